Background: an optimization exercise with open tools, aiming at small area, a short achievable clock period and few clock cycles per item. Do not read the settings as production practice. At most, simulation tests tie the RTL to the original design; equivalence was not proved. The runs stand in the order in which they began. Some may have run side by side, so a run need not build on the results above it, and the first need not be the original design. Not every run is shown, and edits may drop behaviour that the tests do not exercise. Only the layout flow was run in runs 2 to 4, 9 to 14, 18, 21 to 26, 28, 31, 32, 35, 36, 38 and 42; the RTL was not checked for function there.

File: design/flow/run.sh
#!/bin/bash
# synth_recipe.tcl (not shown) runs the flow's synth.tcl, then flattens the netlist and writes it again
# the make line also repeats each setting of config.mk as NAME=value (left out here)
make -C /OpenROAD-flow-scripts/flow DESIGN_CONFIG=/design/flow/config.mk WORK_HOME=/design/flow/orfs CLKGATE_MAP_FILE= SYNTH_SCRIPT=/design/flow/synth_recipe.tcl finish
File: design/flow/config.mk
export PLATFORM = sky130hd
export DESIGN_NAME = sm3_core
export DESIGN_NICKNAME = sm3_core
export VERILOG_FILES = /design/flow/design.v
export SDC_FILE = /design/flow/constraint.sdc
export NUM_CORES = 4
export LEC_CHECK = 0
export CAP_MARGIN = 20
export CORE_MARGIN = 2
export CORE_UTILIZATION = 40
export PLACE_DENSITY = 0.6
export SLEW_MARGIN = 20
File: design/flow/constraint.sdc
create_clock -name core_clock -period 20.0 [get_ports {clk}]
set_input_delay 4.0000 -clock core_clock [delete_from_list [all_inputs] [get_ports {clk}]]
set_output_delay 4.0000 -clock core_clock [all_outputs]
set_load 0.01 [all_outputs]
File: design/flow/design.v
module sm3_core (
    input  wire         clk,
    input  wire         rst,         
    input  wire         start_i,
    input  wire         first_i,
    input  wire [511:0] block_i,     
    output wire         ready_o,
    output reg          done_o,
    output wire [255:0] digest_o     
);
    localparam [255:0] IV = {32'h7380166F, 32'h4914B2B9, 32'h172442D7, 32'hDA8A0600,
                             32'hA96F30BC, 32'h163138AA, 32'hE38DEE4D, 32'hB0FB0E4E};
    localparam [31:0]  T0 = 32'h79CC4519;
    localparam [31:0]  T1 = 32'h7A879D8A;
    localparam [1:0] S_IDLE  = 2'd0;
    localparam [1:0] S_ROUND = 2'd1;
    localparam [1:0] S_FINAL = 2'd2;
    function [31:0] rotl;
        input [31:0] x;
        input [4:0]  n;
        begin
            rotl = (x << n) | (x >> (6'd32 - {1'b0, n}));
        end
    endfunction
    function [31:0] p0;
        input [31:0] x;
        begin
            p0 = x ^ {x[22:0], x[31:23]} ^ {x[14:0], x[31:15]};
        end
    endfunction
    function [31:0] p1;
        input [31:0] x;
        begin
            p1 = x ^ {x[16:0], x[31:17]} ^ {x[8:0], x[31:9]};
        end
    endfunction
    reg [1:0]   state_q;
    reg [5:0]   round_q;
    reg [255:0] v_q;                     
    reg [31:0]  a_q, b_q, c_q, d_q, e_q, f_q, g_q, h_q;
    reg [511:0] w_q;                     
    wire [31:0] w_j   = w_q[511:480];    
    wire [31:0] w_j3  = w_q[415:384];    
    wire [31:0] w_j4  = w_q[383:352];    
    wire [31:0] w_j7  = w_q[287:256];    
    wire [31:0] w_j10 = w_q[191:160];    
    wire [31:0] w_j13 = w_q[95:64];      
    wire [31:0] w_new = p1(w_j ^ w_j7 ^ {w_j13[16:0], w_j13[31:17]})
                        ^ {w_j3[24:0], w_j3[31:25]} ^ w_j10;    
    wire [31:0] w_p   = w_j ^ w_j4;                              
    wire        early = (round_q < 6'd16);
    wire [31:0] k_j   = rotl(early ? T0 : T1, round_q[4:0]);
    wire [31:0] a_r12 = {a_q[19:0], a_q[31:20]};
    wire [31:0] ss_t  = a_r12 + e_q + k_j;
    wire [31:0] ss1   = {ss_t[24:0], ss_t[31:25]};
    wire [31:0] ss2   = ss1 ^ a_r12;
    wire [31:0] ff    = early ? (a_q ^ b_q ^ c_q)
                              : ((a_q & b_q) | (a_q & c_q) | (b_q & c_q));
    wire [31:0] gg    = early ? (e_q ^ f_q ^ g_q)
                              : ((e_q & f_q) | (~e_q & g_q));
    wire [31:0] tt1   = ff + d_q + ss2 + w_p;
    wire [31:0] tt2   = gg + h_q + ss1 + w_j;
    wire [255:0] v_in = first_i ? IV : v_q;
    assign ready_o  = (state_q == S_IDLE);
    assign digest_o = v_q;
    always @(posedge clk) begin
        if (rst) begin
            state_q <= S_IDLE;
            round_q <= 6'd0;
            done_o  <= 1'b0;
            v_q     <= IV;
        end else begin
            done_o <= 1'b0;
            case (state_q)
                S_IDLE: begin
                    if (start_i) begin
                        v_q     <= v_in;
                        a_q     <= v_in[255:224];
                        b_q     <= v_in[223:192];
                        c_q     <= v_in[191:160];
                        d_q     <= v_in[159:128];
                        e_q     <= v_in[127:96];
                        f_q     <= v_in[95:64];
                        g_q     <= v_in[63:32];
                        h_q     <= v_in[31:0];
                        w_q     <= block_i;
                        round_q <= 6'd0;
                        state_q <= S_ROUND;
                    end
                end
                S_ROUND: begin
                    a_q <= tt1;
                    b_q <= a_q;
                    c_q <= {b_q[22:0], b_q[31:23]};
                    d_q <= c_q;
                    e_q <= p0(tt2);
                    f_q <= e_q;
                    g_q <= {f_q[12:0], f_q[31:13]};
                    h_q <= g_q;
                    w_q <= {w_q[479:0], w_new};
                    round_q <= round_q + 6'd1;
                    if (round_q == 6'd63)
                        state_q <= S_FINAL;
                end
                S_FINAL: begin
                    v_q     <= v_q ^ {a_q, b_q, c_q, d_q, e_q, f_q, g_q, h_q};
                    done_o  <= 1'b1;
                    state_q <= S_IDLE;
                end
                default: state_q <= S_IDLE;
            endcase
        end
    end
endmodule
==> results of run 1 <==
[worst paths after layout]
kind | end | depth (start not counted)
setup / recovery | a_q[31] | 35
hold / removal | w_q[46] | 2
setup reg to reg | a_q[31] | 35
hold reg to reg | w_q[46] | 2
[cells in the final DEF (no fill, tap or decap), drive strengths merged, types with 12 or more instances in the layout]
cell,synthesis,routed
clkinv,3,47
xor2,117,117
fa,188,188
nor2,497,497
diode,0,12
clkdlybuf4s50,0,771
nor2b,19,19
a21oi,382,382
edfxtp,768,768
nand3b,206,206
clkbuf,359,163
o22ai,22,22
o21ai,473,473
a22oi,12,12
buf,42,75
o21a,22,22
a211oi,96,96
nor3,64,64
dfxtp,265,265
mux2i,50,50
nand2b,134,134
o21bai,13,13
a21o,40,40
xnor2,320,320
a31oi,30,30
nand2,2005,2005
nand3,149,149
ha,100,100
o211ai,18,18
inv,250,253
[layout make-up]
cell class / count / area (um2)
Antenna cell: 12 / 30.03
Clock buffer: 162 / 3248
Clock inverter: 56 / 554.3
Fill cell: 14220 / 76180
Inverter: 253 / 949.7
Multi-Input combinational cell: 5105 / 29880
Sequential cell: 1033 / 28370
Tap cell: 2016 / 2522
Timing Repair Buffer: 847 / 8404
[state kept, by name, summed over array words and instances, names as in the netlist]
register	count
done_o	1
f_q	32
c_q	32
h_q	32
a_q	32
e_q	32
d_q	32
state_q	2
b_q	32
v_q	256
g_q	32
w_q	512
round_q	6
[logic make-up (layout without fill, tap and decap cells)]
group                      after synthesis  count (layout)  synth area share (%)
AOI/OAI and AO/OA                     1185            1185                 11.34
xor gates and xnor gates               441             441                 6.485
adders and majority gates              298             298                 8.435
buffers and inverters                  654            1318                 4.077
DFF                                   1033            1033                 46.78
muxes                                   58              58                0.9739
other                                    0              12                     0
and+or+nand+nor                       3123            3123                 21.91
[metal layers]
layer	routed length, um	part of all wire, %
met5	28	0.010
met3	22080	8.0
met1	109700	40
met2	129600	47
met4	13760	5.0
[worst max-delay path: cells and delay by family (launching register included)]
family / cells / cell delay (ns)
AO/OA/AOI/OAI: 18 / 4.57
XOR/XNOR: 3 / 0.70
adder cells (fa/ha/maj): 6 / 2.73
buffers and inverters: 4 / 1.80
flip-flops: 1 / 0.85
AND/OR/NAND/NOR: 4 / 0.48
[through the flow]
step,cell area (um2),setup WS [ns],hold slack (ns),cells,util (%)
finish,73950,8.504,0.5013,9484,49.26
global route,73940,7.815,0.5165,9478,49.25
CTS,73900,8.657,0.5015,9470,49.22
detailed placement,70090,8.752,0.4902,9252,46.69
global placement,70090,8.874,0.4774,9252,46.69
floorplan,60650,3.688,0.4836,6792,-
==> run_results.csv, run 1 <==
group,metric,value,unit
outcome,status,"no timing/DRC/antenna violations",
grt,grt.busiest_layer,"met2",
clock_network,cts-root-buf,"clkbuf_16",
sta,grt_setup_unrepaired,"false",
clock_network,clk_pin_slew,0.07,ns
drt,drc_errors,0,
die,die_h,393.4,um
die,die_x,393.4,um
hold_path,worstHoldStart,"w_q[14]",
die,coreArea,0.1501,mm2
logic_synthesis,yosys_warnings,1,
grt,met2_usage,55.84,%
run,maxCapViolations,0,
clock_network,htree_levels,3,
clock_network,tritoncts,"built",
critical_path,worst_setup_path_start_kind,"register",
sta,tns,0,ns
logic_synthesis,ys_seq_elements,1033,
hold_path,hold_class,"register to register",
sta,skew,0.04387,ns
drt,drtAntennaViolNets,0,
drt,vias,53220,
sta,max_freq,0.08699,GHz
logic_synthesis,synth_top_cell_area_share,38.03,%
drt,vias_per_cell,5.611,
cells_and_area,area_delta_synth_final,21.95,%
sta,finalCritPeriodShare,57.48,%
placed_design,io_buffers,773,
critical_path,cp_slowest_cell,"dfxtp_1",
critical_path,cpPeakStageDelay,0.85,ns
drt,routedWlPerCell,29.01,um
drt,drt-initial-drc-count,6419,
clock_network,cts.repair.resized,0,
logic_synthesis,ys_types,83,
die,die_area,0.1547,mm2
grt,grt_max_degree,194,
logic_synthesis,synthCells,6792,
drt,drtPass1Iterations,8,
logic_synthesis,syn-num-nets,7596,
critical_path,crit_top_cell,"o21ai_0",
placed_design,hpwl,210100,um
critical_path,crit_path_max_fanout,44,
logic_synthesis,syn_avg_cell_area,8.928,um2
critical_path,cp.required,20.46,ns
logic_synthesis,yosys-top-cells-count,"nand2_1 (2,005), edfxtp_1 (768), nor2_1 (497)",
die,rows,142,
clock_network,post_cts_buffers,0,
die,start_util,40.39,%
critical_path,r2r-start,"round_q[5]",
sta,maxSlewViolCount,0,
grt,grt_usage,34.38,%
grt,gr-total-overflow,0,
critical_path,reg2reg_slack,8.50,ns
grt,grt_pass1_wl,380900,um
critical_path,end_kind,"register",
grt,met3_usage,5.661,%
sta,worstMarginPinSlew,1.363,ns
clock_network,numCtsBuffers,115,
clock_network,clock_sinks,1033,
logic_synthesis,netlist_area,0.06064,mm2
placed_design,place_congestion,0.9706,
grt,antenna_found_initial,12,
logic_synthesis,yosysMostFrequentCell,"nand2_1",
logic_synthesis,synthTopCellsByArea,"edfxtp_1 (38%), nand2_1 (12%), dfxtp_1 (8.7%)",
die,ios,774,
sta,max-slew-margin-rel,9.160,%
sta,fin_crit,11.50,ns
grt,grt_pass1_vias,49920,
grt,grt_util_met1,45.15,%
sta,setup_viol,0,
logic_synthesis,ys_seq_area_share,46.78,%
logic_synthesis,synth-edff-count,768,
critical_path,cp-startpoint,"round_q[5]",
clock_network,insertion_delay,0.77,ns
critical_path,cp.arrival,11.96,ns
critical_path,crit_type,"register to register",
logic_synthesis,async_flop_share,0,%
clock_network,holdBufCountCts,0,
logic_synthesis,ys.flop_type,"edfxtp_1",
sta,finalHoldViolCount,0,
clock_network,cts_buffer_depth,3,
cells_and_area,drive_gt1_share,3.930,%
cells_and_area,final_nets,8159,
logic_synthesis,yosys.area.top_type,"edfxtp_1",
drt,wirelength,275200,um
Testbench counts, summed over its fixed seeds: cycles 84,488, items 1,280.
Power of run 1 is left out: the tool's default activity adds up to more than one toggle a clock period on the data nets, which glitch-free logic cannot reach.
==> inputs of run 2 (changes only) <==
==> design/flow/design.v (replaced) <==
module sm3_core (
    input  wire         clk,
    input  wire         rst,         
    input  wire         start_i,
    input  wire         first_i,
    input  wire [511:0] block_i,     
    output wire         ready_o,
    output reg          done_o,
    output wire [255:0] digest_o     
);
    localparam integer NR = 1;               
    localparam integer NC = 64 / NR;         
    localparam integer CW = (NC > 32) ? 6 : (NC > 16) ? 5 : (NC > 8) ? 4 : 3;
    localparam [255:0] IV = {32'h7380166F, 32'h4914B2B9, 32'h172442D7, 32'hDA8A0600,
                             32'hA96F30BC, 32'h163138AA, 32'hE38DEE4D, 32'hB0FB0E4E};
    localparam [31:0]  T0 = 32'h79CC4519;
    localparam [31:0]  T1 = 32'h7A879D8A;
    function [31:0] p0;
        input [31:0] x;
        begin
            p0 = x ^ {x[22:0], x[31:23]} ^ {x[14:0], x[31:15]};
        end
    endfunction
    function [31:0] p1;
        input [31:0] x;
        begin
            p1 = x ^ {x[16:0], x[31:17]} ^ {x[8:0], x[31:9]};
        end
    endfunction
    function [31:0] ktab;
        input [5:0] j;
        reg   [63:0] t2;
        begin
            t2   = (j < 6'd16) ? {T0, T0} : {T1, T1};
            t2   = t2 << j[4:0];
            ktab = t2[63:32];
        end
    endfunction
    reg              busy_q;                 
    reg  [CW-1:0]    cnt_q;                  
    reg              cv_q;                   
    reg              vf_q;                   
    reg  [255:0]     v_q;                    
    reg  [255:0]     s_q;                    
    reg  [511:0]     w_q;                    
    reg  [32*NR-1:0] k_q;                    
    wire [31:0] wv [0:15+NR];                
    genvar gi;
    generate
        for (gi = 0; gi < 16; gi = gi + 1) begin : g_wv
            assign wv[gi] = w_q[511-32*gi -: 32];
        end
        for (gi = 16; gi < 16 + NR; gi = gi + 1) begin : g_wx
            assign wv[gi] = p1(wv[gi-16] ^ wv[gi-9] ^ {wv[gi-3][16:0], wv[gi-3][31:17]})
                            ^ {wv[gi-13][24:0], wv[gi-13][31:25]} ^ wv[gi-6];
        end
    endgenerate
    wire [31:0] ra [0:NR], rb [0:NR], rc [0:NR], rd [0:NR];
    wire [31:0] re [0:NR], rf [0:NR], rg [0:NR], rh [0:NR];
    assign {ra[0], rb[0], rc[0], rd[0], re[0], rf[0], rg[0], rh[0]} = s_q;
    generate
        for (gi = 0; gi < NR; gi = gi + 1) begin : g_rnd
            wire [5:0]  j     = NR * cnt_q + gi;    
            wire        early = (j < 6'd16);
            wire [31:0] a12   = {ra[gi][19:0], ra[gi][31:20]};
            wire [31:0] kj    = k_q[32*NR-1-32*gi -: 32];
            wire [31:0] s0s   = a12 ^ re[gi] ^ kj;
            wire [31:0] s0c   = (a12 & re[gi]) | (a12 & kj) | (re[gi] & kj);
            wire [31:0] sst   = s0s + {s0c[30:0], 1'b0};
            wire [31:0] ss1   = {sst[24:0], sst[31:25]};
            wire [31:0] ss2   = ss1 ^ a12;
            wire [31:0] ff    = early ? (ra[gi] ^ rb[gi] ^ rc[gi])
                                      : ((ra[gi] & rb[gi]) | (ra[gi] & rc[gi]) | (rb[gi] & rc[gi]));
            wire [31:0] gg    = early ? (re[gi] ^ rf[gi] ^ rg[gi])
                                      : ((re[gi] & rf[gi]) | (~re[gi] & rg[gi]));
            wire [31:0] wp    = wv[gi] ^ wv[gi+4];
            wire [31:0] t1s   = ff ^ rd[gi] ^ wp;
            wire [31:0] t1c   = {((ff & rd[gi]) | (ff & wp) | (rd[gi] & wp)), 1'b0};
            wire [31:0] u1s   = t1s ^ t1c ^ ss2;
            wire [31:0] u1c   = {((t1s & t1c) | (t1s & ss2) | (t1c & ss2)), 1'b0};
            wire [31:0] tt1   = u1s + u1c;
            wire [31:0] t2s   = gg ^ rh[gi] ^ wv[gi];
            wire [31:0] t2c   = {((gg & rh[gi]) | (gg & wv[gi]) | (rh[gi] & wv[gi])), 1'b0};
            wire [31:0] u2s   = t2s ^ t2c ^ ss1;
            wire [31:0] u2c   = {((t2s & t2c) | (t2s & ss1) | (t2c & ss1)), 1'b0};
            wire [31:0] tt2   = u2s + u2c;
            assign ra[gi+1] = tt1;
            assign rb[gi+1] = ra[gi];
            assign rc[gi+1] = {rb[gi][22:0], rb[gi][31:23]};
            assign rd[gi+1] = rc[gi];
            assign re[gi+1] = p0(tt2);
            assign rf[gi+1] = re[gi];
            assign rg[gi+1] = {rf[gi][12:0], rf[gi][31:13]};
            assign rh[gi+1] = rg[gi];
        end
    endgenerate
    wire [255:0] s_next = {ra[NR], rb[NR], rc[NR], rd[NR], re[NR], rf[NR], rg[NR], rh[NR]};
    wire [511:0] w_next;
    generate
        if (NR < 16) begin : g_wsh
            assign w_next[511:32*NR] = w_q[511-32*NR:0];
        end
        for (gi = 0; gi < NR; gi = gi + 1) begin : g_wn
            assign w_next[32*NR-1-32*gi -: 32] = wv[16+gi];
        end
    endgenerate
    wire [5:0]       j_next = busy_q ? NR * (cnt_q + 1'b1) : 6'd0;
    wire [32*NR-1:0] k_next;
    generate
        for (gi = 0; gi < NR; gi = gi + 1) begin : g_kn
            assign k_next[32*NR-1-32*gi -: 32] = ktab(j_next + gi);
        end
    endgenerate
    wire         last   = busy_q & (cnt_q == NC - 1);
    wire         acc    = start_i & ~busy_q;
    wire         sel_iv = first_i | ~cv_q;           
    wire [255:0] v_in   = sel_iv ? IV : v_q;
    wire [255:0] v_use  = vf_q ? IV : v_q;
    assign ready_o  = ~busy_q;
    assign digest_o = v_q;
    always @(posedge clk) begin
        if (busy_q) begin
            s_q <= s_next;
            w_q <= w_next;
        end else begin
            s_q <= v_in;
            w_q <= block_i;
        end
        if (last)
            v_q <= v_use ^ s_next;
        k_q <= k_next;
        if (rst) begin
            busy_q <= 1'b0;
            cnt_q  <= {CW{1'b0}};
            cv_q   <= 1'b0;
            done_o <= 1'b0;
        end else begin
            done_o <= last;
            if (busy_q)
                cnt_q <= cnt_q + 1'b1;
            if (acc) begin
                busy_q <= 1'b1;
                cv_q   <= 1'b1;
                vf_q   <= sel_iv;
            end else if (last) begin
                busy_q <= 1'b0;
            end
        end
    end
endmodule
==> run 2 against run 1 <==
Effect of this change:
- sequential share of layout area fell by 1.8 points
- flip-flop and latch count rose by 33
- final cell count fell by 23%
- synthesized cell count fell by 30%
- critical path type unchanged
- highest routed layer unchanged
==> run_results.csv, run 2 <==
group,metric,value,unit
cells_and_area,area_delta_synth_final,25.25,%
cells_and_area,regArea,0.02392,mm2
logic_synthesis,ys_types,69,
clock_network,cts_buffer_depth,3,
cells_and_area,top_register,"w_q",
die,die_x,365.3,um
cells_and_area,drive_gt1_share,14.04,%
grt,grt_max_degree,185,
clock_network,insertion_delay,0.76,ns
clock_network,post_cts_buffers,0,
sta,skew,0.04516,ns
sta,fin_crit,8.327,ns
logic_synthesis,ys_seq_elements,1066,
sta,setup_viol,0,
sta,finalHoldViolCount,0,
placed_design,hpwl,164700,um
sta,worstMarginPinSlew,1.356,ns
cells_and_area,largest_register_ffs,512,
sta,finalCritPeriodShare,41.63,%
logic_synthesis,synthTopCellsByArea,"dfxtp_1 (31%), edfxtp_1 (15%), mux2_2 (12%)",
critical_path,cp.arrival,8.82,ns
cells_and_area,reg.largest.list,"w_q x512, s_q x256, v_q x256",
sta,maxSlewViolCount,0,
logic_synthesis,syn_avg_cell_area,10.94,um2
outcome,status,"no timing/DRC/antenna violations",
clock_network,numCtsBuffers,116,
sta,max-slew-margin-rel,9.586,%
logic_synthesis,yosys_warnings,1,
drt,vias_per_cell,5.165,
critical_path,crit_type,"register to register",
drt,routedWlPerCell,27.92,um
cells_and_area,multi_input_area,0.02650,mm2
clock_network,clk_pin_slew,0.06,ns
run,maxCapViolations,0,
logic_synthesis,ys.flop_type,"dfxtp_1",
critical_path,crit_path_max_fanout,5,
placed_design,place_congestion,0.9538,
sta,grt_setup_unrepaired,"false",
cells_and_area,mostFrequentLayoutCells,"dfxtp_1 (808), clkdlybuf4s50_1 (773), mux2_2 (547)",
logic_synthesis,yosys.area.top_type,"dfxtp_1",
clock_network,cts-root-buf,"clkbuf_16",
sta,max_freq,0.1201,GHz
die,rows,132,
die,die_area,0.1334,mm2
logic_synthesis,yosysMostFrequentCell,"dfxtp_1",
grt,grt_pass1_vias,36600,
cells_and_area,final_common_cell,"dfxtp_1",
drt,vias,37750,
die,die_h,365.3,um
logic_synthesis,synthCells,4771,
critical_path,cp.required,20.49,ns
clock_network,htree_levels,3,
logic_synthesis,synth-edff-count,257,
grt,antenna_found_initial,20,
sta,tns,0,ns
clock_network,tritoncts,"built",
die,ios,774,
logic_synthesis,synth_top_cell_area_share,31.02,%
grt,grt_pass1_wl,278300,um
critical_path,worst_setup_path_start_kind,"register",
clock_network,clock_sinks,1066,
clock_network,holdBufCountCts,0,
logic_synthesis,netlist_area,0.05222,mm2
grt,grt_usage,29.87,%
critical_path,end_kind,"register",
placed_design,io_buffers,773,
drt,drtPass1Iterations,5,
clock_network,cts.repair.resized,0,
drt,drt-initial-drc-count,3379,
logic_synthesis,yosys-top-cells-count,"dfxtp_1 (809), mux2_2 (547), xnor2_1 (531)",
drt,drc_errors,0,
grt,gr-total-overflow,0,
logic_synthesis,async_flop_share,0,%
cells_and_area,final_nets,6272,
die,coreArea,0.1295,mm2
drt,drtAntennaViolNets,0,
logic_synthesis,ys_seq_area_share,45.80,%
die,start_util,40.33,%
logic_synthesis,syn-num-nets,5574,
cells_and_area,fillers,11840,
hold_path,hold_class,"register to register",
drt,wirelength,204100,um
==> run 2: changes by cell type after synthesis, sizes merged, moves of 221 or more <==
cell / change
nand2: -1685
edfxtp: -511
a21oi: -221
o21ai: -233
mux2: +539
dfxtp: +544
==> run 2: cell type report <==
class,instances,share of cell area [%]
Sequential cell,1066,36.57
Inverter,251,1.444
Clock buffer,162,4.886
Multi-Input combinational cell,3217,40.52
Clock inverter,48,0.8341
Timing Repair Buffer,817,12.39
Tap cell,1742,3.333
Antenna cell,6,0.02296
==> run 2: worst paths after layout <==
check             slack (ns)     start  depth (start not counted)  endpoint
hold reg to reg         0.45   w_q[99]                          1  w_q[131]
hold / removal          0.45   w_q[99]                          1  w_q[131]
setup reg to reg       11.67  s_q[249]                         20  v_q[255]
setup / recovery       11.67  s_q[249]                         20  v_q[255]
==> run 2: stage by stage <==
step | setup slack (ns) | cells | hold WS, ns | utilization, % | area [um2]
floorplan | 7.194 | 4771 | 0.4181 | - | 52220
global placement | 11.60 | 7093 | 0.4356 | 47.61 | 61650
detailed placement | 11.64 | 7093 | 0.4383 | 47.61 | 61650
CTS | 11.64 | 7303 | 0.4525 | 50.50 | 65390
global route | 11.02 | 7307 | 0.4593 | 50.51 | 65400
finish | 11.67 | 7309 | 0.4514 | 50.51 | 65400
==> run 2: cell families after synthesis <==
logic type / synth area share, %
and+or+nand+nor: 8.171
adders and majority gates: 9.580
buffers and inverters: 3.513
muxes: 13.23
DFF: 45.80
xor gates and xnor gates: 11.55
AOI/OAI and AO/OA: 8.152
==> run 2: worst max-delay path: stages, from the launching register on <==
cell and delay (ns):
dfxtp_1 0.62, fa_1 0.48, ha_1 0.36, a2111oi_0 0.60
a21oi_1 0.26, o41ai_2 0.52, o211ai_1 0.33, a31o_2 0.36
a41oi_1 0.22, xnor2_1 0.33, xor2_1 0.29, fa_1 0.44
ha_1 0.39, a21oi_1 0.20, a21oi_1 0.16, o311ai_0 0.92
nor2_1 0.16, o41ai_1 0.79, o311ai_0 0.27, xnor2_1 0.30
xnor2_1 0.10
==> run 2: routing by layer <==
layer / part of all wire, % / up-vias / global-route usage (%)
met4: 3.2 / 20 / 8.819
met5: 0.066 / - / 0
li1: - / 17550 / -
met3: 6.5 / 244 / 5.825
met2: 49 / 1391 / 51.53
met1: 41 / 18540 / 37.76
Power of run 2 is left out for the same reason.
==> inputs of run 3 (changes only) <==
--- a/design/flow/design.v
+++ b/design/flow/design.v
@@ -9,5 +9,5 @@
     output wire [255:0] digest_o     
 );
-    localparam integer NR = 1;               
+    localparam integer NR = 2;               
     localparam integer NC = 64 / NR;         
     localparam integer CW = (NC > 32) ? 6 : (NC > 16) ? 5 : (NC > 8) ? 4 : 3;
--- a/design/flow/config.mk
+++ b/design/flow/config.mk
@@ -10,3 +10,4 @@
 export CORE_UTILIZATION = 40
 export PLACE_DENSITY = 0.6
+export SETUP_SLACK_MARGIN = 5
 export SLEW_MARGIN = 20
==> run 3 against run 2 <==
Effect of this change:
- still clean
- clock skew increased by 0.021 ns
- global-route usage increased by 11 points
- synthesized cell count increased by 34%
- critical path depth increased by 44
- worst setup slack got worse by 6.3 ns
- cell area increased by 23%
- wire length increased by 68%
- final cell count increased by 30%
- critical path type unchanged
- largest cell class unchanged
==> run_results.csv, run 3 <==
group,metric,value,unit
logic_synthesis,yosys.area.top_type,"dfxtp_1",
die,die_h,406.6,um
clock_network,htree_levels,3,
grt,grt_usage,40.48,%
grt,grt_pass1_wl,444000,um
sta,finalHoldViolCount,0,
critical_path,cp.arrival,15.11,ns
die,die_area,0.1653,mm2
clock_network,cts-root-buf,"clkbuf_16",
logic_synthesis,ys_seq_area_share,36.85,%
placed_design,place_congestion,1.039,
critical_path,r2r-start,"k_q[42]",
clock_network,holdBufCountCts,0,
cells_and_area,drive_gt1_share,14.58,%
drt,routedWlPerCell,36.21,um
critical_path,crit_path_max_fanout,6,
sta,finalCritPeriodShare,73.09,%
die,start_util,40.33,%
critical_path,cp-startpoint,"k_q[42]",
drt,wirelength,343200,um
logic_synthesis,netlist_area,0.06483,mm2
drt,drtAntennaViolNets,0,
sta,max_freq,0.06841,GHz
drt,drtPass1Iterations,7,
clock_network,numCtsBuffers,121,
logic_synthesis,synth_top_cell_area_share,24.95,%
placed_design,pre_cts_slack,3.761,ns
placed_design,hpwl,287800,um
drt,drt-initial-drc-count,6782,
sta,setup_viol,0,
logic_synthesis,ys_types,82,
run,maxCapViolations,0,
grt,gr-total-overflow,0,
cells_and_area,final_common_cell,"xnor2_1",
cells_and_area,final_nets,8273,
critical_path,end_kind,"register",
sta,worstMarginPinSlew,1.401,ns
critical_path,crit_type,"register to register",
cells_and_area,area_delta_synth_final,24.58,%
logic_synthesis,ys.flop_type,"dfxtp_1",
die,rows,147,
die,coreArea,0.1608,mm2
logic_synthesis,async_flop_share,0,%
clock_network,insertion_delay,0.81,ns
cells_and_area,largest_register_ffs,512,
sta,fin_crit,14.62,ns
grt,antenna_found_initial,67,
cells_and_area,fillers,15120,
clock_network,clk_pin_slew,0.06,ns
logic_synthesis,syn-num-nets,7493,
cells_and_area,top_register,"w_q",
critical_path,cp.required,20.50,ns
sta,skew,0.06567,ns
sta,max-slew-margin-rel,5.929,%
hold_path,worstHoldStart,"w_q[9]",
logic_synthesis,yosys_warnings,1,
critical_path,cp_slowest_cell,"dfxtp_1",
cells_and_area,reg.largest.list,"w_q x512, s_q x256, v_q x256",
logic_synthesis,yosysMostFrequentCell,"xnor2_1",
die,die_x,406.6,um
die,ios,774,
logic_synthesis,synthTopCellsByArea,"dfxtp_1 (25%), edfxtp_1 (12%), xnor2_1 (12%)",
drt,vias_per_cell,5.555,
drt,vias,52650,
logic_synthesis,synthCells,6408,
hold_path,hold_class,"register to register",
placed_design,io_buffers,773,
logic_synthesis,ys_seq_elements,1065,
clock_network,cts_buffer_depth,3,
cells_and_area,mostFrequentLayoutCells,"xnor2_1 (807), clkdlybuf4s50_1 (773), dfxtp_1 (767)",
drt,drc_errors,0,
sta,tns,0,ns
clock_network,clock_sinks,1065,
sta,maxSlewViolCount,0,
logic_synthesis,synth-edff-count,257,
sta,setup_slack,5.382,ns
cells_and_area,fin_util,50.24,%
sta,grt_setup_unrepaired,"true",
critical_path,worst_setup_path_start_kind,"register",
critical_path,cpPeakStageDelay,0.55,ns
grt,grt_max_degree,169,
grt,grt_pass1_vias,49870,
logic_synthesis,syn_avg_cell_area,10.12,um2
outcome,status,"no timing/DRC/antenna violations",
logic_synthesis,yosys-top-cells-count,"xnor2_1 (872), dfxtp_1 (808), inv_1 (610)",
clock_network,tritoncts,"built",
[run 3: routing by layer]
metal  track usage (%)  vias to the layer above  routed length [um]
li1                  -                    22690                   -
met5                 0                        -                 192
met1             53.07                    26360              137200
met2             61.16                     2920              149900
met3             9.265                      645               32790
met4             23.33                       30               23150
[run 3: final timing paths]
| path | endpoint | cells after the start | slack, ns |
|---|---|---|---|
| hold reg to reg | w_q[73] | 1 | 0.45 |
| setup / recovery | v_q[98] | 64 | 5.38 |
| hold / removal | w_q[73] | 1 | 0.45 |
| setup reg to reg | v_q[98] | 64 | 5.38 |
[run 3: stage by stage]
step	cells	area [um2]	hold WS, ns
2_1_floorplan	6408	64830	0.4321
3_3_place_gp	9174	75330	0.4356
3_5_place_dp	9175	75360	0.4397
4_1_cts	9415	79800	0.4543
5_1_grt	9467	80740	0.4633
6_report	9478	80770	0.4525
[run 3: cell type report]
cell class	count	area [um2]	area share [%]
sequential	1065	23980	29.69
antenna	26	65.06	0.08056
clock buffer	181	3548	4.393
clock inverter	46	430.4	0.5329
multi-input combinational	4465	38740	47.96
tap	2160	2703	3.346
timing repair buffer	923	9002	11.15
inverter	612	2305	2.854
[run 3: logic make-up (layout without fill, tap and decap cells)]
logic type / Yosys count / count (layout) / share of synthesized area [%]
flip-flops: 1065 / 1065 / 36.85
AND/OR/NAND/NOR: 1252 / 1252 / 8.810
other: 0 / 26 / 0
adder cells (fa/ha/maj): 569 / 569 / 15.34
AO/OA/AOI/OAI: 943 / 943 / 8.754
XOR/XNOR: 1127 / 1127 / 15.30
multiplexers: 574 / 574 / 9.854
buffers and inverters: 878 / 1762 / 5.089
[run 3: what timing repair did]
item | in CTS | in global routing
gates resized for setup | 71 | 119
setup buffers | 13 | 36
endpoints found under the setup margin | 104 | 105
pin swaps | 10 | 45
gates cloned | 0 | 0
endpoints found under the hold margin | 0 | 0
[run 3: worst max-delay path: cells and delay by family (launching register included)]
kind / cells / cell delay, ns
and+or+nand+nor: 10 / 1.52
AOI/OAI and AO/OA: 33 / 7.00
DFF: 1 / 0.55
adders and majority gates: 8 / 3.43
buffers and inverters: 6 / 0.76
xor gates and xnor gates: 7 / 1.01
Power of run 3 is left out for the same reason.
==> inputs of run 4 (changes only) <==
--- a/design/flow/design.v
+++ b/design/flow/design.v
@@ -9,5 +9,5 @@
     output wire [255:0] digest_o     
 );
-    localparam integer NR = 2;               
+    localparam integer NR = 1;               
     localparam integer NC = 64 / NR;         
     localparam integer CW = (NC > 32) ? 6 : (NC > 16) ? 5 : (NC > 8) ? 4 : 3;
--- a/design/flow/config.mk
+++ b/design/flow/config.mk
@@ -6,8 +6,7 @@
 export NUM_CORES = 4
 export LEC_CHECK = 0
-export CAP_MARGIN = 20
+export CAP_MARGIN = 70
 export CORE_MARGIN = 2
 export CORE_UTILIZATION = 40
 export PLACE_DENSITY = 0.6
-export SETUP_SLACK_MARGIN = 5
-export SLEW_MARGIN = 20
+export SLEW_MARGIN = 70
==> run 4 against run 3 <==
Effect of this change:
- still clean on timing, DRC and antenna
- die area fell by 19%
- synthesized cell count fell by 26%
- fmax rose by 92%
- wire length fell by 40%
- sequential share of layout area rose by 5.6 points
- count of clock-buffer cells in the layout fell by 11
- register-to-register slack improved by 7.0 ns
- first-iteration DRC count fell by 50%
- synthesized area fell by 19%
- worst hold slack got worse by 0.013 ns
- global-route usage fell by 10 points
- clock skew fell by 0.022 ns
- critical path type unchanged
==> run_results.csv, run 4 <==
group,metric,value,unit
drt,routedWlPerCell,27.80,um
sta,finalHoldViolCount,0,
logic_synthesis,netlist_area,0.05222,mm2
grt,gr-total-overflow,0,
die,ios,774,
critical_path,worst_setup_path_start_kind,"register",
logic_synthesis,yosysMostFrequentCell,"dfxtp_1",
placed_design,dpl-instance-area,0.06377,mm2
placed_design,place_congestion,0.9538,
cells_and_area,top_register,"w_q",
logic_synthesis,async_flop_share,0,%
cells_and_area,final_nets,6343,
clock_network,clk_pin_slew,0.06,ns
sta,skew,0.04349,ns
logic_synthesis,synthCells,4771,
die,die_x,365.3,um
cells_and_area,design_area,0.06792,mm2
clock_network,holdBufCountCts,0,
sta,whs,0.4397,ns
grt,grt_max_degree,69,
grt,met3_usage,6.488,%
clock_network,htree_levels,3,
critical_path,cp.required,20.47,ns
cells_and_area,reg.largest.list,"w_q x512, s_q x256, v_q x256",
critical_path,end_kind,"register",
drt,drc_errors,0,
cells_and_area,area_delta_synth_final,30.08,%
logic_synthesis,syn-num-nets,5574,
clock_network,cts_buffer_depth,3,
cells_and_area,mostFrequentLayoutCells,"clkdlybuf4s50_1 (773), dfxtp_1 (762), mux2_2 (547)",
logic_synthesis,synth-edff-count,257,
clock_network,cts.repair.resized,0,
logic_synthesis,ys_seq_area_share,45.80,%
cells_and_area,final_common_cell,"clkdlybuf4s50_1",
die,die_area,0.1334,mm2
die,rows,132,
drt,wirelength,205400,um
clock_network,tritoncts,"built",
drt,drtAntennaViolNets,0,
grt,grt_usage,30.19,%
logic_synthesis,ys.flop_type,"dfxtp_1",
drt,vias,38030,
placed_design,post-place-cells,7162,
clock_network,clock_sinks,1066,
cells_and_area,drive_gt1_share,19.21,%
sta,worstMarginPinSlew,0.4982,ns
die,die_h,365.3,um
sta,tns,0,ns
sta,max-slew-margin-rel,66.54,%
grt,grt.busiest_layer,"met2",
sta,maxSlewViolCount,0,
clock_network,post_cts_buffers,0,
placed_design,hpwl,168700,um
clock_network,cts-root-buf,"clkbuf_16",
logic_synthesis,yosys_warnings,1,
die,coreArea,0.1295,mm2
critical_path,crit_path_max_fanout,5,
sta,setup_viol,0,
placed_design,io_buffers,773,
run,maxCapViolations,0,
sta,finalCritPeriodShare,38.02,%
critical_path,crit_type,"register to register",
sta,grt_setup_unrepaired,"false",
grt,grt_pass1_vias,37290,
logic_synthesis,synth_top_cell_area_share,31.02,%
logic_synthesis,yosys.area.top_type,"dfxtp_1",
logic_synthesis,ys_types,69,
drt,vias_per_cell,5.147,
clock_network,numCtsBuffers,117,
cells_and_area,stdcell_count,7389,
die,start_util,40.33,%
logic_synthesis,ys_seq_elements,1066,
grt,antenna_found_initial,21,
drt,drt-initial-drc-count,3365,
grt,grt_pass1_wl,281900,um
outcome,status,"no timing/DRC/antenna violations",
sta,max_freq,0.1315,GHz
critical_path,cp.arrival,8.07,ns
sta,fin_crit,7.604,ns
logic_synthesis,synthTopCellsByArea,"dfxtp_1 (31%), edfxtp_1 (15%), mux2_2 (12%)",
critical_path,reg2reg_slack,12.40,ns
grt,grt_util_met1,37.67,%
cells_and_area,largest_register_ffs,512,
hold_path,hold_class,"register to register",
drt,drtPass1Iterations,8,
logic_synthesis,syn_avg_cell_area,10.94,um2
clock_network,insertion_delay,0.76,ns
logic_synthesis,yosys-top-cells-count,"dfxtp_1 (809), mux2_2 (547), xnor2_1 (531)",
grt,met2_usage,52.04,%
==> run 4: cell count changes after synthesis, sizes merged, moves of 70 or more <==
cell / change
fa: -188
inv: -362
xor2: -108
xnor2: -343
o21ai: -78
nor2b: -70
nand2: -121
ha: -94
a21oi: -140
==> run 4: cells by family after synthesis <==
family                     share of synthesized area [%]
buffers and inverters                              3.513
DFF                                                45.80
adders and majority gates                          9.580
and+or+nand+nor                                    8.171
AOI/OAI and AO/OA                                  8.152
muxes                                              13.23
xor gates and xnor gates                           11.55
==> run 4: worst paths after layout <==
check / start / end / cells after the start
max: s_q[245] / v_q[250] / 27
min: w_q[345] / w_q[377] / 1
max reg2reg: s_q[245] / v_q[250] / 27
min reg2reg: w_q[345] / w_q[377] / 1
==> run 4: metal layers <==
metal,share of wire (%),wire (um),vias to the layer above
met5,0.047,97,-
met3,7.0,14390,232
met1,40,82680,18720
li1,-,-,17670
met2,49,101500,1394
met4,3.3,6716,16
==> run 4: area by class of cell <==
type                    instances  area [um2]
fillers                     11600       61560
repair buffers                887        9128
multi-input cells            3217       27740
inverters                     251       944.7
flip-flops and latches       1066       23970
well taps                    1742        2180
clock buffers                 170        3388
clock inverters                46       543.0
diodes                         10       25.02
==> run 4: critical path, cell delays in order, from the launching register on <==
cell,delay [ns]
dfxtp_2,0.40
fa_1,0.57
ha_1,0.21
inv_1,0.07
fa_1,0.49
nor2b_1,0.19
o21bai_1,0.11
a21oi_1,0.37
o41ai_4,0.13
buf_1,0.16
o211ai_1,0.19
buf_1,0.18
a31o_2,0.26
a31oi_1,0.12
xnor2_1,0.30
xor2_1,0.31
fa_1,0.47
ha_1,0.31
a21o_1,0.16
a21oi_1,0.28
o21bai_1,0.16
a41oi_2,0.33
nor4_2,0.08
clkdlybuf4s15_2,0.25
or3_1,0.48
a21o_1,0.22
a21oi_1,0.20
xnor3_1,0.32
==> run 4: metrics by stage <==
stage,utilization (%),setup WS [ns]
2_1_floorplan,-,7.194
3_3_place_gp,47.61,11.60
3_5_place_dp,49.25,12.45
4_1_cts,52.29,12.43
5_1_grt,52.45,12.00
6_report,52.46,12.40
Power of run 4 is left out for the same reason.
==> inputs of run 5 (changes only) <==
--- a/design/flow/design.v
+++ b/design/flow/design.v
@@ -26,4 +26,20 @@
         begin
             p1 = x ^ {x[16:0], x[31:17]} ^ {x[8:0], x[31:9]};
+        end
+    endfunction
+    function [31:0] add32;
+        input [31:0] x, y;
+        reg   [31:0] g, p;
+        integer i, d;
+        begin
+            g = x & y;
+            p = x ^ y;
+            for (d = 1; d < 32; d = d * 2)
+                for (i = 0; i < 32; i = i + 1)
+                    if (i & d) begin
+                        g[i] = g[i] | (p[i] & g[(i & ~(d - 1)) - 1]);
+                        p[i] = p[i] & p[(i & ~(d - 1)) - 1];
+                    end
+            add32 = x ^ y ^ {g[30:0], 1'b0};
         end
     endfunction
@@ -67,5 +83,5 @@
             wire [31:0] s0s   = a12 ^ re[gi] ^ kj;
             wire [31:0] s0c   = (a12 & re[gi]) | (a12 & kj) | (re[gi] & kj);
-            wire [31:0] sst   = s0s + {s0c[30:0], 1'b0};
+            wire [31:0] sst   = add32(s0s, {s0c[30:0], 1'b0});
             wire [31:0] ss1   = {sst[24:0], sst[31:25]};
             wire [31:0] ss2   = ss1 ^ a12;
@@ -79,10 +95,10 @@
             wire [31:0] u1s   = t1s ^ t1c ^ ss2;
             wire [31:0] u1c   = {((t1s & t1c) | (t1s & ss2) | (t1c & ss2)), 1'b0};
-            wire [31:0] tt1   = u1s + u1c;
+            wire [31:0] tt1   = add32(u1s, u1c);
             wire [31:0] t2s   = gg ^ rh[gi] ^ wv[gi];
             wire [31:0] t2c   = {((gg & rh[gi]) | (gg & wv[gi]) | (rh[gi] & wv[gi])), 1'b0};
             wire [31:0] u2s   = t2s ^ t2c ^ ss1;
             wire [31:0] u2c   = {((t2s & t2c) | (t2s & ss1) | (t2c & ss1)), 1'b0};
-            wire [31:0] tt2   = u2s + u2c;
+            wire [31:0] tt2   = add32(u2s, u2c);
             assign ra[gi+1] = tt1;
             assign rb[gi+1] = ra[gi];
--- a/design/flow/config.mk
+++ b/design/flow/config.mk
@@ -6,7 +6,7 @@
 export NUM_CORES = 4
 export LEC_CHECK = 0
-export CAP_MARGIN = 70
+export CAP_MARGIN = 20
 export CORE_MARGIN = 2
 export CORE_UTILIZATION = 40
 export PLACE_DENSITY = 0.6
-export SLEW_MARGIN = 70
+export SLEW_MARGIN = 20
==> run 5 against run 4 <==
Effect of this change:
- worst hold slack better by 0.0094 ns
- still clean on timing, DRC and antenna
- critical path type unchanged
- worst setup slack better by 0.38 ns
- global-route usage up 1.0 points
- fmax is 5.3% higher
- critical path depth decreased by 6
- die area fell by 1.2%
- non-clock buffer count decreased by 74
- first-iteration DRC count is 4.7% lower
- synthesized cell count down 0.63%
- via count fell by 0.87%
- utilization shrank 1.6 points
==> run_results.csv, run 5 <==
group,metric,value,unit
outcome,status,"no timing/DRC/antenna violations",
die,die_x,363.1,um
die,die_area,0.1318,mm2
grt,grt_max_degree,165,
logic_synthesis,synthTopCellsByArea,"dfxtp_1 (31%), edfxtp_1 (15%), mux2_2 (12%)",
placed_design,place_congestion,0.9846,
logic_synthesis,yosysMostFrequentCell,"dfxtp_1",
critical_path,r2r-end,"v_q[124]",
hold_path,hold_class,"register to register",
drt,vias,37700,
critical_path,end_kind,"register",
sta,max-slew-margin-rel,24.43,%
logic_synthesis,syn-num-nets,5553,
cells_and_area,final_common_cell,"dfxtp_1",
critical_path,worst_setup_path_start_kind,"register",
drt,wirelength,210200,um
critical_path,crit_type,"register to register",
grt,gr-total-overflow,0,
cells_and_area,fin_util,50.89,%
logic_synthesis,yosys.area.top_type,"dfxtp_1",
logic_synthesis,async_flop_share,0,%
logic_synthesis,synthCells,4741,
clock_network,cts_buffer_depth,3,
logic_synthesis,synth-edff-count,257,
logic_synthesis,netlist_area,0.05157,mm2
die,die_h,363.1,um
cells_and_area,largest_register_ffs,512,
clock_network,clock_sinks,1066,
logic_synthesis,ys_types,67,
die,ios,774,
critical_path,cp-startpoint,"s_q[101]",
grt,grt_pass1_vias,37440,
logic_synthesis,ys_seq_elements,1066,
critical_path,critPathCapture,"v_q[124]",
critical_path,r2r-start,"s_q[101]",
sta,setup_viol,0,
cells_and_area,mostFrequentLayoutCells,"dfxtp_1 (808), clkdlybuf4s50_1 (773), mux2_2 (538)",
clock_network,holdBufCountCts,0,
clock_network,post_cts_buffers,0,
sta,worstMarginPinSlew,1.134,ns
critical_path,reg2reg_slack,12.78,ns
cells_and_area,reg.largest.list,"w_q x512, s_q x256, v_q x256",
sta,tns,0,ns
drt,drt-initial-drc-count,3208,
critical_path,cp.required,20.51,ns
die,coreArea,0.1277,mm2
clock_network,htree_levels,3,
placed_design,pre_cts_slack,13.04,ns
logic_synthesis,syn_avg_cell_area,10.88,um2
clock_network,clk_pin_slew,0.07,ns
grt,grt_usage,31.22,%
drt,drc_errors,0,
critical_path,crit_path_max_fanout,7,
logic_synthesis,ys.flop_type,"dfxtp_1",
drt,drtAntennaViolNets,0,
sta,max_freq,0.1385,GHz
clock_network,insertion_delay,0.78,ns
drt,drtPass1Iterations,6,
sta,grt_setup_unrepaired,"false",
critical_path,cp.arrival,7.73,ns
cells_and_area,top_register,"w_q",
sta,skew,0.07030,ns
sta,maxSlewViolCount,0,
critical_path,rr_worst_depth,21,
logic_synthesis,yosys_warnings,1,
cells_and_area,fillers,11670,
drt,routedWlPerCell,29.12,um
sta,fin_crit,7.219,ns
sta,finalCritPeriodShare,36.09,%
die,start_util,40.39,%
sta,finalHoldViolCount,0,
cells_and_area,drive_gt1_share,14.33,%
cells_and_area,area_delta_synth_final,26.00,%
placed_design,io_buffers,773,
die,rows,131,
clock_network,cts-root-buf,"clkbuf_16",
logic_synthesis,yosys-top-cells-count,"dfxtp_1 (809), mux2_2 (538), xnor2_1 (492)",
cells_and_area,final_nets,6260,
logic_synthesis,ys_seq_area_share,46.37,%
grt,grt_pass1_wl,286600,um
sta,setup_slack,12.78,ns
logic_synthesis,synth_top_cell_area_share,31.40,%
drt,vias_per_cell,5.221,
clock_network,cts.repair.resized,0,
clock_network,tritoncts,"built",
placed_design,post-place-cells,6989,
grt,antenna_found_initial,37,
placed_design,hpwl,169400,um
run,maxCapViolations,0,
cells_and_area,stdcell_count,7220,
clock_network,numCtsBuffers,118,
==> run 5: metal layers <==
metal / up-vias / track usage, % / wire length [um]
met1: 18470 / 34.52 / 75950
met5: - / 0 / 203
li1: 17210 / - / -
met2: 1577 / 56.09 / 106900
met3: 409 / 6.522 / 14540
met4: 30 / 16.47 / 12620
==> run 5: through the flow <==
step           instance area (um2)  hold slack, ns
2_1_floorplan                51570          0.4181
3_3_place_gp                 60870          0.4366
3_5_place_dp                 60870          0.4384
4_1_cts                      64930          0.4490
5_1_grt                      64970          0.4607
6_report                     64980          0.4491
==> run 5: logic make-up after synthesis <==
kind of cell | count (synthesis) | share of synthesized area (%)
compound gates | 586 | 7.036
flops | 1066 | 46.37
xor+xnor | 663 | 11.57
buf+inv | 524 | 3.814
simple gates | 1036 | 8.797
mux | 570 | 12.37
fa+ha+maj | 296 | 10.05
==> run 5: critical path, stage by stage, from the launching register on <==
cell,delay [ns]
dfxtp_1,0.67
fa_1,0.54
ha_1,0.35
o211ai_1,0.12
o211ai_1,0.36
nand4_1,0.22
a21oi_2,0.25
o221ai_1,0.22
a31oi_1,0.30
a21oi_1,0.12
xnor2_1,0.47
fa_1,0.53
ha_1,0.33
o21ai_0,0.18
nand2b_1,0.15
a31o_4,0.29
a2111oi_0,0.39
nor3_1,0.13
xor2_1,0.52
xor2_1,0.17
xnor2_1,0.50
xnor2_1,0.15
==> run 5: worst min-delay path by stage <==
stage / start / to / slack, ns / cells after the start
2_1_floorplan: cv_q / cv_q / 0.42 / 1
3_3_place_gp: w_q[220] / w_q[252] / 0.44 / 1
3_5_place_dp: w_q[308] / w_q[340] / 0.44 / 1
4_1_cts: w_q[453] / w_q[485] / 0.45 / 1
5_1_grt: w_q[326] / w_q[358] / 0.46 / 1
6_report: w_q[453] / w_q[485] / 0.45 / 1
==> run 5: area by class of cell <==
type	count	area (um2)	area share (%)
flip-flops and latches	1066	23920	36.81
well taps	1662	2079	3.200
repair buffers	813	8058	12.40
clock inverters	42	444.2	0.6836
inverters	298	1120	1.723
diodes	11	27.53	0.04236
multi-input cells	3151	25720	39.58
clock buffers	177	3615	5.563
Testbench counts for the RTL of run 5, summed over its fixed seeds: cycles 83,208, items 1,280.
Power of run 5 is left out for the same reason.
==> inputs of run 6 (changes only) <==
--- a/design/flow/config.mk
+++ b/design/flow/config.mk
@@ -6,7 +6,7 @@
 export NUM_CORES = 4
 export LEC_CHECK = 0
-export CAP_MARGIN = 20
+export CAP_MARGIN = 70
 export CORE_MARGIN = 2
 export CORE_UTILIZATION = 40
 export PLACE_DENSITY = 0.6
-export SLEW_MARGIN = 20
+export SLEW_MARGIN = 70
==> run 6 against run 5 <==
Effect of this change:
- still clean on timing, DRC and antenna
- sequential share of layout area is 1.0 points lower
- clock skew fell by 0.0012 ns
- final cell count is 0.55% higher
- flip-flop and latch count unchanged
- synthesized area did not move
- cell area grew 3.1%
==> run_results.csv, run 6 <==
group,metric,value,unit
grt,grt_usage,31.36,%
logic_synthesis,yosys_warnings,1,
cells_and_area,largest_register_ffs,512,
critical_path,crit_path_max_fanout,7,
clock_network,cts.repair.resized,0,
die,ios,774,
critical_path,worst_setup_path_start_kind,"register",
cells_and_area,area_delta_synth_final,29.91,%
grt,gr-total-overflow,0,
sta,maxSlewViolCount,0,
sta,worstMarginPinSlew,0.4723,ns
sta,tns,0,ns
cells_and_area,mostFrequentLayoutCells,"clkdlybuf4s50_1 (768), dfxtp_1 (757), mux2_2 (538)",
critical_path,end_kind,"register",
clock_network,cts_buffer_depth,3,
clock_network,clock_sinks,1066,
cells_and_area,reg.largest.list,"w_q x512, s_q x256, v_q x256",
sta,finalCritPeriodShare,35.05,%
logic_synthesis,ys_types,67,
sta,setup_viol,0,
clock_network,numCtsBuffers,116,
hold_path,hold_class,"register to register",
drt,vias,37750,
sta,fin_crit,7.009,ns
grt,grt_max_degree,64,
outcome,status,"no timing/DRC/antenna violations",
clock_network,insertion_delay,0.76,ns
cells_and_area,final_common_cell,"clkdlybuf4s50_1",
logic_synthesis,yosys-top-cells-count,"dfxtp_1 (809), mux2_2 (538), xnor2_1 (492)",
logic_synthesis,netlist_area,0.05157,mm2
die,die_x,363.1,um
cells_and_area,drive_gt1_share,18.53,%
logic_synthesis,synth_top_cell_area_share,31.40,%
run,maxCapViolations,0,
clock_network,htree_levels,3,
drt,vias_per_cell,5.199,
cells_and_area,top_register,"w_q",
die,coreArea,0.1277,mm2
placed_design,place_congestion,0.9846,
placed_design,io_buffers,773,
sta,finalHoldViolCount,0,
critical_path,crit_type,"register to register",
logic_synthesis,synthTopCellsByArea,"dfxtp_1 (31%), edfxtp_1 (15%), mux2_2 (12%)",
logic_synthesis,yosys.area.top_type,"dfxtp_1",
logic_synthesis,syn-num-nets,5553,
cells_and_area,final_nets,6309,
drt,drc_errors,0,
grt,antenna_found_initial,38,
logic_synthesis,yosysMostFrequentCell,"dfxtp_1",
clock_network,holdBufCountCts,0,
sta,max-slew-margin-rel,68.29,%
die,start_util,40.39,%
drt,drtAntennaViolNets,0,
drt,routedWlPerCell,28.95,um
clock_network,clk_pin_slew,0.06,ns
logic_synthesis,ys_seq_area_share,46.37,%
drt,drt-initial-drc-count,3306,
sta,max_freq,0.1427,GHz
critical_path,cp.arrival,7.50,ns
logic_synthesis,synth-edff-count,257,
clock_network,cts-root-buf,"clkbuf_16",
sta,grt_setup_unrepaired,"false",
grt,grt_pass1_vias,37610,
sta,skew,0.06908,ns
clock_network,tritoncts,"built",
cells_and_area,fin_util,52.47,%
drt,wirelength,210200,um
logic_synthesis,synthCells,4741,
die,die_area,0.1318,mm2
logic_synthesis,ys.flop_type,"dfxtp_1",
clock_network,post_cts_buffers,0,
die,die_h,363.1,um
placed_design,hpwl,173100,um
logic_synthesis,syn_avg_cell_area,10.88,um2
drt,drtPass1Iterations,6,
logic_synthesis,ys_seq_elements,1066,
sta,whs,0.4440,ns
logic_synthesis,async_flop_share,0,%
die,rows,131,
critical_path,cp.required,20.49,ns
grt,grt_pass1_wl,287900,um
-- run 6: cell counts after synthesis --
No cell type changed its count.
-- run 6: per-stage QoR --
stage / instances / cell area [um2] / worst slack [ns]
floorplan: 4741 / 51570 / 7.318
CTS: 7245 / 66820 / 13.13
global placement: 6989 / 60870 / 13.05
global route: 7253 / 66980 / 12.58
detailed placement: 7039 / 63080 / 13.15
finish: 7260 / 67000 / 12.99
-- run 6: layout make-up --
cell class | instances | area, um2
fillers | 11390 | 60690
multi-input cells | 3151 | 26990
flip-flops and latches | 1066 | 23980
repair buffers | 864 | 9050
clock buffers | 167 | 3297
well taps | 1662 | 2079
inverters | 298 | 1121
clock inverters | 39 | 441.7
diodes | 13 | 32.53
-- run 6: kinds of logic (layout without fill, tap and decap cells) --
logic type               Yosys count  count (layout)  synth area share (%)
adder cells (fa/ha/maj)          296             296                 10.05
AND/OR/NAND/NOR                 1036            1036                 8.797
other                              0              13                     0
XOR/XNOR                         663             663                 11.57
multiplexers                     570             570                 12.37
flip-flops                      1066            1066                 46.37
buffers and inverters            524            1368                 3.814
AO/OA/AOI/OAI                    586             586                 7.036
-- run 6: worst paths after layout --
path / slack [ns] / cells past startpoint / startpoint / end
hold reg to reg: 0.44 / 1 / w_q[47] / w_q[79]
setup reg to reg: 12.99 / 23 / s_q[99] / v_q[101]
setup / recovery: 12.99 / 23 / s_q[99] / v_q[101]
hold / removal: 0.44 / 1 / w_q[47] / w_q[79]
-- run 6: critical path: stages, from the launching register on --
cell	delay, ns
dfxtp_1	0.54
fa_1	0.51
ha_1	0.43
o211ai_1	0.15
o211ai_1	0.36
nand4_1	0.22
a21oi_2	0.24
o221ai_1	0.22
nand2_1	0.16
a21oi_1	0.11
o21ba_2	0.23
xnor2_1	0.28
fa_1	0.48
ha_1	0.37
o211ai_1	0.27
o211ai_2	0.18
a31o_4	0.31
and3_4	0.18
o2111ai_4	0.25
nand2_1	0.19
a311oi_4	0.40
buf_2	0.24
xor2_1	0.29
xor2_1	0.11
-- run 6: per-layer routing --
metal | wire length, um | GRT usage (%) | vias to the layer above
met1 | 75820 | 34.56 | 18510
met3 | 13790 | 6.267 | 395
met4 | 13020 | 17.16 | 34
met5 | 218 | 0 | -
li1 | - | - | 17270
met2 | 107400 | 56.42 | 1536
Power of run 6 is left out for the same reason.
==> inputs of run 7 (changes only) <==
==> design/flow/flow/run.sh (new file) <==
#!/bin/bash
# Layout flow: the standard ORFS flow (standard synthesis unchanged),
# with each input and output port buffered by a small buf_1 cell instead of
# the delay buffer the placer picks by default.
set -euo pipefail
cd "$(dirname "$0")/.."
bash standard.sh "BUFFER_PORTS_ARGS=-buffer_cell sky130_fd_sc_hd__buf_1" finish > flow_make.log 2>&1
==> design/flow/standard.sh (new file) <==
#!/bin/bash
# synth_recipe.tcl (not shown) runs the flow's synth.tcl, then flattens the netlist and writes it again
# the make line also repeats each setting of config.mk as NAME=value (left out here)
make -C /OpenROAD-flow-scripts/flow DESIGN_CONFIG=/design/flow/config.mk WORK_HOME=/design/flow/orfs CLKGATE_MAP_FILE= SYNTH_SCRIPT=/design/flow/synth_recipe.tcl "${@:-finish}"
--- a/design/flow/config.mk
+++ b/design/flow/config.mk
@@ -6,7 +6,7 @@
 export NUM_CORES = 4
 export LEC_CHECK = 0
-export CAP_MARGIN = 70
+export CAP_MARGIN = 20
 export CORE_MARGIN = 2
 export CORE_UTILIZATION = 40
 export PLACE_DENSITY = 0.6
-export SLEW_MARGIN = 70
+export SLEW_MARGIN = 20
removed: design/flow/run.sh
==> run 7 against run 6 <==
Effect of this change:
- clock skew down 0.0055 ns
- die area stayed put
- via count decreased by 0.72%
- non-clock buffer count down 54
- synthesized cell count unchanged
- count of clock-buffer cells in the layout fell by 12
- critical path depth down 21
- final cell count shrank 0.70%
- register-to-register slack worse by 0.11 ns
- still clean
==> run_results.csv, run 7 <==
group,metric,value,unit
cells_and_area,mostFrequentLayoutCells,"dfxtp_1 (808), buf_1 (773), mux2_2 (538)",
drt,wl_met1,77070,um
placed_design,hpwl,168000,um
sta,max-slew-margin-rel,22.93,%
drt,drtPass1Iterations,6,
drt,drt-initial-drc-count,3200,
logic_synthesis,async_flop_share,0,%
cells_and_area,reg.largest.list,"w_q x512, s_q x256, v_q x256",
clock_network,insertion_delay,0.77,ns
logic_synthesis,netlist_area,0.05157,mm2
clock_network,holdBufCountCts,0,
clock_network,clock_sinks,1066,
logic_synthesis,syn_avg_cell_area,10.88,um2
drt,routed.top_layer,"met5",
die,start_util,40.39,%
drt,vias,37480,
sta,finalHoldViolCount,0,
grt,antenna_found_initial,18,
critical_path,cp.arrival,3.14,ns
outcome,status,"no timing/DRC/antenna violations",
placed_design,io_buffers,773,
drt,drc_errors,0,
cells_and_area,top_register,"w_q",
hold_path,hold_depth,1,
drt,vias_per_cell,5.198,
sta,finalCritPeriodShare,35.69,%
critical_path,rr_worst_depth,20,
clock_network,tritoncts,"built",
drt,wirelength,207800,um
logic_synthesis,synthCells,4741,
grt,grt_pass1_wl,282400,um
logic_synthesis,ys_types,67,
hold_path,hold_class,"register to register",
clock_network,clk_pin_slew,0.07,ns
drt,dr_wl_met3,13500,um
die,rows,131,
drt,drtAntennaViolNets,0,
logic_synthesis,syn-num-nets,5553,
sta,skew,0.06362,ns
die,die_x,363.1,um
cells_and_area,fin_util,46.99,%
cells_and_area,largest_register_ffs,512,
cells_and_area,final_nets,6253,
clock_network,htree_levels,3,
placed_design,place_congestion,0.9715,
logic_synthesis,yosysMostFrequentCell,"dfxtp_1",
sta,maxSlewViolCount,0,
sta,setup_slack,12.86,ns
sta,fin_crit,7.137,ns
critical_path,end_kind,"primary output",
cells_and_area,drive_gt1_share,14.28,%
critical_path,cpPeakStageDelay,1.10,ns
die,coreArea,0.1277,mm2
grt,grt_usage,30.77,%
cells_and_area,final_common_cell,"dfxtp_1",
grt,grt_pass1_vias,36970,
sta,grt_setup_unrepaired,"false",
critical_path,crit_type,"register to primary output",
critical_path,worst_setup_path_start_kind,"register",
cells_and_area,design_area,0.05999,mm2
logic_synthesis,yosys-top-cells-count,"dfxtp_1 (809), mux2_2 (538), xnor2_1 (492)",
sta,worstMarginPinSlew,1.152,ns
die,die_h,363.1,um
clock_network,post_cts_buffers,0,
placed_design,pre_cts_slack,12.86,ns
cells_and_area,area_delta_synth_final,16.33,%
grt,grt_max_degree,202,
critical_path,cp_slowest_cell,"clkinv_2",
clock_network,cts.repair.resized,0,
sta,max_freq,0.1401,GHz
sta,tns,0,ns
critical_path,crit_path_max_fanout,50,
logic_synthesis,synth_top_cell_area_share,31.40,%
logic_synthesis,ys.flop_type,"dfxtp_1",
die,ios,774,
drt,routed-wl-met2,104100,um
clock_network,cts_buffer_depth,3,
die,die_area,0.1318,mm2
logic_synthesis,yosys.area.top_type,"dfxtp_1",
placed_design,dpl-instance-area,0.05601,mm2
sta,setup_viol,0,
critical_path,cp_cell_sequence,"clkinv_2 > buf_1",
run,maxCapViolations,0,
logic_synthesis,synth-edff-count,257,
logic_synthesis,ys_seq_elements,1066,
logic_synthesis,ys_seq_area_share,46.37,%
drt,routedWlPerCell,28.82,um
clock_network,cts-root-buf,"clkbuf_16",
grt,gr-total-overflow,0,
clock_network,numCtsBuffers,114,
critical_path,cp.required,16.00,ns
logic_synthesis,synthTopCellsByArea,"dfxtp_1 (31%), edfxtp_1 (15%), mux2_2 (12%)",
logic_synthesis,yosys_warnings,1,
[run 7: critical path: cells and delay by family (launching register included)]
family | cells | cell delay [ns]
buf+inv | 2 | 1.49
flops | 1 | 0.90
[run 7: cell families after synthesis]
group           after synthesis  share of synthesized area (%)
flops                      1066                          46.37
simple gates               1036                          8.797
xor+xnor                    663                          11.57
compound gates              586                          7.036
mux                         570                          12.37
buf+inv                     524                          3.814
fa+ha+maj                   296                          10.05
[run 7: final cells by class]
| class | instances | area [um2] |
|---|---|---|
| Multi-Input combinational cell | 3151 | 25710 |
| Sequential cell | 1066 | 23920 |
| Clock inverter | 58 | 669.4 |
| Tap cell | 1662 | 2079 |
| Antenna cell | 9 | 22.52 |
| Clock buffer | 155 | 3282 |
| Fill cell | 12040 | 67690 |
| Inverter | 298 | 1120 |
| Timing Repair Buffer | 810 | 3192 |
[run 7: final timing paths]
| kind | startpoint | endpoint | slack (ns) |
|---|---|---|---|
| worst max-delay path | busy_q | ready_o | 12.86 |
| worst min-delay path | w_q[11] | w_q[43] | 0.43 |
| worst max register to register | s_q[101] | v_q[122] | 12.88 |
| worst min register to register | w_q[11] | w_q[43] | 0.43 |
[run 7: layer usage]
layer	vias up	track usage (%)
met5	-	0
met4	16	17.26
met3	361	6.532
met2	1414	53.87
met1	18500	34.74
li1	17190	-
[run 7: through the flow]
| stage | std cells | hold WS (ns) |
|---|---|---|
| finish | 7209 | 0.4314 |
| global route | 7205 | 0.4582 |
| CTS | 7199 | 0.4323 |
| detailed placement | 6986 | 0.4388 |
| global placement | 6986 | 0.4357 |
| floorplan | 4741 | 0.4181 |
Power of run 7 is left out for the same reason.
==> inputs of run 8 (changes only) <==
--- a/design/flow/config.mk
+++ b/design/flow/config.mk
@@ -9,4 +9,6 @@
 export CORE_MARGIN = 2
 export CORE_UTILIZATION = 40
+export CTS_BUF_LIST = sky130_fd_sc_hd__clkbuf_8
+export CTS_CLUSTER_SIZE = 24
 export PLACE_DENSITY = 0.6
 export SLEW_MARGIN = 20
==> run 8 against run 7 <==
Effect of this change:
- count of clock-buffer cells in the layout increased by 71
- flip-flop and latch count unchanged
- utilization decreased by 0.084 points
- worst hold slack gained 0.015 ns
- die area is the same
- wire length increased by 0.41%
- highest routed layer unchanged
- final cell count rose by 1.9%
- still clean
- cell area is 0.18% lower
- worst setup slack worse by 0.11 ns
- critical endpoint unchanged
==> run_results.csv, run 8 <==
group,metric,value,unit
drt,wirelength,208600,um
sta,worstMarginPinSlew,1.259,ns
grt,gr-total-overflow,0,
clock_network,holdBufCountCts,0,
critical_path,crit_path_max_fanout,50,
cells_and_area,final_nets,6325,
hold_path,hold_class,"register to register",
clock_network,cts_buffer_depth,3,
cells_and_area,regArea,0.02392,mm2
clock_network,cts.repair.resized,0,
placed_design,place_congestion,0.9715,
grt,antenna_found_initial,16,
logic_synthesis,ys_seq_elements,1066,
logic_synthesis,ys_seq_area_share,46.37,%
grt,grt_pass1_wl,284100,um
logic_synthesis,synth_top_cell_area_share,31.40,%
drt,vias,37980,
placed_design,hpwl,168000,um
cells_and_area,multi_input_area,0.02571,mm2
logic_synthesis,yosys_warnings,1,
sta,max_freq,0.1379,GHz
cells_and_area,area_delta_synth_final,16.12,%
logic_synthesis,synthTopCellsByArea,"dfxtp_1 (31%), edfxtp_1 (15%), mux2_2 (12%)",
clock_network,tritoncts,"built",
die,coreArea,0.1277,mm2
critical_path,cp.arrival,3.25,ns
sta,grt_setup_unrepaired,"false",
cells_and_area,top_register,"w_q",
critical_path,end_kind,"primary output",
sta,skew,0.05661,ns
die,die_h,363.1,um
critical_path,cp.required,16.00,ns
grt,grt_pass1_vias,37510,
clock_network,cts-root-buf,"clkbuf_8",
logic_synthesis,netlist_area,0.05157,mm2
placed_design,io_buffers,773,
drt,vias_per_cell,5.173,
sta,max-slew-margin-rel,15.47,%
logic_synthesis,syn-num-nets,5553,
die,die_area,0.1318,mm2
cells_and_area,largest_register_ffs,512,
drt,routed.top_layer,"met5",
grt,grt_usage,30.97,%
logic_synthesis,syn_avg_cell_area,10.88,um2
sta,finalCritPeriodShare,36.26,%
clock_network,clock_sinks,1066,
cells_and_area,drive_gt1_share,15.36,%
logic_synthesis,yosys.area.top_type,"dfxtp_1",
clock_network,clk_pin_slew,0.06,ns
cells_and_area,fillers,12140,
cells_and_area,design_area,0.05988,mm2
grt,grt_max_degree,202,
sta,maxSlewViolCount,0,
logic_synthesis,yosys-top-cells-count,"dfxtp_1 (809), mux2_2 (538), xnor2_1 (492)",
outcome,status,"no timing/DRC/antenna violations",
cells_and_area,reg.largest.list,"w_q x512, s_q x256, v_q x256",
sta,setup_viol,0,
logic_synthesis,synthCells,4741,
run,maxCapViolations,0,
drt,drc_errors,0,
clock_network,post_cts_buffers,0,
placed_design,dpl-instance-area,0.05601,mm2
logic_synthesis,async_flop_share,0,%
logic_synthesis,ys.flop_type,"dfxtp_1",
critical_path,worst_setup_path_start_kind,"register",
drt,drtAntennaViolNets,0,
drt,routed-wl-met2,104300,um
clock_network,htree_levels,4,
logic_synthesis,synth-edff-count,257,
logic_synthesis,ys_types,67,
drt,routedWlPerCell,28.41,um
drt,wl_met1,77320,um
die,start_util,40.39,%
clock_network,insertion_delay,0.91,ns
sta,finalHoldViolCount,0,
drt,drt-initial-drc-count,3086,
logic_synthesis,yosysMostFrequentCell,"dfxtp_1",
cells_and_area,mostFrequentLayoutCells,"dfxtp_1 (808), buf_1 (773), mux2_2 (538)",
sta,fin_crit,7.252,ns
cells_and_area,final_common_cell,"dfxtp_1",
sta,tns,0,ns
clock_network,numCtsBuffers,187,
drt,dr_wl_met3,13790,um
drt,drtPass1Iterations,6,
die,ios,774,
die,die_x,363.1,um
die,rows,131,
critical_path,crit_type,"register to primary output",
## run 8: layer usage
| metal | vias up | global-route usage, % |
|---|---|---|
| li1 | 17370 | - |
| met1 | 18690 | 34.54 |
| met2 | 1541 | 54.00 |
| met3 | 375 | 7.191 |
| met4 | 8 | 17.91 |
| met5 | - | 0 |
## run 8: cell type report
| type | instances | area share (%) |
|---|---|---|
| Tap cell | 1662 | 3.472 |
| Multi-Input combinational cell | 3151 | 42.93 |
| Inverter | 298 | 1.870 |
| Antenna cell | 12 | 0.05014 |
| Sequential cell | 1066 | 39.94 |
| Clock buffer | 226 | 5.194 |
| Timing Repair Buffer | 809 | 5.317 |
| Clock inverter | 119 | 1.224 |
## run 8: worst max-delay path, stage by stage, from the launching register on
cell      delay, ns
dfxtp_4        0.87
clkinv_2       1.09
buf_1          0.38
## run 8: path summary, 6_finish.rpt
path / from / end / slack, ns / depth (start not counted)
setup / recovery: busy_q / ready_o / 12.75 / 2
hold / removal: w_q[225] / w_q[257] / 0.45 / 1
setup reg to reg: s_q[99] / v_q[122] / 12.84 / 20
hold reg to reg: w_q[225] / w_q[257] / 0.45 / 1
## run 8: cells by family (layout without fill, tap and decap cells)
| logic type | Yosys count | count (layout) | share of synthesized area, % |
|---|---|---|---|
| and+or+nand+nor | 1036 | 1036 | 8.797 |
| muxes | 570 | 570 | 12.37 |
| adders and majority gates | 296 | 296 | 10.05 |
| DFF | 1066 | 1066 | 46.37 |
| AOI/OAI and AO/OA | 586 | 586 | 7.036 |
| buffers and inverters | 524 | 1452 | 3.814 |
| other | 0 | 12 | 0 |
| xor gates and xnor gates | 663 | 663 | 11.57 |
## run 8: metrics by stage
| stage | utilization (%) | hold WS, ns | worst slack, ns | cells |
|---|---|---|---|---|
| 2_1_floorplan | - | 0.4181 | 7.318 | 4741 |
| 3_3_place_gp | 43.87 | 0.4357 | 12.83 | 6986 |
| 3_5_place_dp | 43.87 | 0.4388 | 12.86 | 6986 |
| 4_1_cts | 46.88 | 0.4480 | 12.60 | 7331 |
| 5_1_grt | 46.89 | 0.4517 | 12.57 | 7336 |
| 6_report | 46.90 | 0.4460 | 12.75 | 7343 |
Power of run 8 is left out for the same reason.
==> inputs of run 9 (changes only) <==
--- a/design/flow/design.v
+++ b/design/flow/design.v
@@ -54,4 +54,5 @@
     endfunction
     reg              busy_q;                 
+    reg              rdy_q;                  
     reg  [CW-1:0]    cnt_q;                  
     reg              cv_q;                   
@@ -133,5 +134,5 @@
     wire [255:0] v_in   = sel_iv ? IV : v_q;
     wire [255:0] v_use  = vf_q ? IV : v_q;
-    assign ready_o  = ~busy_q;
+    assign ready_o  = rdy_q;
     assign digest_o = v_q;
     always @(posedge clk) begin
@@ -148,4 +149,5 @@
         if (rst) begin
             busy_q <= 1'b0;
+            rdy_q  <= 1'b1;
             cnt_q  <= {CW{1'b0}};
             cv_q   <= 1'b0;
@@ -157,8 +159,10 @@
             if (acc) begin
                 busy_q <= 1'b1;
+                rdy_q  <= 1'b0;
                 cv_q   <= 1'b1;
                 vf_q   <= sel_iv;
             end else if (last) begin
                 busy_q <= 1'b0;
+                rdy_q  <= 1'b1;
             end
         end
--- a/design/flow/config.mk
+++ b/design/flow/config.mk
@@ -8,7 +8,5 @@
 export CAP_MARGIN = 20
 export CORE_MARGIN = 2
-export CORE_UTILIZATION = 40
-export CTS_BUF_LIST = sky130_fd_sc_hd__clkbuf_8
-export CTS_CLUSTER_SIZE = 24
-export PLACE_DENSITY = 0.6
+export CORE_UTILIZATION = 60
+export PLACE_DENSITY = 0.75
 export SLEW_MARGIN = 20
==> run 9 against run 8 <==
Effect of this change:
- sequential share of layout area up 0.45 points
- non-clock buffer count down 8
- still clean on timing, DRC and antenna
- clock skew down 0.032 ns
- highest routed layer unchanged
- synthesized area increased by 0.31%
- utilization is 23 points higher
- first-iteration DRC count up 49%
- die area is 33% lower
==> run_results.csv, run 9 <==
group,metric,value,unit
outcome,status,"no timing/DRC/antenna violations",
critical_path,crit_type,"register to register",
cells_and_area,mostFrequentLayoutCells,"dfxtp_1 (809), buf_1 (773), mux2_2 (539)",
clock_network,holdBufCountCts,0,
placed_design,pre_cts_slack,12.93,ns
logic_synthesis,yosys.area.top_type,"dfxtp_1",
critical_path,rr_worst_depth,22,
sta,fin_crit,7.237,ns
cells_and_area,design_area,0.05927,mm2
logic_synthesis,yosysMostFrequentCell,"dfxtp_1",
logic_synthesis,yosys_warnings,1,
cells_and_area,final_common_cell,"dfxtp_1",
cells_and_area,drive_gt1_share,13.93,%
cells_and_area,final_nets,6237,
logic_synthesis,ys_types,76,
grt,gr-total-overflow,0,
die,die_x,297.6,um
logic_synthesis,synth-adder-area-share,10.02,%
cells_and_area,largest_register_ffs,512,
logic_synthesis,synth_top_cell_area_share,31.35,%
sta,finalCritPeriodShare,36.19,%
drt,vias,38930,
sta,worstMarginPinSlew,1.182,ns
clock_network,clk_pin_slew,0.07,ns
logic_synthesis,yosys-top-cells-count,"dfxtp_1 (810), mux2_2 (539), xnor2_1 (500)",
logic_synthesis,syn_avg_cell_area,10.92,um2
sta,grt_setup_unrepaired,"false",
clock_network,clock_sinks,1067,
run,maxCapViolations,0,
drt,wirelength,197800,um
logic_synthesis,yosys.area_share.simple,8.599,%
logic_synthesis,synthTopCellsByArea,"dfxtp_1 (31%), edfxtp_1 (15%), mux2_2 (12%)",
sta,max_freq,0.1382,GHz
die,die_area,0.08858,mm2
logic_synthesis,synth_compound_area_share,7.133,%
cells_and_area,reg.largest.list,"w_q x512, s_q x256, v_q x256",
critical_path,cp.arrival,7.69,ns
cells_and_area,top_register,"w_q",
drt,drt-initial-drc-count,4592,
clock_network,insertion_delay,0.70,ns
logic_synthesis,async_flop_share,0,%
clock_network,htree_levels,3,
clock_network,tritoncts,"built",
die,coreArea,0.08528,mm2
logic_synthesis,synth-edff-count,257,
placed_design,place_congestion,1.026,
sta,maxSlewViolCount,0,
grt,grt_max_degree,182,
sta,setup_slack,12.76,ns
logic_synthesis,ys_seq_area_share,46.27,%
drt,drtPass1Iterations,7,
die,start_util,60.66,%
hold_path,hold_depth,1,
grt,grt_usage,43.46,%
die,die_h,297.6,um
sta,setup_viol,0,
hold_path,hold_class,"register to register",
clock_network,cts-root-buf,"clkbuf_16",
clock_network,cts.repair.resized,0,
sta,tns,0,ns
sta,skew,0.02510,ns
logic_synthesis,ys_seq_elements,1067,
logic_synthesis,synth_comb_area_leader,"multiplexers",
clock_network,numCtsBuffers,109,
grt,antenna_found_initial,39,
critical_path,end_kind,"register",
logic_synthesis,synth_xor_xnor_area_share,11.70,%
clock_network,post_cts_buffers,0,
drt,vias_per_cell,5.821,
logic_synthesis,ys.flop_type,"dfxtp_1",
clock_network,cts_buffer_depth,3,
critical_path,worst_setup_path_start_kind,"register",
placed_design,io_buffers,773,
die,rows,107,
drt,drtAntennaViolNets,0,
drt,routedWlPerCell,29.58,um
cells_and_area,fin_util,69.50,%
grt,grt_pass1_wl,271200,um
sta,finalHoldViolCount,0,
critical_path,crit_path_max_fanout,5,
critical_path,cp.required,20.45,ns
drt,drc_errors,0,
logic_synthesis,syn-num-nets,5551,
logic_synthesis,synth.area.mux_share,12.49,%
placed_design,hpwl,158700,um
die,ios,774,
sta,max-slew-margin-rel,21.20,%
cells_and_area,fillers,6526,
cells_and_area,area_delta_synth_final,14.57,%
logic_synthesis,synthCells,4739,
placed_design,dpl-instance-area,0.05549,mm2
grt,grt_pass1_vias,37040,
logic_synthesis,netlist_area,0.05173,mm2
==> run 9: layout make-up <==
class,instances,area (um2),area share (%)
Multi-Input combinational cell,3150,25860,43.63
Sequential cell,1067,23940,40.39
Clock buffer,173,3294,5.558
Timing Repair Buffer,801,3161,5.333
Tap cell,1144,1431,2.415
Inverter,296,1112,1.877
Clock inverter,34,417.9,0.7051
Antenna cell,23,57.56,0.09711
==> run 9: worst max-delay path: stages (launching register included) <==
cell,delay [ns]
dfxtp_1,0.70
fa_1,0.52
ha_1,0.31
a211oi_2,0.27
o211ai_1,0.18
nand2_1,0.21
o2111ai_1,0.22
a211oi_1,0.25
o21bai_1,0.16
a21o_1,0.23
a21o_1,0.21
xnor2_1,0.38
fa_1,0.50
ha_1,0.33
o21a_1,0.24
o2111ai_2,0.27
o21ai_0,0.19
o21a_1,0.23
o21ai_0,0.21
nand2b_1,0.10
xor2_1,0.61
xor3_2,0.50
xnor2_1,0.14
==> run 9: cells by family (layout without fill, tap and decap cells) <==
family | Yosys count | after routing
flip-flops | 1067 | 1067
buffers and inverters | 522 | 1304
other | 0 | 23
AND/OR/NAND/NOR | 1018 | 1018
adder cells (fa/ha/maj) | 296 | 296
multiplexers | 578 | 578
XOR/XNOR | 675 | 675
AO/OA/AOI/OAI | 583 | 583
==> run 9: per-layer routing <==
metal / up-vias / wire, um / global-route usage (%)
met2: 2192 / 88340 / 66.68
met3: 432 / 21790 / 10.66
li1: 17170 / - / -
met4: 22 / 12460 / 23.99
met1: 19120 / 75100 / 56.57
met5: - / 151 / 0
==> run 9: metrics by stage <==
| step | hold WS [ns] | instances |
|---|---|---|
| floorplan | 0.4321 | 4739 |
| global placement | 0.4356 | 6456 |
| detailed placement | 0.4388 | 6458 |
| CTS | 0.4516 | 6665 |
| global route | 0.4588 | 6681 |
| finish | 0.4493 | 6688 |
==> run 9: path summary, 6_finish.rpt <==
kind	to	slack, ns	startpoint
min reg2reg	w_q[360]	0.45	w_q[328]
max reg2reg	v_q[111]	12.76	s_q[246]
max	v_q[111]	12.76	s_q[246]
min	w_q[360]	0.45	w_q[328]
Power of run 9 is left out for the same reason.
==> inputs of run 10 (changes only) <==
==> design/flow/flow/run.sh (replaced) <==
#!/bin/bash
# Layout flow: the standard ORFS flow (standard synthesis unchanged),
# with each input and output port buffered by a small buf_1 cell instead of
# the delay buffer the placer picks by default, and a clock tree without
# dummy balancing loads.
set -euo pipefail
cd "$(dirname "$0")/.."
bash standard.sh "BUFFER_PORTS_ARGS=-buffer_cell sky130_fd_sc_hd__buf_1" \
  "CTS_ARGS=-sink_clustering_enable -repair_clock_nets -dont_use_dummy_load -sink_clustering_size 30 -sink_clustering_max_diameter 80" \
  finish > flow_make.log 2>&1
--- a/design/flow/config.mk
+++ b/design/flow/config.mk
@@ -8,5 +8,5 @@
 export CAP_MARGIN = 20
 export CORE_MARGIN = 2
-export CORE_UTILIZATION = 60
-export PLACE_DENSITY = 0.75
+export CORE_UTILIZATION = 40
+export PLACE_DENSITY = 0.6
 export SLEW_MARGIN = 20
==> run 10 against run 9 <==
Effect of this change:
- worst hold slack worse by 0.027 ns
- cell area is 2.6% lower
- final cell count rose by 6.5%
- flip-flop and latch count stayed put
- via count decreased by 3.6%
- clock skew rose by 0.070 ns
==> run_results.csv, run 10 <==
group,metric,value,unit
outcome,status,"no timing/DRC/antenna violations",
clock_network,numCtsBuffers,56,
drt,routed-wl-met2,102800,um
die,ios,774,
logic_synthesis,ys.flop_type,"dfxtp_1",
drt,wl_met1,86790,um
grt,grt_pass1_wl,287800,um
sta,finalHoldViolCount,0,
critical_path,cp.required,20.40,ns
grt,grt_pass1_vias,35930,
run,maxCapViolations,0,
placed_design,post-place-cells,7047,
sta,skew,0.09470,ns
die,start_util,40.41,%
logic_synthesis,async_flop_share,0,%
logic_synthesis,synthTopCellsByArea,"dfxtp_1 (31%), edfxtp_1 (15%), mux2_2 (12%)",
drt,vias_per_cell,5.272,
clock_network,insertion_delay,0.75,ns
cells_and_area,mostFrequentLayoutCells,"dfxtp_1 (809), buf_1 (773), mux2_2 (539)",
drt,vias,37550,
cells_and_area,stdcell_count,7122,
die,rows,131,
clock_network,holdBufCountCts,0,
critical_path,r2r-start,"s_q[97]",
logic_synthesis,synth_top_cell_area_share,31.35,%
grt,gr-total-overflow,0,
clock_network,cts-root-buf,"clkbuf_16",
clock_network,clock_sinks,1067,
die,die_area,0.1322,mm2
hold_path,hold_depth,1,
cells_and_area,area_delta_synth_final,11.58,%
cells_and_area,design_area,0.05772,mm2
logic_synthesis,synth-edff-count,257,
cells_and_area,largest_register_ffs,512,
logic_synthesis,netlist_area,0.05173,mm2
logic_synthesis,ys_seq_area_share,46.27,%
logic_synthesis,yosysMostFrequentCell,"dfxtp_1",
placed_design,io_buffers,773,
critical_path,crit_type,"register to register",
critical_path,end_kind,"register",
critical_path,worst_setup_path_start_kind,"register",
sta,grt_setup_unrepaired,"false",
drt,routed.top_layer,"met5",
critical_path,reg2reg_slack,12.89,ns
hold_path,worstHoldEndpoint,"w_q[85]",
logic_synthesis,ys_seq_elements,1067,
sta,finalCritPeriodShare,35.56,%
drt,routedWlPerCell,30.19,um
cells_and_area,reg.largest.list,"w_q x512, s_q x256, v_q x256",
drt,wirelength,215000,um
drt,dr_wl_met3,16000,um
drt,drc_errors,0,
logic_synthesis,yosys.area.top_type,"dfxtp_1",
sta,max_freq,0.1406,GHz
sta,tns,0,ns
sta,setup_viol,0,
sta,fin_crit,7.113,ns
grt,grt_max_degree,182,
hold_path,worstHoldStart,"w_q[53]",
logic_synthesis,yosys_warnings,1,
placed_design,hpwl,175500,um
drt,drt-initial-drc-count,3927,
clock_network,clk_pin_slew,0.12,ns
cells_and_area,top_register,"w_q",
sta,maxSlewViolCount,0,
placed_design,dpl-instance-area,0.05627,mm2
sta,whs,0.4227,ns
cells_and_area,drive_gt1_share,12.36,%
placed_design,place_congestion,1.008,
cells_and_area,final_common_cell,"dfxtp_1",
sta,max-slew-margin-rel,24.60,%
die,coreArea,0.1280,mm2
critical_path,rr_worst_depth,22,
clock_network,cts_buffer_depth,3,
critical_path,crit_path_max_fanout,6,
sta,worstMarginPinSlew,1.131,ns
grt,grt_usage,31.53,%
clock_network,htree_levels,2,
drt,drtAntennaViolNets,0,
logic_synthesis,ys_types,76,
logic_synthesis,synthCells,4739,
critical_path,cp.arrival,7.51,ns
drt,drtPass1Iterations,7,
die,die_x,363.6,um
clock_network,cts.repair.resized,0,
cells_and_area,final_nets,6188,
hold_path,hold_class,"register to register",
grt,antenna_found_initial,61,
logic_synthesis,yosys-top-cells-count,"dfxtp_1 (810), mux2_2 (539), xnor2_1 (500)",
logic_synthesis,syn_avg_cell_area,10.92,um2
clock_network,post_cts_buffers,0,
clock_network,tritoncts,"built",
die,die_h,363.6,um
critical_path,r2r-end,"v_q[122]",
logic_synthesis,syn-num-nets,5551,
## run 10: through the flow
| stage | setup slack, ns | utilization, % |
|---|---|---|
| floorplan | 7.215 | - |
| global placement | 13.09 | 43.94 |
| detailed placement | 12.98 | 43.96 |
| CTS | 12.97 | 45.05 |
| global route | 12.57 | 45.08 |
| finish | 12.89 | 45.09 |
## run 10: final cells by class
type                            count  area, um2
Fill cell                       12300      70290
Multi-Input combinational cell   3150      25850
Sequential cell                  1067      23940
Timing Repair Buffer              805       3204
Tap cell                         1729       2163
Clock buffer                       56       1401
Inverter                          296       1112
Antenna cell                       19      47.55
## run 10: logic make-up after synthesis
family / synth area share [%]
xor gates and xnor gates: 11.70
AOI/OAI and AO/OA: 7.133
buffers and inverters: 3.793
DFF: 46.27
muxes: 12.49
and+or+nand+nor: 8.599
adders and majority gates: 10.02
## run 10: worst max-delay path: stages, from the launching register on
cell	delay [ns]
dfxtp_1	0.71
fa_1	0.52
ha_1	0.24
a211oi_2	0.23
o211ai_1	0.24
nand2_1	0.22
o2111ai_1	0.21
a211oi_1	0.27
o21bai_1	0.12
a21o_1	0.22
a21o_1	0.21
xnor2_1	0.38
fa_1	0.50
ha_1	0.33
o21a_1	0.25
o2111ai_2	0.29
nor3_4	0.08
or3_1	0.42
fa_1	0.45
xor2_1	0.41
xnor2_1	0.15
xnor2_1	0.23
xnor2_1	0.10
## run 10: worst max path at each step
| stage | endpoint | from | slack [ns] |
|---|---|---|---|
| 2_1_floorplan | v_q[0] | busy_q | 7.22 |
| 4_1_cts | v_q[98] | s_q[233] | 12.97 |
| 5_1_grt | v_q[122] | s_q[252] | 12.57 |
| 3_3_place_gp | v_q[98] | s_q[252] | 13.09 |
| 6_report | v_q[122] | s_q[97] | 12.89 |
| 3_5_place_dp | v_q[98] | s_q[252] | 12.98 |
## run 10: routing by layer
metal | GRT usage (%) | vias to the layer above
met1 | 40.57 | 18780
li1 | - | 16970
met4 | 13.01 | 28
met5 | 0 | -
met3 | 5.594 | 299
met2 | 52.31 | 1464
Power of run 10 is left out for the same reason.
==> inputs of run 11 (changes only) <==
==> design/flow/flow/run.sh (replaced) <==
#!/bin/bash
# Layout flow: the standard ORFS flow (standard synthesis unchanged),
# with each input and output port buffered by a small buf_1 cell instead of
# the delay buffer the placer picks by default.
set -euo pipefail
cd "$(dirname "$0")/.."
bash standard.sh "BUFFER_PORTS_ARGS=-buffer_cell sky130_fd_sc_hd__buf_1" finish > flow_make.log 2>&1
--- a/design/flow/config.mk
+++ b/design/flow/config.mk
@@ -6,4 +6,5 @@
 export NUM_CORES = 4
 export LEC_CHECK = 0
+export ABC_AREA = 1
 export CAP_MARGIN = 20
 export CORE_MARGIN = 2
==> run 11 against run 10 <==
Effect of this change:
- non-clock buffer count down 5
- first-iteration DRC count up 18%
- still clean
- critical endpoint is now s_q[120]
- wire length up 1.0%
- cell area up 5.0%
- synthesized cell count up 32%
- via count up 16%
- critical path type is now primary input to register
==> run_results.csv, run 11 <==
group,metric,value,unit
logic_synthesis,ys_seq_area_share,46.00,%
drt,vias,43480,
grt,grt_pass1_wl,300700,um
hold_path,worstHoldStart,"w_q[450]",
clock_network,htree_levels,3,
critical_path,critPathCapture,"s_q[120]",
grt,antenna_found_initial,23,
placed_design,dpl-instance-area,0.05650,mm2
clock_network,post_cts_buffers,0,
run,maxCapViolations,0,
die,rows,132,
logic_synthesis,synthTopCellsByArea,"dfxtp_1 (31%), nand2_1 (16%), edfxtp_1 (15%)",
clock_network,cts.repair.resized,0,
critical_path,cp.arrival,7.19,ns
grt,grt_max_degree,219,
cells_and_area,mostFrequentLayoutCells,"nand2_1 (2,267), dfxtp_1 (809), buf_1 (773)",
sta,skew,0.04036,ns
critical_path,end_kind,"register",
sta,grt_setup_unrepaired,"false",
sta,finalCritPeriodShare,32.97,%
logic_synthesis,synth_top_cell_area_share,31.17,%
clock_network,tritoncts,"built",
drt,drtAntennaViolNets,0,
sta,setup_slack,13.41,ns
cells_and_area,top_register,"w_q",
die,start_util,40.23,%
clock_network,cts-root-buf,"clkbuf_16",
cells_and_area,area_delta_synth_final,16.47,%
die,die_h,364.6,um
clock_network,numCtsBuffers,118,
logic_synthesis,yosys_warnings,1,
sta,max_freq,0.1517,GHz
placed_design,post-place-cells,8562,
placed_design,hpwl,171700,um
logic_synthesis,yosys-top-cells-count,"nand2_1 (2,267), dfxtp_1 (810), inv_1 (648)",
cells_and_area,drive_gt1_share,4.360,%
drt,routedWlPerCell,24.71,um
logic_synthesis,ys_seq_elements,1067,
logic_synthesis,async_flop_share,0,%
clock_network,clock_sinks,1067,
die,coreArea,0.1293,mm2
critical_path,crit_path_max_fanout,125,
grt,grt.busiest_layer,"met2",
placed_design,pre_cts_slack,12.74,ns
outcome,status,"no timing/DRC/antenna violations",
die,die_x,364.6,um
sta,fin_crit,6.593,ns
cells_and_area,reg.largest.list,"w_q x512, s_q x256, v_q x256",
logic_synthesis,netlist_area,0.05202,mm2
logic_synthesis,yosysMostFrequentCell,"nand2_1",
drt,vias_per_cell,4.948,
clock_network,clk_pin_slew,0.06,ns
clock_network,holdBufCountCts,0,
die,die_area,0.1330,mm2
placed_design,io_buffers,773,
critical_path,crit_type,"primary input to register",
hold_path,hold_class,"register to register",
critical_path,reg2reg_slack,13.42,ns
sta,max-slew-margin-rel,20.74,%
grt,gr-total-overflow,0,
drt,wirelength,217200,um
grt,grt_util_met1,40.64,%
cells_and_area,final_common_cell,"nand2_1",
drt,drt-initial-drc-count,4615,
sta,finalHoldViolCount,0,
clock_network,insertion_delay,0.77,ns
sta,worstMarginPinSlew,1.189,ns
cells_and_area,multi_input_area,0.02469,mm2
cells_and_area,regArea,0.02394,mm2
sta,maxSlewViolCount,0,
cells_and_area,largest_register_ffs,512,
logic_synthesis,yosys.area.top_type,"dfxtp_1",
critical_path,worst_setup_path_start_kind,"primary input",
critical_path,cp.required,20.60,ns
clock_network,cts_buffer_depth,3,
logic_synthesis,synthCells,6248,
critical_path,cp-startpoint,"first_i",
logic_synthesis,syn-num-nets,7060,
drt,drtPass1Iterations,6,
critical_path,r2r-end,"v_q[98]",
cells_and_area,final_nets,7752,
grt,grt_pass1_vias,41650,
placed_design,place_congestion,0.9978,
sta,setup_viol,0,
cells_and_area,design_area,0.06059,mm2
sta,tns,0,ns
grt,met3_usage,5.737,%
critical_path,rr_worst_depth,29,
logic_synthesis,ys_types,54,
grt,met2_usage,53.60,%
die,ios,774,
cells_and_area,fillers,12890,
logic_synthesis,syn_avg_cell_area,8.327,um2
critical_path,r2r-start,"s_q[254]",
grt,grt_usage,32.12,%
drt,drc_errors,0,
logic_synthesis,ys.flop_type,"dfxtp_1",
cells_and_area,stdcell_count,8788,
logic_synthesis,synth-edff-count,257,
==> run 11: cell types whose count changed in the layout (fill, tap and decap cells not counted), moves of 97 or more <==
cell | before | now
inv_1 | 294 | 648
nand3_1 | 36 | 185
xnor2_1 | 500 | 66
o21ai_0 | 215 | 312
mux2_2 | 539 | 31
nand2_1 | 409 | 2267
xor2_1 | 162 | 506
nand2b_1 | 129 | 0
==> run 11: area by class of cell <==
type | count | area share [%]
Sequential cell | 1067 | 39.50
Clock buffer | 169 | 5.604
Multi-Input combinational cell | 4291 | 40.76
Antenna cell | 5 | 0.02065
Tap cell | 1742 | 3.597
Timing Repair Buffer | 800 | 5.268
Clock inverter | 52 | 1.132
Inverter | 662 | 4.118
==> run 11: cell families after synthesis <==
kind of cell	after synthesis	share of synthesized area (%)
AOI/OAI and AO/OA	538	5.385
xor gates and xnor gates	575	9.747
and+or+nand+nor	2846	21.57
DFF	1067	46.00
muxes	36	0.7672
adders and majority gates	296	9.962
buffers and inverters	890	6.563
==> run 11: how the worst min path moves through the flow <==
stage,to,slack (ns),depth (start not counted)
after floorplan,w_q[128],0.40,2
after global placement,w_q[172],0.41,2
after detailed placement,w_q[481],0.41,2
after CTS,w_q[482],0.42,2
after global routing,w_q[54],0.43,2
final,w_q[482],0.42,2
==> run 11: through the flow <==
step | util, % | hold WS [ns]
after floorplan | - | 0.4030
after global placement | 43.69 | 0.4064
after detailed placement | 43.69 | 0.4074
after CTS | 46.84 | 0.4151
after global routing | 46.85 | 0.4308
final | 46.85 | 0.4186
==> run 11: critical path: stages <==
cell,delay (ns)
buf_1,0.07
nor2_1,0.10
clkinv_1,0.07
buf_4,0.18
nor2_4,0.11
buf_12,0.40
clkinv_2,0.72
buf_4,0.48
buf_4,0.41
nor2_1,0.21
a21oi_1,0.06
==> run 11: metal layers <==
metal	part of all wire [%]	routed length (um)	up-vias
li1	-	-	20650
met4	5.0	10960	10
met2	47	102500	1906
met5	0.031	68	-
met3	7.2	15710	387
met1	40	87940	20540
Power of run 11 is left out for the same reason.
==> inputs of run 12 (changes only) <==
--- a/design/flow/design.v
+++ b/design/flow/design.v
@@ -55,4 +55,5 @@
     reg              busy_q;                 
     reg              rdy_q;                  
+    reg              rdyo_q;                 
     reg  [CW-1:0]    cnt_q;                  
     reg              cv_q;                   
@@ -130,24 +131,23 @@
     endgenerate
     wire         last   = busy_q & (cnt_q == NC - 1);
-    wire         acc    = start_i & ~busy_q;
+    wire         acc    = start_i & rdy_q;
     wire         sel_iv = first_i | ~cv_q;           
-    wire [255:0] v_in   = sel_iv ? IV : v_q;
+    wire         ld_iv  = rdy_q & sel_iv;            
+    wire         ld_v   = rdy_q & ~sel_iv;           
     wire [255:0] v_use  = vf_q ? IV : v_q;
-    assign ready_o  = rdy_q;
+    wire         busy_n = ~rst & (acc | (busy_q & ~last));
+    wire         rdy_n  = rst | (~acc & (rdy_q | last));
+    assign ready_o  = rdyo_q;
     assign digest_o = v_q;
     always @(posedge clk) begin
-        if (busy_q) begin
-            s_q <= s_next;
-            w_q <= w_next;
-        end else begin
-            s_q <= v_in;
-            w_q <= block_i;
-        end
+        s_q <= ({256{busy_q}} & s_next) | ({256{ld_v}} & v_q) | ({256{ld_iv}} & IV);
+        w_q <= ({512{busy_q}} & w_next) | ({512{rdy_q}} & block_i);
         if (last)
             v_q <= v_use ^ s_next;
         k_q <= k_next;
+        busy_q <= busy_n;
+        rdy_q  <= rdy_n;
+        rdyo_q <= ~busy_n;
         if (rst) begin
-            busy_q <= 1'b0;
-            rdy_q  <= 1'b1;
             cnt_q  <= {CW{1'b0}};
             cv_q   <= 1'b0;
@@ -158,11 +158,6 @@
                 cnt_q <= cnt_q + 1'b1;
             if (acc) begin
-                busy_q <= 1'b1;
-                rdy_q  <= 1'b0;
                 cv_q   <= 1'b1;
                 vf_q   <= sel_iv;
-            end else if (last) begin
-                busy_q <= 1'b0;
-                rdy_q  <= 1'b1;
             end
         end
--- a/design/flow/config.mk
+++ b/design/flow/config.mk
@@ -6,5 +6,4 @@
 export NUM_CORES = 4
 export LEC_CHECK = 0
-export ABC_AREA = 1
 export CAP_MARGIN = 20
 export CORE_MARGIN = 2
==> run 12 against run 11 <==
Effect of this change:
- critical path type is now register to register
- highest routed layer unchanged
- fmax shrank 13%
- non-clock buffer count is 19 higher
- utilization shrank 0.058 points
- still clean on timing, DRC and antenna
- synthesized cell count is 25% lower
- critical endpoint is now v_q[255]
- worst setup slack got worse by 0.96 ns
==> run_results.csv, run 12 <==
group,metric,value,unit
placed_design,pre_cts_slack,12.54,ns
critical_path,cpPeakStageDelay,0.60,ns
sta,finalHoldViolCount,0,
logic_synthesis,synth-edff-count,257,
run,maxCapViolations,0,
cells_and_area,top_register,"w_q",
clock_network,insertion_delay,0.75,ns
clock_network,cts-root-buf,"clkbuf_16",
critical_path,r2r-end,"v_q[255]",
logic_synthesis,netlist_area,0.05022,mm2
die,die_h,358.3,um
placed_design,io_buffers,773,
sta,fin_crit,7.552,ns
die,coreArea,0.1251,mm2
cells_and_area,final_common_cell,"dfxtp_1",
critical_path,reg2reg_slack,12.45,ns
placed_design,post-place-cells,6893,
cells_and_area,largest_register_ffs,512,
grt,grt_pass1_vias,35990,
critical_path,crit_type,"register to register",
drt,vias_per_cell,5.350,
cells_and_area,stdcell_count,7113,
cells_and_area,drive_gt1_share,5.682,%
hold_path,hold_class,"register to register",
logic_synthesis,yosys-top-cells-count,"dfxtp_1 (811), a22o_1 (603), xnor2_1 (550)",
sta,max-slew-margin-rel,20.86,%
sta,setup_viol,0,
critical_path,critPathCapture,"v_q[255]",
drt,drtAntennaViolNets,0,
placed_design,hpwl,159400,um
critical_path,cp.arrival,8.03,ns
critical_path,rr_worst_depth,26,
drt,drc_errors,0,
die,die_x,358.3,um
logic_synthesis,syn-num-nets,5505,
drt,drt-initial-drc-count,3979,
grt,grt_max_degree,215,
critical_path,crit_buf_inv,2,
die,ios,774,
outcome,status,"no timing/DRC/antenna violations",
clock_network,numCtsBuffers,113,
clock_network,cts.repair.resized,0,
logic_synthesis,ys_seq_elements,1068,
drt,vias,38060,
sta,maxSlewViolCount,0,
logic_synthesis,yosysMostFrequentCell,"dfxtp_1",
clock_network,tritoncts,"built",
cells_and_area,reg.largest.list,"w_q x512, s_q x256, v_q x256",
die,rows,130,
clock_network,cts_buffer_depth,3,
clock_network,clk_pin_slew,0.06,ns
cells_and_area,final_nets,6170,
critical_path,crit_path_max_fanout,5,
critical_path,worst_setup_path_start_kind,"register",
hold_path,hold_depth,1,
logic_synthesis,synth.area.mux_share,1.395,%
logic_synthesis,synthTopCellsByArea,"dfxtp_1 (32%), edfxtp_1 (15%), a22o_1 (11%)",
clock_network,post_cts_buffers,0,
sta,skew,0.02665,ns
logic_synthesis,ys.flop_type,"dfxtp_1",
critical_path,crit_top_cell,"a21oi_1",
clock_network,clock_sinks,1068,
grt,grt_pass1_wl,276000,um
grt,antenna_found_initial,9,
grt,grt_usage,30.70,%
die,die_area,0.1284,mm2
drt,wirelength,202800,um
sta,worstMarginPinSlew,1.183,ns
logic_synthesis,synth_compound_area_share,16.10,%
sta,tns,0,ns
placed_design,place_congestion,0.9717,
cells_and_area,mostFrequentLayoutCells,"dfxtp_1 (809), buf_1 (773), a22o_1 (603)",
sta,setup_slack,12.45,ns
critical_path,r2r-start,"s_q[249]",
logic_synthesis,ys_types,76,
logic_synthesis,syn_avg_cell_area,10.70,um2
grt,gr-total-overflow,0,
logic_synthesis,synthCells,4693,
cells_and_area,area_delta_synth_final,16.56,%
sta,grt_setup_unrepaired,"false",
logic_synthesis,yosys.area.top_type,"dfxtp_1",
critical_path,end_kind,"register",
clock_network,holdBufCountCts,0,
critical_path,cp-startpoint,"s_q[249]",
critical_path,cp_slowest_cell,"a41oi_1",
critical_path,cp.required,20.48,ns
critical_path,cp_num_cells,26,
drt,drtPass1Iterations,5,
logic_synthesis,yosys.area_share.simple,8.304,%
sta,max_freq,0.1324,GHz
die,start_util,40.15,%
logic_synthesis,yosys_warnings,1,
sta,finalCritPeriodShare,37.76,%
logic_synthesis,synth_comb_area_leader,"compound AO/OA/AOI/OAI gates",
hold_path,worstHoldStart,"w_q[47]",
logic_synthesis,synth_top_cell_area_share,32.33,%
critical_path,path_delay_family,"compound AO/OA/AOI/OAI gates",
clock_network,htree_levels,3,
logic_synthesis,async_flop_share,0,%
logic_synthesis,synth_xor_xnor_area_share,11.95,%
drt,routedWlPerCell,28.51,um
logic_synthesis,synth-adder-area-share,10.32,%
logic_synthesis,ys_seq_area_share,47.70,%
==> run 12: cell count changes in the layout (fill, tap and decap cells not counted), sizes merged, moves of 133 or more <==
cell    previous run  this run
a22o               1       603
inv              662       300
nand2           2283       414
nand2b             0       133
nand3            193        48
xnor2             66       561
xor2             507       109
==> run 12: layout make-up <==
type,instances,area [um2]
Inverter,297,1115
Clock inverter,49,598.1
Clock buffer,164,3323
Sequential cell,1068,23960
Antenna cell,7,17.52
Tap cell,1650,2064
Fill cell,11920,66550
Timing Repair Buffer,819,3284
Multi-Input combinational cell,3059,24170
==> run 12: through the flow <==
stage | hold slack (ns) | area [um2] | util [%]
CTS | 0.4437 | 58520 | 46.78
global route | 0.4607 | 58520 | 46.79
floorplan | 0.4331 | 50220 | -
global placement | 0.4355 | 54600 | 43.65
finish | 0.4478 | 58530 | 46.80
detailed placement | 0.4396 | 54600 | 43.65
==> run 12: cells by family after synthesis <==
kind of cell,count (synthesis)
DFF,1068
buffers and inverters,566
muxes,66
adders and majority gates,296
AOI/OAI and AO/OA,1081
xor gates and xnor gates,671
and+or+nand+nor,945
==> run 12: worst min-delay path by stage <==
stage,end,slack [ns]
final,w_q[79],0.45
after global placement,w_q[508],0.44
after CTS,w_q[79],0.44
after global routing,w_q[160],0.46
after floorplan,w_q[128],0.43
after detailed placement,w_q[56],0.44
==> run 12: per-layer routing <==
| metal | global-route usage [%] | vias to the layer above | wire length [um] |
|---|---|---|---|
| met5 | 0 | - | 26 |
| li1 | - | 17390 | - |
| met4 | 13.80 | 4 | 9629 |
| met3 | 5.457 | 306 | 14510 |
| met1 | 39.12 | 18780 | 81620 |
| met2 | 50.84 | 1581 | 96970 |
Power of run 12 is left out for the same reason.
==> inputs of run 13 (changes only) <==
==> design/flow/flow/run.sh (replaced) <==
#!/bin/bash
# Layout flow: the standard ORFS flow (standard synthesis unchanged),
# with each input and output port buffered by a small buf_1 cell instead of
# the delay buffer the placer picks by default, and a clock tree without
# dummy balancing loads.
set -euo pipefail
cd "$(dirname "$0")/.."
bash standard.sh "BUFFER_PORTS_ARGS=-buffer_cell sky130_fd_sc_hd__buf_1" \
  "CTS_ARGS=-sink_clustering_enable -repair_clock_nets -dont_use_dummy_load -sink_clustering_size 20 -sink_clustering_max_diameter 60" \
  finish > flow_make.log 2>&1
--- a/design/flow/config.mk
+++ b/design/flow/config.mk
@@ -6,4 +6,5 @@
 export NUM_CORES = 4
 export LEC_CHECK = 0
+export ABC_AREA = 1
 export CAP_MARGIN = 20
 export CORE_MARGIN = 2
==> run 13 against run 12 <==
Effect of this change:
- non-clock buffer count shrank 8
- critical path depth grew 2
- worst hold slack lost 0.018 ns
- global-route usage grew 2.6 points
- die area grew 2.1%
- wire length grew 10%
- synthesized cell count grew 16%
- count of clock-buffer cells in the layout shrank 60
- highest routed layer unchanged
==> run_results.csv, run 13 <==
group,metric,value,unit
clock_network,holdBufCountCts,0,
cells_and_area,largest_register_ffs,512,
clock_network,tritoncts,"built",
critical_path,cpPeakStageDelay,0.60,ns
clock_network,post_cts_buffers,0,
clock_network,cts.repair.resized,0,
critical_path,crit_path_max_fanout,11,
sta,worstMarginPinSlew,1.130,ns
sta,finalHoldViolCount,0,
grt,gr-total-overflow,0,
drt,drt-initial-drc-count,4721,
logic_synthesis,ys_seq_elements,1068,
logic_synthesis,yosysMostFrequentCell,"nand2_1",
cells_and_area,regArea,0.02396,mm2
drt,vias_per_cell,5.351,
placed_design,place_congestion,1.009,
sta,setup_viol,0,
grt,grt_pass1_wl,304800,um
drt,routed.top_layer,"met5",
cells_and_area,reg.largest.list,"w_q x512, s_q x256, v_q x256",
cells_and_area,final_common_cell,"nand2_1",
critical_path,end_kind,"register",
critical_path,crit_type,"register to register",
die,rows,131,
critical_path,cp_slowest_cell,"fa_1",
drt,drtPass1Iterations,6,
hold_path,hold_class,"register to register",
cells_and_area,final_nets,6944,
logic_synthesis,syn-num-nets,6272,
drt,wirelength,223900,um
cells_and_area,area_delta_synth_final,13.77,%
clock_network,insertion_delay,0.74,ns
run,maxCapViolations,0,
logic_synthesis,syn_avg_cell_area,9.390,um2
placed_design,io_buffers,773,
placed_design,hpwl,179000,um
logic_synthesis,synthTopCellsByArea,"dfxtp_1 (32%), edfxtp_1 (15%), fa_1 (7.7%)",
sta,max_freq,0.1523,GHz
grt,antenna_found_initial,48,
clock_network,numCtsBuffers,104,
logic_synthesis,ys_types,54,
logic_synthesis,async_flop_share,0,%
die,coreArea,0.1274,mm2
drt,routed-wl-met2,103800,um
sta,finalCritPeriodShare,32.84,%
cells_and_area,drive_gt1_share,4.160,%
cells_and_area,mostFrequentLayoutCells,"nand2_1 (1,009), dfxtp_1 (809), buf_1 (773)",
cells_and_area,top_register,"w_q",
drt,wl_met1,89970,um
sta,grt_setup_unrepaired,"false",
sta,setup_slack,13.43,ns
die,die_x,362.0,um
logic_synthesis,synthCells,5460,
die,ios,774,
clock_network,cts_buffer_depth,3,
critical_path,worst_setup_path_start_kind,"register",
sta,skew,0.09724,ns
logic_synthesis,yosys.area.top_type,"dfxtp_1",
drt,drc_errors,0,
critical_path,crit_top_cell,"nand2_1",
grt,grt_max_degree,196,
logic_synthesis,ys.flop_type,"dfxtp_1",
logic_synthesis,netlist_area,0.05127,mm2
logic_synthesis,yosys_warnings,1,
die,die_area,0.1311,mm2
sta,tns,0,ns
drt,routedWlPerCell,28.64,um
grt,grt_pass1_vias,39490,
grt,grt_usage,33.28,%
die,die_h,362.0,um
cells_and_area,multi_input_area,0.02382,mm2
critical_path,cp.required,20.43,ns
logic_synthesis,synth-edff-count,257,
logic_synthesis,yosys-top-cells-count,"nand2_1 (1,009), dfxtp_1 (811), inv_1 (667)",
drt,vias,41830,
clock_network,cts-root-buf,"clkbuf_16",
placed_design,pre_cts_slack,13.13,ns
drt,dr_wl_met3,17990,um
die,start_util,40.26,%
cells_and_area,fillers,12370,
outcome,status,"no timing/DRC/antenna violations",
sta,maxSlewViolCount,0,
logic_synthesis,ys_seq_area_share,46.72,%
critical_path,cp.arrival,6.99,ns
sta,max-slew-margin-rel,23.89,%
clock_network,clk_pin_slew,0.08,ns
clock_network,htree_levels,3,
sta,fin_crit,6.567,ns
logic_synthesis,synth_top_cell_area_share,31.67,%
drt,drtAntennaViolNets,0,
clock_network,clock_sinks,1068,
-- run 13: cells by family (layout without fill, tap and decap cells) --
family                     Yosys count  after routing  share of synthesized area [%]
AOI/OAI and AO/OA                 1085           1085                          13.95
DFF                               1068           1068                          46.72
and+or+nand+nor                   1487           1487                          11.93
xor gates and xnor gates           557            557                          9.650
muxes                               36             36                         0.7785
other                                0             25                              0
adders and majority gates          296            296                          10.11
buffers and inverters              931           1601                          6.860
-- run 13: final cells by class --
| cell class | count | area share, % |
|---|---|---|
| multi-input cells | 3461 | 40.83 |
| diodes | 25 | 0.1073 |
| clock buffers | 104 | 4.462 |
| inverters | 686 | 4.427 |
| well taps | 1662 | 3.565 |
| flip-flops and latches | 1068 | 41.08 |
| repair buffers | 811 | 5.528 |
-- run 13: path summary, 6_finish.rpt --
path	start	to	slack, ns	depth (start not counted)
hold reg to reg	w_q[179]	w_q[211]	0.43	2
hold / removal	w_q[179]	w_q[211]	0.43	2
setup / recovery	s_q[112]	v_q[98]	13.43	28
setup reg to reg	s_q[112]	v_q[98]	13.43	28
-- run 13: worst max-delay path: cells and delay by family, from the launching register on --
family,cells,cell delay (ns)
AOI/OAI and AO/OA,4,0.91
DFF,1,0.51
adders and majority gates,5,2.03
and+or+nand+nor,12,1.16
buffers and inverters,4,0.51
xor gates and xnor gates,3,1.17
-- run 13: metal layers --
layer	track usage, %	vias to the layer above
li1	-	19080
met1	42.59	20380
met2	54.08	2002
met3	6.001	352
met4	16.49	12
met5	0	-
-- run 13: metrics by stage --
stage          hold WS [ns]  cells  utilization, %  instance area, um2
3_3_place_gp         0.4356   7687           43.69               55640
3_5_place_dp         0.4395   7687           43.69               55640
2_1_floorplan        0.4331   5460               -               51270
5_1_grt              0.4589   7812           45.79               58320
6_report             0.4301   7817           45.80               58330
4_1_cts              0.4325   7791           45.74               58250
Power of run 13 is left out for the same reason.
==> inputs of run 14 (changes only) <==
==> design/flow/design.v (replaced) <==
module sm3_core (
    input  wire         clk,
    input  wire         rst,         
    input  wire         start_i,
    input  wire         first_i,
    input  wire [511:0] block_i,     
    output wire         ready_o,
    output reg          done_o,
    output wire [255:0] digest_o     
);
    localparam [255:0] IV = {32'h7380166F, 32'h4914B2B9, 32'h172442D7, 32'hDA8A0600,
                             32'hA96F30BC, 32'h163138AA, 32'hE38DEE4D, 32'hB0FB0E4E};
    localparam [31:0]  T0 = 32'h79CC4519;
    localparam [31:0]  T1 = 32'h7A879D8A;
    function [31:0] rot;             
        input [31:0] x;
        input integer n;
        begin
            rot = (x << n) | (x >> (32 - n));
        end
    endfunction
    function [31:0] p0;
        input [31:0] x;
        begin
            p0 = x ^ rot(x, 9) ^ rot(x, 17);
        end
    endfunction
    function [31:0] p1;
        input [31:0] x;
        begin
            p1 = x ^ rot(x, 15) ^ rot(x, 23);
        end
    endfunction
    function [31:0] cy;
        input [31:0] x, y;
        reg   [31:0] g, p;
        integer i, d;
        begin
            g = x & y;
            p = x ^ y;
            for (d = 1; d < 32; d = d * 2)
                for (i = 0; i < 32; i = i + 1)
                    if (i & d) begin
                        g[i] = g[i] | (p[i] & g[(i & ~(d - 1)) - 1]);
                        p[i] = p[i] & p[(i & ~(d - 1)) - 1];
                    end
            cy = {g[30:0], 1'b0};
        end
    endfunction
    function [31:0] ktab;
        input [5:0] j;
        reg   [63:0] t2;
        begin
            t2   = (j < 6'd16) ? {T0, T0} : {T1, T1};
            t2   = t2 << j[4:0];
            ktab = t2[63:32];
        end
    endfunction
    reg              busy_q;                 
    reg              rdy_q;                  
    reg              rdyo_q;                 
    reg  [5:0]       cnt_q;                  
    reg              cv_q;                   
    reg              rcv_q;                  
    reg              rncv_q;                 
    reg              vf_q;                   
    reg  [255:0]     v_q;                    
    reg  [255:0]     s_q;                    
    reg  [511:0]     w_q;                    
    reg  [31:0]      k_q;                    
    wire [31:0] w0  = w_q[511:480];          
    wire [31:0] w3  = w_q[415:384];
    wire [31:0] w4  = w_q[383:352];
    wire [31:0] w7  = w_q[287:256];
    wire [31:0] w10 = w_q[191:160];
    wire [31:0] w13 = w_q[95:64];
    wire [31:0] w16 = p1(w0 ^ w7 ^ rot(w13, 15)) ^ rot(w3, 7) ^ w10;    
    wire [31:0] wp  = w0 ^ w4;                                          
    wire [31:0] a, b, c, d, e, f, g, h;
    assign {a, b, c, d, e, f, g, h} = s_q;
    wire        early = (cnt_q < 6'd16);
    wire [31:0] a12   = rot(a, 12);
    wire [31:0] s0s   = a12 ^ e ^ k_q;
    wire [31:0] s0c   = {((a12 & e) | (a12 & k_q) | (e & k_q)), 1'b0};
    wire [31:0] sp    = s0s ^ s0c;
    wire [31:0] sc    = cy(s0s, s0c);
    wire [31:0] rp    = rot(sp, 7);
    wire [31:0] rc    = rot(sc, 7);
    wire [31:0] rp2   = rp ^ a12;
    wire [31:0] ff    = early ? (a ^ b ^ c) : ((a & b) | (a & c) | (b & c));
    wire [31:0] gg    = early ? (e ^ f ^ g) : ((e & f) | (~e & g));
    wire [31:0] t1s   = ff ^ d ^ wp;
    wire [31:0] t1c   = {((ff & d) | (ff & wp) | (d & wp)), 1'b0};
    wire [31:0] t1a   = t1s & t1c;
    wire [31:0] t1o   = t1s | t1c;
    wire [31:0] u1s   = (t1s ^ t1c ^ rp2) ^ rc;
    wire [31:0] u1m   = (rc & ((rp2 & t1a) | (~rp2 & t1o))) | (~rc & ((rp2 & t1o) | (~rp2 & t1a)));
    wire [31:0] u1c   = {u1m[30:0], 1'b0};
    wire [31:0] q1    = u1s ^ u1c;
    wire [31:0] k1    = cy(u1s, u1c);        
    wire [31:0] t2s   = gg ^ h ^ w0;
    wire [31:0] t2c   = {((gg & h) | (gg & w0) | (h & w0)), 1'b0};
    wire [31:0] t2a   = t2s & t2c;
    wire [31:0] t2o   = t2s | t2c;
    wire [31:0] u2s   = (t2s ^ t2c ^ rp) ^ rc;
    wire [31:0] u2m   = (rc & ((rp & t2a) | (~rp & t2o))) | (~rc & ((rp & t2o) | (~rp & t2a)));
    wire [31:0] u2c   = {u2m[30:0], 1'b0};
    wire [31:0] q2    = u2s ^ u2c;
    wire [31:0] k2    = cy(u2s, u2c);        
    wire [31:0] pq2   = p0(q2);
    wire [31:0] a_n   = q1 ^ k1;
    wire [31:0] e_n   = (k2 ^ rot(k2, 9)) ^ (rot(k2, 17) ^ pq2);
    wire [255:0] s_next = {a_n, a, rot(b, 9), c, e_n, e, rot(f, 19), g};
    wire [255:0] v_use = vf_q ? IV : v_q;
    wire [31:0]  va    = v_use[255:224];
    wire [31:0]  ve    = v_use[127:96];
    wire [31:0]  fa_n  = (q1 ^ va) ^ k1;
    wire [31:0]  fe_n  = (k2 ^ rot(k2, 9)) ^ (rot(k2, 17) ^ (pq2 ^ ve));
    wire [255:0] v_next = {fa_n, v_use[223:128] ^ s_next[223:128],
                           fe_n, v_use[95:0] ^ s_next[95:0]};
    wire [511:0] w_next = {w_q[479:0], w16};
    wire         last   = busy_q & (cnt_q == 6'd63);
    wire         acc    = start_i & rdy_q;
    wire         sel_iv = first_i | ~cv_q;             
    wire         ld_v   = rcv_q & ~first_i;            
    wire         ld_iv  = rncv_q | (rdy_q & first_i);  
    wire         busy_n = ~rst & (acc | (busy_q & ~last));
    wire         rdy_n  = rst | (~acc & (rdy_q | last));
    wire         cv_n   = ~rst & (cv_q | acc);
    wire [5:0]   cnt_n  = busy_q ? cnt_q + 6'd1 : 6'd0;
    assign ready_o  = rdyo_q;
    assign digest_o = v_q;
    always @(posedge clk) begin
        s_q <= ({256{busy_q}} & s_next) | ({256{ld_v}} & v_q) | ({256{ld_iv}} & IV);
        w_q <= ({512{busy_q}} & w_next) | ({512{rdy_q}} & block_i);
        if (last)
            v_q <= v_next;
        k_q <= ktab(cnt_n);
        busy_q <= busy_n;
        rdy_q  <= rdy_n;
        rdyo_q <= ~busy_n;
        cv_q   <= cv_n;
        rcv_q  <= rdy_n & cv_n;
        rncv_q <= rdy_n & ~cv_n;
        if (rst) begin
            cnt_q  <= 6'd0;
            done_o <= 1'b0;
        end else begin
            cnt_q  <= cnt_n;
            done_o <= last;
            if (acc)
                vf_q <= sel_iv;
        end
    end
endmodule
==> run 14 against run 13 <==
Effect of this change:
- global-route usage down 1.6 points
- die area is 4.1% higher
- highest routed layer unchanged
- flip-flop and latch count grew 2
- critical endpoint is now s_q[102]
- cell area is 3.8% higher
==> run_results.csv, run 14 <==
group,metric,value,unit
clock_network,numCtsBuffers,105,
critical_path,rr_worst_depth,31,
cells_and_area,top_register,"w_q",
drt,wirelength,221900,um
die,die_h,369.3,um
clock_network,cts.repair.resized,0,
logic_synthesis,ys_seq_area_share,44.95,%
sta,setup_slack,13.42,ns
outcome,status,"no timing/DRC/antenna violations",
clock_network,clk_pin_slew,0.08,ns
sta,maxSlewViolCount,0,
sta,max-slew-margin-rel,21.20,%
die,die_x,369.3,um
clock_network,cts-root-buf,"clkbuf_16",
critical_path,cp.required,20.51,ns
logic_synthesis,yosysMostFrequentCell,"nand2_1",
clock_network,clock_sinks,1070,
cells_and_area,reg.largest.list,"w_q x512, s_q x256, v_q x256",
die,die_area,0.1364,mm2
logic_synthesis,async_flop_share,0,%
logic_synthesis,yosys.area.top_type,"dfxtp_1",
placed_design,pre_cts_slack,13.30,ns
hold_path,worstHoldEndpoint,"w_q[261]",
drt,drtPass1Iterations,6,
sta,finalCritPeriodShare,32.89,%
logic_synthesis,yosys-top-cells-count,"nand2_1 (1,057), dfxtp_1 (813), inv_1 (631)",
critical_path,end_kind,"register",
grt,gr-total-overflow,0,
clock_network,insertion_delay,0.74,ns
cells_and_area,mostFrequentLayoutCells,"nand2_1 (1,056), dfxtp_1 (811), buf_1 (773)",
drt,vias,42640,
critical_path,crit_path_max_fanout,20,
hold_path,worstHoldStart,"w_q[229]",
drt,drc_errors,0,
cells_and_area,final_nets,7229,
drt,drt-initial-drc-count,4157,
die,start_util,40.14,%
logic_synthesis,synth_top_cell_area_share,30.49,%
grt,grt_pass1_wl,304300,um
cells_and_area,drive_gt1_share,3.616,%
cells_and_area,stdcell_count,8149,
critical_path,worst_setup_path_start_kind,"register",
sta,fin_crit,6.578,ns
critical_path,reg2reg_slack,13.42,ns
sta,worstMarginPinSlew,1.182,ns
placed_design,post-place-cells,8024,
critical_path,crit_top_cell,"nand2_1",
drt,drtAntennaViolNets,0,
logic_synthesis,syn-num-nets,6577,
cells_and_area,area_delta_synth_final,13.39,%
placed_design,place_congestion,0.9776,
run,maxCapViolations,0,
critical_path,cpPeakStageDelay,0.71,ns
grt,grt_pass1_vias,40660,
clock_network,holdBufCountCts,0,
logic_synthesis,syn_avg_cell_area,9.346,um2
clock_network,cts_buffer_depth,3,
logic_synthesis,ys.flop_type,"dfxtp_1",
logic_synthesis,synth-edff-count,257,
logic_synthesis,ys_seq_elements,1070,
sta,skew,0.1047,ns
logic_synthesis,yosys_warnings,1,
hold_path,hold_depth,1,
cells_and_area,multi_input_area,0.02597,mm2
clock_network,post_cts_buffers,0,
die,coreArea,0.1330,mm2
critical_path,cp.arrival,7.08,ns
cells_and_area,largest_register_ffs,512,
sta,finalHoldViolCount,0,
die,rows,134,
cells_and_area,final_common_cell,"nand2_1",
logic_synthesis,netlist_area,0.05337,mm2
die,ios,774,
hold_path,hold_class,"register to register",
critical_path,cp_slowest_cell,"dfxtp_1",
drt,vias_per_cell,5.233,
sta,grt_setup_unrepaired,"false",
critical_path,r2r-end,"s_q[102]",
clock_network,tritoncts,"built",
critical_path,crit_type,"register to register",
logic_synthesis,ys_types,54,
grt,antenna_found_initial,35,
sta,tns,0,ns
critical_path,cp-startpoint,"s_q[251]",
sta,setup_viol,0,
logic_synthesis,synthTopCellsByArea,"dfxtp_1 (30%), edfxtp_1 (14%), xor2_1 (7.9%)",
logic_synthesis,synthCells,5711,
clock_network,htree_levels,3,
placed_design,hpwl,175800,um
cells_and_area,fillers,12950,
grt,grt_usage,31.67,%
placed_design,io_buffers,773,
sta,max_freq,0.1520,GHz
cells_and_area,regArea,0.02400,mm2
grt,grt_max_degree,186,
drt,routedWlPerCell,27.23,um
critical_path,r2r-start,"s_q[251]",
[run 14: worst max path at each step]
stage                     cells past startpoint       end
after detailed placement                      8  s_q[248]
after global routing                         29  s_q[102]
final                                        31  s_q[102]
after CTS                                    31  s_q[102]
after floorplan                               9     rcv_q
after global placement                        8  s_q[157]
[run 14: per-layer routing]
metal  part of all wire (%)  GRT usage [%]
met5                  0.050              0
met4                    5.6          16.30
met3                    7.4          5.572
met2                     47          52.74
met1                     39          39.23
[run 14: per-stage QoR]
step / hold slack, ns / area (um2) / utilization (%)
3_3_place_gp: 0.4378 / 57840 / 43.51
5_1_grt: 0.4265 / 60500 / 45.50
4_1_cts: 0.3884 / 60470 / 45.48
6_report: 0.3987 / 60520 / 45.52
2_1_floorplan: 0.4240 / 53370 / -
3_5_place_dp: 0.4393 / 57840 / 43.51
[run 14: area by class of cell]
| class | instances | area share [%] |
|---|---|---|
| multi-input combinational | 3733 | 42.92 |
| clock buffer | 105 | 4.341 |
| antenna | 20 | 0.08269 |
| inverter | 639 | 3.982 |
| timing repair buffer | 814 | 5.365 |
| tap | 1768 | 3.655 |
| sequential | 1070 | 39.66 |
[run 14: logic make-up after synthesis]
kind of cell	share of synthesized area, %
buf+inv	6.423
compound gates	14.29
xor+xnor	12.42
simple gates	11.57
fa+ha+maj	10.02
mux	0.3258
flops	44.95
[run 14: critical path: cells and delay by family, from the launching register on]
family	cells	cell delay (ns)
adders and majority gates	3	1.27
xor gates and xnor gates	1	0.18
buffers and inverters	2	0.21
DFF	1	0.71
AOI/OAI and AO/OA	4	1.21
and+or+nand+nor	21	2.76
Power of run 14 is left out for the same reason.
==> inputs of run 15 (changes only) <==
==> design/flow/design.v (replaced) <==
module sm3_core (
    input  wire         clk,
    input  wire         rst,         
    input  wire         start_i,
    input  wire         first_i,
    input  wire [511:0] block_i,     
    output wire         ready_o,
    output reg          done_o,
    output wire [255:0] digest_o     
);
    localparam integer NR = 1;               
    localparam integer NC = 64 / NR;         
    localparam integer CW = (NC > 32) ? 6 : (NC > 16) ? 5 : (NC > 8) ? 4 : 3;
    localparam [255:0] IV = {32'h7380166F, 32'h4914B2B9, 32'h172442D7, 32'hDA8A0600,
                             32'hA96F30BC, 32'h163138AA, 32'hE38DEE4D, 32'hB0FB0E4E};
    localparam [31:0]  T0 = 32'h79CC4519;
    localparam [31:0]  T1 = 32'h7A879D8A;
    function [31:0] p0;
        input [31:0] x;
        begin
            p0 = x ^ {x[22:0], x[31:23]} ^ {x[14:0], x[31:15]};
        end
    endfunction
    function [31:0] p1;
        input [31:0] x;
        begin
            p1 = x ^ {x[16:0], x[31:17]} ^ {x[8:0], x[31:9]};
        end
    endfunction
    function [31:0] add32;
        input [31:0] x, y;
        reg   [31:0] g, p;
        integer i, d;
        begin
            g = x & y;
            p = x ^ y;
            for (d = 1; d < 32; d = d * 2)
                for (i = 0; i < 32; i = i + 1)
                    if (i & d) begin
                        g[i] = g[i] | (p[i] & g[(i & ~(d - 1)) - 1]);
                        p[i] = p[i] & p[(i & ~(d - 1)) - 1];
                    end
            add32 = x ^ y ^ {g[30:0], 1'b0};
        end
    endfunction
    function [31:0] ktab;
        input [5:0] j;
        reg   [63:0] t2;
        begin
            t2   = (j < 6'd16) ? {T0, T0} : {T1, T1};
            t2   = t2 << j[4:0];
            ktab = t2[63:32];
        end
    endfunction
    reg              busy_q;                 
    reg              rdy_q;                  
    reg              rdyo_q;                 
    reg  [CW-1:0]    cnt_q;                  
    reg              cv_q;                   
    reg              rcv_q;                  
    reg              rncv_q;                 
    reg              vf_q;                   
    reg  [255:0]     v_q;                    
    reg  [255:0]     s_q;                    
    reg  [511:0]     w_q;                    
    reg  [32*NR-1:0] k_q;                    
    wire [31:0] wv [0:15+NR];                
    genvar gi;
    generate
        for (gi = 0; gi < 16; gi = gi + 1) begin : g_wv
            assign wv[gi] = w_q[511-32*gi -: 32];
        end
        for (gi = 16; gi < 16 + NR; gi = gi + 1) begin : g_wx
            assign wv[gi] = p1(wv[gi-16] ^ wv[gi-9] ^ {wv[gi-3][16:0], wv[gi-3][31:17]})
                            ^ {wv[gi-13][24:0], wv[gi-13][31:25]} ^ wv[gi-6];
        end
    endgenerate
    wire [31:0] ra [0:NR], rb [0:NR], rc [0:NR], rd [0:NR];
    wire [31:0] re [0:NR], rf [0:NR], rg [0:NR], rh [0:NR];
    assign {ra[0], rb[0], rc[0], rd[0], re[0], rf[0], rg[0], rh[0]} = s_q;
    generate
        for (gi = 0; gi < NR; gi = gi + 1) begin : g_rnd
            wire [5:0]  j     = NR * cnt_q + gi;    
            wire        early = (j < 6'd16);
            wire [31:0] a12   = {ra[gi][19:0], ra[gi][31:20]};
            wire [31:0] kj    = k_q[32*NR-1-32*gi -: 32];
            wire [31:0] s0s   = a12 ^ re[gi] ^ kj;
            wire [31:0] s0c   = (a12 & re[gi]) | (a12 & kj) | (re[gi] & kj);
            wire [31:0] sst   = add32(s0s, {s0c[30:0], 1'b0});
            wire [31:0] ss1   = {sst[24:0], sst[31:25]};
            wire [31:0] ss2   = ss1 ^ a12;
            wire [31:0] ff    = early ? (ra[gi] ^ rb[gi] ^ rc[gi])
                                      : ((ra[gi] & rb[gi]) | (ra[gi] & rc[gi]) | (rb[gi] & rc[gi]));
            wire [31:0] gg    = early ? (re[gi] ^ rf[gi] ^ rg[gi])
                                      : ((re[gi] & rf[gi]) | (~re[gi] & rg[gi]));
            wire [31:0] wp    = wv[gi] ^ wv[gi+4];
            wire [31:0] t1s   = ff ^ rd[gi] ^ wp;
            wire [31:0] t1c   = {((ff & rd[gi]) | (ff & wp) | (rd[gi] & wp)), 1'b0};
            wire [31:0] u1s   = t1s ^ t1c ^ ss2;
            wire [31:0] u1c   = {((t1s & t1c) | (t1s & ss2) | (t1c & ss2)), 1'b0};
            wire [31:0] tt1   = add32(u1s, u1c);
            wire [31:0] t2s   = gg ^ rh[gi] ^ wv[gi];
            wire [31:0] t2c   = {((gg & rh[gi]) | (gg & wv[gi]) | (rh[gi] & wv[gi])), 1'b0};
            wire [31:0] u2s   = t2s ^ t2c ^ ss1;
            wire [31:0] u2c   = {((t2s & t2c) | (t2s & ss1) | (t2c & ss1)), 1'b0};
            wire [31:0] tt2   = add32(u2s, u2c);
            assign ra[gi+1] = tt1;
            assign rb[gi+1] = ra[gi];
            assign rc[gi+1] = {rb[gi][22:0], rb[gi][31:23]};
            assign rd[gi+1] = rc[gi];
            assign re[gi+1] = p0(tt2);
            assign rf[gi+1] = re[gi];
            assign rg[gi+1] = {rf[gi][12:0], rf[gi][31:13]};
            assign rh[gi+1] = rg[gi];
        end
    endgenerate
    wire [255:0] s_next = {ra[NR], rb[NR], rc[NR], rd[NR], re[NR], rf[NR], rg[NR], rh[NR]};
    wire [511:0] w_next;
    generate
        if (NR < 16) begin : g_wsh
            assign w_next[511:32*NR] = w_q[511-32*NR:0];
        end
        for (gi = 0; gi < NR; gi = gi + 1) begin : g_wn
            assign w_next[32*NR-1-32*gi -: 32] = wv[16+gi];
        end
    endgenerate
    wire [5:0]       j_next = busy_q ? NR * (cnt_q + 1'b1) : 6'd0;
    wire [32*NR-1:0] k_next;
    generate
        for (gi = 0; gi < NR; gi = gi + 1) begin : g_kn
            assign k_next[32*NR-1-32*gi -: 32] = ktab(j_next + gi);
        end
    endgenerate
    wire         last   = busy_q & (cnt_q == NC - 1);
    wire         acc    = start_i & rdy_q;
    wire         sel_iv = first_i | ~cv_q;           
    wire         ld_v   = rcv_q & ~first_i;          
    wire         ld_iv  = rncv_q | (rdy_q & first_i);  
    wire [255:0] v_use  = vf_q ? IV : v_q;
    wire         busy_n = ~rst & (acc | (busy_q & ~last));
    wire         rdy_n  = rst | (~acc & (rdy_q | last));
    wire         cv_n   = ~rst & (cv_q | acc);
    assign ready_o  = rdyo_q;
    assign digest_o = v_q;
    always @(posedge clk) begin
        s_q <= ({256{busy_q}} & s_next) | ({256{ld_v}} & v_q) | ({256{ld_iv}} & IV);
        w_q <= ({512{busy_q}} & w_next) | ({512{rdy_q}} & block_i);
        if (last)
            v_q <= v_use ^ s_next;
        k_q <= k_next;
        busy_q <= busy_n;
        rdy_q  <= rdy_n;
        rdyo_q <= ~busy_n;
        cv_q   <= cv_n;
        rcv_q  <= rdy_n & cv_n;
        rncv_q <= rdy_n & ~cv_n;
        if (rst) begin
            cnt_q  <= {CW{1'b0}};
            done_o <= 1'b0;
        end else begin
            done_o <= last;
            if (busy_q)
                cnt_q <= cnt_q + 1'b1;
            if (acc)
                vf_q   <= sel_iv;
        end
    end
endmodule
--- a/design/flow/flow/run.sh
+++ b/design/flow/flow/run.sh
@@ -7,4 +7,4 @@
 cd "$(dirname "$0")/.."
 bash standard.sh "BUFFER_PORTS_ARGS=-buffer_cell sky130_fd_sc_hd__buf_1" \
-  "CTS_ARGS=-sink_clustering_enable -repair_clock_nets -dont_use_dummy_load -sink_clustering_size 20 -sink_clustering_max_diameter 60" \
+  "CTS_ARGS=-sink_clustering_enable -repair_clock_nets -dont_use_dummy_load -buf_list sky130_fd_sc_hd__clkbuf_4 -root_buf sky130_fd_sc_hd__clkbuf_16 -sink_clustering_size 10 -sink_clustering_max_diameter 40" \
   finish > flow_make.log 2>&1
==> run 15 against run 14 <==
Effect of this change:
- non-clock buffer count down 4
- synthesized cell count decreased by 6.6%
- wire length about the same
- worst hold slack got worse by 0.025 ns
- sequential share of layout area up 2.5 points
- critical endpoint is now v_q[122]
- flip-flop and latch count is the same
- count of clock-buffer cells in the layout is 73 higher
- worst setup slack lost 0.084 ns
- fmax down 1.3%
- global-route usage is 1.4 points higher
- critical path type unchanged
- via count is 2.7% lower
- clock skew up 0.086 ns
==> run_results.csv, run 15 <==
group,metric,value,unit
clock_network,tritoncts,"built",
placed_design,post-place-cells,7562,
logic_synthesis,synth_top_cell_area_share,31.83,%
placed_design,io_buffers,773,
clock_network,cts.repair.resized,0,
drt,drtAntennaViolNets,0,
critical_path,cpPeakStageDelay,0.67,ns
grt,met3_usage,7.138,%
logic_synthesis,syn-num-nets,6146,
sta,worstMarginPinSlew,1.167,ns
clock_network,cts-root-buf,"clkbuf_16",
cells_and_area,fillers,12600,
drt,wirelength,221800,um
logic_synthesis,yosys.area.top_type,"dfxtp_1",
drt,vias_per_cell,5.346,
logic_synthesis,synthCells,5334,
clock_network,cts_buffer_depth,3,
critical_path,crit_type,"register to register",
clock_network,clock_sinks,1070,
critical_path,crit_path_max_fanout,11,
drt,drc_errors,0,
die,ios,774,
die,coreArea,0.1272,mm2
run,maxCapViolations,0,
die,die_h,361.5,um
cells_and_area,multi_input_area,0.02387,mm2
cells_and_area,design_area,0.05693,mm2
logic_synthesis,ys_types,58,
logic_synthesis,async_flop_share,0,%
logic_synthesis,synthTopCellsByArea,"dfxtp_1 (32%), edfxtp_1 (15%), fa_1 (7.7%)",
drt,drt-initial-drc-count,4518,
grt,met2_usage,53.78,%
sta,fin_crit,6.663,ns
placed_design,hpwl,175500,um
logic_synthesis,ys_seq_area_share,46.92,%
cells_and_area,final_common_cell,"nand2_1",
die,start_util,40.20,%
sta,finalHoldViolCount,0,
logic_synthesis,yosys-top-cells-count,"nand2_1 (991), dfxtp_1 (813), inv_1 (615)",
sta,skew,0.1911,ns
grt,gr-total-overflow,0,
cells_and_area,fin_util,44.76,%
drt,routedWlPerCell,28.58,um
sta,tns,0,ns
cells_and_area,stdcell_count,7759,
clock_network,clk_pin_slew,0.11,ns
grt,grt_util_met1,40.84,%
critical_path,worst_setup_path_start_kind,"register",
placed_design,dpl-instance-area,0.05553,mm2
critical_path,end_kind,"register",
cells_and_area,largest_register_ffs,512,
sta,finalCritPeriodShare,33.31,%
grt,grt_pass1_wl,300600,um
critical_path,rr_worst_depth,29,
drt,drtPass1Iterations,5,
grt,grt.busiest_layer,"met2",
sta,max-slew-margin-rel,22.21,%
die,die_area,0.1307,mm2
cells_and_area,reg.largest.list,"w_q x512, s_q x256, v_q x256",
critical_path,cp_slowest_cell,"xnor2_1",
critical_path,reg2reg_slack,13.34,ns
cells_and_area,drive_gt1_share,5.413,%
die,rows,131,
die,die_x,361.5,um
sta,grt_setup_unrepaired,"false",
clock_network,holdBufCountCts,0,
critical_path,cp.required,20.48,ns
clock_network,insertion_delay,0.88,ns
sta,maxSlewViolCount,0,
hold_path,hold_depth,2,
logic_synthesis,syn_avg_cell_area,9.586,um2
cells_and_area,final_nets,6892,
grt,grt_pass1_vias,39220,
critical_path,crit_top_cell,"nand2_1",
sta,max_freq,0.1501,GHz
hold_path,hold_class,"register to register",
placed_design,place_congestion,0.9816,
outcome,status,"no timing/DRC/antenna violations",
logic_synthesis,yosys_warnings,1,
logic_synthesis,yosysMostFrequentCell,"nand2_1",
logic_synthesis,netlist_area,0.05113,mm2
cells_and_area,top_register,"w_q",
clock_network,htree_levels,4,
logic_synthesis,synth-edff-count,257,
clock_network,post_cts_buffers,0,
cells_and_area,regArea,0.02400,mm2
clock_network,numCtsBuffers,178,
logic_synthesis,ys_seq_elements,1070,
cells_and_area,area_delta_synth_final,11.33,%
critical_path,cp.arrival,7.14,ns
sta,setup_viol,0,
cells_and_area,mostFrequentLayoutCells,"nand2_1 (991), dfxtp_1 (811), buf_1 (773)",
logic_synthesis,ys.flop_type,"dfxtp_1",
drt,vias,41480,
grt,antenna_found_initial,49,
grt,grt_max_degree,228,
grt,grt_usage,33.04,%
-- run 15: logic make-up (layout without fill, tap and decap cells) --
group | count (synthesis) | in the layout | synth area share, %
buf+inv | 867 | 1611 | 6.426
mux | 35 | 35 | 0.7610
simple gates | 1488 | 1488 | 12.04
other cells | 0 | 19 | 0
xor+xnor | 556 | 556 | 9.651
fa+ha+maj | 296 | 296 | 10.14
compound gates | 1022 | 1022 | 14.07
flops | 1070 | 1070 | 46.92
-- run 15: worst max-delay path, delay by kind of cell (launching register included) --
family,cells,cell delay [ns]
compound gates,1,0.17
buf+inv,2,0.15
flops,1,0.62
simple gates,17,1.68
xor+xnor,4,1.62
fa+ha+maj,5,2.06
-- run 15: final cells by class --
type / count / area share [%]
flip-flops and latches: 1070 / 42.16
inverters: 623 / 4.128
clock buffers: 178 / 2.378
well taps: 1662 / 3.653
multi-input cells: 3397 / 41.92
repair buffers: 810 / 5.673
diodes: 19 / 0.08352
-- run 15: final timing paths --
kind / end / from
min reg2reg: s_q[148] / v_q[148]
min: s_q[148] / v_q[148]
max reg2reg: v_q[122] / s_q[251]
max: v_q[122] / s_q[251]
-- run 15: metal layers --
metal,part of all wire (%),vias to the layer above
li1,-,19020
met1,40,20140
met2,47,1909
met3,7.8,384
met4,5.8,28
met5,0.078,-
-- run 15: metrics by stage --
stage                     setup WS, ns  hold slack (ns)
after floorplan                  7.233           0.4145
after global placement           13.37           0.4369
after detailed placement         13.35           0.4395
after CTS                        13.44           0.3570
after global routing             12.92           0.3657
final                            13.34           0.3737
Testbench counts for the RTL of run 15, summed over its fixed seeds: cycles 83,208, items 1,280.
Power of run 15 is left out for the same reason.
==> inputs of run 16 (changes only) <==
==> design/flow/flow/run.sh (replaced) <==
#!/bin/bash
# Layout flow: the standard ORFS flow (standard synthesis unchanged),
# with each input and output port buffered by a small buf_1 cell instead of
# the delay buffer the placer picks by default, and a clock tree without
# dummy balancing loads.
set -euo pipefail
cd "$(dirname "$0")/.."
bash standard.sh "BUFFER_PORTS_ARGS=-buffer_cell sky130_fd_sc_hd__buf_1" \
  "CTS_ARGS=-sink_clustering_enable -repair_clock_nets -dont_use_dummy_load -sink_clustering_size 20 -sink_clustering_max_diameter 60" \
  finish > flow_make.log 2>&1
--- a/design/flow/config.mk
+++ b/design/flow/config.mk
@@ -10,4 +10,5 @@
 export CORE_MARGIN = 2
 export CORE_UTILIZATION = 40
+export GPL_TIMING_DRIVEN = 1
 export PLACE_DENSITY = 0.6
 export SLEW_MARGIN = 20
==> run 16 against run 15 <==
Effect of this change:
- non-clock buffer count unchanged
- still clean
- worst hold slack gained 0.046 ns
- fmax grew 0.77%
- clock skew fell by 0.11 ns
- critical path depth is 4 lower
- count of clock-buffer cells in the layout is 74 lower
- sequential share of layout area shrank 0.92 points
- global-route usage decreased by 0.19 points
- wire length shrank 0.28%
- largest cell class unchanged
- first-iteration DRC count decreased by 0.55%
- utilization increased by 1.0 points
- synthesized cell count unchanged
==> run_results.csv, run 16 <==
group,metric,value,unit
sta,skew,0.07851,ns
cells_and_area,drive_gt1_share,4.247,%
logic_synthesis,ys_types,58,
critical_path,cpPeakStageDelay,0.68,ns
sta,tns,0,ns
placed_design,post-place-cells,7562,
clock_network,htree_levels,3,
logic_synthesis,ys_seq_area_share,46.92,%
sta,grt_setup_unrepaired,"false",
sta,setup_viol,0,
hold_path,hold_class,"register to register",
logic_synthesis,synthCells,5334,
cells_and_area,stdcell_count,7692,
logic_synthesis,yosys-top-cells-count,"nand2_1 (991), dfxtp_1 (813), inv_1 (615)",
cells_and_area,area_delta_synth_final,13.81,%
critical_path,crit_type,"register to register",
cells_and_area,final_nets,6818,
drt,drtAntennaViolNets,0,
placed_design,pre_cts_slack,13.35,ns
clock_network,clk_pin_slew,0.08,ns
sta,setup_slack,13.39,ns
grt,grt_usage,32.85,%
critical_path,cp.arrival,7.03,ns
logic_synthesis,syn-num-nets,6146,
die,rows,131,
grt,grt_pass1_wl,299700,um
drt,routedWlPerCell,28.75,um
cells_and_area,final_common_cell,"nand2_1",
sta,maxSlewViolCount,0,
placed_design,hpwl,175500,um
run,maxCapViolations,0,
clock_network,numCtsBuffers,104,
drt,drt-initial-drc-count,4493,
clock_network,cts.repair.resized,0,
logic_synthesis,synthTopCellsByArea,"dfxtp_1 (32%), edfxtp_1 (15%), fa_1 (7.7%)",
cells_and_area,reg.largest.list,"w_q x512, s_q x256, v_q x256",
drt,wirelength,221100,um
placed_design,place_congestion,0.9816,
clock_network,cts_buffer_depth,3,
die,ios,774,
logic_synthesis,netlist_area,0.05113,mm2
placed_design,io_buffers,773,
sta,max-slew-margin-rel,21.51,%
die,die_area,0.1307,mm2
clock_network,insertion_delay,0.75,ns
sta,finalCritPeriodShare,33.06,%
drt,drtPass1Iterations,5,
critical_path,crit_path_max_fanout,11,
sta,worstMarginPinSlew,1.177,ns
drt,drc_errors,0,
logic_synthesis,ys_seq_elements,1070,
grt,antenna_found_initial,45,
logic_synthesis,yosysMostFrequentCell,"nand2_1",
cells_and_area,top_register,"w_q",
clock_network,tritoncts,"built",
grt,gr-total-overflow,0,
critical_path,worst_setup_path_start_kind,"register",
die,start_util,40.20,%
grt,grt_max_degree,228,
grt,grt_pass1_vias,38680,
cells_and_area,largest_register_ffs,512,
sta,max_freq,0.1512,GHz
sta,fin_crit,6.612,ns
clock_network,post_cts_buffers,0,
cells_and_area,fillers,12380,
logic_synthesis,async_flop_share,0,%
logic_synthesis,synth-edff-count,257,
logic_synthesis,yosys.area.top_type,"dfxtp_1",
cells_and_area,mostFrequentLayoutCells,"nand2_1 (991), dfxtp_1 (811), buf_1 (773)",
clock_network,clock_sinks,1070,
drt,vias,41230,
die,die_x,361.5,um
critical_path,cp.required,20.42,ns
critical_path,crit_top_cell,"nand2_1",
logic_synthesis,synth_top_cell_area_share,31.83,%
die,die_h,361.5,um
logic_synthesis,syn_avg_cell_area,9.586,um2
logic_synthesis,ys.flop_type,"dfxtp_1",
sta,finalHoldViolCount,0,
clock_network,holdBufCountCts,0,
drt,vias_per_cell,5.360,
outcome,status,"no timing/DRC/antenna violations",
clock_network,cts-root-buf,"clkbuf_16",
critical_path,end_kind,"register",
critical_path,cp_slowest_cell,"xnor2_1",
logic_synthesis,yosys_warnings,1,
die,coreArea,0.1272,mm2
==> run 16: cell counts after synthesis <==
No cell type changed its count.
==> run 16: final cells by class <==
cell class | instances | area (um2) | area share [%]
Sequential cell | 1070 | 24000 | 41.24
Multi-Input combinational cell | 3397 | 23870 | 41.01
Timing Repair Buffer | 810 | 3229 | 5.549
Clock buffer | 104 | 2603 | 4.472
Inverter | 623 | 2350 | 4.038
Tap cell | 1662 | 2079 | 3.573
Antenna cell | 26 | 65.06 | 0.1118
==> run 16: worst max-delay path: cells and delay by family (launching register included) <==
kind,cells,cell delay [ns]
buf+inv,3,0.26
flops,1,0.65
xor+xnor,4,1.56
fa+ha+maj,5,2.17
simple gates,12,1.38
compound gates,1,0.31
==> run 16: metrics by stage <==
step	area (um2)	util (%)	hold WS, ns
finish	58190	45.75	0.4201
CTS	58130	45.70	0.4044
detailed placement	55530	43.66	0.4395
global route	58160	45.73	0.4223
floorplan	51130	-	0.4145
global placement	55530	43.66	0.4369
==> run 16: cells by family after synthesis <==
group	after synthesis	synth area share [%]
buf+inv	867	6.426
xor+xnor	556	9.651
compound gates	1022	14.07
flops	1070	46.92
mux	35	0.7610
fa+ha+maj	296	10.14
simple gates	1488	12.04
==> run 16: layer usage <==
layer,track usage (%),vias up,wire [um]
li1,-,18850,-
met1,41.25,20110,87740
met2,53.70,1896,103300
met3,5.705,368,16690
met4,18.02,16,13290
met5,0,-,104
==> run 16: worst paths after layout <==
check | from | to | slack [ns] | cells past startpoint
worst min register to register | w_q[223] | w_q[255] | 0.42 | 1
worst min-delay path | w_q[223] | w_q[255] | 0.42 | 1
worst max register to register | s_q[122] | v_q[122] | 13.39 | 25
worst max-delay path | s_q[122] | v_q[122] | 13.39 | 25
Power of run 16 is left out for the same reason.
==> inputs of run 17 (changes only) <==
--- a/design/flow/flow/run.sh
+++ b/design/flow/flow/run.sh
@@ -7,4 +7,4 @@
 cd "$(dirname "$0")/.."
 bash standard.sh "BUFFER_PORTS_ARGS=-buffer_cell sky130_fd_sc_hd__buf_1" \
-  "CTS_ARGS=-sink_clustering_enable -repair_clock_nets -dont_use_dummy_load -sink_clustering_size 20 -sink_clustering_max_diameter 60" \
+  "CTS_ARGS=-sink_clustering_enable -repair_clock_nets -dont_use_dummy_load -buf_list sky130_fd_sc_hd__clkbuf_8 -root_buf sky130_fd_sc_hd__clkbuf_16 -sink_clustering_size 16 -sink_clustering_max_diameter 50" \
   finish > flow_make.log 2>&1
--- a/design/flow/config.mk
+++ b/design/flow/config.mk
@@ -10,5 +10,4 @@
 export CORE_MARGIN = 2
 export CORE_UTILIZATION = 40
-export GPL_TIMING_DRIVEN = 1
 export PLACE_DENSITY = 0.6
 export SLEW_MARGIN = 20
==> run 17 against run 16 <==
Effect of this change:
- still clean on timing, DRC and antenna
- via count decreased by 0.14%
- cell area decreased by 1.3%
- worst hold slack got worse by 0.032 ns
- die area unchanged
- synthesized area unchanged
- global-route usage increased by 0.16 points
- final cell count increased by 0.27%
- count of clock-buffer cells in the layout increased by 29
- first-iteration DRC count decreased by 3.8%
- critical path type unchanged
- highest routed layer unchanged
==> run_results.csv, run 17 <==
group,metric,value,unit
outcome,status,"no timing/DRC/antenna violations",
drt,drt-initial-drc-count,4323,
critical_path,crit_top_cell,"nand2_1",
logic_synthesis,ys.flop_type,"dfxtp_1",
clock_network,cts_buffer_depth,3,
sta,tns,0,ns
critical_path,crit_path_max_fanout,11,
sta,skew,0.1143,ns
grt,grt_usage,33.01,%
logic_synthesis,synth_top_cell_area_share,31.83,%
critical_path,crit_buf_inv,2,
critical_path,path_delay_family,"adder cells",
cells_and_area,final_common_cell,"nand2_1",
die,die_x,361.5,um
clock_network,clk_pin_slew,0.10,ns
hold_path,hold_depth,1,
die,coreArea,0.1272,mm2
placed_design,place_congestion,0.9816,
logic_synthesis,yosys.area.top_type,"dfxtp_1",
cells_and_area,area_delta_synth_final,12.33,%
clock_network,clock_sinks,1070,
critical_path,worst_setup_path_start_kind,"register",
critical_path,cp.arrival,7.05,ns
critical_path,critPathCapture,"v_q[122]",
die,start_util,40.20,%
grt,antenna_found_initial,46,
logic_synthesis,synthCells,5334,
logic_synthesis,syn_avg_cell_area,9.586,um2
drt,drtPass1Iterations,6,
sta,finalHoldViolCount,0,
die,die_h,361.5,um
cells_and_area,regArea,0.02400,mm2
critical_path,cp.required,20.41,ns
sta,setup_viol,0,
critical_path,end_kind,"register",
critical_path,rr_worst_depth,25,
critical_path,r2r-end,"v_q[122]",
sta,maxSlewViolCount,0,
cells_and_area,fillers,12520,
drt,vias,41170,
clock_network,htree_levels,4,
grt,grt_pass1_wl,300300,um
logic_synthesis,syn-num-nets,6146,
logic_synthesis,ys_seq_elements,1070,
clock_network,cts.repair.resized,0,
cells_and_area,largest_register_ffs,512,
logic_synthesis,async_flop_share,0,%
logic_synthesis,yosys-top-cells-count,"nand2_1 (991), dfxtp_1 (813), inv_1 (615)",
cells_and_area,drive_gt1_share,4.723,%
critical_path,cp_slowest_cell,"xnor2_1",
hold_path,hold_class,"register to register",
sta,grt_setup_unrepaired,"false",
critical_path,cp-startpoint,"s_q[114]",
logic_synthesis,synthTopCellsByArea,"dfxtp_1 (32%), edfxtp_1 (15%), fa_1 (7.7%)",
die,rows,131,
drt,wirelength,221600,um
critical_path,cp_num_cells,25,
clock_network,tritoncts,"built",
grt,grt_pass1_vias,38930,
sta,finalCritPeriodShare,33.17,%
grt,gr-total-overflow,0,
clock_network,numCtsBuffers,133,
critical_path,reg2reg_slack,13.37,ns
clock_network,insertion_delay,0.78,ns
cells_and_area,reg.largest.list,"w_q x512, s_q x256, v_q x256",
logic_synthesis,yosys_warnings,1,
critical_path,r2r-start,"s_q[114]",
placed_design,hpwl,175500,um
cells_and_area,final_nets,6848,
die,ios,774,
logic_synthesis,netlist_area,0.05113,mm2
cells_and_area,multi_input_area,0.02387,mm2
drt,routedWlPerCell,28.73,um
die,die_area,0.1307,mm2
critical_path,cpPeakStageDelay,0.66,ns
logic_synthesis,synth-edff-count,257,
sta,max-slew-margin-rel,17.42,%
clock_network,post_cts_buffers,0,
sta,fin_crit,6.635,ns
logic_synthesis,ys_types,58,
run,maxCapViolations,0,
drt,drtAntennaViolNets,0,
sta,max_freq,0.1507,GHz
placed_design,io_buffers,773,
grt,grt_max_degree,228,
drt,drc_errors,0,
cells_and_area,top_register,"w_q",
sta,worstMarginPinSlew,1.239,ns
critical_path,crit_type,"register to register",
logic_synthesis,ys_seq_area_share,46.92,%
logic_synthesis,yosysMostFrequentCell,"nand2_1",
cells_and_area,mostFrequentLayoutCells,"nand2_1 (991), dfxtp_1 (811), buf_1 (773)",
clock_network,cts-root-buf,"clkbuf_16",
drt,vias_per_cell,5.338,
clock_network,holdBufCountCts,0,
[run 17: kinds of logic (layout without fill, tap and decap cells)]
| family | count (synthesis) | after routing | synth area share [%] |
|---|---|---|---|
| AOI/OAI and AO/OA | 1022 | 1022 | 14.07 |
| xor gates and xnor gates | 556 | 556 | 9.651 |
| adders and majority gates | 296 | 296 | 10.14 |
| buffers and inverters | 867 | 1567 | 6.426 |
| DFF | 1070 | 1070 | 46.92 |
| muxes | 35 | 35 | 0.7610 |
| other | 0 | 17 | 0 |
| and+or+nand+nor | 1488 | 1488 | 12.04 |
[run 17: per-layer routing]
metal / track usage [%] / share of wire, % / vias to the layer above
met5: 0 / 0.076 / -
met4: 17.96 / 6.0 / 26
met3: 6.619 / 7.5 / 376
met2: 53.78 / 47 / 1847
met1: 41.10 / 40 / 20060
li1: - / - / 18870
[run 17: worst min-delay path by stage]
stage               slack (ns)     start  endpoint
finish                    0.39   w_q[57]   w_q[89]
global route              0.42   w_q[57]   w_q[89]
CTS                       0.39   w_q[57]   w_q[89]
detailed placement        0.44  w_q[235]  w_q[267]
global placement          0.44   w_q[61]   w_q[93]
floorplan                 0.41    rncv_q  s_q[113]
[run 17: final cells by class]
| cell class | count | share of cell area (%) |
|---|---|---|
| Clock buffer | 133 | 3.207 |
| Sequential cell | 1070 | 41.79 |
| Inverter | 623 | 4.091 |
| Tap cell | 1662 | 3.620 |
| Antenna cell | 17 | 0.07406 |
| Timing Repair Buffer | 811 | 5.670 |
| Multi-Input combinational cell | 3397 | 41.55 |
[run 17: through the flow]
stage / setup slack [ns] / hold slack [ns] / std cells / utilization [%] / area (um2)
finish: 13.37 / 0.3880 / 7713 / 45.16 / 57440
global route: 13.00 / 0.4246 / 7708 / 45.15 / 57430
CTS: 13.47 / 0.3908 / 7695 / 45.10 / 57370
detailed placement: 13.35 / 0.4395 / 7562 / 43.66 / 55530
global placement: 13.37 / 0.4369 / 7562 / 43.66 / 55530
floorplan: 7.233 / 0.4145 / 5334 / - / 51130
Power of run 17 is left out for the same reason.
==> inputs of run 18 (changes only) <==
--- a/design/flow/design.v
+++ b/design/flow/design.v
@@ -30,15 +30,19 @@
     function [31:0] add32;
         input [31:0] x, y;
-        reg   [31:0] g, p;
+        reg   [31:0] g, p, gn, pn;
         integer i, d;
         begin
             g = x & y;
             p = x ^ y;
-            for (d = 1; d < 32; d = d * 2)
-                for (i = 0; i < 32; i = i + 1)
-                    if (i & d) begin
-                        g[i] = g[i] | (p[i] & g[(i & ~(d - 1)) - 1]);
-                        p[i] = p[i] & p[(i & ~(d - 1)) - 1];
-                    end
+            for (d = 1; d < 32; d = d * 2) begin
+                gn = g;
+                pn = p;
+                for (i = d; i < 32; i = i + 1) begin
+                    gn[i] = g[i] | (p[i] & g[i - d]);
+                    pn[i] = p[i] & p[i - d];
+                end
+                g = gn;
+                p = pn;
+            end
             add32 = x ^ y ^ {g[30:0], 1'b0};
         end
==> design/flow/flow/run.sh (replaced) <==
#!/bin/bash
# Layout flow: the standard ORFS flow (standard synthesis unchanged),
# with each input and output port buffered by a small buf_1 cell instead of
# the delay buffer the placer picks by default, and a clock tree without
# dummy balancing loads.
set -euo pipefail
cd "$(dirname "$0")/.."
bash standard.sh "BUFFER_PORTS_ARGS=-buffer_cell sky130_fd_sc_hd__buf_1" \
  "CTS_ARGS=-sink_clustering_enable -repair_clock_nets -dont_use_dummy_load -sink_clustering_size 20 -sink_clustering_max_diameter 60" \
  finish > flow_make.log 2>&1
==> run 18 against run 17 <==
Effect of this change:
- worst hold slack gained 0.047 ns
- non-clock buffer count grew 3
- clock skew shrank 0.0021 ns
- wire length grew 12%
- die area grew 2.4%
- utilization grew 0.80 points
- first-iteration DRC count grew 21%
- flip-flop and latch count is the same
- critical endpoint is now s_q[121]
- largest cell class is now multi-input combinational cells
==> run_results.csv, run 18 <==
group,metric,value,unit
hold_path,worstHoldEndpoint,"w_q[67]",
cells_and_area,stdcell_count,8201,
cells_and_area,top_register,"w_q",
grt,antenna_found_initial,36,
drt,vias,44760,
critical_path,crit_type,"register to register",
drt,drtAntennaViolNets,0,
cells_and_area,mostFrequentLayoutCells,"nand2_1 (1,257), dfxtp_1 (811), buf_1 (773)",
hold_path,worstHoldStart,"w_q[35]",
drt,routedWlPerCell,30.18,um
logic_synthesis,synth_xor_xnor_area_share,9.467,%
clock_network,insertion_delay,0.75,ns
logic_synthesis,synth-edff-count,257,
die,rows,132,
critical_path,r2r-end,"s_q[121]",
clock_network,holdBufCountCts,0,
sta,max-slew-margin-rel,16.58,%
die,coreArea,0.1298,mm2
sta,worstMarginPinSlew,1.238,ns
clock_network,htree_levels,3,
drt,drt-initial-drc-count,5242,
sta,fin_crit,7.313,ns
clock_network,clk_pin_slew,0.08,ns
clock_network,cts-root-buf,"clkbuf_16",
cells_and_area,final_common_cell,"nand2_1",
logic_synthesis,synth.area.mux_share,0.05732,%
placed_design,dpl-instance-area,0.05696,mm2
placed_design,io_buffers,773,
logic_synthesis,netlist_area,0.05239,mm2
clock_network,clock_sinks,1070,
critical_path,cp.arrival,7.79,ns
cells_and_area,reg.largest.list,"w_q x512, s_q x256, v_q x256",
placed_design,place_congestion,1.019,
clock_network,cts.repair.resized,0,
cells_and_area,design_area,0.05966,mm2
logic_synthesis,yosys_warnings,1,
critical_path,crit_top_cell,"nand2_1",
clock_network,cts_buffer_depth,3,
logic_synthesis,yosys-top-cells-count,"nand2_1 (1,257), dfxtp_1 (813), inv_1 (660)",
critical_path,cp_slowest_cell,"o21ai_0",
grt,gr-total-overflow,0,
logic_synthesis,ys_seq_area_share,45.80,%
logic_synthesis,synth_compound_area_share,14.34,%
sta,tns,0,ns
critical_path,end_kind,"register",
critical_path,crit_path_max_fanout,5,
logic_synthesis,synthCells,5767,
sta,skew,0.1122,ns
sta,maxSlewViolCount,0,
hold_path,hold_class,"register to register",
logic_synthesis,ys_types,51,
logic_synthesis,synthTopCellsByArea,"dfxtp_1 (31%), edfxtp_1 (15%), nand2_1 (9.0%)",
sta,max_freq,0.1367,GHz
cells_and_area,area_delta_synth_final,13.87,%
logic_synthesis,async_flop_share,0,%
critical_path,rr_worst_depth,29,
logic_synthesis,synth_top_cell_area_share,31.07,%
logic_synthesis,syn-num-nets,6570,
critical_path,cp.required,20.48,ns
grt,grt_pass1_wl,336500,um
sta,finalHoldViolCount,0,
logic_synthesis,yosysMostFrequentCell,"nand2_1",
die,ios,774,
logic_synthesis,synth-adder-area-share,9.548,%
drt,vias_per_cell,5.458,
cells_and_area,largest_register_ffs,512,
die,die_x,365.9,um
hold_path,hold_depth,1,
logic_synthesis,yosys.area_share.simple,14.28,%
clock_network,tritoncts,"built",
cells_and_area,final_nets,7247,
logic_synthesis,ys.flop_type,"dfxtp_1",
critical_path,r2r-start,"s_q[110]",
logic_synthesis,ys_seq_elements,1070,
critical_path,reg2reg_slack,12.69,ns
sta,grt_setup_unrepaired,"false",
drt,drtPass1Iterations,6,
sta,setup_viol,0,
outcome,status,"no timing/DRC/antenna violations",
clock_network,numCtsBuffers,106,
die,start_util,40.36,%
clock_network,post_cts_buffers,0,
logic_synthesis,synth_comb_area_leader,"compound AO/OA/AOI/OAI gates",
run,maxCapViolations,0,
cells_and_area,drive_gt1_share,2.810,%
logic_synthesis,yosys.area.top_type,"dfxtp_1",
critical_path,cpPeakStageDelay,0.83,ns
die,die_area,0.1339,mm2
drt,drc_errors,0,
placed_design,hpwl,199400,um
grt,grt_usage,35.79,%
critical_path,worst_setup_path_start_kind,"register",
grt,grt_pass1_vias,42440,
logic_synthesis,syn_avg_cell_area,9.084,um2
drt,wirelength,247500,um
placed_design,post-place-cells,8078,
grt,grt_max_degree,180,
die,die_h,365.9,um
sta,finalCritPeriodShare,36.56,%
==> run 18: cell types whose count changed in the layout (fill, tap and decap cells not counted), sizes merged, moves of 19 or more <==
cell / previous run / this run
a21oi: 127 / 162
nor2: 220 / 287
nand4: 3 / 22
mux2: 31 / 0
inv: 620 / 662
nand3: 212 / 240
nand2: 1019 / 1263
clkbuf: 133 / 106
==> run 18: final cells by class <==
| type | instances | area (um2) |
|---|---|---|
| fill | 12910 | 70160 |
| clock buffer | 106 | 2653 |
| multi-input combinational | 3789 | 25000 |
| antenna | 17 | 42.54 |
| tap | 1742 | 2180 |
| timing repair buffer | 814 | 3279 |
| inverter | 663 | 2505 |
| sequential | 1070 | 24000 |
==> run 18: cells by family (layout without fill, tap and decap cells) <==
family | after synthesis | in the layout
adders and majority gates | 287 | 287
AOI/OAI and AO/OA | 1083 | 1083
and+or+nand+nor | 1856 | 1856
DFF | 1070 | 1070
buffers and inverters | 908 | 1583
xor gates and xnor gates | 560 | 560
other | 0 | 17
muxes | 3 | 3
==> run 18: worst max-delay path by stage <==
stage                          end     start  slack, ns  depth (start not counted)
after floorplan              rcv_q  cnt_q[0]       7.25                         11
after global placement    s_q[120]  s_q[111]      13.04                         28
after detailed placement  s_q[120]  s_q[110]      12.99                         28
after CTS                 s_q[120]  s_q[110]      12.94                         28
after global routing      s_q[121]  s_q[110]      12.57                         29
final                     s_q[121]  s_q[110]      12.69                         29
==> run 18: metrics by stage <==
step | util (%) | hold WS (ns) | setup WS (ns)
global route | 45.94 | 0.4426 | 12.57
finish | 45.96 | 0.4354 | 12.69
floorplan | - | 0.4331 | 7.251
global placement | 43.86 | 0.4364 | 13.04
detailed placement | 43.88 | 0.4395 | 12.99
CTS | 45.92 | 0.4361 | 12.94
==> run 18: worst max-delay path, delay by kind of cell, from the launching register on <==
family / cells / cell delay [ns]
and+or+nand+nor: 16 / 2.41
DFF: 1 / 0.77
buffers and inverters: 4 / 0.35
AOI/OAI and AO/OA: 4 / 1.39
adders and majority gates: 5 / 2.14
==> run 18: routing by layer <==
metal / track usage, % / vias to the layer above / share of wire (%)
met5: 0 / - / 0.097
met4: 18.49 / 34 / 6.1
met3: 7.252 / 433 / 8.4
met2: 57.53 / 2365 / 46
met1: 45.51 / 21680 / 39
li1: - / 20250 / -
Power of run 18 is left out for the same reason.
==> inputs of run 19 (changes only) <==
--- a/design/flow/design.v
+++ b/design/flow/design.v
@@ -30,19 +30,15 @@
     function [31:0] add32;
         input [31:0] x, y;
-        reg   [31:0] g, p, gn, pn;
+        reg   [31:0] g, p;
         integer i, d;
         begin
             g = x & y;
             p = x ^ y;
-            for (d = 1; d < 32; d = d * 2) begin
-                gn = g;
-                pn = p;
-                for (i = d; i < 32; i = i + 1) begin
-                    gn[i] = g[i] | (p[i] & g[i - d]);
-                    pn[i] = p[i] & p[i - d];
-                end
-                g = gn;
-                p = pn;
-            end
+            for (d = 1; d < 32; d = d * 2)
+                for (i = 0; i < 32; i = i + 1)
+                    if (i & d) begin
+                        g[i] = g[i] | (p[i] & g[(i & ~(d - 1)) - 1]);
+                        p[i] = p[i] & p[(i & ~(d - 1)) - 1];
+                    end
             add32 = x ^ y ^ {g[30:0], 1'b0};
         end
==> run 19 against run 18 <==
Effect of this change:
- still clean
- count of clock-buffer cells in the layout is 2 lower
- global-route usage is 2.9 points lower
- worst setup slack better by 0.70 ns
- die area is 2.4% lower
- register-to-register slack improved by 0.70 ns
- worst hold slack lost 0.015 ns
- clock skew down 0.034 ns
- wire length shrank 11%
- flip-flop and latch count unchanged
- highest routed layer unchanged
==> run_results.csv, run 19 <==
group,metric,value,unit
die,die_h,361.5,um
drt,vias,41230,
sta,maxSlewViolCount,0,
logic_synthesis,yosys.area.top_type,"dfxtp_1",
sta,worstMarginPinSlew,1.177,ns
sta,grt_setup_unrepaired,"false",
run,maxCapViolations,0,
die,ios,774,
critical_path,end_kind,"register",
logic_synthesis,async_flop_share,0,%
grt,antenna_found_initial,45,
critical_path,worst_setup_path_start_kind,"register",
critical_path,reg2reg_slack,13.39,ns
sta,max-slew-margin-rel,21.51,%
logic_synthesis,syn_avg_cell_area,9.586,um2
logic_synthesis,synth_top_cell_area_share,31.83,%
placed_design,io_buffers,773,
critical_path,cpPeakStageDelay,0.68,ns
die,die_area,0.1307,mm2
sta,finalHoldViolCount,0,
die,start_util,40.20,%
logic_synthesis,yosysMostFrequentCell,"nand2_1",
die,coreArea,0.1272,mm2
logic_synthesis,synth-edff-count,257,
grt,met2_usage,53.70,%
critical_path,cp.required,20.42,ns
die,rows,131,
drt,drt-initial-drc-count,4493,
grt,grt.busiest_layer,"met2",
clock_network,cts.repair.resized,0,
cells_and_area,top_register,"w_q",
sta,setup_viol,0,
cells_and_area,final_common_cell,"nand2_1",
hold_path,worstHoldEndpoint,"w_q[255]",
clock_network,numCtsBuffers,104,
outcome,status,"no timing/DRC/antenna violations",
cells_and_area,reg.largest.list,"w_q x512, s_q x256, v_q x256",
clock_network,clock_sinks,1070,
critical_path,crit_top_cell,"nand2_1",
drt,vias_per_cell,5.360,
cells_and_area,regArea,0.02400,mm2
cells_and_area,area_delta_synth_final,13.81,%
logic_synthesis,ys_types,58,
cells_and_area,drive_gt1_share,4.247,%
grt,grt_usage,32.85,%
drt,routedWlPerCell,28.75,um
grt,met3_usage,5.705,%
sta,finalCritPeriodShare,33.06,%
sta,skew,0.07851,ns
sta,fin_crit,6.612,ns
grt,grt_util_met1,41.25,%
hold_path,hold_class,"register to register",
logic_synthesis,ys.flop_type,"dfxtp_1",
cells_and_area,fillers,12380,
sta,tns,0,ns
clock_network,cts_buffer_depth,3,
grt,grt_pass1_wl,299700,um
logic_synthesis,syn-num-nets,6146,
cells_and_area,multi_input_area,0.02387,mm2
critical_path,cp_slowest_cell,"xnor2_1",
clock_network,holdBufCountCts,0,
clock_network,cts-root-buf,"clkbuf_16",
logic_synthesis,ys_seq_elements,1070,
clock_network,clk_pin_slew,0.08,ns
logic_synthesis,synthCells,5334,
logic_synthesis,synthTopCellsByArea,"dfxtp_1 (32%), edfxtp_1 (15%), fa_1 (7.7%)",
critical_path,r2r-end,"v_q[122]",
sta,max_freq,0.1512,GHz
logic_synthesis,ys_seq_area_share,46.92,%
placed_design,hpwl,175500,um
critical_path,crit_path_max_fanout,11,
grt,gr-total-overflow,0,
die,die_x,361.5,um
drt,drtAntennaViolNets,0,
placed_design,place_congestion,0.9816,
critical_path,crit_type,"register to register",
clock_network,insertion_delay,0.75,ns
hold_path,hold_depth,1,
cells_and_area,final_nets,6818,
critical_path,rr_worst_depth,25,
grt,grt_pass1_vias,38680,
cells_and_area,largest_register_ffs,512,
clock_network,htree_levels,3,
clock_network,tritoncts,"built",
cells_and_area,mostFrequentLayoutCells,"nand2_1 (991), dfxtp_1 (811), buf_1 (773)",
logic_synthesis,yosys-top-cells-count,"nand2_1 (991), dfxtp_1 (813), inv_1 (615)",
grt,grt_max_degree,228,
logic_synthesis,netlist_area,0.05113,mm2
hold_path,worstHoldStart,"w_q[223]",
critical_path,cp.arrival,7.03,ns
clock_network,post_cts_buffers,0,
drt,wirelength,221100,um
drt,drc_errors,0,
drt,drtPass1Iterations,5,
logic_synthesis,yosys_warnings,1,
critical_path,r2r-start,"s_q[122]",
run 19: kinds of logic (layout without fill, tap and decap cells):
group                    count (synthesis)  count (layout)  share of synthesized area (%)
AO/OA/AOI/OAI                         1022            1022                          14.07
AND/OR/NAND/NOR                       1488            1488                          12.04
multiplexers                            35              35                         0.7610
XOR/XNOR                               556             556                          9.651
other                                    0              26                              0
flip-flops                            1070            1070                          46.92
adder cells (fa/ha/maj)                296             296                          10.14
buffers and inverters                  867            1537                          6.426
run 19: worst max-delay path: cells and delay by family (launching register included):
family	cells	cell delay (ns)
and+or+nand+nor	12	1.38
AOI/OAI and AO/OA	1	0.31
adders and majority gates	5	2.17
buffers and inverters	3	0.26
xor gates and xnor gates	4	1.56
DFF	1	0.65
run 19: worst max-delay path by stage:
| stage | from | endpoint | slack [ns] | depth (start not counted) |
|---|---|---|---|---|
| after floorplan | cnt_q[0] | rcv_q | 7.23 | 11 |
| after global placement | first_i | s_q[181] | 13.37 | 7 |
| after detailed placement | first_i | s_q[237] | 13.35 | 8 |
| after CTS | s_q[231] | v_q[122] | 13.51 | 25 |
| after global routing | s_q[251] | v_q[122] | 13.00 | 30 |
| final | s_q[122] | v_q[122] | 13.39 | 25 |
run 19: final cells by class:
| class | count | share of cell area (%) |
|---|---|---|
| Multi-Input combinational cell | 3397 | 41.01 |
| Inverter | 623 | 4.038 |
| Clock buffer | 104 | 4.472 |
| Antenna cell | 26 | 0.1118 |
| Sequential cell | 1070 | 41.24 |
| Timing Repair Buffer | 810 | 5.549 |
| Tap cell | 1662 | 3.573 |
run 19: through the flow:
step	setup WS, ns	hold WS, ns	std cells	util [%]	cell area [um2]
2_1_floorplan	7.233	0.4145	5334	-	51130
3_3_place_gp	13.37	0.4369	7562	43.66	55530
3_5_place_dp	13.35	0.4395	7562	43.66	55530
4_1_cts	13.51	0.4044	7666	45.70	58130
5_1_grt	13.00	0.4223	7679	45.73	58160
6_report	13.39	0.4201	7692	45.75	58190
run 19: metal layers:
layer / vias to the layer above / part of all wire [%]
met5: - / 0.047
met4: 16 / 6.0
met3: 368 / 7.5
met1: 20110 / 40
met2: 1896 / 47
li1: 18850 / -
Testbench counts for the RTL of run 19, summed over its fixed seeds: cycles 83,208, items 1,280.
Power of run 19 is left out for the same reason.
==> inputs of run 20 (changes only) <==
--- a/design/flow/flow/run.sh
+++ b/design/flow/flow/run.sh
@@ -7,4 +7,4 @@
 cd "$(dirname "$0")/.."
 bash standard.sh "BUFFER_PORTS_ARGS=-buffer_cell sky130_fd_sc_hd__buf_1" \
-  "CTS_ARGS=-sink_clustering_enable -repair_clock_nets -dont_use_dummy_load -sink_clustering_size 20 -sink_clustering_max_diameter 60" \
-  finish > flow_make.log 2>&1
+  "CTS_ARGS=-sink_clustering_enable -repair_clock_nets -dont_use_dummy_load -buf_list sky130_fd_sc_hd__clkbuf_8 -root_buf sky130_fd_sc_hd__clkbuf_16 -sink_clustering_size 16 -sink_clustering_max_diameter 50" \
+  ABC_LOAD_IN_FF=15 finish > flow_make.log 2>&1
==> run 20 against run 19 <==
Effect of this change:
- final cell count increased by 0.10%
- register-to-register slack got worse by 0.02 ns
- first-iteration DRC count increased by 1.8%
- synthesized cell count unchanged
- worst hold slack got worse by 0.0038 ns
- wire length decreased by 1.3%
- cell area decreased by 1.5%
- global-route usage decreased by 0.19 points
- fmax decreased by 0.37%
- sequential share of layout area increased by 0.61 points
- critical endpoint unchanged
==> run_results.csv, run 20 <==
group,metric,value,unit
logic_synthesis,yosys.area.top_type,"dfxtp_1",
logic_synthesis,syn_avg_cell_area,9.602,um2
critical_path,crit_path_max_fanout,11,
logic_synthesis,synth_top_cell_area_share,31.78,%
cells_and_area,largest_register_ffs,512,
die,start_util,40.21,%
run,maxCapViolations,0,
drt,wirelength,218400,um
critical_path,crit_buf_inv,4,
drt,drtAntennaViolNets,0,
die,coreArea,0.1274,mm2
cells_and_area,final_common_cell,"nand2_1",
logic_synthesis,ys_types,56,
critical_path,path_delay_family,"adder cells",
logic_synthesis,yosys-top-cells-count,"nand2_1 (999), dfxtp_1 (813), inv_1 (599)",
hold_path,hold_class,"register to register",
die,die_area,0.1309,mm2
logic_synthesis,ys_seq_area_share,46.85,%
grt,antenna_found_initial,29,
logic_synthesis,netlist_area,0.05122,mm2
drt,drtPass1Iterations,7,
logic_synthesis,yosys_warnings,1,
clock_network,cts.repair.resized,0,
drt,routedWlPerCell,28.36,um
grt,grt_pass1_wl,298400,um
sta,maxSlewViolCount,0,
clock_network,cts_buffer_depth,3,
clock_network,htree_levels,3,
logic_synthesis,synthTopCellsByArea,"dfxtp_1 (32%), edfxtp_1 (15%), fa_1 (7.7%)",
clock_network,numCtsBuffers,114,
logic_synthesis,syn-num-nets,6146,
die,ios,774,
cells_and_area,fillers,12500,
sta,skew,0.1217,ns
logic_synthesis,yosysMostFrequentCell,"nand2_1",
placed_design,io_buffers,773,
grt,gr-total-overflow,0,
logic_synthesis,async_flop_share,0,%
critical_path,r2r-start,"s_q[228]",
logic_synthesis,synth-edff-count,257,
critical_path,reg2reg_slack,13.36,ns
hold_path,hold_depth,1,
sta,max_freq,0.1507,GHz
critical_path,worst_setup_path_start_kind,"register",
placed_design,dpl-instance-area,0.05561,mm2
critical_path,crit_type,"register to register",
grt,grt_max_degree,216,
sta,finalCritPeriodShare,33.18,%
cells_and_area,mostFrequentLayoutCells,"nand2_1 (999), dfxtp_1 (811), buf_1 (773)",
die,die_h,361.8,um
cells_and_area,area_delta_synth_final,11.96,%
clock_network,holdBufCountCts,0,
grt,grt_usage,32.66,%
critical_path,cpPeakStageDelay,0.64,ns
logic_synthesis,ys_seq_elements,1070,
placed_design,hpwl,173700,um
sta,max-slew-margin-rel,21.61,%
die,die_x,361.8,um
hold_path,worstHoldEndpoint,"w_q[243]",
cells_and_area,top_register,"w_q",
die,rows,131,
critical_path,rr_worst_depth,27,
outcome,status,"no timing/DRC/antenna violations",
clock_network,post_cts_buffers,0,
critical_path,crit_top_cell,"nand2_1",
grt,grt_pass1_vias,39070,
hold_path,worstHoldStart,"w_q[211]",
critical_path,r2r-end,"v_q[122]",
drt,drt-initial-drc-count,4576,
logic_synthesis,ys.flop_type,"dfxtp_1",
sta,worstMarginPinSlew,1.164,ns
cells_and_area,final_nets,6829,
sta,finalHoldViolCount,0,
placed_design,place_congestion,0.9849,
clock_network,tritoncts,"built",
logic_synthesis,synthCells,5334,
clock_network,clk_pin_slew,0.10,ns
critical_path,cp.arrival,7.04,ns
clock_network,insertion_delay,0.73,ns
drt,drc_errors,0,
critical_path,end_kind,"register",
drt,vias_per_cell,5.350,
critical_path,cp.required,20.40,ns
cells_and_area,design_area,0.05734,mm2
clock_network,cts-root-buf,"clkbuf_16",
sta,tns,0,ns
sta,fin_crit,6.637,ns
cells_and_area,drive_gt1_share,4.738,%
critical_path,cp_slowest_cell,"fa_1",
cells_and_area,reg.largest.list,"w_q x512, s_q x256, v_q x256",
clock_network,clock_sinks,1070,
drt,vias,41190,
sta,grt_setup_unrepaired,"false",
sta,setup_viol,0,
cells_and_area,fin_util,45.02,%
-- run 20: cell types whose count changed after synthesis, sizes merged --
cell and delta:
inv -10, clkinv +10, clkbuf -10, buf +10
-- run 20: layer usage --
layer  GRT usage [%]  vias up  part of all wire, %
met2           52.42     2011                   46
li1                -    18840                    -
met4           19.44       10                  6.6
met5               0        -                0.032
met1           40.73    19910                   39
met3           6.539      428                  8.2
-- run 20: logic make-up after synthesis --
family                     Yosys count  share of synthesized area [%]
adders and majority gates          296                          10.12
AOI/OAI and AO/OA                 1022                          14.14
muxes                               35                         0.7598
DFF                               1070                          46.85
buffers and inverters              867                          6.396
xor gates and xnor gates           556                          9.936
and+or+nand+nor                   1488                          11.81
-- run 20: worst max path at each step --
stage	startpoint	slack (ns)	to	depth (start not counted)
6_report	s_q[228]	13.36	v_q[122]	27
5_1_grt	s_q[228]	12.88	v_q[122]	27
4_1_cts	s_q[228]	13.43	v_q[122]	27
3_5_place_dp	first_i	13.36	s_q[2]	8
3_3_place_gp	first_i	13.39	s_q[247]	8
2_1_floorplan	cnt_q[0]	7.24	rcv_q	11
-- run 20: per-stage QoR --
| step | hold slack [ns] | instances | setup slack (ns) |
|---|---|---|---|
| 6_report | 0.4163 | 7700 | 13.36 |
| 5_1_grt | 0.4265 | 7689 | 12.88 |
| 4_1_cts | 0.4079 | 7677 | 13.43 |
| 3_5_place_dp | 0.4396 | 7563 | 13.36 |
| 3_3_place_gp | 0.4375 | 7563 | 13.39 |
| 2_1_floorplan | 0.4145 | 5334 | 7.241 |
-- run 20: area by class of cell --
cell class	instances	area (um2)	share of cell area, %
Inverter	623	2352	4.102
Antenna cell	23	57.56	0.1004
Sequential cell	1070	24000	41.86
Clock buffer	114	1670	2.913
Timing Repair Buffer	811	3212	5.602
Tap cell	1662	2079	3.627
Multi-Input combinational cell	3397	23970	41.80
Power of run 20 is left out for the same reason.
==> inputs of run 21 (changes only) <==
--- a/design/flow/design.v
+++ b/design/flow/design.v
@@ -97,12 +97,10 @@
             wire [31:0] t1s   = ff ^ rd[gi] ^ wp;
             wire [31:0] t1c   = {((ff & rd[gi]) | (ff & wp) | (rd[gi] & wp)), 1'b0};
-            wire [31:0] u1s   = t1s ^ t1c ^ ss2;
-            wire [31:0] u1c   = {((t1s & t1c) | (t1s & ss2) | (t1c & ss2)), 1'b0};
-            wire [31:0] tt1   = add32(u1s, u1c);
+            wire [31:0] x1    = add32(t1s, t1c);
+            wire [31:0] tt1   = add32(x1, ss2);
             wire [31:0] t2s   = gg ^ rh[gi] ^ wv[gi];
             wire [31:0] t2c   = {((gg & rh[gi]) | (gg & wv[gi]) | (rh[gi] & wv[gi])), 1'b0};
-            wire [31:0] u2s   = t2s ^ t2c ^ ss1;
-            wire [31:0] u2c   = {((t2s & t2c) | (t2s & ss1) | (t2c & ss1)), 1'b0};
-            wire [31:0] tt2   = add32(u2s, u2c);
+            wire [31:0] x2    = add32(t2s, t2c);
+            wire [31:0] tt2   = add32(x2, ss1);
             assign ra[gi+1] = tt1;
             assign rb[gi+1] = ra[gi];
--- a/design/flow/flow/run.sh
+++ b/design/flow/flow/run.sh
@@ -8,3 +8,3 @@
 bash standard.sh "BUFFER_PORTS_ARGS=-buffer_cell sky130_fd_sc_hd__buf_1" \
   "CTS_ARGS=-sink_clustering_enable -repair_clock_nets -dont_use_dummy_load -buf_list sky130_fd_sc_hd__clkbuf_8 -root_buf sky130_fd_sc_hd__clkbuf_16 -sink_clustering_size 16 -sink_clustering_max_diameter 50" \
-  ABC_LOAD_IN_FF=15 finish > flow_make.log 2>&1
+  finish > flow_make.log 2>&1
==> run 21 against run 20 <==
Effect of this change:
- sequential share of layout area is 0.67 points lower
- global-route usage down 0.18 points
- still clean on timing, DRC and antenna
- largest cell class is now multi-input combinational cells
- die area up 1.5%
- wire length up 2.3%
- flip-flop and latch count stayed put
- first-iteration DRC count down 5.5%
- non-clock buffer count decreased by 4
==> run_results.csv, run 21 <==
group,metric,value,unit
drt,drc_errors,0,
clock_network,tritoncts,"built",
grt,met2_usage,54.08,%
grt,antenna_found_initial,34,
logic_synthesis,synth_comb_area_leader,"compound AO/OA/AOI/OAI gates",
die,die_area,0.1329,mm2
logic_synthesis,synth-edff-count,257,
critical_path,r2r-end,"s_q[113]",
drt,drtPass1Iterations,6,
logic_synthesis,synthCells,5632,
logic_synthesis,yosys.area.top_type,"dfxtp_1",
outcome,status,"no timing/DRC/antenna violations",
cells_and_area,area_delta_synth_final,12.06,%
critical_path,rr_worst_depth,27,
sta,finalHoldViolCount,0,
die,start_util,40.21,%
logic_synthesis,syn-num-nets,6452,
logic_synthesis,synth_top_cell_area_share,31.30,%
clock_network,clock_sinks,1070,
grt,grt_pass1_vias,40100,
logic_synthesis,ys_seq_area_share,46.14,%
cells_and_area,drive_gt1_share,3.676,%
cells_and_area,reg.largest.list,"w_q x512, s_q x256, v_q x256",
cells_and_area,top_register,"w_q",
drt,routedWlPerCell,27.68,um
logic_synthesis,synth.area.mux_share,0.1540,%
logic_synthesis,synth_compound_area_share,14.41,%
die,die_x,364.6,um
clock_network,cts-root-buf,"clkbuf_16",
drt,drt-initial-drc-count,4324,
die,die_h,364.6,um
hold_path,hold_depth,1,
sta,max_freq,0.1529,GHz
logic_synthesis,netlist_area,0.05200,mm2
grt,grt_util_met1,39.73,%
placed_design,io_buffers,773,
cells_and_area,largest_register_ffs,512,
sta,finalCritPeriodShare,32.71,%
hold_path,worstHoldEndpoint,"w_q[481]",
cells_and_area,final_common_cell,"nand2_1",
drt,vias_per_cell,5.338,
logic_synthesis,yosys_warnings,1,
grt,met3_usage,5.644,%
grt,grt_max_degree,184,
grt,gr-total-overflow,0,
logic_synthesis,yosys-top-cells-count,"nand2_1 (1,232), dfxtp_1 (813), inv_1 (565)",
logic_synthesis,ys_types,55,
drt,drtAntennaViolNets,0,
sta,setup_viol,0,
critical_path,reg2reg_slack,13.46,ns
run,maxCapViolations,0,
sta,maxSlewViolCount,0,
clock_network,numCtsBuffers,119,
logic_synthesis,async_flop_share,0,%
critical_path,worst_setup_path_start_kind,"register",
logic_synthesis,synth-adder-area-share,9.437,%
critical_path,end_kind,"register",
drt,wirelength,223300,um
placed_design,place_congestion,0.9717,
hold_path,worstHoldStart,"w_q[449]",
logic_synthesis,ys_seq_elements,1070,
critical_path,r2r-start,"cnt_q[4]",
logic_synthesis,synth_xor_xnor_area_share,10.23,%
hold_path,hold_class,"register to register",
grt,grt_usage,32.48,%
critical_path,cp.required,20.53,ns
logic_synthesis,synthTopCellsByArea,"dfxtp_1 (31%), edfxtp_1 (15%), nand2_1 (8.9%)",
drt,vias,43070,
logic_synthesis,ys.flop_type,"dfxtp_1",
clock_network,post_cts_buffers,0,
clock_network,cts_buffer_depth,3,
sta,whs,0.3805,ns
cells_and_area,final_nets,7133,
clock_network,cts.repair.resized,0,
sta,fin_crit,6.542,ns
logic_synthesis,syn_avg_cell_area,9.233,um2
sta,grt_setup_unrepaired,"false",
die,rows,132,
placed_design,hpwl,178500,um
die,ios,774,
sta,tns,0,ns
critical_path,cp.arrival,7.08,ns
die,coreArea,0.1293,mm2
grt,grt.busiest_layer,"met2",
critical_path,crit_path_max_fanout,63,
sta,worstMarginPinSlew,1.079,ns
logic_synthesis,yosys.area_share.simple,13.63,%
clock_network,insertion_delay,0.73,ns
clock_network,clk_pin_slew,0.09,ns
critical_path,crit_type,"register to register",
sta,max-slew-margin-rel,28.04,%
sta,skew,0.1051,ns
clock_network,htree_levels,3,
cells_and_area,fillers,12630,
logic_synthesis,yosysMostFrequentCell,"nand2_1",
clock_network,holdBufCountCts,0,
grt,grt_pass1_wl,301800,um
cells_and_area,mostFrequentLayoutCells,"nand2_1 (1,231), dfxtp_1 (811), buf_1 (773)",
[run 21: changes by cell type after synthesis, sizes merged, moves of 7 or more]
cell    delta
clkinv    -10
clkbuf    +15
ha        +58
buf       -12
xor2      +47
fa        -50
a21o       +7
inv       -34
a21oi     +37
nand2    +236
o21ai     +14
mux2      -31
[run 21: cells by family (layout without fill, tap and decap cells)]
logic type	Yosys count	after routing
AND/OR/NAND/NOR	1740	1740
AO/OA/AOI/OAI	1083	1083
buffers and inverters	826	1505
adder cells (fa/ha/maj)	304	304
XOR/XNOR	601	601
flip-flops	1070	1070
other	0	15
multiplexers	8	8
[run 21: per-layer routing]
layer / vias up / part of all wire (%)
li1: 19890 / -
met5: - / 0.090
met1: 20810 / 38
met2: 1898 / 48
met4: 28 / 6.3
met3: 440 / 7.3
[run 21: per-stage QoR]
stage	area (um2)	worst slack, ns	util (%)	cells
2_1_floorplan	52000	7.216	-	5632
3_3_place_gp	56490	13.39	43.68	7933
3_5_place_dp	56490	13.42	43.68	7933
4_1_cts	58220	13.40	45.02	8052
5_1_grt	58260	12.82	45.05	8063
6_report	58270	13.46	45.06	8068
[run 21: worst max-delay path by stage]
stage	startpoint	depth (start not counted)	slack, ns	endpoint
floorplan	cnt_q[0]	11	7.22	rcv_q
global placement	cnt_q[4]	27	13.39	s_q[113]
detailed placement	cnt_q[4]	27	13.42	s_q[113]
CTS	cnt_q[4]	27	13.40	s_q[113]
global route	cnt_q[4]	27	12.82	s_q[113]
finish	cnt_q[4]	27	13.46	s_q[113]
[run 21: area by class of cell]
class | instances | area, um2 | area share (%)
well taps | 1742 | 2180 | 3.740
multi-input cells | 3736 | 24910 | 42.74
clock buffers | 119 | 1739 | 2.985
diodes | 15 | 37.54 | 0.06441
inverters | 579 | 2185 | 3.749
flip-flops and latches | 1070 | 24000 | 41.19
repair buffers | 807 | 3223 | 5.531
[run 21: critical path: stages (launching register included)]
cell	delay (ns)
dfxtp_1	0.38
nor2_4	0.11
buf_4	0.50
o21ai_0	0.23
xor2_1	0.22
fa_1	0.49
inv_1	0.04
ha_1	0.32
nand2_1	0.09
nor2_1	0.10
nand2_1	0.06
nand2_1	0.12
inv_1	0.10
o21bai_1	0.20
a21oi_1	0.12
o21ai_0	0.27
a21oi_1	0.13
xnor2_1	0.15
ha_1	0.34
a21oi_1	0.15
o21ai_0	0.11
a21oi_2	0.17
nand2_4	0.17
fa_1	0.46
xor2_1	0.41
xor2_1	0.17
a22oi_1	0.62
nand2_1	0.15
Power of run 21 is left out for the same reason.
==> inputs of run 22 (changes only) <==
--- a/design/flow/design.v
+++ b/design/flow/design.v
@@ -65,4 +65,5 @@
     reg  [511:0]     w_q;                    
     reg  [32*NR-1:0] k_q;                    
+    reg              early_q;                
     wire [31:0] wv [0:15+NR];                
     genvar gi;
@@ -82,5 +83,5 @@
         for (gi = 0; gi < NR; gi = gi + 1) begin : g_rnd
             wire [5:0]  j     = NR * cnt_q + gi;    
-            wire        early = (j < 6'd16);
+            wire        early = early_q;
             wire [31:0] a12   = {ra[gi][19:0], ra[gi][31:20]};
             wire [31:0] kj    = k_q[32*NR-1-32*gi -: 32];
@@ -147,4 +148,5 @@
             v_q <= v_use ^ s_next;
         k_q <= k_next;
+        early_q <= (j_next < 6'd16);
         busy_q <= busy_n;
         rdy_q  <= rdy_n;
==> run 22 against run 21 <==
Effect of this change:
- synthesized area about the same
- via count fell by 1.6%
- die area barely moved
- largest cell class unchanged
==> run_results.csv, run 22 <==
group,metric,value,unit
outcome,status,"no timing/DRC/antenna violations",
clock_network,tritoncts,"built",
cells_and_area,fin_util,45.09,%
logic_synthesis,syn-num-nets,6380,
sta,fin_crit,6.716,ns
cells_and_area,largest_register_ffs,512,
sta,setup_slack,13.28,ns
clock_network,cts.repair.resized,0,
drt,dr_wl_met3,15050,um
cells_and_area,fillers,12770,
run,maxCapViolations,0,
drt,routed.top_layer,"met5",
logic_synthesis,async_flop_share,0,%
logic_synthesis,netlist_area,0.05198,mm2
critical_path,cp.required,20.48,ns
sta,finalHoldViolCount,0,
drt,wl_met1,83430,um
placed_design,place_congestion,0.9782,
critical_path,worst_setup_path_start_kind,"register",
sta,skew,0.1186,ns
sta,tns,0,ns
hold_path,hold_depth,1,
sta,finalCritPeriodShare,33.58,%
die,die_area,0.1329,mm2
cells_and_area,top_register,"w_q",
logic_synthesis,synthCells,5560,
logic_synthesis,ys_seq_area_share,46.19,%
sta,setup_viol,0,
cells_and_area,drive_gt1_share,4.318,%
die,start_util,40.20,%
critical_path,end_kind,"register",
grt,grt_max_degree,210,
grt,grt_pass1_wl,295600,um
clock_network,clk_pin_slew,0.10,ns
drt,routedWlPerCell,27.12,um
logic_synthesis,synth_top_cell_area_share,31.35,%
critical_path,cp_slowest_cell,"buf_4",
drt,drt-initial-drc-count,3959,
logic_synthesis,ys.flop_type,"dfxtp_1",
logic_synthesis,yosys-top-cells-count,"nand2_1 (1,121), dfxtp_1 (814), inv_1 (565)",
critical_path,cpPeakStageDelay,0.65,ns
critical_path,cp_num_cells,30,
placed_design,hpwl,173400,um
clock_network,htree_levels,4,
clock_network,numCtsBuffers,133,
critical_path,crit_path_max_fanout,64,
drt,routed-wl-met2,105700,um
logic_synthesis,synth-edff-count,257,
logic_synthesis,syn_avg_cell_area,9.349,um2
clock_network,insertion_delay,0.77,ns
cells_and_area,mostFrequentLayoutCells,"nand2_1 (1,121), dfxtp_1 (811), buf_1 (773)",
grt,grt_pass1_vias,40240,
sta,maxSlewViolCount,0,
cells_and_area,final_nets,7075,
drt,drtAntennaViolNets,0,
cells_and_area,area_delta_synth_final,12.17,%
logic_synthesis,ys_types,56,
die,die_h,364.5,um
critical_path,rr_worst_depth,30,
cells_and_area,reg.largest.list,"w_q x512, s_q x256, v_q x256",
sta,max-slew-margin-rel,23.88,%
die,rows,132,
logic_synthesis,yosysMostFrequentCell,"nand2_1",
clock_network,post_cts_buffers,0,
logic_synthesis,yosys_warnings,1,
drt,vias,42390,
critical_path,path_delay_family,"adder cells",
die,ios,774,
clock_network,cts-root-buf,"clkbuf_16",
die,coreArea,0.1293,mm2
drt,wirelength,217200,um
grt,antenna_found_initial,26,
grt,grt_usage,31.76,%
sta,worstMarginPinSlew,1.142,ns
sta,grt_setup_unrepaired,"false",
critical_path,cp.arrival,7.20,ns
placed_design,pre_cts_slack,13.25,ns
logic_synthesis,synthTopCellsByArea,"dfxtp_1 (31%), edfxtp_1 (15%), nand2_1 (8.1%)",
clock_network,clock_sinks,1071,
drt,drc_errors,0,
logic_synthesis,yosys.area.top_type,"dfxtp_1",
drt,drtPass1Iterations,6,
critical_path,crit_buf_inv,5,
drt,vias_per_cell,5.292,
cells_and_area,final_common_cell,"nand2_1",
critical_path,crit_top_cell,"nand2_1",
clock_network,holdBufCountCts,0,
die,die_x,364.5,um
sta,max_freq,0.1489,GHz
grt,gr-total-overflow,0,
clock_network,cts_buffer_depth,3,
critical_path,crit_type,"register to register",
hold_path,hold_class,"register to register",
logic_synthesis,ys_seq_elements,1071,
placed_design,io_buffers,773,
run 22: changes by cell type after synthesis, sizes merged, moves of 4 or more:
cell	before	now
clkbuf	222	218
inv	577	581
nand2	1255	1146
a21oi	164	159
nand3	213	206
nor2	223	227
xor2	400	407
mux2	0	28
nand3b	11	17
xnor2	199	206
run 22: cell type report:
| type | count | area, um2 | share of cell area [%] |
|---|---|---|---|
| Antenna cell | 14 | 35.03 | 0.06008 |
| Clock buffer | 133 | 1842 | 3.159 |
| Inverter | 584 | 2203 | 3.779 |
| Multi-Input combinational cell | 3661 | 24860 | 42.63 |
| Sequential cell | 1071 | 24020 | 41.20 |
| Tap cell | 1742 | 2180 | 3.738 |
| Timing Repair Buffer | 804 | 3172 | 5.439 |
run 22: path summary, 6_finish.rpt:
kind / endpoint / slack, ns / startpoint
max: v_q[122] / 13.28 / early_q
min: w_q[344] / 0.37 / w_q[312]
max reg2reg: v_q[122] / 13.28 / early_q
min reg2reg: w_q[344] / 0.37 / w_q[312]
run 22: kinds of logic after synthesis:
family / share of synthesized area, %
simple gates: 12.74
compound gates: 14.36
flops: 46.19
buf+inv: 6.013
xor+xnor: 10.49
fa+ha+maj: 9.440
mux: 0.7606
run 22: routing by layer:
metal | up-vias | global-route usage [%]
met2 | 1727 | 53.92
met3 | 410 | 6.362
li1 | 19700 | -
met1 | 20530 | 37.69
met5 | - | 0
met4 | 20 | 17.33
run 22: through the flow:
| step | hold WS (ns) | instance area, um2 | cells |
|---|---|---|---|
| global placement | 0.4356 | 56430 | 7862 |
| detailed placement | 0.4386 | 56430 | 7862 |
| CTS | 0.3984 | 58280 | 7995 |
| global route | 0.4140 | 58300 | 8004 |
| floorplan | 0.4145 | 51980 | 5560 |
| finish | 0.3721 | 58310 | 8009 |
run 22: worst reg2reg max path, delay by kind of cell, from the launching register on:
kind	cells	cell delay [ns]
AOI/OAI and AO/OA	8	1.41
DFF	1	0.31
xor gates and xnor gates	4	0.95
adders and majority gates	4	1.68
and+or+nand+nor	9	0.84
buffers and inverters	5	1.32
Power of run 22 is left out for the same reason.
==> inputs of run 23 (changes only) <==
--- a/design/flow/design.v
+++ b/design/flow/design.v
@@ -42,4 +42,20 @@
                     end
             add32 = x ^ y ^ {g[30:0], 1'b0};
+        end
+    endfunction
+    function [31:0] add32t;
+        input [31:0] x, y, z;
+        reg   [31:0] g, p;
+        integer i, d;
+        begin
+            g = (y & x & ~z) | (~y & x & z);
+            p = (y & (x | ~z)) | (~y & (x | z));
+            for (d = 1; d < 32; d = d * 2)
+                for (i = 0; i < 32; i = i + 1)
+                    if (i & d) begin
+                        g[i] = g[i] | (p[i] & g[(i & ~(d - 1)) - 1]);
+                        p[i] = p[i] & p[(i & ~(d - 1)) - 1];
+                    end
+            add32t = (x ^ z) ^ (y ^ {g[30:0], 1'b0});
         end
     endfunction
@@ -99,9 +115,9 @@
             wire [31:0] t1c   = {((ff & rd[gi]) | (ff & wp) | (rd[gi] & wp)), 1'b0};
             wire [31:0] x1    = add32(t1s, t1c);
-            wire [31:0] tt1   = add32(x1, ss2);
+            wire [31:0] tt1   = add32t(x1, ss1, a12);    
             wire [31:0] t2s   = gg ^ rh[gi] ^ wv[gi];
             wire [31:0] t2c   = {((gg & rh[gi]) | (gg & wv[gi]) | (rh[gi] & wv[gi])), 1'b0};
             wire [31:0] x2    = add32(t2s, t2c);
-            wire [31:0] tt2   = add32(x2, ss1);
+            wire [31:0] tt2   = add32t(x2, ss1, 32'd0);  
             assign ra[gi+1] = tt1;
             assign rb[gi+1] = ra[gi];
==> run 23 against run 22 <==
Effect of this change:
- global-route usage is 0.51 points lower
- highest routed layer unchanged
- die area rose by 4.0%
- wire length rose by 2.5%
- final cell count grew 6.6%
- count of clock-buffer cells in the layout is 16 lower
- synthesized area rose by 4.0%
- still clean on timing, DRC and antenna
- cell area increased by 3.3%
- critical endpoint unchanged
- first-iteration DRC count is 17% higher
- sequential share of layout area down 1.3 points
- worst hold slack better by 0.047 ns
==> run_results.csv, run 23 <==
group,metric,value,unit
drt,drt-initial-drc-count,4627,
logic_synthesis,async_flop_share,0,%
drt,drtAntennaViolNets,0,
placed_design,dpl-instance-area,0.05853,mm2
critical_path,crit_buf_inv,6,
drt,drc_errors,0,
cells_and_area,drive_gt1_share,4.422,%
sta,max-slew-margin-rel,22.03,%
logic_synthesis,ys_types,53,
sta,maxSlewViolCount,0,
sta,grt_setup_unrepaired,"false",
die,coreArea,0.1338,mm2
die,die_x,371.7,um
run,maxCapViolations,0,
grt,antenna_found_initial,13,
cells_and_area,top_register,"w_q",
logic_synthesis,synth-adder-area-share,8.821,%
sta,finalHoldViolCount,0,
critical_path,cpPeakStageDelay,0.60,ns
cells_and_area,final_nets,7576,
sta,max_freq,0.1498,GHz
sta,worstMarginPinSlew,1.166,ns
critical_path,cp.required,20.43,ns
placed_design,io_buffers,773,
die,die_area,0.1381,mm2
placed_design,hpwl,176400,um
critical_path,end_kind,"register",
critical_path,path_delay_family,"adder cells",
logic_synthesis,syn-num-nets,6897,
critical_path,crit_top_cell,"nand2_1",
sta,skew,0.1164,ns
logic_synthesis,synth.area.mux_share,0.3332,%
drt,routedWlPerCell,26.10,um
placed_design,place_congestion,0.9890,
clock_network,htree_levels,3,
logic_synthesis,yosys_warnings,1,
drt,drtPass1Iterations,8,
grt,grt_pass1_wl,306300,um
logic_synthesis,yosysMostFrequentCell,"nand2_1",
cells_and_area,largest_register_ffs,512,
critical_path,cp.arrival,7.11,ns
logic_synthesis,synthCells,6085,
sta,setup_slack,13.32,ns
critical_path,worst_setup_path_start_kind,"register",
die,die_h,371.7,um
logic_synthesis,synth-edff-count,257,
logic_synthesis,synth_compound_area_share,14.05,%
logic_synthesis,syn_avg_cell_area,8.886,um2
sta,setup_viol,0,
clock_network,post_cts_buffers,0,
sta,tns,0,ns
grt,grt_pass1_vias,42250,
outcome,status,"no timing/DRC/antenna violations",
clock_network,tritoncts,"built",
drt,vias_per_cell,5.263,
sta,fin_crit,6.677,ns
clock_network,insertion_delay,0.74,ns
critical_path,crit_path_max_fanout,61,
clock_network,cts_buffer_depth,3,
logic_synthesis,ys_seq_elements,1071,
grt,grt_max_degree,159,
logic_synthesis,netlist_area,0.05407,mm2
clock_network,cts.repair.resized,0,
grt,grt_usage,31.25,%
clock_network,clock_sinks,1071,
grt,gr-total-overflow,0,
critical_path,crit_type,"register to register",
cells_and_area,mostFrequentLayoutCells,"nand2_1 (1,390), dfxtp_1 (810), buf_1 (773)",
cells_and_area,design_area,0.06025,mm2
logic_synthesis,synthTopCellsByArea,"dfxtp_1 (30%), edfxtp_1 (14%), nand2_1 (9.6%)",
clock_network,clk_pin_slew,0.07,ns
sta,finalCritPeriodShare,33.39,%
clock_network,cts-root-buf,"clkbuf_16",
logic_synthesis,synth_top_cell_area_share,30.14,%
cells_and_area,final_common_cell,"nand2_1",
logic_synthesis,yosys.area.top_type,"dfxtp_1",
logic_synthesis,ys.flop_type,"dfxtp_1",
hold_path,hold_class,"register to register",
cells_and_area,reg.largest.list,"w_q x512, s_q x256, v_q x256",
clock_network,numCtsBuffers,117,
die,rows,134,
logic_synthesis,yosys.area_share.simple,16.26,%
logic_synthesis,synth_xor_xnor_area_share,9.781,%
drt,wirelength,222800,um
die,ios,774,
critical_path,cp_slowest_cell,"buf_4",
logic_synthesis,synth_comb_area_leader,"simple AND/OR/NAND/NOR gates",
drt,vias,44920,
clock_network,holdBufCountCts,0,
logic_synthesis,yosys-top-cells-count,"nand2_1 (1,390), dfxtp_1 (814), inv_1 (627)",
cells_and_area,area_delta_synth_final,11.43,%
logic_synthesis,ys_seq_area_share,44.41,%
placed_design,pre_cts_slack,13.36,ns
die,start_util,40.41,%
[run 23: logic make-up after synthesis]
group	count (synthesis)
AOI/OAI and AO/OA	1114
adders and majority gates	296
xor gates and xnor gates	590
DFF	1071
and+or+nand+nor	2095
buffers and inverters	901
muxes	18
[run 23: final timing paths]
| check | startpoint | to | slack, ns | cells past startpoint |
|---|---|---|---|---|
| worst max-delay path | early_q | v_q[122] | 13.32 | 30 |
| worst min-delay path | w_q[2] | w_q[34] | 0.42 | 1 |
| worst max register to register | early_q | v_q[122] | 13.32 | 30 |
| worst min register to register | w_q[2] | w_q[34] | 0.42 | 1 |
[run 23: final cells by class]
cell class | instances | area (um2)
Sequential cell | 1071 | 24020
Clock buffer | 117 | 1712
Tap cell | 1768 | 2212
Timing Repair Buffer | 808 | 3189
Antenna cell | 5 | 12.51
Multi-Input combinational cell | 4113 | 26640
Inverter | 653 | 2465
Fill cell | 13320 | 73540
[run 23: per-stage QoR]
stage / cells / utilization, % / hold WS (ns)
2_1_floorplan: 6085 / - / 0.4145
3_3_place_gp: 8412 / 43.73 / 0.4351
3_5_place_dp: 8413 / 43.74 / 0.4395
4_1_cts: 8530 / 45.02 / 0.4212
5_1_grt: 8534 / 45.03 / 0.4312
6_report: 8535 / 45.03 / 0.4192
[run 23: metal layers]
layer	share of wire, %	GRT usage (%)	vias up	wire length, um
met1	39	37.79	21470	86560
met4	5.3	14.62	12	11770
met2	48	53.03	1832	107500
met5	0.055	0	-	123
met3	7.6	6.531	373	16840
li1	-	-	21230	-
Power of run 23 is left out for the same reason.
==> inputs of run 24 (changes only) <==
--- a/design/flow/design.v
+++ b/design/flow/design.v
@@ -44,20 +44,4 @@
         end
     endfunction
-    function [31:0] add32t;
-        input [31:0] x, y, z;
-        reg   [31:0] g, p;
-        integer i, d;
-        begin
-            g = (y & x & ~z) | (~y & x & z);
-            p = (y & (x | ~z)) | (~y & (x | z));
-            for (d = 1; d < 32; d = d * 2)
-                for (i = 0; i < 32; i = i + 1)
-                    if (i & d) begin
-                        g[i] = g[i] | (p[i] & g[(i & ~(d - 1)) - 1]);
-                        p[i] = p[i] & p[(i & ~(d - 1)) - 1];
-                    end
-            add32t = (x ^ z) ^ (y ^ {g[30:0], 1'b0});
-        end
-    endfunction
     function [31:0] ktab;
         input [5:0] j;
@@ -82,4 +66,5 @@
     reg  [32*NR-1:0] k_q;                    
     reg              early_q;                
+    reg              late_q;                 
     wire [31:0] wv [0:15+NR];                
     genvar gi;
@@ -109,15 +94,15 @@
             wire [31:0] ff    = early ? (ra[gi] ^ rb[gi] ^ rc[gi])
                                       : ((ra[gi] & rb[gi]) | (ra[gi] & rc[gi]) | (rb[gi] & rc[gi]));
-            wire [31:0] gg    = early ? (re[gi] ^ rf[gi] ^ rg[gi])
-                                      : ((re[gi] & rf[gi]) | (~re[gi] & rg[gi]));
+            wire [31:0] gg    = late_q ? ((re[gi] & rf[gi]) | (~re[gi] & rg[gi]))
+                                       : (re[gi] ^ rf[gi] ^ rg[gi]);
             wire [31:0] wp    = wv[gi] ^ wv[gi+4];
             wire [31:0] t1s   = ff ^ rd[gi] ^ wp;
             wire [31:0] t1c   = {((ff & rd[gi]) | (ff & wp) | (rd[gi] & wp)), 1'b0};
             wire [31:0] x1    = add32(t1s, t1c);
-            wire [31:0] tt1   = add32t(x1, ss1, a12);    
+            wire [31:0] tt1   = add32(x1, ss2);
             wire [31:0] t2s   = gg ^ rh[gi] ^ wv[gi];
             wire [31:0] t2c   = {((gg & rh[gi]) | (gg & wv[gi]) | (rh[gi] & wv[gi])), 1'b0};
             wire [31:0] x2    = add32(t2s, t2c);
-            wire [31:0] tt2   = add32t(x2, ss1, 32'd0);  
+            wire [31:0] tt2   = add32(x2, ss1);
             assign ra[gi+1] = tt1;
             assign rb[gi+1] = ra[gi];
@@ -165,4 +150,5 @@
         k_q <= k_next;
         early_q <= (j_next < 6'd16);
+        late_q  <= (j_next >= 6'd16);
         busy_q <= busy_n;
         rdy_q  <= rdy_n;
==> run 24 against run 23 <==
Effect of this change:
- sequential share of layout area rose by 1.5 points
- via count shrank 4.8%
- flip-flop and latch count is 1 higher
- register-to-register slack gained 0.25 ns
- worst hold slack better by 0.021 ns
- utilization barely moved
- clock skew increased by 0.0016 ns
- fmax grew 3.9%
- synthesized cell count down 9.2%
==> run_results.csv, run 24 <==
group,metric,value,unit
critical_path,worst_setup_path_start_kind,"register",
die,die_x,364.3,um
sta,worstMarginPinSlew,1.169,ns
logic_synthesis,ys_seq_elements,1072,
hold_path,hold_class,"register to register",
placed_design,io_buffers,773,
critical_path,cpPeakStageDelay,0.48,ns
clock_network,tritoncts,"built",
die,rows,132,
critical_path,cp_slowest_cell,"fa_1",
sta,whs,0.4402,ns
cells_and_area,final_nets,7027,
clock_network,clock_sinks,1072,
cells_and_area,final_common_cell,"nand2_1",
grt,grt_max_degree,178,
die,die_h,364.3,um
logic_synthesis,syn_avg_cell_area,9.398,um2
run,maxCapViolations,0,
logic_synthesis,synth_top_cell_area_share,31.43,%
drt,drtAntennaViolNets,0,
drt,vias_per_cell,5.372,
outcome,status,"no timing/DRC/antenna violations",
logic_synthesis,synth_comb_area_leader,"compound AO/OA/AOI/OAI gates",
die,start_util,40.20,%
logic_synthesis,netlist_area,0.05192,mm2
drt,vias,42750,
critical_path,end_kind,"register",
cells_and_area,mostFrequentLayoutCells,"nand2_1 (1,076), dfxtp_1 (813), buf_1 (773)",
sta,finalHoldViolCount,0,
placed_design,place_congestion,0.9762,
logic_synthesis,yosys.area_share.simple,12.55,%
clock_network,insertion_delay,0.74,ns
logic_synthesis,synth_xor_xnor_area_share,10.38,%
grt,gr-total-overflow,0,
cells_and_area,fin_util,45.02,%
logic_synthesis,yosys_warnings,1,
cells_and_area,drive_gt1_share,4.480,%
sta,grt_setup_unrepaired,"false",
clock_network,htree_levels,3,
sta,tns,0,ns
sta,max-slew-margin-rel,21.25,%
logic_synthesis,yosysMostFrequentCell,"nand2_1",
clock_network,cts.repair.resized,0,
die,die_area,0.1327,mm2
drt,routedWlPerCell,28.06,um
sta,max_freq,0.1556,GHz
logic_synthesis,synth.area.mux_share,0.8001,%
logic_synthesis,ys_types,57,
critical_path,crit_type,"register to register",
drt,drt-initial-drc-count,4603,
cells_and_area,reg.largest.list,"w_q x512, s_q x256, v_q x256",
critical_path,cp.required,20.43,ns
logic_synthesis,syn-num-nets,6344,
grt,antenna_found_initial,34,
sta,maxSlewViolCount,0,
cells_and_area,largest_register_ffs,512,
logic_synthesis,synth_compound_area_share,14.44,%
clock_network,cts_buffer_depth,3,
critical_path,crit_path_max_fanout,42,
clock_network,clk_pin_slew,0.10,ns
logic_synthesis,synthTopCellsByArea,"dfxtp_1 (31%), edfxtp_1 (15%), nand2_1 (7.8%)",
sta,setup_viol,0,
logic_synthesis,synth-adder-area-share,9.452,%
die,coreArea,0.1292,mm2
cells_and_area,area_delta_synth_final,11.99,%
clock_network,holdBufCountCts,0,
logic_synthesis,async_flop_share,0,%
logic_synthesis,yosys-top-cells-count,"nand2_1 (1,076), dfxtp_1 (815), inv_1 (573)",
grt,grt_usage,32.40,%
grt,grt_pass1_wl,299600,um
drt,wirelength,223300,um
logic_synthesis,ys.flop_type,"dfxtp_1",
sta,fin_crit,6.428,ns
logic_synthesis,yosys.area.top_type,"dfxtp_1",
logic_synthesis,ys_seq_area_share,46.29,%
clock_network,numCtsBuffers,121,
clock_network,post_cts_buffers,0,
clock_network,cts-root-buf,"clkbuf_16",
drt,drtPass1Iterations,7,
grt,grt_pass1_vias,39440,
logic_synthesis,synthCells,5524,
sta,finalCritPeriodShare,32.14,%
die,ios,774,
logic_synthesis,synth-edff-count,257,
sta,skew,0.1180,ns
cells_and_area,top_register,"w_q",
drt,drc_errors,0,
critical_path,cp.arrival,6.86,ns
placed_design,hpwl,177900,um
==> run 24: cell count changes in the layout (fill, tap and decap cells not counted), moves of 9 or more <==
cell,previous run,this run
mux2_2,0,28
inv_1,625,573
nand2_1,1390,1076
nand3_1,253,191
o21bai_1,7,16
nand2_2,55,33
xnor2_1,187,204
a21oi_1,173,153
nor2_1,272,225
nand3b_1,42,9
o21ai_0,381,338
==> run 24: path summary, 6_finish.rpt <==
| kind | from | endpoint | slack (ns) | depth (start not counted) |
|---|---|---|---|---|
| max reg2reg | late_q | v_q[122] | 13.57 | 28 |
| min | w_q[476] | w_q[508] | 0.44 | 1 |
| min reg2reg | w_q[476] | w_q[508] | 0.44 | 1 |
| max | late_q | v_q[122] | 13.57 | 28 |
==> run 24: worst max-delay path: cells and delay by family, from the launching register on <==
| kind | cells | cell delay [ns] |
|---|---|---|
| AO/OA/AOI/OAI | 8 | 1.43 |
| adder cells (fa/ha/maj) | 4 | 1.61 |
| XOR/XNOR | 6 | 1.27 |
| AND/OR/NAND/NOR | 5 | 0.52 |
| flip-flops | 1 | 0.31 |
| buffers and inverters | 5 | 0.99 |
==> run 24: layer usage <==
layer	up-vias	wire length [um]	global-route usage, %
met5	-	239	0
met4	34	12500	16.39
met3	414	18550	7.060
met2	1994	103100	51.87
met1	20760	88850	41.15
li1	19550	-	-
==> run 24: cell type report <==
cell class,count,area [um2]
multi-input combinational,3616,24740
timing repair buffer,802,3144
inverter,594,2243
tap,1742,2180
sequential,1072,24040
antenna,11,27.53
clock buffer,121,1767
fill,12720,71010
==> run 24: kinds of logic (layout without fill, tap and decap cells) <==
logic type      Yosys count  after routing
buf+inv                 836           1517
flops                  1072           1072
fa+ha+maj               304            304
other cells               0             11
simple gates           1587           1587
xor+xnor                609            609
mux                      38             38
compound gates         1078           1078
==> run 24: per-stage QoR <==
stage / instance area (um2) / setup slack [ns] / cells
6_report: 58140 / 13.57 / 7958
5_1_grt: 58140 / 13.13 / 7957
4_1_cts: 58110 / 13.61 / 7947
3_5_place_dp: 56350 / 13.56 / 7826
3_3_place_gp: 56350 / 13.62 / 7826
2_1_floorplan: 51920 / 7.237 / 5524
Power of run 24 is left out for the same reason.
==> inputs of run 25 (changes only) <==
--- a/design/flow/design.v
+++ b/design/flow/design.v
@@ -65,6 +65,4 @@
     reg  [511:0]     w_q;                    
     reg  [32*NR-1:0] k_q;                    
-    reg              early_q;                
-    reg              late_q;                 
     wire [31:0] wv [0:15+NR];                
     genvar gi;
@@ -84,5 +82,5 @@
         for (gi = 0; gi < NR; gi = gi + 1) begin : g_rnd
             wire [5:0]  j     = NR * cnt_q + gi;    
-            wire        early = early_q;
+            wire        early = (j < 6'd16);
             wire [31:0] a12   = {ra[gi][19:0], ra[gi][31:20]};
             wire [31:0] kj    = k_q[32*NR-1-32*gi -: 32];
@@ -94,6 +92,6 @@
             wire [31:0] ff    = early ? (ra[gi] ^ rb[gi] ^ rc[gi])
                                       : ((ra[gi] & rb[gi]) | (ra[gi] & rc[gi]) | (rb[gi] & rc[gi]));
-            wire [31:0] gg    = late_q ? ((re[gi] & rf[gi]) | (~re[gi] & rg[gi]))
-                                       : (re[gi] ^ rf[gi] ^ rg[gi]);
+            wire [31:0] gg    = early ? (re[gi] ^ rf[gi] ^ rg[gi])
+                                      : ((re[gi] & rf[gi]) | (~re[gi] & rg[gi]));
             wire [31:0] wp    = wv[gi] ^ wv[gi+4];
             wire [31:0] t1s   = ff ^ rd[gi] ^ wp;
@@ -149,6 +147,4 @@
             v_q <= v_use ^ s_next;
         k_q <= k_next;
-        early_q <= (j_next < 6'd16);
-        late_q  <= (j_next >= 6'd16);
         busy_q <= busy_n;
         rdy_q  <= rdy_n;
--- a/design/flow/config.mk
+++ b/design/flow/config.mk
@@ -10,4 +10,5 @@
 export CORE_MARGIN = 2
 export CORE_UTILIZATION = 40
-export PLACE_DENSITY = 0.6
+export GPL_ROUTABILITY_DRIVEN = 0
+export PLACE_DENSITY = 0.7
 export SLEW_MARGIN = 20
==> run 25 against run 24 <==
Effect of this change:
- synthesized area up 0.16%
- register-to-register slack worse by 0.33 ns
- worst setup slack worse by 0.33 ns
- via count up 2.1%
- final cell count up 1.4%
- flip-flop and latch count down 2
- count of clock-buffer cells in the layout down 4
- global-route usage down 1.4 points
- non-clock buffer count down 3
- utilization about the same
- highest routed layer unchanged
==> run_results.csv, run 25 <==
group,metric,value,unit
outcome,status,"no timing/DRC/antenna violations",
logic_synthesis,synthTopCellsByArea,"dfxtp_1 (31%), edfxtp_1 (15%), nand2_1 (8.9%)",
hold_path,hold_class,"register to register",
drt,vias,43670,
drt,routedWlPerCell,26.41,um
drt,drtAntennaViolNets,0,
cells_and_area,final_common_cell,"nand2_1",
sta,worstMarginPinSlew,1.100,ns
cells_and_area,reg.largest.list,"w_q x512, s_q x256, v_q x256",
drt,drtPass1Iterations,6,
logic_synthesis,async_flop_share,0,%
clock_network,cts-root-buf,"clkbuf_16",
critical_path,worst_setup_path_start_kind,"register",
grt,met2_usage,51.31,%
drt,vias_per_cell,5.414,
critical_path,crit_type,"register to register",
die,die_x,364.6,um
grt,grt_pass1_wl,292300,um
die,die_h,364.6,um
clock_network,cts.repair.resized,0,
sta,max_freq,0.1480,GHz
critical_path,crit_top_cell,"xor2_1",
logic_synthesis,yosys.area.top_type,"dfxtp_1",
sta,tns,0,ns
grt,grt_util_met1,35.21,%
logic_synthesis,ys_seq_area_share,46.14,%
logic_synthesis,syn-num-nets,6452,
cells_and_area,mostFrequentLayoutCells,"nand2_1 (1,231), dfxtp_1 (811), buf_1 (773)",
die,coreArea,0.1293,mm2
logic_synthesis,ys_types,55,
drt,drc_errors,0,
clock_network,tritoncts,"built",
grt,met3_usage,6.094,%
cells_and_area,drive_gt1_share,3.523,%
clock_network,numCtsBuffers,117,
die,ios,774,
critical_path,cp.arrival,7.19,ns
clock_network,clock_sinks,1070,
sta,skew,0.1007,ns
critical_path,crit_path_max_fanout,63,
placed_design,io_buffers,773,
drt,wirelength,213000,um
sta,grt_setup_unrepaired,"false",
drt,drt-initial-drc-count,5002,
critical_path,cpPeakStageDelay,0.63,ns
grt,gr-total-overflow,0,
sta,setup_viol,0,
die,rows,132,
critical_path,cp.required,20.43,ns
grt,grt_max_degree,239,
clock_network,holdBufCountCts,0,
logic_synthesis,yosys-top-cells-count,"nand2_1 (1,232), dfxtp_1 (813), inv_1 (565)",
placed_design,hpwl,169400,um
cells_and_area,area_delta_synth_final,11.87,%
clock_network,insertion_delay,0.74,ns
cells_and_area,largest_register_ffs,512,
critical_path,cp_slowest_cell,"buf_4",
logic_synthesis,yosys_warnings,1,
critical_path,cp-startpoint,"cnt_q[4]",
cells_and_area,top_register,"w_q",
logic_synthesis,ys_seq_elements,1070,
logic_synthesis,syn_avg_cell_area,9.233,um2
die,start_util,40.21,%
critical_path,r2r-start,"cnt_q[4]",
clock_network,cts_buffer_depth,3,
grt,antenna_found_initial,30,
clock_network,post_cts_buffers,0,
sta,fin_crit,6.758,ns
grt,grt.busiest_layer,"met2",
sta,finalHoldViolCount,0,
die,die_area,0.1329,mm2
sta,finalCritPeriodShare,33.79,%
clock_network,clk_pin_slew,0.08,ns
critical_path,end_kind,"register",
logic_synthesis,yosysMostFrequentCell,"nand2_1",
grt,grt_usage,31.05,%
hold_path,worstHoldStart,"w_q[310]",
sta,maxSlewViolCount,0,
cells_and_area,fin_util,44.98,%
critical_path,path_delay_family,"adder cells",
grt,grt_pass1_vias,41510,
logic_synthesis,netlist_area,0.05200,mm2
logic_synthesis,ys.flop_type,"dfxtp_1",
logic_synthesis,synth_top_cell_area_share,31.30,%
critical_path,crit_buf_inv,4,
logic_synthesis,synth-edff-count,257,
run,maxCapViolations,0,
logic_synthesis,synthCells,5632,
clock_network,htree_levels,3,
cells_and_area,final_nets,7123,
cells_and_area,fillers,12430,
sta,max-slew-margin-rel,26.64,%
==> run 25: final timing paths <==
check	to	slack (ns)	cells past startpoint
setup reg to reg	v_q[122]	13.24	28
hold / removal	w_q[342]	0.42	1
hold reg to reg	w_q[342]	0.42	1
setup / recovery	v_q[122]	13.24	28
==> run 25: cell type report <==
| type | count | area (um2) | share of cell area (%) |
|---|---|---|---|
| inverter | 579 | 2185 | 3.755 |
| sequential | 1070 | 24000 | 41.26 |
| antenna | 23 | 57.56 | 0.09894 |
| tap | 1742 | 2180 | 3.747 |
| clock buffer | 117 | 1712 | 2.942 |
| timing repair buffer | 799 | 3134 | 5.388 |
| multi-input combinational | 3736 | 24900 | 42.81 |
==> run 25: through the flow <==
step / cells / worst slack [ns] / hold WS [ns] / cell area [um2]
floorplan: 5632 / 7.216 / 0.4145 / 52000
global placement: 7926 / 13.05 / 0.4349 / 56400
detailed placement: 7926 / 12.97 / 0.4399 / 56400
CTS: 8043 / 13.25 / 0.4198 / 58110
global route: 8060 / 12.77 / 0.4269 / 58160
finish: 8066 / 13.24 / 0.4177 / 58170
==> run 25: metal layers <==
| layer | up-vias | share of wire (%) |
|---|---|---|
| li1 | 19860 | - |
| met1 | 20920 | 35 |
| met2 | 2302 | 48 |
| met3 | 576 | 8.7 |
| met4 | 10 | 8.6 |
| met5 | - | 0.029 |
==> run 25: cells by family after synthesis <==
kind of cell / Yosys count / synth area share [%]
flops: 1070 / 46.14
xor+xnor: 601 / 10.23
simple gates: 1740 / 13.63
fa+ha+maj: 304 / 9.437
compound gates: 1083 / 14.41
buf+inv: 826 / 5.999
mux: 8 / 0.1540
Power of run 25 is left out for the same reason.
==> inputs of run 26 (changes only) <==
--- a/design/flow/design.v
+++ b/design/flow/design.v
@@ -65,4 +65,6 @@
     reg  [511:0]     w_q;                    
     reg  [32*NR-1:0] k_q;                    
+    reg              early_q;                
+    reg              late_q;                 
     wire [31:0] wv [0:15+NR];                
     genvar gi;
@@ -82,5 +84,5 @@
         for (gi = 0; gi < NR; gi = gi + 1) begin : g_rnd
             wire [5:0]  j     = NR * cnt_q + gi;    
-            wire        early = (j < 6'd16);
+            wire        early = early_q;
             wire [31:0] a12   = {ra[gi][19:0], ra[gi][31:20]};
             wire [31:0] kj    = k_q[32*NR-1-32*gi -: 32];
@@ -92,6 +94,6 @@
             wire [31:0] ff    = early ? (ra[gi] ^ rb[gi] ^ rc[gi])
                                       : ((ra[gi] & rb[gi]) | (ra[gi] & rc[gi]) | (rb[gi] & rc[gi]));
-            wire [31:0] gg    = early ? (re[gi] ^ rf[gi] ^ rg[gi])
-                                      : ((re[gi] & rf[gi]) | (~re[gi] & rg[gi]));
+            wire [31:0] gg    = late_q ? ((re[gi] & rf[gi]) | (~re[gi] & rg[gi]))
+                                       : (re[gi] ^ rf[gi] ^ rg[gi]);
             wire [31:0] wp    = wv[gi] ^ wv[gi+4];
             wire [31:0] t1s   = ff ^ rd[gi] ^ wp;
@@ -146,5 +148,12 @@
         if (last)
             v_q <= v_use ^ s_next;
-        k_q <= k_next;
+        if (!busy_q)
+            k_q <= T0;
+        else if (cnt_q == 6'd15)
+            k_q <= {T1[15:0], T1[31:16]};
+        else
+            k_q <= {k_q[30:0], k_q[31]};
+        early_q <= (j_next < 6'd16);
+        late_q  <= (j_next >= 6'd16);
         busy_q <= busy_n;
         rdy_q  <= rdy_n;
--- a/design/flow/config.mk
+++ b/design/flow/config.mk
@@ -10,5 +10,4 @@
 export CORE_MARGIN = 2
 export CORE_UTILIZATION = 40
-export GPL_ROUTABILITY_DRIVEN = 0
-export PLACE_DENSITY = 0.7
+export PLACE_DENSITY = 0.6
 export SLEW_MARGIN = 20
==> run 26 against run 25 <==
Effect of this change:
- still clean
- utilization increased by 0.093 points
- synthesized area is 1.5% lower
- wire length grew 2.3%
- die area is 1.5% lower
- via count is 5.9% lower
- clock skew is 0.0018 ns higher
- critical path depth decreased by 1
- final cell count decreased by 4.4%
- count of clock-buffer cells in the layout up 3
- worst setup slack better by 0.33 ns
- critical path type unchanged
- largest cell class unchanged
- highest routed layer unchanged
==> run_results.csv, run 26 <==
group,metric,value,unit
clock_network,numCtsBuffers,120,
grt,antenna_found_initial,38,
outcome,status,"no timing/DRC/antenna violations",
clock_network,post_cts_buffers,0,
clock_network,clock_sinks,1072,
critical_path,r2r-start,"late_q",
grt,grt_pass1_wl,297000,um
cells_and_area,top_register,"w_q",
logic_synthesis,ys_types,60,
die,coreArea,0.1274,mm2
cells_and_area,final_common_cell,"nand2_1",
drt,vias,41090,
grt,grt_usage,32.29,%
critical_path,critPathCapture,"v_q[122]",
logic_synthesis,syn-num-nets,6152,
sta,skew,0.1025,ns
logic_synthesis,yosys-top-cells-count,"nand2_1 (992), dfxtp_1 (815), inv_1 (555)",
placed_design,hpwl,173800,um
drt,drc_errors,0,
sta,maxSlewViolCount,0,
die,start_util,40.20,%
critical_path,cpPeakStageDelay,0.53,ns
cells_and_area,drive_gt1_share,5.122,%
critical_path,crit_buf_inv,5,
hold_path,hold_class,"register to register",
critical_path,path_delay_family,"adder cells",
logic_synthesis,ys.flop_type,"dfxtp_1",
sta,setup_viol,0,
logic_synthesis,netlist_area,0.05120,mm2
clock_network,cts.repair.resized,0,
cells_and_area,area_delta_synth_final,12.13,%
cells_and_area,largest_register_ffs,512,
clock_network,cts_buffer_depth,3,
placed_design,io_buffers,773,
critical_path,crit_top_cell,"xor2_1",
critical_path,cp-startpoint,"late_q",
logic_synthesis,synth-edff-count,257,
sta,tns,0,ns
logic_synthesis,yosysMostFrequentCell,"nand2_1",
die,rows,131,
critical_path,end_kind,"register",
clock_network,htree_levels,3,
critical_path,crit_type,"register to register",
drt,vias_per_cell,5.329,
clock_network,holdBufCountCts,0,
sta,grt_setup_unrepaired,"false",
drt,wirelength,217800,um
logic_synthesis,synth_top_cell_area_share,31.87,%
critical_path,cp.required,20.45,ns
die,die_area,0.1309,mm2
die,ios,774,
logic_synthesis,yosys_warnings,1,
critical_path,worst_setup_path_start_kind,"register",
sta,worstMarginPinSlew,1.121,ns
logic_synthesis,yosys.area.top_type,"dfxtp_1",
drt,routedWlPerCell,28.25,um
critical_path,r2r-end,"v_q[122]",
logic_synthesis,ys_seq_elements,1072,
logic_synthesis,ys_seq_area_share,46.94,%
critical_path,reg2reg_slack,13.57,ns
grt,gr-total-overflow,0,
cells_and_area,reg.largest.list,"w_q x512, s_q x256, v_q x256",
drt,drtAntennaViolNets,0,
clock_network,cts-root-buf,"clkbuf_16",
sta,finalHoldViolCount,0,
die,die_x,361.8,um
logic_synthesis,async_flop_share,0,%
grt,grt_pass1_vias,38910,
critical_path,cp_num_cells,27,
sta,max_freq,0.1556,GHz
drt,drtPass1Iterations,6,
grt,grt_max_degree,152,
run,maxCapViolations,0,
logic_synthesis,syn_avg_cell_area,9.591,um2
clock_network,clk_pin_slew,0.10,ns
clock_network,insertion_delay,0.73,ns
drt,drt-initial-drc-count,3721,
critical_path,cp.arrival,6.88,ns
sta,finalCritPeriodShare,32.13,%
clock_network,tritoncts,"built",
critical_path,crit_path_max_fanout,65,
sta,fin_crit,6.426,ns
placed_design,place_congestion,0.9780,
sta,whs,0.4151,ns
logic_synthesis,synthTopCellsByArea,"dfxtp_1 (32%), edfxtp_1 (15%), a22o_1 (7.4%)",
die,die_h,361.8,um
cells_and_area,mostFrequentLayoutCells,"nand2_1 (992), dfxtp_1 (813), buf_1 (773)",
sta,max-slew-margin-rel,25.24,%
cells_and_area,final_nets,6849,
logic_synthesis,synthCells,5338,
critical_path,rr_worst_depth,27,
critical_path,cp_slowest_cell,"buf_4",
-- run 26: cells by family (layout without fill, tap and decap cells) --
| group | after synthesis | after routing | synth area share (%) |
|---|---|---|---|
| compound gates | 1005 | 1005 | 13.99 |
| xor+xnor | 603 | 603 | 10.54 |
| fa+ha+maj | 298 | 298 | 9.438 |
| buf+inv | 800 | 1495 | 5.939 |
| flops | 1072 | 1072 | 46.94 |
| mux | 31 | 31 | 0.6745 |
| other cells | 0 | 16 | 0 |
| simple gates | 1529 | 1529 | 12.48 |
-- run 26: area by class of cell --
cell class                      count  area [um2]
Clock buffer                      120        1753
Fill cell                       12560       69950
Sequential cell                  1072       24040
Inverter                          567        2143
Multi-Input combinational cell   3466       24140
Timing Repair Buffer              808        3214
Antenna cell                       16       40.04
Tap cell                         1662        2079
-- run 26: metrics by stage --
| step | area, um2 | cells | worst slack (ns) | util [%] |
|---|---|---|---|---|
| after floorplan | 51200 | 5338 | 7.301 | - |
| after global placement | 55610 | 7575 | 13.46 | 43.67 |
| after detailed placement | 55610 | 7575 | 13.49 | 43.67 |
| after CTS | 57370 | 7695 | 13.65 | 45.04 |
| after global routing | 57390 | 7705 | 13.08 | 45.06 |
| final | 57410 | 7711 | 13.57 | 45.08 |
-- run 26: per-layer routing --
metal	up-vias	global-route usage, %	share of wire [%]
met5	-	0	0.12
met4	38	15.07	4.9
met3	347	6.948	7.4
met2	1682	53.86	48
met1	20030	39.81	40
li1	18990	-	-
-- run 26: worst min path at each step --
stage / endpoint / depth (start not counted) / startpoint / slack [ns]
global route: w_q[60] / 1 / w_q[28] / 0.43
detailed placement: k_q[25] / 2 / k_q[24] / 0.44
global placement: w_q[322] / 1 / w_q[290] / 0.44
floorplan: s_q[113] / 2 / rncv_q / 0.41
CTS: k_q[24] / 1 / k_q[23] / 0.41
finish: k_q[24] / 1 / k_q[23] / 0.42
Power of run 26 is left out for the same reason.
==> inputs of run 27 (changes only) <==
==> design/flow/design.v (replaced) <==
module sm3_core (
    input  wire         clk,
    input  wire         rst,         
    input  wire         start_i,
    input  wire         first_i,
    input  wire [511:0] block_i,     
    output wire         ready_o,
    output reg          done_o,
    output wire [255:0] digest_o     
);
    localparam [255:0] IV = {32'h7380166F, 32'h4914B2B9, 32'h172442D7, 32'hDA8A0600,
                             32'hA96F30BC, 32'h163138AA, 32'hE38DEE4D, 32'hB0FB0E4E};
    localparam [31:0]  T0 = 32'h79CC4519;
    localparam [31:0]  T1 = 32'h7A879D8A;
    function [31:0] p0;
        input [31:0] x;
        begin
            p0 = x ^ {x[22:0], x[31:23]} ^ {x[14:0], x[31:15]};
        end
    endfunction
    function [31:0] p1;
        input [31:0] x;
        begin
            p1 = x ^ {x[16:0], x[31:17]} ^ {x[8:0], x[31:9]};
        end
    endfunction
    function [31:0] add32;
        input [31:0] x, y;
        reg   [31:0] g, p;
        integer i, d;
        begin
            g = x & y;
            p = x ^ y;
            for (d = 1; d < 32; d = d * 2)
                for (i = 0; i < 32; i = i + 1)
                    if (i & d) begin
                        g[i] = g[i] | (p[i] & g[(i & ~(d - 1)) - 1]);
                        p[i] = p[i] & p[(i & ~(d - 1)) - 1];
                    end
            add32 = x ^ y ^ {g[30:0], 1'b0};
        end
    endfunction
    reg          busy_q;                 
    reg          rdy_q;                  
    reg          rdyo_q;                 
    reg  [5:0]   cnt_q;                  
    reg          early_q;                
    reg          late_q;                 
    reg          cv_q;                   
    reg          rcv_q;                  
    reg          rncv_q;                 
    reg          vf_q;                   
    reg  [255:0] v_q;                    
    reg  [255:0] s_q;                    
    reg  [511:0] w_q;                    
    reg  [31:0]  k_q;                    
    wire [31:0] w0  = w_q[511:480];      
    wire [31:0] w3  = w_q[415:384];
    wire [31:0] w4  = w_q[383:352];
    wire [31:0] w7  = w_q[287:256];
    wire [31:0] w10 = w_q[191:160];
    wire [31:0] w13 = w_q[95:64];
    wire [31:0] w16 = p1(w0 ^ w7 ^ {w13[16:0], w13[31:17]})
                      ^ {w3[24:0], w3[31:25]} ^ w10;         
    wire [31:0] wp  = w0 ^ w4;                               
    wire [31:0] a, b, c, d, e, f, g, h;
    assign {a, b, c, d, e, f, g, h} = s_q;
    wire [31:0] a12 = {a[19:0], a[31:20]};
    wire [31:0] s0s = a12 ^ e ^ k_q;
    wire [31:0] s0c = (a12 & e) | (a12 & k_q) | (e & k_q);
    wire [31:0] sst = add32(s0s, {s0c[30:0], 1'b0});
    wire [31:0] ss1 = {sst[24:0], sst[31:25]};
    wire [31:0] ss2 = ss1 ^ a12;
    wire [31:0] ff  = early_q ? (a ^ b ^ c) : ((a & b) | (a & c) | (b & c));
    wire [31:0] gg  = late_q ? ((e & f) | (~e & g)) : (e ^ f ^ g);
    wire [31:0] t1s = ff ^ d ^ wp;
    wire [31:0] t1c = {((ff & d) | (ff & wp) | (d & wp)), 1'b0};
    wire [31:0] x1  = add32(t1s, t1c);
    wire [31:0] tt1 = add32(x1, ss2);
    wire [31:0] t2s = gg ^ h ^ w0;
    wire [31:0] t2c = {((gg & h) | (gg & w0) | (h & w0)), 1'b0};
    wire [31:0] x2  = add32(t2s, t2c);
    wire [31:0] tt2 = add32(x2, ss1);
    wire [255:0] s_next = {tt1, a, {b[22:0], b[31:23]}, c,
                           p0(tt2), e, {f[12:0], f[31:13]}, g};
    wire [511:0] w_next = {w_q[479:0], w16};
    wire         last   = busy_q & (cnt_q == 6'd63);
    wire         acc    = start_i & rdy_q;
    wire         sel_iv = first_i | ~cv_q;             
    wire         ld_v   = rcv_q & ~first_i;            
    wire         ld_iv  = rncv_q | (rdy_q & first_i);  
    wire [255:0] v_use  = vf_q ? IV : v_q;
    wire         busy_n = ~rst & (acc | (busy_q & ~last));
    wire         rdy_n  = rst | (~acc & (rdy_q | last));
    wire         cv_n   = ~rst & (cv_q | acc);
    wire [5:0]   j_next = busy_q ? cnt_q + 6'd1 : 6'd0;
    assign ready_o  = rdyo_q;
    assign digest_o = v_q;
    always @(posedge clk) begin
        s_q <= ({256{busy_q}} & s_next) | ({256{ld_v}} & v_q) | ({256{ld_iv}} & IV);
        w_q <= ({512{busy_q}} & w_next) | ({512{rdy_q}} & block_i);
        if (last)
            v_q <= v_use ^ s_next;
        if (!busy_q)
            k_q <= T0;
        else if (cnt_q == 6'd15)
            k_q <= {T1[15:0], T1[31:16]};
        else
            k_q <= {k_q[30:0], k_q[31]};
        early_q <= (j_next < 6'd16);
        late_q  <= (j_next >= 6'd16);
        busy_q <= busy_n;
        rdy_q  <= rdy_n;
        rdyo_q <= ~busy_n;
        cv_q   <= cv_n;
        rcv_q  <= rdy_n & cv_n;
        rncv_q <= rdy_n & ~cv_n;
        if (rst) begin
            cnt_q  <= 6'd0;
            done_o <= 1'b0;
        end else begin
            done_o <= last;
            if (busy_q)
                cnt_q <= cnt_q + 6'd1;
            if (acc)
                vf_q <= sel_iv;
        end
    end
endmodule
==> run 27 against run 26 <==
Effect of this change:
- still clean
- first-iteration DRC count is 27% higher
- sequential share of layout area is 0.071 points higher
- utilization hardly changed
- critical endpoint unchanged
- largest cell class unchanged
- highest routed layer unchanged
==> run_results.csv, run 27 <==
group,metric,value,unit
cells_and_area,final_common_cell,"nand2_1",
drt,routedWlPerCell,28.13,um
grt,grt_pass1_wl,293500,um
logic_synthesis,synthTopCellsByArea,"dfxtp_1 (32%), edfxtp_1 (15%), nand2_1 (7.5%)",
placed_design,hpwl,172300,um
sta,fin_crit,6.321,ns
logic_synthesis,ys_types,60,
cells_and_area,mostFrequentLayoutCells,"nand2_1 (1,021), dfxtp_1 (813), buf_1 (773)",
placed_design,pre_cts_slack,13.21,ns
sta,maxSlewViolCount,0,
sta,tns,0,ns
logic_synthesis,yosys_warnings,1,
cells_and_area,fin_util,45.06,%
grt,antenna_found_initial,46,
clock_network,cts.repair.resized,0,
logic_synthesis,ys_seq_area_share,47.01,%
sta,finalHoldViolCount,0,
hold_path,worstHoldEndpoint,"w_q[322]",
critical_path,cp.arrival,6.70,ns
logic_synthesis,yosys.area.top_type,"dfxtp_1",
critical_path,r2r-start,"late_q",
hold_path,hold_depth,1,
cells_and_area,top_register,"w_q",
critical_path,r2r-end,"v_q[122]",
logic_synthesis,ys.flop_type,"dfxtp_1",
clock_network,clk_pin_slew,0.10,ns
logic_synthesis,syn_avg_cell_area,9.561,um2
sta,grt_setup_unrepaired,"false",
cells_and_area,largest_register_ffs,512,
critical_path,end_kind,"register",
critical_path,reg2reg_slack,13.68,ns
clock_network,tritoncts,"built",
cells_and_area,drive_gt1_share,4.838,%
critical_path,rr_worst_depth,27,
die,die_x,361.5,um
hold_path,hold_class,"register to register",
grt,gr-total-overflow,0,
logic_synthesis,synthCells,5347,
grt,grt_usage,32.06,%
logic_synthesis,syn-num-nets,6161,
die,start_util,40.20,%
drt,wirelength,217000,um
cells_and_area,fillers,12470,
placed_design,place_congestion,0.9979,
sta,setup_viol,0,
cells_and_area,final_nets,6852,
critical_path,cp-startpoint,"late_q",
logic_synthesis,async_flop_share,0,%
drt,drc_errors,0,
grt,grt_pass1_vias,38550,
logic_synthesis,netlist_area,0.05113,mm2
sta,setup_slack,13.68,ns
logic_synthesis,synth-edff-count,257,
clock_network,clock_sinks,1072,
clock_network,cts_buffer_depth,3,
clock_network,holdBufCountCts,0,
grt,met2_usage,51.58,%
grt,grt_max_degree,224,
drt,vias,41290,
logic_synthesis,synth_top_cell_area_share,31.91,%
placed_design,io_buffers,773,
die,coreArea,0.1272,mm2
logic_synthesis,ys_seq_elements,1072,
clock_network,htree_levels,3,
die,ios,774,
cells_and_area,reg.largest.list,"w_q x512, s_q x256, v_q x256",
drt,vias_per_cell,5.353,
clock_network,insertion_delay,0.73,ns
die,die_area,0.1307,mm2
sta,max-slew-margin-rel,27.06,%
sta,worstMarginPinSlew,1.093,ns
sta,finalCritPeriodShare,31.60,%
critical_path,cp.required,20.38,ns
grt,grt.busiest_layer,"met2",
sta,skew,0.1108,ns
critical_path,crit_path_max_fanout,65,
critical_path,worst_setup_path_start_kind,"register",
clock_network,cts-root-buf,"clkbuf_16",
cells_and_area,area_delta_synth_final,12.09,%
die,rows,131,
clock_network,numCtsBuffers,120,
logic_synthesis,yosys-top-cells-count,"nand2_1 (1,021), dfxtp_1 (815), inv_1 (553)",
drt,drt-initial-drc-count,4727,
logic_synthesis,yosysMostFrequentCell,"nand2_1",
critical_path,crit_type,"register to register",
grt,met3_usage,6.110,%
sta,max_freq,0.1582,GHz
hold_path,worstHoldStart,"w_q[290]",
grt,grt_util_met1,40.93,%
drt,drtPass1Iterations,6,
clock_network,post_cts_buffers,0,
outcome,status,"no timing/DRC/antenna violations",
drt,drtAntennaViolNets,0,
run,maxCapViolations,0,
die,die_h,361.5,um
-- run 27: changes by cell type after synthesis, moves of 4 or more --
cell,change
nand2_1,+29
nand3_1,-8
a22o_1,-7
nor2_1,+7
or2_1,-5
xor2_1,+5
clkbuf_1,-4
nand2_2,-4
nand3_2,-4
o21ai_1,+4
-- run 27: layout make-up --
class	instances	area (um2)	share of cell area (%)
Sequential cell	1072	24040	41.95
Timing Repair Buffer	802	3182	5.552
Inverter	565	2141	3.736
Antenna cell	16	40.04	0.06986
Multi-Input combinational cell	3477	24070	42.01
Clock buffer	120	1753	3.059
Tap cell	1662	2079	3.629
-- run 27: how the worst max path moves through the flow --
stage,end,slack (ns),depth (start not counted)
after floorplan,rcv_q,7.34,11
after global placement,s_q[156],13.22,7
after detailed placement,s_q[164],13.21,7
after CTS,v_q[122],13.74,27
after global routing,v_q[98],13.12,30
final,v_q[122],13.68,27
-- run 27: layer usage --
| metal | part of all wire [%] | vias to the layer above |
|---|---|---|
| met5 | 0.12 | - |
| met4 | 5.7 | 40 |
| met3 | 7.7 | 407 |
| met2 | 47 | 1892 |
| met1 | 40 | 20000 |
| li1 | - | 18960 |
-- run 27: kinds of logic after synthesis --
logic type,Yosys count,share of synthesized area (%)
mux,31,0.6755
fa+ha+maj,298,9.452
xor+xnor,608,10.62
buf+inv,798,5.930
compound gates,994,13.79
simple gates,1546,12.53
flops,1072,47.01
-- run 27: worst max-delay path, stage by stage (launching register included) --
cell	delay, ns
dfxtp_1	0.30
inv_1	0.04
buf_4	0.49
o21ai_0	0.20
xor2_1	0.21
fa_1	0.49
inv_1	0.05
ha_1	0.33
nand3_1	0.10
nand3_1	0.10
nand2_1	0.06
nand2_1	0.14
inv_1	0.10
o21bai_1	0.22
a21oi_1	0.13
o21ai_0	0.27
a21oi_1	0.13
xnor2_1	0.16
ha_1	0.40
nand2_1	0.16
o21ai_1	0.10
a21oi_2	0.16
nand2_4	0.20
fa_1	0.48
xor2_1	0.35
xor2_1	0.28
xor2_2	0.18
xor2_1	0.09
-- run 27: stage by stage --
| stage | instances | instance area, um2 | hold slack (ns) |
|---|---|---|---|
| global route | 7714 | 57310 | 0.4157 |
| global placement | 7578 | 55520 | 0.4363 |
| detailed placement | 7578 | 55520 | 0.4395 |
| CTS | 7698 | 57270 | 0.4179 |
| finish | 7714 | 57310 | 0.4260 |
| floorplan | 5347 | 51130 | 0.4150 |
Testbench counts for the RTL of run 27, summed over its fixed seeds: cycles 83,208, items 1,280.
Power of run 27 is left out for the same reason.
==> inputs of run 28 (changes only) <==
--- a/design/flow/design.v
+++ b/design/flow/design.v
@@ -72,6 +72,6 @@
     wire [31:0] ss1 = {sst[24:0], sst[31:25]};
     wire [31:0] ss2 = ss1 ^ a12;
-    wire [31:0] ff  = early_q ? (a ^ b ^ c) : ((a & b) | (a & c) | (b & c));
-    wire [31:0] gg  = late_q ? ((e & f) | (~e & g)) : (e ^ f ^ g);
+    wire [31:0] ff  = ({32{early_q}} & (a ^ b ^ c)) | ({32{late_q}} & ((a & b) | (a & c) | (b & c)));
+    wire [31:0] gg  = ({32{late_q}} & ((e & f) | (~e & g))) | ({32{early_q}} & (e ^ f ^ g));
     wire [31:0] t1s = ff ^ d ^ wp;
     wire [31:0] t1c = {((ff & d) | (ff & wp) | (d & wp)), 1'b0};
==> run 28 against run 27 <==
Effect of this change:
- critical endpoint unchanged
- count of clock-buffer cells in the layout up 1
- wire length down 0.39%
- still clean
- worst hold slack worse by 0.017 ns
- via count up 1.8%
- flip-flop and latch count unchanged
==> run_results.csv, run 28 <==
group,metric,value,unit
sta,max-slew-margin-rel,16.62,%
clock_network,clk_pin_slew,0.10,ns
grt,grt_pass1_vias,39320,
critical_path,end_kind,"register",
grt,grt_pass1_wl,294200,um
drt,vias_per_cell,5.326,
cells_and_area,area_delta_synth_final,12.15,%
cells_and_area,top_register,"w_q",
drt,drt-initial-drc-count,4135,
drt,routedWlPerCell,27.39,um
cells_and_area,largest_register_ffs,512,
clock_network,cts_buffer_depth,3,
logic_synthesis,yosys-top-cells-count,"nand2_1 (1,116), dfxtp_1 (815), inv_1 (608)",
critical_path,crit_type,"register to register",
cells_and_area,stdcell_count,7893,
logic_synthesis,netlist_area,0.05140,mm2
clock_network,tritoncts,"built",
grt,antenna_found_initial,34,
clock_network,cts-root-buf,"clkbuf_16",
clock_network,numCtsBuffers,121,
die,die_h,362.5,um
run,maxCapViolations,0,
outcome,status,"no timing/DRC/antenna violations",
clock_network,cts.repair.resized,0,
sta,finalHoldViolCount,0,
logic_synthesis,ys_seq_elements,1072,
logic_synthesis,ys_types,60,
drt,drc_errors,0,
logic_synthesis,synth-edff-count,257,
grt,gr-total-overflow,0,
sta,fin_crit,6.879,ns
grt,grt_usage,31.77,%
critical_path,cp.arrival,7.28,ns
sta,skew,0.1022,ns
critical_path,cp.required,20.40,ns
cells_and_area,final_common_cell,"nand2_1",
cells_and_area,drive_gt1_share,4.278,%
sta,finalCritPeriodShare,34.39,%
logic_synthesis,yosys_warnings,1,
die,die_area,0.1314,mm2
logic_synthesis,async_flop_share,0,%
hold_path,hold_class,"register to register",
critical_path,cp_slowest_cell,"dfxtp_1",
sta,setup_viol,0,
clock_network,post_cts_buffers,0,
logic_synthesis,synthTopCellsByArea,"dfxtp_1 (32%), edfxtp_1 (15%), nand2_1 (8.1%)",
placed_design,post-place-cells,7759,
die,rows,131,
logic_synthesis,syn-num-nets,6334,
cells_and_area,reg.largest.list,"w_q x512, s_q x256, v_q x256",
logic_synthesis,syn_avg_cell_area,9.312,um2
logic_synthesis,ys_seq_area_share,46.75,%
drt,drtAntennaViolNets,0,
drt,wirelength,216200,um
clock_network,clock_sinks,1072,
cells_and_area,final_nets,7034,
clock_network,holdBufCountCts,0,
sta,tns,0,ns
sta,maxSlewViolCount,0,
die,ios,774,
drt,drtPass1Iterations,6,
placed_design,hpwl,172000,um
grt,grt_max_degree,178,
logic_synthesis,synthCells,5520,
critical_path,reg2reg_slack,13.12,ns
die,die_x,362.5,um
critical_path,path_delay_family,"adder cells",
sta,grt_setup_unrepaired,"false",
placed_design,place_congestion,0.9599,
critical_path,worst_setup_path_start_kind,"register",
critical_path,crit_path_max_fanout,14,
die,start_util,40.31,%
clock_network,insertion_delay,0.73,ns
clock_network,htree_levels,3,
logic_synthesis,ys.flop_type,"dfxtp_1",
critical_path,crit_buf_inv,4,
logic_synthesis,yosysMostFrequentCell,"nand2_1",
cells_and_area,mostFrequentLayoutCells,"nand2_1 (1,116), dfxtp_1 (811), buf_1 (773)",
sta,max_freq,0.1454,GHz
drt,vias,42040,
logic_synthesis,synth_top_cell_area_share,31.74,%
die,coreArea,0.1275,mm2
placed_design,io_buffers,773,
critical_path,cpPeakStageDelay,0.69,ns
logic_synthesis,yosys.area.top_type,"dfxtp_1",
sta,worstMarginPinSlew,1.251,ns
run 28: cell count changes after synthesis, sizes merged, moves of 28 or more:
cell	previous run	this run
mux2	28	0
o21ai	297	265
nand2	1056	1158
a21oi	161	281
a221o	61	31
xnor2	203	170
a22o	427	461
inv	563	618
run 28: cells by family (layout without fill, tap and decap cells):
logic type	Yosys count	in the layout	synth area share, %
and+or+nand+nor	1637	1637	13.10
AOI/OAI and AO/OA	1085	1085	14.52
DFF	1072	1072	46.75
buffers and inverters	852	1550	6.287
xor gates and xnor gates	576	576	9.936
adders and majority gates	298	298	9.400
other	0	13	0
run 28: metrics by stage:
stage / area (um2) / hold slack [ns] / setup WS (ns) / utilization (%)
3_3_place_gp: 55850 / 0.4349 / 13.38 / 43.80
2_1_floorplan: 51400 / 0.4150 / 7.320 / -
6_report: 57650 / 0.4090 / 13.12 / 45.21
5_1_grt: 57630 / 0.4249 / 12.81 / 45.20
4_1_cts: 57620 / 0.4150 / 13.27 / 45.18
3_5_place_dp: 55850 / 0.4387 / 13.36 / 43.80
run 28: path summary, 6_finish.rpt:
| check | startpoint | end | cells after the start |
|---|---|---|---|
| worst max register to register | s_q[101] | v_q[122] | 29 |
| worst min-delay path | w_q[53] | w_q[85] | 1 |
| worst max-delay path | s_q[101] | v_q[122] | 29 |
| worst min register to register | w_q[53] | w_q[85] | 1 |
run 28: routing by layer:
metal	GRT usage, %	wire, um	up-vias
met1	39.27	85190	20210
met3	6.737	17050	395
met2	51.76	100800	1916
met5	0	187	-
met4	17.34	12980	30
li1	-	-	19490
run 28: layout make-up:
cell class / count / area [um2]
inverter: 620 / 2342
timing repair buffer: 809 / 3234
antenna: 13 / 32.53
fill: 12600 / 69870
sequential: 1072 / 24040
multi-input combinational: 3596 / 24150
clock buffer: 121 / 1767
tap: 1662 / 2079
Power of run 28 is left out for the same reason.
==> inputs of run 29 (changes only) <==
--- a/design/flow/design.v
+++ b/design/flow/design.v
@@ -72,6 +72,6 @@
     wire [31:0] ss1 = {sst[24:0], sst[31:25]};
     wire [31:0] ss2 = ss1 ^ a12;
-    wire [31:0] ff  = ({32{early_q}} & (a ^ b ^ c)) | ({32{late_q}} & ((a & b) | (a & c) | (b & c)));
-    wire [31:0] gg  = ({32{late_q}} & ((e & f) | (~e & g))) | ({32{early_q}} & (e ^ f ^ g));
+    wire [31:0] ff  = early_q ? (a ^ b ^ c) : ((a & b) | (a & c) | (b & c));
+    wire [31:0] gg  = late_q ? ((e & f) | (~e & g)) : (e ^ f ^ g);
     wire [31:0] t1s = ff ^ d ^ wp;
     wire [31:0] t1c = {((ff & d) | (ff & wp) | (d & wp)), 1'b0};
==> design/flow/flow/run.sh (replaced) <==
#!/bin/bash
# Layout flow: the standard ORFS flow (standard synthesis unchanged),
# with each input and output port buffered by a small buf_1 cell instead of
# the delay buffer the placer picks by default, and a clock tree without
# dummy balancing loads.
set -euo pipefail
cd "$(dirname "$0")/.."
bash standard.sh "BUFFER_PORTS_ARGS=-buffer_cell sky130_fd_sc_hd__buf_1" \
  "CTS_ARGS=-sink_clustering_enable -repair_clock_nets -dont_use_dummy_load -buf_list sky130_fd_sc_hd__clkbuf_4 -root_buf sky130_fd_sc_hd__clkbuf_16 -sink_clustering_size 8 -sink_clustering_max_diameter 30" \
  finish > flow_make.log 2>&1
==> run 29 against run 28 <==
Effect of this change:
- register-to-register slack better by 0.59 ns
- first-iteration DRC count is 19% higher
- wire length increased by 1.3%
- count of clock-buffer cells in the layout grew 155
- the layout now fails its checks (antenna violations)
- critical path depth decreased by 2
- critical path type unchanged
==> run_results.csv, run 29 <==
group,metric,value,unit
outcome,status,"finished with violations",
outcome,so_faults,"antenna violations",
clock_network,post_cts_buffers,0,
logic_synthesis,ys_seq_elements,1072,
logic_synthesis,synth-edff-count,257,
logic_synthesis,ys_seq_area_share,47.01,%
logic_synthesis,ys.flop_type,"dfxtp_1",
clock_network,numCtsBuffers,276,
cells_and_area,largest_register_ffs,512,
cells_and_area,final_nets,7008,
cells_and_area,mostFrequentLayoutCells,"nand2_1 (1,021), dfxtp_1 (813), buf_1 (773)",
drt,wl_met1,86550,um
drt,routedWlPerCell,27.77,um
sta,maxSlewViolCount,0,
clock_network,insertion_delay,0.84,ns
grt,gr-total-overflow,0,
drt,vias,42400,
drt,routed-wl-met2,100400,um
grt,grt_max_degree,224,
clock_network,cts-root-buf,"clkbuf_16",
critical_path,cpPeakStageDelay,0.51,ns
clock_network,clk_pin_slew,0.09,ns
sta,setup_viol,0,
drt,drtPass1Iterations,6,
logic_synthesis,yosys-top-cells-count,"nand2_1 (1,021), dfxtp_1 (815), inv_1 (553)",
critical_path,worst_setup_path_start_kind,"register",
critical_path,cp.required,20.56,ns
grt,grt_pass1_vias,39890,
critical_path,crit_type,"register to register",
critical_path,crit_top_cell,"xor2_1",
critical_path,crit_path_max_fanout,65,
cells_and_area,area_delta_synth_final,13.91,%
cells_and_area,design_area,0.05824,mm2
die,die_x,361.5,um
critical_path,cp_slowest_cell,"buf_4",
logic_synthesis,syn-num-nets,6161,
sta,worstMarginPinSlew,1.153,ns
placed_design,hpwl,172300,um
cells_and_area,top_register,"w_q",
logic_synthesis,yosys_warnings,1,
cells_and_area,reg.largest.list,"w_q x512, s_q x256, v_q x256",
placed_design,dpl-instance-area,0.05552,mm2
die,start_util,40.20,%
sta,finalCritPeriodShare,31.46,%
drt,routed.top_layer,"met5",
run,maxCapViolations,0,
sta,max-slew-margin-rel,22.85,%
sta,max_freq,0.1589,GHz
logic_synthesis,yosys.area.top_type,"dfxtp_1",
drt,vias_per_cell,5.378,
grt,grt_pass1_wl,297000,um
die,rows,131,
die,coreArea,0.1272,mm2
clock_network,cts.repair.resized,0,
die,die_h,361.5,um
sta,skew,0.08554,ns
drt,drt-initial-drc-count,4934,
logic_synthesis,synthCells,5347,
drt,wirelength,218900,um
placed_design,place_congestion,0.9979,
sta,finalHoldViolCount,0,
clock_network,cts_buffer_depth,4,
logic_synthesis,ys_types,60,
die,ios,774,
logic_synthesis,syn_avg_cell_area,9.561,um2
cells_and_area,fillers,12470,
logic_synthesis,synth_top_cell_area_share,31.91,%
sta,grt_setup_unrepaired,"false",
drt,dr_wl_met3,18020,um
clock_network,tritoncts,"built",
cells_and_area,drive_gt1_share,7.235,%
sta,whs,0.4185,ns
logic_synthesis,netlist_area,0.05113,mm2
drt,drc_errors,0,
clock_network,htree_levels,5,
logic_synthesis,synthTopCellsByArea,"dfxtp_1 (32%), edfxtp_1 (15%), nand2_1 (7.5%)",
grt,grt_usage,32.45,%
logic_synthesis,async_flop_share,0,%
critical_path,cp.arrival,6.85,ns
sta,fin_crit,6.293,ns
critical_path,end_kind,"register",
clock_network,holdBufCountCts,0,
sta,tns,0,ns
die,die_area,0.1307,mm2
grt,antenna_found_initial,40,
placed_design,io_buffers,773,
clock_network,clock_sinks,1072,
logic_synthesis,yosysMostFrequentCell,"nand2_1",
drt,drtAntennaViolNets,1,
cells_and_area,final_common_cell,"nand2_1",
hold_path,hold_class,"register to register",
run 29: changes by cell type after synthesis, moves of 14 or more:
cell,previous run,this run
xnor2_1,169,202
buf_1,8,22
nand2_1,1116,1021
clkbuf_1,219,202
a21oi_1,276,149
mux2_2,0,28
a221o_1,31,61
inv_1,608,553
o21ai_0,249,281
a22o_1,461,427
run 29: cell type report:
class | instances | area, um2 | area share [%]
Multi-Input combinational cell | 3477 | 24070 | 41.34
Timing Repair Buffer | 802 | 3182 | 5.463
Antenna cell | 29 | 72.57 | 0.1246
Sequential cell | 1072 | 24040 | 41.28
Inverter | 565 | 2141 | 3.676
Tap cell | 1662 | 2079 | 3.571
Clock buffer | 276 | 2650 | 4.550
run 29: layer usage:
layer | global-route usage, % | up-vias
li1 | - | 19360
met1 | 40.84 | 20340
met2 | 51.23 | 2190
met3 | 7.252 | 482
met4 | 18.78 | 26
met5 | 0 | -
run 29: kinds of logic after synthesis:
| family | after synthesis | share of synthesized area, % |
|---|---|---|
| XOR/XNOR | 608 | 10.62 |
| multiplexers | 31 | 0.6755 |
| buffers and inverters | 798 | 5.930 |
| AND/OR/NAND/NOR | 1546 | 12.53 |
| flip-flops | 1072 | 47.01 |
| adder cells (fa/ha/maj) | 298 | 9.452 |
| AO/OA/AOI/OAI | 994 | 13.79 |
run 29: through the flow:
step / worst slack, ns / cells / util (%)
detailed placement: 13.21 / 7578 / 43.65
CTS: 13.80 / 7854 / 45.73
floorplan: 7.344 / 5347 / -
global route: 13.23 / 7875 / 45.77
global placement: 13.22 / 7578 / 43.65
finish: 13.71 / 7883 / 45.79
run 29: worst paths after layout:
check                           startpoint  cells past startpoint  slack (ns)       end
worst max-delay path                late_q                     27       13.71  v_q[122]
worst min-delay path              w_q[120]                      1        0.42  w_q[152]
worst max register to register      late_q                     27       13.71  v_q[122]
worst min register to register    w_q[120]                      1        0.42  w_q[152]
run 29: worst max-delay path, delay by kind of cell, from the launching register on:
family                     cells  cell delay (ns)
AOI/OAI and AO/OA              7             1.21
DFF                            1             0.30
adders and majority gates      4             1.70
buffers and inverters          4             0.70
xor gates and xnor gates       6             1.29
and+or+nand+nor                6             0.76
Testbench counts for the RTL of run 29, summed over its fixed seeds: cycles 83,208, items 1,280.
Power of run 29 is left out for the same reason.
==> inputs of run 30 (changes only) <==
==> design/flow/flow/run.sh (replaced) <==
#!/bin/bash
# Layout flow: the standard ORFS flow (standard synthesis unchanged),
# with each input and output port buffered by a small buf_1 cell instead of
# the delay buffer the placer picks by default, and a clock tree without
# dummy balancing loads.
set -euo pipefail
cd "$(dirname "$0")/.."
bash standard.sh "BUFFER_PORTS_ARGS=-buffer_cell sky130_fd_sc_hd__buf_1" \
  "CTS_ARGS=-sink_clustering_enable -repair_clock_nets -dont_use_dummy_load -buf_list sky130_fd_sc_hd__clkbuf_8 -root_buf sky130_fd_sc_hd__clkbuf_16 -sink_clustering_size 16 -sink_clustering_max_diameter 50" \
  finish > flow_make.log 2>&1
--- a/design/flow/config.mk
+++ b/design/flow/config.mk
@@ -6,5 +6,4 @@
 export NUM_CORES = 4
 export LEC_CHECK = 0
-export ABC_AREA = 1
 export CAP_MARGIN = 20
 export CORE_MARGIN = 2
==> run 30 against run 29 <==
Effect of this change:
- now clean on timing, DRC and antenna
- count of clock-buffer cells in the layout decreased by 156
- die area decreased by 3.7%
- wire length decreased by 7.0%
- synthesized area decreased by 3.8%
- critical path type unchanged
- largest cell class is now sequential cells
==> run_results.csv, run 30 <==
group,metric,value,unit
die,coreArea,0.1219,mm2
logic_synthesis,ys_seq_area_share,48.85,%
critical_path,cp.arrival,7.91,ns
placed_design,post-place-cells,6443,
die,start_util,40.37,%
grt,gr-total-overflow,0,
sta,skew,0.08724,ns
clock_network,tritoncts,"built",
logic_synthesis,ys_types,67,
critical_path,end_kind,"register",
clock_network,cts-root-buf,"clkbuf_16",
sta,tns,0,ns
clock_network,clock_sinks,1072,
logic_synthesis,synth.area.mux_share,1.373,%
cells_and_area,final_common_cell,"dfxtp_1",
cells_and_area,stdcell_count,6575,
run,maxCapViolations,0,
sta,setup_viol,0,
clock_network,cts_buffer_depth,3,
drt,routedWlPerCell,30.96,um
logic_synthesis,syn-num-nets,5063,
cells_and_area,largest_register_ffs,512,
critical_path,cp-startpoint,"late_q",
drt,drtPass1Iterations,6,
grt,grt_pass1_wl,278400,um
clock_network,htree_levels,3,
critical_path,critPathCapture,"v_q[111]",
sta,fin_crit,7.535,ns
hold_path,hold_class,"register to register",
drt,vias,36800,
critical_path,cp.required,20.38,ns
logic_synthesis,synth_comb_area_leader,"compound AO/OA/AOI/OAI gates",
critical_path,reg2reg_slack,12.47,ns
critical_path,r2r-start,"late_q",
sta,worstMarginPinSlew,1.263,ns
sta,max-slew-margin-rel,15.82,%
die,die_area,0.1258,mm2
drt,vias_per_cell,5.598,
logic_synthesis,syn_avg_cell_area,11.58,um2
placed_design,hpwl,161600,um
die,ios,774,
grt,antenna_found_initial,25,
cells_and_area,final_nets,5754,
placed_design,io_buffers,773,
clock_network,clk_pin_slew,0.07,ns
sta,maxSlewViolCount,0,
drt,drc_errors,0,
drt,wirelength,203600,um
logic_synthesis,netlist_area,0.04920,mm2
logic_synthesis,synth_compound_area_share,17.45,%
cells_and_area,top_register,"w_q",
clock_network,cts.repair.resized,0,
cells_and_area,reg.largest.list,"w_q x512, s_q x256, v_q x256",
clock_network,numCtsBuffers,120,
logic_synthesis,synth_top_cell_area_share,33.16,%
sta,whs,0.4225,ns
clock_network,post_cts_buffers,0,
clock_network,holdBufCountCts,0,
logic_synthesis,synth-adder-area-share,9.821,%
critical_path,cpPeakStageDelay,0.57,ns
critical_path,crit_path_max_fanout,33,
placed_design,place_congestion,0.9655,
critical_path,crit_type,"register to register",
grt,grt_pass1_vias,35600,
cells_and_area,drive_gt1_share,4.232,%
logic_synthesis,synthTopCellsByArea,"dfxtp_1 (33%), edfxtp_1 (16%), a22o_1 (11%)",
sta,max_freq,0.1327,GHz
critical_path,rr_worst_depth,29,
die,die_x,354.7,um
logic_synthesis,yosys.area.top_type,"dfxtp_1",
cells_and_area,area_delta_synth_final,12.51,%
logic_synthesis,yosysMostFrequentCell,"dfxtp_1",
critical_path,cp_slowest_cell,"xor3_1",
logic_synthesis,synthCells,4249,
cells_and_area,fillers,11480,
sta,finalHoldViolCount,0,
cells_and_area,mostFrequentLayoutCells,"dfxtp_1 (813), buf_1 (773), a22o_1 (605)",
die,rows,128,
logic_synthesis,ys_seq_elements,1072,
critical_path,worst_setup_path_start_kind,"register",
logic_synthesis,synth_xor_xnor_area_share,13.23,%
logic_synthesis,ys.flop_type,"dfxtp_1",
logic_synthesis,yosys-top-cells-count,"dfxtp_1 (815), a22o_1 (605), xnor2_1 (572)",
grt,grt_usage,31.49,%
logic_synthesis,yosys.area_share.simple,6.029,%
clock_network,insertion_delay,0.69,ns
die,die_h,354.7,um
grt,grt_max_degree,238,
drt,drt-initial-drc-count,4169,
logic_synthesis,synth-edff-count,257,
cells_and_area,fin_util,45.42,%
critical_path,r2r-end,"v_q[111]",
drt,drtAntennaViolNets,0,
logic_synthesis,async_flop_share,0,%
outcome,status,"no timing/DRC/antenna violations",
logic_synthesis,yosys_warnings,1,
sta,grt_setup_unrepaired,"false",
sta,finalCritPeriodShare,37.67,%
==> run 30: worst min path at each step <==
stage	cells past startpoint	to	start	slack, ns
after global routing	1	w_q[139]	w_q[107]	0.44
final	1	w_q[383]	w_q[351]	0.42
after CTS	1	w_q[383]	w_q[351]	0.42
after detailed placement	1	w_q[190]	w_q[158]	0.44
after global placement	1	w_q[462]	w_q[430]	0.44
after floorplan	1	w_q[128]	w_q[96]	0.43
==> run 30: cells by family after synthesis <==
kind of cell / count (synthesis)
compound gates: 1042
buf+inv: 425
simple gates: 615
xor+xnor: 733
flops: 1072
mux: 64
fa+ha+maj: 298
==> run 30: final cells by class <==
class	instances	area, um2	share of cell area, %
antenna	12	30.03	0.05425
sequential	1072	24040	43.43
clock buffer	120	1753	3.167
inverter	193	724.4	1.309
timing repair buffer	801	3178	5.741
tap	1625	2033	3.673
multi-input combinational	2752	23600	42.63
==> run 30: through the flow <==
| step | setup slack, ns | area (um2) |
|---|---|---|
| 6_report | 12.47 | 55360 |
| 5_1_grt | 12.14 | 55350 |
| 4_1_cts | 12.56 | 55320 |
| 3_5_place_dp | 12.61 | 53570 |
| 3_3_place_gp | 12.70 | 53570 |
| 2_1_floorplan | 7.398 | 49200 |
==> run 30: routing by layer <==
layer	share of wire [%]	track usage, %	wire, um
met5	0.033	0	67
met4	4.4	12.96	8892
met3	8.1	6.072	16520
met2	47	51.83	96290
met1	40	40.56	81810
==> run 30: worst max-delay path, delay by kind of cell (launching register included) <==
kind            cells  cell delay (ns)
fa+ha+maj           3             1.09
flops               1             0.31
buf+inv             5             1.17
simple gates        9             1.65
xor+xnor            4             1.31
compound gates      8             1.73
Power of run 30 is left out for the same reason.
==> inputs of run 31 (changes only) <==
--- a/design/flow/design.v
+++ b/design/flow/design.v
@@ -52,4 +52,6 @@
     reg          vf_q;                   
     reg  [255:0] v_q;                    
+    reg          vld_q;                  
+    reg          vhold_q;                
     reg  [255:0] s_q;                    
     reg  [511:0] w_q;                    
@@ -100,6 +102,5 @@
         s_q <= ({256{busy_q}} & s_next) | ({256{ld_v}} & v_q) | ({256{ld_iv}} & IV);
         w_q <= ({512{busy_q}} & w_next) | ({512{rdy_q}} & block_i);
-        if (last)
-            v_q <= v_use ^ s_next;
+        v_q <= ({256{vld_q}} & (v_use ^ s_next)) | ({256{vhold_q}} & v_q);
         if (!busy_q)
             k_q <= T0;
@@ -110,4 +111,6 @@
         early_q <= (j_next < 6'd16);
         late_q  <= (j_next >= 6'd16);
+        vld_q   <= ~rst & busy_q & (cnt_q == 6'd62);
+        vhold_q <= ~(~rst & busy_q & (cnt_q == 6'd62));
         busy_q <= busy_n;
         rdy_q  <= rdy_n;
--- a/design/flow/config.mk
+++ b/design/flow/config.mk
@@ -6,4 +6,5 @@
 export NUM_CORES = 4
 export LEC_CHECK = 0
+export ABC_AREA = 1
 export CAP_MARGIN = 20
 export CORE_MARGIN = 2
==> run 31 against run 30 <==
Effect of this change:
- still clean on timing, DRC and antenna
- worst hold slack lost 0.026 ns
- flip-flop and latch count is 2 higher
- wire length is 14% higher
- worst setup slack improved by 0.95 ns
- fmax grew 14%
- cell area rose by 2.9%
- sequential share of layout area shrank 5.6 points
- global-route usage up 2.8 points
- first-iteration DRC count up 20%
- synthesized area up 3.4%
- register-to-register slack better by 0.95 ns
- final cell count is 23% higher
- highest routed layer unchanged
==> run_results.csv, run 31 <==
group,metric,value,unit
critical_path,cp.arrival,7.15,ns
run,maxCapViolations,0,
critical_path,path_delay_family,"adder cells",
grt,gr-total-overflow,0,
sta,fin_crit,6.588,ns
grt,antenna_found_initial,37,
sta,skew,0.1184,ns
cells_and_area,regArea,0.02153,mm2
logic_synthesis,yosys-top-cells-count,"dfxtp_1 (1,073), inv_1 (769), nand2_1 (747)",
grt,grt_max_degree,200,
cells_and_area,reg.largest.list,"w_q x512, s_q x256, v_q x256",
sta,maxSlewViolCount,0,
logic_synthesis,synth_top_cell_area_share,42.22,%
sta,setup_viol,0,
critical_path,crit_type,"register to register",
cells_and_area,top_register,"w_q",
clock_network,clock_sinks,1074,
drt,drt-initial-drc-count,5013,
logic_synthesis,yosys_warnings,1,
clock_network,holdBufCountCts,0,
critical_path,end_kind,"register",
grt,grt_pass1_wl,317600,um
drt,routedWlPerCell,28.74,um
die,die_x,360.6,um
logic_synthesis,netlist_area,0.05087,mm2
critical_path,crit_buf_inv,1,
die,rows,130,
drt,wirelength,231500,um
logic_synthesis,ys.flop_type,"dfxtp_1",
clock_network,insertion_delay,0.78,ns
sta,worstMarginPinSlew,1.175,ns
logic_synthesis,syn_avg_cell_area,8.847,um2
sta,max_freq,0.1518,GHz
grt,grt_usage,34.34,%
cells_and_area,drive_gt1_share,4.554,%
drt,drc_errors,0,
die,start_util,40.41,%
logic_synthesis,yosys.area.top_type,"dfxtp_1",
die,die_area,0.1301,mm2
logic_synthesis,syn-num-nets,6565,
logic_synthesis,ys_types,62,
critical_path,crit_top_cell,"nand2_1",
cells_and_area,final_nets,7207,
die,die_h,360.6,um
drt,vias,45690,
cells_and_area,multi_input_area,0.02528,mm2
clock_network,cts.repair.resized,0,
logic_synthesis,async_flop_share,0,%
die,ios,774,
sta,whs,0.3963,ns
outcome,status,"no timing/DRC/antenna violations",
cells_and_area,area_delta_synth_final,11.94,%
placed_design,io_buffers,773,
hold_path,hold_class,"register to register",
logic_synthesis,yosysMostFrequentCell,"dfxtp_1",
critical_path,cpPeakStageDelay,0.59,ns
clock_network,post_cts_buffers,0,
clock_network,tritoncts,"built",
die,coreArea,0.1259,mm2
critical_path,crit_path_max_fanout,8,
sta,finalCritPeriodShare,32.94,%
grt,grt_pass1_vias,43070,
critical_path,cp.required,20.57,ns
clock_network,cts-root-buf,"clkbuf_16",
logic_synthesis,synthTopCellsByArea,"dfxtp_1 (42%), a22o_1 (7.4%), fa_1 (5.8%)",
clock_network,clk_pin_slew,0.08,ns
logic_synthesis,synth-edff-count,1,
critical_path,cp_slowest_cell,"dfxtp_1",
cells_and_area,fin_util,45.23,%
logic_synthesis,synthCells,5750,
placed_design,hpwl,181300,um
sta,grt_setup_unrepaired,"false",
clock_network,cts_buffer_depth,3,
sta,tns,0,ns
critical_path,cp_cell_sequence,"fa_1 > mux2_2 > fa_1 > ha_1 > a21oi_1 > nand2_1 > nand3_1 > nand2_1 > nand2_1 > nand2_1 > fa_1 > xor2_1 > ha_1 > a21o_1 > a21oi_1 > o21bai_1 > nand2_1 > nand3_1 > inv_1 > nand2_1 > a21boi_0 > nand2_1 > o21ai_0",
placed_design,place_congestion,0.9789,
sta,finalHoldViolCount,0,
cells_and_area,mostFrequentLayoutCells,"dfxtp_1 (1,069), buf_1 (773), inv_1 (768)",
clock_network,numCtsBuffers,132,
logic_synthesis,ys_seq_elements,1074,
logic_synthesis,ys_seq_area_share,42.28,%
drt,drtAntennaViolNets,0,
clock_network,htree_levels,4,
sta,max-slew-margin-rel,21.64,%
cells_and_area,fillers,12600,
cells_and_area,largest_register_ffs,512,
critical_path,worst_setup_path_start_kind,"register",
drt,drtPass1Iterations,6,
cells_and_area,final_common_cell,"dfxtp_1",
drt,vias_per_cell,5.673,
==> run 31: worst reg2reg max path: stages (launching register included) <==
cell,delay (ns)
dfxtp_1,0.59
fa_1,0.46
mux2_2,0.28
fa_1,0.44
ha_1,0.33
a21oi_1,0.13
nand2_1,0.14
nand3_1,0.11
nand2_1,0.15
nand2_1,0.09
nand2_1,0.24
fa_1,0.51
xor2_1,0.40
ha_1,0.37
a21o_1,0.21
a21oi_1,0.21
o21bai_1,0.18
nand2_1,0.09
nand3_1,0.19
inv_1,0.10
nand2_1,0.18
a21boi_0,0.42
nand2_1,0.12
o21ai_0,0.47
==> run 31: area by class of cell <==
| class | count | area share (%) |
|---|---|---|
| Antenna cell | 15 | 0.06591 |
| Clock buffer | 132 | 3.210 |
| Inverter | 783 | 5.192 |
| Multi-Input combinational cell | 3586 | 44.39 |
| Sequential cell | 1074 | 37.80 |
| Tap cell | 1650 | 3.625 |
| Timing Repair Buffer | 815 | 5.721 |
==> run 31: kinds of logic (layout without fill, tap and decap cells) <==
group / count (synthesis) / after routing / synth area share (%)
simple gates: 1418 / 1418 / 12.23
flops: 1074 / 1074 / 42.28
buf+inv: 1090 / 1730 / 8.077
fa+ha+maj: 299 / 299 / 9.523
mux: 31 / 31 / 0.6788
compound gates: 1463 / 1463 / 20.66
xor+xnor: 375 / 375 / 6.542
other cells: 0 / 15 / 0
==> run 31: path summary, 6_finish.rpt <==
check / startpoint / endpoint / slack, ns / cells past startpoint
max: s_q[227] / s_q[249] / 13.41 / 23
min: w_q[314] / w_q[346] / 0.40 / 1
max reg2reg: s_q[227] / s_q[249] / 13.41 / 23
min reg2reg: w_q[314] / w_q[346] / 0.40 / 1
==> run 31: metrics by stage <==
stage	instances	setup slack (ns)	cell area, um2
after global routing	8054	13.15	56940
after global placement	7908	13.23	55080
final	8055	13.41	56950
after detailed placement	7908	13.21	55080
after CTS	8040	13.60	56910
after floorplan	5750	14.74	50870
==> run 31: metal layers <==
| layer | vias to the layer above | GRT usage [%] | routed length, um |
|---|---|---|---|
| met5 | - | 0 | 210 |
| li1 | 20880 | - | - |
| met1 | 22150 | 41.58 | 89270 |
| met4 | 30 | 20.69 | 15940 |
| met2 | 2154 | 55.48 | 106800 |
| met3 | 483 | 7.919 | 19290 |
Power of run 31 is left out for the same reason.
==> inputs of run 32 (changes only) <==
--- a/design/flow/design.v
+++ b/design/flow/design.v
@@ -52,6 +52,4 @@
     reg          vf_q;                   
     reg  [255:0] v_q;                    
-    reg          vld_q;                  
-    reg          vhold_q;                
     reg  [255:0] s_q;                    
     reg  [511:0] w_q;                    
@@ -78,6 +76,7 @@
     wire [31:0] t1s = ff ^ d ^ wp;
     wire [31:0] t1c = {((ff & d) | (ff & wp) | (d & wp)), 1'b0};
-    wire [31:0] x1  = add32(t1s, t1c);
-    wire [31:0] tt1 = add32(x1, ss2);
+    wire [31:0] u1s = t1s ^ t1c ^ ss2;
+    wire [31:0] u1c = {((t1s & t1c) | (t1s & ss2) | (t1c & ss2)), 1'b0};
+    wire [31:0] tt1 = add32(u1s, u1c);
     wire [31:0] t2s = gg ^ h ^ w0;
     wire [31:0] t2c = {((gg & h) | (gg & w0) | (h & w0)), 1'b0};
@@ -102,5 +101,6 @@
         s_q <= ({256{busy_q}} & s_next) | ({256{ld_v}} & v_q) | ({256{ld_iv}} & IV);
         w_q <= ({512{busy_q}} & w_next) | ({512{rdy_q}} & block_i);
-        v_q <= ({256{vld_q}} & (v_use ^ s_next)) | ({256{vhold_q}} & v_q);
+        if (last)
+            v_q <= v_use ^ s_next;
         if (!busy_q)
             k_q <= T0;
@@ -111,6 +111,4 @@
         early_q <= (j_next < 6'd16);
         late_q  <= (j_next >= 6'd16);
-        vld_q   <= ~rst & busy_q & (cnt_q == 6'd62);
-        vhold_q <= ~(~rst & busy_q & (cnt_q == 6'd62));
         busy_q <= busy_n;
         rdy_q  <= rdy_n;
==> run 32 against run 31 <==
Effect of this change:
- global-route usage is 2.5 points lower
- sequential share of layout area rose by 4.4 points
- register-to-register slack got worse by 0.11 ns
- clock skew shrank 0.011 ns
- final cell count down 4.5%
- critical endpoint is now v_q[241]
- worst hold slack lost 0.0036 ns
- largest cell class is now sequential cells
- count of clock-buffer cells in the layout down 2
- synthesized cell count is 7.4% lower
- die area decreased by 0.23%
- highest routed layer unchanged
- wire length down 8.6%
==> run_results.csv, run 32 <==
group,metric,value,unit
hold_path,hold_class,"register to register",
critical_path,cp_slowest_cell,"dfxtp_1",
grt,gr-total-overflow,0,
clock_network,cts.repair.resized,0,
logic_synthesis,ys_seq_area_share,47.35,%
sta,fin_crit,6.693,ns
logic_synthesis,syn-num-nets,6132,
sta,finalHoldViolCount,0,
grt,grt_usage,31.83,%
cells_and_area,regArea,0.02404,mm2
drt,drtPass1Iterations,6,
placed_design,place_congestion,0.9846,
cells_and_area,multi_input_area,0.02344,mm2
logic_synthesis,yosys.area.top_type,"dfxtp_1",
critical_path,reg2reg_slack,13.31,ns
cells_and_area,largest_register_ffs,512,
clock_network,holdBufCountCts,0,
logic_synthesis,ys.flop_type,"dfxtp_1",
critical_path,crit_type,"register to register",
cells_and_area,final_nets,6838,
clock_network,cts_buffer_depth,3,
grt,grt_pass1_vias,38790,
logic_synthesis,ys_seq_elements,1072,
sta,maxSlewViolCount,0,
critical_path,cp.arrival,7.13,ns
sta,grt_setup_unrepaired,"false",
sta,max_freq,0.1494,GHz
sta,setup_viol,0,
logic_synthesis,yosys_warnings,1,
logic_synthesis,synth-edff-count,257,
logic_synthesis,synth_top_cell_area_share,32.15,%
die,rows,130,
clock_network,numCtsBuffers,130,
clock_network,cts-root-buf,"clkbuf_16",
drt,drtAntennaViolNets,0,
logic_synthesis,netlist_area,0.05075,mm2
cells_and_area,fillers,12380,
drt,wirelength,211600,um
logic_synthesis,async_flop_share,0,%
die,start_util,40.37,%
clock_network,post_cts_buffers,0,
logic_synthesis,syn_avg_cell_area,9.537,um2
grt,grt_max_degree,158,
outcome,status,"no timing/DRC/antenna violations",
clock_network,insertion_delay,0.77,ns
grt,antenna_found_initial,27,
logic_synthesis,yosys-top-cells-count,"nand2_1 (1,010), dfxtp_1 (815), inv_1 (627)",
sta,worstMarginPinSlew,1.092,ns
drt,drc_errors,0,
cells_and_area,top_register,"w_q",
die,die_h,360.2,um
critical_path,crit_top_cell,"nand2_1",
cells_and_area,fin_util,45.30,%
placed_design,hpwl,167900,um
placed_design,io_buffers,773,
die,ios,774,
die,coreArea,0.1257,mm2
die,die_area,0.1298,mm2
logic_synthesis,yosysMostFrequentCell,"nand2_1",
logic_synthesis,synthTopCellsByArea,"dfxtp_1 (32%), edfxtp_1 (15%), nand2_1 (7.5%)",
die,die_x,360.2,um
sta,finalCritPeriodShare,33.47,%
sta,tns,0,ns
cells_and_area,reg.largest.list,"w_q x512, s_q x256, v_q x256",
drt,vias_per_cell,5.281,
critical_path,cpPeakStageDelay,0.64,ns
critical_path,crit_path_max_fanout,13,
clock_network,clk_pin_slew,0.09,ns
grt,grt_pass1_wl,290800,um
clock_network,tritoncts,"built",
drt,routedWlPerCell,27.52,um
run,maxCapViolations,0,
cells_and_area,final_common_cell,"nand2_1",
cells_and_area,mostFrequentLayoutCells,"nand2_1 (1,010), dfxtp_1 (813), buf_1 (773)",
clock_network,clock_sinks,1072,
cells_and_area,area_delta_synth_final,12.23,%
drt,vias,40610,
cells_and_area,drive_gt1_share,4.547,%
critical_path,end_kind,"register",
critical_path,worst_setup_path_start_kind,"register",
clock_network,htree_levels,4,
critical_path,cp.required,20.44,ns
logic_synthesis,synthCells,5322,
logic_synthesis,ys_types,54,
sta,skew,0.1078,ns
sta,max-slew-margin-rel,27.20,%
drt,drt-initial-drc-count,3827,
-- run 32: cell types whose count changed in the layout (fill, tap and decap cells not counted), moves of 69 or more --
cell | previous run | this run
nand2_1 | 746 | 1010
dfxtp_1 | 1069 | 813
edfxtp_1 | 1 | 257
xor2_1 | 204 | 367
nor3_1 | 153 | 10
inv_1 | 768 | 626
o32ai_1 | 139 | 0
a21oi_1 | 265 | 129
o22ai_1 | 137 | 3
nor2_1 | 171 | 240
-- run 32: kinds of logic after synthesis --
logic type               Yosys count  share of synthesized area (%)
flip-flops                      1072                          47.35
XOR/XNOR                         564                          9.844
multiplexers                      31                         0.6878
AND/OR/NAND/NOR                 1525                          12.33
buffers and inverters            872                          6.479
adder cells (fa/ha/maj)          294                          9.792
AO/OA/AOI/OAI                    964                          13.52
-- run 32: final timing paths --
path	startpoint	end	cells after the start
min	w_q[317]	w_q[349]	1
min reg2reg	w_q[317]	w_q[349]	1
max	s_q[248]	v_q[241]	32
max reg2reg	s_q[248]	v_q[241]	32
-- run 32: routing by layer --
layer	up-vias	track usage, %	share of wire (%)
li1	18780	-	-
met1	19730	37.87	38
met2	1709	54.60	49
met3	368	6.473	7.2
met4	20	15.79	5.3
met5	-	0	0.061
-- run 32: metrics by stage --
step | hold slack [ns] | area, um2 | worst slack (ns) | std cells
2_1_floorplan | 0.4150 | 50750 | 7.334 | 5322
3_3_place_gp | 0.4347 | 55130 | 13.36 | 7546
3_5_place_dp | 0.4402 | 55130 | 13.31 | 7546
4_1_cts | 0.3927 | 56930 | 13.39 | 7676
5_1_grt | 0.3926 | 56950 | 12.94 | 7686
6_report | 0.3927 | 56960 | 13.31 | 7689
-- run 32: critical path, delay by kind of cell (launching register included) --
family / cells / cell delay [ns]
AND/OR/NAND/NOR: 18 / 2.01
AO/OA/AOI/OAI: 2 / 0.43
adder cells (fa/ha/maj): 5 / 2.31
XOR/XNOR: 3 / 0.57
buffers and inverters: 4 / 0.42
flip-flops: 1 / 0.64
-- run 32: layout make-up --
cell class,count,area share (%)
diodes,13,0.05711
well taps,1650,3.625
flip-flops and latches,1072,42.21
multi-input cells,3378,41.15
repair buffers,804,5.547
inverters,642,4.251
clock buffers,130,3.161
Power of run 32 is left out for the same reason.
==> inputs of run 33 (changes only) <==
--- a/design/flow/design.v
+++ b/design/flow/design.v
@@ -76,7 +76,6 @@
     wire [31:0] t1s = ff ^ d ^ wp;
     wire [31:0] t1c = {((ff & d) | (ff & wp) | (d & wp)), 1'b0};
-    wire [31:0] u1s = t1s ^ t1c ^ ss2;
-    wire [31:0] u1c = {((t1s & t1c) | (t1s & ss2) | (t1c & ss2)), 1'b0};
-    wire [31:0] tt1 = add32(u1s, u1c);
+    wire [31:0] x1  = add32(t1s, t1c);
+    wire [31:0] tt1 = add32(x1, ss2);
     wire [31:0] t2s = gg ^ h ^ w0;
     wire [31:0] t2c = {((gg & h) | (gg & w0) | (h & w0)), 1'b0};
--- a/design/flow/config.mk
+++ b/design/flow/config.mk
@@ -9,5 +9,5 @@
 export CAP_MARGIN = 20
 export CORE_MARGIN = 2
-export CORE_UTILIZATION = 40
-export PLACE_DENSITY = 0.6
+export CORE_UTILIZATION = 55
+export PLACE_DENSITY = 0.7
 export SLEW_MARGIN = 20
==> run 33 against run 32 <==
Effect of this change:
- sequential share of layout area is 0.24 points higher
- critical path depth down 5
- largest cell class is now multi-input combinational cells
- still clean on timing, DRC and antenna
- register-to-register slack improved by 0.43 ns
- fmax increased by 6.8%
- first-iteration DRC count up 41%
- critical path type unchanged
==> run_results.csv, run 33 <==
group,metric,value,unit
outcome,status,"no timing/DRC/antenna violations",
clock_network,holdBufCountCts,0,
hold_path,hold_depth,1,
drt,vias,41970,
logic_synthesis,ys_types,60,
logic_synthesis,yosysMostFrequentCell,"nand2_1",
clock_network,cts.repair.resized,0,
sta,finalCritPeriodShare,31.33,%
die,ios,774,
critical_path,cp.required,20.41,ns
logic_synthesis,ys_seq_elements,1072,
sta,max_freq,0.1596,GHz
critical_path,rr_worst_depth,27,
grt,grt_pass1_wl,279100,um
cells_and_area,final_nets,6845,
clock_network,cts-root-buf,"clkbuf_16",
drt,routed-wl-met2,90370,um
clock_network,insertion_delay,0.69,ns
cells_and_area,largest_register_ffs,512,
placed_design,pre_cts_slack,13.77,ns
critical_path,crit_type,"register to register",
sta,skew,0.09428,ns
logic_synthesis,ys_seq_area_share,47.01,%
sta,setup_viol,0,
grt,grt_pass1_vias,38340,
placed_design,post-place-cells,7161,
logic_synthesis,syn-num-nets,6161,
logic_synthesis,synth_top_cell_area_share,31.91,%
cells_and_area,top_register,"w_q",
logic_synthesis,netlist_area,0.05113,mm2
sta,setup_slack,13.73,ns
cells_and_area,drive_gt1_share,4.727,%
drt,routed.top_layer,"met5",
drt,drc_errors,0,
placed_design,place_congestion,1.005,
logic_synthesis,synthTopCellsByArea,"dfxtp_1 (32%), edfxtp_1 (15%), nand2_1 (7.5%)",
cells_and_area,area_delta_synth_final,10.77,%
drt,routedWlPerCell,28.23,um
logic_synthesis,ys.flop_type,"dfxtp_1",
sta,worstMarginPinSlew,1.251,ns
sta,grt_setup_unrepaired,"false",
logic_synthesis,syn_avg_cell_area,9.561,um2
clock_network,post_cts_buffers,0,
drt,dr_wl_met3,23700,um
cells_and_area,fillers,8071,
grt,gr-total-overflow,0,
sta,finalHoldViolCount,0,
placed_design,hpwl,163700,um
cells_and_area,final_common_cell,"nand2_1",
clock_network,htree_levels,3,
drt,drtAntennaViolNets,0,
critical_path,crit_path_max_fanout,65,
logic_synthesis,yosys-top-cells-count,"nand2_1 (1,021), dfxtp_1 (815), inv_1 (553)",
die,die_x,308.9,um
run,maxCapViolations,0,
die,rows,111,
clock_network,cts_buffer_depth,3,
critical_path,cp.arrival,6.67,ns
critical_path,worst_setup_path_start_kind,"register",
drt,wl_met1,78810,um
die,die_area,0.09541,mm2
hold_path,hold_class,"register to register",
logic_synthesis,yosys_warnings,1,
logic_synthesis,synth-edff-count,257,
sta,maxSlewViolCount,0,
cells_and_area,reg.largest.list,"w_q x512, s_q x256, v_q x256",
die,die_h,308.9,um
critical_path,end_kind,"register",
placed_design,io_buffers,773,
grt,antenna_found_initial,34,
drt,drt-initial-drc-count,5383,
drt,wirelength,205700,um
grt,grt_usage,41.85,%
die,start_util,55.61,%
die,coreArea,0.09194,mm2
logic_synthesis,async_flop_share,0,%
sta,whs,0.4323,ns
logic_synthesis,yosys.area.top_type,"dfxtp_1",
clock_network,numCtsBuffers,111,
clock_network,clock_sinks,1072,
clock_network,tritoncts,"built",
sta,fin_crit,6.266,ns
cells_and_area,stdcell_count,7289,
drt,vias_per_cell,5.757,
sta,tns,0,ns
sta,max-slew-margin-rel,15.72,%
grt,grt_max_degree,141,
drt,drtPass1Iterations,6,
cells_and_area,mostFrequentLayoutCells,"nand2_1 (1,021), dfxtp_1 (813), buf_1 (773)",
clock_network,clk_pin_slew,0.10,ns
logic_synthesis,synthCells,5347,
-- run 33: final timing paths --
kind         startpoint  endpoint  slack, ns
max              late_q  v_q[122]      13.73
min            w_q[125]  w_q[157]       0.43
max reg2reg      late_q  v_q[122]      13.73
min reg2reg    w_q[125]  w_q[157]       0.43
-- run 33: per-layer routing --
layer | track usage (%) | vias up
li1 | - | 18930
met4 | 22.42 | 24
met2 | 63.18 | 2367
met1 | 54.54 | 20200
met5 | 0 | -
met3 | 11.85 | 446
-- run 33: area by class of cell --
class | instances | area, um2 | area share (%)
Antenna cell | 17 | 42.54 | 0.07512
Tap cell | 1243 | 1555 | 2.746
Inverter | 565 | 2133 | 3.767
Sequential cell | 1072 | 24040 | 42.45
Timing Repair Buffer | 804 | 3159 | 5.579
Clock buffer | 111 | 1629 | 2.877
Multi-Input combinational cell | 3477 | 24070 | 42.51
-- run 33: cells by family after synthesis --
| kind of cell | Yosys count | share of synthesized area (%) |
|---|---|---|
| and+or+nand+nor | 1546 | 12.53 |
| DFF | 1072 | 47.01 |
| AOI/OAI and AO/OA | 994 | 13.79 |
| buffers and inverters | 798 | 5.930 |
| xor gates and xnor gates | 608 | 10.62 |
| adders and majority gates | 298 | 9.452 |
| muxes | 31 | 0.6755 |
-- run 33: through the flow --
step / instance area, um2 / utilization (%)
after CTS: 56590 / 61.55
after global routing: 56620 / 61.58
after detailed placement: 54960 / 59.78
after global placement: 54960 / 59.78
final: 56630 / 61.60
after floorplan: 51130 / -
-- run 33: critical path, stage by stage (launching register included) --
cell and delay [ns]:
dfxtp_1 0.30, inv_1 0.04, buf_4 0.53, o21ai_0 0.23, xor2_1 0.22, fa_1 0.49, inv_1 0.04, ha_1 0.32
nand2_1 0.08, nor2_1 0.09, nand2_1 0.05, nand2_1 0.12, inv_1 0.10, o21bai_1 0.22, a21oi_1 0.13, o21ai_0 0.29
a21oi_1 0.13, xnor2_1 0.23, ha_1 0.36, a21oi_1 0.17, o21ai_1 0.09, a21oi_2 0.15, nand2_4 0.19, fa_1 0.48
xor2_1 0.38, xor2_1 0.28, xor2_2 0.18, xor2_1 0.08
Testbench counts for the RTL of run 33, summed over its fixed seeds: cycles 83,208, items 1,280.
Power of run 33 is left out for the same reason.
==> inputs of run 34 (changes only) <==
--- a/design/flow/design.v
+++ b/design/flow/design.v
@@ -55,10 +55,11 @@
     reg  [511:0] w_q;                    
     reg  [31:0]  k_q;                    
-    wire [31:0] w0  = w_q[511:480];      
-    wire [31:0] w3  = w_q[415:384];
-    wire [31:0] w4  = w_q[383:352];
-    wire [31:0] w7  = w_q[287:256];
-    wire [31:0] w10 = w_q[191:160];
-    wire [31:0] w13 = w_q[95:64];
+    wire [31:0] wt [0:15];               
+    wire [31:0] w0  = wt[0];             
+    wire [31:0] w3  = wt[3];
+    wire [31:0] w4  = wt[4];
+    wire [31:0] w7  = wt[7];
+    wire [31:0] w10 = wt[10];
+    wire [31:0] w13 = wt[13];
     wire [31:0] w16 = p1(w0 ^ w7 ^ {w13[16:0], w13[31:17]})
                       ^ {w3[24:0], w3[31:25]} ^ w10;         
@@ -84,5 +85,25 @@
     wire [255:0] s_next = {tt1, a, {b[22:0], b[31:23]}, c,
                            p0(tt2), e, {f[12:0], f[31:13]}, g};
-    wire [511:0] w_next = {w_q[479:0], w16};
+    wire [511:0] w_d;
+    genvar gk;
+    generate
+        for (gk = 0; gk < 16; gk = gk + 1) begin : g_w
+            wire [31:0] ws = w_q[511-32*gk -: 32];
+            wire [31:0] bk = block_i[511-32*gk -: 32];
+            if (gk % 2 == 0) begin : g_even
+                assign wt[gk] = ws;
+                assign w_d[511-32*gk -: 32] = (~w_q[479-32*gk -: 32] | {32{rdy_q}})
+                                              & (bk | {32{busy_q}});
+            end else begin : g_odd
+                assign wt[gk] = ~ws;
+                if (gk == 15) begin : g_last
+                    assign w_d[31:0] = ~((w16 | {32{rdy_q}}) & (bk | {32{busy_q}}));
+                end else begin : g_mid
+                    assign w_d[511-32*gk -: 32] = ~((w_q[479-32*gk -: 32] | {32{rdy_q}})
+                                                    & (bk | {32{busy_q}}));
+                end
+            end
+        end
+    endgenerate
     wire         last   = busy_q & (cnt_q == 6'd63);
     wire         acc    = start_i & rdy_q;
@@ -99,5 +120,5 @@
     always @(posedge clk) begin
         s_q <= ({256{busy_q}} & s_next) | ({256{ld_v}} & v_q) | ({256{ld_iv}} & IV);
-        w_q <= ({512{busy_q}} & w_next) | ({512{rdy_q}} & block_i);
+        w_q <= w_d;
         if (last)
             v_q <= v_use ^ s_next;
--- a/design/flow/config.mk
+++ b/design/flow/config.mk
@@ -9,5 +9,5 @@
 export CAP_MARGIN = 20
 export CORE_MARGIN = 2
-export CORE_UTILIZATION = 55
-export PLACE_DENSITY = 0.7
+export CORE_UTILIZATION = 40
+export PLACE_DENSITY = 0.6
 export SLEW_MARGIN = 20
==> run 34 against run 33 <==
Effect of this change:
- synthesized area down 1.9%
- count of clock-buffer cells in the layout up 7
- critical path depth up 3
==> run_results.csv, run 34 <==
group,metric,value,unit
outcome,status,"no timing/DRC/antenna violations",
critical_path,cp.required,20.43,ns
hold_path,hold_depth,1,
sta,worstMarginPinSlew,1.142,ns
critical_path,crit_type,"register to register",
clock_network,htree_levels,3,
logic_synthesis,ys.flop_type,"dfxtp_1",
die,die_x,358.1,um
logic_synthesis,yosys-top-cells-count,"dfxtp_1 (815), nand2_1 (785), inv_1 (550)",
drt,wirelength,209300,um
clock_network,cts-root-buf,"clkbuf_16",
clock_network,numCtsBuffers,118,
cells_and_area,final_common_cell,"dfxtp_1",
logic_synthesis,ys_seq_elements,1072,
sta,maxSlewViolCount,0,
logic_synthesis,yosys.area.top_type,"dfxtp_1",
critical_path,rr_worst_depth,30,
die,ios,774,
logic_synthesis,synthTopCellsByArea,"dfxtp_1 (33%), edfxtp_1 (15%), xor2_1 (7.1%)",
cells_and_area,drive_gt1_share,4.502,%
critical_path,cp.arrival,6.89,ns
grt,grt_max_degree,180,
grt,gr-total-overflow,0,
sta,max-slew-margin-rel,23.89,%
cells_and_area,mostFrequentLayoutCells,"dfxtp_1 (813), nand2_1 (785), buf_1 (773)",
logic_synthesis,ys_types,53,
sta,finalCritPeriodShare,32.33,%
critical_path,crit_path_max_fanout,65,
cells_and_area,multi_input_area,0.02313,mm2
cells_and_area,top_register,"w_q",
die,die_h,358.1,um
sta,max_freq,0.1547,GHz
logic_synthesis,synth-adder-area-share,9.637,%
sta,setup_viol,0,
cells_and_area,final_nets,6924,
logic_synthesis,syn_avg_cell_area,9.253,um2
cells_and_area,area_delta_synth_final,12.19,%
placed_design,hpwl,165500,um
logic_synthesis,synth.area.mux_share,0.6887,%
logic_synthesis,yosys.area_share.simple,12.67,%
logic_synthesis,synth-edff-count,257,
cells_and_area,largest_register_ffs,512,
clock_network,insertion_delay,0.72,ns
die,coreArea,0.1241,mm2
cells_and_area,reg.largest.list,"w_q x512, s_q x256, v_q x256",
drt,drtPass1Iterations,8,
die,die_area,0.1282,mm2
die,rows,129,
logic_synthesis,synth_top_cell_area_share,32.54,%
logic_synthesis,syn-num-nets,6233,
critical_path,end_kind,"register",
grt,grt_pass1_vias,39190,
logic_synthesis,async_flop_share,0,%
cells_and_area,fillers,12330,
logic_synthesis,synthCells,5419,
logic_synthesis,synth_compound_area_share,12.05,%
sta,fin_crit,6.466,ns
clock_network,clock_sinks,1072,
sta,finalHoldViolCount,0,
placed_design,io_buffers,773,
sta,grt_setup_unrepaired,"false",
grt,grt_usage,31.76,%
drt,vias_per_cell,5.322,
sta,skew,0.07326,ns
critical_path,cp_slowest_cell,"buf_4",
clock_network,clk_pin_slew,0.10,ns
clock_network,cts_buffer_depth,3,
critical_path,reg2reg_slack,13.53,ns
grt,grt_pass1_wl,286100,um
die,start_util,40.40,%
grt,antenna_found_initial,8,
clock_network,holdBufCountCts,0,
logic_synthesis,synth_xor_xnor_area_share,11.03,%
clock_network,cts.repair.resized,0,
logic_synthesis,ys_seq_area_share,47.93,%
drt,drt-initial-drc-count,4103,
clock_network,post_cts_buffers,0,
sta,tns,0,ns
drt,vias,41240,
critical_path,crit_top_cell,"nand2_1",
drt,routedWlPerCell,27.01,um
logic_synthesis,synth_comb_area_leader,"simple AND/OR/NAND/NOR gates",
drt,drc_errors,0,
logic_synthesis,yosysMostFrequentCell,"dfxtp_1",
logic_synthesis,yosys_warnings,1,
cells_and_area,regArea,0.02404,mm2
critical_path,worst_setup_path_start_kind,"register",
drt,drtAntennaViolNets,0,
critical_path,cpPeakStageDelay,0.55,ns
logic_synthesis,netlist_area,0.05014,mm2
clock_network,tritoncts,"built",
hold_path,hold_class,"register to register",
run,maxCapViolations,0,
placed_design,place_congestion,0.9885,
## run 34: cell count changes in the layout (fill, tap and decap cells not counted), sizes merged, moves of 10 or more
cell	delta
a21oi	+257
a22o	-427
diode	-13
nand2	-239
nor2	+230
o21ai	-25
o22ai	+256
xnor2	+10
## run 34: layout make-up
type | instances | area share (%)
antenna | 4 | 0.01779
clock buffer | 118 | 3.067
inverter | 563 | 3.790
multi-input combinational | 3553 | 41.11
sequential | 1072 | 42.74
tap | 1637 | 3.641
timing repair buffer | 802 | 5.634
## run 34: worst max-delay path, delay by kind of cell (launching register included)
family / cells / cell delay, ns
AO/OA/AOI/OAI: 8 / 1.46
XOR/XNOR: 4 / 1.11
adder cells (fa/ha/maj): 4 / 1.62
buffers and inverters: 5 / 0.80
flip-flops: 1 / 0.31
AND/OR/NAND/NOR: 9 / 0.85
## run 34: through the flow
step                util, %  hold slack (ns)  instance area, um2  cells  worst slack (ns)
global route          45.32           0.3618               56250   7749             13.17
detailed placement    43.92           0.3919               54520   7627             13.69
global placement      43.91           0.3894               54510   7627             13.69
floorplan                 -           0.3875               50140   5419             7.247
CTS                   45.31           0.3667               56240   7745             13.67
finish                45.32           0.3603               56250   7749             13.53
## run 34: cells by family (layout without fill, tap and decap cells)
logic type	Yosys count	in the layout
AOI/OAI and AO/OA	1054	1054
xor gates and xnor gates	624	624
adders and majority gates	298	298
buffers and inverters	794	1483
DFF	1072	1072
muxes	31	31
other	0	4
and+or+nand+nor	1546	1546
## run 34: layer usage
layer	global-route usage, %	share of wire, %	vias to the layer above
li1	-	-	19080
met1	38.11	38	19860
met2	54.71	49	1891
met3	5.990	7.4	395
met4	15.21	5.6	10
met5	0	0.031	-
## run 34: path summary, 6_finish.rpt
kind	start	end
worst min register to register	w_q[336]	w_q[368]
worst max register to register	late_q	v_q[98]
worst min-delay path	w_q[336]	w_q[368]
worst max-delay path	late_q	v_q[98]
Testbench counts for the RTL of run 34, summed over its fixed seeds: cycles 83,208, items 1,280.
Power of run 34 is left out for the same reason.
==> inputs of run 35 (changes only) <==
--- a/design/flow/design.v
+++ b/design/flow/design.v
@@ -73,6 +73,10 @@
     wire [31:0] ss1 = {sst[24:0], sst[31:25]};
     wire [31:0] ss2 = ss1 ^ a12;
-    wire [31:0] ff  = early_q ? (a ^ b ^ c) : ((a & b) | (a & c) | (b & c));
-    wire [31:0] gg  = late_q ? ((e & f) | (~e & g)) : (e ^ f ^ g);
+    wire [31:0] fx  = a ^ b ^ c;
+    wire [31:0] fm  = (a & b) | (a & c) | (b & c);
+    wire [31:0] gx  = e ^ f ^ g;
+    wire [31:0] gc  = (e & f) | (~e & g);
+    wire [31:0] ff  = fm ^ ({32{early_q}} & (fm ^ fx));
+    wire [31:0] gg  = gx ^ ({32{late_q}} & (gx ^ gc));
     wire [31:0] t1s = ff ^ d ^ wp;
     wire [31:0] t1c = {((ff & d) | (ff & wp) | (d & wp)), 1'b0};
==> run 35 against run 34 <==
Effect of this change:
- worst setup slack worse by 0.18 ns
- critical path depth is 1 lower
- die area is 0.24% higher
- clock skew is 0.037 ns higher
- fmax is 2.7% lower
- synthesized cell count is 0.48% lower
- count of clock-buffer cells in the layout is 14 higher
- worst hold slack worse by 0.0023 ns
- synthesized area is 0.25% higher
- register-to-register slack worse by 0.18 ns
- first-iteration DRC count is 2.9% higher
- critical endpoint unchanged
- largest cell class unchanged
==> run_results.csv, run 35 <==
group,metric,value,unit
die,coreArea,0.1251,mm2
cells_and_area,drive_gt1_share,5.403,%
sta,skew,0.1098,ns
clock_network,post_cts_buffers,0,
clock_network,clk_pin_slew,0.07,ns
critical_path,cp.required,20.42,ns
grt,met2_usage,54.78,%
outcome,status,"no timing/DRC/antenna violations",
run,maxCapViolations,0,
grt,grt_max_degree,152,
hold_path,hold_depth,1,
clock_network,numCtsBuffers,132,
grt,gr-total-overflow,0,
sta,finalHoldViolCount,0,
drt,vias,41070,
cells_and_area,largest_register_ffs,512,
drt,drt-initial-drc-count,4222,
logic_synthesis,syn-num-nets,6207,
clock_network,tritoncts,"built",
placed_design,place_congestion,0.9746,
logic_synthesis,netlist_area,0.05026,mm2
die,die_x,358.5,um
logic_synthesis,ys_seq_area_share,47.81,%
drt,vias_per_cell,5.289,
critical_path,cpPeakStageDelay,0.74,ns
cells_and_area,stdcell_count,7765,
critical_path,crit_buf_inv,4,
sta,max-slew-margin-rel,12.46,%
logic_synthesis,yosys-top-cells-count,"dfxtp_1 (815), nand2_1 (763), inv_1 (549)",
cells_and_area,top_register,"w_q",
sta,fin_crit,6.644,ns
logic_synthesis,ys_seq_elements,1072,
sta,finalCritPeriodShare,33.22,%
sta,max_freq,0.1505,GHz
sta,setup_viol,0,
drt,drtPass1Iterations,6,
sta,setup_slack,13.36,ns
die,die_h,358.5,um
logic_synthesis,yosys.area.top_type,"dfxtp_1",
drt,routedWlPerCell,27.40,um
critical_path,cp.arrival,7.07,ns
die,die_area,0.1285,mm2
clock_network,holdBufCountCts,0,
sta,tns,0,ns
die,rows,130,
drt,drtAntennaViolNets,0,
logic_synthesis,async_flop_share,0,%
placed_design,hpwl,170000,um
critical_path,crit_top_cell,"nand2_1",
critical_path,crit_type,"register to register",
drt,drc_errors,0,
hold_path,hold_class,"register to register",
grt,antenna_found_initial,11,
cells_and_area,area_delta_synth_final,12.51,%
critical_path,path_delay_family,"adder cells",
cells_and_area,reg.largest.list,"w_q x512, s_q x256, v_q x256",
drt,wirelength,212800,um
placed_design,post-place-cells,7626,
logic_synthesis,ys_types,59,
clock_network,clock_sinks,1072,
critical_path,reg2reg_slack,13.36,ns
grt,grt.busiest_layer,"met2",
critical_path,r2r-end,"v_q[98]",
logic_synthesis,synth_top_cell_area_share,32.46,%
critical_path,end_kind,"register",
critical_path,rr_worst_depth,29,
die,start_util,40.19,%
clock_network,insertion_delay,0.74,ns
logic_synthesis,yosys_warnings,1,
sta,maxSlewViolCount,0,
clock_network,cts.repair.resized,0,
cells_and_area,mostFrequentLayoutCells,"dfxtp_1 (813), buf_1 (773), nand2_1 (763)",
cells_and_area,final_common_cell,"dfxtp_1",
logic_synthesis,synthCells,5393,
critical_path,worst_setup_path_start_kind,"register",
critical_path,cp-startpoint,"late_q",
grt,grt_util_met1,38.23,%
clock_network,cts-root-buf,"clkbuf_16",
placed_design,io_buffers,773,
critical_path,cp_slowest_cell,"inv_2",
grt,grt_pass1_vias,39310,
grt,grt_usage,32.32,%
grt,met3_usage,6.939,%
critical_path,cp_num_cells,29,
grt,grt_pass1_wl,289000,um
critical_path,r2r-start,"late_q",
sta,grt_setup_unrepaired,"false",
clock_network,htree_levels,4,
placed_design,pre_cts_slack,13.43,ns
logic_synthesis,yosysMostFrequentCell,"dfxtp_1",
cells_and_area,final_nets,6924,
logic_synthesis,synth-edff-count,257,
sta,worstMarginPinSlew,1.313,ns
critical_path,crit_path_max_fanout,64,
logic_synthesis,syn_avg_cell_area,9.320,um2
critical_path,critPathCapture,"v_q[98]",
die,ios,774,
logic_synthesis,ys.flop_type,"dfxtp_1",
logic_synthesis,synthTopCellsByArea,"dfxtp_1 (32%), edfxtp_1 (15%), xor2_1 (7.0%)",
clock_network,cts_buffer_depth,3,
==> run 35: how the worst min path moves through the flow <==
stage / startpoint / end / slack [ns]
finish: w_q[471] / w_q[503] / 0.36
global route: w_q[427] / w_q[459] / 0.37
CTS: w_q[471] / w_q[503] / 0.36
detailed placement: w_q[149] / w_q[181] / 0.39
global placement: w_q[31] / w_q[63] / 0.39
floorplan: w_q[128] / w_q[160] / 0.39
==> run 35: cell families (layout without fill, tap and decap cells) <==
group	count (synthesis)	in the layout	synth area share (%)
AND/OR/NAND/NOR	1521	1521	12.72
flip-flops	1072	1072	47.81
AO/OA/AOI/OAI	1048	1048	12.03
buffers and inverters	793	1508	5.974
XOR/XNOR	630	630	11.17
adder cells (fa/ha/maj)	298	298	9.613
multiplexers	31	31	0.6870
other	0	7	0
==> run 35: cell type report <==
type	instances	area, um2
multi-input combinational	3528	23240
tap	1650	2064
antenna	7	17.52
timing repair buffer	813	3227
inverter	563	2135
clock buffer	132	1828
fill	12410	68530
sequential	1072	24040
==> run 35: routing by layer <==
| metal | vias up | share of wire, % |
|---|---|---|
| li1 | 19070 | - |
| met1 | 19830 | 38 |
| met2 | 1808 | 49 |
| met3 | 362 | 7.4 |
| met4 | 8 | 5.8 |
| met5 | - | 0.024 |
==> run 35: metrics by stage <==
| stage | hold WS, ns | instance area, um2 | util, % |
|---|---|---|---|
| floorplan | 0.3875 | 50260 | - |
| global placement | 0.3909 | 54710 | 43.74 |
| detailed placement | 0.3929 | 54710 | 43.74 |
| CTS | 0.3614 | 56540 | 45.20 |
| global route | 0.3664 | 56550 | 45.21 |
| finish | 0.3580 | 56550 | 45.21 |
Power of run 35 is left out for the same reason.
==> inputs of run 36 (changes only) <==
--- a/design/flow/design.v
+++ b/design/flow/design.v
@@ -47,4 +47,5 @@
     reg          early_q;                
     reg          late_q;                 
+    reg          lat2_q;                 
     reg          cv_q;                   
     reg          rcv_q;                  
@@ -73,10 +74,7 @@
     wire [31:0] ss1 = {sst[24:0], sst[31:25]};
     wire [31:0] ss2 = ss1 ^ a12;
-    wire [31:0] fx  = a ^ b ^ c;
-    wire [31:0] fm  = (a & b) | (a & c) | (b & c);
-    wire [31:0] gx  = e ^ f ^ g;
-    wire [31:0] gc  = (e & f) | (~e & g);
-    wire [31:0] ff  = fm ^ ({32{early_q}} & (fm ^ fx));
-    wire [31:0] gg  = gx ^ ({32{late_q}} & (gx ^ gc));
+    wire [31:0] ff  = early_q ? (a ^ b ^ c) : ((a & b) | (a & c) | (b & c));
+    wire [31:0] gsel = {{16{late_q}}, {16{lat2_q}}};
+    wire [31:0] gg  = (gsel & ((e & f) | (~e & g))) | (~gsel & (e ^ f ^ g));
     wire [31:0] t1s = ff ^ d ^ wp;
     wire [31:0] t1c = {((ff & d) | (ff & wp) | (d & wp)), 1'b0};
@@ -135,4 +133,8 @@
         early_q <= (j_next < 6'd16);
         late_q  <= (j_next >= 6'd16);
+        if (rst || last)
+            lat2_q <= 1'b0;
+        else if (busy_q && cnt_q == 6'd15)
+            lat2_q <= 1'b1;
         busy_q <= busy_n;
         rdy_q  <= rdy_n;
==> run 36 against run 35 <==
Effect of this change:
- flip-flop and latch count grew 1
- cell area shrank 0.15%
- worst setup slack lost 0.069 ns
- critical path depth shrank 3
- count of clock-buffer cells in the layout shrank 16
- highest routed layer unchanged
- sequential share of layout area grew 0.10 points
- utilization shrank 0.13 points
- worst hold slack gained 0.019 ns
- die area grew 0.26%
- non-clock buffer count shrank 10
- final cell count is essentially flat
- via count is essentially flat
==> run_results.csv, run 36 <==
group,metric,value,unit
run,maxCapViolations,0,
drt,drtAntennaViolNets,0,
logic_synthesis,synthCells,5422,
critical_path,r2r-start,"lat2_q",
grt,grt_usage,31.97,%
logic_synthesis,yosysMostFrequentCell,"dfxtp_1",
cells_and_area,area_delta_synth_final,12.05,%
drt,routed-wl-met2,103400,um
drt,wl_met1,81280,um
outcome,status,"no timing/DRC/antenna violations",
logic_synthesis,yosys-top-cells-count,"dfxtp_1 (816), nand2_1 (784), inv_1 (555)",
cells_and_area,reg.largest.list,"w_q x512, s_q x256, v_q x256",
sta,worstMarginPinSlew,1.129,ns
sta,maxSlewViolCount,0,
grt,antenna_found_initial,9,
logic_synthesis,synthTopCellsByArea,"dfxtp_1 (32%), edfxtp_1 (15%), xor2_1 (7.0%)",
cells_and_area,final_common_cell,"dfxtp_1",
grt,grt_pass1_wl,292500,um
drt,routed.top_layer,"met5",
logic_synthesis,synth_top_cell_area_share,32.41,%
clock_network,numCtsBuffers,116,
logic_synthesis,async_flop_share,0,%
clock_network,insertion_delay,0.72,ns
logic_synthesis,ys.flop_type,"dfxtp_1",
cells_and_area,drive_gt1_share,4.892,%
placed_design,hpwl,168500,um
logic_synthesis,ys_types,58,
logic_synthesis,yosys.area.top_type,"dfxtp_1",
sta,max_freq,0.1490,GHz
clock_network,cts-root-buf,"clkbuf_16",
critical_path,crit_path_max_fanout,33,
clock_network,clock_sinks,1073,
critical_path,cp-startpoint,"lat2_q",
die,die_x,359.0,um
die,start_util,40.24,%
placed_design,place_congestion,0.9670,
logic_synthesis,netlist_area,0.05040,mm2
sta,finalCritPeriodShare,33.56,%
cells_and_area,largest_register_ffs,512,
sta,tns,0,ns
die,rows,130,
logic_synthesis,synth-edff-count,257,
sta,skew,0.07536,ns
grt,grt_max_degree,127,
drt,drc_errors,0,
die,die_h,359.0,um
critical_path,end_kind,"register",
clock_network,cts.repair.resized,0,
logic_synthesis,syn_avg_cell_area,9.295,um2
die,ios,774,
logic_synthesis,ys_seq_elements,1073,
drt,wirelength,211800,um
grt,grt_pass1_vias,39150,
sta,max-slew-margin-rel,24.76,%
clock_network,holdBufCountCts,0,
critical_path,crit_type,"register to register",
logic_synthesis,ys_seq_area_share,47.73,%
drt,routedWlPerCell,27.27,um
drt,drtPass1Iterations,5,
clock_network,post_cts_buffers,0,
drt,vias_per_cell,5.292,
cells_and_area,final_nets,6928,
critical_path,worst_setup_path_start_kind,"register",
hold_path,worstHoldStart,"w_q[346]",
critical_path,cp.arrival,7.29,ns
die,coreArea,0.1252,mm2
sta,setup_viol,0,
drt,dr_wl_met3,14700,um
clock_network,cts_buffer_depth,3,
placed_design,io_buffers,773,
critical_path,cp.required,20.57,ns
drt,vias,41110,
clock_network,tritoncts,"built",
logic_synthesis,yosys_warnings,1,
sta,finalHoldViolCount,0,
clock_network,htree_levels,3,
cells_and_area,top_register,"w_q",
grt,gr-total-overflow,0,
die,die_area,0.1288,mm2
logic_synthesis,syn-num-nets,6236,
clock_network,clk_pin_slew,0.10,ns
hold_path,hold_class,"register to register",
drt,drt-initial-drc-count,4077,
sta,fin_crit,6.712,ns
cells_and_area,mostFrequentLayoutCells,"dfxtp_1 (814), nand2_1 (784), buf_1 (773)",
sta,grt_setup_unrepaired,"false",
==> run 36: cell count changes in the layout (fill, tap and decap cells not counted), sizes merged, moves of 10 or more <==
cell / delta
clkbuf: -16
buf: -10
nand3: +17
nor2: -11
o21ai: -12
nand2: +28
==> run 36: layout make-up <==
type | count | area [um2]
Timing Repair Buffer | 803 | 3139
Fill cell | 12530 | 68780
Antenna cell | 5 | 12.51
Sequential cell | 1073 | 24060
Multi-Input combinational cell | 3555 | 23350
Tap cell | 1650 | 2064
Clock buffer | 116 | 1698
Inverter | 565 | 2142
==> run 36: worst max-delay path: stages, from the launching register on <==
cell and delay (ns):
dfxtp_1 0.30, inv_1 0.73, o21ai_0 0.23, xor2_1 0.23, fa_1 0.49, inv_1 0.04
ha_1 0.31, nand2_1 0.09, inv_1 0.04, a21oi_1 0.14, nand2_1 0.17, a21oi_1 0.25
inv_1 0.06, a21oi_1 0.20, o21ai_0 0.16, a21oi_1 0.18, xor2_1 0.20, ha_1 0.34
a21oi_1 0.17, o21ai_0 0.10, a21oi_1 0.17, nand2_2 0.33, fa_1 0.53, xor2_1 0.33
xor2_1 0.21, a22oi_1 0.46, nand2_1 0.10
==> run 36: routing by layer <==
metal	up-vias	track usage [%]
met5	-	0
li1	19130	-
met2	1781	55.03
met3	367	5.955
met4	2	16.22
met1	19830	38.10
==> run 36: per-stage QoR <==
stage                     instance area (um2)  cells  setup WS (ns)  util (%)  hold WS [ns]
after floorplan                         50400   5422          7.165         -        0.3875
after global placement                  54760   7646          12.99     43.72        0.3904
after detailed placement                54760   7646          12.95     43.72        0.3912
after CTS                               56450   7762          13.41     45.07        0.3755
after global routing                    56460   7765          12.63     45.08        0.3858
final                                   56470   7767          13.29     45.08        0.3774
==> run 36: cells by family (layout without fill, tap and decap cells) <==
kind of cell / Yosys count / after routing / share of synthesized area (%)
buf+inv: 794 / 1484 / 5.954
fa+ha+maj: 298 / 298 / 9.588
compound gates: 1044 / 1044 / 11.95
flops: 1073 / 1073 / 47.73
other cells: 0 / 5 / 0
xor+xnor: 629 / 629 / 11.16
mux: 31 / 31 / 0.6852
simple gates: 1553 / 1553 / 12.94
==> run 36: final timing paths <==
kind,end,slack (ns),depth (start not counted)
worst max-delay path,s_q[113],13.29,26
worst min-delay path,w_q[378],0.38,1
worst max register to register,s_q[113],13.29,26
worst min register to register,w_q[378],0.38,1
Power of run 36 is left out for the same reason.
==> inputs of run 37 (changes only) <==
--- a/design/flow/design.v
+++ b/design/flow/design.v
@@ -47,5 +47,4 @@
     reg          early_q;                
     reg          late_q;                 
-    reg          lat2_q;                 
     reg          cv_q;                   
     reg          rcv_q;                  
@@ -75,6 +74,5 @@
     wire [31:0] ss2 = ss1 ^ a12;
     wire [31:0] ff  = early_q ? (a ^ b ^ c) : ((a & b) | (a & c) | (b & c));
-    wire [31:0] gsel = {{16{late_q}}, {16{lat2_q}}};
-    wire [31:0] gg  = (gsel & ((e & f) | (~e & g))) | (~gsel & (e ^ f ^ g));
+    wire [31:0] gg  = late_q ? ((e & f) | (~e & g)) : (e ^ f ^ g);
     wire [31:0] t1s = ff ^ d ^ wp;
     wire [31:0] t1c = {((ff & d) | (ff & wp) | (d & wp)), 1'b0};
@@ -133,8 +131,4 @@
         early_q <= (j_next < 6'd16);
         late_q  <= (j_next >= 6'd16);
-        if (rst || last)
-            lat2_q <= 1'b0;
-        else if (busy_q && cnt_q == 6'd15)
-            lat2_q <= 1'b1;
         busy_q <= busy_n;
         rdy_q  <= rdy_n;
--- a/design/flow/config.mk
+++ b/design/flow/config.mk
@@ -9,5 +9,5 @@
 export CAP_MARGIN = 20
 export CORE_MARGIN = 2
-export CORE_UTILIZATION = 40
-export PLACE_DENSITY = 0.6
+export CORE_UTILIZATION = 55
+export PLACE_DENSITY = 0.7
 export SLEW_MARGIN = 20
==> run 37 against run 36 <==
Effect of this change:
- critical path depth up 1
- via count up 1.5%
- cell area down 1.7%
- wire length down 8.0%
- global-route usage up 8.5 points
- synthesized area down 0.51%
- worst setup slack better by 0.34 ns
- critical endpoint is now s_q[122]
- largest cell class unchanged
- highest routed layer unchanged
==> run_results.csv, run 37 <==
group,metric,value,unit
outcome,status,"no timing/DRC/antenna violations",
drt,drt-initial-drc-count,5089,
logic_synthesis,yosysMostFrequentCell,"dfxtp_1",
critical_path,crit_type,"register to register",
cells_and_area,final_common_cell,"dfxtp_1",
critical_path,cp.arrival,6.87,ns
drt,vias_per_cell,5.722,
logic_synthesis,ys_seq_elements,1072,
sta,finalHoldViolCount,0,
clock_network,cts-root-buf,"clkbuf_16",
logic_synthesis,ys_seq_area_share,47.93,%
sta,skew,0.08560,ns
sta,worstMarginPinSlew,1.190,ns
logic_synthesis,netlist_area,0.05014,mm2
die,start_util,55.62,%
critical_path,cp.required,20.49,ns
grt,grt_pass1_wl,270100,um
logic_synthesis,async_flop_share,0,%
clock_network,tritoncts,"built",
logic_synthesis,yosys_warnings,1,
logic_synthesis,yosys-top-cells-count,"dfxtp_1 (815), nand2_1 (785), inv_1 (550)",
die,die_h,305.9,um
grt,grt_usage,40.46,%
clock_network,numCtsBuffers,106,
critical_path,crit_top_cell,"nand2_1",
clock_network,cts.repair.resized,0,
logic_synthesis,ys.flop_type,"dfxtp_1",
cells_and_area,stdcell_count,7292,
logic_synthesis,syn-num-nets,6233,
critical_path,cp_slowest_cell,"buf_4",
cells_and_area,regArea,0.02404,mm2
placed_design,place_congestion,1.043,
critical_path,end_kind,"register",
critical_path,crit_buf_inv,4,
cells_and_area,reg.largest.list,"w_q x512, s_q x256, v_q x256",
clock_network,holdBufCountCts,0,
drt,drtPass1Iterations,6,
clock_network,cts_buffer_depth,3,
grt,antenna_found_initial,20,
die,coreArea,0.09015,mm2
logic_synthesis,yosys.area.top_type,"dfxtp_1",
cells_and_area,largest_register_ffs,512,
drt,routedWlPerCell,26.74,um
logic_synthesis,syn_avg_cell_area,9.253,um2
logic_synthesis,synthCells,5419,
cells_and_area,final_nets,6912,
clock_network,insertion_delay,0.68,ns
die,ios,774,
sta,tns,0,ns
clock_network,clk_pin_slew,0.09,ns
placed_design,post-place-cells,7166,
run,maxCapViolations,0,
clock_network,htree_levels,3,
drt,drc_errors,0,
cells_and_area,fillers,7948,
critical_path,crit_path_max_fanout,65,
drt,vias,41720,
logic_synthesis,synth_top_cell_area_share,32.54,%
cells_and_area,top_register,"w_q",
sta,grt_setup_unrepaired,"false",
cells_and_area,mostFrequentLayoutCells,"dfxtp_1 (813), nand2_1 (785), buf_1 (773)",
die,die_area,0.09360,mm2
critical_path,worst_setup_path_start_kind,"register",
critical_path,path_delay_family,"adder cells",
clock_network,post_cts_buffers,0,
clock_network,clock_sinks,1072,
sta,fin_crit,6.377,ns
critical_path,cpPeakStageDelay,0.52,ns
sta,finalCritPeriodShare,31.88,%
drt,wirelength,195000,um
drt,drtAntennaViolNets,0,
logic_synthesis,synthTopCellsByArea,"dfxtp_1 (33%), edfxtp_1 (15%), xor2_1 (7.1%)",
cells_and_area,area_delta_synth_final,10.69,%
die,rows,110,
placed_design,io_buffers,773,
sta,max_freq,0.1568,GHz
grt,grt_pass1_vias,39070,
hold_path,hold_class,"register to register",
sta,max-slew-margin-rel,20.67,%
logic_synthesis,synth-edff-count,257,
grt,gr-total-overflow,0,
sta,maxSlewViolCount,0,
sta,whs,0.3680,ns
placed_design,hpwl,152800,um
cells_and_area,drive_gt1_share,4.281,%
logic_synthesis,ys_types,53,
cells_and_area,multi_input_area,0.02312,mm2
sta,setup_viol,0,
grt,grt_max_degree,158,
die,die_x,305.9,um
-- run 37: cell type report --
| cell class | count | share of cell area [%] |
|---|---|---|
| Sequential cell | 1072 | 43.31 |
| Multi-Input combinational cell | 3553 | 41.65 |
| Timing Repair Buffer | 802 | 5.643 |
| Inverter | 563 | 3.841 |
| Clock buffer | 106 | 2.811 |
| Tap cell | 1176 | 2.651 |
| Antenna cell | 20 | 0.09017 |
-- run 37: worst paths after layout --
kind	startpoint	endpoint	slack, ns	cells past startpoint
worst max-delay path	late_q	s_q[122]	13.62	27
worst min-delay path	w_q[133]	w_q[165]	0.37	1
worst max register to register	late_q	s_q[122]	13.62	27
worst min register to register	w_q[133]	w_q[165]	0.37	1
-- run 37: cell families after synthesis --
family	Yosys count	share of synthesized area (%)
AO/OA/AOI/OAI	1054	12.05
XOR/XNOR	624	11.03
adder cells (fa/ha/maj)	298	9.637
buffers and inverters	794	5.991
flip-flops	1072	47.93
multiplexers	31	0.6887
AND/OR/NAND/NOR	1546	12.67
-- run 37: per-stage QoR --
stage / worst slack, ns / area (um2) / utilization [%]
3_3_place_gp: 13.75 / 53890 / 59.78
4_1_cts: 13.79 / 55450 / 61.51
2_1_floorplan: 7.247 / 50140 / -
6_report: 13.62 / 55500 / 61.57
5_1_grt: 13.26 / 55490 / 61.55
3_5_place_dp: 13.69 / 53890 / 59.78
-- run 37: per-layer routing --
metal  up-vias  share of wire, %  track usage, %
met5         -             0.013               0
met4         4               6.8           24.02
met3       451                10           8.302
met2      2283                46           64.44
met1     19900                37           51.01
li1      19090                 -               -
Testbench counts for the RTL of run 37, summed over its fixed seeds: cycles 83,208, items 1,280.
Power of run 37 is left out for the same reason.
==> inputs of run 38 (changes only) <==
--- a/design/flow/design.v
+++ b/design/flow/design.v
@@ -47,4 +47,5 @@
     reg          early_q;                
     reg          late_q;                 
+    reg          lat2_q;                 
     reg          cv_q;                   
     reg          rcv_q;                  
@@ -74,5 +75,6 @@
     wire [31:0] ss2 = ss1 ^ a12;
     wire [31:0] ff  = early_q ? (a ^ b ^ c) : ((a & b) | (a & c) | (b & c));
-    wire [31:0] gg  = late_q ? ((e & f) | (~e & g)) : (e ^ f ^ g);
+    wire [31:0] gsel = {{16{late_q}}, {16{lat2_q}}};
+    wire [31:0] gg  = (gsel & ((e & f) | (~e & g))) | (~gsel & (e ^ f ^ g));
     wire [31:0] t1s = ff ^ d ^ wp;
     wire [31:0] t1c = {((ff & d) | (ff & wp) | (d & wp)), 1'b0};
@@ -131,4 +133,8 @@
         early_q <= (j_next < 6'd16);
         late_q  <= (j_next >= 6'd16);
+        if (rst || last)
+            lat2_q <= 1'b0;
+        else if (busy_q && cnt_q == 6'd15)
+            lat2_q <= 1'b1;
         busy_q <= busy_n;
         rdy_q  <= rdy_n;
--- a/design/flow/config.mk
+++ b/design/flow/config.mk
@@ -11,3 +11,3 @@
 export CORE_UTILIZATION = 55
 export PLACE_DENSITY = 0.7
-export SLEW_MARGIN = 20
+export SLEW_MARGIN = 50
==> run 38 against run 37 <==
Effect of this change:
- still clean on timing, DRC and antenna
- worst setup slack improved by 0.070 ns
- synthesized area rose by 0.51%
- sequential share of layout area fell by 0.38 points
- worst hold slack got worse by 0.011 ns
- flip-flop and latch count rose by 1
- non-clock buffer count rose by 4
- critical path depth fell by 3
- global-route usage rose by 0.25 points
- cell area rose by 0.98%
- utilization fell by 0.14 points
- via count rose by 0.69%
- critical path type unchanged
==> run_results.csv, run 38 <==
group,metric,value,unit
drt,wirelength,197400,um
sta,skew,0.09188,ns
cells_and_area,stdcell_count,7314,
sta,max-slew-margin-rel,44.23,%
cells_and_area,final_common_cell,"dfxtp_1",
drt,drc_errors,0,
logic_synthesis,yosys_warnings,1,
placed_design,dpl-instance-area,0.05432,mm2
grt,grt_pass1_wl,272100,um
clock_network,post_cts_buffers,0,
logic_synthesis,async_flop_share,0,%
sta,finalHoldViolCount,0,
clock_network,cts-root-buf,"clkbuf_16",
critical_path,cp.arrival,6.67,ns
logic_synthesis,netlist_area,0.05040,mm2
critical_path,worst_setup_path_start_kind,"register",
drt,drtAntennaViolNets,0,
drt,routedWlPerCell,27.00,um
drt,drtPass1Iterations,9,
die,rows,111,
sta,finalCritPeriodShare,31.54,%
placed_design,hpwl,156400,um
grt,grt_pass1_vias,39340,
cells_and_area,area_delta_synth_final,11.21,%
logic_synthesis,synth_top_cell_area_share,32.41,%
sta,grt_setup_unrepaired,"false",
clock_network,cts_buffer_depth,3,
cells_and_area,largest_register_ffs,512,
grt,grt_usage,40.71,%
sta,setup_viol,0,
logic_synthesis,ys_types,58,
die,die_x,306.7,um
sta,worstMarginPinSlew,0.8337,ns
logic_synthesis,yosys-top-cells-count,"dfxtp_1 (816), nand2_1 (784), inv_1 (555)",
logic_synthesis,ys.flop_type,"dfxtp_1",
placed_design,io_buffers,773,
critical_path,end_kind,"register",
grt,gr-total-overflow,0,
outcome,status,"no timing/DRC/antenna violations",
cells_and_area,reg.largest.list,"w_q x512, s_q x256, v_q x256",
sta,setup_slack,13.69,ns
drt,vias_per_cell,5.744,
sta,max_freq,0.1586,GHz
logic_synthesis,synthTopCellsByArea,"dfxtp_1 (32%), edfxtp_1 (15%), xor2_1 (7.0%)",
placed_design,post-place-cells,7184,
logic_synthesis,synthCells,5422,
placed_design,pre_cts_slack,13.46,ns
critical_path,cp-startpoint,"w_q[485]",
hold_path,hold_class,"register to register",
logic_synthesis,syn-num-nets,6236,
cells_and_area,top_register,"w_q",
cells_and_area,drive_gt1_share,5.106,%
grt,grt_max_degree,111,
sta,maxSlewViolCount,0,
clock_network,htree_levels,3,
run,maxCapViolations,0,
clock_network,cts.repair.resized,0,
grt,antenna_found_initial,20,
logic_synthesis,ys_seq_area_share,47.73,%
logic_synthesis,yosys.area.top_type,"dfxtp_1",
clock_network,insertion_delay,0.69,ns
critical_path,cp.required,20.36,ns
logic_synthesis,ys_seq_elements,1073,
cells_and_area,fillers,8017,
clock_network,clk_pin_slew,0.09,ns
logic_synthesis,syn_avg_cell_area,9.295,um2
cells_and_area,design_area,0.05605,mm2
clock_network,clock_sinks,1073,
drt,vias,42010,
critical_path,crit_type,"register to register",
sta,tns,0,ns
critical_path,r2r-start,"w_q[485]",
clock_network,numCtsBuffers,111,
die,ios,774,
logic_synthesis,yosysMostFrequentCell,"dfxtp_1",
die,die_h,306.7,um
die,start_util,55.23,%
critical_path,crit_path_max_fanout,15,
logic_synthesis,synth-edff-count,257,
clock_network,tritoncts,"built",
cells_and_area,mostFrequentLayoutCells,"dfxtp_1 (812), nand2_1 (784), buf_1 (772)",
cells_and_area,final_nets,6926,
die,coreArea,0.09125,mm2
clock_network,holdBufCountCts,0,
die,die_area,0.09406,mm2
sta,fin_crit,6.307,ns
drt,drt-initial-drc-count,5268,
hold_path,worstHoldStart,"w_q[2]",
placed_design,place_congestion,1.002,
-- run 38: final timing paths --
kind / to / cells past startpoint / slack [ns]
setup / recovery: v_q[122] / 24 / 13.69
hold / removal: w_q[34] / 1 / 0.36
setup reg to reg: v_q[122] / 24 / 13.69
hold reg to reg: w_q[34] / 1 / 0.36
-- run 38: layout make-up --
type | instances | area, um2 | share of cell area (%)
well taps | 1186 | 1484 | 2.648
inverters | 565 | 2142 | 3.822
multi-input cells | 3555 | 23430 | 41.80
diodes | 18 | 45.04 | 0.08037
repair buffers | 806 | 3256 | 5.809
flip-flops and latches | 1073 | 24060 | 42.93
clock buffers | 111 | 1629 | 2.907
-- run 38: worst max-delay path, stage by stage (launching register included) --
cell	delay, ns
dfxtp_1	0.78
inv_1	0.28
fa_1	0.56
inv_1	0.04
ha_1	0.31
nand2_1	0.08
nand2_1	0.06
a21oi_1	0.12
nand2_1	0.14
a21oi_1	0.25
inv_1	0.07
a21oi_1	0.20
o21ai_0	0.16
a21oi_1	0.20
xor2_1	0.23
ha_1	0.34
a21oi_1	0.17
o21ai_0	0.09
a21oi_1	0.15
nand2_2	0.33
fa_1	0.54
xor2_1	0.33
xor2_1	0.27
xor2_2	0.19
xor2_1	0.08
-- run 38: metal layers --
layer,GRT usage (%),vias up,routed length (um)
met5,0,-,11
met4,26.53,2,14090
met3,7.085,475,17470
met2,64.61,2346,90960
met1,51.36,20070,74920
li1,-,19120,-
-- run 38: per-stage QoR --
step / util (%) / hold WS (ns)
6_report: 61.42 / 0.3570
5_1_grt: 61.42 / 0.3702
4_1_cts: 61.31 / 0.3548
3_5_place_dp: 59.53 / 0.3903
3_3_place_gp: 59.37 / 0.3902
2_1_floorplan: - / 0.3875
-- run 38: kinds of logic (layout without fill, tap and decap cells) --
family / count (synthesis) / after routing / synth area share [%]
xor+xnor: 629 / 629 / 11.16
compound gates: 1044 / 1044 / 11.95
simple gates: 1553 / 1553 / 12.94
buf+inv: 794 / 1482 / 5.954
fa+ha+maj: 298 / 298 / 9.588
flops: 1073 / 1073 / 47.73
mux: 31 / 31 / 0.6852
other cells: 0 / 18 / 0
Power of run 38 is left out for the same reason.
==> inputs of run 39 (changes only) <==
--- a/design/flow/design.v
+++ b/design/flow/design.v
@@ -47,5 +47,4 @@
     reg          early_q;                
     reg          late_q;                 
-    reg          lat2_q;                 
     reg          cv_q;                   
     reg          rcv_q;                  
@@ -75,6 +74,5 @@
     wire [31:0] ss2 = ss1 ^ a12;
     wire [31:0] ff  = early_q ? (a ^ b ^ c) : ((a & b) | (a & c) | (b & c));
-    wire [31:0] gsel = {{16{late_q}}, {16{lat2_q}}};
-    wire [31:0] gg  = (gsel & ((e & f) | (~e & g))) | (~gsel & (e ^ f ^ g));
+    wire [31:0] gg  = late_q ? ((e & f) | (~e & g)) : (e ^ f ^ g);
     wire [31:0] t1s = ff ^ d ^ wp;
     wire [31:0] t1c = {((ff & d) | (ff & wp) | (d & wp)), 1'b0};
@@ -133,8 +131,4 @@
         early_q <= (j_next < 6'd16);
         late_q  <= (j_next >= 6'd16);
-        if (rst || last)
-            lat2_q <= 1'b0;
-        else if (busy_q && cnt_q == 6'd15)
-            lat2_q <= 1'b1;
         busy_q <= busy_n;
         rdy_q  <= rdy_n;
==> run 39 against run 38 <==
Effect of this change:
- still clean on timing, DRC and antenna
- synthesized area shrank 0.51%
- sequential share of layout area increased by 0.18 points
- die area is 0.50% lower
- critical path type unchanged
==> run_results.csv, run 39 <==
group,metric,value,unit
logic_synthesis,ys_seq_elements,1072,
critical_path,crit_top_cell,"nand2_1",
die,start_util,55.62,%
sta,tns,0,ns
logic_synthesis,ys_types,53,
grt,grt_max_degree,104,
logic_synthesis,netlist_area,0.05014,mm2
clock_network,clock_sinks,1072,
hold_path,hold_class,"register to register",
logic_synthesis,synthCells,5419,
logic_synthesis,yosys.area.top_type,"dfxtp_1",
grt,gr-total-overflow,0,
run,maxCapViolations,0,
sta,finalCritPeriodShare,31.95,%
grt,antenna_found_initial,22,
critical_path,cpPeakStageDelay,0.52,ns
grt,grt_usage,40.47,%
placed_design,place_congestion,1.043,
sta,finalHoldViolCount,0,
cells_and_area,mostFrequentLayoutCells,"dfxtp_1 (813), nand2_1 (785), buf_1 (773)",
grt,grt_pass1_vias,39260,
drt,routedWlPerCell,26.72,um
logic_synthesis,syn_avg_cell_area,9.253,um2
drt,drtPass1Iterations,6,
drt,drtAntennaViolNets,0,
outcome,status,"no timing/DRC/antenna violations",
logic_synthesis,yosys-top-cells-count,"dfxtp_1 (815), nand2_1 (785), inv_1 (550)",
logic_synthesis,async_flop_share,0,%
clock_network,numCtsBuffers,108,
sta,maxSlewViolCount,0,
clock_network,post_cts_buffers,0,
die,coreArea,0.09015,mm2
sta,setup_slack,13.61,ns
cells_and_area,reg.largest.list,"w_q x512, s_q x256, v_q x256",
critical_path,cp.arrival,6.78,ns
sta,max_freq,0.1565,GHz
clock_network,holdBufCountCts,0,
placed_design,pre_cts_slack,13.81,ns
cells_and_area,design_area,0.05576,mm2
sta,worstMarginPinSlew,0.8227,ns
sta,max-slew-margin-rel,44.96,%
cells_and_area,drive_gt1_share,4.524,%
logic_synthesis,syn-num-nets,6233,
clock_network,clk_pin_slew,0.10,ns
cells_and_area,fin_util,61.86,%
cells_and_area,area_delta_synth_final,11.22,%
cells_and_area,final_nets,6917,
clock_network,cts_buffer_depth,3,
clock_network,htree_levels,3,
sta,grt_setup_unrepaired,"false",
logic_synthesis,yosys_warnings,1,
clock_network,cts.repair.resized,0,
logic_synthesis,synth_top_cell_area_share,32.54,%
drt,vias_per_cell,5.744,
drt,drc_errors,0,
logic_synthesis,yosysMostFrequentCell,"dfxtp_1",
critical_path,cp_slowest_cell,"buf_4",
cells_and_area,largest_register_ffs,512,
die,die_h,305.9,um
logic_synthesis,synth-edff-count,257,
critical_path,worst_setup_path_start_kind,"register",
drt,drt-initial-drc-count,5131,
cells_and_area,top_register,"w_q",
sta,setup_viol,0,
sta,fin_crit,6.391,ns
critical_path,end_kind,"register",
logic_synthesis,synthTopCellsByArea,"dfxtp_1 (33%), edfxtp_1 (15%), xor2_1 (7.1%)",
critical_path,crit_type,"register to register",
logic_synthesis,ys_seq_area_share,47.93,%
placed_design,hpwl,153200,um
placed_design,io_buffers,773,
cells_and_area,fillers,7914,
clock_network,cts-root-buf,"clkbuf_16",
die,die_area,0.09360,mm2
clock_network,insertion_delay,0.67,ns
drt,wirelength,195000,um
cells_and_area,final_common_cell,"dfxtp_1",
die,die_x,305.9,um
placed_design,dpl-instance-area,0.05411,mm2
critical_path,crit_path_max_fanout,65,
sta,skew,0.09335,ns
critical_path,cp.required,20.39,ns
drt,vias,41910,
grt,grt_pass1_wl,270600,um
logic_synthesis,ys.flop_type,"dfxtp_1",
die,ios,774,
die,rows,110,
clock_network,tritoncts,"built",
-- run 39: cell families (layout without fill, tap and decap cells) --
group | count (synthesis) | in the layout | share of synthesized area, %
AO/OA/AOI/OAI | 1054 | 1054 | 12.05
XOR/XNOR | 624 | 624 | 11.03
adder cells (fa/ha/maj) | 298 | 298 | 9.637
buffers and inverters | 794 | 1476 | 5.991
flip-flops | 1072 | 1072 | 47.93
multiplexers | 31 | 31 | 0.6887
other | 0 | 19 | 0
AND/OR/NAND/NOR | 1546 | 1546 | 12.67
-- run 39: area by class of cell --
type,count,area [um2],area share [%]
Sequential cell,1072,24040,43.11
Multi-Input combinational cell,3553,23190,41.58
Timing Repair Buffer,805,3287,5.894
Inverter,563,2141,3.839
Clock buffer,108,1588,2.847
Tap cell,1176,1471,2.639
Antenna cell,19,47.55,0.08526
-- run 39: worst paths after layout --
check	startpoint	to	slack, ns	cells after the start
setup / recovery	late_q	v_q[98]	13.61	30
hold / removal	w_q[114]	w_q[146]	0.36	1
hold reg to reg	w_q[114]	w_q[146]	0.36	1
setup reg to reg	late_q	v_q[98]	13.61	30
-- run 39: through the flow --
stage	hold slack, ns	instances
after global routing	0.3658	7294
after CTS	0.3631	7277
after detailed placement	0.3923	7169
final	0.3642	7296
after floorplan	0.3875	5419
after global placement	0.3895	7166
-- run 39: worst max-delay path, delay by kind of cell (launching register included) --
kind	cells	cell delay [ns]
compound gates	8	1.49
xor+xnor	4	1.02
fa+ha+maj	4	1.62
buf+inv	5	0.78
flops	1	0.30
simple gates	9	0.85
-- run 39: per-layer routing --
metal | GRT usage (%) | share of wire [%]
met1 | 51.11 | 38
met2 | 63.60 | 46
met3 | 7.984 | 9.5
met4 | 26.22 | 7.2
met5 | 0 | 0.022
Testbench counts for the RTL of run 39, summed over its fixed seeds: cycles 83,208, items 1,280.
Power of run 39 is left out for the same reason.
==> inputs of run 40 (changes only) <==
--- a/design/flow/design.v
+++ b/design/flow/design.v
@@ -47,4 +47,5 @@
     reg          early_q;                
     reg          late_q;                 
+    reg          lat2_q;                 
     reg          cv_q;                   
     reg          rcv_q;                  
@@ -52,4 +53,6 @@
     reg          vf_q;                   
     reg  [255:0] v_q;                    
+    reg          vld_q;                  
+    reg          vhold_q;                
     reg  [255:0] s_q;                    
     reg  [511:0] w_q;                    
@@ -74,5 +77,6 @@
     wire [31:0] ss2 = ss1 ^ a12;
     wire [31:0] ff  = early_q ? (a ^ b ^ c) : ((a & b) | (a & c) | (b & c));
-    wire [31:0] gg  = late_q ? ((e & f) | (~e & g)) : (e ^ f ^ g);
+    wire [31:0] gsel = {{16{late_q}}, {16{lat2_q}}};
+    wire [31:0] gg  = (gsel & ((e & f) | (~e & g))) | (~gsel & (e ^ f ^ g));
     wire [31:0] t1s = ff ^ d ^ wp;
     wire [31:0] t1c = {((ff & d) | (ff & wp) | (d & wp)), 1'b0};
@@ -121,6 +125,5 @@
         s_q <= ({256{busy_q}} & s_next) | ({256{ld_v}} & v_q) | ({256{ld_iv}} & IV);
         w_q <= w_d;
-        if (last)
-            v_q <= v_use ^ s_next;
+        v_q <= ({256{vld_q}} & (v_use ^ s_next)) | ({256{vhold_q}} & v_q);
         if (!busy_q)
             k_q <= T0;
@@ -131,4 +134,10 @@
         early_q <= (j_next < 6'd16);
         late_q  <= (j_next >= 6'd16);
+        if (rst || last)
+            lat2_q <= 1'b0;
+        else if (busy_q && cnt_q == 6'd15)
+            lat2_q <= 1'b1;
+        vld_q   <= ~rst & busy_q & (cnt_q == 6'd62);
+        vhold_q <= ~(~rst & busy_q & (cnt_q == 6'd62));
         busy_q <= busy_n;
         rdy_q  <= rdy_n;
==> run 40 against run 39 <==
Effect of this change:
- worst setup slack gained 0.066 ns
- fmax rose by 1.0%
- critical endpoint is now s_q[249]
- still clean on timing, DRC and antenna
- count of clock-buffer cells in the layout up 2
- clock skew fell by 0.021 ns
- synthesized area decreased by 0.13%
- die area down 0.13%
- global-route usage is 2.7 points higher
- utilization decreased by 0.26 points
- register-to-register slack improved by 0.07 ns
- synthesized cell count grew 7.4%
==> run_results.csv, run 40 <==
group,metric,value,unit
logic_synthesis,yosys-top-cells-count,"dfxtp_1 (1,074), inv_1 (726), nand2_1 (619)",
drt,vias_per_cell,6.062,
clock_network,insertion_delay,0.68,ns
sta,skew,0.07276,ns
clock_network,htree_levels,3,
grt,antenna_found_initial,24,
die,ios,774,
critical_path,crit_path_max_fanout,11,
logic_synthesis,synth_top_cell_area_share,42.94,%
critical_path,crit_buf_inv,3,
cells_and_area,final_common_cell,"dfxtp_1",
critical_path,reg2reg_slack,13.68,ns
sta,setup_slack,13.68,ns
grt,grt_max_degree,148,
logic_synthesis,synth-edff-count,1,
hold_path,hold_class,"register to register",
placed_design,place_congestion,0.9928,
critical_path,path_delay_family,"simple AND/OR/NAND/NOR gates",
logic_synthesis,yosys.area.top_type,"dfxtp_1",
die,coreArea,0.09015,mm2
sta,maxSlewViolCount,0,
critical_path,cp.required,20.49,ns
clock_network,tritoncts,"built",
logic_synthesis,synth_comb_area_leader,"compound AO/OA/AOI/OAI gates",
placed_design,post-place-cells,7501,
clock_network,cts_buffer_depth,3,
placed_design,pre_cts_slack,13.89,ns
outcome,status,"no timing/DRC/antenna violations",
logic_synthesis,syn_avg_cell_area,8.604,um2
die,die_area,0.09347,mm2
critical_path,r2r-start,"s_q[250]",
run,maxCapViolations,0,
sta,finalCritPeriodShare,31.62,%
cells_and_area,drive_gt1_share,4.458,%
die,start_util,55.54,%
logic_synthesis,synth.area.mux_share,0.6897,%
sta,fin_crit,6.325,ns
clock_network,clock_sinks,1075,
cells_and_area,largest_register_ffs,512,
drt,routedWlPerCell,27.44,um
hold_path,worstHoldStart,"w_q[109]",
critical_path,end_kind,"register",
die,die_x,305.7,um
sta,grt_setup_unrepaired,"false",
grt,grt_usage,43.13,%
drt,vias,46290,
placed_design,io_buffers,773,
sta,tns,0,ns
drt,drc_errors,0,
clock_network,holdBufCountCts,0,
logic_synthesis,ys_seq_area_share,43.00,%
grt,grt_pass1_wl,291200,um
sta,max_freq,0.1581,GHz
cells_and_area,mostFrequentLayoutCells,"dfxtp_1 (1,070), buf_1 (773), inv_1 (722)",
clock_network,clk_pin_slew,0.10,ns
clock_network,numCtsBuffers,110,
logic_synthesis,netlist_area,0.05007,mm2
drt,drt-initial-drc-count,6045,
clock_network,cts-root-buf,"clkbuf_16",
grt,grt_pass1_vias,42790,
logic_synthesis,async_flop_share,0,%
logic_synthesis,syn-num-nets,6635,
critical_path,cpPeakStageDelay,0.73,ns
drt,wirelength,209500,um
cells_and_area,area_delta_synth_final,10.91,%
logic_synthesis,synth-adder-area-share,9.675,%
critical_path,crit_top_cell,"nand2_1",
cells_and_area,final_nets,7255,
sta,max-slew-margin-rel,46.66,%
critical_path,cp_slowest_cell,"dfxtp_1",
clock_network,post_cts_buffers,0,
sta,worstMarginPinSlew,0.7974,ns
placed_design,hpwl,162700,um
logic_synthesis,synthCells,5820,
cells_and_area,top_register,"w_q",
logic_synthesis,yosys.area_share.simple,13.11,%
logic_synthesis,synth_xor_xnor_area_share,7.131,%
critical_path,cp-startpoint,"s_q[250]",
critical_path,crit_type,"register to register",
sta,finalHoldViolCount,0,
logic_synthesis,yosys_warnings,1,
drt,drtAntennaViolNets,0,
logic_synthesis,ys_seq_elements,1075,
sta,setup_viol,0,
logic_synthesis,synthTopCellsByArea,"dfxtp_1 (43%), fa_1 (5.9%), inv_1 (5.4%)",
sta,whs,0.3551,ns
clock_network,cts.repair.resized,0,
logic_synthesis,yosysMostFrequentCell,"dfxtp_1",
die,rows,110,
cells_and_area,stdcell_count,7636,
critical_path,worst_setup_path_start_kind,"register",
logic_synthesis,synth_compound_area_share,18.47,%
grt,gr-total-overflow,0,
cells_and_area,reg.largest.list,"w_q x512, s_q x256, v_q x256",
critical_path,cp.arrival,6.81,ns
logic_synthesis,ys_types,63,
logic_synthesis,ys.flop_type,"dfxtp_1",
die,die_h,305.7,um
drt,drtPass1Iterations,9,
-- run 40: cell types whose count changed after synthesis, sizes merged, moves of 100 or more --
| cell | delta |
|---|---|
| xor2 | -157 |
| o32ai | +143 |
| dfxtp | +259 |
| inv | +177 |
| edfxtp | -256 |
| o22ai | +130 |
| nor2 | -100 |
| nand2 | -169 |
| nor3 | +140 |
| a21oi | +102 |
-- run 40: per-stage QoR --
step,cell area [um2],util (%)
floorplan,50070,-
global placement,53580,59.44
detailed placement,53750,59.62
CTS,55360,61.41
global route,55530,61.59
finish,55530,61.60
-- run 40: final timing paths --
| kind | depth (start not counted) | end |
|---|---|---|
| worst min register to register | 1 | w_q[141] |
| worst max-delay path | 31 | s_q[249] |
| worst min-delay path | 1 | w_q[141] |
| worst max register to register | 31 | s_q[249] |
-- run 40: cell type report --
type | count | area, um2
clock buffers | 110 | 1615
inverters | 741 | 2806
repair buffers | 816 | 3410
diodes | 22 | 55.05
multi-input cells | 3696 | 24630
fillers | 8246 | 34610
well taps | 1176 | 1471
flip-flops and latches | 1075 | 21550
-- run 40: logic make-up after synthesis --
| logic type | Yosys count |
|---|---|
| flops | 1075 |
| mux | 31 |
| compound gates | 1464 |
| xor+xnor | 400 |
| buf+inv | 1049 |
| fa+ha+maj | 299 |
| simple gates | 1502 |
-- run 40: layer usage --
layer | vias up | global-route usage (%) | wire (um) | part of all wire [%]
li1 | 20940 | - | - | -
met1 | 21970 | 52.78 | 77840 | 37
met2 | 2812 | 67.24 | 93450 | 45
met3 | 567 | 9.339 | 20680 | 9.9
met4 | 4 | 31.42 | 17500 | 8.4
met5 | - | 0 | 33 | 0.016
Testbench counts for the RTL of run 40, summed over its fixed seeds: cycles 83,208, items 1,280.
Power of run 40 is left out for the same reason.
==> inputs of run 41 (changes only) <==
--- a/design/flow/design.v
+++ b/design/flow/design.v
@@ -51,8 +51,7 @@
     reg          rcv_q;                  
     reg          rncv_q;                 
-    reg          vf_q;                   
     reg  [255:0] v_q;                    
+    reg          v0_q;                   
     reg          vld_q;                  
-    reg          vhold_q;                
     reg  [255:0] s_q;                    
     reg  [511:0] w_q;                    
@@ -115,5 +114,4 @@
     wire         ld_v   = rcv_q & ~first_i;            
     wire         ld_iv  = rncv_q | (rdy_q & first_i);  
-    wire [255:0] v_use  = vf_q ? IV : v_q;
     wire         busy_n = ~rst & (acc | (busy_q & ~last));
     wire         rdy_n  = rst | (~acc & (rdy_q | last));
@@ -125,5 +123,5 @@
         s_q <= ({256{busy_q}} & s_next) | ({256{ld_v}} & v_q) | ({256{ld_iv}} & IV);
         w_q <= w_d;
-        v_q <= ({256{vld_q}} & (v_use ^ s_next)) | ({256{vhold_q}} & v_q);
+        v_q <= (v0_q ? IV : v_q) ^ ({256{vld_q}} & s_next);
         if (!busy_q)
             k_q <= T0;
@@ -139,5 +137,5 @@
             lat2_q <= 1'b1;
         vld_q   <= ~rst & busy_q & (cnt_q == 6'd62);
-        vhold_q <= ~(~rst & busy_q & (cnt_q == 6'd62));
+        v0_q    <= ~rst & acc & sel_iv;
         busy_q <= busy_n;
         rdy_q  <= rdy_n;
@@ -153,6 +151,4 @@
             if (busy_q)
                 cnt_q <= cnt_q + 6'd1;
-            if (acc)
-                vf_q <= sel_iv;
         end
     end
==> run 41 against run 40 <==
Effect of this change:
- still clean on timing, DRC and antenna
- worst hold slack worse by 0.00061 ns
- die area is 3.6% lower
- clock skew is 0.014 ns higher
- sequential share of layout area is 1.2 points higher
- utilization is 0.32 points higher
- worst setup slack worse by 0.040 ns
- critical endpoint is now v_q[253]
- largest cell class unchanged
- highest routed layer unchanged
==> run_results.csv, run 41 <==
group,metric,value,unit
outcome,status,"no timing/DRC/antenna violations",
placed_design,io_buffers,773,
logic_synthesis,yosys-top-cells-count,"dfxtp_1 (1,074), nand2_1 (913), nor2_1 (500)",
clock_network,numCtsBuffers,109,
logic_synthesis,yosys_warnings,1,
logic_synthesis,syn-num-nets,6309,
sta,maxSlewViolCount,0,
logic_synthesis,yosys.area.top_type,"dfxtp_1",
critical_path,cp.required,20.53,ns
clock_network,holdBufCountCts,0,
cells_and_area,reg.largest.list,"w_q x512, s_q x256, v_q x256",
logic_synthesis,ys_seq_elements,1074,
cells_and_area,design_area,0.05381,mm2
sta,max-slew-margin-rel,44.14,%
critical_path,end_kind,"register",
clock_network,cts_buffer_depth,3,
cells_and_area,area_delta_synth_final,11.52,%
drt,vias_per_cell,5.695,
logic_synthesis,ys_types,55,
clock_network,clock_sinks,1074,
drt,drtPass1Iterations,6,
cells_and_area,top_register,"w_q",
cells_and_area,drive_gt1_share,4.249,%
die,start_util,55.53,%
die,die_area,0.09011,mm2
hold_path,hold_class,"register to register",
sta,finalHoldViolCount,0,
die,rows,108,
logic_synthesis,synthTopCellsByArea,"dfxtp_1 (45%), xor2_1 (8.2%), nand2_1 (7.1%)",
clock_network,cts-root-buf,"clkbuf_16",
sta,skew,0.08694,ns
logic_synthesis,syn_avg_cell_area,8.783,um2
sta,finalCritPeriodShare,31.82,%
grt,grt_usage,41.29,%
clock_network,cts.repair.resized,0,
placed_design,place_congestion,0.9990,
cells_and_area,largest_register_ffs,512,
grt,gr-total-overflow,0,
drt,vias,41700,
grt,grt_pass1_wl,266500,um
grt,antenna_found_initial,26,
sta,worstMarginPinSlew,0.8350,ns
sta,fin_crit,6.365,ns
sta,tns,0,ns
drt,drt-initial-drc-count,4487,
clock_network,htree_levels,3,
cells_and_area,mostFrequentLayoutCells,"dfxtp_1 (1,069), nand2_1 (913), buf_1 (773)",
drt,wirelength,192300,um
clock_network,tritoncts,"built",
cells_and_area,final_nets,6960,
die,die_x,300.2,um
die,ios,774,
die,coreArea,0.08689,mm2
die,die_h,300.2,um
critical_path,crit_top_cell,"nand2_1",
logic_synthesis,synth-edff-count,0,
critical_path,crit_type,"register to register",
sta,max_freq,0.1571,GHz
drt,drc_errors,0,
grt,grt_max_degree,132,
critical_path,crit_path_max_fanout,12,
clock_network,insertion_delay,0.67,ns
logic_synthesis,synthCells,5494,
clock_network,clk_pin_slew,0.10,ns
clock_network,post_cts_buffers,0,
drt,routedWlPerCell,26.26,um
sta,grt_setup_unrepaired,"false",
drt,drtAntennaViolNets,0,
placed_design,dpl-instance-area,0.05207,mm2
critical_path,cp_slowest_cell,"dfxtp_1",
logic_synthesis,async_flop_share,0,%
logic_synthesis,synth_top_cell_area_share,44.56,%
placed_design,hpwl,151100,um
logic_synthesis,ys_seq_area_share,44.56,%
critical_path,cpPeakStageDelay,0.72,ns
cells_and_area,final_common_cell,"dfxtp_1",
logic_synthesis,netlist_area,0.04825,mm2
critical_path,cp.arrival,6.90,ns
logic_synthesis,yosysMostFrequentCell,"dfxtp_1",
sta,setup_viol,0,
logic_synthesis,ys.flop_type,"dfxtp_1",
grt,grt_pass1_vias,38720,
critical_path,worst_setup_path_start_kind,"register",
run,maxCapViolations,0,
run 41: cell types whose count changed in the layout (fill, tap and decap cells not counted), sizes merged, moves of 127 or more:
| cell | delta |
|---|---|
| inv | -273 |
| nand2 | +289 |
| nor2 | +127 |
| nor3 | -142 |
| o32ai | -143 |
| xor2 | +200 |
run 41: path summary, 6_finish.rpt:
check / from / end / slack (ns) / cells after the start
setup / recovery: s_q[251] / v_q[253] / 13.64 / 31
hold / removal: w_q[14] / w_q[46] / 0.35 / 1
setup reg to reg: s_q[251] / v_q[253] / 13.64 / 31
hold reg to reg: w_q[14] / w_q[46] / 0.35 / 1
run 41: layout make-up:
class                      count  area, um2
antenna                       24      60.06
clock buffer                 109       1602
fill                        7803      33080
inverter                     471       1798
multi-input combinational   3689      24060
sequential                  1074      21520
tap                         1155       1445
timing repair buffer         800       3324
run 41: kinds of logic after synthesis:
group	count (synthesis)	share of synthesized area [%]
multiplexers	31	0.7157
buffers and inverters	731	5.723
XOR/XNOR	620	11.27
flip-flops	1074	44.56
AO/OA/AOI/OAI	1039	13.29
AND/OR/NAND/NOR	1700	14.40
adder cells (fa/ha/maj)	299	10.04
run 41: routing by layer:
| metal | vias to the layer above | global-route usage [%] | wire (um) |
|---|---|---|---|
| li1 | 19210 | - | - |
| met1 | 19850 | 51.63 | 73630 |
| met2 | 2193 | 65.23 | 87890 |
| met3 | 451 | 7.414 | 16120 |
| met4 | 4 | 28.10 | 14610 |
| met5 | - | 0 | 29 |
run 41: through the flow:
| stage | std cells | hold slack, ns | utilization, % | setup slack [ns] |
|---|---|---|---|---|
| finish | 7322 | 0.3545 | 61.93 | 13.64 |
| global route | 7321 | 0.3627 | 61.92 | 13.31 |
| CTS | 7296 | 0.3495 | 61.78 | 13.88 |
| detailed placement | 7187 | 0.3916 | 59.93 | 13.66 |
| global placement | 7183 | 0.3897 | 59.68 | 13.25 |
| floorplan | 5494 | 0.3875 | - | 14.82 |
run 41: worst max-delay path: cells and delay by family, from the launching register on:
family / cells / cell delay (ns)
adder cells (fa/ha/maj): 4 / 1.54
AND/OR/NAND/NOR: 19 / 2.09
AO/OA/AOI/OAI: 3 / 0.59
XOR/XNOR: 2 / 1.11
buffers and inverters: 3 / 0.22
flip-flops: 1 / 0.72
Testbench counts for the RTL of run 41, summed over its fixed seeds: cycles 83,208, items 1,280.
Power of run 41 is left out for the same reason.
==> inputs of run 42 (changes only) <==
--- a/design/flow/design.v
+++ b/design/flow/design.v
@@ -46,4 +46,5 @@
     reg  [5:0]   cnt_q;                  
     reg          early_q;                
+    reg          ear2_q;                 
     reg          late_q;                 
     reg          lat2_q;                 
@@ -75,5 +76,6 @@
     wire [31:0] ss1 = {sst[24:0], sst[31:25]};
     wire [31:0] ss2 = ss1 ^ a12;
-    wire [31:0] ff  = early_q ? (a ^ b ^ c) : ((a & b) | (a & c) | (b & c));
+    wire [31:0] fsel = {{16{early_q}}, {16{ear2_q}}};
+    wire [31:0] ff  = (fsel & (a ^ b ^ c)) | (~fsel & ((a & b) | (a & c) | (b & c)));
     wire [31:0] gsel = {{16{late_q}}, {16{lat2_q}}};
     wire [31:0] gg  = (gsel & ((e & f) | (~e & g))) | (~gsel & (e ^ f ^ g));
@@ -132,8 +134,11 @@
         early_q <= (j_next < 6'd16);
         late_q  <= (j_next >= 6'd16);
-        if (rst || last)
+        if (rst || last) begin
             lat2_q <= 1'b0;
-        else if (busy_q && cnt_q == 6'd15)
+            ear2_q <= 1'b1;
+        end else if (busy_q && cnt_q == 6'd15) begin
             lat2_q <= 1'b1;
+            ear2_q <= 1'b0;
+        end
         vld_q   <= ~rst & busy_q & (cnt_q == 6'd62);
         v0_q    <= ~rst & acc & sel_iv;
==> run 42 against run 41 <==
Effect of this change:
- still clean
- cell area barely moved
- sequential share of layout area barely moved
- die area barely moved
- highest routed layer unchanged
==> run_results.csv, run 42 <==
group,metric,value,unit
outcome,status,"no timing/DRC/antenna violations",
logic_synthesis,synth-edff-count,0,
sta,finalHoldViolCount,0,
sta,worstMarginPinSlew,0.7957,ns
clock_network,cts-root-buf,"clkbuf_16",
hold_path,worstHoldStart,"w_q[24]",
sta,max_freq,0.1535,GHz
clock_network,clk_pin_slew,0.10,ns
grt,grt_max_degree,167,
logic_synthesis,yosys-top-cells-count,"dfxtp_1 (1,075), nand2_1 (954), nor2_1 (523)",
clock_network,tritoncts,"built",
drt,vias_per_cell,5.791,
die,ios,774,
drt,drc_errors,0,
critical_path,reg2reg_slack,13.49,ns
logic_synthesis,ys_types,61,
clock_network,clock_sinks,1075,
run,maxCapViolations,0,
sta,maxSlewViolCount,0,
grt,antenna_found_initial,37,
cells_and_area,fin_util,61.92,%
cells_and_area,area_delta_synth_final,11.49,%
drt,wirelength,199000,um
grt,grt_pass1_vias,39250,
critical_path,r2r-start,"lat2_q",
logic_synthesis,ys_seq_elements,1075,
cells_and_area,mostFrequentLayoutCells,"dfxtp_1 (1,069), nand2_1 (954), buf_1 (773)",
logic_synthesis,synthCells,5525,
drt,drtAntennaViolNets,0,
placed_design,hpwl,157700,um
placed_design,io_buffers,773,
logic_synthesis,ys_seq_area_share,44.60,%
cells_and_area,final_common_cell,"dfxtp_1",
critical_path,crit_type,"register to register",
logic_synthesis,yosys_warnings,1,
drt,drt-initial-drc-count,5299,
placed_design,place_congestion,1.038,
logic_synthesis,syn_avg_cell_area,8.734,um2
cells_and_area,final_nets,7003,
cells_and_area,largest_register_ffs,512,
grt,grt_pass1_wl,273800,um
sta,skew,0.09153,ns
logic_synthesis,yosysMostFrequentCell,"dfxtp_1",
clock_network,holdBufCountCts,0,
drt,vias,42660,
sta,max-slew-margin-rel,46.78,%
critical_path,cp-startpoint,"lat2_q",
die,start_util,55.54,%
die,die_area,0.09012,mm2
critical_path,cp.arrival,7.01,ns
die,die_h,300.2,um
sta,setup_viol,0,
die,rows,108,
critical_path,end_kind,"register",
clock_network,cts.repair.resized,0,
clock_network,htree_levels,3,
cells_and_area,drive_gt1_share,4.122,%
critical_path,r2r-end,"s_q[113]",
grt,grt_usage,42.69,%
grt,gr-total-overflow,0,
drt,drtPass1Iterations,7,
critical_path,rr_worst_depth,26,
cells_and_area,top_register,"w_q",
sta,fin_crit,6.513,ns
drt,routedWlPerCell,27.02,um
logic_synthesis,async_flop_share,0,%
clock_network,post_cts_buffers,0,
logic_synthesis,synth_top_cell_area_share,44.60,%
cells_and_area,reg.largest.list,"w_q x512, s_q x256, v_q x256",
critical_path,worst_setup_path_start_kind,"register",
die,coreArea,0.08689,mm2
logic_synthesis,syn-num-nets,6340,
clock_network,cts_buffer_depth,3,
hold_path,hold_class,"register to register",
logic_synthesis,yosys.area.top_type,"dfxtp_1",
critical_path,crit_path_max_fanout,32,
die,die_x,300.2,um
clock_network,numCtsBuffers,109,
logic_synthesis,netlist_area,0.04826,mm2
sta,finalCritPeriodShare,32.57,%
logic_synthesis,ys.flop_type,"dfxtp_1",
sta,tns,0,ns
sta,grt_setup_unrepaired,"false",
clock_network,insertion_delay,0.67,ns
cells_and_area,fillers,7785,
critical_path,critPathCapture,"s_q[113]",
critical_path,cp.required,20.49,ns
logic_synthesis,synthTopCellsByArea,"dfxtp_1 (45%), xor2_1 (8.1%), nand2_1 (7.4%)",
## run 42: cell types whose count changed in the layout (fill, tap and decap cells not counted), sizes merged, moves of 6 or more
cell	before	now
a21oi	419	413
nor2	506	525
nand2	937	976
a21o	13	7
inv	468	490
nand3	184	153
mux2	28	15
buf	800	810
## run 42: area by class of cell
class / count / area [um2] / share of cell area [%]
Multi-Input combinational cell: 3697 / 23940 / 44.49
Sequential cell: 1075 / 21540 / 40.03
Tap cell: 1155 / 1445 / 2.686
Inverter: 494 / 1879 / 3.493
Clock buffer: 109 / 1602 / 2.977
Antenna cell: 25 / 62.56 / 0.1163
Timing Repair Buffer: 811 / 3336 / 6.200
## run 42: worst min path at each step
stage	slack [ns]	cells past startpoint	endpoint
6_report	0.36	1	w_q[56]
2_1_floorplan	0.39	1	w_q[160]
3_3_place_gp	0.39	1	w_q[270]
4_1_cts	0.37	1	w_q[87]
5_1_grt	0.38	1	w_q[56]
3_5_place_dp	0.39	1	w_q[242]
## run 42: critical path: stages, from the launching register on
cell	delay, ns
dfxtp_1	0.34
inv_2	0.43
o21ai_0	0.20
xor2_1	0.21
fa_1	0.48
inv_1	0.04
ha_1	0.30
or2_2	0.30
nand3_1	0.09
nand2_1	0.11
inv_1	0.12
o21bai_1	0.10
a21o_1	0.19
nand2_1	0.06
nand2_1	0.08
a21oi_1	0.19
xnor2_1	0.16
ha_1	0.31
a21oi_1	0.17
o21ai_0	0.11
a21oi_1	0.16
nand2_2	0.26
fa_1	0.50
xor2_1	0.55
xor2_1	0.17
a22oi_1	0.49
nand2_1	0.22
## run 42: layer usage
layer	track usage, %	vias up	part of all wire, %
li1	-	19260	-
met1	53.49	20240	36
met2	66.11	2610	44
met3	8.671	533	11
met4	30.04	12	8.4
met5	0	-	0.041
## run 42: per-stage QoR
step	cells	area, um2	hold WS [ns]	worst slack [ns]
after detailed placement	7229	52060	0.3920	13.47
final	7366	53800	0.3596	13.49
after floorplan	5525	48260	0.3875	14.77
after CTS	7338	53660	0.3667	13.46
after global routing	7352	53770	0.3763	13.12
after global placement	7227	51890	0.3902	13.26
## run 42: cells by family (layout without fill, tap and decap cells)
group / Yosys count / after routing / share of synthesized area [%]
compound gates: 1034 / 1034 / 13.26
simple gates: 1727 / 1727 / 14.45
mux: 18 / 18 / 0.4123
flops: 1075 / 1075 / 44.60
buf+inv: 753 / 1414 / 5.920
fa+ha+maj: 299 / 299 / 10.04
other cells: 0 / 25 / 0
xor+xnor: 619 / 619 / 11.32
Power of run 42 is left out for the same reason.
==> inputs of run 43 (changes only) <==
--- a/design/flow/design.v
+++ b/design/flow/design.v
@@ -46,5 +46,4 @@
     reg  [5:0]   cnt_q;                  
     reg          early_q;                
-    reg          ear2_q;                 
     reg          late_q;                 
     reg          lat2_q;                 
@@ -76,6 +75,5 @@
     wire [31:0] ss1 = {sst[24:0], sst[31:25]};
     wire [31:0] ss2 = ss1 ^ a12;
-    wire [31:0] fsel = {{16{early_q}}, {16{ear2_q}}};
-    wire [31:0] ff  = (fsel & (a ^ b ^ c)) | (~fsel & ((a & b) | (a & c) | (b & c)));
+    wire [31:0] ff  = early_q ? (a ^ b ^ c) : ((a & b) | (a & c) | (b & c));
     wire [31:0] gsel = {{16{late_q}}, {16{lat2_q}}};
     wire [31:0] gg  = (gsel & ((e & f) | (~e & g))) | (~gsel & (e ^ f ^ g));
@@ -134,11 +132,8 @@
         early_q <= (j_next < 6'd16);
         late_q  <= (j_next >= 6'd16);
-        if (rst || last) begin
+        if (rst || last)
             lat2_q <= 1'b0;
-            ear2_q <= 1'b1;
-        end else if (busy_q && cnt_q == 6'd15) begin
+        else if (busy_q && cnt_q == 6'd15)
             lat2_q <= 1'b1;
-            ear2_q <= 1'b0;
-        end
         vld_q   <= ~rst & busy_q & (cnt_q == 6'd62);
         v0_q    <= ~rst & acc & sel_iv;
--- a/design/flow/config.mk
+++ b/design/flow/config.mk
@@ -9,5 +9,5 @@
 export CAP_MARGIN = 20
 export CORE_MARGIN = 2
-export CORE_UTILIZATION = 55
-export PLACE_DENSITY = 0.7
+export CORE_UTILIZATION = 40
+export PLACE_DENSITY = 0.6
 export SLEW_MARGIN = 50
==> run 43 against run 42 <==
Effect of this change:
- worst hold slack worse by 0.014 ns
- highest routed layer unchanged
- critical path depth grew 1
- critical endpoint is now v_q[241]
- worst setup slack gained 0.37 ns
- still clean on timing, DRC and antenna
- final cell count rose by 5.6%
- fmax is 6.0% higher
==> run_results.csv, run 43 <==
group,metric,value,unit
sta,fin_crit,6.147,ns
logic_synthesis,yosys.area.top_type,"dfxtp_1",
drt,drt-initial-drc-count,3526,
grt,grt_pass1_wl,279700,um
sta,grt_setup_unrepaired,"false",
cells_and_area,fillers,11950,
hold_path,worstHoldStart,"w_q[57]",
drt,wirelength,204900,um
drt,drtAntennaViolNets,0,
cells_and_area,reg.largest.list,"w_q x512, s_q x256, v_q x256",
sta,maxSlewViolCount,0,
drt,drtPass1Iterations,6,
clock_network,cts-root-buf,"clkbuf_16",
die,rows,127,
grt,grt_pass1_vias,38540,
grt,met3_usage,6.303,%
logic_synthesis,ys_seq_elements,1074,
critical_path,cp.required,20.56,ns
clock_network,post_cts_buffers,0,
logic_synthesis,yosysMostFrequentCell,"dfxtp_1",
clock_network,clk_pin_slew,0.08,ns
logic_synthesis,netlist_area,0.04825,mm2
clock_network,insertion_delay,0.70,ns
critical_path,rr_worst_depth,27,
cells_and_area,final_nets,6975,
sta,max_freq,0.1627,GHz
critical_path,end_kind,"register",
critical_path,cp.arrival,6.70,ns
hold_path,worstHoldEndpoint,"w_q[89]",
critical_path,reg2reg_slack,13.85,ns
die,die_area,0.1234,mm2
cells_and_area,final_common_cell,"dfxtp_1",
logic_synthesis,syn-num-nets,6309,
placed_design,place_congestion,0.9709,
placed_design,hpwl,163200,um
critical_path,worst_setup_path_start_kind,"register",
sta,tns,0,ns
die,coreArea,0.1198,mm2
logic_synthesis,ys_seq_area_share,44.56,%
grt,antenna_found_initial,21,
cells_and_area,area_delta_synth_final,12.90,%
logic_synthesis,ys_types,55,
cells_and_area,largest_register_ffs,512,
drt,drc_errors,0,
grt,gr-total-overflow,0,
grt,grt_usage,32.14,%
clock_network,holdBufCountCts,0,
critical_path,cp-startpoint,"s_q[248]",
critical_path,crit_type,"register to register",
hold_path,hold_depth,1,
run,maxCapViolations,0,
grt,grt_util_met1,37.39,%
logic_synthesis,synth_top_cell_area_share,44.56,%
logic_synthesis,yosys_warnings,1,
grt,grt.busiest_layer,"met2",
clock_network,numCtsBuffers,118,
clock_network,cts.repair.resized,0,
logic_synthesis,synth-edff-count,0,
outcome,status,"no timing/DRC/antenna violations",
drt,vias_per_cell,5.254,
sta,finalHoldViolCount,0,
sta,setup_viol,0,
critical_path,cpPeakStageDelay,0.63,ns
logic_synthesis,synthCells,5494,
cells_and_area,top_register,"w_q",
die,die_x,351.3,um
die,ios,774,
logic_synthesis,syn_avg_cell_area,8.783,um2
die,die_h,351.3,um
logic_synthesis,async_flop_share,0,%
grt,met2_usage,56.26,%
logic_synthesis,synthTopCellsByArea,"dfxtp_1 (45%), xor2_1 (8.2%), nand2_1 (7.1%)",
logic_synthesis,ys.flop_type,"dfxtp_1",
placed_design,io_buffers,773,
sta,max-slew-margin-rel,45.04,%
die,start_util,40.27,%
critical_path,crit_path_max_fanout,12,
drt,vias,40880,
grt,grt_max_degree,103,
logic_synthesis,yosys-top-cells-count,"dfxtp_1 (1,074), nand2_1 (913), nor2_1 (500)",
hold_path,hold_class,"register to register",
sta,finalCritPeriodShare,30.74,%
clock_network,htree_levels,3,
sta,skew,0.08839,ns
clock_network,clock_sinks,1074,
sta,worstMarginPinSlew,0.8233,ns
critical_path,r2r-start,"s_q[248]",
clock_network,cts_buffer_depth,3,
drt,routedWlPerCell,26.33,um
critical_path,r2r-end,"v_q[241]",
cells_and_area,drive_gt1_share,4.579,%
cells_and_area,mostFrequentLayoutCells,"dfxtp_1 (1,062), nand2_1 (913), buf_1 (773)",
clock_network,tritoncts,"built",
critical_path,cp_slowest_cell,"xor2_1",
-- run 43: changes by cell type in the layout (fill, tap and decap cells not counted), moves of 7 or more --
cell,before,now
nand2_1,954,913
nand3_1,144,177
nor2_1,522,500
inv_1,480,461
diode_2,25,10
mux2_2,15,28
clkbuf_8,101,110
buf_4,17,10
dfxtp_1,1069,1062
o21ai_0,129,136
xor2_1,439,446
-- run 43: metal layers --
| layer | vias to the layer above | routed length (um) |
|---|---|---|
| li1 | 19230 | - |
| met1 | 19580 | 77510 |
| met2 | 1678 | 101300 |
| met3 | 368 | 14540 |
| met4 | 20 | 11460 |
| met5 | - | 119 |
-- run 43: worst max-delay path, delay by kind of cell (launching register included) --
kind            cells  cell delay (ns)
compound gates      3             0.58
simple gates       12             1.46
buf+inv             4             0.52
flops               1             0.53
xor+xnor            4             1.27
fa+ha+maj           4             1.67
-- run 43: kinds of logic (layout without fill, tap and decap cells) --
kind of cell | Yosys count | count (layout) | synth area share [%]
multiplexers | 31 | 31 | 0.7157
flip-flops | 1074 | 1074 | 44.56
XOR/XNOR | 620 | 620 | 11.27
AND/OR/NAND/NOR | 1700 | 1700 | 14.40
buffers and inverters | 731 | 1395 | 5.723
adder cells (fa/ha/maj) | 299 | 299 | 10.04
AO/OA/AOI/OAI | 1039 | 1039 | 13.29
other | 0 | 10 | 0
-- run 43: worst max path at each step --
stage / to / slack (ns)
5_1_grt: v_q[122] / 13.44
3_3_place_gp: s_q[234] / 13.43
2_1_floorplan: v_q[122] / 14.82
4_1_cts: v_q[122] / 13.81
3_5_place_dp: s_q[45] / 13.88
6_report: v_q[241] / 13.85
-- run 43: area by class of cell --
type	instances	area [um2]	area share (%)
multi-input combinational	3689	24060	44.17
sequential	1074	21530	39.52
timing repair buffer	806	3332	6.117
tap	1612	2017	3.703
inverter	471	1787	3.280
clock buffer	118	1725	3.167
antenna	10	25.02	0.04594
-- run 43: metrics by stage --
stage	setup slack, ns	instances	instance area (um2)	hold slack [ns]	util, %
after global placement	13.43	7648	52450	0.3900	43.78
after detailed placement	13.88	7652	52710	0.3841	44.00
final	13.85	7780	54470	0.3453	45.47
after floorplan	14.82	5494	48250	0.3875	-
after global routing	13.44	7777	54470	0.3538	45.46
after CTS	13.81	7770	54440	0.3484	45.44
Testbench counts for the RTL of run 43, summed over its fixed seeds: cycles 83,208, items 1,280.
Power of run 43 is left out for the same reason.

## separate check: timing with driven ports
No port has a modelled driver above. Below, the same layouts with a new extraction and two added sets of constraints.
Step 1 assumes that a clkbuf_16 drives the clock port and a buf_2 every other input.
Step 2, shift: input delay + t, output delay - t, t = (earliest + latest rising clock arrival at the registers) / 2. This alone moves slack from input paths to output paths.
a / b / c = no drivers / after step 1 / after step 2; a / b = the first two.
| run | shift t [ns] | setup slack, ns | hold WS [ns] |
|---|---|---|---|
| run 1 | 0.827 | 8.504 / 8.504 / 8.504 | 0.501 / 0.501 / 0.501 |
| run 2 | 0.819 | 11.673 / 11.673 / 11.673 | 0.451 / 0.451 / 0.451 |
| run 3 | 0.868 | 5.382 / 5.382 / 5.382 | 0.453 / 0.453 / 0.453 |
| run 4 | 0.820 | 12.396 / 12.396 / 12.396 | 0.440 / 0.440 / 0.440 |
| run 5 | 0.827 | 12.781 / 12.781 / 12.781 | 0.449 / 0.449 / 0.449 |
| run 6 | 0.806 | 12.991 / 12.991 / 12.991 | 0.444 / 0.444 / 0.444 |
| run 7 | 0.814 | 12.863 / 12.787 / 12.878 | 0.431 / 0.431 / 0.431 |
| run 8 | 0.952 | 12.749 / 12.678 / 12.799 | 0.446 / 0.446 / 0.446 |
| run 9 | 0.774 | 12.763 / 12.763 / 12.763 | 0.449 / 0.449 / 0.449 |
| run 10 | 0.770 | 12.887 / 12.887 / 12.887 | 0.423 / 0.423 / 0.423 |
| run 11 | 0.828 | 13.407 / 13.416 / 12.640 | 0.419 / 0.419 / 0.419 |
| run 12 | 0.816 | 12.448 / 12.448 / 12.448 | 0.448 / 0.448 / 0.448 |
| run 13 | 0.785 | 13.433 / 13.433 / 13.033 | 0.430 / 0.430 / 0.430 |
| run 14 | 0.772 | 13.422 / 13.422 / 13.268 | 0.399 / 0.399 / 0.399 |
| run 15 | 0.866 | 13.337 / 13.337 / 13.264 | 0.374 / 0.374 / 0.374 |
| run 16 | 0.794 | 13.388 / 13.388 / 13.254 | 0.420 / 0.420 / 0.420 |
| run 17 | 0.802 | 13.365 / 13.365 / 13.266 | 0.388 / 0.388 / 0.388 |
| run 18 | 0.785 | 12.687 / 12.687 / 12.687 | 0.435 / 0.435 / 0.435 |
| run 19 | 0.794 | 13.388 / 13.388 / 13.254 | 0.420 / 0.420 / 0.420 |
| run 20 | 0.758 | 13.363 / 13.363 / 13.317 | 0.416 / 0.416 / 0.416 |
| run 21 | 0.756 | 13.458 / 13.458 / 13.458 | 0.380 / 0.380 / 0.380 |
| run 22 | 0.788 | 13.284 / 13.284 / 13.284 | 0.372 / 0.372 / 0.372 |
| run 23 | 0.769 | 13.323 / 13.323 / 13.323 | 0.419 / 0.419 / 0.419 |
| run 24 | 0.760 | 13.572 / 13.572 / 13.519 | 0.440 / 0.440 / 0.440 |
| run 25 | 0.748 | 13.242 / 13.242 / 12.930 | 0.418 / 0.418 / 0.418 |
| run 26 | 0.754 | 13.574 / 13.574 / 13.500 | 0.415 / 0.415 / 0.415 |
| run 27 | 0.757 | 13.679 / 13.679 / 13.147 | 0.426 / 0.426 / 0.426 |
| run 28 | 0.765 | 13.122 / 13.122 / 13.122 | 0.409 / 0.409 / 0.409 |
| run 29 | 0.873 | 13.707 / 13.707 / 13.142 | 0.418 / 0.418 / 0.418 |
| run 30 | 0.729 | 12.465 / 12.465 / 12.465 | 0.423 / 0.423 / 0.423 |
| run 31 | 0.796 | 13.412 / 13.412 / 13.081 | 0.396 / 0.396 / 0.396 |
| run 32 | 0.790 | 13.307 / 13.307 / 13.182 | 0.393 / 0.393 / 0.393 |
| run 33 | 0.723 | 13.734 / 13.734 / 13.686 | 0.432 / 0.432 / 0.432 |
| run 34 | 0.766 | 13.534 / 13.534 / 13.534 | 0.360 / 0.360 / 0.360 |
| run 35 | 0.771 | 13.356 / 13.356 / 13.356 | 0.358 / 0.358 / 0.358 |
| run 36 | 0.760 | 13.288 / 13.288 / 12.843 | 0.377 / 0.377 / 0.377 |
| run 37 | 0.722 | 13.623 / 13.623 / 13.582 | 0.368 / 0.368 / 0.368 |
| run 38 | 0.717 | 13.693 / 13.693 / 13.693 | 0.357 / 0.357 / 0.357 |
| run 39 | 0.706 | 13.609 / 13.609 / 13.609 | 0.364 / 0.364 / 0.364 |
| run 40 | 0.720 | 13.675 / 13.675 / 13.675 | 0.355 / 0.355 / 0.355 |
| run 41 | 0.705 | 13.635 / 13.635 / 13.525 | 0.354 / 0.354 / 0.354 |
| run 42 | 0.699 | 13.487 / 13.487 / 13.487 | 0.360 / 0.360 / 0.360 |
| run 43 | 0.731 | 13.853 / 13.853 / 13.844 | 0.345 / 0.345 / 0.345 |
For run 11, which loses most, drivers alone change the setup slack by +0.009 ns; drivers and shift together by -0.767 ns.
